From an optimization exercise on the open Yosys and OpenROAD flow, aimed at small area, a short achievable clock period and few clock cycles per item; shortcuts taken in it are not production practice. At most, simulation tests tie the RTL to the original design; equivalence was not proved. Runs are listed by start time; runs that overlapped did not see each other's results, and the first one shown may already differ from the original design. Not every run is shown, and edits may drop behaviour that the tests do not exercise. No functional check of the RTL was part of runs 2 to 7, 11, 13 to 16, 18, 25, 28, 30 and 33.

<file path="design/flow/run.sh">
#!/bin/bash
# synth_recipe.tcl (not shown) runs the flow's synth.tcl, then flattens the netlist and writes it again
# the make line also repeats each setting of config.mk as NAME=value (left out here)
make -C /OpenROAD-flow-scripts/flow DESIGN_CONFIG=/design/flow/config.mk WORK_HOME=/design/flow/orfs CLKGATE_MAP_FILE= SYNTH_SCRIPT=/design/flow/synth_recipe.tcl finish
</file>
<file path="design/flow/design.v">
module bsm_xfade (
    input  wire        clk,
    input  wire        rst,
    input  wire        cmd_valid,
    output wire        cmd_ready,
    input  wire [11:0] cmd_len,
    input  wire        in_valid,
    output wire        in_ready,
    input  wire [15:0] in_dst,
    input  wire [15:0] in_src,
    output wire        out_valid,
    input  wire        out_ready,
    output wire [15:0] out_data
);
    localparam S_IDLE = 2'd0;
    localparam S_LOAD = 2'd1;
    localparam S_DIV  = 2'd2;
    localparam S_OUT  = 2'd3;
    reg [1:0]  state;
    reg [10:0] len_m1;    
    reg [10:0] idx;       
    reg        neg;       
    reg [25:0] rem;       
    reg [26:0] dsh;       
    reg [15:0] quot;      
    reg [3:0]  cnt;       
    assign cmd_ready = (state == S_IDLE);
    assign in_ready  = (state == S_LOAD);
    assign out_valid = (state == S_OUT);
    assign out_data  = neg ? (16'd0 - quot) : quot;
    wire [10:0]        w_src = len_m1 - idx;
    wire signed [27:0] p_src = $signed({1'b0, w_src}) * $signed(in_src);
    wire signed [27:0] p_dst = $signed({1'b0, idx}) * $signed(in_dst);
    wire signed [27:0] num   = p_src + p_dst;
    wire [27:0]        mag   = num[27] ? (28'd0 - num) : num;
    wire        fits    = ({1'b0, rem} >= dsh);
    wire [26:0] rem_sub = {1'b0, rem} - dsh;
    always @(posedge clk) begin
        if (rst) begin
            state <= S_IDLE;
        end else begin
            case (state)
                S_IDLE: begin
                    if (cmd_valid && cmd_len != 12'd0) begin
                        len_m1 <= cmd_len[10:0] - 11'd1;
                        idx    <= 11'd0;
                        state  <= S_LOAD;
                    end
                end
                S_LOAD: begin
                    if (in_valid) begin
                        if (len_m1 == 11'd0) begin
                            neg   <= 1'b0;
                            quot  <= in_src;
                            state <= S_OUT;
                        end else begin
                            neg   <= num[27];
                            rem   <= mag[25:0];
                            dsh   <= {1'b0, len_m1, 15'd0};
                            quot  <= 16'd0;
                            cnt   <= 4'd15;
                            state <= S_DIV;
                        end
                    end
                end
                S_DIV: begin
                    if (fits)
                        rem <= rem_sub[25:0];
                    quot <= {quot[14:0], fits};
                    dsh  <= {1'b0, dsh[26:1]};
                    cnt  <= cnt - 4'd1;
                    if (cnt == 4'd0)
                        state <= S_OUT;
                end
                S_OUT: begin
                    if (out_ready) begin
                        if (idx == len_m1) begin
                            state <= S_IDLE;
                        end else begin
                            idx   <= idx + 11'd1;
                            state <= S_LOAD;
                        end
                    end
                end
            endcase
        end
    end
endmodule
</file>
<file path="design/flow/constraint.sdc">
create_clock -name core_clock -period 10.0 [get_ports {clk}]
set_input_delay 2.0000 -clock core_clock [delete_from_list [all_inputs] [get_ports {clk}]]
set_output_delay 2.0000 -clock core_clock [all_outputs]
set_load 0.01 [all_outputs]
</file>
<file path="design/flow/config.mk">
export PLATFORM = sky130hd
export DESIGN_NAME = bsm_xfade
export DESIGN_NICKNAME = bsm_xfade
export VERILOG_FILES = /design/flow/design.v
export SDC_FILE = /design/flow/constraint.sdc
export NUM_CORES = 4
export LEC_CHECK = 0
export CAP_MARGIN = 20
export CORE_MARGIN = 2
export CORE_UTILIZATION = 40
export PLACE_DENSITY = 0.6
export SLEW_MARGIN = 20
</file>
==> flow_metrics.env, run 1 <==
export IMPL_status="finished clean"
export IMPL_drtIter0Drc=671
export IMPL_layout_nets=2866
export IMPL_setup_worst_path_end_class="flip-flop"
export IMPL_initial_utilization=0.404
export IMPL_fp_dieH_um=232
export IMPL_drv_cap=0
export IMPL_vias_per_cell=5.06
export IMPL_antenna_found_initial=0
export IMPL_drtPass1Iterations=5
export IMPL_timing_fmax_mhz=105
export IMPL_drt_total_wl_mm=50.8
export IMPL_setup_viol=0
export IMPL_drive_gt1_frac=0.0565
export IMPL_drv_slew=0
export IMPL_clock_latency_ns=0.38
export IMPL_min_period_over_period=0.952
export IMPL_core_area_um2=51300
export IMPL_avgSynthCellArea_um2=9.25
export IMPL_grt_max_degree=89
export IMPL_synth_edf_count=95
export IMPL_die_w_um=232
export IMPL_clk_pin_slew_ns=0.08
export IMPL_ys_seq_area_frac=0.140
export IMPL_dieArea_um2=53700
export IMPL_yosysWarningCount=1
export IMPL_slew_headroom=0.414
export IMPL_placement_cell_area_um2=22500
export IMPL_ys_seq_elements=97
export IMPL_cts_sinks=97
export IMPL_cts_root_buf="clkbuf_16"
export IMPL_tns_ns=0
export IMPL_via_count=15100
export IMPL_critPathLaunchType="input port"
export IMPL_holdBufCountCts=0
export IMPL_crit_type="input port to flip-flop"
export IMPL_ys_types=81
export IMPL_cts_tree="built"
export IMPL_nFillCells=5025
export IMPL_cts_max_level=3
export IMPL_portBuffers=67
export IMPL_fin_crit_ns=9.52
export IMPL_grt_pass1_wl_mm=83.8
export IMPL_track_usage=0.199
export IMPL_synth_ff_type="edfxtp_1"
export IMPL_tightest_slew_ns=0.875
export IMPL_syn_area_um2=20700
export IMPL_pin_count=68
export IMPL_rsz0062_at_grt="no"
export IMPL_grt_pass1_vias=15900
export IMPL_final_common_cell="inv_1"
export IMPL_ys_async_sr_fraction=0
export IMPL_final_cell_mix="inv_1, fa_1, and2_1, nand2_1, ha_1"
export IMPL_drt_antenna_violating_nets=0
export IMPL_synth_cells=2241
export IMPL_finalHoldViolations=0
export IMPL_hp_class="flip-flop to flip-flop"
export IMPL_fin_worst_skew_ns=0.0178
export IMPL_wl_per_cell_um=17.0
export IMPL_crit_fanout=17
export IMPL_final_area_um2=22800
export IMPL_routabilityCongestion=0.842
export IMPL_cts_made_buffers=9
export IMPL_mappedNetlistNets=2812
export IMPL_area_delta_synth_final_pct=9.90
export IMPL_cp_data_required_time_ns=10.13
export IMPL_rows=83
export IMPL_hpwl_mm=43.6
export IMPL_cp_data_arrival_time_ns=9.65
export IMPL_antenna_cells=0
export IMPL_drc=0
export IMPL_grt_ovfl_total=0
export IMPL_cts_buffer_depth=2
==> through the flow <==
step           utilization  setup slack (ns)  hold slack (ns)  cells
4_1_cts              0.444             0.506            0.555   2980
6_report             0.444             0.477            0.553   2980
3_5_place_dp         0.438             0.111            0.542   2964
5_1_grt              0.444            0.0570            0.597   2980
3_3_place_gp         0.438             0.218            0.531   2964
2_1_floorplan            -             0.635            0.505   2241
==> cell families (layout without fill, tap and decap cells) <==
| group | after synthesis | in the layout | share of synthesized area |
|---|---|---|---|
| buffers and inverters | 592 | 651 | 0.108 |
| xor gates and xnor gates | 91 | 91 | 0.0397 |
| AOI/OAI and AO/OA | 242 | 242 | 0.0817 |
| adders and majority gates | 522 | 522 | 0.449 |
| DFF | 97 | 97 | 0.140 |
| muxes | 12 | 12 | 0.00634 |
| and+or+nand+nor | 685 | 685 | 0.175 |
==> sequential cells by signal, summed over array words and instances, names as in the netlist <==
register	count
state	2
neg	1
len_m1	11
dsh	26
quot	16
idx	11
rem	26
cnt	4
==> critical path, cell delays in order <==
cell and delay, ns:
clkdlybuf4s50_1 0.72, nand2_1 0.14, fa_1 0.55, inv_1 0.05, fa_1 0.50, inv_1 0.05
fa_1 0.48, inv_1 0.06, fa_1 0.51, fa_1 0.52, fa_1 0.58, inv_1 0.07
fa_1 0.53, inv_1 0.04, ha_1 0.29, a2111o_1 0.50, o21ai_1 0.27, a211oi_2 0.13
o21ai_1 0.26, o21ai_2 0.15, xnor2_2 0.66, buf_4 0.25, a21oi_1 0.07, o31a_1 0.26
==> worst paths after layout <==
path                                start  endpoint  depth (start not counted)  slack (ns)
worst max-delay path            in_dst[5]    rem[6]                         24        0.48
worst max register to register  len_m1[0]   rem[24]                         34        0.53
worst min-delay path             state[0]  state[0]                          2        0.55
worst min register to register   state[0]  state[0]                          2        0.55
==> area by class of cell <==
cell class              count  area [um2]  area share
well taps                 680         851      0.0374
inverters                 499        1870      0.0822
multi-input cells        1552       15700       0.687
repair buffers            136        1200      0.0527
clock inverters             7        82.6     0.00363
flip-flops and latches     97        2890       0.127
clock buffers               9         225     0.00989
==> layer usage <==
layer,track usage,share of wire,vias to the layer above
li1,-,-,7075
met1,0.260,0.42,7626
met2,0.347,0.51,326
met3,0.0212,0.041,64
met4,0.0633,0.029,0
met5,0,0,-
==> repair_timing <==
item / 4_1_cts / 5_1_grt
resized for setup: 0 / 3
setup buffers: 0 / 0
endpoints found under the setup margin: 0 / 2
==> cells in the mapped netlist (all sizes together), types with 7 or more instances <==
master,number,area share
inv,499,0.090
fa,370,0.36
and2,244,0.074
nand2,195,0.035
ha,152,0.092
edfxtp,95,0.14
clkbuf,83,0.015
nor2,73,0.013
xnor2,66,0.029
o21ai,55,0.013
a21oi,44,0.011
nor3,27,0.0065
nor2b,26,0.0078
a21o,25,0.0091
xor2,25,0.011
o211ai,19,0.0071
nand2b,18,0.0054
o21a,18,0.0066
nand3,15,0.0036
or3,15,0.0045
nor4,13,0.0039
a211oi,11,0.0051
nand4,11,0.0036
buf,10,0.0027
mux2,9,0.0049
nor3b,9,0.0033
o31ai,9,0.0033
a31oi,8,0.0024
and3,7,0.0022
or2,7,0.0021
Testbench counts, summed over its fixed seeds: cycles 689,406, items 38,279.
Power of run 1 is left out: the tool's default activity adds up to more than one toggle a clock period on the data nets, which glitch-free logic cannot reach.
==> run 2, diff against run 1 <==
==> design/flow/design.v (replaced) <==
module bsm_xfade (
    input  wire        clk,
    input  wire        rst,
    input  wire        cmd_valid,
    output wire        cmd_ready,
    input  wire [11:0] cmd_len,
    input  wire        in_valid,
    output wire        in_ready,
    input  wire [15:0] in_dst,
    input  wire [15:0] in_src,
    output wire        out_valid,
    input  wire        out_ready,
    output wire [15:0] out_data
);
    localparam K   = 3;               
    localparam NC  = (29 + K - 1) / K;  
    localparam P0  = K * NC - 1;      
    reg        active;    
    reg [11:0] left;      
    reg        first;     
    reg        rdy_r;     
    reg [1:0]  nf;        
    reg        v1;        
    reg [10:0] dv;        
    reg [10:0] drem;      
    reg [28:0] q;         
    reg [3:0]  dcnt;      
    wire       qdone = (dcnt == 4'd0);
    reg [27:0] x;         
    reg [10:0] r;         
    reg [15:0] d1, s1;
    wire cmd_fire = cmd_valid && !active;
    wire in_fire  = in_valid && rdy_r;
    wire pop      = out_ready && (nf != 2'd0);
    assign cmd_ready = !active;
    assign in_ready  = rdy_r;
    reg [10:0] dr [0:K];
    reg [K-1:0] qb;
    reg [11:0] t;
    integer j;
    always @* begin
        dr[0] = drem;
        for (j = 0; j < K; j = j + 1) begin
            t = {dr[j], (dcnt == NC[3:0]) && (K*0 + j == P0 - 28)};
            if (t >= {1'b0, dv}) begin
                qb[K-1-j] = 1'b1;
                dr[j+1]   = t[10:0] - dv;
            end else begin
                qb[K-1-j] = 1'b0;
                dr[j+1]   = t[10:0];
            end
        end
    end
    wire [11:0] rs   = {1'b0, r} + {1'b0, drem};
    wire        rc   = (rs >= {1'b0, dv});
    wire [11:0] rn   = rc ? rs - {1'b0, dv} : rs;
    wire [29:0] xs   = {2'b0, x} + {1'b0, q} + {29'd0, rc};
    wire [27:0] xn   = (xs[29:28] != 2'b00) ? 28'hfffffff : xs[27:0];
    wire signed [16:0] dl = $signed({d1[15], d1}) - $signed({s1[15], s1});
    wire signed [46:0] pr = dl * $signed({1'b0, x});
    wire [46:0] y = pr + {{3{s1[15]}}, s1, 28'd0} + 47'd65536;
    wire [15:0] hi = y[43:28];
    wire        zi = (y[27:17] == 11'd0);
    wire [15:0] res = hi + {15'd0, hi[15] & ~zi};
    reg [15:0] e0, e1, e2;
    assign out_valid = (nf != 2'd0);
    assign out_data  = e0;
    wire [1:0] nf_pop = nf - {1'b0, pop};
    wire [1:0] nf_nx  = nf_pop + {1'b0, v1};
    always @(posedge clk) begin
        if (pop) begin
            e0 <= e1;
            e1 <= e2;
        end
        if (v1) begin
            case (nf_pop)
                2'd0: e0 <= res;
                2'd1: e1 <= res;
                default: e2 <= res;
            endcase
        end
        d1 <= in_dst;
        s1 <= in_src;
        if (dcnt != 4'd0) begin
            dcnt <= dcnt - 4'd1;
            drem <= dr[K];
            q    <= {q[28-K:0], qb};
        end
        if (cmd_fire) begin
            dv   <= cmd_len[10:0] - 11'd1;
            drem <= 11'd0;
            q    <= 29'd0;
            dcnt <= NC[3:0];
        end
        if (in_fire) begin
            if (first) begin
                x <= 28'd0;
                r <= 11'd0;
            end else begin
                x <= xn;
                r <= rn[10:0];
            end
        end
        if (rst) begin
            active <= 1'b0;
            left   <= 12'd0;
            first  <= 1'b0;
            rdy_r  <= 1'b0;
            nf     <= 2'd0;
            v1     <= 1'b0;
            dcnt   <= 4'd0;
        end else begin
            nf <= nf_nx;
            v1 <= in_fire;
            if (cmd_fire) begin
                active <= (cmd_len != 12'd0);
                left   <= cmd_len;
                first  <= 1'b1;
                rdy_r  <= (cmd_len != 12'd0) && ({1'b0, nf_nx} < 3'd3);
            end else begin
                if (in_fire) begin
                    left   <= left - 12'd1;
                    first  <= 1'b0;
                    active <= (left != 12'd1);
                end
                rdy_r <= active && !(in_fire && left == 12'd1)
                         && ((first && !in_fire) || (dcnt == 4'd0) || (dcnt == 4'd1))
                         && ({1'b0, nf_nx} + {2'b0, in_fire} < 3'd3);
            end
        end
    end
endmodule
==> flow_metrics.env, run 2 <==
export IMPL_cts_buffer_depth=2
export IMPL_timing_critical_path_buf_inv=31
export IMPL_dpl_worst_slack_ns=-0.508
export IMPL_pin_count=68
export IMPL_drive_gt1_frac=0.141
export IMPL_portBuffers=67
export IMPL_yosysMostFrequentCell="inv_1"
export IMPL_path_delay_family="buffers and inverters"
export IMPL_wl_per_cell_um=15.9
export IMPL_die_w_um=268
export IMPL_hold_slack_ns=0.476
export IMPL_rows=96
export IMPL_finalHoldViolations=0
export IMPL_synth_ff_type="dfxtp_1"
export IMPL_vias_per_cell=5.03
export IMPL_cts_made_buffers=17
export IMPL_cts_root_buf="clkbuf_16"
export IMPL_cts_sinks=192
export IMPL_fin_cells=4333
export IMPL_final_util=0.476
export IMPL_syn_area_um2=27800
export IMPL_initial_utilization=0.404
export IMPL_ys_types=89
export IMPL_largest_reg_flops=29
export IMPL_layout_nets=4113
export IMPL_rsz0062_at_grt="yes"
export IMPL_nFillCells=6640
export IMPL_clk_pin_slew_ns=0.08
export IMPL_cts_max_level=4
export IMPL_hp_class="flip-flop to flip-flop"
export IMPL_dieArea_um2=71600
export IMPL_grt_max_degree=52
export IMPL_fin_crit_ns=10.21
export IMPL_drt_total_wl_mm=68.8
export IMPL_tightest_slew_ns=1.01
export IMPL_hpwl_mm=53.7
export IMPL_synth_top_cells_by_area="fa_1, ha_1, dfxtp_1"
export IMPL_so_violations="setup timing"
export IMPL_grt_pass1_vias=22000
export IMPL_setup_worst_path_end_class="flip-flop"
export IMPL_track_usage=0.201
export IMPL_routabilityCongestion=0.856
export IMPL_core_area_um2=68700
export IMPL_timing_fmax_mhz=97.9
export IMPL_yosysWarningCount=2
export IMPL_fin_worst_skew_ns=0.0142
export IMPL_status="complete, but fails checks"
export IMPL_fp_dieH_um=268
export IMPL_largestRegisters="q: 29 flops, x: 28 flops"
export IMPL_setup_viol=3
export IMPL_holdBufCountCts=0
export IMPL_area_delta_synth_final_pct=17.8
export IMPL_grt_ovfl_total=0
export IMPL_dpl_cell_count=4212
export IMPL_synth_top_area_frac=0.296
export IMPL_avgSynthCellArea_um2=8.74
export IMPL_hold_depth=2
export IMPL_crit_type="flip-flop to flip-flop"
export IMPL_drc=0
export IMPL_critPathMaxStageDelay_ns=0.55
export IMPL_final_common_cell="inv_1"
export IMPL_drv_slew=0
export IMPL_final_cell_mix="inv_1, nand2_1, fa_1, ha_1, buf_4"
export IMPL_synth_commonest_cells="inv_1, nand2_1, fa_1"
export IMPL_drt_antenna_violating_nets=0
export IMPL_largest_register="q"
export IMPL_mappedNetlistNets=3904
export IMPL_timing_final_ws_setup_ns=-0.210
export IMPL_synth_area_leader_cell="fa_1"
export IMPL_synth_edf_count=66
export IMPL_rr_worst_depth=56
export IMPL_drv_cap=0
export IMPL_min_period_over_period=1.02
export IMPL_grt_pass1_wl_mm=114
export IMPL_via_count=21800
export IMPL_critPathLaunchType="flip-flop"
export IMPL_crit_path_frequent_cell="buf_4"
export IMPL_drtIter0Drc=1334
export IMPL_cts_tree="built"
export IMPL_ys_async_sr_fraction=0
export IMPL_cp_data_required_time_ns=10.40
export IMPL_cp_data_arrival_time_ns=10.61
export IMPL_timing_critical_path_depth=56
export IMPL_crit_fanout=3
export IMPL_antenna_found_initial=3
export IMPL_clock_latency_ns=0.47
export IMPL_cp_slowest_cell="fa_1"
export IMPL_drtPass1Iterations=6
export IMPL_slew_headroom=0.326
export IMPL_ys_seq_area_frac=0.162
export IMPL_synth_cells=3179
export IMPL_ys_seq_elements=192
run 2: cell count changes after synthesis, sizes merged, moves of 21 or more:
cell	before	now
inv	499	579
and2	244	131
ha	152	265
nand2	195	464
dfxtp	2	126
fa	370	411
edfxtp	95	66
mux2i	3	29
clkbuf	83	104
o21ai	55	121
a21oi	44	187
nor2	73	129
nor2b	26	75
a211oi	11	32
run 2: area by class of cell:
type	count	area [um2]	area share
multi-input cells	2290	21500	0.657
flip-flops and latches	192	4510	0.138
repair buffers	308	2790	0.0852
inverters	579	2170	0.0664
well taps	931	1160	0.0356
clock buffers	19	454	0.0139
clock inverters	13	141	0.00432
diodes	1	2.50	0.0000765
run 2: repair_timing:
item | in CTS | in global routing
endpoints found under the hold margin | 0 | 0
endpoints found under the setup margin | 21 | 39
cloned | 4 | 1
setup buffers | 62 | 24
gates resized for setup | 84 | 110
pin swaps | 52 | 60
run 2: path summary, 6_finish.rpt:
path	start	end	slack (ns)
worst max-delay path	s1[1]	e1[15]	-0.21
worst min-delay path	q[27]	q[27]	0.48
worst max register to register	s1[1]	e1[15]	-0.21
worst min register to register	q[27]	q[27]	0.48
run 2: kinds of logic after synthesis:
logic type                 share of synthesized area
and+or+nand+nor                                0.162
buffers and inverters                         0.0952
adders and majority gates                      0.416
AOI/OAI and AO/OA                              0.112
DFF                                            0.162
xor gates and xnor gates                      0.0372
muxes                                         0.0163
run 2: tightest hold or removal path, cell delays in order (launching register included):
cell,delay [ns]
dfxtp_1,0.33
nand2_1,0.05
a21oi_1,0.05
run 2: routing by layer:
metal | track usage | wire length (um) | vias up
met4 | 0.0565 | 1680 | 0
met3 | 0.0206 | 3090 | 74
met1 | 0.281 | 32000 | 10700
met2 | 0.330 | 32000 | 467
li1 | - | - | 10600
met5 | 0 | 0 | -
run 2: through the flow:
step           cell area [um2]  TNS (ns)
2_1_floorplan            27800         0
3_3_place_gp             30600    -0.703
3_5_place_dp             30600     -2.26
4_1_cts                  32100    -0.328
5_1_grt                  32700     -4.71
6_report                 32700    -0.506
Power of run 2 is left out for the same reason.
==> run 3, diff against run 2 <==
==> design/flow/design.v (replaced) <==
module bsm_xfade (
    input  wire        clk,
    input  wire        rst,
    input  wire        cmd_valid,
    output wire        cmd_ready,
    input  wire [11:0] cmd_len,
    input  wire        in_valid,
    output wire        in_ready,
    input  wire [15:0] in_dst,
    input  wire [15:0] in_src,
    output wire        out_valid,
    input  wire        out_ready,
    output wire [15:0] out_data
);
    localparam F   = 29;             
    localparam CT  = 14;            
    localparam K   = 3;             
    localparam NP  = F + 1;           
    localparam NC  = (NP + K - 1) / K;  
    localparam P0  = K * NC - 1;      
    localparam W   = F + 16 - CT;     
    reg        active;    
    reg [11:0] left;      
    reg        first;     
    reg        rdy_r;     
    reg [2:0]  cnt;       
    reg        ne;        
    reg [1:0]  wp, rp;    
    reg        vA, vB;    
    reg [10:0] dv;        
    reg [10:0] drem;      
    reg [F:0]  q;         
    reg [3:0]  dcnt;      
    reg [F-1:0] x;        
    reg [10:0]  r;        
    reg         rc;       
    wire cmd_fire = cmd_valid && !active;
    wire in_fire  = in_valid && rdy_r;
    wire pop      = out_ready && ne;
    assign cmd_ready = !active;
    assign in_ready  = rdy_r;
    reg [10:0] dr [0:K];
    reg [K-1:0] qb;
    reg [12:0] t;
    integer j;
    always @* begin
        dr[0] = drem;
        for (j = 0; j < K; j = j + 1) begin
            t = {1'b0, dr[j], (dcnt == NC[3:0]) && (j == P0 - F)} - {2'b0, dv};
            qb[K-1-j] = !t[12];
            dr[j+1]   = t[12] ? {dr[j][9:0], (dcnt == NC[3:0]) && (j == P0 - F)} : t[10:0];
        end
    end
    wire [11:0]  rmd = {1'b0, drem} - {1'b0, dv};           
    wire [11:0]  rn  = {1'b0, r} + (rc ? rmd : {1'b0, drem});
    wire [12:0]  rt  = {rn[11], rn} + {rmd[11], rmd};         
    wire [F+1:0] xs  = {2'b0, x} + {1'b0, q} + {{(F+1){1'b0}}, rc};
    wire [F-1:0] xn  = (xs[F+1:F] != 2'b00) ? {F{1'b1}} : xs[F-1:0];
    reg [16:0] dlA;
    reg [15:0] sA;
    wire [W-1:0] ra, rb;
    xf_mul u_mul (.dl(dlA), .x(x), .s(sA), .ra(ra), .rb(rb));
    reg [W-1:0] raB, rbB;
    wire [W-1:0] y   = raB + rbB;
    wire [15:0]  hi  = y[W-1:W-16];
    wire         zi  = (y[W-17:W-27] == 11'd0);
    wire [15:0]  res = hi + {15'd0, hi[15] & ~zi};
    reg [15:0] mem [0:3];
    assign out_valid = ne;
    assign out_data  = mem[rp];
    wire [2:0] cnt_nx = cnt - {2'b0, pop} + {2'b0, vB};
    always @(posedge clk) begin
        if (vB)
            mem[wp] <= res;
        dlA <= {in_dst[15], in_dst} - {in_src[15], in_src};
        sA  <= in_src;
        raB <= ra;
        rbB <= rb;
        if (dcnt != 4'd0) begin
            dcnt <= dcnt - 4'd1;
            drem <= dr[K];
            q    <= {q[F-K:0], qb};
        end
        if (cmd_fire) begin
            dv   <= cmd_len[10:0] - 11'd1;
            drem <= 11'd0;
            q    <= {(F+1){1'b0}};
            dcnt <= NC[3:0];
        end
        if (in_fire) begin
            if (first) begin
                x  <= {F{1'b0}};
                r  <= 11'd0;
                rc <= 1'b0;
            end else begin
                x  <= xn;
                r  <= rn[10:0];
                rc <= !rt[12];
            end
        end
        if (rst) begin
            active <= 1'b0;
            left   <= 12'd0;
            first  <= 1'b0;
            rdy_r  <= 1'b0;
            cnt    <= 3'd0;
            ne     <= 1'b0;
            wp     <= 2'd0;
            rp     <= 2'd0;
            vA     <= 1'b0;
            vB     <= 1'b0;
            dcnt   <= 4'd0;
        end else begin
            cnt <= cnt_nx;
            ne  <= (cnt_nx != 3'd0);
            if (vB) wp <= wp + 2'd1;
            if (pop) rp <= rp + 2'd1;
            vA <= in_fire;
            vB <= vA;
            if (cmd_fire) begin
                active <= (cmd_len != 12'd0);
                left   <= cmd_len;
                first  <= 1'b1;
                rdy_r  <= (cmd_len != 12'd0)
                          && ({1'b0, cnt_nx} + {3'b0, vA} < 4'd4);
            end else begin
                if (in_fire) begin
                    left   <= left - 12'd1;
                    first  <= 1'b0;
                    active <= (left != 12'd1);
                end
                rdy_r <= active && !(in_fire && left == 12'd1)
                         && ((first && !in_fire) || (dcnt == 4'd0) || (dcnt == 4'd1))
                         && ({1'b0, cnt_nx} + {3'b0, vA} + {3'b0, in_fire} < 4'd4);
            end
        end
    end
endmodule
module xf_mul (
    input  wire [16:0] dl,
    input  wire [28:0] x,
    input  wire [15:0] s,
    output wire [44:14] ra,
    output wire [44:14] rb
);
    wire [17:-1] db = {dl[16], dl, 1'b0};
    wire [29:-1] xe = {1'b0, x, 1'b0};
    wire one0 = db[0] ^ db[-1];
    wire two0 = (db[1] & ~db[0] & ~db[-1]) | (~db[1] & db[0] & db[-1]);
    wire neg0 = db[1] & ~(db[0] & db[-1]);
    wire nneg0 = ~neg0;
    wire p0_14 = ((one0 & xe[14]) | (two0 & xe[13])) ^ neg0;
    wire p0_15 = ((one0 & xe[15]) | (two0 & xe[14])) ^ neg0;
    wire p0_16 = ((one0 & xe[16]) | (two0 & xe[15])) ^ neg0;
    wire p0_17 = ((one0 & xe[17]) | (two0 & xe[16])) ^ neg0;
    wire p0_18 = ((one0 & xe[18]) | (two0 & xe[17])) ^ neg0;
    wire p0_19 = ((one0 & xe[19]) | (two0 & xe[18])) ^ neg0;
    wire p0_20 = ((one0 & xe[20]) | (two0 & xe[19])) ^ neg0;
    wire p0_21 = ((one0 & xe[21]) | (two0 & xe[20])) ^ neg0;
    wire p0_22 = ((one0 & xe[22]) | (two0 & xe[21])) ^ neg0;
    wire p0_23 = ((one0 & xe[23]) | (two0 & xe[22])) ^ neg0;
    wire p0_24 = ((one0 & xe[24]) | (two0 & xe[23])) ^ neg0;
    wire p0_25 = ((one0 & xe[25]) | (two0 & xe[24])) ^ neg0;
    wire p0_26 = ((one0 & xe[26]) | (two0 & xe[25])) ^ neg0;
    wire p0_27 = ((one0 & xe[27]) | (two0 & xe[26])) ^ neg0;
    wire p0_28 = ((one0 & xe[28]) | (two0 & xe[27])) ^ neg0;
    wire p0_29 = ((one0 & xe[29]) | (two0 & xe[28])) ^ neg0;
    wire one1 = db[2] ^ db[1];
    wire two1 = (db[3] & ~db[2] & ~db[1]) | (~db[3] & db[2] & db[1]);
    wire neg1 = db[3] & ~(db[2] & db[1]);
    wire nneg1 = ~neg1;
    wire p1_12 = ((one1 & xe[12]) | (two1 & xe[11])) ^ neg1;
    wire p1_13 = ((one1 & xe[13]) | (two1 & xe[12])) ^ neg1;
    wire p1_14 = ((one1 & xe[14]) | (two1 & xe[13])) ^ neg1;
    wire p1_15 = ((one1 & xe[15]) | (two1 & xe[14])) ^ neg1;
    wire p1_16 = ((one1 & xe[16]) | (two1 & xe[15])) ^ neg1;
    wire p1_17 = ((one1 & xe[17]) | (two1 & xe[16])) ^ neg1;
    wire p1_18 = ((one1 & xe[18]) | (two1 & xe[17])) ^ neg1;
    wire p1_19 = ((one1 & xe[19]) | (two1 & xe[18])) ^ neg1;
    wire p1_20 = ((one1 & xe[20]) | (two1 & xe[19])) ^ neg1;
    wire p1_21 = ((one1 & xe[21]) | (two1 & xe[20])) ^ neg1;
    wire p1_22 = ((one1 & xe[22]) | (two1 & xe[21])) ^ neg1;
    wire p1_23 = ((one1 & xe[23]) | (two1 & xe[22])) ^ neg1;
    wire p1_24 = ((one1 & xe[24]) | (two1 & xe[23])) ^ neg1;
    wire p1_25 = ((one1 & xe[25]) | (two1 & xe[24])) ^ neg1;
    wire p1_26 = ((one1 & xe[26]) | (two1 & xe[25])) ^ neg1;
    wire p1_27 = ((one1 & xe[27]) | (two1 & xe[26])) ^ neg1;
    wire p1_28 = ((one1 & xe[28]) | (two1 & xe[27])) ^ neg1;
    wire p1_29 = ((one1 & xe[29]) | (two1 & xe[28])) ^ neg1;
    wire one2 = db[4] ^ db[3];
    wire two2 = (db[5] & ~db[4] & ~db[3]) | (~db[5] & db[4] & db[3]);
    wire neg2 = db[5] & ~(db[4] & db[3]);
    wire nneg2 = ~neg2;
    wire p2_10 = ((one2 & xe[10]) | (two2 & xe[9])) ^ neg2;
    wire p2_11 = ((one2 & xe[11]) | (two2 & xe[10])) ^ neg2;
    wire p2_12 = ((one2 & xe[12]) | (two2 & xe[11])) ^ neg2;
    wire p2_13 = ((one2 & xe[13]) | (two2 & xe[12])) ^ neg2;
    wire p2_14 = ((one2 & xe[14]) | (two2 & xe[13])) ^ neg2;
    wire p2_15 = ((one2 & xe[15]) | (two2 & xe[14])) ^ neg2;
    wire p2_16 = ((one2 & xe[16]) | (two2 & xe[15])) ^ neg2;
    wire p2_17 = ((one2 & xe[17]) | (two2 & xe[16])) ^ neg2;
    wire p2_18 = ((one2 & xe[18]) | (two2 & xe[17])) ^ neg2;
    wire p2_19 = ((one2 & xe[19]) | (two2 & xe[18])) ^ neg2;
    wire p2_20 = ((one2 & xe[20]) | (two2 & xe[19])) ^ neg2;
    wire p2_21 = ((one2 & xe[21]) | (two2 & xe[20])) ^ neg2;
    wire p2_22 = ((one2 & xe[22]) | (two2 & xe[21])) ^ neg2;
    wire p2_23 = ((one2 & xe[23]) | (two2 & xe[22])) ^ neg2;
    wire p2_24 = ((one2 & xe[24]) | (two2 & xe[23])) ^ neg2;
    wire p2_25 = ((one2 & xe[25]) | (two2 & xe[24])) ^ neg2;
    wire p2_26 = ((one2 & xe[26]) | (two2 & xe[25])) ^ neg2;
    wire p2_27 = ((one2 & xe[27]) | (two2 & xe[26])) ^ neg2;
    wire p2_28 = ((one2 & xe[28]) | (two2 & xe[27])) ^ neg2;
    wire p2_29 = ((one2 & xe[29]) | (two2 & xe[28])) ^ neg2;
    wire one3 = db[6] ^ db[5];
    wire two3 = (db[7] & ~db[6] & ~db[5]) | (~db[7] & db[6] & db[5]);
    wire neg3 = db[7] & ~(db[6] & db[5]);
    wire nneg3 = ~neg3;
    wire p3_8 = ((one3 & xe[8]) | (two3 & xe[7])) ^ neg3;
    wire p3_9 = ((one3 & xe[9]) | (two3 & xe[8])) ^ neg3;
    wire p3_10 = ((one3 & xe[10]) | (two3 & xe[9])) ^ neg3;
    wire p3_11 = ((one3 & xe[11]) | (two3 & xe[10])) ^ neg3;
    wire p3_12 = ((one3 & xe[12]) | (two3 & xe[11])) ^ neg3;
    wire p3_13 = ((one3 & xe[13]) | (two3 & xe[12])) ^ neg3;
    wire p3_14 = ((one3 & xe[14]) | (two3 & xe[13])) ^ neg3;
    wire p3_15 = ((one3 & xe[15]) | (two3 & xe[14])) ^ neg3;
    wire p3_16 = ((one3 & xe[16]) | (two3 & xe[15])) ^ neg3;
    wire p3_17 = ((one3 & xe[17]) | (two3 & xe[16])) ^ neg3;
    wire p3_18 = ((one3 & xe[18]) | (two3 & xe[17])) ^ neg3;
    wire p3_19 = ((one3 & xe[19]) | (two3 & xe[18])) ^ neg3;
    wire p3_20 = ((one3 & xe[20]) | (two3 & xe[19])) ^ neg3;
    wire p3_21 = ((one3 & xe[21]) | (two3 & xe[20])) ^ neg3;
    wire p3_22 = ((one3 & xe[22]) | (two3 & xe[21])) ^ neg3;
    wire p3_23 = ((one3 & xe[23]) | (two3 & xe[22])) ^ neg3;
    wire p3_24 = ((one3 & xe[24]) | (two3 & xe[23])) ^ neg3;
    wire p3_25 = ((one3 & xe[25]) | (two3 & xe[24])) ^ neg3;
    wire p3_26 = ((one3 & xe[26]) | (two3 & xe[25])) ^ neg3;
    wire p3_27 = ((one3 & xe[27]) | (two3 & xe[26])) ^ neg3;
    wire p3_28 = ((one3 & xe[28]) | (two3 & xe[27])) ^ neg3;
    wire p3_29 = ((one3 & xe[29]) | (two3 & xe[28])) ^ neg3;
    wire one4 = db[8] ^ db[7];
    wire two4 = (db[9] & ~db[8] & ~db[7]) | (~db[9] & db[8] & db[7]);
    wire neg4 = db[9] & ~(db[8] & db[7]);
    wire nneg4 = ~neg4;
    wire p4_6 = ((one4 & xe[6]) | (two4 & xe[5])) ^ neg4;
    wire p4_7 = ((one4 & xe[7]) | (two4 & xe[6])) ^ neg4;
    wire p4_8 = ((one4 & xe[8]) | (two4 & xe[7])) ^ neg4;
    wire p4_9 = ((one4 & xe[9]) | (two4 & xe[8])) ^ neg4;
    wire p4_10 = ((one4 & xe[10]) | (two4 & xe[9])) ^ neg4;
    wire p4_11 = ((one4 & xe[11]) | (two4 & xe[10])) ^ neg4;
    wire p4_12 = ((one4 & xe[12]) | (two4 & xe[11])) ^ neg4;
    wire p4_13 = ((one4 & xe[13]) | (two4 & xe[12])) ^ neg4;
    wire p4_14 = ((one4 & xe[14]) | (two4 & xe[13])) ^ neg4;
    wire p4_15 = ((one4 & xe[15]) | (two4 & xe[14])) ^ neg4;
    wire p4_16 = ((one4 & xe[16]) | (two4 & xe[15])) ^ neg4;
    wire p4_17 = ((one4 & xe[17]) | (two4 & xe[16])) ^ neg4;
    wire p4_18 = ((one4 & xe[18]) | (two4 & xe[17])) ^ neg4;
    wire p4_19 = ((one4 & xe[19]) | (two4 & xe[18])) ^ neg4;
    wire p4_20 = ((one4 & xe[20]) | (two4 & xe[19])) ^ neg4;
    wire p4_21 = ((one4 & xe[21]) | (two4 & xe[20])) ^ neg4;
    wire p4_22 = ((one4 & xe[22]) | (two4 & xe[21])) ^ neg4;
    wire p4_23 = ((one4 & xe[23]) | (two4 & xe[22])) ^ neg4;
    wire p4_24 = ((one4 & xe[24]) | (two4 & xe[23])) ^ neg4;
    wire p4_25 = ((one4 & xe[25]) | (two4 & xe[24])) ^ neg4;
    wire p4_26 = ((one4 & xe[26]) | (two4 & xe[25])) ^ neg4;
    wire p4_27 = ((one4 & xe[27]) | (two4 & xe[26])) ^ neg4;
    wire p4_28 = ((one4 & xe[28]) | (two4 & xe[27])) ^ neg4;
    wire p4_29 = ((one4 & xe[29]) | (two4 & xe[28])) ^ neg4;
    wire one5 = db[10] ^ db[9];
    wire two5 = (db[11] & ~db[10] & ~db[9]) | (~db[11] & db[10] & db[9]);
    wire neg5 = db[11] & ~(db[10] & db[9]);
    wire nneg5 = ~neg5;
    wire p5_4 = ((one5 & xe[4]) | (two5 & xe[3])) ^ neg5;
    wire p5_5 = ((one5 & xe[5]) | (two5 & xe[4])) ^ neg5;
    wire p5_6 = ((one5 & xe[6]) | (two5 & xe[5])) ^ neg5;
    wire p5_7 = ((one5 & xe[7]) | (two5 & xe[6])) ^ neg5;
    wire p5_8 = ((one5 & xe[8]) | (two5 & xe[7])) ^ neg5;
    wire p5_9 = ((one5 & xe[9]) | (two5 & xe[8])) ^ neg5;
    wire p5_10 = ((one5 & xe[10]) | (two5 & xe[9])) ^ neg5;
    wire p5_11 = ((one5 & xe[11]) | (two5 & xe[10])) ^ neg5;
    wire p5_12 = ((one5 & xe[12]) | (two5 & xe[11])) ^ neg5;
    wire p5_13 = ((one5 & xe[13]) | (two5 & xe[12])) ^ neg5;
    wire p5_14 = ((one5 & xe[14]) | (two5 & xe[13])) ^ neg5;
    wire p5_15 = ((one5 & xe[15]) | (two5 & xe[14])) ^ neg5;
    wire p5_16 = ((one5 & xe[16]) | (two5 & xe[15])) ^ neg5;
    wire p5_17 = ((one5 & xe[17]) | (two5 & xe[16])) ^ neg5;
    wire p5_18 = ((one5 & xe[18]) | (two5 & xe[17])) ^ neg5;
    wire p5_19 = ((one5 & xe[19]) | (two5 & xe[18])) ^ neg5;
    wire p5_20 = ((one5 & xe[20]) | (two5 & xe[19])) ^ neg5;
    wire p5_21 = ((one5 & xe[21]) | (two5 & xe[20])) ^ neg5;
    wire p5_22 = ((one5 & xe[22]) | (two5 & xe[21])) ^ neg5;
    wire p5_23 = ((one5 & xe[23]) | (two5 & xe[22])) ^ neg5;
    wire p5_24 = ((one5 & xe[24]) | (two5 & xe[23])) ^ neg5;
    wire p5_25 = ((one5 & xe[25]) | (two5 & xe[24])) ^ neg5;
    wire p5_26 = ((one5 & xe[26]) | (two5 & xe[25])) ^ neg5;
    wire p5_27 = ((one5 & xe[27]) | (two5 & xe[26])) ^ neg5;
    wire p5_28 = ((one5 & xe[28]) | (two5 & xe[27])) ^ neg5;
    wire p5_29 = ((one5 & xe[29]) | (two5 & xe[28])) ^ neg5;
    wire one6 = db[12] ^ db[11];
    wire two6 = (db[13] & ~db[12] & ~db[11]) | (~db[13] & db[12] & db[11]);
    wire neg6 = db[13] & ~(db[12] & db[11]);
    wire nneg6 = ~neg6;
    wire p6_2 = ((one6 & xe[2]) | (two6 & xe[1])) ^ neg6;
    wire p6_3 = ((one6 & xe[3]) | (two6 & xe[2])) ^ neg6;
    wire p6_4 = ((one6 & xe[4]) | (two6 & xe[3])) ^ neg6;
    wire p6_5 = ((one6 & xe[5]) | (two6 & xe[4])) ^ neg6;
    wire p6_6 = ((one6 & xe[6]) | (two6 & xe[5])) ^ neg6;
    wire p6_7 = ((one6 & xe[7]) | (two6 & xe[6])) ^ neg6;
    wire p6_8 = ((one6 & xe[8]) | (two6 & xe[7])) ^ neg6;
    wire p6_9 = ((one6 & xe[9]) | (two6 & xe[8])) ^ neg6;
    wire p6_10 = ((one6 & xe[10]) | (two6 & xe[9])) ^ neg6;
    wire p6_11 = ((one6 & xe[11]) | (two6 & xe[10])) ^ neg6;
    wire p6_12 = ((one6 & xe[12]) | (two6 & xe[11])) ^ neg6;
    wire p6_13 = ((one6 & xe[13]) | (two6 & xe[12])) ^ neg6;
    wire p6_14 = ((one6 & xe[14]) | (two6 & xe[13])) ^ neg6;
    wire p6_15 = ((one6 & xe[15]) | (two6 & xe[14])) ^ neg6;
    wire p6_16 = ((one6 & xe[16]) | (two6 & xe[15])) ^ neg6;
    wire p6_17 = ((one6 & xe[17]) | (two6 & xe[16])) ^ neg6;
    wire p6_18 = ((one6 & xe[18]) | (two6 & xe[17])) ^ neg6;
    wire p6_19 = ((one6 & xe[19]) | (two6 & xe[18])) ^ neg6;
    wire p6_20 = ((one6 & xe[20]) | (two6 & xe[19])) ^ neg6;
    wire p6_21 = ((one6 & xe[21]) | (two6 & xe[20])) ^ neg6;
    wire p6_22 = ((one6 & xe[22]) | (two6 & xe[21])) ^ neg6;
    wire p6_23 = ((one6 & xe[23]) | (two6 & xe[22])) ^ neg6;
    wire p6_24 = ((one6 & xe[24]) | (two6 & xe[23])) ^ neg6;
    wire p6_25 = ((one6 & xe[25]) | (two6 & xe[24])) ^ neg6;
    wire p6_26 = ((one6 & xe[26]) | (two6 & xe[25])) ^ neg6;
    wire p6_27 = ((one6 & xe[27]) | (two6 & xe[26])) ^ neg6;
    wire p6_28 = ((one6 & xe[28]) | (two6 & xe[27])) ^ neg6;
    wire p6_29 = ((one6 & xe[29]) | (two6 & xe[28])) ^ neg6;
    wire one7 = db[14] ^ db[13];
    wire two7 = (db[15] & ~db[14] & ~db[13]) | (~db[15] & db[14] & db[13]);
    wire neg7 = db[15] & ~(db[14] & db[13]);
    wire nneg7 = ~neg7;
    wire p7_0 = ((one7 & xe[0]) | (two7 & xe[-1])) ^ neg7;
    wire p7_1 = ((one7 & xe[1]) | (two7 & xe[0])) ^ neg7;
    wire p7_2 = ((one7 & xe[2]) | (two7 & xe[1])) ^ neg7;
    wire p7_3 = ((one7 & xe[3]) | (two7 & xe[2])) ^ neg7;
    wire p7_4 = ((one7 & xe[4]) | (two7 & xe[3])) ^ neg7;
    wire p7_5 = ((one7 & xe[5]) | (two7 & xe[4])) ^ neg7;
    wire p7_6 = ((one7 & xe[6]) | (two7 & xe[5])) ^ neg7;
    wire p7_7 = ((one7 & xe[7]) | (two7 & xe[6])) ^ neg7;
    wire p7_8 = ((one7 & xe[8]) | (two7 & xe[7])) ^ neg7;
    wire p7_9 = ((one7 & xe[9]) | (two7 & xe[8])) ^ neg7;
    wire p7_10 = ((one7 & xe[10]) | (two7 & xe[9])) ^ neg7;
    wire p7_11 = ((one7 & xe[11]) | (two7 & xe[10])) ^ neg7;
    wire p7_12 = ((one7 & xe[12]) | (two7 & xe[11])) ^ neg7;
    wire p7_13 = ((one7 & xe[13]) | (two7 & xe[12])) ^ neg7;
    wire p7_14 = ((one7 & xe[14]) | (two7 & xe[13])) ^ neg7;
    wire p7_15 = ((one7 & xe[15]) | (two7 & xe[14])) ^ neg7;
    wire p7_16 = ((one7 & xe[16]) | (two7 & xe[15])) ^ neg7;
    wire p7_17 = ((one7 & xe[17]) | (two7 & xe[16])) ^ neg7;
    wire p7_18 = ((one7 & xe[18]) | (two7 & xe[17])) ^ neg7;
    wire p7_19 = ((one7 & xe[19]) | (two7 & xe[18])) ^ neg7;
    wire p7_20 = ((one7 & xe[20]) | (two7 & xe[19])) ^ neg7;
    wire p7_21 = ((one7 & xe[21]) | (two7 & xe[20])) ^ neg7;
    wire p7_22 = ((one7 & xe[22]) | (two7 & xe[21])) ^ neg7;
    wire p7_23 = ((one7 & xe[23]) | (two7 & xe[22])) ^ neg7;
    wire p7_24 = ((one7 & xe[24]) | (two7 & xe[23])) ^ neg7;
    wire p7_25 = ((one7 & xe[25]) | (two7 & xe[24])) ^ neg7;
    wire p7_26 = ((one7 & xe[26]) | (two7 & xe[25])) ^ neg7;
    wire p7_27 = ((one7 & xe[27]) | (two7 & xe[26])) ^ neg7;
    wire p7_28 = ((one7 & xe[28]) | (two7 & xe[27])) ^ neg7;
    wire p7_29 = ((one7 & xe[29]) | (two7 & xe[28])) ^ neg7;
    wire one8 = db[16] ^ db[15];
    wire two8 = (db[17] & ~db[16] & ~db[15]) | (~db[17] & db[16] & db[15]);
    wire neg8 = db[17] & ~(db[16] & db[15]);
    wire nneg8 = ~neg8;
    wire p8_0 = ((one8 & xe[0]) | (two8 & xe[-1])) ^ neg8;
    wire p8_1 = ((one8 & xe[1]) | (two8 & xe[0])) ^ neg8;
    wire p8_2 = ((one8 & xe[2]) | (two8 & xe[1])) ^ neg8;
    wire p8_3 = ((one8 & xe[3]) | (two8 & xe[2])) ^ neg8;
    wire p8_4 = ((one8 & xe[4]) | (two8 & xe[3])) ^ neg8;
    wire p8_5 = ((one8 & xe[5]) | (two8 & xe[4])) ^ neg8;
    wire p8_6 = ((one8 & xe[6]) | (two8 & xe[5])) ^ neg8;
    wire p8_7 = ((one8 & xe[7]) | (two8 & xe[6])) ^ neg8;
    wire p8_8 = ((one8 & xe[8]) | (two8 & xe[7])) ^ neg8;
    wire p8_9 = ((one8 & xe[9]) | (two8 & xe[8])) ^ neg8;
    wire p8_10 = ((one8 & xe[10]) | (two8 & xe[9])) ^ neg8;
    wire p8_11 = ((one8 & xe[11]) | (two8 & xe[10])) ^ neg8;
    wire p8_12 = ((one8 & xe[12]) | (two8 & xe[11])) ^ neg8;
    wire p8_13 = ((one8 & xe[13]) | (two8 & xe[12])) ^ neg8;
    wire p8_14 = ((one8 & xe[14]) | (two8 & xe[13])) ^ neg8;
    wire p8_15 = ((one8 & xe[15]) | (two8 & xe[14])) ^ neg8;
    wire p8_16 = ((one8 & xe[16]) | (two8 & xe[15])) ^ neg8;
    wire p8_17 = ((one8 & xe[17]) | (two8 & xe[16])) ^ neg8;
    wire p8_18 = ((one8 & xe[18]) | (two8 & xe[17])) ^ neg8;
    wire p8_19 = ((one8 & xe[19]) | (two8 & xe[18])) ^ neg8;
    wire p8_20 = ((one8 & xe[20]) | (two8 & xe[19])) ^ neg8;
    wire p8_21 = ((one8 & xe[21]) | (two8 & xe[20])) ^ neg8;
    wire p8_22 = ((one8 & xe[22]) | (two8 & xe[21])) ^ neg8;
    wire p8_23 = ((one8 & xe[23]) | (two8 & xe[22])) ^ neg8;
    wire p8_24 = ((one8 & xe[24]) | (two8 & xe[23])) ^ neg8;
    wire p8_25 = ((one8 & xe[25]) | (two8 & xe[24])) ^ neg8;
    wire p8_26 = ((one8 & xe[26]) | (two8 & xe[25])) ^ neg8;
    wire p8_27 = ((one8 & xe[27]) | (two8 & xe[26])) ^ neg8;
    wire p8_28 = ((one8 & xe[28]) | (two8 & xe[27])) ^ neg8;
    wire s1, c2;
    assign {c2, s1} = p0_14 + p1_12;
    wire s3, c4;
    assign {c4, s3} = p0_15 + p1_13;
    wire s5, c6;
    assign {c6, s5} = p0_16 + p1_14 + p2_12;
    wire s7, c8;
    assign {c8, s7} = p0_17 + p1_15 + p2_13;
    wire s9, c10;
    assign {c10, s9} = p0_18 + p1_16;
    wire s11, c12;
    assign {c12, s11} = p0_19 + p1_17;
    wire s13, c14;
    assign {c14, s13} = p0_20 + p1_18;
    wire s15, c16;
    assign {c16, s15} = p0_21 + p1_19;
    wire s17, c18;
    assign {c18, s17} = p0_22 + p1_20;
    wire s19, c20;
    assign {c20, s19} = p0_23 + p1_21;
    wire s21, c22;
    assign {c22, s21} = p0_24 + p1_22;
    wire s23, c24;
    assign {c24, s23} = p0_25 + p1_23;
    wire s25, c26;
    assign {c26, s25} = p0_26 + p1_24;
    wire s27, c28;
    assign {c28, s27} = p0_27 + p1_25;
    wire s29, c30;
    assign {c30, s29} = p0_28 + p1_26;
    wire s31, c32;
    assign {c32, s31} = p0_29 + p1_27 + p2_25;
    wire s33, c34;
    assign {c34, s33} = nneg0 + p1_28 + p2_26;
    wire s35, c36;
    assign {c36, s35} = p3_24 + p4_22;
    wire s37, c38;
    assign {c38, s37} = p1_29 + p2_27 + p3_25;
    wire s39, c40;
    assign {c40, s39} = p4_23 + p5_21;
    wire s41, c42;
    assign {c42, s41} = nneg1 + p2_28 + p3_26;
    wire s43, c44;
    assign {c44, s43} = p2_29 + p3_27;
    wire s45, c46;
    assign {c46, s45} = s1 + p2_10 + p3_8;
    wire s47, c48;
    assign {c48, s47} = p4_6 + p5_4;
    wire s49, c50;
    assign {c50, s49} = c2 + s3 + p2_11;
    wire s51, c52;
    assign {c52, s51} = p3_9 + p4_7 + p5_5;
    wire s53, c54;
    assign {c54, s53} = p6_3 + p7_1;
    wire s55, c56;
    assign {c56, s55} = c4 + s5 + p3_10;
    wire s57, c58;
    assign {c58, s57} = p4_8 + p5_6 + p6_4;
    wire s59, c60;
    assign {c60, s59} = p7_2 + p8_0 + neg8;
    wire s61, c62;
    assign {c62, s61} = c6 + s7 + p3_11;
    wire s63, c64;
    assign {c64, s63} = p4_9 + p5_7 + p6_5;
    wire s65, c66;
    assign {c66, s65} = p7_3 + p8_1 + 1'b1;
    wire s67, c68;
    assign {c68, s67} = c8 + s9 + p2_14;
    wire s69, c70;
    assign {c70, s69} = p3_12 + p4_10 + p5_8;
    wire s71, c72;
    assign {c72, s71} = p6_6 + p7_4 + p8_2;
    wire s73, c74;
    assign {c74, s73} = c10 + s11 + p2_15;
    wire s75, c76;
    assign {c76, s75} = p3_13 + p4_11 + p5_9;
    wire s77, c78;
    assign {c78, s77} = p6_7 + p7_5 + p8_3;
    wire s79, c80;
    assign {c80, s79} = c12 + s13 + p2_16;
    wire s81, c82;
    assign {c82, s81} = p3_14 + p4_12 + p5_10;
    wire s83, c84;
    assign {c84, s83} = p6_8 + p7_6 + p8_4;
    wire s85, c86;
    assign {c86, s85} = c14 + s15 + p2_17;
    wire s87, c88;
    assign {c88, s87} = p3_15 + p4_13 + p5_11;
    wire s89, c90;
    assign {c90, s89} = p6_9 + p7_7 + p8_5;
    wire s91, c92;
    assign {c92, s91} = c16 + s17 + p2_18;
    wire s93, c94;
    assign {c94, s93} = p3_16 + p4_14 + p5_12;
    wire s95, c96;
    assign {c96, s95} = p6_10 + p7_8 + p8_6;
    wire s97, c98;
    assign {c98, s97} = c18 + s19 + p2_19;
    wire s99, c100;
    assign {c100, s99} = p3_17 + p4_15 + p5_13;
    wire s101, c102;
    assign {c102, s101} = p6_11 + p7_9 + p8_7;
    wire s103, c104;
    assign {c104, s103} = c20 + s21 + p2_20;
    wire s105, c106;
    assign {c106, s105} = p3_18 + p4_16 + p5_14;
    wire s107, c108;
    assign {c108, s107} = p6_12 + p7_10 + p8_8;
    wire s109, c110;
    assign {c110, s109} = c22 + s23 + p2_21;
    wire s111, c112;
    assign {c112, s111} = p3_19 + p4_17 + p5_15;
    wire s113, c114;
    assign {c114, s113} = p6_13 + p7_11 + p8_9;
    wire s115, c116;
    assign {c116, s115} = c24 + s25 + p2_22;
    wire s117, c118;
    assign {c118, s117} = p3_20 + p4_18 + p5_16;
    wire s119, c120;
    assign {c120, s119} = p6_14 + p7_12 + p8_10;
    wire s121, c122;
    assign {c122, s121} = c26 + s27 + p2_23;
    wire s123, c124;
    assign {c124, s123} = p3_21 + p4_19 + p5_17;
    wire s125, c126;
    assign {c126, s125} = p6_15 + p7_13 + p8_11;
    wire s127, c128;
    assign {c128, s127} = c28 + s29 + p2_24;
    wire s129, c130;
    assign {c130, s129} = p3_22 + p4_20 + p5_18;
    wire s131, c132;
    assign {c132, s131} = p6_16 + p7_14 + p8_12;
    wire s133, c134;
    assign {c134, s133} = c30 + s31 + p3_23;
    wire s135, c136;
    assign {c136, s135} = p4_21 + p5_19 + p6_17;
    wire s137, c138;
    assign {c138, s137} = p7_15 + p8_13 + s[0];
    wire s139, c140;
    assign {c140, s139} = c32 + s33 + s35;
    wire s141, c142;
    assign {c142, s141} = p5_20 + p6_18 + p7_16;
    wire s143, c144;
    assign {c144, s143} = p8_14 + s[1] + 1'b1;
    wire s145, c146;
    assign {c146, s145} = c34 + c36 + s37;
    wire s147, c148;
    assign {c148, s147} = s39 + p6_19 + p7_17;
    wire s149, c150;
    assign {c150, s149} = p8_15 + s[2] + 1'b1;
    wire s151, c152;
    assign {c152, s151} = c38 + c40 + s41;
    wire s153, c154;
    assign {c154, s153} = p4_24 + p5_22 + p6_20;
    wire s155, c156;
    assign {c156, s155} = p7_18 + p8_16 + s[3];
    wire s157, c158;
    assign {c158, s157} = c42 + s43 + p4_25;
    wire s159, c160;
    assign {c160, s159} = p5_23 + p6_21 + p7_19;
    wire s161, c162;
    assign {c162, s161} = p8_17 + s[4] + 1'b1;
    wire s163, c164;
    assign {c164, s163} = c44 + nneg2 + p3_28;
    wire s165, c166;
    assign {c166, s165} = p4_26 + p5_24 + p6_22;
    wire s167, c168;
    assign {c168, s167} = p7_20 + p8_18 + s[5];
    wire s169, c170;
    assign {c170, s169} = p3_29 + p4_27 + p5_25;
    wire s171, c172;
    assign {c172, s171} = p6_23 + p7_21 + p8_19;
    wire s173, c174;
    assign {c174, s173} = s[6] + 1'b1;
    wire s175, c176;
    assign {c176, s175} = nneg3 + p4_28 + p5_26;
    wire s177, c178;
    assign {c178, s177} = p6_24 + p7_22 + p8_20;
    wire s179, c180;
    assign {c180, s179} = p4_29 + p5_27 + p6_25;
    wire s181, c182;
    assign {c182, s181} = p7_23 + p8_21;
    wire s183, c184;
    assign {c184, s183} = nneg4 + p5_28 + p6_26;
    wire s185, c186;
    assign {c186, s185} = p5_29 + p6_27;
    wire s187, c188;
    assign {c188, s187} = s45 + s47 + p6_2;
    wire s189, c190;
    assign {c190, s189} = c46 + c48 + s49;
    wire s191, c192;
    assign {c192, s191} = s51 + s53;
    wire s193, c194;
    assign {c194, s193} = c50 + c52 + c54;
    wire s195, c196;
    assign {c196, s195} = s55 + s57 + s59;
    wire s197, c198;
    assign {c198, s197} = c56 + c58 + c60;
    wire s199, c200;
    assign {c200, s199} = s61 + s63 + s65;
    wire s201, c202;
    assign {c202, s201} = c62 + c64 + c66;
    wire s203, c204;
    assign {c204, s203} = s67 + s69 + s71;
    wire s205, c206;
    assign {c206, s205} = c68 + c70 + c72;
    wire s207, c208;
    assign {c208, s207} = s73 + s75 + s77;
    wire s209, c210;
    assign {c210, s209} = c74 + c76 + c78;
    wire s211, c212;
    assign {c212, s211} = s79 + s81 + s83;
    wire s213, c214;
    assign {c214, s213} = c80 + c82 + c84;
    wire s215, c216;
    assign {c216, s215} = s85 + s87 + s89;
    wire s217, c218;
    assign {c218, s217} = c86 + c88 + c90;
    wire s219, c220;
    assign {c220, s219} = s91 + s93 + s95;
    wire s221, c222;
    assign {c222, s221} = c92 + c94 + c96;
    wire s223, c224;
    assign {c224, s223} = s97 + s99 + s101;
    wire s225, c226;
    assign {c226, s225} = c98 + c100 + c102;
    wire s227, c228;
    assign {c228, s227} = s103 + s105 + s107;
    wire s229, c230;
    assign {c230, s229} = c104 + c106 + c108;
    wire s231, c232;
    assign {c232, s231} = s109 + s111 + s113;
    wire s233, c234;
    assign {c234, s233} = c110 + c112 + c114;
    wire s235, c236;
    assign {c236, s235} = s115 + s117 + s119;
    wire s237, c238;
    assign {c238, s237} = c116 + c118 + c120;
    wire s239, c240;
    assign {c240, s239} = s121 + s123 + s125;
    wire s241, c242;
    assign {c242, s241} = c122 + c124 + c126;
    wire s243, c244;
    assign {c244, s243} = s127 + s129 + s131;
    wire s245, c246;
    assign {c246, s245} = c128 + c130 + c132;
    wire s247, c248;
    assign {c248, s247} = s133 + s135 + s137;
    wire s249, c250;
    assign {c250, s249} = c134 + c136 + c138;
    wire s251, c252;
    assign {c252, s251} = s139 + s141 + s143;
    wire s253, c254;
    assign {c254, s253} = c140 + c142 + c144;
    wire s255, c256;
    assign {c256, s255} = s145 + s147 + s149;
    wire s257, c258;
    assign {c258, s257} = c146 + c148 + c150;
    wire s259, c260;
    assign {c260, s259} = s151 + s153 + s155;
    wire s261, c262;
    assign {c262, s261} = c152 + c154 + c156;
    wire s263, c264;
    assign {c264, s263} = s157 + s159 + s161;
    wire s265, c266;
    assign {c266, s265} = c158 + c160 + c162;
    wire s267, c268;
    assign {c268, s267} = s163 + s165 + s167;
    wire s269, c270;
    assign {c270, s269} = c164 + c166 + c168;
    wire s271, c272;
    assign {c272, s271} = s169 + s171 + s173;
    wire s273, c274;
    assign {c274, s273} = c170 + c172 + c174;
    wire s275, c276;
    assign {c276, s275} = s175 + s177 + s[7];
    wire s277, c278;
    assign {c278, s277} = c176 + c178 + s179;
    wire s279, c280;
    assign {c280, s279} = s181 + s[8] + 1'b1;
    wire s281, c282;
    assign {c282, s281} = c180 + c182 + s183;
    wire s283, c284;
    assign {c284, s283} = p7_24 + p8_22 + s[9];
    wire s285, c286;
    assign {c286, s285} = c184 + s185 + p7_25;
    wire s287, c288;
    assign {c288, s287} = p8_23 + s[10] + 1'b1;
    wire s289, c290;
    assign {c290, s289} = c186 + nneg5 + p6_28;
    wire s291, c292;
    assign {c292, s291} = p7_26 + p8_24 + s[11];
    wire s293, c294;
    assign {c294, s293} = p6_29 + p7_27 + p8_25;
    wire s295, c296;
    assign {c296, s295} = s[12] + 1'b1;
    wire s297, c298;
    assign {c298, s297} = nneg6 + p7_28 + p8_26;
    wire s299, c300;
    assign {c300, s299} = p7_29 + p8_27;
    wire s301, c302;
    assign {c302, s301} = s187 + p7_0;
    wire s303, c304;
    assign {c304, s303} = c188 + s189 + s191;
    wire s305, c306;
    assign {c306, s305} = c190 + c192 + s193;
    wire s307, c308;
    assign {c308, s307} = c194 + c196 + s197;
    wire s309, c310;
    assign {c310, s309} = c198 + c200 + s201;
    wire s311, c312;
    assign {c312, s311} = c202 + c204 + s205;
    wire s313, c314;
    assign {c314, s313} = c206 + c208 + s209;
    wire s315, c316;
    assign {c316, s315} = c210 + c212 + s213;
    wire s317, c318;
    assign {c318, s317} = c214 + c216 + s217;
    wire s319, c320;
    assign {c320, s319} = c218 + c220 + s221;
    wire s321, c322;
    assign {c322, s321} = c222 + c224 + s225;
    wire s323, c324;
    assign {c324, s323} = c226 + c228 + s229;
    wire s325, c326;
    assign {c326, s325} = c230 + c232 + s233;
    wire s327, c328;
    assign {c328, s327} = c234 + c236 + s237;
    wire s329, c330;
    assign {c330, s329} = c238 + c240 + s241;
    wire s331, c332;
    assign {c332, s331} = c242 + c244 + s245;
    wire s333, c334;
    assign {c334, s333} = c246 + c248 + s249;
    wire s335, c336;
    assign {c336, s335} = c250 + c252 + s253;
    wire s337, c338;
    assign {c338, s337} = c254 + c256 + s257;
    wire s339, c340;
    assign {c340, s339} = c258 + c260 + s261;
    wire s341, c342;
    assign {c342, s341} = c262 + c264 + s265;
    wire s343, c344;
    assign {c344, s343} = c266 + c268 + s269;
    wire s345, c346;
    assign {c346, s345} = c270 + c272 + s273;
    wire s347, c348;
    assign {c348, s347} = c274 + c276 + s277;
    wire s349, c350;
    assign {c350, s349} = c278 + c280 + s281;
    wire s351, c352;
    assign {c352, s351} = c282 + c284 + s285;
    wire s353, c354;
    assign {c354, s353} = c286 + c288 + s289;
    wire s355, c356;
    assign {c356, s355} = c290 + c292 + s293;
    wire s357, c358;
    assign {c358, s357} = c294 + c296 + s297;
    wire s359, c360;
    assign {c360, s359} = c298 + s299 + s[14];
    wire s361, c362;
    assign {c362, s361} = c300 + nneg7 + p8_28;
    wire s363, c364;
    assign {c364, s363} = s301 + neg7;
    wire s365, c366;
    assign {c366, s365} = c302 + s303 + 1'b1;
    wire s367, c368;
    assign {c368, s367} = c304 + s305 + s195;
    wire s369, c370;
    assign {c370, s369} = c306 + s307 + s199;
    wire s371, c372;
    assign {c372, s371} = c308 + s309 + s203;
    wire s373, c374;
    assign {c374, s373} = c310 + s311 + s207;
    wire s375, c376;
    assign {c376, s375} = c312 + s313 + s211;
    wire s377, c378;
    assign {c378, s377} = c314 + s315 + s215;
    wire s379, c380;
    assign {c380, s379} = c316 + s317 + s219;
    wire s381, c382;
    assign {c382, s381} = c318 + s319 + s223;
    wire s383, c384;
    assign {c384, s383} = c320 + s321 + s227;
    wire s385, c386;
    assign {c386, s385} = c322 + s323 + s231;
    wire s387, c388;
    assign {c388, s387} = c324 + s325 + s235;
    wire s389, c390;
    assign {c390, s389} = c326 + s327 + s239;
    wire s391, c392;
    assign {c392, s391} = c328 + s329 + s243;
    wire s393, c394;
    assign {c394, s393} = c330 + s331 + s247;
    wire s395, c396;
    assign {c396, s395} = c332 + s333 + s251;
    wire s397, c398;
    assign {c398, s397} = c334 + s335 + s255;
    wire s399, c400;
    assign {c400, s399} = c336 + s337 + s259;
    wire s401, c402;
    assign {c402, s401} = c338 + s339 + s263;
    wire s403, c404;
    assign {c404, s403} = c340 + s341 + s267;
    wire s405, c406;
    assign {c406, s405} = c342 + s343 + s271;
    wire s407, c408;
    assign {c408, s407} = c344 + s345 + s275;
    wire s409, c410;
    assign {c410, s409} = c346 + s347 + s279;
    wire s411, c412;
    assign {c412, s411} = c348 + s349 + s283;
    wire s413, c414;
    assign {c414, s413} = c350 + s351 + s287;
    wire s415, c416;
    assign {c416, s415} = c352 + s353 + s291;
    wire s417, c418;
    assign {c418, s417} = c354 + s355 + s295;
    wire s419, c420;
    assign {c420, s419} = c356 + s357 + s[13];
    wire s421, c422;
    assign {c422, s421} = c358 + s359 + 1'b1;
    wire s423, c424;
    assign {c424, s423} = c360 + s361 + s[15];
    wire [44:0] rA = {c422, c420, c418, c416, c414, c412, c410, c408, c406, c404, c402, c400, c398, c396, c394, c392, c390, c388, c386, c384, c382, c380, c378, c376, c374, c372, c370, c368, c366, c364, s363, 1'b0, 1'b0, 1'b0, 1'b0, 1'b0, 1'b0, 1'b0, 1'b0, 1'b0, 1'b0, 1'b0, 1'b0, 1'b0, 1'b0};
    wire [44:0] rB = {s423, s421, s419, s417, s415, s413, s411, s409, s407, s405, s403, s401, s399, s397, s395, s393, s391, s389, s387, s385, s383, s381, s379, s377, s375, s373, s371, s369, s367, s365, 1'b1, 1'b0, 1'b0, 1'b0, 1'b0, 1'b0, 1'b0, 1'b0, 1'b0, 1'b0, 1'b0, 1'b0, 1'b0, 1'b0, 1'b0};
    assign ra = rA[44:14];
    assign rb = rB[44:14];
endmodule
==> flow_metrics.env, run 3 <==
export IMPL_status="finished clean"
export IMPL_setup_viol=0
export IMPL_routabilityCongestion=0.822
export IMPL_fin_crit_ns=8.71
export IMPL_synth_commonest_cells="inv_1, ha_1, fa_1"
export IMPL_setup_worst_path_end_class="flip-flop"
export IMPL_hp_class="flip-flop to flip-flop"
export IMPL_multi_input_comb_area_um2=16100
export IMPL_drtPass1Iterations=6
export IMPL_dieArea_um2=63200
export IMPL_rsz0062_at_grt="no"
export IMPL_drv_slew=0
export IMPL_portBuffers=67
export IMPL_rr_worst_depth=31
export IMPL_cp_data_arrival_time_ns=9.17
export IMPL_hold_end="q[28]"
export IMPL_fin_cells=3347
export IMPL_cts_tree="built"
export IMPL_synth_cells=2555
export IMPL_grt_ovfl_total=0
export IMPL_synth_top_area_frac=0.150
export IMPL_r2r_end="drem[6]"
export IMPL_cp_slowest_cell="a311oi_4"
export IMPL_clk_pin_slew_ns=0.06
export IMPL_cts_max_level=2
export IMPL_core_area_um2=60500
export IMPL_synth_top_cells_by_area="fa_1, edfxtp_1, dfxtp_1"
export IMPL_antenna_cells=0
export IMPL_min_delay_start="q[28]"
export IMPL_pin_count=68
export IMPL_layout_nets=2961
export IMPL_drtIter0Drc=1178
export IMPL_drt_total_wl_mm=60.3
export IMPL_avgSynthCellArea_um2=9.59
export IMPL_grt_max_degree=57
export IMPL_drt_antenna_violating_nets=0
export IMPL_mappedNetlistNets=2977
export IMPL_synth_ff_type="dfxtp_1"
export IMPL_area_delta_synth_final_pct=10.4
export IMPL_min_period_over_period=0.871
export IMPL_yosysWarningCount=2
export IMPL_holdBufCountCts=0
export IMPL_dpl_cell_count=3283
export IMPL_fp_dieH_um=251
export IMPL_rr_startpoint="dcnt[2]"
export IMPL_synth_edf_count=116
export IMPL_critPathMaxStageDelay_ns=0.74
export IMPL_wl_per_cell_um=18.0
export IMPL_tns_ns=0
export IMPL_grt_pass1_vias=18600
export IMPL_die_w_um=251
export IMPL_seqCellArea_um2=6810
export IMPL_nFillCells=5633
export IMPL_cts_sinks=282
export IMPL_critPathLaunchType="flip-flop"
export IMPL_largest_reg_flops=64
export IMPL_cts_buffer_depth=3
export IMPL_slew_headroom=0.271
export IMPL_cts_made_buffers=35
export IMPL_final_util=0.447
export IMPL_largestRegisters="mem: 64 flops, raB: 31 flops"
export IMPL_drv_cap=0
export IMPL_largest_register="mem"
export IMPL_ys_types=76
export IMPL_rows=90
export IMPL_final_cell_mix="inv_1, ha_1, fa_1, xnor2_1, dfxtp_1"
export IMPL_crit_type="flip-flop to flip-flop"
export IMPL_antenna_found_initial=0
export IMPL_timing_fmax_mhz=115
export IMPL_cp_data_required_time_ns=10.46
export IMPL_hold_slack_ns=0.466
export IMPL_hpwl_mm=43.7
export IMPL_yosysMostFrequentCell="inv_1"
export IMPL_crit_fanout=13
export IMPL_tightest_slew_ns=1.09
export IMPL_cts_root_buf="clkbuf_16"
export IMPL_drive_gt1_frac=0.0600
export IMPL_ys_seq_area_frac=0.278
export IMPL_vias_per_cell=5.42
export IMPL_fin_worst_skew_ns=0.0259
export IMPL_r2r_slack_ns=1.29
export IMPL_finalHoldViolations=0
export IMPL_clock_latency_ns=0.56
export IMPL_cts_repair_resized=0
export IMPL_post_cts_setup_buffers=0
export IMPL_grt_pass1_wl_mm=98.4
export IMPL_track_usage=0.192
export IMPL_synth_area_leader_cell="fa_1"
export IMPL_cp_startpoint="dcnt[2]"
export IMPL_ys_async_sr_fraction=0
export IMPL_via_count=18100
export IMPL_ys_seq_elements=282
export IMPL_hold_depth=2
export IMPL_final_common_cell="inv_1"
export IMPL_drc=0
export IMPL_syn_area_um2=24500
export IMPL_initial_utilization=0.405
-- run 3: cells by family (layout without fill, tap and decap cells) --
logic type / Yosys count / after routing / synth area share
XOR/XNOR: 317 / 317 / 0.113
flip-flops: 282 / 282 / 0.278
multiplexers: 61 / 61 / 0.0346
buffers and inverters: 420 / 430 / 0.0655
AND/OR/NAND/NOR: 524 / 524 / 0.103
adder cells (fa/ha/maj): 373 / 373 / 0.247
AO/OA/AOI/OAI: 578 / 578 / 0.159
-- run 3: layout make-up --
type,count,area share
multi-input cells,1853,0.596
clock inverters,22,0.00966
repair buffers,91,0.0320
well taps,782,0.0362
inverters,276,0.0383
flip-flops and latches,282,0.252
clock buffers,41,0.0363
-- run 3: worst max-delay path, delay by kind of cell (launching register included) --
kind / cells / cell delay, ns
compound gates: 17 / 4.52
fa+ha+maj: 4 / 1.19
buf+inv: 1 / 0.06
flops: 1 / 0.44
mux: 4 / 1.21
simple gates: 5 / 1.16
-- run 3: per-layer routing --
layer / share of wire / GRT usage / up-vias
li1: - / - / 8761
met1: 0.45 / 0.256 / 8808
met2: 0.47 / 0.325 / 473
met3: 0.053 / 0.0266 / 89
met4: 0.020 / 0.0532 / 0
met5: 0 / 0 / -
-- run 3: stage by stage --
stage	worst slack, ns	instance area [um2]
floorplan	2.69	24500
global placement	1.50	25800
detailed placement	1.38	25800
CTS	1.32	27000
global route	0.638	27100
finish	1.29	27100
-- run 3: worst max path at each step --
stage               endpoint  slack (ns)  cells past startpoint
floorplan            drem[9]        2.69                     34
global placement     drem[9]        1.50                     31
finish               drem[6]        1.29                     31
detailed placement   drem[4]        1.38                     31
CTS                  drem[2]        1.32                     31
global route        drem[10]        0.64                     31
Power of run 3 is left out for the same reason.
==> run 4, diff against run 3 <==
--- a/design/flow/design.v
+++ b/design/flow/design.v
@@ -32,4 +32,5 @@
     reg [F:0]  q;         
     reg [3:0]  dcnt;      
+    reg        dfirst;    
     reg [F-1:0] x;        
     reg [10:0]  r;        
@@ -47,7 +48,7 @@
         dr[0] = drem;
         for (j = 0; j < K; j = j + 1) begin
-            t = {1'b0, dr[j], (dcnt == NC[3:0]) && (j == P0 - F)} - {2'b0, dv};
+            t = {1'b0, dr[j], dfirst && (j == P0 - F)} - {2'b0, dv};
             qb[K-1-j] = !t[12];
-            dr[j+1]   = t[12] ? {dr[j][9:0], (dcnt == NC[3:0]) && (j == P0 - F)} : t[10:0];
+            dr[j+1]   = t[12] ? {dr[j][9:0], dfirst && (j == P0 - F)} : t[10:0];
         end
     end
@@ -82,4 +83,5 @@
             q    <= {q[F-K:0], qb};
         end
+        dfirst <= cmd_fire;
         if (cmd_fire) begin
             dv   <= cmd_len[10:0] - 11'd1;
--- a/design/flow/config.mk
+++ b/design/flow/config.mk
@@ -6,7 +6,9 @@
 export NUM_CORES = 4
 export LEC_CHECK = 0
+export ABC_CLOCK_PERIOD_IN_PS = 5000
 export CAP_MARGIN = 20
 export CORE_MARGIN = 2
 export CORE_UTILIZATION = 40
 export PLACE_DENSITY = 0.6
+export SETUP_SLACK_MARGIN = 5
 export SLEW_MARGIN = 20
==> flow_metrics.env, run 4 <==
export IMPL_drv_slew=0
export IMPL_timing_final_ws_setup_ns=3.72
export IMPL_via_count=18600
export IMPL_grt_max_degree=52
export IMPL_hp_class="flip-flop to flip-flop"
export IMPL_timing_fmax_mhz=159
export IMPL_largest_reg_flops=64
export IMPL_fin_crit_ns=6.28
export IMPL_ys_seq_area_frac=0.278
export IMPL_track_usage=0.198
export IMPL_crit_path_frequent_cell="a21o_1"
export IMPL_area_delta_synth_final_pct=13.2
export IMPL_rows=90
export IMPL_status="finished clean"
export IMPL_drt_antenna_violating_nets=0
export IMPL_drc=0
export IMPL_vias_per_cell=5.47
export IMPL_fin_worst_skew_ns=0.0248
export IMPL_core_area_um2=60500
export IMPL_slew_headroom=0.246
export IMPL_avgSynthCellArea_um2=9.57
export IMPL_synth_edf_count=116
export IMPL_drtPass1Iterations=6
export IMPL_cts_root_buf="clkbuf_16"
export IMPL_crit_fanout=8
export IMPL_antenna_cells=0
export IMPL_synth_commonest_cells="inv_1, ha_1, fa_1"
export IMPL_timing_critical_path_buf_inv=2
export IMPL_drtIter0Drc=1381
export IMPL_grt_ovfl_total=0
export IMPL_crit_type="flip-flop to flip-flop"
export IMPL_antenna_found_initial=1
export IMPL_wl_per_cell_um=18.3
export IMPL_dpl_worst_slack_ns=2.41
export IMPL_setup_viol=0
export IMPL_critPathLaunchType="flip-flop"
export IMPL_synth_top_cells_by_area="fa_1, edfxtp_1, dfxtp_1"
export IMPL_ys_seq_elements=283
export IMPL_grt_pass1_vias=19000
export IMPL_dieArea_um2=63300
export IMPL_clock_latency_ns=0.56
export IMPL_cp_data_arrival_time_ns=6.70
export IMPL_routabilityCongestion=0.842
export IMPL_tns_ns=0
export IMPL_final_cell_mix="inv_1, fa_1, ha_1, xnor2_1, dfxtp_1"
export IMPL_mappedNetlistNets=2985
export IMPL_drv_cap=0
export IMPL_critPathMaxStageDelay_ns=0.46
export IMPL_final_util=0.460
export IMPL_multi_input_comb_area_um2=16600
export IMPL_ys_types=89
export IMPL_drt_total_wl_mm=62.4
export IMPL_yosysMostFrequentCell="inv_1"
export IMPL_portBuffers=67
export IMPL_largest_register="mem"
export IMPL_path_delay_family="compound AO/OA/AOI/OAI gates"
export IMPL_clk_pin_slew_ns=0.06
export IMPL_cts_tree="built"
export IMPL_layout_nets=3018
export IMPL_largestRegisters="mem: 64 flops, raB: 31 flops"
export IMPL_hpwl_mm=45.2
export IMPL_tightest_slew_ns=1.13
export IMPL_synth_area_leader_cell="fa_1"
export IMPL_finalHoldViolations=0
export IMPL_cts_buffer_depth=3
export IMPL_syn_area_um2=24500
export IMPL_grt_pass1_wl_mm=101
export IMPL_nFillCells=5589
export IMPL_cp_data_required_time_ns=10.42
export IMPL_cts_made_buffers=35
export IMPL_yosysWarningCount=2
export IMPL_initial_utilization=0.406
export IMPL_synth_cells=2563
export IMPL_synth_top_area_frac=0.149
export IMPL_ys_async_sr_fraction=0
export IMPL_final_common_cell="inv_1"
export IMPL_setup_worst_path_end_class="flip-flop"
export IMPL_min_period_over_period=0.628
export IMPL_fp_dieH_um=252
export IMPL_synth_ff_type="dfxtp_1"
export IMPL_seqCellArea_um2=6830
export IMPL_drive_gt1_frac=0.103
export IMPL_rsz0062_at_grt="yes"
export IMPL_die_w_um=252
export IMPL_cts_max_level=2
export IMPL_cts_sinks=283
export IMPL_cp_slowest_cell="a221o_2"
export IMPL_pin_count=68
[run 4: final timing paths]
check                            from  cells past startpoint       to  slack [ns]
worst max-delay path            dv[0]                     30  drem[9]        3.72
worst min-delay path            q[28]                      2    q[28]        0.47
worst max register to register  dv[0]                     30  drem[9]        3.72
worst min register to register  q[28]                      2    q[28]        0.47
[run 4: worst register-to-register path: cells and delay by family (launching register included)]
kind                     cells  cell delay [ns]
AND/OR/NAND/NOR              6             1.02
buffers and inverters        2             0.24
flip-flops                   1             0.40
AO/OA/AOI/OAI               16             2.87
multiplexers                 2             0.59
adder cells (fa/ha/maj)      4             1.03
[run 4: final cells by class]
type,count,area share
clock buffer,44,0.0346
sequential,283,0.246
multi-input combinational,1863,0.597
tap,782,0.0352
inverter,278,0.0378
clock inverter,19,0.00504
timing repair buffer,135,0.0447
[run 4: logic make-up (layout without fill, tap and decap cells)]
group                      after synthesis  count (layout)  share of synthesized area
DFF                                    283             283                      0.278
muxes                                   49              49                     0.0293
buffers and inverters                  418             476                     0.0650
xor gates and xnor gates               332             332                      0.119
and+or+nand+nor                        518             518                      0.102
AOI/OAI and AO/OA                      590             591                      0.161
adders and majority gates              373             373                      0.246
[run 4: what timing repair did]
| action | CTS | global route |
|---|---|---|
| hold buffers | 0 | 0 |
| resized for setup | 42 | 56 |
| endpoints found under the hold margin | 0 | 0 |
| setup buffers | 23 | 22 |
| endpoints found under the setup margin | 38 | 70 |
| gates cloned | 0 | 1 |
| pin swaps | 30 | 35 |
[run 4: metal layers]
layer,routed length (um),share of wire,global-route usage,vias to the layer above
met5,13,0.00021,0,-
met4,1230,0.020,0.0524,2
met3,3490,0.056,0.0304,85
met2,28100,0.45,0.318,517
met1,29600,0.47,0.278,9125
li1,-,-,-,8891
[run 4: through the flow]
step | cells | hold WS, ns | area [um2]
after floorplan | 2563 | 0.436 | 24600
after global placement | 3294 | 0.458 | 25900
after detailed placement | 3294 | 0.464 | 25900
after CTS | 3380 | 0.471 | 27400
after global routing | 3404 | 0.499 | 27800
final | 3404 | 0.473 | 27800
Power of run 4 is left out for the same reason.
==> run 5, diff against run 4 <==
--- a/design/flow/design.v
+++ b/design/flow/design.v
@@ -24,8 +24,6 @@
     reg        first;     
     reg        rdy_r;     
-    reg [2:0]  cnt;       
-    reg        ne;        
-    reg [1:0]  wp, rp;    
-    reg        vA, vB;    
+    reg [1:0]  nf;        
+    reg        vA;        
     reg [10:0] dv;        
     reg [10:0] drem;      
@@ -38,5 +36,5 @@
     wire cmd_fire = cmd_valid && !active;
     wire in_fire  = in_valid && rdy_r;
-    wire pop      = out_ready && ne;
+    wire pop      = out_ready && (nf != 2'd0);
     assign cmd_ready = !active;
     assign in_ready  = rdy_r;
@@ -62,20 +60,27 @@
     wire [W-1:0] ra, rb;
     xf_mul u_mul (.dl(dlA), .x(x), .s(sA), .ra(ra), .rb(rb));
-    reg [W-1:0] raB, rbB;
-    wire [W-1:0] y   = raB + rbB;
+    wire [W-1:0] y   = ra + rb;
     wire [15:0]  hi  = y[W-1:W-16];
     wire         zi  = (y[W-17:W-27] == 11'd0);
     wire [15:0]  res = hi + {15'd0, hi[15] & ~zi};
-    reg [15:0] mem [0:3];
-    assign out_valid = ne;
-    assign out_data  = mem[rp];
-    wire [2:0] cnt_nx = cnt - {2'b0, pop} + {2'b0, vB};
+    reg [15:0] e0, e1, e2;
+    assign out_valid = (nf != 2'd0);
+    assign out_data  = e0;
+    wire [1:0] nf_pop = nf - {1'b0, pop};
+    wire [1:0] nf_nx  = nf_pop + {1'b0, vA};
     always @(posedge clk) begin
-        if (vB)
-            mem[wp] <= res;
+        if (pop) begin
+            e0 <= e1;
+            e1 <= e2;
+        end
+        if (vA) begin
+            case (nf_pop)
+                2'd0: e0 <= res;
+                2'd1: e1 <= res;
+                default: e2 <= res;
+            endcase
+        end
         dlA <= {in_dst[15], in_dst} - {in_src[15], in_src};
         sA  <= in_src;
-        raB <= ra;
-        rbB <= rb;
         if (dcnt != 4'd0) begin
             dcnt <= dcnt - 4'd1;
@@ -106,18 +111,10 @@
             first  <= 1'b0;
             rdy_r  <= 1'b0;
-            cnt    <= 3'd0;
-            ne     <= 1'b0;
-            wp     <= 2'd0;
-            rp     <= 2'd0;
+            nf     <= 2'd0;
             vA     <= 1'b0;
-            vB     <= 1'b0;
             dcnt   <= 4'd0;
         end else begin
-            cnt <= cnt_nx;
-            ne  <= (cnt_nx != 3'd0);
-            if (vB) wp <= wp + 2'd1;
-            if (pop) rp <= rp + 2'd1;
+            nf <= nf_nx;
             vA <= in_fire;
-            vB <= vA;
             if (cmd_fire) begin
                 active <= (cmd_len != 12'd0);
@@ -125,5 +122,5 @@
                 first  <= 1'b1;
                 rdy_r  <= (cmd_len != 12'd0)
-                          && ({1'b0, cnt_nx} + {3'b0, vA} < 4'd4);
+                          && (nf_nx != 2'd3);
             end else begin
                 if (in_fire) begin
@@ -134,5 +131,5 @@
                 rdy_r <= active && !(in_fire && left == 12'd1)
                          && ((first && !in_fire) || (dcnt == 4'd0) || (dcnt == 4'd1))
-                         && ({1'b0, cnt_nx} + {3'b0, vA} + {3'b0, in_fire} < 4'd4);
+                         && ({1'b0, nf_nx} + {2'b0, in_fire} < 3'd3);
             end
         end
==> flow_metrics.env, run 5 <==
export IMPL_tightest_slew_ns=1.03
export IMPL_cp_data_arrival_time_ns=7.55
export IMPL_ys_seq_area_frac=0.204
export IMPL_finalHoldViolations=0
export IMPL_rsz0062_at_grt="yes"
export IMPL_cts_root_buf="clkbuf_16"
export IMPL_routabilityCongestion=0.905
export IMPL_clk_pin_slew_ns=0.08
export IMPL_final_cell_mix="inv_1, nand2_1, buf_4, a21oi_1, xor2_1"
export IMPL_drtPass1Iterations=8
export IMPL_largestRegisters="q: 30 flops, x: 29 flops, dlA: 17 flops"
export IMPL_dieArea_um2=58500
export IMPL_wl_per_cell_um=19.1
export IMPL_initial_utilization=0.403
export IMPL_crit_type="flip-flop to flip-flop"
export IMPL_synth_edf_count=68
export IMPL_drive_gt1_frac=0.192
export IMPL_synth_cells=2585
export IMPL_fin_crit_ns=7.17
export IMPL_layout_nets=3150
export IMPL_hp_class="flip-flop to flip-flop"
export IMPL_yosysMostFrequentCell="inv_1"
export IMPL_pin_count=68
export IMPL_dpl_cell_count=3273
export IMPL_drtIter0Drc=1489
export IMPL_drc=0
export IMPL_fp_dieH_um=242
export IMPL_largest_register="q"
export IMPL_synth_commonest_cells="inv_1, a21oi_1, ha_1"
export IMPL_cp_slowest_cell="fa_1"
export IMPL_ys_seq_elements=197
export IMPL_antenna_found_initial=0
export IMPL_drt_total_wl_mm=67.0
export IMPL_cts_tree="built"
export IMPL_setup_worst_path_end_class="flip-flop"
export IMPL_cts_made_buffers=17
export IMPL_synth_ff_type="dfxtp_1"
export IMPL_cts_sinks=197
export IMPL_timing_fmax_mhz=139
export IMPL_portBuffers=67
export IMPL_setup_viol=0
export IMPL_hold_slack_ns=0.470
export IMPL_tns_ns=0
export IMPL_r2r_slack_ns=2.83
export IMPL_grt_pass1_wl_mm=105
export IMPL_cts_buffer_depth=2
export IMPL_fin_cells=3501
export IMPL_crit_path_frequent_cell="ha_4"
export IMPL_syn_area_um2=22600
export IMPL_critPathMaxStageDelay_ns=0.56
export IMPL_critPathLaunchType="flip-flop"
export IMPL_fin_worst_skew_ns=0.0203
export IMPL_drv_cap=0
export IMPL_drt_antenna_violating_nets=0
export IMPL_grt_ovfl_total=0
export IMPL_hpwl_mm=46.0
export IMPL_synth_top_area_frac=0.161
export IMPL_drv_slew=0
export IMPL_yosysWarningCount=2
export IMPL_slew_headroom=0.314
export IMPL_grt_max_degree=51
export IMPL_largest_reg_flops=30
export IMPL_synth_area_leader_cell="fa_1"
export IMPL_holdBufCountCts=0
export IMPL_clock_latency_ns=0.49
export IMPL_die_w_um=242
export IMPL_track_usage=0.223
export IMPL_rows=87
export IMPL_final_common_cell="inv_1"
export IMPL_via_count=19400
export IMPL_cp_data_required_time_ns=10.38
export IMPL_antenna_cells=0
export IMPL_ys_types=88
export IMPL_grt_pass1_vias=19500
export IMPL_mappedNetlistNets=3002
export IMPL_crit_fanout=6
export IMPL_cts_max_level=4
export IMPL_avgSynthCellArea_um2=8.76
export IMPL_core_area_um2=56200
export IMPL_ys_async_sr_fraction=0
export IMPL_synth_top_cells_by_area="fa_1, dfxtp_1, ha_1"
export IMPL_vias_per_cell=5.55
export IMPL_min_period_over_period=0.717
export IMPL_area_delta_synth_final_pct=22.1
export IMPL_status="finished clean"
[run 5: changes by cell type after synthesis, moves of 9 or more]
cell      delta
a21oi_1     +54
clkbuf_1    +17
dfxtp_1     -38
edfxtp_1    -48
mux2i_1     +14
mux4_2      -16
nand2_1     +28
nor3_1      -19
o211ai_1     -9
xnor2_1     -24
xor2_1      +14
[run 5: final timing paths]
check	cells after the start	start	end
setup reg to reg	30	dlA[3]	e1[12]
setup / recovery	30	dlA[3]	e1[12]
hold / removal	2	q[27]	q[27]
hold reg to reg	2	q[27]	q[27]
[run 5: metal layers]
metal / global-route usage / vias up / routed length [um]
li1: - / 9170 / -
met1: 0.281 / 9462 / 28200
met2: 0.375 / 641 / 32300
met3: 0.0452 / 172 / 4060
met4: 0.0842 / 0 / 2480
met5: 0 / - / 0
[run 5: layout make-up]
class	count	area [um2]
clock buffer	17	425
clock inverter	14	160
fill	5269	28500
inverter	277	1050
multi-input combinational	1957	17800
sequential	197	4660
tap	756	946
timing repair buffer	283	2630
[run 5: logic make-up after synthesis]
| kind of cell | share of synthesized area |
|---|---|
| AO/OA/AOI/OAI | 0.193 |
| XOR/XNOR | 0.125 |
| adder cells (fa/ha/maj) | 0.264 |
| buffers and inverters | 0.0728 |
| flip-flops | 0.204 |
| multiplexers | 0.0230 |
| AND/OR/NAND/NOR | 0.118 |
[run 5: critical path, delay by kind of cell (launching register included)]
| kind | cells | cell delay (ns) |
|---|---|---|
| simple gates | 5 | 0.99 |
| flops | 1 | 0.39 |
| buf+inv | 5 | 0.47 |
| xor+xnor | 1 | 0.12 |
| fa+ha+maj | 9 | 3.25 |
| compound gates | 8 | 1.37 |
| mux | 2 | 0.53 |
[run 5: what timing repair did]
action,in CTS,in global routing
endpoints found under the setup margin,60,94
resized for setup,196,71
setup buffers,152,35
hold endpoints to repair,0,0
gates cloned,9,1
pin swaps,81,72
[run 5: per-stage QoR]
step	util	cell area (um2)	setup slack, ns
after floorplan	-	23100	2.92
after global placement	0.430	24200	1.92
after detailed placement	0.430	24200	1.72
after CTS	0.482	27100	2.91
after global routing	0.492	27600	2.59
final	0.492	27600	2.83
Power of run 5 is left out for the same reason.
==> run 6, diff against run 5 <==
--- a/design/flow/design.v
+++ b/design/flow/design.v
@@ -13,10 +13,7 @@
     output wire [15:0] out_data
 );
-    localparam F   = 29;             
+    localparam F   = 29;              
     localparam CT  = 14;            
-    localparam K   = 3;             
-    localparam NP  = F + 1;           
-    localparam NC  = (NP + K - 1) / K;  
-    localparam P0  = K * NC - 1;      
+    localparam K   = 4;               
     localparam W   = F + 16 - CT;     
     reg        active;    
@@ -27,5 +24,5 @@
     reg        vA;        
     reg [10:0] dv;        
-    reg [10:0] drem;      
+    reg [11:0] pr;        
     reg [F:0]  q;         
     reg [3:0]  dcnt;      
@@ -39,18 +36,19 @@
     assign cmd_ready = !active;
     assign in_ready  = rdy_r;
-    reg [10:0] dr [0:K];
+    reg [11:0] dr [0:K];
     reg [K-1:0] qb;
-    reg [12:0] t;
+    reg [11:0] tw;
     integer j;
     always @* begin
-        dr[0] = drem;
+        dr[0] = pr;
         for (j = 0; j < K; j = j + 1) begin
-            t = {1'b0, dr[j], dfirst && (j == P0 - F)} - {2'b0, dv};
-            qb[K-1-j] = !t[12];
-            dr[j+1]   = t[12] ? {dr[j][9:0], dfirst && (j == P0 - F)} : t[10:0];
+            tw = {dr[j][10:0], dfirst && (j == 2)};
+            dr[j+1]   = dr[j][11] ? tw + {1'b0, dv} : tw - {1'b0, dv};
+            qb[K-1-j] = !dr[j+1][11];
         end
     end
-    wire [11:0]  rmd = {1'b0, drem} - {1'b0, dv};           
-    wire [11:0]  rn  = {1'b0, r} + (rc ? rmd : {1'b0, drem});
+    wire [10:0]  rr  = pr[11] ? pr[10:0] + dv : pr[10:0];     
+    wire [11:0]  rmd = {1'b0, rr} - {1'b0, dv};               
+    wire [11:0]  rn  = {1'b0, r} + (rc ? rmd : {1'b0, rr});
     wire [12:0]  rt  = {rn[11], rn} + {rmd[11], rmd};         
     wire [F+1:0] xs  = {2'b0, x} + {1'b0, q} + {{(F+1){1'b0}}, rc};
@@ -85,13 +83,20 @@
         if (dcnt != 4'd0) begin
             dcnt <= dcnt - 4'd1;
-            drem <= dr[K];
+            pr   <= dr[K];
             q    <= {q[F-K:0], qb};
         end
-        dfirst <= cmd_fire;
+        dfirst <= 1'b0;
         if (cmd_fire) begin
-            dv   <= cmd_len[10:0] - 11'd1;
-            drem <= 11'd0;
-            q    <= {(F+1){1'b0}};
-            dcnt <= NC[3:0];
+            dv <= cmd_len[10:0] - 11'd1;
+            q  <= {(F+1){1'b0}};
+            if (cmd_len > 12'd1024) begin
+                dcnt <= 4'd5; pr <= 12'd512;
+            end else if (cmd_len > 12'd64) begin
+                dcnt <= 4'd6; pr <= 12'd32;
+            end else if (cmd_len > 12'd4) begin
+                dcnt <= 4'd7; pr <= 12'd2;
+            end else begin
+                dcnt <= 4'd8; pr <= 12'd0; dfirst <= 1'b1;
+            end
         end
         if (in_fire) begin
@@ -121,6 +126,5 @@
                 left   <= cmd_len;
                 first  <= 1'b1;
-                rdy_r  <= (cmd_len != 12'd0)
-                          && (nf_nx != 2'd3);
+                rdy_r  <= (cmd_len != 12'd0) && (nf_nx != 2'd3);
             end else begin
                 if (in_fire) begin
==> flow_metrics.env, run 6 <==
export IMPL_cts_buffer_depth=2
export IMPL_drv_cap=0
export IMPL_clk_pin_slew_ns=0.08
export IMPL_synth_xor_area_frac=0.130
export IMPL_core_area_um2=60500
export IMPL_portBuffers=67
export IMPL_drc=0
export IMPL_clock_latency_ns=0.51
export IMPL_synth_comb_area_leader="adder cells"
export IMPL_grt_pass1_wl_mm=117
export IMPL_setup_worst_path_end_class="flip-flop"
export IMPL_dpl_worst_slack_ns=1.05
export IMPL_final_area_um2=30300
export IMPL_rsz0062_at_grt="yes"
export IMPL_synth_commonest_cells="inv_1, ha_1, a21oi_1"
export IMPL_yosys_area_share_simple=0.116
export IMPL_cp_data_required_time_ns=10.22
export IMPL_fin_worst_skew_ns=0.0222
export IMPL_ys_types=82
export IMPL_track_usage=0.234
export IMPL_crit_type="flip-flop to flip-flop"
export IMPL_grt_ovfl_total=0
export IMPL_drt_antenna_violating_nets=0
export IMPL_met3_usage=0.0437
export IMPL_vias_per_cell=5.67
export IMPL_dieArea_um2=63200
export IMPL_layout_nets=3458
export IMPL_cp_data_arrival_time_ns=8.14
export IMPL_avgSynthCellArea_um2=8.83
export IMPL_critPathLaunchType="flip-flop"
export IMPL_synth_mux_area_frac=0.0277
export IMPL_drtPass1Iterations=6
export IMPL_die_w_um=251
export IMPL_via_count=21400
export IMPL_grtUsageMet1=0.313
export IMPL_tightest_slew_ns=1.12
export IMPL_cp_slowest_cell="fa_2"
export IMPL_initial_utilization=0.405
export IMPL_placement_cell_area_um2=26100
export IMPL_synth_top_cells_by_area="fa_1, ha_1, edfxtp_1"
export IMPL_slew_headroom=0.252
export IMPL_fin_crit_ns=7.92
export IMPL_largestRegisters="q: 30 flops, x: 29 flops, dlA: 17 flops"
export IMPL_area_delta_synth_final_pct=23.9
export IMPL_cts_root_buf="clkbuf_16"
export IMPL_syn_area_um2=24500
export IMPL_holdBufCountCts=0
export IMPL_pin_count=68
export IMPL_synth_top_area_frac=0.152
export IMPL_timing_critical_path_buf_inv=6
export IMPL_use_met2=0.381
export IMPL_ys_seq_area_frac=0.195
export IMPL_cts_max_level=4
export IMPL_drive_gt1_frac=0.218
export IMPL_mappedNetlistNets=3248
export IMPL_cts_made_buffers=17
export IMPL_synth_compound_area_frac=0.190
export IMPL_cts_tree="built"
export IMPL_grt_busiest_layer="met2"
export IMPL_setup_viol=0
export IMPL_fp_dieH_um=251
export IMPL_status="finished clean"
export IMPL_final_cell_mix="inv_1, buf_4, ha_1, xor2_1, a21oi_1"
export IMPL_largest_register="q"
export IMPL_final_util=0.502
export IMPL_ys_async_sr_fraction=0
export IMPL_routabilityCongestion=0.904
export IMPL_ys_seq_elements=198
export IMPL_drv_slew=0
export IMPL_min_period_over_period=0.792
export IMPL_antenna_cells=0
export IMPL_drtIter0Drc=1595
export IMPL_yosysWarningCount=2
export IMPL_hpwl_mm=52.1
export IMPL_antenna_found_initial=1
export IMPL_synth_area_leader_cell="fa_1"
export IMPL_grt_pass1_vias=21600
export IMPL_timing_fmax_mhz=126
export IMPL_synth_edf_count=80
export IMPL_wl_per_cell_um=19.9
export IMPL_hp_class="flip-flop to flip-flop"
export IMPL_synth_cells=2772
export IMPL_cts_sinks=198
export IMPL_grt_max_degree=57
export IMPL_yosysMostFrequentCell="inv_1"
export IMPL_timing_final_ws_setup_ns=2.08
export IMPL_drt_total_wl_mm=75.3
export IMPL_tns_ns=0
export IMPL_synth_ff_type="dfxtp_1"
export IMPL_path_delay_family="adder cells"
export IMPL_critPathMaxStageDelay_ns=0.59
export IMPL_final_common_cell="inv_1"
export IMPL_rows=90
export IMPL_crit_fanout=7
export IMPL_largest_reg_flops=30
export IMPL_finalHoldViolations=0
export IMPL_synth_fa_ha_area_frac=0.275
-- run 6: kinds of logic (layout without fill, tap and decap cells) --
kind of cell / Yosys count / count (layout)
simple gates: 591 / 592
compound gates: 704 / 706
fa+ha+maj: 427 / 427
xor+xnor: 360 / 360
flops: 198 / 198
buf+inv: 426 / 646
mux: 66 / 66
-- run 6: routing by layer --
layer | share of wire | up-vias | wire [um]
li1 | - | 9990 | -
met1 | 0.44 | 10600 | 33000
met2 | 0.46 | 732 | 34800
met3 | 0.073 | 127 | 5500
met4 | 0.028 | 0 | 2090
met5 | 0 | - | 0
-- run 6: area by class of cell --
class / count / area [um2]
Timing Repair Buffer: 342 / 3060
Fill cell: 5432 / 30100
Clock inverter: 15 / 200
Sequential cell: 198 / 4800
Tap cell: 782 / 978
Multi-Input combinational cell: 2151 / 19800
Inverter: 272 / 1060
Clock buffer: 17 / 425
-- run 6: final timing paths --
check / start / to / slack [ns] / cells past startpoint
worst max register to register: dlA[15] / e2[15] / 2.08 / 31
worst min register to register: q[0] / q[4] / 0.46 / 2
worst max-delay path: dlA[15] / e2[15] / 2.08 / 31
worst min-delay path: q[0] / q[4] / 0.46 / 2
-- run 6: repair_timing --
action,in CTS,in global routing
gates resized for setup,276,120
pin swaps,114,67
setup buffers,203,31
endpoints found under the setup margin,91,94
gates cloned,4,2
-- run 6: tightest hold or removal path, stage by stage, from the launching register on --
cell,delay (ns)
dfxtp_1,0.32
nand2_1,0.05
a21oi_1,0.05
-- run 6: per-stage QoR --
step,hold WS (ns),cells
6_report,0.464,3777
3_5_place_dp,0.455,3504
2_1_floorplan,0.436,2772
5_1_grt,0.490,3777
4_1_cts,0.467,3743
3_3_place_gp,0.447,3504
Power of run 6 is left out for the same reason.
==> run 7, diff against run 6 <==
--- a/design/flow/design.v
+++ b/design/flow/design.v
@@ -21,6 +21,8 @@
     reg        first;     
     reg        rdy_r;     
-    reg [1:0]  nf;        
-    reg        vA;        
+    reg [2:0]  cnt;       
+    reg        ne;        
+    reg [1:0]  wp, rp;    
+    reg        vA, vB;    
     reg [10:0] dv;        
     reg [11:0] pr;        
@@ -33,5 +35,5 @@
     wire cmd_fire = cmd_valid && !active;
     wire in_fire  = in_valid && rdy_r;
-    wire pop      = out_ready && (nf != 2'd0);
+    wire pop      = out_ready && ne;
     assign cmd_ready = !active;
     assign in_ready  = rdy_r;
@@ -58,25 +60,18 @@
     wire [W-1:0] ra, rb;
     xf_mul u_mul (.dl(dlA), .x(x), .s(sA), .ra(ra), .rb(rb));
-    wire [W-1:0] y   = ra + rb;
+    reg [W-1:0] raB, rbB;
+    wire [W-1:0] y   = raB + rbB;
     wire [15:0]  hi  = y[W-1:W-16];
     wire         zi  = (y[W-17:W-27] == 11'd0);
     wire [15:0]  res = hi + {15'd0, hi[15] & ~zi};
-    reg [15:0] e0, e1, e2;
-    assign out_valid = (nf != 2'd0);
-    assign out_data  = e0;
-    wire [1:0] nf_pop = nf - {1'b0, pop};
-    wire [1:0] nf_nx  = nf_pop + {1'b0, vA};
+    reg [15:0] mem [0:3];
+    assign out_valid = ne;
+    assign out_data  = mem[rp];
+    wire [2:0] cnt_nx = cnt - {2'b0, pop} + {2'b0, vB};
     always @(posedge clk) begin
-        if (pop) begin
-            e0 <= e1;
-            e1 <= e2;
-        end
-        if (vA) begin
-            case (nf_pop)
-                2'd0: e0 <= res;
-                2'd1: e1 <= res;
-                default: e2 <= res;
-            endcase
-        end
+        if (vB)
+            mem[wp] <= res;
+        raB <= ra;
+        rbB <= rb;
         dlA <= {in_dst[15], in_dst} - {in_src[15], in_src};
         sA  <= in_src;
@@ -116,15 +111,24 @@
             first  <= 1'b0;
             rdy_r  <= 1'b0;
-            nf     <= 2'd0;
+            cnt    <= 3'd0;
+            ne     <= 1'b0;
+            wp     <= 2'd0;
+            rp     <= 2'd0;
             vA     <= 1'b0;
+            vB     <= 1'b0;
             dcnt   <= 4'd0;
         end else begin
-            nf <= nf_nx;
+            cnt <= cnt_nx;
+            ne  <= (cnt_nx != 3'd0);
+            if (vB) wp <= wp + 2'd1;
+            if (pop) rp <= rp + 2'd1;
             vA <= in_fire;
+            vB <= vA;
             if (cmd_fire) begin
                 active <= (cmd_len != 12'd0);
                 left   <= cmd_len;
                 first  <= 1'b1;
-                rdy_r  <= (cmd_len != 12'd0) && (nf_nx != 2'd3);
+                rdy_r  <= (cmd_len != 12'd0)
+                          && ({1'b0, cnt_nx} + {3'b0, vA} < 4'd4);
             end else begin
                 if (in_fire) begin
@@ -135,5 +139,5 @@
                 rdy_r <= active && !(in_fire && left == 12'd1)
                          && ((first && !in_fire) || (dcnt == 4'd0) || (dcnt == 4'd1))
-                         && ({1'b0, nf_nx} + {2'b0, in_fire} < 3'd3);
+                         && ({1'b0, cnt_nx} + {3'b0, vA} + {3'b0, in_fire} < 4'd4);
             end
         end
==> flow_metrics.env, run 7 <==
export IMPL_ys_seq_area_frac=0.264
export IMPL_cts_max_level=2
export IMPL_slew_headroom=0.287
export IMPL_cts_sinks=284
export IMPL_tightest_slew_ns=1.07
export IMPL_final_util=0.462
export IMPL_clock_latency_ns=0.57
export IMPL_antenna_cells=0
export IMPL_synth_cells=2781
export IMPL_syn_area_um2=26400
export IMPL_rsz0062_at_grt="yes"
export IMPL_fp_dieH_um=261
export IMPL_setup_viol=0
export IMPL_hold_depth=2
export IMPL_synth_ff_type="dfxtp_1"
export IMPL_die_w_um=261
export IMPL_yosysMostFrequentCell="inv_1"
export IMPL_largestRegisters="mem: 64 flops, raB: 31 flops"
export IMPL_grt_max_degree=56
export IMPL_vias_per_cell=5.46
export IMPL_area_delta_synth_final_pct=14.8
export IMPL_dieArea_um2=68000
export IMPL_mappedNetlistNets=3262
export IMPL_via_count=20400
export IMPL_avgSynthCellArea_um2=9.49
export IMPL_cp_slowest_cell="edfxtp_1"
export IMPL_layout_nets=3318
export IMPL_pin_count=68
export IMPL_hold_end="q[28]"
export IMPL_antenna_found_initial=0
export IMPL_ys_types=74
export IMPL_holdBufCountCts=0
export IMPL_rows=94
export IMPL_r2r_slack_ns=3.13
export IMPL_drtPass1Iterations=6
export IMPL_critPathMaxStageDelay_ns=0.51
export IMPL_drive_gt1_frac=0.119
export IMPL_drv_cap=0
export IMPL_fin_crit_ns=6.87
export IMPL_initial_utilization=0.403
export IMPL_yosysWarningCount=2
export IMPL_drt_total_wl_mm=68.6
export IMPL_drv_slew=0
export IMPL_clk_pin_slew_ns=0.06
export IMPL_synth_edf_count=128
export IMPL_wl_per_cell_um=18.4
export IMPL_crit_type="flip-flop to flip-flop"
export IMPL_hpwl_mm=48.9
export IMPL_finalHoldViolations=0
export IMPL_routabilityCongestion=0.904
export IMPL_synth_top_cells_by_area="edfxtp_1, fa_1, dfxtp_1"
export IMPL_tns_ns=0
export IMPL_largest_register="mem"
export IMPL_min_delay_start="q[28]"
export IMPL_dpl_worst_slack_ns=2.48
export IMPL_synth_area_leader_cell="edfxtp_1"
export IMPL_multi_input_comb_area_um2=18500
export IMPL_grt_pass1_vias=20800
export IMPL_cp_data_arrival_time_ns=7.18
export IMPL_portBuffers=67
export IMPL_cts_buffer_depth=3
export IMPL_cts_made_buffers=35
export IMPL_synth_commonest_cells="inv_1, ha_1, xnor2_1"
export IMPL_drc=0
export IMPL_ys_seq_elements=284
export IMPL_seqCellArea_um2=6970
export IMPL_drt_antenna_violating_nets=0
export IMPL_min_period_over_period=0.687
export IMPL_hp_class="flip-flop to flip-flop"
export IMPL_rr_startpoint="dv[1]"
export IMPL_nFillCells=6059
export IMPL_rr_worst_depth=31
export IMPL_setup_worst_path_end_class="flip-flop"
export IMPL_status="finished clean"
export IMPL_final_common_cell="inv_1"
export IMPL_cts_root_buf="clkbuf_16"
export IMPL_fin_worst_skew_ns=0.0367
export IMPL_drtIter0Drc=1536
export IMPL_timing_final_ws_setup_ns=3.13
export IMPL_core_area_um2=65500
export IMPL_cts_tree="built"
export IMPL_crit_fanout=5
export IMPL_cp_data_required_time_ns=10.31
export IMPL_grt_ovfl_total=0
export IMPL_largest_reg_flops=64
export IMPL_r2r_end="pr[11]"
export IMPL_synth_top_area_frac=0.146
export IMPL_track_usage=0.200
export IMPL_final_cell_mix="inv_1, ha_1, xnor2_1, fa_1, xor2_1"
export IMPL_grt_pass1_wl_mm=110
export IMPL_timing_fmax_mhz=146
export IMPL_ys_async_sr_fraction=0
export IMPL_critPathLaunchType="flip-flop"
[run 7: changes by cell type after synthesis, sizes merged, moves of 11 or more]
cell    previous run  this run
xnor2            169       208
and2              27        12
nor2             168       151
xor2             190       173
edfxtp            80       128
dfxtp            118       156
inv              270       308
o21ai             94       105
mux2i             51        19
mux4               0        16
o21a              32        19
a21oi            204       157
[run 7: metal layers]
metal  GRT usage  wire length, um  vias to the layer above
met3      0.0295             3740                      119
met4      0.0535             1590                        0
li1            -                -                     9649
met5           0                0                        -
met1       0.273            31100                    10000
met2       0.329            32100                      553
[run 7: how the worst max path moves through the flow]
| stage | to | start | slack, ns |
|---|---|---|---|
| final | pr[11] | dv[1] | 3.13 |
| after global routing | pr[11] | dv[1] | 2.81 |
| after CTS | pr[11] | dv[3] | 3.29 |
| after detailed placement | pr[11] | dv[1] | 2.48 |
| after global placement | pr[11] | dv[1] | 2.57 |
| after floorplan | pr[11] | dv[1] | 3.62 |
[run 7: cells by family (layout without fill, tap and decap cells)]
family | Yosys count | after routing | share of synthesized area
and+or+nand+nor | 526 | 527 | 0.0944
DFF | 284 | 284 | 0.264
AOI/OAI and AO/OA | 649 | 650 | 0.163
muxes | 51 | 51 | 0.0277
adders and majority gates | 433 | 433 | 0.258
buffers and inverters | 456 | 536 | 0.0656
xor gates and xnor gates | 382 | 382 | 0.127
[run 7: area by class of cell]
| cell class | count | area share |
|---|---|---|
| repair buffers | 162 | 0.0472 |
| clock buffers | 46 | 0.0320 |
| inverters | 311 | 0.0389 |
| clock inverters | 17 | 0.00553 |
| well taps | 864 | 0.0357 |
| flip-flops and latches | 284 | 0.230 |
| multi-input cells | 2043 | 0.611 |
[run 7: worst max-delay path, delay by kind of cell, from the launching register on]
family / cells / cell delay [ns]
AOI/OAI and AO/OA: 13 / 2.28
and+or+nand+nor: 7 / 1.35
adders and majority gates: 3 / 1.05
xor gates and xnor gates: 4 / 0.89
DFF: 1 / 0.51
buffers and inverters: 3 / 0.47
muxes: 1 / 0.08
[run 7: repair_timing]
item                       CTS  global route
gates resized for setup     56            92
setup endpoints to repair   65            83
pin swaps                   60            59
cloned                       0             2
setup buffers               49            22
[run 7: stage by stage]
stage / instance area (um2) / hold slack (ns) / cells
after floorplan: 26500 / 0.436 / 2781
after global placement: 27900 / 0.449 / 3591
after detailed placement: 27900 / 0.456 / 3591
after CTS: 29700 / 0.464 / 3703
after global routing: 30300 / 0.476 / 3727
final: 30300 / 0.468 / 3727
Power of run 7 is left out for the same reason.
==> run 8, diff against run 7 <==
--- a/design/flow/design.v
+++ b/design/flow/design.v
@@ -15,5 +15,5 @@
     localparam F   = 29;              
     localparam CT  = 14;            
-    localparam K   = 4;               
+    localparam K   = 3;               
     localparam W   = F + 16 - CT;     
     reg        active;    
@@ -45,5 +45,5 @@
         dr[0] = pr;
         for (j = 0; j < K; j = j + 1) begin
-            tw = {dr[j][10:0], dfirst && (j == 2)};
+            tw = {dr[j][10:0], dfirst && (j == 0)};
             dr[j+1]   = dr[j][11] ? tw + {1'b0, dv} : tw - {1'b0, dv};
             qb[K-1-j] = !dr[j+1][11];
@@ -85,12 +85,12 @@
             dv <= cmd_len[10:0] - 11'd1;
             q  <= {(F+1){1'b0}};
-            if (cmd_len > 12'd1024) begin
-                dcnt <= 4'd5; pr <= 12'd512;
+            if (cmd_len > 12'd512) begin
+                dcnt <= 4'd7; pr <= 12'd256;
             end else if (cmd_len > 12'd64) begin
-                dcnt <= 4'd6; pr <= 12'd32;
-            end else if (cmd_len > 12'd4) begin
-                dcnt <= 4'd7; pr <= 12'd2;
+                dcnt <= 4'd8; pr <= 12'd32;
+            end else if (cmd_len > 12'd8) begin
+                dcnt <= 4'd9; pr <= 12'd4;
             end else begin
-                dcnt <= 4'd8; pr <= 12'd0; dfirst <= 1'b1;
+                dcnt <= 4'd10; pr <= 12'd0; dfirst <= 1'b1;
             end
         end
--- a/design/flow/config.mk
+++ b/design/flow/config.mk
@@ -6,5 +6,5 @@
 export NUM_CORES = 4
 export LEC_CHECK = 0
-export ABC_CLOCK_PERIOD_IN_PS = 5000
+export ABC_CLOCK_PERIOD_IN_PS = 3500
 export CAP_MARGIN = 20
 export CORE_MARGIN = 2
==> flow_metrics.env, run 8 <==
export IMPL_area_delta_synth_final_pct=16.9
export IMPL_clock_latency_ns=0.56
export IMPL_setup_viol=0
export IMPL_cp_data_arrival_time_ns=5.41
export IMPL_fin_worst_skew_ns=0.0286
export IMPL_largest_reg_flops=64
export IMPL_synth_top_cells_by_area="edfxtp_1, fa_1, dfxtp_1"
export IMPL_grt_pass1_wl_mm=109
export IMPL_setup_worst_path_end_class="flip-flop"
export IMPL_cts_buffer_depth=3
export IMPL_finalHoldViolations=0
export IMPL_crit_path_frequent_cell="buf_4"
export IMPL_layout_nets=3302
export IMPL_dieArea_um2=67300
export IMPL_r2r_end="pr[11]"
export IMPL_track_usage=0.199
export IMPL_ys_seq_area_frac=0.267
export IMPL_largestRegisters="mem: 64 flops, raB: 31 flops"
export IMPL_largest_register="mem"
export IMPL_via_count=20400
export IMPL_final_common_cell="inv_1"
export IMPL_syn_area_um2=26100
export IMPL_antenna_cells=0
export IMPL_ys_types=86
export IMPL_yosysWarningCount=2
export IMPL_final_cell_mix="inv_1, ha_1, xnor2_1, fa_1, nand2_1"
export IMPL_timing_fmax_mhz=196
export IMPL_drc=0
export IMPL_fp_dieH_um=259
export IMPL_hpwl_mm=49.3
export IMPL_synth_area_leader_cell="edfxtp_1"
export IMPL_drv_cap=0
export IMPL_cts_root_buf="clkbuf_16"
export IMPL_synth_ff_type="dfxtp_1"
export IMPL_rows=93
export IMPL_core_area_um2=64500
export IMPL_ys_async_sr_fraction=0
export IMPL_grt_max_degree=56
export IMPL_die_w_um=259
export IMPL_grt_pass1_vias=20800
export IMPL_rr_worst_depth=24
export IMPL_tns_ns=0
export IMPL_synth_commonest_cells="inv_1, ha_1, xnor2_1"
export IMPL_r2r_slack_ns=4.90
export IMPL_cts_max_level=2
export IMPL_cp_slowest_cell="edfxtp_1"
export IMPL_rsz0062_at_grt="yes"
export IMPL_cts_sinks=284
export IMPL_mappedNetlistNets=3226
export IMPL_drt_total_wl_mm=68.5
export IMPL_crit_fanout=6
export IMPL_pin_count=68
export IMPL_fin_crit_ns=5.10
export IMPL_synth_edf_count=128
export IMPL_hold_end="q[27]"
export IMPL_avgSynthCellArea_um2=9.44
export IMPL_status="finished clean"
export IMPL_drv_slew=0
export IMPL_vias_per_cell=5.48
export IMPL_drtPass1Iterations=8
export IMPL_cts_made_buffers=36
export IMPL_min_delay_start="q[27]"
export IMPL_drt_antenna_violating_nets=0
export IMPL_yosysMostFrequentCell="inv_1"
export IMPL_grt_ovfl_total=0
export IMPL_drtIter0Drc=1342
export IMPL_slew_headroom=0.251
export IMPL_hp_class="flip-flop to flip-flop"
export IMPL_cts_tree="built"
export IMPL_crit_chain="buf_4 > buf_6 > inv_6 > buf_4 > a31oi_2 > xnor2_1 > ha_2 > o21ai_0 > o21ai_2 > a31oi_4 > xnor2_2 > ha_4 > and3_1 > a21oi_2 > nor4bb_4 > a21oi_2 > xnor2_2 > buf_4 > ha_4 > inv_1 > a221oi_2 > mux2i_1 > xnor2_1 > and2_1"
export IMPL_initial_utilization=0.405
export IMPL_routabilityCongestion=0.874
export IMPL_ys_seq_elements=284
export IMPL_cp_data_required_time_ns=10.31
export IMPL_rr_startpoint="dv[0]"
export IMPL_critPathMaxStageDelay_ns=0.46
export IMPL_portBuffers=67
export IMPL_antenna_found_initial=0
export IMPL_synth_cells=2764
export IMPL_crit_type="flip-flop to flip-flop"
export IMPL_drive_gt1_frac=0.135
export IMPL_min_period_over_period=0.510
export IMPL_wl_per_cell_um=18.4
export IMPL_critPathLaunchType="flip-flop"
export IMPL_clk_pin_slew_ns=0.06
export IMPL_hold_depth=2
export IMPL_synth_top_area_frac=0.147
export IMPL_tightest_slew_ns=1.12
## run 8: cell count changes after synthesis, moves of 9 or more
| cell | before | now |
|---|---|---|
| a21oi_1 | 157 | 188 |
| ha_1 | 245 | 228 |
| nand2_1 | 158 | 169 |
| nor3_1 | 36 | 45 |
| o21ai_0 | 97 | 74 |
| o21bai_1 | 37 | 17 |
| xor2_1 | 173 | 157 |
## run 8: worst max-delay path, delay by kind of cell, from the launching register on
kind / cells / cell delay, ns
flops: 1 / 0.46
fa+ha+maj: 3 / 0.93
simple gates: 3 / 0.66
compound gates: 7 / 1.21
mux: 1 / 0.14
buf+inv: 6 / 0.67
xor+xnor: 4 / 0.79
## run 8: how the worst max path moves through the flow
stage | start | endpoint | slack, ns | depth (start not counted)
floorplan | dv[1] | rc | 5.00 | 23
global placement | dv[1] | pr[10] | 4.24 | 24
detailed placement | dv[1] | pr[10] | 4.06 | 23
CTS | dv[0] | rc | 4.92 | 24
global route | dv[0] | rc | 4.58 | 26
finish | dv[0] | pr[11] | 4.90 | 24
## run 8: per-stage QoR
stage | area [um2] | setup WS (ns) | utilization | hold WS, ns | std cells
2_1_floorplan | 26200 | 5.00 | - | 0.436 | 2764
3_3_place_gp | 27500 | 4.24 | 0.427 | 0.456 | 3564
3_5_place_dp | 27600 | 4.06 | 0.427 | 0.453 | 3564
4_1_cts | 29400 | 4.92 | 0.456 | 0.462 | 3666
5_1_grt | 30500 | 4.58 | 0.473 | 0.473 | 3722
6_report | 30500 | 4.90 | 0.473 | 0.464 | 3722
## run 8: routing by layer
| layer | global-route usage | part of all wire | wire length, um |
|---|---|---|---|
| met5 | 0 | 0 | 0 |
| met4 | 0.0573 | 0.022 | 1510 |
| met3 | 0.0352 | 0.065 | 4460 |
| met2 | 0.331 | 0.47 | 32200 |
| met1 | 0.266 | 0.44 | 30300 |
## run 8: cell families (layout without fill, tap and decap cells)
logic type / count (synthesis) / after routing / synth area share
buffers and inverters: 450 / 552 / 0.0657
multiplexers: 41 / 41 / 0.0238
flip-flops: 284 / 284 / 0.267
AND/OR/NAND/NOR: 556 / 556 / 0.102
AO/OA/AOI/OAI: 658 / 658 / 0.169
adder cells (fa/ha/maj): 413 / 413 / 0.251
XOR/XNOR: 362 / 363 / 0.122
## run 8: area by class of cell
class	count	area, um2
fillers	5941	34000
multi-input cells	2031	18500
flip-flops and latches	284	6970
repair buffers	183	1570
inverters	304	1150
well taps	855	1070
clock buffers	43	990
clock inverters	22	251
## run 8: what timing repair did
item                                    in CTS  in global routing
endpoints found under the setup margin      23                 68
resized for setup                           60                151
cloned                                       1                  1
hold endpoints to repair                     0                  0
pin swaps                                   37                 93
hold buffers                                 0                  0
setup buffers                               36                 55
Testbench counts for the RTL of run 8, summed over its fixed seeds: cycles 41,401, items 38,279.
Power of run 8 is left out for the same reason.
==> run 9, diff against run 8 <==
--- a/design/flow/config.mk
+++ b/design/flow/config.mk
@@ -6,5 +6,5 @@
 export NUM_CORES = 4
 export LEC_CHECK = 0
-export ABC_CLOCK_PERIOD_IN_PS = 3500
+export ABC_CLOCK_PERIOD_IN_PS = 5000
 export CAP_MARGIN = 20
 export CORE_MARGIN = 2
==> flow_metrics.env, run 9 <==
export IMPL_vias_per_cell=5.48
export IMPL_status="finished clean"
export IMPL_dpl_worst_slack_ns=4.06
export IMPL_ys_async_sr_fraction=0
export IMPL_synth_commonest_cells="inv_1, ha_1, xnor2_1"
export IMPL_drtIter0Drc=1342
export IMPL_timing_final_ws_setup_ns=4.90
export IMPL_clock_latency_ns=0.56
export IMPL_antenna_found_initial=0
export IMPL_tightest_slew_ns=1.12
export IMPL_syn_area_um2=26100
export IMPL_cts_buffer_depth=3
export IMPL_largest_reg_flops=64
export IMPL_rr_startpoint="dv[0]"
export IMPL_finalHoldViolations=0
export IMPL_grt_pass1_vias=20800
export IMPL_fp_dieH_um=259
export IMPL_fin_worst_skew_ns=0.0286
export IMPL_pin_count=68
export IMPL_r2r_end="pr[11]"
export IMPL_crit_fanout=6
export IMPL_cts_root_buf="clkbuf_16"
export IMPL_rsz0062_at_grt="yes"
export IMPL_area_delta_synth_final_pct=16.9
export IMPL_drtPass1Iterations=8
export IMPL_r2r_slack_ns=4.90
export IMPL_crit_type="flip-flop to flip-flop"
export IMPL_drt_antenna_violating_nets=0
export IMPL_cts_tree="built"
export IMPL_die_w_um=259
export IMPL_slew_headroom=0.251
export IMPL_core_area_um2=64500
export IMPL_drc=0
export IMPL_rows=93
export IMPL_tns_ns=0
export IMPL_largest_register="mem"
export IMPL_cts_made_buffers=36
export IMPL_hp_class="flip-flop to flip-flop"
export IMPL_nFillCells=5941
export IMPL_synth_ff_type="dfxtp_1"
export IMPL_ys_seq_elements=284
export IMPL_layout_nets=3302
export IMPL_min_period_over_period=0.510
export IMPL_drt_total_wl_mm=68.5
export IMPL_via_count=20400
export IMPL_dieArea_um2=67300
export IMPL_fin_crit_ns=5.10
export IMPL_initial_utilization=0.405
export IMPL_wl_per_cell_um=18.4
export IMPL_grt_max_degree=56
export IMPL_avgSynthCellArea_um2=9.44
export IMPL_critPathLaunchType="flip-flop"
export IMPL_synth_cells=2764
export IMPL_cp_data_arrival_time_ns=5.41
export IMPL_timing_fmax_mhz=196
export IMPL_largestRegisters="mem: 64 flops, raB: 31 flops"
export IMPL_final_common_cell="inv_1"
export IMPL_cp_startpoint="dv[0]"
export IMPL_final_cell_mix="inv_1, ha_1, xnor2_1, fa_1, nand2_1"
export IMPL_drive_gt1_frac=0.135
export IMPL_rr_worst_depth=24
export IMPL_ys_seq_area_frac=0.267
export IMPL_hold_slack_ns=0.464
export IMPL_endpoint="pr[11]"
export IMPL_drv_slew=0
export IMPL_grt_ovfl_total=0
export IMPL_portBuffers=67
export IMPL_clk_pin_slew_ns=0.06
export IMPL_cts_max_level=2
export IMPL_cp_data_required_time_ns=10.31
export IMPL_synth_top_area_frac=0.147
export IMPL_grt_pass1_wl_mm=109
export IMPL_drv_cap=0
export IMPL_synth_edf_count=128
export IMPL_setup_worst_path_end_class="flip-flop"
export IMPL_synth_top_cells_by_area="edfxtp_1, fa_1, dfxtp_1"
export IMPL_setup_viol=0
export IMPL_hpwl_mm=49.3
export IMPL_track_usage=0.199
export IMPL_routabilityCongestion=0.874
export IMPL_mappedNetlistNets=3226
export IMPL_yosysWarningCount=2
export IMPL_cts_sinks=284
export IMPL_ys_types=86
export IMPL_antenna_cells=0
export IMPL_yosysMostFrequentCell="inv_1"
export IMPL_synth_area_leader_cell="edfxtp_1"
[run 9: cell counts in the layout (fill, tap and decap cells not counted)]
Identical to the previous run, type by type.
[run 9: worst min-delay path by stage]
stage,slack (ns),from,endpoint,cells after the start
after CTS,0.46,q[27],q[27],2
after detailed placement,0.45,q[27],q[27],2
after global routing,0.47,q[27],q[27],2
final,0.46,q[27],q[27],2
after floorplan,0.44,q[27],q[27],2
after global placement,0.46,q[27],q[27],2
[run 9: metal layers]
metal | share of wire | GRT usage | wire length [um]
met5 | 0 | 0 | 0
met4 | 0.022 | 0.0573 | 1510
met3 | 0.065 | 0.0352 | 4460
met2 | 0.47 | 0.331 | 32200
met1 | 0.44 | 0.266 | 30300
[run 9: timing repair]
item | CTS | global route
hold buffers | 0 | 0
setup buffers | 36 | 55
gates cloned | 1 | 1
gates resized for setup | 60 | 151
setup endpoints to repair | 23 | 68
pin swaps | 37 | 93
[run 9: area by class of cell]
class	count	area, um2	share of cell area
well taps	855	1070	0.0351
clock buffers	43	990	0.0324
clock inverters	22	251	0.00824
repair buffers	183	1570	0.0516
inverters	304	1150	0.0378
multi-input cells	2031	18500	0.606
flip-flops and latches	284	6970	0.228
[run 9: kinds of logic (layout without fill, tap and decap cells)]
kind of cell	count (synthesis)	in the layout	synth area share
compound gates	658	658	0.169
simple gates	556	556	0.102
buf+inv	450	552	0.0657
fa+ha+maj	413	413	0.251
xor+xnor	362	363	0.122
flops	284	284	0.267
mux	41	41	0.0238
[run 9: worst max-delay path, cell delays in order, from the launching register on]
cell,delay (ns)
edfxtp_1,0.46
buf_4,0.18
buf_6,0.11
inv_6,0.06
buf_4,0.10
a31oi_2,0.09
xnor2_1,0.17
ha_2,0.35
o21ai_0,0.15
o21ai_2,0.32
a31oi_4,0.14
xnor2_2,0.32
ha_4,0.29
and3_1,0.16
a21oi_2,0.15
nor4bb_4,0.32
a21oi_2,0.08
xnor2_2,0.14
buf_4,0.16
ha_4,0.29
inv_1,0.06
a221oi_2,0.28
mux2i_1,0.14
xnor2_1,0.16
and2_1,0.18
[run 9: per-stage QoR]
stage / util / area (um2) / instances
after global routing: 0.473 / 30500 / 3722
after detailed placement: 0.427 / 27600 / 3564
final: 0.473 / 30500 / 3722
after floorplan: - / 26200 / 2764
after CTS: 0.456 / 29400 / 3666
after global placement: 0.427 / 27500 / 3564
Power of run 9 is left out for the same reason.
==> run 10, diff against run 9 <==
--- a/design/flow/config.mk
+++ b/design/flow/config.mk
@@ -6,5 +6,5 @@
 export NUM_CORES = 4
 export LEC_CHECK = 0
-export ABC_CLOCK_PERIOD_IN_PS = 5000
+export ABC_AREA = 1
 export CAP_MARGIN = 20
 export CORE_MARGIN = 2
==> flow_metrics.env, run 10 <==
export IMPL_mappedNetlistNets=4061
export IMPL_routabilityCongestion=0.916
export IMPL_yosysWarningCount=2
export IMPL_grt_ovfl_total=0
export IMPL_synth_edf_count=128
export IMPL_largest_register="mem"
export IMPL_synth_top_area_frac=0.137
export IMPL_fin_worst_skew_ns=0.0187
export IMPL_min_period_over_period=0.479
export IMPL_grt_pass1_wl_mm=124
export IMPL_grt_max_degree=47
export IMPL_track_usage=0.219
export IMPL_via_count=23700
export IMPL_synth_area_leader_cell="edfxtp_1"
export IMPL_largestRegisters="mem: 64 flops, raB: 31 flops"
export IMPL_cts_buffer_depth=3
export IMPL_fp_dieH_um=269
export IMPL_slew_headroom=0.300
export IMPL_cts_max_level=2
export IMPL_status="finished clean"
export IMPL_avgSynthCellArea_um2=7.79
export IMPL_hpwl_mm=60.8
export IMPL_ys_seq_area_frac=0.248
export IMPL_drv_cap=0
export IMPL_wl_per_cell_um=17.1
export IMPL_core_area_um2=69800
export IMPL_clock_latency_ns=0.56
export IMPL_rows=97
export IMPL_final_common_cell="nand2_1"
export IMPL_r2r_end="pr[11]"
export IMPL_finalHoldViolations=0
export IMPL_rr_worst_depth=22
export IMPL_rsz0062_at_grt="yes"
export IMPL_cts_tree="built"
export IMPL_timing_fmax_mhz=209
export IMPL_min_delay_start="rp[0]"
export IMPL_ys_seq_elements=284
export IMPL_cp_data_required_time_ns=10.30
export IMPL_critPathLaunchType="flip-flop"
export IMPL_cts_made_buffers=36
export IMPL_clk_pin_slew_ns=0.06
export IMPL_synth_cells=3599
export IMPL_antenna_found_initial=2
export IMPL_drt_total_wl_mm=79.1
export IMPL_portBuffers=67
export IMPL_cts_sinks=284
export IMPL_drtIter0Drc=1784
export IMPL_hold_depth=1
export IMPL_vias_per_cell=5.14
export IMPL_yosysMostFrequentCell="nand2_1"
export IMPL_synth_commonest_cells="nand2_1, inv_1, xor2_1"
export IMPL_holdBufCountCts=0
export IMPL_cp_data_arrival_time_ns=5.10
export IMPL_synth_ff_type="dfxtp_1"
export IMPL_drive_gt1_frac=0.0743
export IMPL_drv_slew=0
export IMPL_dieArea_um2=72300
export IMPL_fin_crit_ns=4.79
export IMPL_crit_type="flip-flop to flip-flop"
export IMPL_layout_nets=4108
export IMPL_crit_fanout=6
export IMPL_drtPass1Iterations=5
export IMPL_syn_area_um2=28000
export IMPL_r2r_slack_ns=5.21
export IMPL_ys_types=62
export IMPL_tightest_slew_ns=1.04
export IMPL_drt_antenna_violating_nets=0
export IMPL_hp_class="flip-flop to flip-flop"
export IMPL_grt_pass1_vias=23100
export IMPL_hold_end="rp[0]"
export IMPL_rr_startpoint="dv[0]"
export IMPL_setup_viol=0
export IMPL_tns_ns=0
export IMPL_area_delta_synth_final_pct=12.2
export IMPL_ys_async_sr_fraction=0
export IMPL_pin_count=68
export IMPL_final_cell_mix="nand2_1, inv_1, xor2_1, nor2_1, o22ai_1"
export IMPL_die_w_um=269
export IMPL_cts_root_buf="clkbuf_16"
export IMPL_antenna_cells=0
export IMPL_drc=0
export IMPL_largest_reg_flops=64
export IMPL_setup_worst_path_end_class="flip-flop"
export IMPL_initial_utilization=0.402
export IMPL_synth_top_cells_by_area="edfxtp_1, fa_1, dfxtp_1"
## run 10: cell count changes in the layout (fill, tap and decap cells not counted), sizes merged, moves of 69 or more
cell and delta:
nand2 +502, xnor2 -163, o22ai +216, nor2 +167, o21ai +69, a22oi -161
nand3 +100, inv +315, xor2 +151
## run 10: cell families (layout without fill, tap and decap cells)
group | after synthesis | count (layout) | synth area share
adders and majority gates | 413 | 413 | 0.234
AOI/OAI and AO/OA | 607 | 607 | 0.126
muxes | 1 | 1 | 0.000357
buffers and inverters | 741 | 816 | 0.101
and+or+nand+nor | 1202 | 1202 | 0.180
DFF | 284 | 284 | 0.248
xor gates and xnor gates | 351 | 351 | 0.110
## run 10: layout make-up
cell class | instances | area [um2]
repair inverters | 1 | 5.00
inverters | 631 | 2390
clock buffers | 56 | 1060
well taps | 940 | 1180
repair buffers | 118 | 1060
fillers | 7031 | 38300
multi-input cells | 2574 | 18700
flip-flops and latches | 284 | 6970
clock inverters | 10 | 125
## run 10: worst max path at each step
stage,from,end,depth (start not counted)
detailed placement,dv[1],pr[11],22
global placement,dv[1],pr[11],22
finish,dv[0],pr[11],22
CTS,dv[1],pr[11],28
floorplan,pr[11],pr[11],29
global route,dv[1],pr[11],26
## run 10: metrics by stage
stage	cell area (um2)	std cells	setup slack [ns]	util	hold WS, ns
after floorplan	28000	3599	5.26	-	0.407
after global placement	29600	4513	4.43	0.424	0.457
after detailed placement	29600	4513	4.27	0.424	0.465
after CTS	30800	4587	5.00	0.442	0.479
after global routing	31500	4614	4.88	0.451	0.511
final	31500	4614	5.21	0.451	0.475
## run 10: critical path, stage by stage, from the launching register on
cell and delay (ns):
edfxtp_1 0.39, inv_2 0.08, ha_2 0.36, inv_2 0.06, o21ai_2 0.13, inv_1 0.08
fa_2 0.57, inv_1 0.07, ha_1 0.39, nand2_1 0.10, o21ai_2 0.22, a31oi_1 0.14
o21ai_1 0.24, xnor2_1 0.11, o21ai_1 0.35, ha_1 0.38, a21oi_1 0.20, o21bai_1 0.08
a21oi_1 0.16, o21ai_2 0.09, nand3b_1 0.17, nand3_2 0.09, a21oi_1 0.08
## run 10: timing repair
item	4_1_cts	5_1_grt
setup buffers	7	27
gates cloned	1	0
endpoints found under the setup margin	13	18
pin swaps	1	19
gates resized for setup	22	103
## run 10: per-layer routing
metal	share of wire	GRT usage	vias up	routed length, um
met5	0	0	-	0
met4	0.028	0.0692	0	2250
met3	0.064	0.0349	132	5050
met2	0.45	0.350	724	35500
met1	0.46	0.302	11100	36300
li1	-	-	11800	-
Power of run 10 is left out for the same reason.
==> run 11, diff against run 10 <==
--- a/design/flow/design.v
+++ b/design/flow/design.v
@@ -31,6 +31,6 @@
     reg        dfirst;    
     reg [F-1:0] x;        
-    reg [10:0]  r;        
-    reg         rc;       
+    reg [11:0]  u;        
+    reg         second;   
     wire cmd_fire = cmd_valid && !active;
     wire in_fire  = in_valid && rdy_r;
@@ -38,22 +38,37 @@
     assign cmd_ready = !active;
     assign in_ready  = rdy_r;
-    reg [11:0] dr [0:K];
-    reg [K-1:0] qb;
-    reg [11:0] tw;
-    integer j;
-    always @* begin
-        dr[0] = pr;
-        for (j = 0; j < K; j = j + 1) begin
-            tw = {dr[j][10:0], dfirst && (j == 0)};
-            dr[j+1]   = dr[j][11] ? tw + {1'b0, dv} : tw - {1'b0, dv};
-            qb[K-1-j] = !dr[j+1][11];
+    wire [11:0] dr [0:K];
+    wire [K-1:0] qb;
+    assign dr[0] = pr;
+    genvar gj;
+    generate
+        for (gj = 0; gj < K; gj = gj + 1) begin : g_div
+            wire sub = !dr[gj][11];
+            wire co;
+            xf_add #(12) u_a (
+                .a({dr[gj][10:0], dfirst && (gj == 0)}),
+                .b({1'b0, dv} ^ {12{sub}}), .ci(sub), .s(dr[gj+1]), .co(co));
+            assign qb[K-1-gj] = !dr[gj+1][11];
         end
-    end
-    wire [10:0]  rr  = pr[11] ? pr[10:0] + dv : pr[10:0];     
-    wire [11:0]  rmd = {1'b0, rr} - {1'b0, dv};               
-    wire [11:0]  rn  = {1'b0, r} + (rc ? rmd : {1'b0, rr});
-    wire [12:0]  rt  = {rn[11], rn} + {rmd[11], rmd};         
-    wire [F+1:0] xs  = {2'b0, x} + {1'b0, q} + {{(F+1){1'b0}}, rc};
-    wire [F-1:0] xn  = (xs[F+1:F] != 2'b00) ? {F{1'b1}} : xs[F-1:0];
+    endgenerate
+    wire [11:0]  pd;
+    wire         pd_co;
+    xf_add #(12) u_pd (.a(pr), .b({1'b0, dv} ^ {12{!pr[11]}}), .ci(!pr[11]),
+                       .s(pd), .co(pd_co));
+    wire [11:0]  rr  = pr[11] ? pd : pr;                     
+    wire [11:0]  rmd = pr[11] ? pr : pd;                     
+    wire         cu  = !second && !u[11];
+    wire [11:0]  un;
+    wire         un_co;
+    xf_add #(12) u_un (.a(second ? rmd : u), .b(cu ? rmd : rr), .ci(1'b0),
+                       .s(un), .co(un_co));
+    wire [F:0]   xs;
+    wire         xs_co;
+    xf_add #(F+1) u_xs (.a({1'b0, x}), .b(q), .ci(cu), .s(xs), .co(xs_co));
+    wire [F-1:0] xn  = (xs[F] | xs_co) ? {F{1'b1}} : xs[F-1:0];
+    wire [16:0] dl_in;
+    wire        dl_co;
+    xf_add #(17) u_dl (.a({in_dst[15], in_dst}), .b(~{in_src[15], in_src}), .ci(1'b1),
+                       .s(dl_in), .co(dl_co));
     reg [16:0] dlA;
     reg [15:0] sA;
@@ -61,8 +76,12 @@
     xf_mul u_mul (.dl(dlA), .x(x), .s(sA), .ra(ra), .rb(rb));
     reg [W-1:0] raB, rbB;
-    wire [W-1:0] y   = raB + rbB;
+    wire [W-1:0] y;
+    wire         y_co;
+    xf_add #(W) u_y (.a(raB), .b(rbB), .ci(1'b0), .s(y), .co(y_co));
     wire [15:0]  hi  = y[W-1:W-16];
     wire         zi  = (y[W-17:W-27] == 11'd0);
-    wire [15:0]  res = hi + {15'd0, hi[15] & ~zi};
+    wire [15:0]  res;
+    wire         res_co;
+    xf_add #(16) u_res (.a(hi), .b(16'd0), .ci(hi[15] & ~zi), .s(res), .co(res_co));
     reg [15:0] mem [0:3];
     assign out_valid = ne;
@@ -74,5 +93,5 @@
         raB <= ra;
         rbB <= rb;
-        dlA <= {in_dst[15], in_dst} - {in_src[15], in_src};
+        dlA <= dl_in;
         sA  <= in_src;
         if (dcnt != 4'd0) begin
@@ -96,12 +115,10 @@
         end
         if (in_fire) begin
+            second <= first;
             if (first) begin
-                x  <= {F{1'b0}};
-                r  <= 11'd0;
-                rc <= 1'b0;
+                x <= {F{1'b0}};
             end else begin
-                x  <= xn;
-                r  <= rn[10:0];
-                rc <= !rt[12];
+                x <= xn;
+                u <= un;
             end
         end
@@ -831,2 +848,31 @@
     assign rb = rB[44:14];
 endmodule
+module xf_add #(parameter N = 8) (
+    input  wire [N-1:0] a,
+    input  wire [N-1:0] b,
+    input  wire         ci,
+    output wire [N-1:0] s,
+    output wire         co
+);
+    localparam L = $clog2(N + 1);
+    wire [N:0] g0 = {a & b, ci};
+    wire [N:0] p0 = {a ^ b, 1'b0};
+    reg  [N:0] g, p;
+    integer lv, i;
+    always @* begin
+        g = g0;
+        p = p0;
+        for (lv = 0; lv < L; lv = lv + 1)
+            for (i = (2 << lv) - 1; i <= N; i = i + (2 << lv)) begin
+                g[i] = g[i] | (p[i] & g[i - (1 << lv)]);
+                p[i] = p[i] & p[i - (1 << lv)];
+            end
+        for (lv = L - 2; lv >= 0; lv = lv - 1)
+            for (i = (3 << lv) - 1; i <= N; i = i + (2 << lv)) begin
+                g[i] = g[i] | (p[i] & g[i - (1 << lv)]);
+                p[i] = p[i] & p[i - (1 << lv)];
+            end
+    end
+    assign s  = p0[N:1] ^ g[N-1:0];
+    assign co = g[N];
+endmodule
--- a/design/flow/config.mk
+++ b/design/flow/config.mk
@@ -6,5 +6,5 @@
 export NUM_CORES = 4
 export LEC_CHECK = 0
-export ABC_AREA = 1
+export ABC_CLOCK_PERIOD_IN_PS = 5000
 export CAP_MARGIN = 20
 export CORE_MARGIN = 2
==> flow_metrics.env, run 11 <==
export IMPL_grt_pass1_wl_mm=96.2
export IMPL_pin_count=68
export IMPL_fp_dieH_um=250
export IMPL_min_period_over_period=0.668
export IMPL_mappedNetlistNets=2845
export IMPL_final_common_cell="inv_1"
export IMPL_drv_slew=0
export IMPL_vias_per_cell=5.32
export IMPL_finalHoldViolations=0
export IMPL_tns_ns=0
export IMPL_hpwl_mm=42.6
export IMPL_setup_viol=0
export IMPL_die_w_um=250
export IMPL_grt_ovfl_total=0
export IMPL_final_cell_mix="inv_1, fa_1, xnor2_1, ha_1, a22oi_1"
export IMPL_drv_cap=0
export IMPL_synth_top_cells_by_area="fa_1, edfxtp_1, dfxtp_1"
export IMPL_portBuffers=67
export IMPL_drtPass1Iterations=6
export IMPL_ys_types=72
export IMPL_dpl_cell_count=3116
export IMPL_cts_tree="built"
export IMPL_ys_async_sr_fraction=0
export IMPL_drc=0
export IMPL_ys_seq_area_frac=0.289
export IMPL_antenna_cells=0
export IMPL_track_usage=0.191
export IMPL_cts_root_buf="clkbuf_16"
export IMPL_wl_per_cell_um=18.4
export IMPL_setup_worst_path_end_class="flip-flop"
export IMPL_cts_buffer_depth=3
export IMPL_fin_cells=3227
export IMPL_rsz0062_at_grt="yes"
export IMPL_tightest_slew_ns=1.10
export IMPL_cp_data_arrival_time_ns=7.05
export IMPL_hp_class="flip-flop to flip-flop"
export IMPL_antenna_found_initial=2
export IMPL_synth_ff_type="dfxtp_1"
export IMPL_fin_crit_ns=6.68
export IMPL_grt_pass1_vias=18000
export IMPL_grt_max_degree=50
export IMPL_dieArea_um2=62400
export IMPL_ys_seq_elements=285
export IMPL_drt_antenna_violating_nets=0
export IMPL_clk_pin_slew_ns=0.07
export IMPL_drive_gt1_frac=0.116
export IMPL_path_delay_family="compound AO/OA/AOI/OAI gates"
export IMPL_drtIter0Drc=1304
export IMPL_yosysMostFrequentCell="inv_1"
export IMPL_yosysWarningCount=6
export IMPL_slew_headroom=0.270
export IMPL_critPathMaxStageDelay_ns=0.43
export IMPL_timing_fmax_mhz=150
export IMPL_synth_area_leader_cell="fa_1"
export IMPL_cp_slowest_cell="or4_4"
export IMPL_cp_data_required_time_ns=10.36
export IMPL_avgSynthCellArea_um2=10.2
export IMPL_initial_utilization=0.403
export IMPL_crit_type="flip-flop to flip-flop"
export IMPL_timing_critical_path_buf_inv=5
export IMPL_area_delta_synth_final_pct=15.3
export IMPL_synth_edf_count=129
export IMPL_clock_latency_ns=0.60
export IMPL_status="finished clean"
export IMPL_cts_sinks=285
export IMPL_crit_path_frequent_cell="xnor2_4"
export IMPL_drt_total_wl_mm=59.4
export IMPL_holdBufCountCts=0
export IMPL_routabilityCongestion=0.825
export IMPL_crit_fanout=7
export IMPL_synth_top_area_frac=0.196
export IMPL_synth_commonest_cells="inv_1, fa_1, xnor2_1"
export IMPL_core_area_um2=60000
export IMPL_fin_worst_skew_ns=0.0144
export IMPL_largest_reg_flops=64
export IMPL_rows=90
export IMPL_critPathLaunchType="flip-flop"
export IMPL_largestRegisters="mem: 64 flops, raB: 31 flops"
export IMPL_largest_register="mem"
export IMPL_via_count=17200
export IMPL_synth_cells=2373
export IMPL_cts_max_level=1
export IMPL_cts_made_buffers=31
export IMPL_layout_nets=2892
export IMPL_syn_area_um2=24200
[run 11: changes by cell type after synthesis, sizes merged, moves of 159 or more]
cell	delta
a22oi	+159
inv	-328
nand2	-519
nor2	-232
o22ai	-218
xor2	-172
[run 11: worst paths after layout]
path	start	end	slack [ns]	depth (start not counted)
worst max-delay path	pr[11]	pr[11]	3.32	31
worst min-delay path	q[28]	q[28]	0.46	2
worst max register to register	pr[11]	pr[11]	3.32	31
worst min register to register	q[28]	q[28]	0.46	2
[run 11: final cells by class]
| cell class | instances | area (um2) |
|---|---|---|
| Multi-Input combinational cell | 1655 | 16300 |
| Fill cell | 5483 | 32200 |
| Sequential cell | 285 | 7010 |
| Timing Repair Buffer | 154 | 1390 |
| Clock inverter | 16 | 160 |
| Tap cell | 782 | 978 |
| Clock buffer | 42 | 890 |
| Inverter | 293 | 1110 |
[run 11: timing repair]
| action | in CTS | in global routing |
|---|---|---|
| pin swaps | 26 | 36 |
| setup endpoints to repair | 60 | 55 |
| gates cloned | 1 | 0 |
| setup buffers | 36 | 16 |
| resized for setup | 53 | 51 |
[run 11: logic make-up (layout without fill, tap and decap cells)]
logic type / Yosys count / count (layout) / synth area share
compound gates: 438 / 438 / 0.121
xor+xnor: 334 / 335 / 0.123
fa+ha+maj: 423 / 423 / 0.293
buf+inv: 434 / 505 / 0.0680
flops: 285 / 285 / 0.289
mux: 27 / 27 / 0.0196
simple gates: 432 / 432 / 0.0872
[run 11: stage by stage]
stage | area [um2] | utilization | hold WS [ns] | setup slack, ns
3_3_place_gp | 25800 | 0.429 | 0.448 | 2.25
4_1_cts | 27500 | 0.458 | 0.464 | 3.41
6_report | 27900 | 0.464 | 0.460 | 3.32
5_1_grt | 27900 | 0.464 | 0.480 | 3.10
3_5_place_dp | 25800 | 0.430 | 0.454 | 1.99
2_1_floorplan | 24400 | - | 0.436 | 3.28
[run 11: per-layer routing]
metal  global-route usage  vias up  share of wire
met5                    0        -              0
met4               0.0554        0          0.023
met3               0.0240       98          0.059
met2                0.318      521           0.47
met1                0.260     8512           0.45
li1                     -     8031              -
[run 11: worst min-delay path, stage by stage (launching register included)]
cell and delay [ns]:
dfxtp_1 0.31, nand2_1 0.05, a21oi_1 0.05
Power of run 11 is left out for the same reason.
==> run 12, diff against run 11 <==
==> design/flow/design.v: back to that of run 8 <==
--- a/design/flow/config.mk
+++ b/design/flow/config.mk
@@ -6,9 +6,9 @@
 export NUM_CORES = 4
 export LEC_CHECK = 0
-export ABC_CLOCK_PERIOD_IN_PS = 5000
 export CAP_MARGIN = 20
 export CORE_MARGIN = 2
-export CORE_UTILIZATION = 40
-export PLACE_DENSITY = 0.6
+export CORE_UTILIZATION = 60
+export CTS_BUF_LIST = sky130_fd_sc_hd__clkbuf_4 sky130_fd_sc_hd__clkbuf_8
+export PLACE_DENSITY = 0.7
 export SETUP_SLACK_MARGIN = 5
 export SLEW_MARGIN = 20
==> flow_metrics.env, run 12 <==
export IMPL_status="finished clean"
export IMPL_portBuffers=67
export IMPL_synth_fa_ha_area_frac=0.251
export IMPL_cts_max_level=2
export IMPL_rows=76
export IMPL_synth_area_leader_cell="edfxtp_1"
export IMPL_setup_viol=0
export IMPL_drt_total_wl_mm=70.4
export IMPL_drc=0
export IMPL_syn_area_um2=26100
export IMPL_initial_utilization=0.607
export IMPL_antenna_found_initial=5
export IMPL_drt_antenna_violating_nets=0
export IMPL_synth_ff_type="dfxtp_1"
export IMPL_final_area_um2=29600
export IMPL_fp_dieH_um=213
export IMPL_yosysWarningCount=2
export IMPL_synth_edf_count=128
export IMPL_drv_slew=0
export IMPL_hold_slack_ns=0.465
export IMPL_clock_latency_ns=0.67
export IMPL_ys_types=86
export IMPL_cts_tree="built"
export IMPL_hp_class="flip-flop to flip-flop"
export IMPL_crit_fanout=3
export IMPL_grt_pass1_vias=21000
export IMPL_ys_seq_elements=284
export IMPL_mappedNetlistNets=3226
export IMPL_drtPass1Iterations=5
export IMPL_cp_data_arrival_time_ns=5.70
export IMPL_critPathLaunchType="flip-flop"
export IMPL_pin_count=68
export IMPL_cts_made_buffers=50
export IMPL_dieArea_um2=45200
export IMPL_synth_comb_area_leader="adder cells"
export IMPL_nFillCells=3405
export IMPL_setup_worst_path_end_class="flip-flop"
export IMPL_synth_cells=2764
export IMPL_timing_fmax_mhz=188
export IMPL_finalHoldViolations=0
export IMPL_ys_seq_area_frac=0.267
export IMPL_wl_per_cell_um=20.2
export IMPL_die_w_um=213
export IMPL_grt_max_degree=56
export IMPL_track_usage=0.310
export IMPL_area_delta_synth_final_pct=13.5
export IMPL_routabilityCongestion=0.912
export IMPL_via_count=20900
export IMPL_final_util=0.689
export IMPL_synth_compound_area_frac=0.169
export IMPL_final_common_cell="inv_1"
export IMPL_slew_headroom=0.282
export IMPL_synth_xor_area_frac=0.122
export IMPL_synth_mux_area_frac=0.0238
export IMPL_final_cell_mix="inv_1, ha_1, xnor2_1, fa_1, a21oi_1"
export IMPL_largest_reg_flops=64
export IMPL_crit_type="flip-flop to flip-flop"
export IMPL_min_period_over_period=0.531
export IMPL_holdBufCountCts=0
export IMPL_synth_top_area_frac=0.147
export IMPL_placement_cell_area_um2=27300
export IMPL_grt_pass1_wl_mm=110
export IMPL_layout_nets=3312
export IMPL_largestRegisters="mem: 64 flops, raB: 31 flops"
export IMPL_vias_per_cell=6.00
export IMPL_drive_gt1_frac=0.132
export IMPL_cts_buffer_depth=3
export IMPL_cts_sinks=284
export IMPL_drtIter0Drc=1686
export IMPL_ys_async_sr_fraction=0
export IMPL_grt_ovfl_total=0
export IMPL_hpwl_mm=50.8
export IMPL_fin_worst_skew_ns=0.0228
export IMPL_clk_pin_slew_ns=0.07
export IMPL_synth_top_cells_by_area="edfxtp_1, fa_1, dfxtp_1"
export IMPL_synth_commonest_cells="inv_1, ha_1, xnor2_1"
export IMPL_rsz0062_at_grt="yes"
export IMPL_tightest_slew_ns=1.08
export IMPL_largest_register="mem"
export IMPL_drv_cap=0
export IMPL_cts_root_buf="clkbuf_8"
export IMPL_core_area_um2=43000
export IMPL_yosys_area_share_simple=0.102
export IMPL_cp_data_required_time_ns=10.39
export IMPL_fin_crit_ns=5.31
export IMPL_yosysMostFrequentCell="inv_1"
export IMPL_avgSynthCellArea_um2=9.44
export IMPL_tns_ns=0
-- run 12: changes by cell type after synthesis, moves of 17 or more --
| cell | delta |
|---|---|
| nor3_1 | +26 |
| nor2_1 | +64 |
| fa_1 | -52 |
| nand2_1 | +17 |
| a21boi_0 | +17 |
| a21oi_1 | +76 |
| ha_1 | +42 |
| xor2_1 | +21 |
| a21o_1 | +18 |
| o21ai_0 | +19 |
-- run 12: final timing paths --
kind,start,slack (ns),endpoint,cells after the start
max,dv[0],4.69,rc,24
min,q[28],0.46,q[28],2
max reg2reg,dv[0],4.69,rc,24
min reg2reg,q[28],0.46,q[28],2
-- run 12: final cells by class --
cell class / instances / area [um2] / share of cell area
diodes: 3 / 7.51 / 0.000253
repair buffers: 180 / 1550 / 0.0523
well taps: 585 / 732 / 0.0247
clock buffers: 67 / 866 / 0.0292
multi-input cells: 2030 / 18100 / 0.612
inverters: 304 / 1170 / 0.0394
flip-flops and latches: 284 / 6970 / 0.235
clock inverters: 26 / 193 / 0.00651
-- run 12: cell families (layout without fill, tap and decap cells) --
family                   after synthesis  count (layout)
AO/OA/AOI/OAI                        658             658
XOR/XNOR                             362             362
adder cells (fa/ha/maj)              413             413
buffers and inverters                450             577
flip-flops                           284             284
multiplexers                          41              41
other                                  0               3
AND/OR/NAND/NOR                      556             556
-- run 12: per-stage QoR --
step                      setup slack [ns]  cells
after floorplan                       5.00   2764
after global placement                4.46   3299
after detailed placement              4.29   3299
after CTS                             4.90   3438
after global routing                  4.47   3478
final                                 4.69   3479
-- run 12: critical path, stage by stage (launching register included) --
cell and delay, ns:
edfxtp_1 0.42, ha_2 0.22, inv_2 0.04, fa_2 0.58, mux2i_4 0.07, buf_4 0.14, ha_1 0.26, nor2b_1 0.18
o21ai_1 0.11, a21oi_1 0.22, o21ai_1 0.13, a21boi_2 0.19, o21ai_2 0.09, buf_4 0.13, a21boi_2 0.18, o31a_1 0.18
a21oi_1 0.08, mux2_4 0.29, ha_4 0.29, nor3_1 0.05, or3_1 0.35, xnor2_1 0.15, ha_1 0.24, o41ai_2 0.31
o21ai_1 0.13
-- run 12: what timing repair did --
item / CTS / global route
setup buffers: 45 / 38
endpoints found under the setup margin: 15 / 31
pin swaps: 40 / 72
gates cloned: 1 / 0
gates resized for setup: 55 / 107
-- run 12: layer usage --
layer / GRT usage / up-vias / wire, um
li1: - / 9693 / -
met1: 0.420 / 10200 / 30400
met2: 0.496 / 833 / 32400
met3: 0.0724 / 145 / 5730
met4: 0.0907 / 4 / 1820
met5: 0 / - / 23
Testbench counts for the RTL of run 12, summed over its fixed seeds: cycles 41,401, items 38,279.
Power of run 12 is left out for the same reason.
==> run 13, diff against run 12 <==
--- a/design/flow/design.v
+++ b/design/flow/design.v
@@ -17,11 +17,10 @@
     localparam K   = 3;               
     localparam W   = F + 16 - CT;     
+    localparam WL  = F - CT;          
     reg        active;    
     reg [11:0] left;      
     reg        first;     
     reg        rdy_r;     
-    reg [2:0]  cnt;       
-    reg        ne;        
-    reg [1:0]  wp, rp;    
+    reg [1:0]  nq;        
     reg        vA, vB;    
     reg [10:0] dv;        
@@ -31,49 +30,92 @@
     reg        dfirst;    
     reg [F-1:0] x;        
-    reg [10:0]  r;        
-    reg         rc;       
+    reg [11:0]  u;        
+    reg         second;   
     wire cmd_fire = cmd_valid && !active;
     wire in_fire  = in_valid && rdy_r;
-    wire pop      = out_ready && ne;
+    wire pop      = out_ready && (nq != 2'd0);
+    wire [1:0] nq_pop = nq - {1'b0, pop};
+    wire stallB   = vB && (nq_pop == 2'd2);    
+    wire stallA   = vA && stallB;              
+    wire moveB    = vB && !stallB;
     assign cmd_ready = !active;
     assign in_ready  = rdy_r;
-    reg [11:0] dr [0:K];
-    reg [K-1:0] qb;
-    reg [11:0] tw;
-    integer j;
-    always @* begin
-        dr[0] = pr;
-        for (j = 0; j < K; j = j + 1) begin
-            tw = {dr[j][10:0], dfirst && (j == 0)};
-            dr[j+1]   = dr[j][11] ? tw + {1'b0, dv} : tw - {1'b0, dv};
-            qb[K-1-j] = !dr[j+1][11];
+    wire [11:0] dr [0:K];
+    wire [K-1:0] qb;
+    assign dr[0] = pr;
+    genvar gj;
+    generate
+        for (gj = 0; gj < K; gj = gj + 1) begin : g_div
+            wire sub = !dr[gj][11];
+            assign dr[gj+1] = {dr[gj][10:0], dfirst && (gj == 0)}
+                              + ({1'b0, dv} ^ {12{sub}}) + {11'd0, sub};
+            assign qb[K-1-gj] = !dr[gj+1][11];
         end
-    end
-    wire [10:0]  rr  = pr[11] ? pr[10:0] + dv : pr[10:0];     
-    wire [11:0]  rmd = {1'b0, rr} - {1'b0, dv};               
-    wire [11:0]  rn  = {1'b0, r} + (rc ? rmd : {1'b0, rr});
-    wire [12:0]  rt  = {rn[11], rn} + {rmd[11], rmd};         
-    wire [F+1:0] xs  = {2'b0, x} + {1'b0, q} + {{(F+1){1'b0}}, rc};
-    wire [F-1:0] xn  = (xs[F+1:F] != 2'b00) ? {F{1'b1}} : xs[F-1:0];
+    endgenerate
+    wire [11:0]  pd;
+    wire         pd_co;
+    xf_add #(12) u_pd (.a(pr), .b({1'b0, dv} ^ {12{!pr[11]}}), .ci(!pr[11]),
+                       .s(pd), .co(pd_co));
+    wire [11:0]  rr  = pr[11] ? pd : pr;                     
+    wire [11:0]  rmd = pr[11] ? pr : pd;                     
+    wire         cu  = !second && !u[11];
+    wire [11:0]  un;
+    wire         un_co;
+    xf_add #(12) u_un (.a(second ? rmd : u), .b(cu ? rmd : rr), .ci(1'b0),
+                       .s(un), .co(un_co));
+    wire [F:0]   xs;
+    wire         xs_co;
+    xf_add #(F+1) u_xs (.a({1'b0, x}), .b(q), .ci(cu), .s(xs), .co(xs_co));
+    wire [F-1:0] xn  = (xs[F] | xs_co) ? {F{1'b1}} : xs[F-1:0];
+    wire [16:0] dl_in;
+    wire        dl_co;
+    xf_add #(17) u_dl (.a({in_dst[15], in_dst}), .b(~{in_src[15], in_src}), .ci(1'b1),
+                       .s(dl_in), .co(dl_co));
     reg [16:0] dlA;
     reg [15:0] sA;
     wire [W-1:0] ra, rb;
     xf_mul u_mul (.dl(dlA), .x(x), .s(sA), .ra(ra), .rb(rb));
-    reg [W-1:0] raB, rbB;
-    wire [W-1:0] y   = raB + rbB;
-    wire [15:0]  hi  = y[W-1:W-16];
-    wire         zi  = (y[W-17:W-27] == 11'd0);
-    wire [15:0]  res = hi + {15'd0, hi[15] & ~zi};
-    reg [15:0] mem [0:3];
-    assign out_valid = ne;
-    assign out_data  = mem[rp];
-    wire [2:0] cnt_nx = cnt - {2'b0, pop} + {2'b0, vB};
+    wire [WL-1:0] lp = ra[WL-1:0] ^ rb[WL-1:0];
+    wire [WL-1:0] lt = ra[WL-1:0] | rb[WL-1:0];
+    wire [WL-1:0] ls;
+    wire          lco;
+    xf_add #(WL) u_lo (.a(ra[WL-1:0]), .b(rb[WL-1:0]), .ci(1'b0), .s(ls), .co(lco));
+    wire [3:0]    l4s;
+    wire          c11;    
+    xf_add #(WL-11) u_l4 (.a(ra[WL-12:0]), .b(rb[WL-12:0]), .ci(1'b0), .s(l4s), .co(c11));
+    wire          zl  = (lp[WL-11] == c11) && (lp[WL-1:WL-10] == lt[WL-2:WL-11]);
+    reg  [15:0]   raB, rbB;
+    reg           zB, cB;
+    wire [15:0]  hi;
+    wire         hi_co;
+    xf_add #(16) u_y (.a(raB), .b(rbB), .ci(cB), .s(hi), .co(hi_co));
+    wire         zi  = zB;
+    wire [15:0]  res;
+    wire         res_co;
+    xf_add #(16) u_res (.a(hi), .b(16'd0), .ci(hi[15] & ~zi), .s(res), .co(res_co));
+    reg [15:0] e0, e1;
+    assign out_valid = (nq != 2'd0);
+    assign out_data  = e0;
+    wire [1:0] nq_nx  = nq_pop + {1'b0, moveB};
+    wire       vA_nx  = in_fire || stallA;
+    wire       vB_nx  = (vA && !stallB) || stallB;
+    wire [2:0] cnt_nx = {1'b0, nq_nx} + {2'b0, vA_nx} + {2'b0, vB_nx};
     always @(posedge clk) begin
-        if (vB)
-            mem[wp] <= res;
-        raB <= ra;
-        rbB <= rb;
-        dlA <= {in_dst[15], in_dst} - {in_src[15], in_src};
-        sA  <= in_src;
+        if (pop)
+            e0 <= e1;
+        if (moveB) begin
+            if (nq_pop == 2'd0) e0 <= res;
+            else                e1 <= res;
+        end
+        if (!stallB) begin
+            raB <= ra[W-1:WL];
+            rbB <= rb[W-1:WL];
+            zB  <= zl;
+            cB  <= lco;
+        end
+        if (!stallA) begin
+            dlA <= dl_in;
+            sA  <= in_src;
+        end
         if (dcnt != 4'd0) begin
             dcnt <= dcnt - 4'd1;
@@ -96,12 +138,10 @@
         end
         if (in_fire) begin
+            second <= first;
             if (first) begin
-                x  <= {F{1'b0}};
-                r  <= 11'd0;
-                rc <= 1'b0;
+                x <= {F{1'b0}};
             end else begin
-                x  <= xn;
-                r  <= rn[10:0];
-                rc <= !rt[12];
+                x <= xn;
+                u <= un;
             end
         end
@@ -111,24 +151,17 @@
             first  <= 1'b0;
             rdy_r  <= 1'b0;
-            cnt    <= 3'd0;
-            ne     <= 1'b0;
-            wp     <= 2'd0;
-            rp     <= 2'd0;
+            nq     <= 2'd0;
             vA     <= 1'b0;
             vB     <= 1'b0;
             dcnt   <= 4'd0;
         end else begin
-            cnt <= cnt_nx;
-            ne  <= (cnt_nx != 3'd0);
-            if (vB) wp <= wp + 2'd1;
-            if (pop) rp <= rp + 2'd1;
-            vA <= in_fire;
-            vB <= vA;
+            nq <= nq_nx;
+            vA <= vA_nx;
+            vB <= vB_nx;
             if (cmd_fire) begin
                 active <= (cmd_len != 12'd0);
                 left   <= cmd_len;
                 first  <= 1'b1;
-                rdy_r  <= (cmd_len != 12'd0)
-                          && ({1'b0, cnt_nx} + {3'b0, vA} < 4'd4);
+                rdy_r  <= (cmd_len != 12'd0) && (cnt_nx != 3'd4);
             end else begin
                 if (in_fire) begin
@@ -139,5 +172,5 @@
                 rdy_r <= active && !(in_fire && left == 12'd1)
                          && ((first && !in_fire) || (dcnt == 4'd0) || (dcnt == 4'd1))
-                         && ({1'b0, cnt_nx} + {3'b0, vA} + {3'b0, in_fire} < 4'd4);
+                         && (cnt_nx != 3'd4);
             end
         end
@@ -831,2 +864,31 @@
     assign rb = rB[44:14];
 endmodule
+module xf_add #(parameter N = 8) (
+    input  wire [N-1:0] a,
+    input  wire [N-1:0] b,
+    input  wire         ci,
+    output wire [N-1:0] s,
+    output wire         co
+);
+    localparam L = $clog2(N + 1);
+    wire [N:0] g0 = {a & b, ci};
+    wire [N:0] p0 = {a ^ b, 1'b0};
+    reg  [N:0] g, p;
+    integer lv, i;
+    always @* begin
+        g = g0;
+        p = p0;
+        for (lv = 0; lv < L; lv = lv + 1)
+            for (i = (2 << lv) - 1; i <= N; i = i + (2 << lv)) begin
+                g[i] = g[i] | (p[i] & g[i - (1 << lv)]);
+                p[i] = p[i] & p[i - (1 << lv)];
+            end
+        for (lv = L - 2; lv >= 0; lv = lv - 1)
+            for (i = (3 << lv) - 1; i <= N; i = i + (2 << lv)) begin
+                g[i] = g[i] | (p[i] & g[i - (1 << lv)]);
+                p[i] = p[i] & p[i - (1 << lv)];
+            end
+    end
+    assign s  = p0[N:1] ^ g[N-1:0];
+    assign co = g[N];
+endmodule
==> design/flow/config.mk (replaced) <==
export PLATFORM = sky130hd
export DESIGN_NAME = bsm_xfade
export DESIGN_NICKNAME = bsm_xfade
export VERILOG_FILES = /design/flow/design.v
export SDC_FILE = /design/flow/constraint.sdc
export NUM_CORES = 4
export LEC_CHECK = 0
export ABC_CLOCK_PERIOD_IN_PS = 5000
export CAP_MARGIN = 20
export CORE_MARGIN = 2
export CORE_UTILIZATION = 40
export PLACE_DENSITY = 0.6
export SETUP_SLACK_MARGIN = 5
export SLEW_MARGIN = 20
==> flow_metrics.env, run 13 <==
export IMPL_status="finished clean"
export IMPL_cp_slowest_cell="edfxtp_1"
export IMPL_hpwl_mm=42.0
export IMPL_endpoint="pr[11]"
export IMPL_clock_latency_ns=0.58
export IMPL_drc=0
export IMPL_hp_class="flip-flop to flip-flop"
export IMPL_synth_comb_area_leader="adder cells"
export IMPL_synth_cells=2326
export IMPL_via_count=16900
export IMPL_yosysMostFrequentCell="inv_1"
export IMPL_min_delay_start="q[28]"
export IMPL_synth_compound_area_frac=0.137
export IMPL_crit_type="flip-flop to flip-flop"
export IMPL_cts_buffer_depth=3
export IMPL_drv_slew=0
export IMPL_synth_ff_type="edfxtp_1"
export IMPL_cts_tree="built"
export IMPL_timing_fmax_mhz=159
export IMPL_syn_area_um2=22700
export IMPL_slew_headroom=0.264
export IMPL_fin_crit_ns=6.28
export IMPL_antenna_found_initial=0
export IMPL_ys_async_sr_fraction=0
export IMPL_largest_register="q"
export IMPL_final_cell_mix="inv_1, fa_1, xnor2_1, ha_1"
export IMPL_met3_length_mm=3.10
export IMPL_synth_mux_area_frac=0.0129
export IMPL_dpl_worst_slack_ns=2.42
export IMPL_cp_data_arrival_time_ns=6.61
export IMPL_yosysWarningCount=7
export IMPL_rr_worst_depth=29
export IMPL_timing_final_ws_setup_ns=3.72
export IMPL_avgSynthCellArea_um2=9.77
export IMPL_yosys_area_share_simple=0.0929
export IMPL_synth_edf_count=148
export IMPL_drv_cap=0
export IMPL_holdBufCountCts=0
export IMPL_grt_ovfl_total=0
export IMPL_pin_count=68
export IMPL_area_delta_synth_final_pct=16.2
export IMPL_vias_per_cell=5.33
export IMPL_routed_top_layer="met4"
export IMPL_wl_met2_mm=28.5
export IMPL_grt_pass1_vias=17500
export IMPL_tns_ns=0
export IMPL_fp_dieH_um=242
export IMPL_portBuffers=67
export IMPL_antenna_cells=0
export IMPL_synth_commonest_cells="inv_1, fa_1, xnor2_1"
export IMPL_synth_area_leader_cell="edfxtp_1"
export IMPL_cts_made_buffers=28
export IMPL_drtIter0Drc=1078
export IMPL_wl_per_cell_um=18.5
export IMPL_grt_pass1_wl_mm=93.7
export IMPL_drive_gt1_frac=0.119
export IMPL_r2r_end="pr[11]"
export IMPL_largest_reg_flops=30
export IMPL_layout_nets=2847
export IMPL_cts_root_buf="clkbuf_16"
export IMPL_routabilityCongestion=0.854
export IMPL_track_usage=0.197
export IMPL_final_common_cell="inv_1"
export IMPL_largestRegisters="q: 30 flops, x: 29 flops, dlA: 17 flops"
export IMPL_finalHoldViolations=0
export IMPL_drt_met1_wl_mm=25.0
export IMPL_initial_utilization=0.404
export IMPL_cp_data_required_time_ns=10.32
export IMPL_die_w_um=242
export IMPL_critPathLaunchType="flip-flop"
export IMPL_synth_top_cells_by_area="edfxtp_1, fa_1, ha_1"
export IMPL_rr_startpoint="pr[11]"
export IMPL_setup_worst_path_end_class="flip-flop"
export IMPL_cts_max_level=1
export IMPL_ys_seq_area_frac=0.257
export IMPL_ys_seq_elements=218
export IMPL_cp_startpoint="pr[11]"
export IMPL_fin_worst_skew_ns=0.0165
export IMPL_dieArea_um2=58700
export IMPL_ys_types=70
export IMPL_cts_sinks=218
export IMPL_drtPass1Iterations=5
export IMPL_tightest_slew_ns=1.10
export IMPL_grt_max_degree=47
export IMPL_crit_fanout=6
export IMPL_rows=87
export IMPL_mappedNetlistNets=2785
export IMPL_critPathMaxStageDelay_ns=0.45
export IMPL_drt_antenna_violating_nets=0
export IMPL_drt_total_wl_mm=58.5
export IMPL_synth_fa_ha_area_frac=0.299
export IMPL_setup_viol=0
export IMPL_core_area_um2=56300
export IMPL_r2r_slack_ns=3.72
export IMPL_rsz0062_at_grt="yes"
export IMPL_synth_xor_area_frac=0.133
export IMPL_clk_pin_slew_ns=0.06
export IMPL_min_period_over_period=0.628
export IMPL_synth_top_area_frac=0.196
[run 13: cell count changes after synthesis, moves of 19 or more]
| cell | change |
|---|---|
| dfxtp_1 | -86 |
| a21oi_1 | -61 |
| nor2_1 | -51 |
| ha_1 | -39 |
| fa_1 | +36 |
| inv_1 | -30 |
| edfxtp_1 | +20 |
| nor3_1 | -19 |
[run 13: area by class of cell]
type                       instances  area (um2)
sequential                       218        5850
tap                              756         946
clock inverter                     7        56.3
fill                            5192       29900
inverter                         272        1040
multi-input combinational       1698       16100
clock buffer                      45         815
timing repair buffer             170        1610
[run 13: logic make-up (layout without fill, tap and decap cells)]
family,count (synthesis),count (layout)
fa+ha+maj,410,410
simple gates,444,444
xor+xnor,343,343
flops,218,218
mux,29,29
compound gates,471,472
buf+inv,411,494
[run 13: metrics by stage]
step / hold WS [ns] / cells / instance area, um2 / utilization
after global placement: 0.452 / 3041 / 24100 / 0.429
after detailed placement: 0.455 / 3041 / 24100 / 0.429
after global routing: 0.492 / 3166 / 26400 / 0.469
after CTS: 0.465 / 3142 / 25800 / 0.459
final: 0.466 / 3166 / 26400 / 0.469
after floorplan: 0.436 / 2326 / 22800 / -
[run 13: what timing repair did]
action	4_1_cts	5_1_grt
setup buffers	46	22
pin swaps	38	64
resized for setup	74	77
cloned	3	2
setup endpoints to repair	18	22
[run 13: critical path, delay by kind of cell, from the launching register on]
kind            cells  cell delay, ns
buf+inv             4            0.53
fa+ha+maj           3            0.92
flops               1            0.45
compound gates      8            1.62
xor+xnor            6            0.94
simple gates        7            1.25
mux                 1            0.29
[run 13: how the worst min path moves through the flow]
stage                        to  slack [ns]  cells past startpoint
after floorplan           q[28]        0.44                      2
after global placement    q[28]        0.45                      2
after detailed placement  q[28]        0.46                      2
after CTS                 q[28]        0.47                      2
after global routing      q[28]        0.49                      2
final                     q[28]        0.47                      2
[run 13: layer usage]
layer / vias up / global-route usage
met5: - / 0
met4: 0 / 0.0683
met3: 111 / 0.0240
met2: 485 / 0.339
met1: 8332 / 0.256
li1: 7931 / -
Power of run 13 is left out for the same reason.
==> run 14, diff against run 13 <==
--- a/design/flow/design.v
+++ b/design/flow/design.v
@@ -47,7 +47,6 @@
     generate
         for (gj = 0; gj < K; gj = gj + 1) begin : g_div
-            wire sub = !dr[gj][11];
-            assign dr[gj+1] = {dr[gj][10:0], dfirst && (gj == 0)}
-                              + ({1'b0, dv} ^ {12{sub}}) + {11'd0, sub};
+            wire [11:0] tw = {dr[gj][10:0], dfirst && (gj == 0)};
+            assign dr[gj+1] = dr[gj][11] ? tw + {1'b0, dv} : tw - {1'b0, dv};
             assign qb[K-1-gj] = !dr[gj+1][11];
         end
==> flow_metrics.env, run 14 <==
export IMPL_timing_fmax_mhz=190
export IMPL_grt_pass1_vias=18400
export IMPL_via_count=17700
export IMPL_rows=89
export IMPL_hold_depth=2
export IMPL_drt_antenna_violating_nets=0
export IMPL_cts_sinks=218
export IMPL_drc=0
export IMPL_syn_area_um2=23600
export IMPL_portBuffers=67
export IMPL_grt_max_degree=45
export IMPL_cp_data_required_time_ns=10.33
export IMPL_r2r_end="pr[11]"
export IMPL_final_cell_mix="inv_1, fa_1, ha_1, xnor2_1, a22oi_1"
export IMPL_cts_buffer_depth=3
export IMPL_crit_path_frequent_cell="buf_6"
export IMPL_nFillCells=5416
export IMPL_timing_critical_path_depth=27
export IMPL_mappedNetlistNets=2926
export IMPL_cts_root_buf="clkbuf_16"
export IMPL_yosysMostFrequentCell="inv_1"
export IMPL_path_delay_family="compound AO/OA/AOI/OAI gates"
export IMPL_min_delay_start="q[28]"
export IMPL_ys_seq_area_frac=0.247
export IMPL_multi_input_comb_area_um2=16800
export IMPL_rsz0062_at_grt="yes"
export IMPL_cp_data_arrival_time_ns=5.60
export IMPL_yosysWarningCount=7
export IMPL_track_usage=0.201
export IMPL_synth_ff_type="edfxtp_1"
export IMPL_hp_class="flip-flop to flip-flop"
export IMPL_clock_latency_ns=0.59
export IMPL_core_area_um2=58700
export IMPL_ys_types=68
export IMPL_layout_nets=2981
export IMPL_fin_worst_skew_ns=0.0250
export IMPL_dieArea_um2=61000
export IMPL_cts_tree="built"
export IMPL_r2r_slack_ns=4.73
export IMPL_fin_crit_ns=5.28
export IMPL_rr_startpoint="dv[0]"
export IMPL_crit_type="flip-flop to flip-flop"
export IMPL_final_common_cell="inv_1"
export IMPL_pin_count=68
export IMPL_drive_gt1_frac=0.112
export IMPL_drtIter0Drc=1152
export IMPL_crit_fanout=7
export IMPL_synth_cells=2443
export IMPL_die_w_um=247
export IMPL_synth_edf_count=148
export IMPL_tns_ns=0
export IMPL_vias_per_cell=5.36
export IMPL_initial_utilization=0.403
export IMPL_critPathMaxStageDelay_ns=0.40
export IMPL_clk_pin_slew_ns=0.06
export IMPL_cts_made_buffers=28
export IMPL_drv_cap=0
export IMPL_tightest_slew_ns=1.02
export IMPL_critPathLaunchType="flip-flop"
export IMPL_min_period_over_period=0.528
export IMPL_drtPass1Iterations=5
export IMPL_antenna_cells=0
export IMPL_grt_ovfl_total=0
export IMPL_finalHoldViolations=0
export IMPL_cp_slowest_cell="edfxtp_1"
export IMPL_setup_worst_path_end_class="flip-flop"
export IMPL_antenna_found_initial=0
export IMPL_status="finished clean"
export IMPL_hold_end="q[28]"
export IMPL_ys_seq_elements=218
export IMPL_wl_per_cell_um=18.4
export IMPL_setup_viol=0
export IMPL_seqCellArea_um2=5850
export IMPL_synth_area_leader_cell="edfxtp_1"
export IMPL_drt_total_wl_mm=60.6
export IMPL_synth_top_cells_by_area="edfxtp_1, fa_1, ha_1"
export IMPL_timing_critical_path_buf_inv=4
export IMPL_fp_dieH_um=247
export IMPL_ys_async_sr_fraction=0
export IMPL_routabilityCongestion=0.899
export IMPL_synth_top_area_frac=0.188
export IMPL_rr_worst_depth=27
export IMPL_area_delta_synth_final_pct=15.3
export IMPL_hpwl_mm=43.8
export IMPL_largestRegisters="q: 30 flops, x: 29 flops, dlA: 17 flops"
export IMPL_largest_reg_flops=30
export IMPL_synth_commonest_cells="inv_1, fa_1, ha_1"
export IMPL_cts_max_level=1
export IMPL_slew_headroom=0.320
export IMPL_drv_slew=0
export IMPL_grt_pass1_wl_mm=98.1
export IMPL_largest_register="q"
export IMPL_avgSynthCellArea_um2=9.67
-- run 14: cell types whose count changed in the layout (fill, tap and decap cells not counted), sizes merged, moves of 8 or more --
cell / change
a21oi: -30
ha: +24
inv: +17
nand2b: +15
o211ai: +15
o21ai: +15
mux2i: +11
nor2b: +8
-- run 14: how the worst max path moves through the flow --
| stage | startpoint | end | slack (ns) |
|---|---|---|---|
| after floorplan | dv[0] | pr[11] | 4.96 |
| after global placement | out_ready | rdy_r | 3.68 |
| after detailed placement | dlA[1] | cB | 3.61 |
| after CTS | dlA[4] | cB | 4.85 |
| after global routing | dv[0] | pr[11] | 4.52 |
| final | dv[0] | pr[11] | 4.73 |
-- run 14: cell type report --
type                    instances  area share
multi-input cells            1789       0.616
flip-flops and latches        218       0.215
repair buffers                172      0.0602
inverters                     289      0.0403
well taps                     773      0.0355
clock buffers                  42      0.0303
clock inverters                10     0.00271
-- run 14: worst register-to-register path: stages, from the launching register on --
cell,delay (ns)
edfxtp_1,0.40
buf_6,0.15
inv_4,0.06
ha_4,0.13
nor2b_4,0.19
a21oi_2,0.08
xnor2_1,0.16
ha_2,0.31
o21ai_2,0.16
nand2b_1,0.07
a31o_1,0.22
a311oi_2,0.38
xnor2_2,0.18
buf_6,0.18
mux2_4,0.34
xnor2_4,0.17
ha_4,0.24
and3_4,0.15
a21oi_2,0.09
o21ai_1,0.07
o21ai_1,0.14
nand2b_1,0.09
a21o_1,0.20
a311oi_1,0.27
mux2i_1,0.16
xnor2_2,0.17
buf_6,0.14
and2_1,0.14
-- run 14: logic make-up (layout without fill, tap and decap cells) --
| group | count (synthesis) | count (layout) | synth area share |
|---|---|---|---|
| AO/OA/AOI/OAI | 497 | 497 | 0.141 |
| AND/OR/NAND/NOR | 479 | 479 | 0.0981 |
| buffers and inverters | 436 | 513 | 0.0698 |
| adder cells (fa/ha/maj) | 434 | 434 | 0.300 |
| XOR/XNOR | 336 | 336 | 0.125 |
| flip-flops | 218 | 218 | 0.247 |
| multiplexers | 43 | 43 | 0.0186 |
-- run 14: metrics by stage --
| stage | area (um2) | utilization | instances | hold slack (ns) | setup WS (ns) |
|---|---|---|---|---|---|
| after floorplan | 23700 | - | 2443 | 0.406 | 4.96 |
| after global placement | 25100 | 0.427 | 3169 | 0.453 | 3.68 |
| after detailed placement | 25100 | 0.427 | 3169 | 0.458 | 3.61 |
| after CTS | 26700 | 0.456 | 3275 | 0.468 | 4.85 |
| after global routing | 27200 | 0.464 | 3293 | 0.479 | 4.52 |
| final | 27200 | 0.464 | 3293 | 0.468 | 4.73 |
-- run 14: metal layers --
| layer | part of all wire | vias to the layer above | GRT usage |
|---|---|---|---|
| met1 | 0.43 | 8752 | 0.261 |
| met4 | 0.028 | 0 | 0.0670 |
| met2 | 0.49 | 459 | 0.343 |
| met3 | 0.052 | 103 | 0.0272 |
| li1 | - | 8343 | - |
| met5 | 0 | - | 0 |
-- run 14: repair_timing --
item                                    in CTS  in global routing
setup buffers                               53                 17
gates cloned                                 1                  1
endpoints found under the setup margin      21                 23
hold buffers                                 0                  0
pin swaps                                   32                 33
gates resized for setup                     66                 68
Power of run 14 is left out for the same reason.
==> run 15, diff against run 14 <==
--- a/design/flow/config.mk
+++ b/design/flow/config.mk
@@ -6,9 +6,8 @@
 export NUM_CORES = 4
 export LEC_CHECK = 0
-export ABC_CLOCK_PERIOD_IN_PS = 5000
 export CAP_MARGIN = 20
 export CORE_MARGIN = 2
-export CORE_UTILIZATION = 40
-export PLACE_DENSITY = 0.6
+export CORE_UTILIZATION = 60
+export PLACE_DENSITY = 0.7
 export SETUP_SLACK_MARGIN = 5
 export SLEW_MARGIN = 20
==> flow_metrics.env, run 15 <==
export IMPL_status="finished clean"
export IMPL_drv_slew=0
export IMPL_largestRegisters="q: 30 flops, x: 29 flops, dlA: 17 flops"
export IMPL_r2r_end="pr[11]"
export IMPL_holdBufCountCts=0
export IMPL_ys_seq_area_frac=0.247
export IMPL_largest_reg_flops=30
export IMPL_synth_cells=2443
export IMPL_cts_sinks=218
export IMPL_cts_buffer_depth=3
export IMPL_drt_antenna_violating_nets=0
export IMPL_cts_max_level=1
export IMPL_ys_async_sr_fraction=0
export IMPL_portBuffers=67
export IMPL_tns_ns=0
export IMPL_setup_worst_path_end_class="flip-flop"
export IMPL_pin_count=68
export IMPL_yosysMostFrequentCell="inv_1"
export IMPL_hold_depth=2
export IMPL_drt_total_wl_mm=60.7
export IMPL_drive_gt1_frac=0.119
export IMPL_cts_tree="built"
export IMPL_cp_startpoint="dv[0]"
export IMPL_yosysWarningCount=7
export IMPL_antenna_cells=0
export IMPL_synth_ff_type="edfxtp_1"
export IMPL_drc=0
export IMPL_synth_area_leader_cell="edfxtp_1"
export IMPL_finalHoldViolations=0
export IMPL_critPathMaxStageDelay_ns=0.49
export IMPL_crit_type="flip-flop to flip-flop"
export IMPL_grt_pass1_vias=18700
export IMPL_seqCellArea_um2=5850
export IMPL_area_delta_synth_final_pct=14.3
export IMPL_critPathLaunchType="flip-flop"
export IMPL_ys_types=68
export IMPL_drv_cap=0
export IMPL_via_count=18000
export IMPL_final_area_um2=27000
export IMPL_hp_class="flip-flop to flip-flop"
export IMPL_grt_ovfl_total=0
export IMPL_fin_worst_skew_ns=0.0187
export IMPL_hold_end="q[21]"
export IMPL_slew_headroom=0.375
export IMPL_syn_area_um2=23600
export IMPL_cp_data_arrival_time_ns=5.51
export IMPL_drtIter0Drc=1494
export IMPL_setup_viol=0
export IMPL_synth_commonest_cells="inv_1, fa_1, ha_1"
export IMPL_routed_top_layer="met4"
export IMPL_rsz0062_at_grt="yes"
export IMPL_placement_cell_area_um2=24700
export IMPL_min_delay_start="q[18]"
export IMPL_die_w_um=202
export IMPL_vias_per_cell=5.91
export IMPL_layout_nets=2995
export IMPL_fin_crit_ns=5.20
export IMPL_drt_met1_wl_mm=25.0
export IMPL_synth_top_cells_by_area="edfxtp_1, fa_1, ha_1"
export IMPL_grt_max_degree=56
export IMPL_final_cell_mix="inv_1, fa_1, ha_1, xnor2_1, a22oi_1"
export IMPL_cp_data_required_time_ns=10.31
export IMPL_cts_made_buffers=25
export IMPL_cts_root_buf="clkbuf_16"
export IMPL_avgSynthCellArea_um2=9.67
export IMPL_routabilityCongestion=0.951
export IMPL_grt_pass1_wl_mm=98.7
export IMPL_largest_register="q"
export IMPL_track_usage=0.302
export IMPL_antenna_found_initial=0
export IMPL_synth_edf_count=148
export IMPL_min_period_over_period=0.520
export IMPL_rr_startpoint="dv[0]"
export IMPL_clock_latency_ns=0.57
export IMPL_crit_fanout=4
export IMPL_drtPass1Iterations=5
export IMPL_fp_dieH_um=202
export IMPL_wl_per_cell_um=19.9
export IMPL_synth_top_area_frac=0.188
export IMPL_cp_slowest_cell="edfxtp_1"
export IMPL_final_common_cell="inv_1"
export IMPL_clk_pin_slew_ns=0.06
export IMPL_tightest_slew_ns=0.938
export IMPL_initial_utilization=0.610
export IMPL_timing_fmax_mhz=192
export IMPL_ys_seq_elements=218
export IMPL_dieArea_um2=41000
export IMPL_core_area_um2=38700
export IMPL_wl_met2_mm=29.5
export IMPL_r2r_slack_ns=4.80
export IMPL_rr_worst_depth=25
export IMPL_nFillCells=2986
export IMPL_timing_final_ws_setup_ns=4.80
export IMPL_met3_length_mm=4.27
export IMPL_rows=72
export IMPL_final_util=0.697
export IMPL_hpwl_mm=43.2
export IMPL_dpl_worst_slack_ns=3.55
export IMPL_mappedNetlistNets=2926
export IMPL_multi_input_comb_area_um2=16800
run 15: cell families (layout without fill, tap and decap cells):
| logic type | after synthesis | after routing | share of synthesized area |
|---|---|---|---|
| AO/OA/AOI/OAI | 497 | 497 | 0.141 |
| AND/OR/NAND/NOR | 479 | 479 | 0.0981 |
| buffers and inverters | 436 | 524 | 0.0698 |
| adder cells (fa/ha/maj) | 434 | 434 | 0.300 |
| XOR/XNOR | 336 | 336 | 0.125 |
| flip-flops | 218 | 218 | 0.247 |
| multiplexers | 43 | 43 | 0.0186 |
run 15: timing repair:
action,in CTS,in global routing
gates cloned,2,0
setup buffers,63,24
gates resized for setup,75,63
endpoints found under the hold margin,0,0
setup endpoints to repair,23,22
pin swaps,46,46
run 15: area by class of cell:
cell class	instances	share of cell area
inverter	289	0.0409
clock inverter	18	0.00866
timing repair buffer	189	0.0635
sequential	218	0.216
multi-input combinational	1789	0.623
clock buffer	28	0.0240
tap	518	0.0240
run 15: per-layer routing:
layer / track usage / vias to the layer above
li1: - / 8369
met1: 0.395 / 8826
met2: 0.511 / 672
met3: 0.0480 / 141
met4: 0.102 / 0
met5: 0 / -
run 15: through the flow:
step                      std cells  hold WS (ns)
after floorplan                2443         0.406
after global placement         2914         0.456
after detailed placement       2914         0.469
after CTS                      3025         0.479
after global routing           3049         0.508
final                          3049         0.477
run 15: worst max-delay path, delay by kind of cell, from the launching register on:
kind	cells	cell delay (ns)
muxes	1	0.23
AOI/OAI and AO/OA	11	1.94
adders and majority gates	3	0.82
DFF	1	0.49
buffers and inverters	3	0.41
xor gates and xnor gates	3	0.45
and+or+nand+nor	4	0.60
run 15: how the worst max path moves through the flow:
stage                     cells past startpoint  endpoint
after floorplan                              28    pr[11]
after global placement                       23        cB
after detailed placement                     23        cB
after CTS                                    26    pr[11]
after global routing                         25    pr[11]
final                                        25    pr[11]
Power of run 15 is left out for the same reason.
==> run 16, diff against run 15 <==
--- a/design/flow/design.v
+++ b/design/flow/design.v
@@ -22,5 +22,6 @@
     reg        first;     
     reg        rdy_r;     
-    reg [1:0]  nq;        
+    reg        full_r;    
+    reg        nq;        
     reg        vA, vB;    
     reg [10:0] dv;        
@@ -33,12 +34,12 @@
     reg         second;   
     wire cmd_fire = cmd_valid && !active;
-    wire in_fire  = in_valid && rdy_r;
-    wire pop      = out_ready && (nq != 2'd0);
-    wire [1:0] nq_pop = nq - {1'b0, pop};
-    wire stallB   = vB && (nq_pop == 2'd2);    
+    wire in_fire  = in_valid && in_ready;
+    wire pop      = out_ready && nq;
+    wire nq_pop   = nq && !pop;
+    wire stallB   = vB && nq_pop;              
     wire stallA   = vA && stallB;              
     wire moveB    = vB && !stallB;
     assign cmd_ready = !active;
-    assign in_ready  = rdy_r;
+    assign in_ready  = rdy_r && (!full_r || out_ready);
     wire [11:0] dr [0:K];
     wire [K-1:0] qb;
@@ -93,18 +94,13 @@
     wire         res_co;
     xf_add #(16) u_res (.a(hi), .b(16'd0), .ci(hi[15] & ~zi), .s(res), .co(res_co));
-    reg [15:0] e0, e1;
-    assign out_valid = (nq != 2'd0);
+    reg [15:0] e0;
+    assign out_valid = nq;
     assign out_data  = e0;
-    wire [1:0] nq_nx  = nq_pop + {1'b0, moveB};
+    wire       nq_nx  = nq_pop || moveB;
     wire       vA_nx  = in_fire || stallA;
     wire       vB_nx  = (vA && !stallB) || stallB;
-    wire [2:0] cnt_nx = {1'b0, nq_nx} + {2'b0, vA_nx} + {2'b0, vB_nx};
     always @(posedge clk) begin
-        if (pop)
-            e0 <= e1;
-        if (moveB) begin
-            if (nq_pop == 2'd0) e0 <= res;
-            else                e1 <= res;
-        end
+        if (moveB)
+            e0 <= res;
         if (!stallB) begin
             raB <= ra[W-1:WL];
@@ -150,5 +146,6 @@
             first  <= 1'b0;
             rdy_r  <= 1'b0;
-            nq     <= 2'd0;
+            nq     <= 1'b0;
+            full_r <= 1'b0;
             vA     <= 1'b0;
             vB     <= 1'b0;
@@ -158,9 +155,10 @@
             vA <= vA_nx;
             vB <= vB_nx;
+            full_r <= nq_nx && vA_nx && vB_nx;
             if (cmd_fire) begin
                 active <= (cmd_len != 12'd0);
                 left   <= cmd_len;
                 first  <= 1'b1;
-                rdy_r  <= (cmd_len != 12'd0) && (cnt_nx != 3'd4);
+                rdy_r  <= (cmd_len != 12'd0);
             end else begin
                 if (in_fire) begin
@@ -170,6 +168,5 @@
                 end
                 rdy_r <= active && !(in_fire && left == 12'd1)
-                         && ((first && !in_fire) || (dcnt == 4'd0) || (dcnt == 4'd1))
-                         && (cnt_nx != 3'd4);
+                         && ((first && !in_fire) || (dcnt == 4'd0) || (dcnt == 4'd1));
             end
         end
--- a/design/flow/config.mk
+++ b/design/flow/config.mk
@@ -6,8 +6,9 @@
 export NUM_CORES = 4
 export LEC_CHECK = 0
+export ABC_CLOCK_PERIOD_IN_PS = 5000
 export CAP_MARGIN = 20
 export CORE_MARGIN = 2
-export CORE_UTILIZATION = 60
-export PLACE_DENSITY = 0.7
+export CORE_UTILIZATION = 40
+export PLACE_DENSITY = 0.6
 export SETUP_SLACK_MARGIN = 5
 export SLEW_MARGIN = 20
==> flow_metrics.env, run 16 <==
export IMPL_status="finished clean"
export IMPL_crit_fanout=5
export IMPL_grt_max_degree=44
export IMPL_grt_pass1_vias=18800
export IMPL_synth_top_cells_by_area="edfxtp_1, fa_1, ha_1"
export IMPL_ys_seq_area_frac=0.239
export IMPL_critPathMaxStageDelay_ns=0.51
export IMPL_hold_depth=2
export IMPL_yosysMostFrequentCell="inv_1"
export IMPL_clock_latency_ns=0.58
export IMPL_layout_nets=3007
export IMPL_rows=88
export IMPL_cp_data_required_time_ns=10.46
export IMPL_fin_worst_skew_ns=0.0214
export IMPL_fp_dieH_um=244
export IMPL_cts_sinks=202
export IMPL_final_common_cell="inv_1"
export IMPL_grt_pass1_wl_mm=103
export IMPL_ys_seq_elements=202
export IMPL_via_count=18200
export IMPL_grt_ovfl_total=0
export IMPL_cts_tree="built"
export IMPL_r2r_end="q[0]"
export IMPL_largest_register="q"
export IMPL_core_area_um2=57400
export IMPL_fin_crit_ns=5.05
export IMPL_finalHoldViolations=0
export IMPL_timing_critical_path_buf_inv=4
export IMPL_hp_class="flip-flop to flip-flop"
export IMPL_rsz0062_at_grt="yes"
export IMPL_critPathLaunchType="flip-flop"
export IMPL_largest_reg_flops=30
export IMPL_min_delay_start="q[28]"
export IMPL_antenna_cells=0
export IMPL_setup_viol=0
export IMPL_wl_per_cell_um=19.5
export IMPL_drv_cap=0
export IMPL_synth_ff_type="edfxtp_1"
export IMPL_avgSynthCellArea_um2=9.57
export IMPL_setup_worst_path_end_class="flip-flop"
export IMPL_largestRegisters="q: 30 flops, x: 29 flops, dlA: 17 flops"
export IMPL_die_w_um=244
export IMPL_cts_made_buffers=26
export IMPL_mappedNetlistNets=2893
export IMPL_final_cell_mix="inv_1, fa_1, ha_1, xnor2_1, nand2_1"
export IMPL_tns_ns=0
export IMPL_drive_gt1_frac=0.153
export IMPL_final_util=0.478
export IMPL_drtPass1Iterations=6
export IMPL_crit_chain="buf_4 > inv_1 > a21oi_1 > xnor2_1 > ha_1 > o21ai_2 > or2b_1 > and3_4 > nor3_4 > nor2_4 > buf_12 > buf_4 > mux2i_4 > ha_4 > nand2b_1 > a21oi_4 > nor2_4 > o31ai_4 > o41a_1 > a221oi_2 > o21ai_2 > and3_4 > o31a_1"
export IMPL_slew_headroom=0.426
export IMPL_portBuffers=67
export IMPL_initial_utilization=0.403
export IMPL_cts_max_level=1
export IMPL_crit_type="flip-flop to flip-flop"
export IMPL_drt_total_wl_mm=64.7
export IMPL_ys_async_sr_fraction=0
export IMPL_cts_buffer_depth=3
export IMPL_area_delta_synth_final_pct=18.7
export IMPL_timing_fmax_mhz=198
export IMPL_drc=0
export IMPL_drtIter0Drc=1429
export IMPL_synth_edf_count=148
export IMPL_hpwl_mm=44.9
export IMPL_path_delay_family="compound AO/OA/AOI/OAI gates"
export IMPL_track_usage=0.215
export IMPL_rr_worst_depth=23
export IMPL_tightest_slew_ns=0.852
export IMPL_cp_slowest_cell="edfxtp_1"
export IMPL_r2r_slack_ns=4.95
export IMPL_synth_area_leader_cell="edfxtp_1"
export IMPL_synth_top_area_frac=0.192
export IMPL_clk_pin_slew_ns=0.06
export IMPL_dieArea_um2=59700
export IMPL_synth_commonest_cells="inv_1, fa_1, ha_1"
export IMPL_syn_area_um2=23100
export IMPL_drt_antenna_violating_nets=0
export IMPL_antenna_found_initial=1
export IMPL_pin_count=68
export IMPL_rr_startpoint="dv[3]"
export IMPL_cp_data_arrival_time_ns=5.51
export IMPL_yosysWarningCount=7
export IMPL_drv_slew=0
export IMPL_synth_cells=2414
export IMPL_cts_root_buf="clkbuf_16"
export IMPL_min_period_over_period=0.505
export IMPL_routabilityCongestion=0.894
export IMPL_ys_types=76
export IMPL_vias_per_cell=5.48
export IMPL_hold_end="q[28]"
-- run 16: cell types whose count changed in the layout (fill, tap and decap cells not counted), sizes merged, moves of 6 or more --
cell,before,now
mux2i,38,17
a21oi,98,142
clkbuf,28,34
nor3,27,40
dfxtp,70,54
o31ai,8,2
nor2b,50,43
nor2,102,115
o211ai,22,11
xor2,148,140
buf,123,152
o21ai,89,73
a21o,43,35
nand2b,52,42
-- run 16: routing by layer --
layer / vias to the layer above / wire length, um / track usage
li1: 8373 / - / -
met1: 9042 / 27800 / 0.288
met2: 598 / 30900 / 0.363
met3: 142 / 3810 / 0.0294
met4: 2 / 2180 / 0.0622
met5: - / 16 / 0.00163
-- run 16: worst min-delay path, stage by stage, from the launching register on --
cell and delay, ns:
dfxtp_1 0.31, nand2_1 0.05, a21oi_1 0.05
-- run 16: stage by stage --
stage	hold WS [ns]	cell area [um2]	instances	setup WS [ns]
global route	0.494	27400	3311	4.73
finish	0.466	27400	3311	4.95
CTS	0.469	26800	3291	4.95
detailed placement	0.460	24500	3144	3.93
floorplan	0.436	23200	2414	5.00
global placement	0.453	24500	3144	4.02
-- run 16: area by class of cell --
class	count	area (um2)
sequential	202	5530
timing repair buffer	224	2140
multi-input combinational	1781	16900
tap	765	957
clock buffer	31	679
clock inverter	15	135
inverter	293	1120
fill	5277	29900
-- run 16: timing repair --
| action | CTS | global route |
|---|---|---|
| gates cloned | 5 | 1 |
| hold buffers | 0 | 0 |
| pin swaps | 58 | 64 |
| setup buffers | 96 | 19 |
| gates resized for setup | 122 | 111 |
| setup endpoints to repair | 21 | 18 |
-- run 16: worst max path at each step --
| stage | slack [ns] | cells after the start | to | startpoint |
|---|---|---|---|---|
| floorplan | 5.00 | 22 | cB | dlA[1] |
| global placement | 4.02 | 21 | cB | dlA[1] |
| detailed placement | 3.93 | 21 | cB | dlA[1] |
| CTS | 4.95 | 24 | pr[11] | dv[6] |
| global route | 4.73 | 25 | pr[11] | dv[4] |
| finish | 4.95 | 23 | q[0] | dv[3] |
-- run 16: logic make-up after synthesis --
family | synth area share
xor+xnor | 0.123
fa+ha+maj | 0.304
buf+inv | 0.0710
flops | 0.239
simple gates | 0.105
mux | 0.0103
compound gates | 0.147
Power of run 16 is left out for the same reason.
==> run 17, diff against run 16 <==
--- a/design/flow/design.v
+++ b/design/flow/design.v
@@ -22,6 +22,5 @@
     reg        first;     
     reg        rdy_r;     
-    reg        full_r;    
-    reg        nq;        
+    reg [1:0]  nq;        
     reg        vA, vB;    
     reg [10:0] dv;        
@@ -34,12 +33,12 @@
     reg         second;   
     wire cmd_fire = cmd_valid && !active;
-    wire in_fire  = in_valid && in_ready;
-    wire pop      = out_ready && nq;
-    wire nq_pop   = nq && !pop;
-    wire stallB   = vB && nq_pop;              
+    wire in_fire  = in_valid && rdy_r;
+    wire pop      = out_ready && (nq != 2'd0);
+    wire [1:0] nq_pop = nq - {1'b0, pop};
+    wire stallB   = vB && (nq_pop == 2'd2);    
     wire stallA   = vA && stallB;              
     wire moveB    = vB && !stallB;
     assign cmd_ready = !active;
-    assign in_ready  = rdy_r && (!full_r || out_ready);
+    assign in_ready  = rdy_r;
     wire [11:0] dr [0:K];
     wire [K-1:0] qb;
@@ -94,13 +93,18 @@
     wire         res_co;
     xf_add #(16) u_res (.a(hi), .b(16'd0), .ci(hi[15] & ~zi), .s(res), .co(res_co));
-    reg [15:0] e0;
-    assign out_valid = nq;
+    reg [15:0] e0, e1;
+    assign out_valid = (nq != 2'd0);
     assign out_data  = e0;
-    wire       nq_nx  = nq_pop || moveB;
+    wire [1:0] nq_nx  = nq_pop + {1'b0, moveB};
     wire       vA_nx  = in_fire || stallA;
     wire       vB_nx  = (vA && !stallB) || stallB;
+    wire [2:0] cnt_nx = {1'b0, nq_nx} + {2'b0, vA_nx} + {2'b0, vB_nx};
     always @(posedge clk) begin
-        if (moveB)
-            e0 <= res;
+        if (pop)
+            e0 <= e1;
+        if (moveB) begin
+            if (nq_pop == 2'd0) e0 <= res;
+            else                e1 <= res;
+        end
         if (!stallB) begin
             raB <= ra[W-1:WL];
@@ -146,6 +150,5 @@
             first  <= 1'b0;
             rdy_r  <= 1'b0;
-            nq     <= 1'b0;
-            full_r <= 1'b0;
+            nq     <= 2'd0;
             vA     <= 1'b0;
             vB     <= 1'b0;
@@ -155,10 +158,9 @@
             vA <= vA_nx;
             vB <= vB_nx;
-            full_r <= nq_nx && vA_nx && vB_nx;
             if (cmd_fire) begin
                 active <= (cmd_len != 12'd0);
                 left   <= cmd_len;
                 first  <= 1'b1;
-                rdy_r  <= (cmd_len != 12'd0);
+                rdy_r  <= (cmd_len != 12'd0) && (cnt_nx != 3'd4);
             end else begin
                 if (in_fire) begin
@@ -168,5 +170,6 @@
                 end
                 rdy_r <= active && !(in_fire && left == 12'd1)
-                         && ((first && !in_fire) || (dcnt == 4'd0) || (dcnt == 4'd1));
+                         && ((first && !in_fire) || (dcnt == 4'd0) || (dcnt == 4'd1))
+                         && (cnt_nx != 3'd4);
             end
         end
@@ -867,5 +870,6 @@
     output wire         co
 );
-    localparam L = $clog2(N + 1);
+    localparam L = (N < 2) ? 1 : (N < 4) ? 2 : (N < 8) ? 3 : (N < 16) ? 4 :
+                   (N < 32) ? 5 : (N < 64) ? 6 : 7;    
     wire [N:0] g0 = {a & b, ci};
     wire [N:0] p0 = {a ^ b, 1'b0};
--- a/design/flow/config.mk
+++ b/design/flow/config.mk
@@ -6,9 +6,8 @@
 export NUM_CORES = 4
 export LEC_CHECK = 0
-export ABC_CLOCK_PERIOD_IN_PS = 5000
 export CAP_MARGIN = 20
 export CORE_MARGIN = 2
-export CORE_UTILIZATION = 40
-export PLACE_DENSITY = 0.6
+export CORE_UTILIZATION = 60
+export PLACE_DENSITY = 0.7
 export SETUP_SLACK_MARGIN = 5
 export SLEW_MARGIN = 20
==> flow_metrics.env, run 17 <==
export IMPL_clk_pin_slew_ns=0.06
export IMPL_antenna_cells=0
export IMPL_die_w_um=202
export IMPL_cts_tree="built"
export IMPL_tightest_slew_ns=0.938
export IMPL_r2r_end="pr[11]"
export IMPL_drtIter0Drc=1494
export IMPL_hold_slack_ns=0.477
export IMPL_timing_fmax_mhz=192
export IMPL_largest_reg_flops=30
export IMPL_multi_input_comb_area_um2=16800
export IMPL_yosysMostFrequentCell="inv_1"
export IMPL_track_usage=0.302
export IMPL_crit_fanout=4
export IMPL_slew_headroom=0.375
export IMPL_rr_startpoint="dv[0]"
export IMPL_hp_class="flip-flop to flip-flop"
export IMPL_cp_data_arrival_time_ns=5.51
export IMPL_cp_data_required_time_ns=10.31
export IMPL_holdBufCountCts=0
export IMPL_ys_types=68
export IMPL_fin_worst_skew_ns=0.0187
export IMPL_setup_worst_path_end_class="flip-flop"
export IMPL_syn_area_um2=23600
export IMPL_final_cell_mix="inv_1, fa_1, ha_1, xnor2_1, a22oi_1"
export IMPL_pin_count=68
export IMPL_critPathMaxStageDelay_ns=0.49
export IMPL_layout_nets=2995
export IMPL_rr_worst_depth=25
export IMPL_dieArea_um2=41000
export IMPL_routabilityCongestion=0.951
export IMPL_fp_dieH_um=202
export IMPL_endpoint="pr[11]"
export IMPL_mappedNetlistNets=2926
export IMPL_r2r_slack_ns=4.80
export IMPL_cts_sinks=218
export IMPL_drtPass1Iterations=5
export IMPL_setup_viol=0
export IMPL_status="finished clean"
export IMPL_synth_top_cells_by_area="edfxtp_1, fa_1, ha_1"
export IMPL_cp_startpoint="dv[0]"
export IMPL_area_delta_synth_final_pct=14.3
export IMPL_rows=72
export IMPL_tns_ns=0
export IMPL_hpwl_mm=43.2
export IMPL_drive_gt1_frac=0.119
export IMPL_synth_commonest_cells="inv_1, fa_1, ha_1"
export IMPL_synth_area_leader_cell="edfxtp_1"
export IMPL_rsz0062_at_grt="yes"
export IMPL_seqCellArea_um2=5850
export IMPL_crit_type="flip-flop to flip-flop"
export IMPL_grt_max_degree=56
export IMPL_drt_total_wl_mm=60.7
export IMPL_ys_seq_elements=218
export IMPL_drt_antenna_violating_nets=0
export IMPL_critPathLaunchType="flip-flop"
export IMPL_synth_cells=2443
export IMPL_antenna_found_initial=0
export IMPL_largest_register="q"
export IMPL_initial_utilization=0.610
export IMPL_drc=0
export IMPL_cts_buffer_depth=3
export IMPL_drv_cap=0
export IMPL_cts_root_buf="clkbuf_16"
export IMPL_grt_pass1_wl_mm=98.7
export IMPL_nFillCells=2986
export IMPL_cts_made_buffers=25
export IMPL_final_common_cell="inv_1"
export IMPL_grt_ovfl_total=0
export IMPL_yosysWarningCount=7
export IMPL_vias_per_cell=5.91
export IMPL_drv_slew=0
export IMPL_min_period_over_period=0.520
export IMPL_clock_latency_ns=0.57
export IMPL_wl_per_cell_um=19.9
export IMPL_core_area_um2=38700
export IMPL_ys_seq_area_frac=0.247
export IMPL_finalHoldViolations=0
export IMPL_largestRegisters="q: 30 flops, x: 29 flops, dlA: 17 flops"
export IMPL_cp_slowest_cell="edfxtp_1"
export IMPL_synth_edf_count=148
export IMPL_synth_ff_type="edfxtp_1"
export IMPL_avgSynthCellArea_um2=9.67
export IMPL_synth_top_area_frac=0.188
export IMPL_portBuffers=67
export IMPL_grt_pass1_vias=18700
export IMPL_ys_async_sr_fraction=0
export IMPL_cts_max_level=1
export IMPL_fin_crit_ns=5.20
export IMPL_via_count=18000
run 17: cell types whose count changed after synthesis, moves of 6 or more:
cell,delta
a21o_1,+8
mux2i_1,+20
dfxtp_1,+16
o21ai_0,+14
nor3_1,-12
a21oi_1,-43
nor2_1,-12
nor2b_1,+7
o31ai_1,+6
xor2_1,+8
nand2b_1,+10
o211ai_1,+12
clkbuf_1,+11
run 17: cell families (layout without fill, tap and decap cells):
logic type               Yosys count  after routing  share of synthesized area
XOR/XNOR                         336            336                      0.125
flip-flops                       218            218                      0.247
buffers and inverters            436            524                     0.0698
AND/OR/NAND/NOR                  479            479                     0.0981
AO/OA/AOI/OAI                    497            497                      0.141
adder cells (fa/ha/maj)          434            434                      0.300
multiplexers                      43             43                     0.0186
run 17: through the flow:
step / instances / util / setup slack (ns) / instance area, um2
global placement: 2914 / 0.639 / 3.73 / 24700
global route: 3049 / 0.697 / 4.57 / 27000
detailed placement: 2914 / 0.639 / 3.55 / 24700
floorplan: 2443 / - / 4.96 / 23700
finish: 3049 / 0.697 / 4.80 / 27000
CTS: 3025 / 0.684 / 4.85 / 26500
run 17: cell type report:
type	instances	share of cell area
clock inverter	18	0.00866
timing repair buffer	189	0.0635
inverter	289	0.0409
multi-input combinational	1789	0.623
sequential	218	0.216
clock buffer	28	0.0240
tap	518	0.0240
run 17: critical path: cells and delay by family, from the launching register on:
| family | cells | cell delay (ns) |
|---|---|---|
| buf+inv | 3 | 0.41 |
| xor+xnor | 3 | 0.45 |
| mux | 1 | 0.23 |
| flops | 1 | 0.49 |
| fa+ha+maj | 3 | 0.82 |
| compound gates | 11 | 1.94 |
| simple gates | 4 | 0.60 |
run 17: worst min-delay path by stage:
stage	from	endpoint	cells after the start
after floorplan	first	second	0
after CTS	q[18]	q[21]	2
final	q[18]	q[21]	2
after detailed placement	q[10]	q[10]	2
after global placement	q[28]	q[28]	2
after global routing	q[20]	q[23]	2
run 17: timing repair:
item,4_1_cts,5_1_grt
pin swaps,46,46
resized for setup,75,63
setup buffers,63,24
endpoints found under the setup margin,23,22
endpoints found under the hold margin,0,0
cloned,2,0
run 17: per-layer routing:
layer	track usage	vias up	routed length, um
met5	0	-	0
met4	0.102	0	2050
met3	0.0480	141	4270
met2	0.511	672	29500
met1	0.395	8826	25000
li1	-	8369	-
Testbench counts for the RTL of run 17, summed over its fixed seeds: cycles 41,401, items 38,279.
Power of run 17 is left out for the same reason.
==> run 18, diff against run 17 <==
--- a/design/flow/design.v
+++ b/design/flow/design.v
@@ -19,8 +19,9 @@
     localparam WL  = F - CT;          
     reg        active;    
-    reg [11:0] left;      
+    reg        dz;        
     reg        first;     
     reg        rdy_r;     
-    reg [1:0]  nq;        
+    reg        full_r;    
+    reg        nq;        
     reg        vA, vB;    
     reg [10:0] dv;        
@@ -33,12 +34,12 @@
     reg         second;   
     wire cmd_fire = cmd_valid && !active;
-    wire in_fire  = in_valid && rdy_r;
-    wire pop      = out_ready && (nq != 2'd0);
-    wire [1:0] nq_pop = nq - {1'b0, pop};
-    wire stallB   = vB && (nq_pop == 2'd2);    
+    wire in_fire  = in_valid && in_ready;
+    wire pop      = out_ready && nq;
+    wire nq_pop   = nq && !pop;
+    wire stallB   = vB && nq_pop;              
     wire stallA   = vA && stallB;              
     wire moveB    = vB && !stallB;
     assign cmd_ready = !active;
-    assign in_ready  = rdy_r;
+    assign in_ready  = rdy_r && (!full_r || out_ready);
     wire [11:0] dr [0:K];
     wire [K-1:0] qb;
@@ -66,5 +67,7 @@
     wire         xs_co;
     xf_add #(F+1) u_xs (.a({1'b0, x}), .b(q), .ci(cu), .s(xs), .co(xs_co));
-    wire [F-1:0] xn  = (xs[F] | xs_co) ? {F{1'b1}} : xs[F-1:0];
+    wire         ovf = xs[F] | xs_co;      
+    wire [F-1:0] xn  = ovf ? {F{1'b1}} : xs[F-1:0];
+    wire         last = first ? dz : ovf;
     wire [16:0] dl_in;
     wire        dl_co;
@@ -93,18 +96,13 @@
     wire         res_co;
     xf_add #(16) u_res (.a(hi), .b(16'd0), .ci(hi[15] & ~zi), .s(res), .co(res_co));
-    reg [15:0] e0, e1;
-    assign out_valid = (nq != 2'd0);
+    reg [15:0] e0;
+    assign out_valid = nq;
     assign out_data  = e0;
-    wire [1:0] nq_nx  = nq_pop + {1'b0, moveB};
+    wire       nq_nx  = nq_pop || moveB;
     wire       vA_nx  = in_fire || stallA;
     wire       vB_nx  = (vA && !stallB) || stallB;
-    wire [2:0] cnt_nx = {1'b0, nq_nx} + {2'b0, vA_nx} + {2'b0, vB_nx};
     always @(posedge clk) begin
-        if (pop)
-            e0 <= e1;
-        if (moveB) begin
-            if (nq_pop == 2'd0) e0 <= res;
-            else                e1 <= res;
-        end
+        if (moveB)
+            e0 <= res;
         if (!stallB) begin
             raB <= ra[W-1:WL];
@@ -147,8 +145,8 @@
         if (rst) begin
             active <= 1'b0;
-            left   <= 12'd0;
             first  <= 1'b0;
             rdy_r  <= 1'b0;
-            nq     <= 2'd0;
+            nq     <= 1'b0;
+            full_r <= 1'b0;
             vA     <= 1'b0;
             vB     <= 1'b0;
@@ -158,18 +156,17 @@
             vA <= vA_nx;
             vB <= vB_nx;
+            full_r <= nq_nx && vA_nx && vB_nx;
             if (cmd_fire) begin
                 active <= (cmd_len != 12'd0);
-                left   <= cmd_len;
+                dz     <= (cmd_len == 12'd1);
                 first  <= 1'b1;
-                rdy_r  <= (cmd_len != 12'd0) && (cnt_nx != 3'd4);
+                rdy_r  <= (cmd_len != 12'd0);
             end else begin
                 if (in_fire) begin
-                    left   <= left - 12'd1;
                     first  <= 1'b0;
-                    active <= (left != 12'd1);
+                    active <= !last;
                 end
-                rdy_r <= active && !(in_fire && left == 12'd1)
-                         && ((first && !in_fire) || (dcnt == 4'd0) || (dcnt == 4'd1))
-                         && (cnt_nx != 3'd4);
+                rdy_r <= active && !(in_fire && last)
+                         && ((first && !in_fire) || (dcnt == 4'd0) || (dcnt == 4'd1));
             end
         end
--- a/design/flow/config.mk
+++ b/design/flow/config.mk
@@ -6,8 +6,9 @@
 export NUM_CORES = 4
 export LEC_CHECK = 0
+export ABC_CLOCK_PERIOD_IN_PS = 5000
 export CAP_MARGIN = 20
 export CORE_MARGIN = 2
-export CORE_UTILIZATION = 60
-export PLACE_DENSITY = 0.7
+export CORE_UTILIZATION = 40
+export PLACE_DENSITY = 0.6
 export SETUP_SLACK_MARGIN = 5
 export SLEW_MARGIN = 20
==> flow_metrics.env, run 18 <==
export IMPL_clk_pin_slew_ns=0.08
export IMPL_routabilityCongestion=0.891
export IMPL_cts_tree="built"
export IMPL_fin_crit_ns=5.48
export IMPL_rsz0062_at_grt="yes"
export IMPL_hpwl_mm=46.2
export IMPL_final_cell_mix="inv_1, fa_1, ha_1, a22oi_1, xnor2_1"
export IMPL_cts_root_buf="clkbuf_16"
export IMPL_critPathMaxStageDelay_ns=0.54
export IMPL_layout_nets=2894
export IMPL_hp_class="flip-flop to flip-flop"
export IMPL_crit_path_frequent_cell="a21o_1"
export IMPL_wl_met2_mm=28.8
export IMPL_ys_seq_elements=191
export IMPL_crit_chain="buf_6 > nor2_1 > nand2_1 > o21ai_4 > a22oi_2 > xnor2_1 > ha_1 > inv_1 > fa_1 > inv_2 > fa_2 > fa_1 > inv_1 > fa_1 > inv_1 > ha_1 > a21o_1 > a21o_1 > a21o_1 > a21o_1 > a21oi_2 > o21ai_1 > a2111oi_1 > o21ai_1"
export IMPL_drt_met1_wl_mm=28.4
export IMPL_met3_length_mm=4.82
export IMPL_wl_per_cell_um=20.0
export IMPL_antenna_found_initial=2
export IMPL_track_usage=0.223
export IMPL_yosysMostFrequentCell="inv_1"
export IMPL_portBuffers=67
export IMPL_mappedNetlistNets=2792
export IMPL_slew_headroom=0.373
export IMPL_cts_sinks=191
export IMPL_cp_data_arrival_time_ns=5.73
export IMPL_cp_data_required_time_ns=10.25
export IMPL_ys_async_sr_fraction=0
export IMPL_grt_max_degree=56
export IMPL_fin_worst_skew_ns=0.0189
export IMPL_syn_area_um2=22500
export IMPL_final_common_cell="inv_1"
export IMPL_routed_top_layer="met4"
export IMPL_grt_pass1_vias=17600
export IMPL_drv_cap=0
export IMPL_setup_worst_path_end_class="flip-flop"
export IMPL_cts_made_buffers=17
export IMPL_cts_max_level=4
export IMPL_multi_input_comb_area_um2=16300
export IMPL_holdBufCountCts=0
export IMPL_via_count=17400
export IMPL_synth_area_leader_cell="edfxtp_1"
export IMPL_vias_per_cell=5.48
export IMPL_synth_top_area_frac=0.199
export IMPL_cp_slowest_cell="fa_1"
export IMPL_tns_ns=0
export IMPL_setup_viol=0
export IMPL_status="finished clean"
export IMPL_min_period_over_period=0.548
export IMPL_critPathLaunchType="flip-flop"
export IMPL_cts_buffer_depth=2
export IMPL_timing_fmax_mhz=182
export IMPL_drtIter0Drc=1265
export IMPL_initial_utilization=0.406
export IMPL_yosysWarningCount=7
export IMPL_seqCellArea_um2=5320
export IMPL_drt_antenna_violating_nets=0
export IMPL_synth_commonest_cells="inv_1, fa_1, ha_1"
export IMPL_largest_register="q"
export IMPL_nFillCells=5157
export IMPL_rows=86
export IMPL_crit_fanout=5
export IMPL_ys_seq_area_frac=0.237
export IMPL_synth_edf_count=149
export IMPL_fp_dieH_um=241
export IMPL_tightest_slew_ns=0.940
export IMPL_dpl_cell_count=3035
export IMPL_crit_type="flip-flop to flip-flop"
export IMPL_drv_slew=0
export IMPL_grt_ovfl_total=0
export IMPL_pin_count=68
export IMPL_area_delta_synth_final_pct=16.8
export IMPL_drt_total_wl_mm=63.6
export IMPL_synth_ff_type="edfxtp_1"
export IMPL_largest_reg_flops=30
export IMPL_antenna_cells=0
export IMPL_grt_pass1_wl_mm=98.6
export IMPL_avgSynthCellArea_um2=9.71
export IMPL_fin_cells=3177
export IMPL_drtPass1Iterations=6
export IMPL_drive_gt1_frac=0.146
export IMPL_die_w_um=241
export IMPL_core_area_um2=55300
export IMPL_synth_top_cells_by_area="edfxtp_1, fa_1, ha_1"
export IMPL_ys_types=74
export IMPL_dieArea_um2=58100
export IMPL_drc=0
export IMPL_largestRegisters="q: 30 flops, x: 29 flops, dlA: 17 flops"
export IMPL_clock_latency_ns=0.51
export IMPL_finalHoldViolations=0
export IMPL_synth_cells=2314
export IMPL_hold_slack_ns=0.472
## run 18: changes by cell type after synthesis, sizes merged, moves of 14 or more
cell	before	now
nand2b	52	25
clkbuf	120	106
a21oi	98	132
xnor2	188	162
o21ai	89	58
nand2	153	132
inv	288	307
nor2b	50	31
o211ai	22	4
dfxtp	70	42
## run 18: final cells by class
class | instances | share of cell area
Tap cell | 748 | 0.0357
Inverter | 308 | 0.0445
Clock inverter | 14 | 0.00625
Timing Repair Buffer | 217 | 0.0735
Sequential cell | 191 | 0.203
Clock buffer | 18 | 0.0167
Multi-Input combinational cell | 1681 | 0.621
## run 18: logic make-up (layout without fill, tap and decap cells)
group                      Yosys count  in the layout  synth area share
buffers and inverters              442            557            0.0740
adders and majority gates          429            429             0.313
AOI/OAI and AO/OA                  491            491             0.147
and+or+nand+nor                    405            405            0.0862
muxes                               41             41            0.0188
DFF                                191            191             0.237
xor gates and xnor gates           315            315             0.125
## run 18: path summary, 6_finish.rpt
check	slack, ns	startpoint	depth (start not counted)	to
worst max-delay path	4.52	dlA[1]	24	cB
worst min-delay path	0.47	q[28]	2	q[28]
worst max register to register	4.52	dlA[1]	24	cB
worst min register to register	0.47	q[28]	2	q[28]
## run 18: metrics by stage
step           worst slack [ns]  utilization  instance area (um2)
2_1_floorplan              4.73            -                22600
3_3_place_gp               3.78        0.433                23900
3_5_place_dp               3.68        0.433                23900
4_1_cts                    4.44        0.461                25500
5_1_grt                    4.39        0.474                26200
6_report                   4.52        0.474                26200
## run 18: critical path: cells and delay by family (launching register included)
family                   cells  cell delay, ns
AND/OR/NAND/NOR              2            0.18
flip-flops                   1            0.49
XOR/XNOR                     1            0.15
AO/OA/AOI/OAI               10            1.52
buffers and inverters        5            0.38
adder cells (fa/ha/maj)      6            2.50
## run 18: routing by layer
| metal | track usage | up-vias |
|---|---|---|
| li1 | - | 8004 |
| met1 | 0.313 | 8627 |
| met2 | 0.348 | 683 |
| met3 | 0.0423 | 93 |
| met4 | 0.0722 | 0 |
| met5 | 0 | - |
## run 18: timing repair
| action | in CTS | in global routing |
|---|---|---|
| endpoints found under the hold margin | 0 | 0 |
| gates resized for setup | 96 | 83 |
| endpoints found under the setup margin | 17 | 19 |
| gates cloned | 2 | 1 |
| pin swaps | 42 | 47 |
| setup buffers | 68 | 39 |
Power of run 18 is left out for the same reason.
==> run 19, diff against run 18 <==
--- a/design/flow/design.v
+++ b/design/flow/design.v
@@ -80,15 +80,21 @@
     wire [WL-1:0] lp = ra[WL-1:0] ^ rb[WL-1:0];
     wire [WL-1:0] lt = ra[WL-1:0] | rb[WL-1:0];
-    wire [WL-1:0] ls;
-    wire          lco;
-    xf_add #(WL) u_lo (.a(ra[WL-1:0]), .b(rb[WL-1:0]), .ci(1'b0), .s(ls), .co(lco));
-    wire [3:0]    l4s;
-    wire          c11;    
-    xf_add #(WL-11) u_l4 (.a(ra[WL-12:0]), .b(rb[WL-12:0]), .ci(1'b0), .s(l4s), .co(c11));
+    wire [3:0]    lg, lpp;
+    wire [3:0]    s0, s1, s2;
+    wire [2:0]    s3;
+    xf_add #(4) u_g0 (.a(ra[3:0]),   .b(rb[3:0]),   .ci(1'b0), .s(s0), .co(lg[0]));
+    xf_add #(4) u_g1 (.a(ra[7:4]),   .b(rb[7:4]),   .ci(1'b0), .s(s1), .co(lg[1]));
+    xf_add #(4) u_g2 (.a(ra[11:8]),  .b(rb[11:8]),  .ci(1'b0), .s(s2), .co(lg[2]));
+    xf_add #(3) u_g3 (.a(ra[14:12]), .b(rb[14:12]), .ci(1'b0), .s(s3), .co(lg[3]));
+    assign lpp = {&lp[14:12], &lp[11:8], &lp[7:4], &lp[3:0]};
+    wire          c11 = lg[0];    
     wire          zl  = (lp[WL-11] == c11) && (lp[WL-1:WL-10] == lt[WL-2:WL-11]);
     reg  [15:0]   raB, rbB;
-    reg           zB, cB;
+    reg           zB;
+    reg  [3:0]    gB;
+    reg  [3:1]    pB;
     wire [15:0]  hi;
     wire         hi_co;
+    wire         cB  = gB[3] | pB[3] & (gB[2] | pB[2] & (gB[1] | pB[1] & gB[0]));
     xf_add #(16) u_y (.a(raB), .b(rbB), .ci(cB), .s(hi), .co(hi_co));
     wire         zi  = zB;
@@ -109,5 +115,6 @@
             rbB <= rb[W-1:WL];
             zB  <= zl;
-            cB  <= lco;
+            gB  <= lg;
+            pB  <= lpp[3:1];
         end
         if (!stallA) begin
==> flow_metrics.env, run 19 <==
export IMPL_status="finished clean"
export IMPL_finalHoldViolations=0
export IMPL_cts_root_buf="clkbuf_16"
export IMPL_fp_dieH_um=241
export IMPL_synth_cells=2316
export IMPL_holdBufCountCts=0
export IMPL_synth_mux_area_frac=0.00866
export IMPL_cts_buffer_depth=2
export IMPL_yosysWarningCount=7
export IMPL_area_delta_synth_final_pct=16.3
export IMPL_timing_fmax_mhz=190
export IMPL_hold_slack_ns=0.482
export IMPL_r2r_slack_ns=4.73
export IMPL_via_count=17100
export IMPL_final_area_um2=26200
export IMPL_synth_edf_count=155
export IMPL_tightest_slew_ns=0.975
export IMPL_synth_comb_area_leader="adder cells"
export IMPL_pin_count=68
export IMPL_syn_area_um2=22500
export IMPL_rr_startpoint="dv[5]"
export IMPL_nFillCells=5235
export IMPL_layout_nets=2874
export IMPL_min_period_over_period=0.527
export IMPL_ys_types=72
export IMPL_crit_type="flip-flop to flip-flop"
export IMPL_cp_data_arrival_time_ns=5.54
export IMPL_cts_made_buffers=17
export IMPL_fin_worst_skew_ns=0.0117
export IMPL_core_area_um2=56100
export IMPL_largest_reg_flops=30
export IMPL_rr_worst_depth=22
export IMPL_cp_slowest_cell="or4_4"
export IMPL_synth_top_area_frac=0.207
export IMPL_mappedNetlistNets=2794
export IMPL_drv_slew=0
export IMPL_crit_path_frequent_cell="a21oi_2"
export IMPL_grt_pass1_wl_mm=93.8
export IMPL_critPathMaxStageDelay_ns=0.58
export IMPL_synth_xor_area_frac=0.130
export IMPL_wl_per_cell_um=18.8
export IMPL_crit_chain="or4_4 > nor2_4 > a21oi_2 > xnor2_1 > ha_1 > and2_4 > a221oi_4 > a31oi_4 > o21a_4 > buf_4 > or2_4 > a21oi_2 > xnor2_2 > ha_1 > inv_1 > a21oi_2 > nor2_1 > o41a_1 > a211oi_2 > mux2i_2 > xnor2_2 > and2_1"
export IMPL_ys_seq_elements=197
export IMPL_drv_cap=0
export IMPL_avgSynthCellArea_um2=9.73
export IMPL_hpwl_mm=42.9
export IMPL_antenna_cells=0
export IMPL_ys_seq_area_frac=0.244
export IMPL_path_delay_family="compound AO/OA/AOI/OAI gates"
export IMPL_final_common_cell="inv_1"
export IMPL_timing_critical_path_buf_inv=2
export IMPL_routabilityCongestion=0.871
export IMPL_slew_headroom=0.344
export IMPL_placement_cell_area_um2=24000
export IMPL_largestRegisters="q: 30 flops, x: 29 flops, dlA: 17 flops"
export IMPL_min_delay_start="q[26]"
export IMPL_cts_sinks=197
export IMPL_clock_latency_ns=0.50
export IMPL_track_usage=0.206
export IMPL_antenna_found_initial=1
export IMPL_setup_viol=0
export IMPL_final_cell_mix="inv_1, fa_1, ha_1, xor2_1, xnor2_1"
export IMPL_portBuffers=67
export IMPL_synth_top_cells_by_area="edfxtp_1, fa_1, ha_1"
export IMPL_hold_end="q[26]"
export IMPL_synth_compound_area_frac=0.144
export IMPL_r2r_end="pr[11]"
export IMPL_clk_pin_slew_ns=0.09
export IMPL_rows=87
export IMPL_rsz0062_at_grt="yes"
export IMPL_drtPass1Iterations=6
export IMPL_largest_register="q"
export IMPL_setup_worst_path_end_class="flip-flop"
export IMPL_grt_ovfl_total=0
export IMPL_drtIter0Drc=1404
export IMPL_crit_fanout=7
export IMPL_grt_pass1_vias=17200
export IMPL_vias_per_cell=5.42
export IMPL_synth_fa_ha_area_frac=0.311
export IMPL_synth_area_leader_cell="edfxtp_1"
export IMPL_drt_total_wl_mm=59.6
export IMPL_hp_class="flip-flop to flip-flop"
export IMPL_yosys_area_share_simple=0.0877
export IMPL_drt_antenna_violating_nets=0
export IMPL_ys_async_sr_fraction=0
export IMPL_die_w_um=241
export IMPL_final_util=0.468
export IMPL_drive_gt1_frac=0.132
export IMPL_fin_crit_ns=5.27
export IMPL_yosysMostFrequentCell="inv_1"
export IMPL_hold_depth=2
export IMPL_synth_ff_type="edfxtp_1"
export IMPL_cts_max_level=4
export IMPL_tns_ns=0
export IMPL_initial_utilization=0.402
export IMPL_cp_data_required_time_ns=10.26
export IMPL_critPathLaunchType="flip-flop"
export IMPL_grt_max_degree=44
export IMPL_drc=0
export IMPL_synth_commonest_cells="inv_1, fa_1, ha_1"
export IMPL_cts_tree="built"
export IMPL_dieArea_um2=58300
[run 19: what timing repair did]
action	4_1_cts	5_1_grt
setup buffers	37	50
setup endpoints to repair	31	26
cloned	2	3
resized for setup	75	106
pin swaps	40	100
[run 19: kinds of logic after synthesis]
logic type      after synthesis
simple gates                399
buf+inv                     444
flops                       197
xor+xnor                    335
fa+ha+maj                   429
mux                          19
compound gates              493
[run 19: layer usage]
layer	part of all wire	vias to the layer above	track usage
li1	-	7948	-
met1	0.46	8585	0.293
met2	0.46	550	0.321
met3	0.061	56	0.0433
met4	0.014	2	0.0518
met5	0.00013	-	0
[run 19: layout make-up]
cell class              instances  area, um2  share of cell area
multi-input cells            1677      16200               0.619
repair buffers                195       1770              0.0677
flip-flops and latches        197       5500               0.210
clock inverters                14        180             0.00687
well taps                     756        946              0.0361
clock buffers                  18        429              0.0164
inverters                     308       1170              0.0446
[run 19: worst max path at each step]
stage	slack, ns	cells past startpoint	startpoint	end
CTS	4.81	22	dv[5]	pr[11]
global route	4.53	22	dv[5]	pr[11]
finish	4.73	22	dv[5]	pr[11]
detailed placement	3.94	22	dv[0]	pr[11]
global placement	4.19	22	dv[0]	pr[11]
floorplan	4.87	23	dv[4]	pr[11]
[run 19: through the flow]
| step | std cells | setup WS [ns] |
|---|---|---|
| 4_1_cts | 3112 | 4.81 |
| 2_1_floorplan | 2316 | 4.87 |
| 6_report | 3165 | 4.73 |
| 3_3_place_gp | 3041 | 4.19 |
| 3_5_place_dp | 3041 | 3.94 |
| 5_1_grt | 3165 | 4.53 |
[run 19: worst reg2reg max path: stages, from the launching register on]
cell and delay [ns]:
edfxtp_1 0.43, or4_4 0.58, nor2_4 0.11, a21oi_2 0.06
xnor2_1 0.19, ha_1 0.30, and2_4 0.19, a221oi_4 0.29
a31oi_4 0.15, o21a_4 0.22, buf_4 0.14, or2_4 0.30
a21oi_2 0.21, xnor2_2 0.10, ha_1 0.36, inv_1 0.10
a21oi_2 0.17, nor2_1 0.05, o41a_1 0.36, a211oi_2 0.26
mux2i_2 0.12, xnor2_2 0.17, and2_1 0.17
Testbench counts for the RTL of run 19, summed over its fixed seeds: cycles 41,401, items 38,279.
Power of run 19 is left out for the same reason.
==> run 20, diff against run 19 <==
--- a/design/flow/config.mk
+++ b/design/flow/config.mk
@@ -6,9 +6,8 @@
 export NUM_CORES = 4
 export LEC_CHECK = 0
-export ABC_CLOCK_PERIOD_IN_PS = 5000
-export CAP_MARGIN = 20
+export CAP_MARGIN = 5
 export CORE_MARGIN = 2
 export CORE_UTILIZATION = 40
 export PLACE_DENSITY = 0.6
 export SETUP_SLACK_MARGIN = 5
-export SLEW_MARGIN = 20
+export SLEW_MARGIN = 5
==> flow_metrics.env, run 20 <==
export IMPL_yosysMostFrequentCell="inv_1"
export IMPL_portBuffers=67
export IMPL_timing_final_ws_setup_ns=4.79
export IMPL_antenna_cells=0
export IMPL_drc=0
export IMPL_seqCellArea_um2=5500
export IMPL_ys_types=72
export IMPL_cp_data_arrival_time_ns=5.47
export IMPL_setup_worst_path_end_class="flip-flop"
export IMPL_dpl_worst_slack_ns=4.02
export IMPL_synth_ff_type="edfxtp_1"
export IMPL_core_area_um2=56100
export IMPL_hp_class="flip-flop to flip-flop"
export IMPL_setup_viol=0
export IMPL_crit_fanout=6
export IMPL_routabilityCongestion=0.871
export IMPL_dieArea_um2=58300
export IMPL_mappedNetlistNets=2794
export IMPL_syn_area_um2=22500
export IMPL_hpwl_mm=42.8
export IMPL_fin_worst_skew_ns=0.0142
export IMPL_status="finished clean"
export IMPL_min_period_over_period=0.521
export IMPL_layout_nets=2851
export IMPL_fin_crit_ns=5.21
export IMPL_crit_type="flip-flop to flip-flop"
export IMPL_fp_dieH_um=241
export IMPL_yosysWarningCount=7
export IMPL_cts_buffer_depth=2
export IMPL_initial_utilization=0.402
export IMPL_via_count=16900
export IMPL_antenna_found_initial=0
export IMPL_tns_ns=0
export IMPL_track_usage=0.204
export IMPL_drv_slew=0
export IMPL_cp_data_required_time_ns=10.26
export IMPL_drtIter0Drc=1328
export IMPL_grt_pass1_vias=17100
export IMPL_grt_pass1_wl_mm=93.0
export IMPL_cts_sinks=197
export IMPL_final_common_cell="inv_1"
export IMPL_drt_antenna_violating_nets=0
export IMPL_pin_count=68
export IMPL_ys_seq_elements=197
export IMPL_final_cell_mix="inv_1, fa_1, ha_1, xor2_1, xnor2_1"
export IMPL_slew_headroom=0.277
export IMPL_wl_per_cell_um=18.5
export IMPL_ys_async_sr_fraction=0
export IMPL_rsz0062_at_grt="yes"
export IMPL_drive_gt1_frac=0.107
export IMPL_synth_area_leader_cell="edfxtp_1"
export IMPL_grt_max_degree=44
export IMPL_r2r_slack_ns=4.79
export IMPL_clk_pin_slew_ns=0.08
export IMPL_synth_top_area_frac=0.207
export IMPL_tightest_slew_ns=1.08
export IMPL_grt_ovfl_total=0
export IMPL_largestRegisters="q: 30 flops, x: 29 flops, dlA: 17 flops"
export IMPL_avgSynthCellArea_um2=9.73
export IMPL_cts_made_buffers=17
export IMPL_largest_reg_flops=30
export IMPL_clock_latency_ns=0.50
export IMPL_area_delta_synth_final_pct=14.3
export IMPL_synth_edf_count=155
export IMPL_vias_per_cell=5.38
export IMPL_timing_fmax_mhz=192
export IMPL_synth_commonest_cells="inv_1, fa_1, ha_1"
export IMPL_finalHoldViolations=0
export IMPL_synth_top_cells_by_area="edfxtp_1, fa_1, ha_1"
export IMPL_largest_register="q"
export IMPL_drtPass1Iterations=6
export IMPL_ys_seq_area_frac=0.244
export IMPL_drt_total_wl_mm=58.2
export IMPL_drv_cap=0
export IMPL_rows=87
export IMPL_nFillCells=5269
export IMPL_multi_input_comb_area_um2=16000
export IMPL_cts_root_buf="clkbuf_16"
export IMPL_die_w_um=241
export IMPL_cts_max_level=4
export IMPL_critPathLaunchType="flip-flop"
export IMPL_synth_cells=2316
export IMPL_cts_tree="built"
## run 20: final timing paths
check / to / cells past startpoint / from
hold / removal: q[4] / 2 / q[4]
hold reg to reg: q[4] / 2 / q[4]
setup / recovery: pr[11] / 21 / dv[4]
setup reg to reg: pr[11] / 21 / dv[4]
## run 20: kinds of logic after synthesis
| family | synth area share |
|---|---|
| xor gates and xnor gates | 0.130 |
| buffers and inverters | 0.0746 |
| AOI/OAI and AO/OA | 0.144 |
| DFF | 0.244 |
| and+or+nand+nor | 0.0877 |
| muxes | 0.00866 |
| adders and majority gates | 0.311 |
## run 20: cell type report
type | instances | area share
flip-flops and latches | 197 | 0.213
clock inverters | 14 | 0.00549
well taps | 756 | 0.0367
multi-input cells | 1677 | 0.622
clock buffers | 18 | 0.0167
repair buffers | 172 | 0.0604
inverters | 308 | 0.0453
## run 20: metal layers
layer | global-route usage | vias to the layer above | part of all wire
li1 | - | 7901 | -
met1 | 0.294 | 8455 | 0.47
met2 | 0.317 | 488 | 0.46
met3 | 0.0384 | 62 | 0.056
met4 | 0.0499 | 0 | 0.015
met5 | 0 | - | 0
## run 20: stage by stage
| stage | hold slack (ns) | instances | area, um2 | util |
|---|---|---|---|---|
| final | 0.481 | 3142 | 25700 | 0.459 |
| after global routing | 0.499 | 3142 | 25700 | 0.459 |
| after CTS | 0.484 | 3106 | 25100 | 0.448 |
| after detailed placement | 0.471 | 3041 | 24000 | 0.428 |
| after global placement | 0.461 | 3041 | 24000 | 0.428 |
| after floorplan | 0.406 | 2316 | 22600 | - |
## run 20: repair_timing
item / CTS / global route
setup endpoints to repair: 31 / 22
hold buffers: 0 / 0
pin swaps: 32 / 51
setup buffers: 32 / 33
resized for setup: 66 / 72
cloned: 1 / 3
## run 20: worst max-delay path, stage by stage, from the launching register on
cell	delay (ns)
edfxtp_1	0.43
or4_4	0.58
nor2_4	0.14
a21oi_2	0.07
xnor2_1	0.20
ha_1	0.29
and2_4	0.18
a221oi_4	0.27
a31oi_4	0.15
o21a_4	0.24
or2_4	0.31
o21ai_4	0.23
ha_4	0.24
a21o_1	0.17
a21o_1	0.19
a21oi_2	0.18
o21ai_2	0.09
a41o_1	0.19
o41a_1	0.32
mux2i_2	0.20
xnor2_2	0.13
and2_1	0.17
Power of run 20 is left out for the same reason.
==> run 21, diff against run 20 <==
--- a/design/flow/config.mk
+++ b/design/flow/config.mk
@@ -6,8 +6,9 @@
 export NUM_CORES = 4
 export LEC_CHECK = 0
-export CAP_MARGIN = 5
+export CAP_MARGIN = 0
 export CORE_MARGIN = 2
 export CORE_UTILIZATION = 40
+export CTS_BUF_LIST = sky130_fd_sc_hd__clkbuf_8
 export PLACE_DENSITY = 0.6
 export SETUP_SLACK_MARGIN = 5
-export SLEW_MARGIN = 5
+export SLEW_MARGIN = 0
==> flow_metrics.env, run 21 <==
export IMPL_status="finished clean"
export IMPL_hp_class="flip-flop to flip-flop"
export IMPL_fin_worst_skew_ns=0.0183
export IMPL_hold_slack_ns=0.487
export IMPL_hold_depth=2
export IMPL_final_util=0.456
export IMPL_drtIter0Drc=1315
export IMPL_portBuffers=67
export IMPL_vias_per_cell=5.36
export IMPL_cp_data_arrival_time_ns=5.56
export IMPL_die_w_um=241
export IMPL_largestRegisters="q: 30 flops, x: 29 flops, dlA: 17 flops"
export IMPL_crit_fanout=6
export IMPL_grt_ovfl_total=0
export IMPL_drv_slew=0
export IMPL_drtPass1Iterations=6
export IMPL_use_met2=0.315
export IMPL_grt_max_degree=44
export IMPL_clk_pin_slew_ns=0.12
export IMPL_min_period_over_period=0.521
export IMPL_initial_utilization=0.402
export IMPL_ys_seq_area_frac=0.244
export IMPL_nFillCells=5293
export IMPL_rows=87
export IMPL_cts_root_buf="clkbuf_8"
export IMPL_crit_type="flip-flop to flip-flop"
export IMPL_grt_pass1_vias=17100
export IMPL_area_delta_synth_final_pct=13.4
export IMPL_tightest_slew_ns=1.10
export IMPL_final_cell_mix="inv_1, fa_1, ha_1, xor2_1, xnor2_1"
export IMPL_largest_reg_flops=30
export IMPL_syn_area_um2=22500
export IMPL_drive_gt1_frac=0.105
export IMPL_synth_area_leader_cell="edfxtp_1"
export IMPL_cts_tree="built"
export IMPL_final_common_cell="inv_1"
export IMPL_rsz0062_at_grt="yes"
export IMPL_hpwl_mm=42.8
export IMPL_met3_usage=0.0431
export IMPL_setup_viol=0
export IMPL_mappedNetlistNets=2794
export IMPL_synth_top_area_frac=0.207
export IMPL_layout_nets=2850
export IMPL_holdBufCountCts=0
export IMPL_cts_max_level=4
export IMPL_wl_per_cell_um=18.6
export IMPL_antenna_found_initial=1
export IMPL_ys_async_sr_fraction=0
export IMPL_yosysMostFrequentCell="inv_1"
export IMPL_synth_top_cells_by_area="edfxtp_1, fa_1, ha_1"
export IMPL_core_area_um2=56100
export IMPL_largest_register="q"
export IMPL_finalHoldViolations=0
export IMPL_cts_sinks=197
export IMPL_track_usage=0.204
export IMPL_synth_commonest_cells="inv_1, fa_1, ha_1"
export IMPL_slew_headroom=0.266
export IMPL_fp_dieH_um=241
export IMPL_avgSynthCellArea_um2=9.73
export IMPL_synth_cells=2316
export IMPL_rr_worst_depth=22
export IMPL_drc=0
export IMPL_grt_pass1_wl_mm=92.6
export IMPL_drv_cap=0
export IMPL_clock_latency_ns=0.57
export IMPL_timing_fmax_mhz=192
export IMPL_ys_seq_elements=197
export IMPL_yosysWarningCount=7
export IMPL_cts_made_buffers=17
export IMPL_tns_ns=0
export IMPL_drt_antenna_violating_nets=0
export IMPL_grtUsageMet1=0.290
export IMPL_synth_ff_type="edfxtp_1"
export IMPL_ys_types=72
export IMPL_routabilityCongestion=0.871
export IMPL_r2r_slack_ns=4.79
export IMPL_setup_worst_path_end_class="flip-flop"
export IMPL_fin_crit_ns=5.21
export IMPL_dieArea_um2=58300
export IMPL_drt_total_wl_mm=58.3
export IMPL_grt_busiest_layer="met2"
export IMPL_synth_edf_count=155
export IMPL_via_count=16800
export IMPL_pin_count=68
export IMPL_critPathLaunchType="flip-flop"
export IMPL_cp_data_required_time_ns=10.34
export IMPL_cts_buffer_depth=2
==> run 21: cell counts after synthesis <==
Identical to the previous run, type by type.
==> run 21: per-layer routing <==
| layer | wire, um | part of all wire |
|---|---|---|
| met5 | 0 | 0 |
| met4 | 1190 | 0.020 |
| met3 | 3520 | 0.060 |
| met2 | 26600 | 0.46 |
| met1 | 27000 | 0.46 |
==> run 21: worst max-delay path: stages, from the launching register on <==
cell,delay [ns]
edfxtp_1,0.44
or4_4,0.58
nor2_4,0.13
a21oi_2,0.07
xnor2_1,0.20
ha_1,0.29
and2_4,0.19
a221oi_4,0.29
a31oi_4,0.15
nor3_4,0.29
or2_4,0.27
nand3_4,0.10
o21ai_4,0.11
ha_4,0.25
a21o_1,0.17
a21o_1,0.19
a21oi_2,0.18
o21ai_2,0.09
a41o_1,0.19
o41a_1,0.32
mux2i_2,0.20
xnor2_2,0.13
and2_1,0.17
==> run 21: layout make-up <==
cell class              instances  area (um2)  area share
diodes                          1        2.50   0.0000979
clock inverters                15         145     0.00568
flip-flops and latches        197        5500       0.215
clock buffers                  17         234     0.00916
multi-input cells            1677       16000       0.626
well taps                     756         946      0.0370
inverters                     308        1170      0.0457
repair buffers                171        1550      0.0608
==> run 21: kinds of logic (layout without fill, tap and decap cells) <==
family	after synthesis	in the layout	share of synthesized area
AO/OA/AOI/OAI	493	493	0.144
buffers and inverters	444	511	0.0746
adder cells (fa/ha/maj)	429	429	0.311
AND/OR/NAND/NOR	399	401	0.0877
XOR/XNOR	335	335	0.130
flip-flops	197	197	0.244
multiplexers	19	19	0.00866
other	0	1	0
==> run 21: final timing paths <==
path         startpoint     end
min               q[26]   q[26]
max               dv[4]  pr[11]
min reg2reg       q[26]   q[26]
max reg2reg       dv[4]  pr[11]
==> run 21: what timing repair did <==
| item | in CTS | in global routing |
|---|---|---|
| gates cloned | 1 | 3 |
| pin swaps | 33 | 46 |
| resized for setup | 66 | 70 |
| endpoints found under the setup margin | 30 | 22 |
| setup buffers | 31 | 33 |
| endpoints found under the hold margin | 0 | 0 |
==> run 21: metrics by stage <==
stage	std cells	worst slack, ns	instance area [um2]
2_1_floorplan	2316	4.87	22600
3_3_place_gp	3041	4.19	24000
3_5_place_dp	3041	4.02	24000
4_1_cts	3105	4.84	24900
5_1_grt	3142	4.62	25500
6_report	3142	4.79	25500
Power of run 21 is left out for the same reason.
==> run 22, diff against run 21 <==
==> design/flow/config.mk (replaced) <==
export PLATFORM = sky130hd
export DESIGN_NAME = bsm_xfade
export DESIGN_NICKNAME = bsm_xfade
export VERILOG_FILES = /design/flow/design.v
export SDC_FILE = /design/flow/constraint.sdc
export NUM_CORES = 4
export LEC_CHECK = 0
export CAP_MARGIN = 5
export CORE_MARGIN = 2
export CORE_UTILIZATION = 40
export PLACE_DENSITY = 0.75
export SETUP_SLACK_MARGIN = 5
export SLEW_MARGIN = 5
==> flow_metrics.env, run 22 <==
export IMPL_vias_per_cell=5.59
export IMPL_cts_tree="built"
export IMPL_setup_viol=0
export IMPL_syn_area_um2=22500
export IMPL_fin_crit_ns=5.27
export IMPL_synth_commonest_cells="inv_1, fa_1, ha_1"
export IMPL_critPathLaunchType="flip-flop"
export IMPL_largest_reg_flops=30
export IMPL_timing_fmax_mhz=190
export IMPL_cts_max_level=4
export IMPL_track_usage=0.212
export IMPL_path_delay_family="compound AO/OA/AOI/OAI gates"
export IMPL_dieArea_um2=58300
export IMPL_tns_ns=0
export IMPL_crit_type="flip-flop to flip-flop"
export IMPL_rr_worst_depth=21
export IMPL_fin_worst_skew_ns=0.0360
export IMPL_yosysMostFrequentCell="inv_1"
export IMPL_clock_latency_ns=0.52
export IMPL_largestRegisters="q: 30 flops, x: 29 flops, dlA: 17 flops"
export IMPL_wl_per_cell_um=19.7
export IMPL_drv_slew=0
export IMPL_timing_critical_path_depth=21
export IMPL_area_delta_synth_final_pct=14.2
export IMPL_drv_cap=0
export IMPL_r2r_slack_ns=4.73
export IMPL_drtIter0Drc=1581
export IMPL_nFillCells=5120
export IMPL_synth_cells=2316
export IMPL_min_period_over_period=0.527
export IMPL_timing_critical_path_buf_inv=1
export IMPL_crit_chain="or4_4 > nor2_4 > a21oi_2 > xnor2_1 > ha_1 > buf_6 > a221oi_4 > a31oi_4 > o21a_4 > or2_4 > o21ai_4 > ha_4 > a21o_1 > a21o_1 > a21oi_4 > o21ai_2 > a41o_1 > o41a_1 > mux2i_1 > xnor2_1 > and2_1"
export IMPL_cp_data_required_time_ns=10.25
export IMPL_ys_seq_elements=197
export IMPL_antenna_found_initial=2
export IMPL_hpwl_mm=43.6
export IMPL_synth_ff_type="edfxtp_1"
export IMPL_drc=0
export IMPL_drt_total_wl_mm=61.8
export IMPL_setup_worst_path_end_class="flip-flop"
export IMPL_final_common_cell="inv_1"
export IMPL_grt_max_degree=42
export IMPL_synth_top_area_frac=0.207
export IMPL_cts_made_buffers=17
export IMPL_synth_top_cells_by_area="edfxtp_1, fa_1, ha_1"
export IMPL_cts_buffer_depth=2
export IMPL_cts_sinks=197
export IMPL_ys_async_sr_fraction=0
export IMPL_multi_input_comb_area_um2=16000
export IMPL_initial_utilization=0.402
export IMPL_drt_antenna_violating_nets=0
export IMPL_layout_nets=2850
export IMPL_cts_root_buf="clkbuf_16"
export IMPL_hp_class="flip-flop to flip-flop"
export IMPL_status="finished clean"
export IMPL_crit_fanout=8
export IMPL_seqCellArea_um2=5500
export IMPL_critPathMaxStageDelay_ns=0.60
export IMPL_hold_depth=2
export IMPL_synth_area_leader_cell="edfxtp_1"
export IMPL_rsz0062_at_grt="yes"
export IMPL_cp_slowest_cell="or4_4"
export IMPL_grt_ovfl_total=0
export IMPL_drive_gt1_frac=0.109
export IMPL_mappedNetlistNets=2794
export IMPL_final_cell_mix="inv_1, fa_1, ha_1, xor2_1, xnor2_1"
export IMPL_cp_data_arrival_time_ns=5.52
export IMPL_pin_count=68
export IMPL_slew_headroom=0.207
export IMPL_routabilityCongestion=0.949
export IMPL_grt_pass1_wl_mm=95.6
export IMPL_portBuffers=67
export IMPL_fp_dieH_um=241
export IMPL_die_w_um=241
export IMPL_clk_pin_slew_ns=0.08
export IMPL_rows=87
export IMPL_synth_edf_count=155
export IMPL_finalHoldViolations=0
export IMPL_avgSynthCellArea_um2=9.73
export IMPL_largest_register="q"
export IMPL_drtPass1Iterations=6
export IMPL_core_area_um2=56100
export IMPL_grt_pass1_vias=17900
export IMPL_yosysWarningCount=7
export IMPL_ys_types=72
export IMPL_via_count=17600
export IMPL_ys_seq_area_frac=0.244
export IMPL_tightest_slew_ns=1.19
## run 22: cell counts after synthesis
Identical to the previous run, type by type.
## run 22: routing by layer
layer,GRT usage,share of wire
met1,0.269,0.41
met4,0.0965,0.041
met5,0,0
met2,0.344,0.47
met3,0.0509,0.086
## run 22: worst min-delay path, stage by stage, from the launching register on
cell     delay, ns
dfxtp_1       0.33
nand2_1       0.06
a21oi_1       0.05
## run 22: cell families after synthesis
logic type	share of synthesized area
adders and majority gates	0.311
muxes	0.00866
AOI/OAI and AO/OA	0.144
xor gates and xnor gates	0.130
and+or+nand+nor	0.0877
DFF	0.244
buffers and inverters	0.0746
## run 22: area by class of cell
type | instances | area share
multi-input cells | 1678 | 0.623
flip-flops and latches | 197 | 0.214
repair buffers | 170 | 0.0576
inverters | 308 | 0.0453
well taps | 756 | 0.0368
clock buffers | 17 | 0.0165
clock inverters | 15 | 0.00685
diodes | 1 | 0.0000972
## run 22: path summary, 6_finish.rpt
check,startpoint,end
setup / recovery,dv[4],pr[11]
hold / removal,q[10],q[10]
setup reg to reg,dv[4],pr[11]
hold reg to reg,q[10],q[10]
## run 22: timing repair
item,CTS,global route
cloned,3,2
pin swaps,31,40
endpoints found under the hold margin,0,0
setup buffers,31,38
hold buffers,0,0
gates resized for setup,58,77
setup endpoints to repair,44,25
## run 22: stage by stage
stage | cells | util | hold WS [ns] | setup slack [ns] | cell area, um2
after floorplan | 2316 | - | 0.406 | 4.87 | 22600
after global placement | 3035 | 0.428 | 0.449 | 3.88 | 24000
after detailed placement | 3035 | 0.428 | 0.475 | 3.80 | 24000
after CTS | 3101 | 0.447 | 0.486 | 4.85 | 25100
after global routing | 3141 | 0.459 | 0.504 | 4.46 | 25700
final | 3142 | 0.459 | 0.483 | 4.73 | 25700
Power of run 22 is left out for the same reason.
==> run 23, diff against run 22 <==
--- a/design/flow/config.mk
+++ b/design/flow/config.mk
@@ -8,6 +8,6 @@
 export CAP_MARGIN = 5
 export CORE_MARGIN = 2
-export CORE_UTILIZATION = 40
-export PLACE_DENSITY = 0.75
+export CORE_UTILIZATION = 60
+export PLACE_DENSITY = 0.7
 export SETUP_SLACK_MARGIN = 5
 export SLEW_MARGIN = 5
==> flow_metrics.env, run 23 <==
export IMPL_fp_dieH_um=198
export IMPL_die_w_um=198
export IMPL_placement_cell_area_um2=23700
export IMPL_synth_fa_ha_area_frac=0.311
export IMPL_initial_utilization=0.613
export IMPL_synth_area_leader_cell="edfxtp_1"
export IMPL_largestRegisters="q: 30 flops, x: 29 flops, dlA: 17 flops"
export IMPL_syn_area_um2=22500
export IMPL_fin_crit_ns=5.14
export IMPL_clk_pin_slew_ns=0.08
export IMPL_setup_viol=0
export IMPL_synth_comb_area_leader="adder cells"
export IMPL_cts_max_level=4
export IMPL_cts_made_buffers=17
export IMPL_min_period_over_period=0.514
export IMPL_cts_tree="built"
export IMPL_dpl_worst_slack_ns=3.85
export IMPL_synth_mux_area_frac=0.00866
export IMPL_timing_fmax_mhz=194
export IMPL_holdBufCountCts=0
export IMPL_fin_worst_skew_ns=0.0181
export IMPL_grt_pass1_vias=17600
export IMPL_dpl_cell_count=2754
export IMPL_cp_data_arrival_time_ns=5.36
export IMPL_vias_per_cell=6.12
export IMPL_synth_edf_count=155
export IMPL_ys_types=72
export IMPL_drtPass1Iterations=9
export IMPL_yosysMostFrequentCell="inv_1"
export IMPL_drive_gt1_frac=0.111
export IMPL_rsz0062_at_grt="yes"
export IMPL_finalHoldViolations=0
export IMPL_yosys_area_share_simple=0.0877
export IMPL_core_area_um2=36800
export IMPL_drv_cap=0
export IMPL_final_area_um2=25400
export IMPL_antenna_found_initial=4
export IMPL_yosysWarningCount=7
export IMPL_synth_cells=2316
export IMPL_setup_worst_path_end_class="flip-flop"
export IMPL_tns_ns=0
export IMPL_portBuffers=67
export IMPL_drt_antenna_violating_nets=0
export IMPL_synth_commonest_cells="inv_1, fa_1, ha_1"
export IMPL_drv_slew=0
export IMPL_synth_ff_type="edfxtp_1"
export IMPL_cts_sinks=197
export IMPL_cts_root_buf="clkbuf_16"
export IMPL_clock_latency_ns=0.46
export IMPL_ys_async_sr_fraction=0
export IMPL_pin_count=68
export IMPL_ys_seq_elements=197
export IMPL_via_count=17500
export IMPL_largest_reg_flops=30
export IMPL_cts_buffer_depth=2
export IMPL_rows=70
export IMPL_grt_max_degree=44
export IMPL_synth_xor_area_frac=0.130
export IMPL_hp_class="flip-flop to flip-flop"
export IMPL_crit_fanout=7
export IMPL_routabilityCongestion=0.942
export IMPL_fin_cells=2861
export IMPL_layout_nets=2857
export IMPL_status="finished clean"
export IMPL_crit_type="flip-flop to flip-flop"
export IMPL_timing_final_ws_setup_ns=4.86
export IMPL_tightest_slew_ns=1.11
export IMPL_area_delta_synth_final_pct=12.7
export IMPL_dieArea_um2=39100
export IMPL_synth_compound_area_frac=0.144
export IMPL_wl_per_cell_um=21.4
export IMPL_avgSynthCellArea_um2=9.73
export IMPL_final_common_cell="inv_1"
export IMPL_grt_pass1_wl_mm=95.8
export IMPL_drt_total_wl_mm=61.1
export IMPL_drc=0
export IMPL_ys_seq_area_frac=0.244
export IMPL_hpwl_mm=44.1
export IMPL_cp_data_required_time_ns=10.21
export IMPL_final_cell_mix="inv_1, fa_1, ha_1, xor2_1, xnor2_1"
export IMPL_grt_ovfl_total=0
export IMPL_drtIter0Drc=1628
export IMPL_critPathLaunchType="flip-flop"
export IMPL_track_usage=0.319
export IMPL_mappedNetlistNets=2794
export IMPL_synth_top_cells_by_area="edfxtp_1, fa_1, ha_1"
export IMPL_largest_register="q"
export IMPL_slew_headroom=0.260
export IMPL_synth_top_area_frac=0.207
[run 23: cell counts after synthesis]
No cell type changed its count.
[run 23: final cells by class]
type / count / area (um2)
repair buffers: 178 / 1550
fillers: 2807 / 11400
clock buffers: 18 / 429
diodes: 1 / 2.50
well taps: 468 / 586
flip-flops and latches: 197 / 5500
inverters: 308 / 1170
multi-input cells: 1677 / 16000
clock inverters: 14 / 159
[run 23: routing by layer]
metal	GRT usage	vias to the layer above	wire [um]
met5	0	-	23
met4	0.118	4	2140
li1	-	7903	-
met1	0.431	8571	25000
met2	0.509	862	28000
met3	0.0683	174	5940
[run 23: cells by family after synthesis]
family,after synthesis
buf+inv,444
mux,19
simple gates,399
fa+ha+maj,429
flops,197
xor+xnor,335
compound gates,493
[run 23: repair_timing]
item                                    4_1_cts  5_1_grt
endpoints found under the setup margin       42       26
setup buffers                                33       37
gates resized for setup                      57       71
pin swaps                                    31       44
cloned                                        2        2
[run 23: path summary, 6_finish.rpt]
check / start / end / slack, ns / cells after the start
hold reg to reg: q[28] / q[28] / 0.47 / 2
setup reg to reg: dv[5] / pr[11] / 4.86 / 22
hold / removal: q[28] / q[28] / 0.47 / 2
setup / recovery: dv[5] / pr[11] / 4.86 / 22
[run 23: metrics by stage]
stage,utilization,hold slack [ns]
floorplan,-,0.406
global placement,0.644,0.456
detailed placement,0.644,0.465
CTS,0.673,0.478
global route,0.690,0.501
finish,0.690,0.466
[run 23: worst max-delay path: stages, from the launching register on]
cell,delay [ns]
edfxtp_1,0.41
buf_4,0.17
nor4_2,0.44
a21oi_1,0.15
xnor2_1,0.16
ha_1,0.33
and2_4,0.17
a221oi_4,0.28
a31oi_4,0.15
o21a_4,0.23
or2_4,0.30
nand3_4,0.09
o21ai_4,0.08
fa_2,0.41
a21oi_2,0.15
o21ai_2,0.08
a21oi_2,0.16
nor2_1,0.06
o41a_1,0.46
a211oi_2,0.20
mux2i_1,0.11
xnor2_1,0.14
and2_1,0.17
Power of run 23 is left out for the same reason.
==> run 24, diff against run 23 <==
==> design/flow/flow/run.sh (new file) <==
#!/bin/bash
# The standard layout (standard.sh: standard synthesis and ORFS
# from floorplan to finish), with the ports buffered by the smallest
# buffer instead of the delay buffer buffer_ports picks by default.
set -euo pipefail
export BUFFER_PORTS_ARGS="-buffer_cell sky130_fd_sc_hd__buf_1"
bash standard.sh > standard.log 2>&1
==> design/flow/standard.sh (new file) <==
#!/bin/bash
# synth_recipe.tcl (not shown) runs the flow's synth.tcl, then flattens the netlist and writes it again
# the make line also repeats each setting of config.mk as NAME=value (left out here)
make -C /OpenROAD-flow-scripts/flow DESIGN_CONFIG=/design/flow/config.mk WORK_HOME=/design/flow/orfs CLKGATE_MAP_FILE= SYNTH_SCRIPT=/design/flow/synth_recipe.tcl "${@:-finish}"
--- a/design/flow/config.mk
+++ b/design/flow/config.mk
@@ -8,6 +8,6 @@
 export CAP_MARGIN = 5
 export CORE_MARGIN = 2
-export CORE_UTILIZATION = 60
-export PLACE_DENSITY = 0.7
+export CORE_UTILIZATION = 40
+export PLACE_DENSITY = 0.6
 export SETUP_SLACK_MARGIN = 5
 export SLEW_MARGIN = 5
removed: design/flow/run.sh
==> flow_metrics.env, run 24 <==
export IMPL_status="finished clean"
export IMPL_drt_total_wl_mm=58.0
export IMPL_drt_antenna_violating_nets=0
export IMPL_core_area_um2=56100
export IMPL_grt_max_degree=45
export IMPL_clk_pin_slew_ns=0.08
export IMPL_synth_area_leader_cell="edfxtp_1"
export IMPL_fin_crit_ns=5.25
export IMPL_dieArea_um2=58300
export IMPL_grt_pass1_vias=16900
export IMPL_yosysMostFrequentCell="inv_1"
export IMPL_fin_worst_skew_ns=0.0134
export IMPL_rsz0062_at_grt="yes"
export IMPL_hp_class="flip-flop to flip-flop"
export IMPL_cp_data_required_time_ns=10.26
export IMPL_wl_per_cell_um=18.4
export IMPL_min_period_over_period=0.525
export IMPL_mappedNetlistNets=2794
export IMPL_cts_tree="built"
export IMPL_min_delay_start="q[4]"
export IMPL_ys_types=72
export IMPL_hpwl_mm=42.8
export IMPL_drive_gt1_frac=0.116
export IMPL_ys_async_sr_fraction=0
export IMPL_grtUsageMet1=0.285
export IMPL_synth_top_cells_by_area="edfxtp_1, fa_1, ha_1"
export IMPL_synth_top_area_frac=0.207
export IMPL_via_count=16900
export IMPL_drtPass1Iterations=6
export IMPL_syn_area_um2=22500
export IMPL_use_met2=0.303
export IMPL_rr_worst_depth=22
export IMPL_largest_reg_flops=30
export IMPL_path_delay_family="compound AO/OA/AOI/OAI gates"
export IMPL_routabilityCongestion=0.871
export IMPL_tightest_slew_ns=1.07
export IMPL_crit_type="flip-flop to flip-flop"
export IMPL_track_usage=0.201
export IMPL_avgSynthCellArea_um2=9.73
export IMPL_r2r_slack_ns=4.75
export IMPL_slew_headroom=0.285
export IMPL_drtIter0Drc=1460
export IMPL_grt_ovfl_total=0
export IMPL_portBuffers=67
export IMPL_largest_register="q"
export IMPL_drv_slew=0
export IMPL_rows=87
export IMPL_final_common_cell="inv_1"
export IMPL_initial_utilization=0.402
export IMPL_pin_count=68
export IMPL_ys_seq_elements=197
export IMPL_synth_ff_type="edfxtp_1"
export IMPL_antenna_cells=0
export IMPL_hold_end="q[4]"
export IMPL_cts_max_level=4
export IMPL_crit_fanout=6
export IMPL_setup_worst_path_end_class="flip-flop"
export IMPL_grt_busiest_layer="met2"
export IMPL_met3_usage=0.0490
export IMPL_layout_nets=2857
export IMPL_drv_cap=0
export IMPL_synth_cells=2316
export IMPL_synth_edf_count=155
export IMPL_hold_depth=2
export IMPL_timing_fmax_mhz=190
export IMPL_timing_critical_path_buf_inv=1
export IMPL_dpl_worst_slack_ns=3.84
export IMPL_cts_sinks=197
export IMPL_crit_chain="or4_4 > nor2_4 > a21oi_2 > xnor2_1 > ha_1 > and2_4 > a221oi_4 > a31oi_4 > o21a_4 > or2_4 > nand2_1 > o21ai_2 > ha_1 > buf_4 > a21o_1 > a21oi_2 > o21ai_2 > a41o_1 > o41a_1 > mux2i_2 > xnor2_2 > and2_1"
export IMPL_setup_viol=0
export IMPL_r2r_end="pr[11]"
export IMPL_cts_buffer_depth=2
export IMPL_synth_commonest_cells="inv_1, fa_1, ha_1"
export IMPL_tns_ns=0
export IMPL_yosysWarningCount=7
export IMPL_timing_final_ws_setup_ns=4.75
export IMPL_cp_slowest_cell="or4_4"
export IMPL_fp_dieH_um=241
export IMPL_ys_seq_area_frac=0.244
export IMPL_cts_root_buf="clkbuf_16"
export IMPL_largestRegisters="q: 30 flops, x: 29 flops, dlA: 17 flops"
export IMPL_vias_per_cell=5.38
export IMPL_critPathLaunchType="flip-flop"
export IMPL_cp_data_arrival_time_ns=5.51
export IMPL_cts_made_buffers=17
export IMPL_critPathMaxStageDelay_ns=0.58
export IMPL_rr_startpoint="dv[4]"
export IMPL_grt_pass1_wl_mm=91.1
export IMPL_final_cell_mix="inv_1, fa_1, ha_1, xor2_1, a22oi_1"
export IMPL_finalHoldViolations=0
export IMPL_drc=0
export IMPL_die_w_um=241
export IMPL_clock_latency_ns=0.51
export IMPL_area_delta_synth_final_pct=12.9
export IMPL_antenna_found_initial=0
-- run 24: layout make-up --
class | instances | area (um2)
clock buffer | 18 | 439
clock inverter | 14 | 159
fill | 5300 | 30600
inverter | 308 | 1170
multi-input combinational | 1677 | 16100
sequential | 197 | 5500
tap | 756 | 946
timing repair buffer | 178 | 1170
-- run 24: stage by stage --
step | hold WS, ns | instance area [um2] | util | instances
4_1_cts | 0.482 | 24800 | 0.442 | 3119
2_1_floorplan | 0.406 | 22600 | - | 2316
3_5_place_dp | 0.471 | 23600 | 0.421 | 3043
6_report | 0.478 | 25400 | 0.454 | 3148
3_3_place_gp | 0.457 | 23600 | 0.421 | 3043
5_1_grt | 0.499 | 25400 | 0.454 | 3148
-- run 24: routing by layer --
metal	up-vias	share of wire
met5	-	0
met4	0	0.021
met3	67	0.072
met2	509	0.45
met1	8437	0.46
li1	7909	-
-- run 24: worst max-delay path by stage --
stage | slack [ns] | cells after the start | to | start
4_1_cts | 4.88 | 18 | zB | dlA[2]
3_5_place_dp | 3.84 | 18 | zB | dlA[1]
6_report | 4.75 | 22 | pr[11] | dv[4]
2_1_floorplan | 4.87 | 23 | pr[11] | dv[4]
3_3_place_gp | 3.94 | 18 | zB | dlA[1]
5_1_grt | 4.59 | 21 | pr[11] | dv[5]
-- run 24: worst reg2reg max path, stage by stage, from the launching register on --
cell,delay (ns)
edfxtp_1,0.44
or4_4,0.58
nor2_4,0.12
a21oi_2,0.07
xnor2_1,0.13
ha_1,0.35
and2_4,0.20
a221oi_4,0.31
a31oi_4,0.15
o21a_4,0.24
or2_4,0.29
nand2_1,0.10
o21ai_2,0.07
ha_1,0.35
buf_4,0.16
a21o_1,0.18
a21oi_2,0.15
o21ai_2,0.08
a41o_1,0.20
o41a_1,0.34
mux2i_2,0.22
xnor2_2,0.12
and2_1,0.17
-- run 24: repair_timing --
item,4_1_cts,5_1_grt
hold buffers,0,0
gates cloned,1,3
gates resized for setup,53,90
endpoints found under the setup margin,42,24
pin swaps,29,58
setup buffers,43,26
-- run 24: cell families after synthesis --
kind of cell,after synthesis,synth area share
xor gates and xnor gates,335,0.130
AOI/OAI and AO/OA,493,0.144
adders and majority gates,429,0.311
and+or+nand+nor,399,0.0877
DFF,197,0.244
muxes,19,0.00866
buffers and inverters,444,0.0746
Power of run 24 is left out for the same reason.
==> run 25, diff against run 24 <==
--- a/design/flow/design.v
+++ b/design/flow/design.v
@@ -30,8 +30,11 @@
     reg [3:0]  dcnt;      
     reg        dfirst;    
+    reg        qv;        
     reg [F-1:0] x;        
     reg [11:0]  u;        
     reg         second;   
     wire cmd_fire = cmd_valid && !active;
+    wire [10:0] dnew = cmd_len[10:0] - 11'd1;
+    wire hit      = qv && (dnew == dv);         
     wire in_fire  = in_valid && in_ready;
     wire pop      = out_ready && nq;
@@ -128,6 +131,6 @@
         end
         dfirst <= 1'b0;
-        if (cmd_fire) begin
-            dv <= cmd_len[10:0] - 11'd1;
+        if (cmd_fire && !hit) begin
+            dv <= dnew;
             q  <= {(F+1){1'b0}};
             if (cmd_len > 12'd512) begin
@@ -159,4 +162,5 @@
             vB     <= 1'b0;
             dcnt   <= 4'd0;
+            qv     <= 1'b0;
         end else begin
             nq <= nq_nx;
@@ -164,4 +168,8 @@
             vB <= vB_nx;
             full_r <= nq_nx && vA_nx && vB_nx;
+            if (cmd_fire && !hit)
+                qv <= 1'b0;
+            else if (dcnt == 4'd1)
+                qv <= 1'b1;
             if (cmd_fire) begin
                 active <= (cmd_len != 12'd0);
==> design/flow/run.sh (new file) <==
#!/bin/bash
# synth_recipe.tcl (not shown) runs the flow's synth.tcl, then flattens the netlist and writes it again
# the make line also repeats each setting of config.mk as NAME=value (left out here)
make -C /OpenROAD-flow-scripts/flow DESIGN_CONFIG=/design/flow/config.mk WORK_HOME=/design/flow/orfs CLKGATE_MAP_FILE= SYNTH_SCRIPT=/design/flow/synth_recipe.tcl finish
removed: design/flow/flow/run.sh
removed: design/flow/standard.sh
==> flow_metrics.env, run 25 <==
export IMPL_finalHoldViolations=0
export IMPL_synth_top_area_frac=0.203
export IMPL_grt_max_degree=69
export IMPL_rr_startpoint="dv[1]"
export IMPL_setup_viol=0
export IMPL_mappedNetlistNets=2832
export IMPL_crit_type="flip-flop to flip-flop"
export IMPL_drc=0
export IMPL_cts_sinks=198
export IMPL_holdBufCountCts=0
export IMPL_grt_pass1_vias=17600
export IMPL_via_count=17200
export IMPL_timing_fmax_mhz=185
export IMPL_synth_commonest_cells="inv_1, fa_1, ha_1"
export IMPL_synth_fa_ha_area_frac=0.307
export IMPL_dieArea_um2=59300
export IMPL_hp_class="flip-flop to flip-flop"
export IMPL_tightest_slew_ns=1.13
export IMPL_path_delay_family="compound AO/OA/AOI/OAI gates"
export IMPL_routabilityCongestion=0.898
export IMPL_setup_worst_path_end_class="flip-flop"
export IMPL_yosysMostFrequentCell="inv_1"
export IMPL_clk_pin_slew_ns=0.08
export IMPL_clock_latency_ns=0.49
export IMPL_track_usage=0.204
export IMPL_min_delay_start="q[4]"
export IMPL_synth_top_cells_by_area="edfxtp_1, fa_1, ha_1"
export IMPL_fin_crit_ns=5.40
export IMPL_drtIter0Drc=1175
export IMPL_largestRegisters="q: 30 flops, x: 29 flops, dlA: 17 flops"
export IMPL_grt_pass1_wl_mm=96.0
export IMPL_cts_made_buffers=17
export IMPL_core_area_um2=56500
export IMPL_antenna_cells=0
export IMPL_syn_area_um2=22900
export IMPL_area_delta_synth_final_pct=14.4
export IMPL_synth_cells=2353
export IMPL_vias_per_cell=5.37
export IMPL_wl_per_cell_um=18.7
export IMPL_pin_count=68
export IMPL_yosys_area_share_simple=0.0852
export IMPL_synth_ff_type="edfxtp_1"
export IMPL_ys_async_sr_fraction=0
export IMPL_crit_chain="buf_4 > nor3_4 > a31oi_1 > xnor2_1 > ha_1 > o211ai_1 > a21oi_1 > o41ai_2 > buf_4 > a311oi_4 > xnor2_2 > buf_6 > mux2i_4 > ha_4 > and2_4 > a311o_1 > o31a_1 > a41o_1 > o41ai_2 > nor2b_1 > mux2_4 > o21ai_1 > a21oi_1"
export IMPL_cts_root_buf="clkbuf_16"
export IMPL_drv_cap=0
export IMPL_synth_mux_area_frac=0.0173
export IMPL_slew_headroom=0.245
export IMPL_grt_ovfl_total=0
export IMPL_synth_compound_area_frac=0.144
export IMPL_ys_types=73
export IMPL_cp_startpoint="dv[1]"
export IMPL_largest_reg_flops=30
export IMPL_synth_xor_area_frac=0.132
export IMPL_cp_slowest_cell="edfxtp_1"
export IMPL_drt_total_wl_mm=59.6
export IMPL_final_cell_mix="inv_1, fa_1, ha_1, xnor2_1, xor2_1"
export IMPL_critPathMaxStageDelay_ns=0.49
export IMPL_multi_input_comb_area_um2=16300
export IMPL_seqCellArea_um2=5520
export IMPL_crit_fanout=4
export IMPL_yosysWarningCount=7
export IMPL_rows=87
export IMPL_nFillCells=5270
export IMPL_ys_seq_area_frac=0.240
export IMPL_synth_edf_count=155
export IMPL_fin_worst_skew_ns=0.0130
export IMPL_layout_nets=2907
export IMPL_drive_gt1_frac=0.117
export IMPL_largest_register="q"
export IMPL_initial_utilization=0.406
export IMPL_antenna_found_initial=0
export IMPL_cp_data_arrival_time_ns=5.60
export IMPL_timing_critical_path_buf_inv=3
export IMPL_ys_seq_elements=198
export IMPL_final_common_cell="inv_1"
export IMPL_final_area_um2=26200
export IMPL_rsz0062_at_grt="yes"
export IMPL_portBuffers=67
export IMPL_drv_slew=0
export IMPL_cts_buffer_depth=2
export IMPL_cts_max_level=4
export IMPL_critPathLaunchType="flip-flop"
export IMPL_fp_dieH_um=243
export IMPL_cts_tree="built"
export IMPL_synth_comb_area_leader="adder cells"
export IMPL_hpwl_mm=44.4
export IMPL_drt_antenna_violating_nets=0
export IMPL_avgSynthCellArea_um2=9.75
export IMPL_placement_cell_area_um2=24500
export IMPL_drtPass1Iterations=5
export IMPL_min_period_over_period=0.540
export IMPL_cp_data_required_time_ns=10.20
export IMPL_synth_area_leader_cell="edfxtp_1"
export IMPL_tns_ns=0
export IMPL_die_w_um=243
export IMPL_status="finished clean"
[run 25: cell count changes after synthesis, sizes merged, moves of 4 or more]
cell / before / now
a31oi: 14 / 8
o21ai: 67 / 62
nand2: 127 / 131
a21boi: 2 / 6
xnor2: 168 / 175
inv: 306 / 312
buf: 21 / 28
mux2i: 15 / 21
mux2: 4 / 16
nor4: 7 / 11
clkbuf: 115 / 106
[run 25: final cells by class]
type / instances / share of cell area
tap: 756 / 0.0360
inverter: 313 / 0.0452
timing repair buffer: 190 / 0.0639
multi-input combinational: 1708 / 0.622
sequential: 198 / 0.210
clock buffer: 19 / 0.0173
clock inverter: 13 / 0.00515
[run 25: final timing paths]
| path | slack [ns] | cells past startpoint | to |
|---|---|---|---|
| hold reg to reg | 0.48 | 2 | q[4] |
| setup reg to reg | 4.60 | 23 | pr[11] |
| hold / removal | 0.48 | 2 | q[4] |
| setup / recovery | 4.60 | 23 | pr[11] |
[run 25: cell families after synthesis]
logic type | Yosys count
flip-flops | 198
buffers and inverters | 447
AND/OR/NAND/NOR | 403
adder cells (fa/ha/maj) | 430
XOR/XNOR | 343
AO/OA/AOI/OAI | 495
multiplexers | 37
[run 25: worst min-delay path, delay by kind of cell (launching register included)]
| family | cells | cell delay (ns) |
|---|---|---|
| AOI/OAI and AO/OA | 1 | 0.05 |
| DFF | 1 | 0.33 |
| and+or+nand+nor | 1 | 0.06 |
[run 25: routing by layer]
metal	track usage	share of wire	vias to the layer above
met5	0	0	-
met4	0.0558	0.018	0
met3	0.0328	0.056	71
met2	0.333	0.48	480
met1	0.280	0.45	8546
li1	-	-	8075
[run 25: stage by stage]
stage	std cells	hold slack (ns)	utilization	setup WS [ns]
floorplan	2353	0.406	-	4.70
global placement	3083	0.460	0.433	4.26
detailed placement	3083	0.471	0.433	4.03
CTS	3153	0.482	0.452	4.77
global route	3197	0.498	0.465	4.38
finish	3197	0.483	0.465	4.60
[run 25: repair_timing]
item,in CTS,in global routing
setup endpoints to repair,31,26
setup buffers,37,43
cloned,1,1
gates resized for setup,56,75
pin swaps,35,42
Power of run 25 is left out for the same reason.
==> run 26, diff against run 25 <==
--- a/design/flow/design.v
+++ b/design/flow/design.v
@@ -15,5 +15,5 @@
     localparam F   = 29;              
     localparam CT  = 14;            
-    localparam K   = 3;               
+    localparam K   = 2;               
     localparam W   = F + 16 - CT;     
     localparam WL  = F - CT;          
@@ -134,12 +134,16 @@
             dv <= dnew;
             q  <= {(F+1){1'b0}};
-            if (cmd_len > 12'd512) begin
-                dcnt <= 4'd7; pr <= 12'd256;
+            if (cmd_len > 12'd1024) begin
+                dcnt <= 4'd10; pr <= 12'd512;
+            end else if (cmd_len > 12'd256) begin
+                dcnt <= 4'd11; pr <= 12'd128;
             end else if (cmd_len > 12'd64) begin
-                dcnt <= 4'd8; pr <= 12'd32;
-            end else if (cmd_len > 12'd8) begin
-                dcnt <= 4'd9; pr <= 12'd4;
+                dcnt <= 4'd12; pr <= 12'd32;
+            end else if (cmd_len > 12'd16) begin
+                dcnt <= 4'd13; pr <= 12'd8;
+            end else if (cmd_len > 12'd4) begin
+                dcnt <= 4'd14; pr <= 12'd2;
             end else begin
-                dcnt <= 4'd10; pr <= 12'd0; dfirst <= 1'b1;
+                dcnt <= 4'd15; pr <= 12'd0; dfirst <= 1'b1;
             end
         end
==> flow_metrics.env, run 26 <==
export IMPL_clock_latency_ns=0.49
export IMPL_mappedNetlistNets=2767
export IMPL_yosysWarningCount=7
export IMPL_ys_async_sr_fraction=0
export IMPL_die_w_um=240
export IMPL_rr_worst_depth=16
export IMPL_synth_edf_count=155
export IMPL_yosysMostFrequentCell="inv_1"
export IMPL_cts_sinks=198
export IMPL_track_usage=0.204
export IMPL_area_delta_synth_final_pct=13.5
export IMPL_min_delay_start="q[28]"
export IMPL_grt_ovfl_total=0
export IMPL_cts_buffer_depth=2
export IMPL_cts_tree="built"
export IMPL_hold_depth=2
export IMPL_wl_per_cell_um=18.6
export IMPL_path_delay_family="buffers and inverters"
export IMPL_critPathMaxStageDelay_ns=0.48
export IMPL_tightest_slew_ns=1.28
export IMPL_layout_nets=2811
export IMPL_critPathLaunchType="input port"
export IMPL_drive_gt1_frac=0.103
export IMPL_slew_headroom=0.145
export IMPL_ys_seq_area_frac=0.247
export IMPL_synth_commonest_cells="inv_1, fa_1, ha_1"
export IMPL_hp_class="flip-flop to flip-flop"
export IMPL_fin_crit_ns=4.93
export IMPL_core_area_um2=55200
export IMPL_largestRegisters="q: 30 flops, x: 29 flops, dlA: 17 flops"
export IMPL_grt_max_degree=63
export IMPL_grt_pass1_vias=16700
export IMPL_cts_max_level=4
export IMPL_synth_top_cells_by_area="edfxtp_1, fa_1, ha_1"
export IMPL_antenna_cells=0
export IMPL_finalHoldViolations=0
export IMPL_setup_viol=0
export IMPL_crit_type="input port to output pin"
export IMPL_rows=86
export IMPL_rsz0062_at_grt="yes"
export IMPL_initial_utilization=0.405
export IMPL_ys_seq_elements=198
export IMPL_grt_pass1_wl_mm=91.8
export IMPL_drv_slew=0
export IMPL_crit_chain="clkdlybuf4s50_1 > inv_1 > a21boi_2 > clkdlybuf4s15_2"
export IMPL_drv_cap=0
export IMPL_setup_worst_path_end_class="output pin"
export IMPL_cp_startpoint="out_ready"
export IMPL_synth_ff_type="edfxtp_1"
export IMPL_syn_area_um2=22400
export IMPL_rr_startpoint="dlA[2]"
export IMPL_portBuffers=67
export IMPL_drt_total_wl_mm=57.8
export IMPL_hpwl_mm=42.6
export IMPL_timing_critical_path_buf_inv=3
export IMPL_largest_reg_flops=30
export IMPL_synth_area_leader_cell="edfxtp_1"
export IMPL_min_period_over_period=0.493
export IMPL_tns_ns=0
export IMPL_clk_pin_slew_ns=0.08
export IMPL_drt_antenna_violating_nets=0
export IMPL_largest_register="q"
export IMPL_synth_cells=2312
export IMPL_crit_fanout=2
export IMPL_vias_per_cell=5.33
export IMPL_avgSynthCellArea_um2=9.67
export IMPL_fp_dieH_um=240
export IMPL_cts_root_buf="clkbuf_16"
export IMPL_fin_worst_skew_ns=0.0124
export IMPL_cp_data_required_time_ns=8.00
export IMPL_pin_count=68
export IMPL_synth_top_area_frac=0.208
export IMPL_via_count=16600
export IMPL_routabilityCongestion=0.864
export IMPL_dieArea_um2=57800
export IMPL_status="finished clean"
export IMPL_cts_made_buffers=17
export IMPL_drc=0
export IMPL_antenna_found_initial=0
export IMPL_drtPass1Iterations=6
export IMPL_final_common_cell="inv_1"
export IMPL_ys_types=74
export IMPL_final_cell_mix="inv_1, fa_1, xnor2_1, ha_1"
export IMPL_drtIter0Drc=1615
export IMPL_timing_fmax_mhz=203
export IMPL_cp_slowest_cell="clkdlybuf4s50_1"
export IMPL_cp_data_arrival_time_ns=2.93
export IMPL_timing_critical_path_depth=4
-- run 26: logic make-up after synthesis --
group	Yosys count	synth area share
AO/OA/AOI/OAI	459	0.136
XOR/XNOR	336	0.133
adder cells (fa/ha/maj)	406	0.301
buffers and inverters	459	0.0781
flip-flops	198	0.247
multiplexers	24	0.0109
AND/OR/NAND/NOR	430	0.0947
-- run 26: cell type report --
type | count | area, um2
Clock inverter | 11 | 109
Multi-Input combinational cell | 1655 | 15500
Inverter | 319 | 1210
Tap cell | 748 | 936
Timing Repair Buffer | 165 | 1590
Sequential cell | 198 | 5520
Fill cell | 5144 | 29800
Clock buffer | 21 | 472
-- run 26: per-layer routing --
layer | wire, um | global-route usage | up-vias
li1 | - | - | 7828
met1 | 26600 | 0.286 | 8267
met2 | 26800 | 0.319 | 435
met3 | 3480 | 0.0414 | 69
met4 | 1000 | 0.0591 | 0
met5 | 0 | 0 | -
-- run 26: what timing repair did --
action / CTS / global route
pin swaps: 4 / 48
hold buffers: 0 / 0
setup buffers: 11 / 46
resized for setup: 33 / 99
gates cloned: 1 / 6
setup endpoints to repair: 42 / 28
-- run 26: worst min-delay path, cell delays in order, from the launching register on --
cell and delay (ns):
dfxtp_1 0.32, nand2_1 0.06, a21oi_1 0.05
-- run 26: path summary, 6_finish.rpt --
path / slack (ns) / endpoint
setup / recovery: 5.07 / in_ready
hold / removal: 0.47 / q[28]
setup reg to reg: 5.13 / zB
hold reg to reg: 0.47 / q[28]
-- run 26: metrics by stage --
| stage | hold WS [ns] | utilization | std cells | area [um2] | worst slack (ns) |
|---|---|---|---|---|---|
| finish | 0.473 | 0.460 | 3117 | 25400 | 5.07 |
| global route | 0.508 | 0.460 | 3117 | 25400 | 4.75 |
| CTS | 0.476 | 0.444 | 3065 | 24500 | 4.97 |
| detailed placement | 0.464 | 0.430 | 3021 | 23700 | 3.71 |
| global placement | 0.455 | 0.430 | 3021 | 23700 | 3.94 |
| floorplan | 0.406 | - | 2312 | 22400 | 5.03 |
Testbench counts for the RTL of run 26, summed over its fixed seeds: cycles 40,550, items 38,279.
Power of run 26 is left out for the same reason.
==> run 27, diff against run 26 <==
==> design/flow/flow/run.sh (new file) <==
#!/bin/bash
# The standard layout (standard.sh: standard synthesis and ORFS
# from floorplan to finish), with the ports buffered by the smallest
# buffer instead of the delay buffer buffer_ports picks by default.
set -euo pipefail
export BUFFER_PORTS_ARGS="-buffer_cell sky130_fd_sc_hd__buf_1"
bash standard.sh > standard.log 2>&1
==> design/flow/standard.sh (new file) <==
#!/bin/bash
# synth_recipe.tcl (not shown) runs the flow's synth.tcl, then flattens the netlist and writes it again
# the make line also repeats each setting of config.mk as NAME=value (left out here)
make -C /OpenROAD-flow-scripts/flow DESIGN_CONFIG=/design/flow/config.mk WORK_HOME=/design/flow/orfs CLKGATE_MAP_FILE= SYNTH_SCRIPT=/design/flow/synth_recipe.tcl "${@:-finish}"
removed: design/flow/run.sh
==> flow_metrics.env, run 27 <==
export IMPL_status="finished clean"
export IMPL_hp_class="flip-flop to flip-flop"
export IMPL_dieArea_um2=57800
export IMPL_ys_seq_area_frac=0.247
export IMPL_crit_type="flip-flop to flip-flop"
export IMPL_final_cell_mix="inv_1, fa_1, xnor2_1, ha_1, edfxtp_1"
export IMPL_timing_fmax_mhz=204
export IMPL_drtIter0Drc=1398
export IMPL_largestRegisters="q: 30 flops, x: 29 flops, dlA: 17 flops"
export IMPL_grt_ovfl_total=0
export IMPL_wl_per_cell_um=18.9
export IMPL_synth_top_cells_by_area="edfxtp_1, fa_1, ha_1"
export IMPL_pin_count=68
export IMPL_initial_utilization=0.405
export IMPL_drtPass1Iterations=5
export IMPL_crit_fanout=5
export IMPL_fin_crit_ns=4.90
export IMPL_drt_total_wl_mm=59.2
export IMPL_synth_edf_count=155
export IMPL_cts_max_level=4
export IMPL_routabilityCongestion=0.889
export IMPL_avgSynthCellArea_um2=9.67
export IMPL_ys_async_sr_fraction=0
export IMPL_slew_headroom=0.227
export IMPL_cts_sinks=198
export IMPL_largest_reg_flops=30
export IMPL_grt_pass1_vias=16800
export IMPL_rsz0062_at_grt="yes"
export IMPL_clock_latency_ns=0.51
export IMPL_grt_pass1_wl_mm=92.2
export IMPL_largest_register="q"
export IMPL_area_delta_synth_final_pct=12.2
export IMPL_wl_met2_mm=26.9
export IMPL_final_common_cell="inv_1"
export IMPL_cp_data_required_time_ns=10.24
export IMPL_track_usage=0.205
export IMPL_synth_ff_type="edfxtp_1"
export IMPL_r2r_end="zB"
export IMPL_via_count=16900
export IMPL_cts_buffer_depth=2
export IMPL_core_area_um2=55200
export IMPL_tightest_slew_ns=1.16
export IMPL_synth_fa_ha_area_frac=0.301
export IMPL_r2r_slack_ns=5.10
export IMPL_finalHoldViolations=0
export IMPL_hold_depth=2
export IMPL_synth_cells=2312
export IMPL_antenna_cells=0
export IMPL_yosysWarningCount=7
export IMPL_synth_xor_area_frac=0.133
export IMPL_clk_pin_slew_ns=0.09
export IMPL_yosysMostFrequentCell="inv_1"
export IMPL_die_w_um=240
export IMPL_ys_types=74
export IMPL_synth_compound_area_frac=0.136
export IMPL_synth_mux_area_frac=0.0109
export IMPL_drc=0
export IMPL_ys_seq_elements=198
export IMPL_routed_top_layer="met4"
export IMPL_final_util=0.455
export IMPL_min_period_over_period=0.490
export IMPL_setup_worst_path_end_class="flip-flop"
export IMPL_syn_area_um2=22400
export IMPL_synth_area_leader_cell="edfxtp_1"
export IMPL_holdBufCountCts=0
export IMPL_drt_antenna_violating_nets=0
export IMPL_rr_startpoint="dlA[1]"
export IMPL_grt_max_degree=63
export IMPL_met3_length_mm=3.55
export IMPL_portBuffers=67
export IMPL_rows=86
export IMPL_mappedNetlistNets=2767
export IMPL_synth_commonest_cells="inv_1, fa_1, ha_1"
export IMPL_rr_worst_depth=15
export IMPL_layout_nets=2824
export IMPL_synth_comb_area_leader="adder cells"
export IMPL_fin_worst_skew_ns=0.0277
export IMPL_antenna_found_initial=0
export IMPL_yosys_area_share_simple=0.0947
export IMPL_drive_gt1_frac=0.105
export IMPL_drv_cap=0
export IMPL_hpwl_mm=42.5
export IMPL_tns_ns=0
export IMPL_fp_dieH_um=240
export IMPL_synth_top_area_frac=0.208
export IMPL_drv_slew=0
export IMPL_critPathLaunchType="flip-flop"
export IMPL_hold_end="q[28]"
export IMPL_min_delay_start="q[28]"
export IMPL_vias_per_cell=5.40
export IMPL_cts_tree="built"
export IMPL_setup_viol=0
export IMPL_drt_met1_wl_mm=26.9
export IMPL_cts_root_buf="clkbuf_16"
export IMPL_cp_data_arrival_time_ns=5.14
export IMPL_cts_made_buffers=17
==> run 27: changes by cell type in the layout (fill, tap and decap cells not counted), sizes merged <==
cell,change
clkbuf,+5
clkdlybuf4s15,-1
clkinv,-5
clkdlybuf4s50,-66
buf,+77
inv,+3
==> run 27: layer usage <==
| metal | vias up | track usage |
|---|---|---|
| met5 | - | 0 |
| met4 | 0 | 0.0755 |
| met3 | 110 | 0.0330 |
| met2 | 548 | 0.318 |
| met1 | 8379 | 0.287 |
| li1 | 7852 | - |
==> run 27: logic make-up after synthesis <==
family	after synthesis
adder cells (fa/ha/maj)	406
AO/OA/AOI/OAI	459
XOR/XNOR	336
AND/OR/NAND/NOR	430
flip-flops	198
buffers and inverters	459
multiplexers	24
==> run 27: metrics by stage <==
stage          instance area [um2]  hold slack [ns]  worst slack, ns  std cells
6_report                     25100            0.476             5.10       3130
5_1_grt                      25100            0.497             4.89       3130
4_1_cts                      24100            0.484             5.00       3065
3_5_place_dp                 23300            0.463             3.91       3024
3_3_place_gp                 23300            0.458             3.99       3024
2_1_floorplan                22400            0.406             5.03       2312
==> run 27: critical path: stages, from the launching register on <==
cell and delay, ns:
edfxtp_1 0.44, buf_12 0.16, ha_4 0.27, buf_4 0.15
a22oi_1 0.24, xnor2_1 0.16, fa_2 0.61, fa_2 0.46
fa_1 0.43, fa_1 0.46, fa_1 0.49, inv_1 0.04
ha_1 0.26, a21o_1 0.22, xor2_1 0.19, nor3_2 0.06
==> run 27: layout make-up <==
| type | count | area [um2] |
|---|---|---|
| well taps | 748 | 936 |
| repair buffers | 177 | 1320 |
| fillers | 5239 | 30100 |
| flip-flops and latches | 198 | 5520 |
| inverters | 319 | 1210 |
| clock inverters | 8 | 72.6 |
| repair inverters | 1 | 6.26 |
| multi-input cells | 1655 | 15500 |
| clock buffers | 24 | 527 |
==> run 27: repair_timing <==
action / in CTS / in global routing
pin swaps: 3 / 40
setup buffers: 9 / 58
resized for setup: 22 / 94
endpoints found under the setup margin: 19 / 8
cloned: 0 / 7
==> run 27: how the worst max path moves through the flow <==
stage / from / to / depth (start not counted)
final: dlA[1] / zB / 15
after global routing: pB[1] / e0[15] / 23
after CTS: dlA[1] / gB[1] / 15
after detailed placement: pB[1] / e0[15] / 20
after global placement: pB[1] / e0[15] / 20
after floorplan: dlA[3] / gB[1] / 16
Power of run 27 is left out for the same reason.
==> run 28, diff against run 27 <==
--- a/design/flow/design.v
+++ b/design/flow/design.v
@@ -451,427 +451,639 @@
     wire p8_28 = ((one8 & xe[28]) | (two8 & xe[27])) ^ neg8;
     wire s1, c2;
-    assign {c2, s1} = p0_14 + p1_12;
+    assign s1 = p0_14 ^ p1_12;
+    assign c2 = p0_14 & p1_12;
     wire s3, c4;
-    assign {c4, s3} = p0_15 + p1_13;
+    assign s3 = p0_15 ^ p1_13;
+    assign c4 = p0_15 & p1_13;
     wire s5, c6;
-    assign {c6, s5} = p0_16 + p1_14 + p2_12;
+    assign s5 = p0_16 ^ p1_14 ^ p2_12;
+    assign c6 = (p0_16 & p1_14) | (p0_16 & p2_12) | (p1_14 & p2_12);
     wire s7, c8;
-    assign {c8, s7} = p0_17 + p1_15 + p2_13;
+    assign s7 = p0_17 ^ p1_15 ^ p2_13;
+    assign c8 = (p0_17 & p1_15) | (p0_17 & p2_13) | (p1_15 & p2_13);
     wire s9, c10;
-    assign {c10, s9} = p0_18 + p1_16;
+    assign s9 = p0_18 ^ p1_16;
+    assign c10 = p0_18 & p1_16;
     wire s11, c12;
-    assign {c12, s11} = p0_19 + p1_17;
+    assign s11 = p0_19 ^ p1_17;
+    assign c12 = p0_19 & p1_17;
     wire s13, c14;
-    assign {c14, s13} = p0_20 + p1_18;
+    assign s13 = p0_20 ^ p1_18;
+    assign c14 = p0_20 & p1_18;
     wire s15, c16;
-    assign {c16, s15} = p0_21 + p1_19;
+    assign s15 = p0_21 ^ p1_19;
+    assign c16 = p0_21 & p1_19;
     wire s17, c18;
-    assign {c18, s17} = p0_22 + p1_20;
+    assign s17 = p0_22 ^ p1_20;
+    assign c18 = p0_22 & p1_20;
     wire s19, c20;
-    assign {c20, s19} = p0_23 + p1_21;
+    assign s19 = p0_23 ^ p1_21;
+    assign c20 = p0_23 & p1_21;
     wire s21, c22;
-    assign {c22, s21} = p0_24 + p1_22;
+    assign s21 = p0_24 ^ p1_22;
+    assign c22 = p0_24 & p1_22;
     wire s23, c24;
-    assign {c24, s23} = p0_25 + p1_23;
+    assign s23 = p0_25 ^ p1_23;
+    assign c24 = p0_25 & p1_23;
     wire s25, c26;
-    assign {c26, s25} = p0_26 + p1_24;
+    assign s25 = p0_26 ^ p1_24;
+    assign c26 = p0_26 & p1_24;
     wire s27, c28;
-    assign {c28, s27} = p0_27 + p1_25;
+    assign s27 = p0_27 ^ p1_25;
+    assign c28 = p0_27 & p1_25;
     wire s29, c30;
-    assign {c30, s29} = p0_28 + p1_26;
+    assign s29 = p0_28 ^ p1_26;
+    assign c30 = p0_28 & p1_26;
     wire s31, c32;
-    assign {c32, s31} = p0_29 + p1_27 + p2_25;
+    assign s31 = p0_29 ^ p1_27 ^ p2_25;
+    assign c32 = (p0_29 & p1_27) | (p0_29 & p2_25) | (p1_27 & p2_25);
     wire s33, c34;
-    assign {c34, s33} = nneg0 + p1_28 + p2_26;
+    assign s33 = nneg0 ^ p1_28 ^ p2_26;
+    assign c34 = (nneg0 & p1_28) | (nneg0 & p2_26) | (p1_28 & p2_26);
     wire s35, c36;
-    assign {c36, s35} = p3_24 + p4_22;
+    assign s35 = p3_24 ^ p4_22;
+    assign c36 = p3_24 & p4_22;
     wire s37, c38;
-    assign {c38, s37} = p1_29 + p2_27 + p3_25;
+    assign s37 = p1_29 ^ p2_27 ^ p3_25;
+    assign c38 = (p1_29 & p2_27) | (p1_29 & p3_25) | (p2_27 & p3_25);
     wire s39, c40;
-    assign {c40, s39} = p4_23 + p5_21;
+    assign s39 = p4_23 ^ p5_21;
+    assign c40 = p4_23 & p5_21;
     wire s41, c42;
-    assign {c42, s41} = nneg1 + p2_28 + p3_26;
+    assign s41 = nneg1 ^ p2_28 ^ p3_26;
+    assign c42 = (nneg1 & p2_28) | (nneg1 & p3_26) | (p2_28 & p3_26);
     wire s43, c44;
-    assign {c44, s43} = p2_29 + p3_27;
+    assign s43 = p2_29 ^ p3_27;
+    assign c44 = p2_29 & p3_27;
     wire s45, c46;
-    assign {c46, s45} = s1 + p2_10 + p3_8;
+    assign s45 = s1 ^ p2_10 ^ p3_8;
+    assign c46 = (s1 & p2_10) | (s1 & p3_8) | (p2_10 & p3_8);
     wire s47, c48;
-    assign {c48, s47} = p4_6 + p5_4;
+    assign s47 = p4_6 ^ p5_4;
+    assign c48 = p4_6 & p5_4;
     wire s49, c50;
-    assign {c50, s49} = c2 + s3 + p2_11;
+    assign s49 = c2 ^ s3 ^ p2_11;
+    assign c50 = (c2 & s3) | (c2 & p2_11) | (s3 & p2_11);
     wire s51, c52;
-    assign {c52, s51} = p3_9 + p4_7 + p5_5;
+    assign s51 = p3_9 ^ p4_7 ^ p5_5;
+    assign c52 = (p3_9 & p4_7) | (p3_9 & p5_5) | (p4_7 & p5_5);
     wire s53, c54;
-    assign {c54, s53} = p6_3 + p7_1;
+    assign s53 = p6_3 ^ p7_1;
+    assign c54 = p6_3 & p7_1;
     wire s55, c56;
-    assign {c56, s55} = c4 + s5 + p3_10;
+    assign s55 = c4 ^ s5 ^ p3_10;
+    assign c56 = (c4 & s5) | (c4 & p3_10) | (s5 & p3_10);
     wire s57, c58;
-    assign {c58, s57} = p4_8 + p5_6 + p6_4;
+    assign s57 = p4_8 ^ p5_6 ^ p6_4;
+    assign c58 = (p4_8 & p5_6) | (p4_8 & p6_4) | (p5_6 & p6_4);
     wire s59, c60;
-    assign {c60, s59} = p7_2 + p8_0 + neg8;
+    assign s59 = p7_2 ^ p8_0 ^ neg8;
+    assign c60 = (p7_2 & p8_0) | (p7_2 & neg8) | (p8_0 & neg8);
     wire s61, c62;
-    assign {c62, s61} = c6 + s7 + p3_11;
+    assign s61 = c6 ^ s7 ^ p3_11;
+    assign c62 = (c6 & s7) | (c6 & p3_11) | (s7 & p3_11);
     wire s63, c64;
-    assign {c64, s63} = p4_9 + p5_7 + p6_5;
+    assign s63 = p4_9 ^ p5_7 ^ p6_5;
+    assign c64 = (p4_9 & p5_7) | (p4_9 & p6_5) | (p5_7 & p6_5);
     wire s65, c66;
-    assign {c66, s65} = p7_3 + p8_1 + 1'b1;
+    assign s65 = p7_3 ^ p8_1 ^ 1'b1;
+    assign c66 = (p7_3 & p8_1) | (p7_3 & 1'b1) | (p8_1 & 1'b1);
     wire s67, c68;
-    assign {c68, s67} = c8 + s9 + p2_14;
+    assign s67 = c8 ^ s9 ^ p2_14;
+    assign c68 = (c8 & s9) | (c8 & p2_14) | (s9 & p2_14);
     wire s69, c70;
-    assign {c70, s69} = p3_12 + p4_10 + p5_8;
+    assign s69 = p3_12 ^ p4_10 ^ p5_8;
+    assign c70 = (p3_12 & p4_10) | (p3_12 & p5_8) | (p4_10 & p5_8);
     wire s71, c72;
-    assign {c72, s71} = p6_6 + p7_4 + p8_2;
+    assign s71 = p6_6 ^ p7_4 ^ p8_2;
+    assign c72 = (p6_6 & p7_4) | (p6_6 & p8_2) | (p7_4 & p8_2);
     wire s73, c74;
-    assign {c74, s73} = c10 + s11 + p2_15;
+    assign s73 = c10 ^ s11 ^ p2_15;
+    assign c74 = (c10 & s11) | (c10 & p2_15) | (s11 & p2_15);
     wire s75, c76;
-    assign {c76, s75} = p3_13 + p4_11 + p5_9;
+    assign s75 = p3_13 ^ p4_11 ^ p5_9;
+    assign c76 = (p3_13 & p4_11) | (p3_13 & p5_9) | (p4_11 & p5_9);
     wire s77, c78;
-    assign {c78, s77} = p6_7 + p7_5 + p8_3;
+    assign s77 = p6_7 ^ p7_5 ^ p8_3;
+    assign c78 = (p6_7 & p7_5) | (p6_7 & p8_3) | (p7_5 & p8_3);
     wire s79, c80;
-    assign {c80, s79} = c12 + s13 + p2_16;
+    assign s79 = c12 ^ s13 ^ p2_16;
+    assign c80 = (c12 & s13) | (c12 & p2_16) | (s13 & p2_16);
     wire s81, c82;
-    assign {c82, s81} = p3_14 + p4_12 + p5_10;
+    assign s81 = p3_14 ^ p4_12 ^ p5_10;
+    assign c82 = (p3_14 & p4_12) | (p3_14 & p5_10) | (p4_12 & p5_10);
     wire s83, c84;
-    assign {c84, s83} = p6_8 + p7_6 + p8_4;
+    assign s83 = p6_8 ^ p7_6 ^ p8_4;
+    assign c84 = (p6_8 & p7_6) | (p6_8 & p8_4) | (p7_6 & p8_4);
     wire s85, c86;
-    assign {c86, s85} = c14 + s15 + p2_17;
+    assign s85 = c14 ^ s15 ^ p2_17;
+    assign c86 = (c14 & s15) | (c14 & p2_17) | (s15 & p2_17);
     wire s87, c88;
-    assign {c88, s87} = p3_15 + p4_13 + p5_11;
+    assign s87 = p3_15 ^ p4_13 ^ p5_11;
+    assign c88 = (p3_15 & p4_13) | (p3_15 & p5_11) | (p4_13 & p5_11);
     wire s89, c90;
-    assign {c90, s89} = p6_9 + p7_7 + p8_5;
+    assign s89 = p6_9 ^ p7_7 ^ p8_5;
+    assign c90 = (p6_9 & p7_7) | (p6_9 & p8_5) | (p7_7 & p8_5);
     wire s91, c92;
-    assign {c92, s91} = c16 + s17 + p2_18;
+    assign s91 = c16 ^ s17 ^ p2_18;
+    assign c92 = (c16 & s17) | (c16 & p2_18) | (s17 & p2_18);
     wire s93, c94;
-    assign {c94, s93} = p3_16 + p4_14 + p5_12;
+    assign s93 = p3_16 ^ p4_14 ^ p5_12;
+    assign c94 = (p3_16 & p4_14) | (p3_16 & p5_12) | (p4_14 & p5_12);
     wire s95, c96;
-    assign {c96, s95} = p6_10 + p7_8 + p8_6;
+    assign s95 = p6_10 ^ p7_8 ^ p8_6;
+    assign c96 = (p6_10 & p7_8) | (p6_10 & p8_6) | (p7_8 & p8_6);
     wire s97, c98;
-    assign {c98, s97} = c18 + s19 + p2_19;
+    assign s97 = c18 ^ s19 ^ p2_19;
+    assign c98 = (c18 & s19) | (c18 & p2_19) | (s19 & p2_19);
     wire s99, c100;
-    assign {c100, s99} = p3_17 + p4_15 + p5_13;
+    assign s99 = p3_17 ^ p4_15 ^ p5_13;
+    assign c100 = (p3_17 & p4_15) | (p3_17 & p5_13) | (p4_15 & p5_13);
     wire s101, c102;
-    assign {c102, s101} = p6_11 + p7_9 + p8_7;
+    assign s101 = p6_11 ^ p7_9 ^ p8_7;
+    assign c102 = (p6_11 & p7_9) | (p6_11 & p8_7) | (p7_9 & p8_7);
     wire s103, c104;
-    assign {c104, s103} = c20 + s21 + p2_20;
+    assign s103 = c20 ^ s21 ^ p2_20;
+    assign c104 = (c20 & s21) | (c20 & p2_20) | (s21 & p2_20);
     wire s105, c106;
-    assign {c106, s105} = p3_18 + p4_16 + p5_14;
+    assign s105 = p3_18 ^ p4_16 ^ p5_14;
+    assign c106 = (p3_18 & p4_16) | (p3_18 & p5_14) | (p4_16 & p5_14);
     wire s107, c108;
-    assign {c108, s107} = p6_12 + p7_10 + p8_8;
+    assign s107 = p6_12 ^ p7_10 ^ p8_8;
+    assign c108 = (p6_12 & p7_10) | (p6_12 & p8_8) | (p7_10 & p8_8);
     wire s109, c110;
-    assign {c110, s109} = c22 + s23 + p2_21;
+    assign s109 = c22 ^ s23 ^ p2_21;
+    assign c110 = (c22 & s23) | (c22 & p2_21) | (s23 & p2_21);
     wire s111, c112;
-    assign {c112, s111} = p3_19 + p4_17 + p5_15;
+    assign s111 = p3_19 ^ p4_17 ^ p5_15;
+    assign c112 = (p3_19 & p4_17) | (p3_19 & p5_15) | (p4_17 & p5_15);
     wire s113, c114;
-    assign {c114, s113} = p6_13 + p7_11 + p8_9;
+    assign s113 = p6_13 ^ p7_11 ^ p8_9;
+    assign c114 = (p6_13 & p7_11) | (p6_13 & p8_9) | (p7_11 & p8_9);
     wire s115, c116;
-    assign {c116, s115} = c24 + s25 + p2_22;
+    assign s115 = c24 ^ s25 ^ p2_22;
+    assign c116 = (c24 & s25) | (c24 & p2_22) | (s25 & p2_22);
     wire s117, c118;
-    assign {c118, s117} = p3_20 + p4_18 + p5_16;
+    assign s117 = p3_20 ^ p4_18 ^ p5_16;
+    assign c118 = (p3_20 & p4_18) | (p3_20 & p5_16) | (p4_18 & p5_16);
     wire s119, c120;
-    assign {c120, s119} = p6_14 + p7_12 + p8_10;
+    assign s119 = p6_14 ^ p7_12 ^ p8_10;
+    assign c120 = (p6_14 & p7_12) | (p6_14 & p8_10) | (p7_12 & p8_10);
     wire s121, c122;
-    assign {c122, s121} = c26 + s27 + p2_23;
+    assign s121 = c26 ^ s27 ^ p2_23;
+    assign c122 = (c26 & s27) | (c26 & p2_23) | (s27 & p2_23);
     wire s123, c124;
-    assign {c124, s123} = p3_21 + p4_19 + p5_17;
+    assign s123 = p3_21 ^ p4_19 ^ p5_17;
+    assign c124 = (p3_21 & p4_19) | (p3_21 & p5_17) | (p4_19 & p5_17);
     wire s125, c126;
-    assign {c126, s125} = p6_15 + p7_13 + p8_11;
+    assign s125 = p6_15 ^ p7_13 ^ p8_11;
+    assign c126 = (p6_15 & p7_13) | (p6_15 & p8_11) | (p7_13 & p8_11);
     wire s127, c128;
-    assign {c128, s127} = c28 + s29 + p2_24;
+    assign s127 = c28 ^ s29 ^ p2_24;
+    assign c128 = (c28 & s29) | (c28 & p2_24) | (s29 & p2_24);
     wire s129, c130;
-    assign {c130, s129} = p3_22 + p4_20 + p5_18;
+    assign s129 = p3_22 ^ p4_20 ^ p5_18;
+    assign c130 = (p3_22 & p4_20) | (p3_22 & p5_18) | (p4_20 & p5_18);
     wire s131, c132;
-    assign {c132, s131} = p6_16 + p7_14 + p8_12;
+    assign s131 = p6_16 ^ p7_14 ^ p8_12;
+    assign c132 = (p6_16 & p7_14) | (p6_16 & p8_12) | (p7_14 & p8_12);
     wire s133, c134;
-    assign {c134, s133} = c30 + s31 + p3_23;
+    assign s133 = c30 ^ s31 ^ p3_23;
+    assign c134 = (c30 & s31) | (c30 & p3_23) | (s31 & p3_23);
     wire s135, c136;
-    assign {c136, s135} = p4_21 + p5_19 + p6_17;
+    assign s135 = p4_21 ^ p5_19 ^ p6_17;
+    assign c136 = (p4_21 & p5_19) | (p4_21 & p6_17) | (p5_19 & p6_17);
     wire s137, c138;
-    assign {c138, s137} = p7_15 + p8_13 + s[0];
+    assign s137 = p7_15 ^ p8_13 ^ s[0];
+    assign c138 = (p7_15 & p8_13) | (p7_15 & s[0]) | (p8_13 & s[0]);
     wire s139, c140;
-    assign {c140, s139} = c32 + s33 + s35;
+    assign s139 = c32 ^ s33 ^ s35;
+    assign c140 = (c32 & s33) | (c32 & s35) | (s33 & s35);
     wire s141, c142;
-    assign {c142, s141} = p5_20 + p6_18 + p7_16;
+    assign s141 = p5_20 ^ p6_18 ^ p7_16;
+    assign c142 = (p5_20 & p6_18) | (p5_20 & p7_16) | (p6_18 & p7_16);
     wire s143, c144;
-    assign {c144, s143} = p8_14 + s[1] + 1'b1;
+    assign s143 = p8_14 ^ s[1] ^ 1'b1;
+    assign c144 = (p8_14 & s[1]) | (p8_14 & 1'b1) | (s[1] & 1'b1);
     wire s145, c146;
-    assign {c146, s145} = c34 + c36 + s37;
+    assign s145 = c34 ^ c36 ^ s37;
+    assign c146 = (c34 & c36) | (c34 & s37) | (c36 & s37);
     wire s147, c148;
-    assign {c148, s147} = s39 + p6_19 + p7_17;
+    assign s147 = s39 ^ p6_19 ^ p7_17;
+    assign c148 = (s39 & p6_19) | (s39 & p7_17) | (p6_19 & p7_17);
     wire s149, c150;
-    assign {c150, s149} = p8_15 + s[2] + 1'b1;
+    assign s149 = p8_15 ^ s[2] ^ 1'b1;
+    assign c150 = (p8_15 & s[2]) | (p8_15 & 1'b1) | (s[2] & 1'b1);
     wire s151, c152;
-    assign {c152, s151} = c38 + c40 + s41;
+    assign s151 = c38 ^ c40 ^ s41;
+    assign c152 = (c38 & c40) | (c38 & s41) | (c40 & s41);
     wire s153, c154;
-    assign {c154, s153} = p4_24 + p5_22 + p6_20;
+    assign s153 = p4_24 ^ p5_22 ^ p6_20;
+    assign c154 = (p4_24 & p5_22) | (p4_24 & p6_20) | (p5_22 & p6_20);
     wire s155, c156;
-    assign {c156, s155} = p7_18 + p8_16 + s[3];
+    assign s155 = p7_18 ^ p8_16 ^ s[3];
+    assign c156 = (p7_18 & p8_16) | (p7_18 & s[3]) | (p8_16 & s[3]);
     wire s157, c158;
-    assign {c158, s157} = c42 + s43 + p4_25;
+    assign s157 = c42 ^ s43 ^ p4_25;
+    assign c158 = (c42 & s43) | (c42 & p4_25) | (s43 & p4_25);
     wire s159, c160;
-    assign {c160, s159} = p5_23 + p6_21 + p7_19;
+    assign s159 = p5_23 ^ p6_21 ^ p7_19;
+    assign c160 = (p5_23 & p6_21) | (p5_23 & p7_19) | (p6_21 & p7_19);
     wire s161, c162;
-    assign {c162, s161} = p8_17 + s[4] + 1'b1;
+    assign s161 = p8_17 ^ s[4] ^ 1'b1;
+    assign c162 = (p8_17 & s[4]) | (p8_17 & 1'b1) | (s[4] & 1'b1);
     wire s163, c164;
-    assign {c164, s163} = c44 + nneg2 + p3_28;
+    assign s163 = c44 ^ nneg2 ^ p3_28;
+    assign c164 = (c44 & nneg2) | (c44 & p3_28) | (nneg2 & p3_28);
     wire s165, c166;
-    assign {c166, s165} = p4_26 + p5_24 + p6_22;
+    assign s165 = p4_26 ^ p5_24 ^ p6_22;
+    assign c166 = (p4_26 & p5_24) | (p4_26 & p6_22) | (p5_24 & p6_22);
     wire s167, c168;
-    assign {c168, s167} = p7_20 + p8_18 + s[5];
+    assign s167 = p7_20 ^ p8_18 ^ s[5];
+    assign c168 = (p7_20 & p8_18) | (p7_20 & s[5]) | (p8_18 & s[5]);
     wire s169, c170;
-    assign {c170, s169} = p3_29 + p4_27 + p5_25;
+    assign s169 = p3_29 ^ p4_27 ^ p5_25;
+    assign c170 = (p3_29 & p4_27) | (p3_29 & p5_25) | (p4_27 & p5_25);
     wire s171, c172;
-    assign {c172, s171} = p6_23 + p7_21 + p8_19;
+    assign s171 = p6_23 ^ p7_21 ^ p8_19;
+    assign c172 = (p6_23 & p7_21) | (p6_23 & p8_19) | (p7_21 & p8_19);
     wire s173, c174;
-    assign {c174, s173} = s[6] + 1'b1;
+    assign s173 = s[6] ^ 1'b1;
+    assign c174 = s[6] & 1'b1;
     wire s175, c176;
-    assign {c176, s175} = nneg3 + p4_28 + p5_26;
+    assign s175 = nneg3 ^ p4_28 ^ p5_26;
+    assign c176 = (nneg3 & p4_28) | (nneg3 & p5_26) | (p4_28 & p5_26);
     wire s177, c178;
-    assign {c178, s177} = p6_24 + p7_22 + p8_20;
+    assign s177 = p6_24 ^ p7_22 ^ p8_20;
+    assign c178 = (p6_24 & p7_22) | (p6_24 & p8_20) | (p7_22 & p8_20);
     wire s179, c180;
-    assign {c180, s179} = p4_29 + p5_27 + p6_25;
+    assign s179 = p4_29 ^ p5_27 ^ p6_25;
+    assign c180 = (p4_29 & p5_27) | (p4_29 & p6_25) | (p5_27 & p6_25);
     wire s181, c182;
-    assign {c182, s181} = p7_23 + p8_21;
+    assign s181 = p7_23 ^ p8_21;
+    assign c182 = p7_23 & p8_21;
     wire s183, c184;
-    assign {c184, s183} = nneg4 + p5_28 + p6_26;
+    assign s183 = nneg4 ^ p5_28 ^ p6_26;
+    assign c184 = (nneg4 & p5_28) | (nneg4 & p6_26) | (p5_28 & p6_26);
     wire s185, c186;
-    assign {c186, s185} = p5_29 + p6_27;
+    assign s185 = p5_29 ^ p6_27;
+    assign c186 = p5_29 & p6_27;
     wire s187, c188;
-    assign {c188, s187} = s45 + s47 + p6_2;
+    assign s187 = s45 ^ s47 ^ p6_2;
+    assign c188 = (s45 & s47) | (s45 & p6_2) | (s47 & p6_2);
     wire s189, c190;
-    assign {c190, s189} = c46 + c48 + s49;
+    assign s189 = c46 ^ c48 ^ s49;
+    assign c190 = (c46 & c48) | (c46 & s49) | (c48 & s49);
     wire s191, c192;
-    assign {c192, s191} = s51 + s53;
+    assign s191 = s51 ^ s53;
+    assign c192 = s51 & s53;
     wire s193, c194;
-    assign {c194, s193} = c50 + c52 + c54;
+    assign s193 = c50 ^ c52 ^ c54;
+    assign c194 = (c50 & c52) | (c50 & c54) | (c52 & c54);
     wire s195, c196;
-    assign {c196, s195} = s55 + s57 + s59;
+    assign s195 = s55 ^ s57 ^ s59;
+    assign c196 = (s55 & s57) | (s55 & s59) | (s57 & s59);
     wire s197, c198;
-    assign {c198, s197} = c56 + c58 + c60;
+    assign s197 = c56 ^ c58 ^ c60;
+    assign c198 = (c56 & c58) | (c56 & c60) | (c58 & c60);
     wire s199, c200;
-    assign {c200, s199} = s61 + s63 + s65;
+    assign s199 = s61 ^ s63 ^ s65;
+    assign c200 = (s61 & s63) | (s61 & s65) | (s63 & s65);
     wire s201, c202;
-    assign {c202, s201} = c62 + c64 + c66;
+    assign s201 = c62 ^ c64 ^ c66;
+    assign c202 = (c62 & c64) | (c62 & c66) | (c64 & c66);
     wire s203, c204;
-    assign {c204, s203} = s67 + s69 + s71;
+    assign s203 = s67 ^ s69 ^ s71;
+    assign c204 = (s67 & s69) | (s67 & s71) | (s69 & s71);
     wire s205, c206;
-    assign {c206, s205} = c68 + c70 + c72;
+    assign s205 = c68 ^ c70 ^ c72;
+    assign c206 = (c68 & c70) | (c68 & c72) | (c70 & c72);
     wire s207, c208;
-    assign {c208, s207} = s73 + s75 + s77;
+    assign s207 = s73 ^ s75 ^ s77;
+    assign c208 = (s73 & s75) | (s73 & s77) | (s75 & s77);
     wire s209, c210;
-    assign {c210, s209} = c74 + c76 + c78;
+    assign s209 = c74 ^ c76 ^ c78;
+    assign c210 = (c74 & c76) | (c74 & c78) | (c76 & c78);
     wire s211, c212;
-    assign {c212, s211} = s79 + s81 + s83;
+    assign s211 = s79 ^ s81 ^ s83;
+    assign c212 = (s79 & s81) | (s79 & s83) | (s81 & s83);
     wire s213, c214;
-    assign {c214, s213} = c80 + c82 + c84;
+    assign s213 = c80 ^ c82 ^ c84;
+    assign c214 = (c80 & c82) | (c80 & c84) | (c82 & c84);
     wire s215, c216;
-    assign {c216, s215} = s85 + s87 + s89;
+    assign s215 = s85 ^ s87 ^ s89;
+    assign c216 = (s85 & s87) | (s85 & s89) | (s87 & s89);
     wire s217, c218;
-    assign {c218, s217} = c86 + c88 + c90;
+    assign s217 = c86 ^ c88 ^ c90;
+    assign c218 = (c86 & c88) | (c86 & c90) | (c88 & c90);
     wire s219, c220;
-    assign {c220, s219} = s91 + s93 + s95;
+    assign s219 = s91 ^ s93 ^ s95;
+    assign c220 = (s91 & s93) | (s91 & s95) | (s93 & s95);
     wire s221, c222;
-    assign {c222, s221} = c92 + c94 + c96;
+    assign s221 = c92 ^ c94 ^ c96;
+    assign c222 = (c92 & c94) | (c92 & c96) | (c94 & c96);
     wire s223, c224;
-    assign {c224, s223} = s97 + s99 + s101;
+    assign s223 = s97 ^ s99 ^ s101;
+    assign c224 = (s97 & s99) | (s97 & s101) | (s99 & s101);
     wire s225, c226;
-    assign {c226, s225} = c98 + c100 + c102;
+    assign s225 = c98 ^ c100 ^ c102;
+    assign c226 = (c98 & c100) | (c98 & c102) | (c100 & c102);
     wire s227, c228;
-    assign {c228, s227} = s103 + s105 + s107;
+    assign s227 = s103 ^ s105 ^ s107;
+    assign c228 = (s103 & s105) | (s103 & s107) | (s105 & s107);
     wire s229, c230;
-    assign {c230, s229} = c104 + c106 + c108;
+    assign s229 = c104 ^ c106 ^ c108;
+    assign c230 = (c104 & c106) | (c104 & c108) | (c106 & c108);
     wire s231, c232;
-    assign {c232, s231} = s109 + s111 + s113;
+    assign s231 = s109 ^ s111 ^ s113;
+    assign c232 = (s109 & s111) | (s109 & s113) | (s111 & s113);
     wire s233, c234;
-    assign {c234, s233} = c110 + c112 + c114;
+    assign s233 = c110 ^ c112 ^ c114;
+    assign c234 = (c110 & c112) | (c110 & c114) | (c112 & c114);
     wire s235, c236;
-    assign {c236, s235} = s115 + s117 + s119;
+    assign s235 = s115 ^ s117 ^ s119;
+    assign c236 = (s115 & s117) | (s115 & s119) | (s117 & s119);
     wire s237, c238;
-    assign {c238, s237} = c116 + c118 + c120;
+    assign s237 = c116 ^ c118 ^ c120;
+    assign c238 = (c116 & c118) | (c116 & c120) | (c118 & c120);
     wire s239, c240;
-    assign {c240, s239} = s121 + s123 + s125;
+    assign s239 = s121 ^ s123 ^ s125;
+    assign c240 = (s121 & s123) | (s121 & s125) | (s123 & s125);
     wire s241, c242;
-    assign {c242, s241} = c122 + c124 + c126;
+    assign s241 = c122 ^ c124 ^ c126;
+    assign c242 = (c122 & c124) | (c122 & c126) | (c124 & c126);
     wire s243, c244;
-    assign {c244, s243} = s127 + s129 + s131;
+    assign s243 = s127 ^ s129 ^ s131;
+    assign c244 = (s127 & s129) | (s127 & s131) | (s129 & s131);
     wire s245, c246;
-    assign {c246, s245} = c128 + c130 + c132;
+    assign s245 = c128 ^ c130 ^ c132;
+    assign c246 = (c128 & c130) | (c128 & c132) | (c130 & c132);
     wire s247, c248;
-    assign {c248, s247} = s133 + s135 + s137;
+    assign s247 = s133 ^ s135 ^ s137;
+    assign c248 = (s133 & s135) | (s133 & s137) | (s135 & s137);
     wire s249, c250;
-    assign {c250, s249} = c134 + c136 + c138;
+    assign s249 = c134 ^ c136 ^ c138;
+    assign c250 = (c134 & c136) | (c134 & c138) | (c136 & c138);
     wire s251, c252;
-    assign {c252, s251} = s139 + s141 + s143;
+    assign s251 = s139 ^ s141 ^ s143;
+    assign c252 = (s139 & s141) | (s139 & s143) | (s141 & s143);
     wire s253, c254;
-    assign {c254, s253} = c140 + c142 + c144;
+    assign s253 = c140 ^ c142 ^ c144;
+    assign c254 = (c140 & c142) | (c140 & c144) | (c142 & c144);
     wire s255, c256;
-    assign {c256, s255} = s145 + s147 + s149;
+    assign s255 = s145 ^ s147 ^ s149;
+    assign c256 = (s145 & s147) | (s145 & s149) | (s147 & s149);
     wire s257, c258;
-    assign {c258, s257} = c146 + c148 + c150;
+    assign s257 = c146 ^ c148 ^ c150;
+    assign c258 = (c146 & c148) | (c146 & c150) | (c148 & c150);
     wire s259, c260;
-    assign {c260, s259} = s151 + s153 + s155;
+    assign s259 = s151 ^ s153 ^ s155;
+    assign c260 = (s151 & s153) | (s151 & s155) | (s153 & s155);
     wire s261, c262;
-    assign {c262, s261} = c152 + c154 + c156;
+    assign s261 = c152 ^ c154 ^ c156;
+    assign c262 = (c152 & c154) | (c152 & c156) | (c154 & c156);
     wire s263, c264;
-    assign {c264, s263} = s157 + s159 + s161;
+    assign s263 = s157 ^ s159 ^ s161;
+    assign c264 = (s157 & s159) | (s157 & s161) | (s159 & s161);
     wire s265, c266;
-    assign {c266, s265} = c158 + c160 + c162;
+    assign s265 = c158 ^ c160 ^ c162;
+    assign c266 = (c158 & c160) | (c158 & c162) | (c160 & c162);
     wire s267, c268;
-    assign {c268, s267} = s163 + s165 + s167;
+    assign s267 = s163 ^ s165 ^ s167;
+    assign c268 = (s163 & s165) | (s163 & s167) | (s165 & s167);
     wire s269, c270;
-    assign {c270, s269} = c164 + c166 + c168;
+    assign s269 = c164 ^ c166 ^ c168;
+    assign c270 = (c164 & c166) | (c164 & c168) | (c166 & c168);
     wire s271, c272;
-    assign {c272, s271} = s169 + s171 + s173;
+    assign s271 = s169 ^ s171 ^ s173;
+    assign c272 = (s169 & s171) | (s169 & s173) | (s171 & s173);
     wire s273, c274;
-    assign {c274, s273} = c170 + c172 + c174;
+    assign s273 = c170 ^ c172 ^ c174;
+    assign c274 = (c170 & c172) | (c170 & c174) | (c172 & c174);
     wire s275, c276;
-    assign {c276, s275} = s175 + s177 + s[7];
+    assign s275 = s175 ^ s177 ^ s[7];
+    assign c276 = (s175 & s177) | (s175 & s[7]) | (s177 & s[7]);
     wire s277, c278;
-    assign {c278, s277} = c176 + c178 + s179;
+    assign s277 = c176 ^ c178 ^ s179;
+    assign c278 = (c176 & c178) | (c176 & s179) | (c178 & s179);
     wire s279, c280;
-    assign {c280, s279} = s181 + s[8] + 1'b1;
+    assign s279 = s181 ^ s[8] ^ 1'b1;
+    assign c280 = (s181 & s[8]) | (s181 & 1'b1) | (s[8] & 1'b1);
     wire s281, c282;
-    assign {c282, s281} = c180 + c182 + s183;
+    assign s281 = c180 ^ c182 ^ s183;
+    assign c282 = (c180 & c182) | (c180 & s183) | (c182 & s183);
     wire s283, c284;
-    assign {c284, s283} = p7_24 + p8_22 + s[9];
+    assign s283 = p7_24 ^ p8_22 ^ s[9];
+    assign c284 = (p7_24 & p8_22) | (p7_24 & s[9]) | (p8_22 & s[9]);
     wire s285, c286;
-    assign {c286, s285} = c184 + s185 + p7_25;
+    assign s285 = c184 ^ s185 ^ p7_25;
+    assign c286 = (c184 & s185) | (c184 & p7_25) | (s185 & p7_25);
     wire s287, c288;
-    assign {c288, s287} = p8_23 + s[10] + 1'b1;
+    assign s287 = p8_23 ^ s[10] ^ 1'b1;
+    assign c288 = (p8_23 & s[10]) | (p8_23 & 1'b1) | (s[10] & 1'b1);
     wire s289, c290;
-    assign {c290, s289} = c186 + nneg5 + p6_28;
+    assign s289 = c186 ^ nneg5 ^ p6_28;
+    assign c290 = (c186 & nneg5) | (c186 & p6_28) | (nneg5 & p6_28);
     wire s291, c292;
-    assign {c292, s291} = p7_26 + p8_24 + s[11];
+    assign s291 = p7_26 ^ p8_24 ^ s[11];
+    assign c292 = (p7_26 & p8_24) | (p7_26 & s[11]) | (p8_24 & s[11]);
     wire s293, c294;
-    assign {c294, s293} = p6_29 + p7_27 + p8_25;
+    assign s293 = p6_29 ^ p7_27 ^ p8_25;
+    assign c294 = (p6_29 & p7_27) | (p6_29 & p8_25) | (p7_27 & p8_25);
     wire s295, c296;
-    assign {c296, s295} = s[12] + 1'b1;
+    assign s295 = s[12] ^ 1'b1;
+    assign c296 = s[12] & 1'b1;
     wire s297, c298;
-    assign {c298, s297} = nneg6 + p7_28 + p8_26;
+    assign s297 = nneg6 ^ p7_28 ^ p8_26;
+    assign c298 = (nneg6 & p7_28) | (nneg6 & p8_26) | (p7_28 & p8_26);
     wire s299, c300;
-    assign {c300, s299} = p7_29 + p8_27;
+    assign s299 = p7_29 ^ p8_27;
+    assign c300 = p7_29 & p8_27;
     wire s301, c302;
-    assign {c302, s301} = s187 + p7_0;
+    assign s301 = s187 ^ p7_0;
+    assign c302 = s187 & p7_0;
     wire s303, c304;
-    assign {c304, s303} = c188 + s189 + s191;
+    assign s303 = c188 ^ s189 ^ s191;
+    assign c304 = (c188 & s189) | (c188 & s191) | (s189 & s191);
     wire s305, c306;
-    assign {c306, s305} = c190 + c192 + s193;
+    assign s305 = c190 ^ c192 ^ s193;
+    assign c306 = (c190 & c192) | (c190 & s193) | (c192 & s193);
     wire s307, c308;
-    assign {c308, s307} = c194 + c196 + s197;
+    assign s307 = c194 ^ c196 ^ s197;
+    assign c308 = (c194 & c196) | (c194 & s197) | (c196 & s197);
     wire s309, c310;
-    assign {c310, s309} = c198 + c200 + s201;
+    assign s309 = c198 ^ c200 ^ s201;
+    assign c310 = (c198 & c200) | (c198 & s201) | (c200 & s201);
     wire s311, c312;
-    assign {c312, s311} = c202 + c204 + s205;
+    assign s311 = c202 ^ c204 ^ s205;
+    assign c312 = (c202 & c204) | (c202 & s205) | (c204 & s205);
     wire s313, c314;
-    assign {c314, s313} = c206 + c208 + s209;
+    assign s313 = c206 ^ c208 ^ s209;
+    assign c314 = (c206 & c208) | (c206 & s209) | (c208 & s209);
     wire s315, c316;
-    assign {c316, s315} = c210 + c212 + s213;
+    assign s315 = c210 ^ c212 ^ s213;
+    assign c316 = (c210 & c212) | (c210 & s213) | (c212 & s213);
     wire s317, c318;
-    assign {c318, s317} = c214 + c216 + s217;
+    assign s317 = c214 ^ c216 ^ s217;
+    assign c318 = (c214 & c216) | (c214 & s217) | (c216 & s217);
     wire s319, c320;
-    assign {c320, s319} = c218 + c220 + s221;
+    assign s319 = c218 ^ c220 ^ s221;
+    assign c320 = (c218 & c220) | (c218 & s221) | (c220 & s221);
     wire s321, c322;
-    assign {c322, s321} = c222 + c224 + s225;
+    assign s321 = c222 ^ c224 ^ s225;
+    assign c322 = (c222 & c224) | (c222 & s225) | (c224 & s225);
     wire s323, c324;
-    assign {c324, s323} = c226 + c228 + s229;
+    assign s323 = c226 ^ c228 ^ s229;
+    assign c324 = (c226 & c228) | (c226 & s229) | (c228 & s229);
     wire s325, c326;
-    assign {c326, s325} = c230 + c232 + s233;
+    assign s325 = c230 ^ c232 ^ s233;
+    assign c326 = (c230 & c232) | (c230 & s233) | (c232 & s233);
     wire s327, c328;
-    assign {c328, s327} = c234 + c236 + s237;
+    assign s327 = c234 ^ c236 ^ s237;
+    assign c328 = (c234 & c236) | (c234 & s237) | (c236 & s237);
     wire s329, c330;
-    assign {c330, s329} = c238 + c240 + s241;
+    assign s329 = c238 ^ c240 ^ s241;
+    assign c330 = (c238 & c240) | (c238 & s241) | (c240 & s241);
     wire s331, c332;
-    assign {c332, s331} = c242 + c244 + s245;
+    assign s331 = c242 ^ c244 ^ s245;
+    assign c332 = (c242 & c244) | (c242 & s245) | (c244 & s245);
     wire s333, c334;
-    assign {c334, s333} = c246 + c248 + s249;
+    assign s333 = c246 ^ c248 ^ s249;
+    assign c334 = (c246 & c248) | (c246 & s249) | (c248 & s249);
     wire s335, c336;
-    assign {c336, s335} = c250 + c252 + s253;
+    assign s335 = c250 ^ c252 ^ s253;
+    assign c336 = (c250 & c252) | (c250 & s253) | (c252 & s253);
     wire s337, c338;
-    assign {c338, s337} = c254 + c256 + s257;
+    assign s337 = c254 ^ c256 ^ s257;
+    assign c338 = (c254 & c256) | (c254 & s257) | (c256 & s257);
     wire s339, c340;
-    assign {c340, s339} = c258 + c260 + s261;
+    assign s339 = c258 ^ c260 ^ s261;
+    assign c340 = (c258 & c260) | (c258 & s261) | (c260 & s261);
     wire s341, c342;
-    assign {c342, s341} = c262 + c264 + s265;
+    assign s341 = c262 ^ c264 ^ s265;
+    assign c342 = (c262 & c264) | (c262 & s265) | (c264 & s265);
     wire s343, c344;
-    assign {c344, s343} = c266 + c268 + s269;
+    assign s343 = c266 ^ c268 ^ s269;
+    assign c344 = (c266 & c268) | (c266 & s269) | (c268 & s269);
     wire s345, c346;
-    assign {c346, s345} = c270 + c272 + s273;
+    assign s345 = c270 ^ c272 ^ s273;
+    assign c346 = (c270 & c272) | (c270 & s273) | (c272 & s273);
     wire s347, c348;
-    assign {c348, s347} = c274 + c276 + s277;
+    assign s347 = c274 ^ c276 ^ s277;
+    assign c348 = (c274 & c276) | (c274 & s277) | (c276 & s277);
     wire s349, c350;
-    assign {c350, s349} = c278 + c280 + s281;
+    assign s349 = c278 ^ c280 ^ s281;
+    assign c350 = (c278 & c280) | (c278 & s281) | (c280 & s281);
     wire s351, c352;
-    assign {c352, s351} = c282 + c284 + s285;
+    assign s351 = c282 ^ c284 ^ s285;
+    assign c352 = (c282 & c284) | (c282 & s285) | (c284 & s285);
     wire s353, c354;
-    assign {c354, s353} = c286 + c288 + s289;
+    assign s353 = c286 ^ c288 ^ s289;
+    assign c354 = (c286 & c288) | (c286 & s289) | (c288 & s289);
     wire s355, c356;
-    assign {c356, s355} = c290 + c292 + s293;
+    assign s355 = c290 ^ c292 ^ s293;
+    assign c356 = (c290 & c292) | (c290 & s293) | (c292 & s293);
     wire s357, c358;
-    assign {c358, s357} = c294 + c296 + s297;
+    assign s357 = c294 ^ c296 ^ s297;
+    assign c358 = (c294 & c296) | (c294 & s297) | (c296 & s297);
     wire s359, c360;
-    assign {c360, s359} = c298 + s299 + s[14];
+    assign s359 = c298 ^ s299 ^ s[14];
+    assign c360 = (c298 & s299) | (c298 & s[14]) | (s299 & s[14]);
     wire s361, c362;
-    assign {c362, s361} = c300 + nneg7 + p8_28;
+    assign s361 = c300 ^ nneg7 ^ p8_28;
+    assign c362 = (c300 & nneg7) | (c300 & p8_28) | (nneg7 & p8_28);
     wire s363, c364;
-    assign {c364, s363} = s301 + neg7;
+    assign s363 = s301 ^ neg7;
+    assign c364 = s301 & neg7;
     wire s365, c366;
-    assign {c366, s365} = c302 + s303 + 1'b1;
+    assign s365 = c302 ^ s303 ^ 1'b1;
+    assign c366 = (c302 & s303) | (c302 & 1'b1) | (s303 & 1'b1);
     wire s367, c368;
-    assign {c368, s367} = c304 + s305 + s195;
+    assign s367 = c304 ^ s305 ^ s195;
+    assign c368 = (c304 & s305) | (c304 & s195) | (s305 & s195);
     wire s369, c370;
-    assign {c370, s369} = c306 + s307 + s199;
+    assign s369 = c306 ^ s307 ^ s199;
+    assign c370 = (c306 & s307) | (c306 & s199) | (s307 & s199);
     wire s371, c372;
-    assign {c372, s371} = c308 + s309 + s203;
+    assign s371 = c308 ^ s309 ^ s203;
+    assign c372 = (c308 & s309) | (c308 & s203) | (s309 & s203);
     wire s373, c374;
-    assign {c374, s373} = c310 + s311 + s207;
+    assign s373 = c310 ^ s311 ^ s207;
+    assign c374 = (c310 & s311) | (c310 & s207) | (s311 & s207);
     wire s375, c376;
-    assign {c376, s375} = c312 + s313 + s211;
+    assign s375 = c312 ^ s313 ^ s211;
+    assign c376 = (c312 & s313) | (c312 & s211) | (s313 & s211);
     wire s377, c378;
-    assign {c378, s377} = c314 + s315 + s215;
+    assign s377 = c314 ^ s315 ^ s215;
+    assign c378 = (c314 & s315) | (c314 & s215) | (s315 & s215);
     wire s379, c380;
-    assign {c380, s379} = c316 + s317 + s219;
+    assign s379 = c316 ^ s317 ^ s219;
+    assign c380 = (c316 & s317) | (c316 & s219) | (s317 & s219);
     wire s381, c382;
-    assign {c382, s381} = c318 + s319 + s223;
+    assign s381 = c318 ^ s319 ^ s223;
+    assign c382 = (c318 & s319) | (c318 & s223) | (s319 & s223);
     wire s383, c384;
-    assign {c384, s383} = c320 + s321 + s227;
+    assign s383 = c320 ^ s321 ^ s227;
+    assign c384 = (c320 & s321) | (c320 & s227) | (s321 & s227);
     wire s385, c386;
-    assign {c386, s385} = c322 + s323 + s231;
+    assign s385 = c322 ^ s323 ^ s231;
+    assign c386 = (c322 & s323) | (c322 & s231) | (s323 & s231);
     wire s387, c388;
-    assign {c388, s387} = c324 + s325 + s235;
+    assign s387 = c324 ^ s325 ^ s235;
+    assign c388 = (c324 & s325) | (c324 & s235) | (s325 & s235);
     wire s389, c390;
-    assign {c390, s389} = c326 + s327 + s239;
+    assign s389 = c326 ^ s327 ^ s239;
+    assign c390 = (c326 & s327) | (c326 & s239) | (s327 & s239);
     wire s391, c392;
-    assign {c392, s391} = c328 + s329 + s243;
+    assign s391 = c328 ^ s329 ^ s243;
+    assign c392 = (c328 & s329) | (c328 & s243) | (s329 & s243);
     wire s393, c394;
-    assign {c394, s393} = c330 + s331 + s247;
+    assign s393 = c330 ^ s331 ^ s247;
+    assign c394 = (c330 & s331) | (c330 & s247) | (s331 & s247);
     wire s395, c396;
-    assign {c396, s395} = c332 + s333 + s251;
+    assign s395 = c332 ^ s333 ^ s251;
+    assign c396 = (c332 & s333) | (c332 & s251) | (s333 & s251);
     wire s397, c398;
-    assign {c398, s397} = c334 + s335 + s255;
+    assign s397 = c334 ^ s335 ^ s255;
+    assign c398 = (c334 & s335) | (c334 & s255) | (s335 & s255);
     wire s399, c400;
-    assign {c400, s399} = c336 + s337 + s259;
+    assign s399 = c336 ^ s337 ^ s259;
+    assign c400 = (c336 & s337) | (c336 & s259) | (s337 & s259);
     wire s401, c402;
-    assign {c402, s401} = c338 + s339 + s263;
+    assign s401 = c338 ^ s339 ^ s263;
+    assign c402 = (c338 & s339) | (c338 & s263) | (s339 & s263);
     wire s403, c404;
-    assign {c404, s403} = c340 + s341 + s267;
+    assign s403 = c340 ^ s341 ^ s267;
+    assign c404 = (c340 & s341) | (c340 & s267) | (s341 & s267);
     wire s405, c406;
-    assign {c406, s405} = c342 + s343 + s271;
+    assign s405 = c342 ^ s343 ^ s271;
+    assign c406 = (c342 & s343) | (c342 & s271) | (s343 & s271);
     wire s407, c408;
-    assign {c408, s407} = c344 + s345 + s275;
+    assign s407 = c344 ^ s345 ^ s275;
+    assign c408 = (c344 & s345) | (c344 & s275) | (s345 & s275);
     wire s409, c410;
-    assign {c410, s409} = c346 + s347 + s279;
+    assign s409 = c346 ^ s347 ^ s279;
+    assign c410 = (c346 & s347) | (c346 & s279) | (s347 & s279);
     wire s411, c412;
-    assign {c412, s411} = c348 + s349 + s283;
+    assign s411 = c348 ^ s349 ^ s283;
+    assign c412 = (c348 & s349) | (c348 & s283) | (s349 & s283);
     wire s413, c414;
-    assign {c414, s413} = c350 + s351 + s287;
+    assign s413 = c350 ^ s351 ^ s287;
+    assign c414 = (c350 & s351) | (c350 & s287) | (s351 & s287);
     wire s415, c416;
-    assign {c416, s415} = c352 + s353 + s291;
+    assign s415 = c352 ^ s353 ^ s291;
+    assign c416 = (c352 & s353) | (c352 & s291) | (s353 & s291);
     wire s417, c418;
-    assign {c418, s417} = c354 + s355 + s295;
+    assign s417 = c354 ^ s355 ^ s295;
+    assign c418 = (c354 & s355) | (c354 & s295) | (s355 & s295);
     wire s419, c420;
-    assign {c420, s419} = c356 + s357 + s[13];
+    assign s419 = c356 ^ s357 ^ s[13];
+    assign c420 = (c356 & s357) | (c356 & s[13]) | (s357 & s[13]);
     wire s421, c422;
-    assign {c422, s421} = c358 + s359 + 1'b1;
+    assign s421 = c358 ^ s359 ^ 1'b1;
+    assign c422 = (c358 & s359) | (c358 & 1'b1) | (s359 & 1'b1);
     wire s423, c424;
-    assign {c424, s423} = c360 + s361 + s[15];
+    assign s423 = c360 ^ s361 ^ s[15];
+    assign c424 = (c360 & s361) | (c360 & s[15]) | (s361 & s[15]);
     wire [44:0] rA = {c422, c420, c418, c416, c414, c412, c410, c408, c406, c404, c402, c400, c398, c396, c394, c392, c390, c388, c386, c384, c382, c380, c378, c376, c374, c372, c370, c368, c366, c364, s363, 1'b0, 1'b0, 1'b0, 1'b0, 1'b0, 1'b0, 1'b0, 1'b0, 1'b0, 1'b0, 1'b0, 1'b0, 1'b0, 1'b0};
     wire [44:0] rB = {s423, s421, s419, s417, s415, s413, s411, s409, s407, s405, s403, s401, s399, s397, s395, s393, s391, s389, s387, s385, s383, s381, s379, s377, s375, s373, s371, s369, s367, s365, 1'b1, 1'b0, 1'b0, 1'b0, 1'b0, 1'b0, 1'b0, 1'b0, 1'b0, 1'b0, 1'b0, 1'b0, 1'b0, 1'b0, 1'b0};
==> design/flow/run.sh (new file) <==
#!/bin/bash
# synth_recipe.tcl (not shown) runs the flow's synth.tcl, then flattens the netlist and writes it again
# the make line also repeats each setting of config.mk as NAME=value (left out here)
make -C /OpenROAD-flow-scripts/flow DESIGN_CONFIG=/design/flow/config.mk WORK_HOME=/design/flow/orfs CLKGATE_MAP_FILE= SYNTH_SCRIPT=/design/flow/synth_recipe.tcl finish
removed: design/flow/flow/run.sh
removed: design/flow/standard.sh
==> flow_metrics.env, run 28 <==
export IMPL_synth_edf_count=155
export IMPL_yosys_area_share_simple=0.0838
export IMPL_cts_tree="built"
export IMPL_synth_top_area_frac=0.209
export IMPL_cp_data_required_time_ns=10.33
export IMPL_layout_nets=2770
export IMPL_synth_top_cells_by_area="edfxtp_1, fa_1, ha_1"
export IMPL_track_usage=0.204
export IMPL_cts_max_level=4
export IMPL_fin_crit_ns=5.00
export IMPL_antenna_cells=0
export IMPL_routabilityCongestion=0.898
export IMPL_synth_fa_ha_area_frac=0.301
export IMPL_initial_utilization=0.405
export IMPL_ys_async_sr_fraction=0
export IMPL_rr_worst_depth=18
export IMPL_tightest_slew_ns=1.18
export IMPL_dieArea_um2=57700
export IMPL_grt_pass1_vias=16900
export IMPL_pin_count=68
export IMPL_drtIter0Drc=1246
export IMPL_yosysWarningCount=7
export IMPL_drc=0
export IMPL_cp_data_arrival_time_ns=5.33
export IMPL_largestRegisters="q: 30 flops, x: 29 flops, dlA: 17 flops"
export IMPL_synth_commonest_cells="inv_1, fa_1, ha_1"
export IMPL_rows=86
export IMPL_largest_register="q"
export IMPL_final_common_cell="inv_1"
export IMPL_nFillCells=5309
export IMPL_setup_worst_path_end_class="flip-flop"
export IMPL_drt_antenna_violating_nets=0
export IMPL_antenna_found_initial=0
export IMPL_area_delta_synth_final_pct=10.3
export IMPL_cts_root_buf="clkbuf_16"
export IMPL_avgSynthCellArea_um2=9.67
export IMPL_crit_fanout=10
export IMPL_status="finished clean"
export IMPL_grt_pass1_wl_mm=91.4
export IMPL_finalHoldViolations=0
export IMPL_drt_total_wl_mm=57.2
export IMPL_portBuffers=67
export IMPL_timing_fmax_mhz=200
export IMPL_crit_type="flip-flop to flip-flop"
export IMPL_setup_viol=0
export IMPL_cts_sinks=198
export IMPL_drv_cap=0
export IMPL_drv_slew=0
export IMPL_min_period_over_period=0.500
export IMPL_grt_max_degree=55
export IMPL_cts_buffer_depth=2
export IMPL_synth_cells=2307
export IMPL_clock_latency_ns=0.50
export IMPL_hold_depth=2
export IMPL_yosysMostFrequentCell="inv_1"
export IMPL_mappedNetlistNets=2761
export IMPL_slew_headroom=0.211
export IMPL_synth_ff_type="edfxtp_1"
export IMPL_synth_area_leader_cell="edfxtp_1"
export IMPL_critPathLaunchType="flip-flop"
export IMPL_ys_seq_area_frac=0.247
export IMPL_wl_per_cell_um=18.6
export IMPL_via_count=16400
export IMPL_vias_per_cell=5.34
export IMPL_ys_types=72
export IMPL_synth_xor_area_frac=0.134
export IMPL_hold_slack_ns=0.479
export IMPL_synth_compound_area_frac=0.140
export IMPL_tns_ns=0
export IMPL_holdBufCountCts=0
export IMPL_final_cell_mix="inv_1, fa_1, ha_1, xor2_1, xnor2_1"
export IMPL_synth_mux_area_frac=0.0126
export IMPL_ys_seq_elements=198
export IMPL_fin_worst_skew_ns=0.0146
export IMPL_core_area_um2=55100
export IMPL_grt_ovfl_total=0
export IMPL_hp_class="flip-flop to flip-flop"
export IMPL_drtPass1Iterations=6
export IMPL_drive_gt1_frac=0.0661
export IMPL_rsz0062_at_grt="yes"
export IMPL_syn_area_um2=22300
export IMPL_fp_dieH_um=240
export IMPL_synth_comb_area_leader="adder cells"
export IMPL_clk_pin_slew_ns=0.08
export IMPL_hpwl_mm=42.0
export IMPL_die_w_um=240
export IMPL_cts_made_buffers=17
export IMPL_largest_reg_flops=30
==> run 28: cell count changes after synthesis, moves of 8 or more <==
| cell | previous run | this run |
|---|---|---|
| xnor2_1 | 179 | 169 |
| o21ai_0 | 35 | 46 |
| nand2_1 | 134 | 124 |
| nand3_1 | 23 | 12 |
| inv_1 | 316 | 340 |
| xor2_1 | 154 | 170 |
| nor3_1 | 30 | 18 |
| nor2_1 | 100 | 108 |
| nor4_1 | 12 | 4 |
==> run 28: path summary, 6_finish.rpt <==
kind                              end   start  slack [ns]
worst max register to register     zB  dlA[1]        5.00
worst max-delay path               zB  dlA[1]        5.00
worst min-delay path            q[14]   q[14]        0.48
worst min register to register  q[14]   q[14]        0.48
==> run 28: final cells by class <==
cell class                 count  area [um2]  share of cell area
tap                          748         936              0.0380
timing repair buffer         123        1130              0.0460
sequential                   198        5520               0.224
inverter                     342        1290              0.0523
multi-input combinational   1634       15200               0.616
clock inverter                13         114             0.00463
clock buffer                  19         464              0.0189
==> run 28: cells by family (layout without fill, tap and decap cells) <==
logic type	count (synthesis)	count (layout)
buffers and inverters	477	497
AOI/OAI and AO/OA	472	474
DFF	198	198
adders and majority gates	406	406
and+or+nand+nor	387	387
xor gates and xnor gates	340	340
muxes	27	27
==> run 28: what timing repair did <==
item                                    4_1_cts  5_1_grt
hold endpoints to repair                      0        0
endpoints found under the setup margin       19       61
setup buffers                                10       12
cloned                                        0        3
pin swaps                                     0        3
gates resized for setup                      16       30
==> run 28: routing by layer <==
layer	global-route usage	part of all wire	up-vias
met2	0.323	0.46	580
li1	-	-	7708
met5	0	0	-
met4	0.0687	0.025	0
met1	0.281	0.45	8034
met3	0.0367	0.063	98
==> run 28: critical path, stage by stage, from the launching register on <==
cell	delay, ns
edfxtp_1	0.48
buf_6	0.19
nor2_1	0.13
nand2_2	0.13
o21ai_4	0.13
buf_4	0.16
a22oi_1	0.06
xor2_1	0.25
fa_2	0.48
fa_1	0.54
fa_1	0.44
inv_1	0.08
fa_1	0.43
fa_1	0.51
inv_1	0.04
ha_1	0.26
a21o_1	0.21
xor2_1	0.15
nor3_1	0.14
==> run 28: per-stage QoR <==
step	util	std cells	cell area, um2	worst slack (ns)
4_1_cts	0.443	3062	24400	5.00
3_3_place_gp	0.430	3020	23700	4.36
3_5_place_dp	0.430	3020	23700	4.28
6_report	0.447	3077	24600	5.00
5_1_grt	0.447	3077	24600	4.80
2_1_floorplan	-	2307	22300	5.02
Power of run 28 is left out for the same reason.
==> run 29, diff against run 28 <==
==> design/flow/design.v: back to that of run 26 <==
--- a/design/flow/config.mk
+++ b/design/flow/config.mk
@@ -8,6 +8,6 @@
 export CAP_MARGIN = 5
 export CORE_MARGIN = 2
-export CORE_UTILIZATION = 40
-export PLACE_DENSITY = 0.6
+export CORE_UTILIZATION = 60
+export PLACE_DENSITY = 0.7
 export SETUP_SLACK_MARGIN = 5
 export SLEW_MARGIN = 5
==> flow_metrics.env, run 29 <==
export IMPL_status="finished clean"
export IMPL_rsz0062_at_grt="yes"
export IMPL_timing_fmax_mhz=203
export IMPL_cts_root_buf="clkbuf_16"
export IMPL_layout_nets=2800
export IMPL_setup_viol=0
export IMPL_grt_pass1_vias=17100
export IMPL_initial_utilization=0.609
export IMPL_drtIter0Drc=1586
export IMPL_cts_tree="built"
export IMPL_cp_data_arrival_time_ns=2.93
export IMPL_tns_ns=0
export IMPL_cp_data_required_time_ns=8.00
export IMPL_drive_gt1_frac=0.0861
export IMPL_final_cell_mix="inv_1, fa_1, ha_1, xnor2_1"
export IMPL_clock_latency_ns=0.47
export IMPL_drt_antenna_violating_nets=0
export IMPL_dpl_worst_slack_ns=4.16
export IMPL_grt_pass1_wl_mm=89.5
export IMPL_ys_async_sr_fraction=0
export IMPL_grt_max_degree=64
export IMPL_vias_per_cell=6.00
export IMPL_drv_cap=0
export IMPL_largest_register="q"
export IMPL_slew_headroom=0.176
export IMPL_via_count=17000
export IMPL_cts_buffer_depth=2
export IMPL_area_delta_synth_final_pct=11.2
export IMPL_synth_top_area_frac=0.208
export IMPL_portBuffers=67
export IMPL_timing_final_ws_setup_ns=5.07
export IMPL_die_w_um=197
export IMPL_final_common_cell="inv_1"
export IMPL_fin_worst_skew_ns=0.0141
export IMPL_clk_pin_slew_ns=0.08
export IMPL_avgSynthCellArea_um2=9.67
export IMPL_crit_type="input port to output pin"
export IMPL_cp_startpoint="out_ready"
export IMPL_synth_area_leader_cell="edfxtp_1"
export IMPL_synth_top_cells_by_area="edfxtp_1, fa_1, ha_1"
export IMPL_rows=70
export IMPL_cts_made_buffers=17
export IMPL_synth_cells=2312
export IMPL_ys_seq_area_frac=0.247
export IMPL_finalHoldViolations=0
export IMPL_cts_max_level=4
export IMPL_crit_fanout=2
export IMPL_rr_startpoint="x[15]"
export IMPL_synth_ff_type="edfxtp_1"
export IMPL_grt_ovfl_total=0
export IMPL_core_area_um2=36700
export IMPL_antenna_cells=0
export IMPL_fin_crit_ns=4.93
export IMPL_ys_types=74
export IMPL_nFillCells=2816
export IMPL_synth_commonest_cells="inv_1, fa_1, ha_1"
export IMPL_wl_per_cell_um=20.1
export IMPL_drt_total_wl_mm=56.9
export IMPL_yosysWarningCount=7
export IMPL_hpwl_mm=40.9
export IMPL_drc=0
export IMPL_largest_reg_flops=30
export IMPL_routabilityCongestion=0.893
export IMPL_yosysMostFrequentCell="inv_1"
export IMPL_track_usage=0.296
export IMPL_dpl_cell_count=2743
export IMPL_mappedNetlistNets=2767
export IMPL_drtPass1Iterations=6
export IMPL_largestRegisters="q: 30 flops, x: 29 flops, dlA: 17 flops"
export IMPL_syn_area_um2=22400
export IMPL_fin_cells=2826
export IMPL_setup_worst_path_end_class="output pin"
export IMPL_cts_sinks=198
export IMPL_ys_seq_elements=198
export IMPL_fp_dieH_um=197
export IMPL_holdBufCountCts=0
export IMPL_pin_count=68
export IMPL_min_delay_start="q[28]"
export IMPL_dieArea_um2=38800
export IMPL_hp_class="flip-flop to flip-flop"
export IMPL_antenna_found_initial=1
export IMPL_synth_edf_count=155
export IMPL_min_period_over_period=0.493
export IMPL_critPathLaunchType="input port"
export IMPL_drv_slew=0
export IMPL_tightest_slew_ns=1.23
run 29: metrics by stage:
stage	area, um2	hold slack (ns)	utilization
after floorplan	22400	0.406	-
after global routing	24900	0.506	0.678
after CTS	24200	0.480	0.659
final	24900	0.477	0.678
after detailed placement	23400	0.457	0.637
after global placement	23400	0.450	0.637
run 29: timing repair:
item,in CTS,in global routing
hold endpoints to repair,0,0
gates cloned,0,4
setup endpoints to repair,34,26
gates resized for setup,33,65
pin swaps,3,16
setup buffers,7,40
run 29: cells by family (layout without fill, tap and decap cells):
logic type,count (synthesis),count (layout),synth area share
adder cells (fa/ha/maj),406,406,0.301
AO/OA/AOI/OAI,459,459,0.136
multiplexers,24,24,0.0109
AND/OR/NAND/NOR,430,430,0.0947
flip-flops,198,198,0.247
XOR/XNOR,336,336,0.133
buffers and inverters,459,505,0.0781
run 29: path summary, 6_finish.rpt:
kind	end	slack (ns)	cells past startpoint
setup / recovery	in_ready	5.07	4
hold / removal	q[28]	0.48	2
setup reg to reg	zB	5.11	17
hold reg to reg	q[28]	0.48	2
run 29: critical path: stages:
cell and delay, ns:
clkdlybuf4s50_1 0.49, inv_1 0.06, a21boi_2 0.15, clkdlybuf4s15_2 0.24
run 29: metal layers:
| metal | up-vias | global-route usage | part of all wire |
|---|---|---|---|
| met5 | - | 0 | 0.00025 |
| met4 | 2 | 0.0780 | 0.022 |
| met3 | 109 | 0.0770 | 0.090 |
| met2 | 688 | 0.461 | 0.45 |
| met1 | 8351 | 0.413 | 0.44 |
| li1 | 7809 | - | - |
run 29: final cells by class:
type | count | area [um2] | share of cell area
Multi-Input combinational cell | 1655 | 15400 | 0.620
Sequential cell | 198 | 5520 | 0.222
Timing Repair Buffer | 154 | 1520 | 0.0611
Inverter | 319 | 1210 | 0.0487
Tap cell | 468 | 586 | 0.0235
Clock buffer | 17 | 425 | 0.0171
Clock inverter | 15 | 196 | 0.00790
Testbench counts for the RTL of run 29, summed over its fixed seeds: cycles 40,550, items 38,279.
Power of run 29 is left out for the same reason.
==> run 30, diff against run 29 <==
--- a/design/flow/design.v
+++ b/design/flow/design.v
@@ -91,8 +91,7 @@
     xf_add #(3) u_g3 (.a(ra[14:12]), .b(rb[14:12]), .ci(1'b0), .s(s3), .co(lg[3]));
     assign lpp = {&lp[14:12], &lp[11:8], &lp[7:4], &lp[3:0]};
-    wire          c11 = lg[0];    
-    wire          zl  = (lp[WL-11] == c11) && (lp[WL-1:WL-10] == lt[WL-2:WL-11]);
+    wire          zl  = (lp[WL-1:WL-10] == lt[WL-2:WL-11]);
     reg  [15:0]   raB, rbB;
-    reg           zB;
+    reg           zB, p11B;
     reg  [3:0]    gB;
     reg  [3:1]    pB;
@@ -101,5 +100,5 @@
     wire         cB  = gB[3] | pB[3] & (gB[2] | pB[2] & (gB[1] | pB[1] & gB[0]));
     xf_add #(16) u_y (.a(raB), .b(rbB), .ci(cB), .s(hi), .co(hi_co));
-    wire         zi  = zB;
+    wire         zi  = zB && (p11B == gB[0]);
     wire [15:0]  res;
     wire         res_co;
@@ -118,4 +117,5 @@
             rbB <= rb[W-1:WL];
             zB  <= zl;
+            p11B <= lp[WL-11];
             gB  <= lg;
             pB  <= lpp[3:1];
@@ -451,427 +451,639 @@
     wire p8_28 = ((one8 & xe[28]) | (two8 & xe[27])) ^ neg8;
     wire s1, c2;
-    assign {c2, s1} = p0_14 + p1_12;
+    assign s1 = p0_14 ^ p1_12;
+    assign c2 = p0_14 & p1_12;
     wire s3, c4;
-    assign {c4, s3} = p0_15 + p1_13;
+    assign s3 = p0_15 ^ p1_13;
+    assign c4 = p0_15 & p1_13;
     wire s5, c6;
-    assign {c6, s5} = p0_16 + p1_14 + p2_12;
+    assign s5 = p0_16 ^ p1_14 ^ p2_12;
+    assign c6 = (p0_16 & p1_14) | (p0_16 & p2_12) | (p1_14 & p2_12);
     wire s7, c8;
-    assign {c8, s7} = p0_17 + p1_15 + p2_13;
+    assign s7 = p0_17 ^ p1_15 ^ p2_13;
+    assign c8 = (p0_17 & p1_15) | (p0_17 & p2_13) | (p1_15 & p2_13);
     wire s9, c10;
-    assign {c10, s9} = p0_18 + p1_16;
+    assign s9 = p0_18 ^ p1_16;
+    assign c10 = p0_18 & p1_16;
     wire s11, c12;
-    assign {c12, s11} = p0_19 + p1_17;
+    assign s11 = p0_19 ^ p1_17;
+    assign c12 = p0_19 & p1_17;
     wire s13, c14;
-    assign {c14, s13} = p0_20 + p1_18;
+    assign s13 = p0_20 ^ p1_18;
+    assign c14 = p0_20 & p1_18;
     wire s15, c16;
-    assign {c16, s15} = p0_21 + p1_19;
+    assign s15 = p0_21 ^ p1_19;
+    assign c16 = p0_21 & p1_19;
     wire s17, c18;
-    assign {c18, s17} = p0_22 + p1_20;
+    assign s17 = p0_22 ^ p1_20;
+    assign c18 = p0_22 & p1_20;
     wire s19, c20;
-    assign {c20, s19} = p0_23 + p1_21;
+    assign s19 = p0_23 ^ p1_21;
+    assign c20 = p0_23 & p1_21;
     wire s21, c22;
-    assign {c22, s21} = p0_24 + p1_22;
+    assign s21 = p0_24 ^ p1_22;
+    assign c22 = p0_24 & p1_22;
     wire s23, c24;
-    assign {c24, s23} = p0_25 + p1_23;
+    assign s23 = p0_25 ^ p1_23;
+    assign c24 = p0_25 & p1_23;
     wire s25, c26;
-    assign {c26, s25} = p0_26 + p1_24;
+    assign s25 = p0_26 ^ p1_24;
+    assign c26 = p0_26 & p1_24;
     wire s27, c28;
-    assign {c28, s27} = p0_27 + p1_25;
+    assign s27 = p0_27 ^ p1_25;
+    assign c28 = p0_27 & p1_25;
     wire s29, c30;
-    assign {c30, s29} = p0_28 + p1_26;
+    assign s29 = p0_28 ^ p1_26;
+    assign c30 = p0_28 & p1_26;
     wire s31, c32;
-    assign {c32, s31} = p0_29 + p1_27 + p2_25;
+    assign s31 = p0_29 ^ p1_27 ^ p2_25;
+    assign c32 = (p0_29 & p1_27) | (p0_29 & p2_25) | (p1_27 & p2_25);
     wire s33, c34;
-    assign {c34, s33} = nneg0 + p1_28 + p2_26;
+    assign s33 = nneg0 ^ p1_28 ^ p2_26;
+    assign c34 = (nneg0 & p1_28) | (nneg0 & p2_26) | (p1_28 & p2_26);
     wire s35, c36;
-    assign {c36, s35} = p3_24 + p4_22;
+    assign s35 = p3_24 ^ p4_22;
+    assign c36 = p3_24 & p4_22;
     wire s37, c38;
-    assign {c38, s37} = p1_29 + p2_27 + p3_25;
+    assign s37 = p1_29 ^ p2_27 ^ p3_25;
+    assign c38 = (p1_29 & p2_27) | (p1_29 & p3_25) | (p2_27 & p3_25);
     wire s39, c40;
-    assign {c40, s39} = p4_23 + p5_21;
+    assign s39 = p4_23 ^ p5_21;
+    assign c40 = p4_23 & p5_21;
     wire s41, c42;
-    assign {c42, s41} = nneg1 + p2_28 + p3_26;
+    assign s41 = nneg1 ^ p2_28 ^ p3_26;
+    assign c42 = (nneg1 & p2_28) | (nneg1 & p3_26) | (p2_28 & p3_26);
     wire s43, c44;
-    assign {c44, s43} = p2_29 + p3_27;
+    assign s43 = p2_29 ^ p3_27;
+    assign c44 = p2_29 & p3_27;
     wire s45, c46;
-    assign {c46, s45} = s1 + p2_10 + p3_8;
+    assign s45 = s1 ^ p2_10 ^ p3_8;
+    assign c46 = (s1 & p2_10) | (s1 & p3_8) | (p2_10 & p3_8);
     wire s47, c48;
-    assign {c48, s47} = p4_6 + p5_4;
+    assign s47 = p4_6 ^ p5_4;
+    assign c48 = p4_6 & p5_4;
     wire s49, c50;
-    assign {c50, s49} = c2 + s3 + p2_11;
+    assign s49 = c2 ^ s3 ^ p2_11;
+    assign c50 = (c2 & s3) | (c2 & p2_11) | (s3 & p2_11);
     wire s51, c52;
-    assign {c52, s51} = p3_9 + p4_7 + p5_5;
+    assign s51 = p3_9 ^ p4_7 ^ p5_5;
+    assign c52 = (p3_9 & p4_7) | (p3_9 & p5_5) | (p4_7 & p5_5);
     wire s53, c54;
-    assign {c54, s53} = p6_3 + p7_1;
+    assign s53 = p6_3 ^ p7_1;
+    assign c54 = p6_3 & p7_1;
     wire s55, c56;
-    assign {c56, s55} = c4 + s5 + p3_10;
+    assign s55 = c4 ^ s5 ^ p3_10;
+    assign c56 = (c4 & s5) | (c4 & p3_10) | (s5 & p3_10);
     wire s57, c58;
-    assign {c58, s57} = p4_8 + p5_6 + p6_4;
+    assign s57 = p4_8 ^ p5_6 ^ p6_4;
+    assign c58 = (p4_8 & p5_6) | (p4_8 & p6_4) | (p5_6 & p6_4);
     wire s59, c60;
-    assign {c60, s59} = p7_2 + p8_0 + neg8;
+    assign s59 = p7_2 ^ p8_0 ^ neg8;
+    assign c60 = (p7_2 & p8_0) | (p7_2 & neg8) | (p8_0 & neg8);
     wire s61, c62;
-    assign {c62, s61} = c6 + s7 + p3_11;
+    assign s61 = c6 ^ s7 ^ p3_11;
+    assign c62 = (c6 & s7) | (c6 & p3_11) | (s7 & p3_11);
     wire s63, c64;
-    assign {c64, s63} = p4_9 + p5_7 + p6_5;
+    assign s63 = p4_9 ^ p5_7 ^ p6_5;
+    assign c64 = (p4_9 & p5_7) | (p4_9 & p6_5) | (p5_7 & p6_5);
     wire s65, c66;
-    assign {c66, s65} = p7_3 + p8_1 + 1'b1;
+    assign s65 = p7_3 ^ p8_1 ^ 1'b1;
+    assign c66 = (p7_3 & p8_1) | (p7_3 & 1'b1) | (p8_1 & 1'b1);
     wire s67, c68;
-    assign {c68, s67} = c8 + s9 + p2_14;
+    assign s67 = c8 ^ s9 ^ p2_14;
+    assign c68 = (c8 & s9) | (c8 & p2_14) | (s9 & p2_14);
     wire s69, c70;
-    assign {c70, s69} = p3_12 + p4_10 + p5_8;
+    assign s69 = p3_12 ^ p4_10 ^ p5_8;
+    assign c70 = (p3_12 & p4_10) | (p3_12 & p5_8) | (p4_10 & p5_8);
     wire s71, c72;
-    assign {c72, s71} = p6_6 + p7_4 + p8_2;
+    assign s71 = p6_6 ^ p7_4 ^ p8_2;
+    assign c72 = (p6_6 & p7_4) | (p6_6 & p8_2) | (p7_4 & p8_2);
     wire s73, c74;
-    assign {c74, s73} = c10 + s11 + p2_15;
+    assign s73 = c10 ^ s11 ^ p2_15;
+    assign c74 = (c10 & s11) | (c10 & p2_15) | (s11 & p2_15);
     wire s75, c76;
-    assign {c76, s75} = p3_13 + p4_11 + p5_9;
+    assign s75 = p3_13 ^ p4_11 ^ p5_9;
+    assign c76 = (p3_13 & p4_11) | (p3_13 & p5_9) | (p4_11 & p5_9);
     wire s77, c78;
-    assign {c78, s77} = p6_7 + p7_5 + p8_3;
+    assign s77 = p6_7 ^ p7_5 ^ p8_3;
+    assign c78 = (p6_7 & p7_5) | (p6_7 & p8_3) | (p7_5 & p8_3);
     wire s79, c80;
-    assign {c80, s79} = c12 + s13 + p2_16;
+    assign s79 = c12 ^ s13 ^ p2_16;
+    assign c80 = (c12 & s13) | (c12 & p2_16) | (s13 & p2_16);
     wire s81, c82;
-    assign {c82, s81} = p3_14 + p4_12 + p5_10;
+    assign s81 = p3_14 ^ p4_12 ^ p5_10;
+    assign c82 = (p3_14 & p4_12) | (p3_14 & p5_10) | (p4_12 & p5_10);
     wire s83, c84;
-    assign {c84, s83} = p6_8 + p7_6 + p8_4;
+    assign s83 = p6_8 ^ p7_6 ^ p8_4;
+    assign c84 = (p6_8 & p7_6) | (p6_8 & p8_4) | (p7_6 & p8_4);
     wire s85, c86;
-    assign {c86, s85} = c14 + s15 + p2_17;
+    assign s85 = c14 ^ s15 ^ p2_17;
+    assign c86 = (c14 & s15) | (c14 & p2_17) | (s15 & p2_17);
     wire s87, c88;
-    assign {c88, s87} = p3_15 + p4_13 + p5_11;
+    assign s87 = p3_15 ^ p4_13 ^ p5_11;
+    assign c88 = (p3_15 & p4_13) | (p3_15 & p5_11) | (p4_13 & p5_11);
     wire s89, c90;
-    assign {c90, s89} = p6_9 + p7_7 + p8_5;
+    assign s89 = p6_9 ^ p7_7 ^ p8_5;
+    assign c90 = (p6_9 & p7_7) | (p6_9 & p8_5) | (p7_7 & p8_5);
     wire s91, c92;
-    assign {c92, s91} = c16 + s17 + p2_18;
+    assign s91 = c16 ^ s17 ^ p2_18;
+    assign c92 = (c16 & s17) | (c16 & p2_18) | (s17 & p2_18);
     wire s93, c94;
-    assign {c94, s93} = p3_16 + p4_14 + p5_12;
+    assign s93 = p3_16 ^ p4_14 ^ p5_12;
+    assign c94 = (p3_16 & p4_14) | (p3_16 & p5_12) | (p4_14 & p5_12);
     wire s95, c96;
-    assign {c96, s95} = p6_10 + p7_8 + p8_6;
+    assign s95 = p6_10 ^ p7_8 ^ p8_6;
+    assign c96 = (p6_10 & p7_8) | (p6_10 & p8_6) | (p7_8 & p8_6);
     wire s97, c98;
-    assign {c98, s97} = c18 + s19 + p2_19;
+    assign s97 = c18 ^ s19 ^ p2_19;
+    assign c98 = (c18 & s19) | (c18 & p2_19) | (s19 & p2_19);
     wire s99, c100;
-    assign {c100, s99} = p3_17 + p4_15 + p5_13;
+    assign s99 = p3_17 ^ p4_15 ^ p5_13;
+    assign c100 = (p3_17 & p4_15) | (p3_17 & p5_13) | (p4_15 & p5_13);
     wire s101, c102;
-    assign {c102, s101} = p6_11 + p7_9 + p8_7;
+    assign s101 = p6_11 ^ p7_9 ^ p8_7;
+    assign c102 = (p6_11 & p7_9) | (p6_11 & p8_7) | (p7_9 & p8_7);
     wire s103, c104;
-    assign {c104, s103} = c20 + s21 + p2_20;
+    assign s103 = c20 ^ s21 ^ p2_20;
+    assign c104 = (c20 & s21) | (c20 & p2_20) | (s21 & p2_20);
     wire s105, c106;
-    assign {c106, s105} = p3_18 + p4_16 + p5_14;
+    assign s105 = p3_18 ^ p4_16 ^ p5_14;
+    assign c106 = (p3_18 & p4_16) | (p3_18 & p5_14) | (p4_16 & p5_14);
     wire s107, c108;
-    assign {c108, s107} = p6_12 + p7_10 + p8_8;
+    assign s107 = p6_12 ^ p7_10 ^ p8_8;
+    assign c108 = (p6_12 & p7_10) | (p6_12 & p8_8) | (p7_10 & p8_8);
     wire s109, c110;
-    assign {c110, s109} = c22 + s23 + p2_21;
+    assign s109 = c22 ^ s23 ^ p2_21;
+    assign c110 = (c22 & s23) | (c22 & p2_21) | (s23 & p2_21);
     wire s111, c112;
-    assign {c112, s111} = p3_19 + p4_17 + p5_15;
+    assign s111 = p3_19 ^ p4_17 ^ p5_15;
+    assign c112 = (p3_19 & p4_17) | (p3_19 & p5_15) | (p4_17 & p5_15);
     wire s113, c114;
-    assign {c114, s113} = p6_13 + p7_11 + p8_9;
+    assign s113 = p6_13 ^ p7_11 ^ p8_9;
+    assign c114 = (p6_13 & p7_11) | (p6_13 & p8_9) | (p7_11 & p8_9);
     wire s115, c116;
-    assign {c116, s115} = c24 + s25 + p2_22;
+    assign s115 = c24 ^ s25 ^ p2_22;
+    assign c116 = (c24 & s25) | (c24 & p2_22) | (s25 & p2_22);
     wire s117, c118;
-    assign {c118, s117} = p3_20 + p4_18 + p5_16;
+    assign s117 = p3_20 ^ p4_18 ^ p5_16;
+    assign c118 = (p3_20 & p4_18) | (p3_20 & p5_16) | (p4_18 & p5_16);
     wire s119, c120;
-    assign {c120, s119} = p6_14 + p7_12 + p8_10;
+    assign s119 = p6_14 ^ p7_12 ^ p8_10;
+    assign c120 = (p6_14 & p7_12) | (p6_14 & p8_10) | (p7_12 & p8_10);
     wire s121, c122;
-    assign {c122, s121} = c26 + s27 + p2_23;
+    assign s121 = c26 ^ s27 ^ p2_23;
+    assign c122 = (c26 & s27) | (c26 & p2_23) | (s27 & p2_23);
     wire s123, c124;
-    assign {c124, s123} = p3_21 + p4_19 + p5_17;
+    assign s123 = p3_21 ^ p4_19 ^ p5_17;
+    assign c124 = (p3_21 & p4_19) | (p3_21 & p5_17) | (p4_19 & p5_17);
     wire s125, c126;
-    assign {c126, s125} = p6_15 + p7_13 + p8_11;
+    assign s125 = p6_15 ^ p7_13 ^ p8_11;
+    assign c126 = (p6_15 & p7_13) | (p6_15 & p8_11) | (p7_13 & p8_11);
     wire s127, c128;
-    assign {c128, s127} = c28 + s29 + p2_24;
+    assign s127 = c28 ^ s29 ^ p2_24;
+    assign c128 = (c28 & s29) | (c28 & p2_24) | (s29 & p2_24);
     wire s129, c130;
-    assign {c130, s129} = p3_22 + p4_20 + p5_18;
+    assign s129 = p3_22 ^ p4_20 ^ p5_18;
+    assign c130 = (p3_22 & p4_20) | (p3_22 & p5_18) | (p4_20 & p5_18);
     wire s131, c132;
-    assign {c132, s131} = p6_16 + p7_14 + p8_12;
+    assign s131 = p6_16 ^ p7_14 ^ p8_12;
+    assign c132 = (p6_16 & p7_14) | (p6_16 & p8_12) | (p7_14 & p8_12);
     wire s133, c134;
-    assign {c134, s133} = c30 + s31 + p3_23;
+    assign s133 = c30 ^ s31 ^ p3_23;
+    assign c134 = (c30 & s31) | (c30 & p3_23) | (s31 & p3_23);
     wire s135, c136;
-    assign {c136, s135} = p4_21 + p5_19 + p6_17;
+    assign s135 = p4_21 ^ p5_19 ^ p6_17;
+    assign c136 = (p4_21 & p5_19) | (p4_21 & p6_17) | (p5_19 & p6_17);
     wire s137, c138;
-    assign {c138, s137} = p7_15 + p8_13 + s[0];
+    assign s137 = p7_15 ^ p8_13 ^ s[0];
+    assign c138 = (p7_15 & p8_13) | (p7_15 & s[0]) | (p8_13 & s[0]);
     wire s139, c140;
-    assign {c140, s139} = c32 + s33 + s35;
+    assign s139 = c32 ^ s33 ^ s35;
+    assign c140 = (c32 & s33) | (c32 & s35) | (s33 & s35);
     wire s141, c142;
-    assign {c142, s141} = p5_20 + p6_18 + p7_16;
+    assign s141 = p5_20 ^ p6_18 ^ p7_16;
+    assign c142 = (p5_20 & p6_18) | (p5_20 & p7_16) | (p6_18 & p7_16);
     wire s143, c144;
-    assign {c144, s143} = p8_14 + s[1] + 1'b1;
+    assign s143 = p8_14 ^ s[1] ^ 1'b1;
+    assign c144 = (p8_14 & s[1]) | (p8_14 & 1'b1) | (s[1] & 1'b1);
     wire s145, c146;
-    assign {c146, s145} = c34 + c36 + s37;
+    assign s145 = c34 ^ c36 ^ s37;
+    assign c146 = (c34 & c36) | (c34 & s37) | (c36 & s37);
     wire s147, c148;
-    assign {c148, s147} = s39 + p6_19 + p7_17;
+    assign s147 = s39 ^ p6_19 ^ p7_17;
+    assign c148 = (s39 & p6_19) | (s39 & p7_17) | (p6_19 & p7_17);
     wire s149, c150;
-    assign {c150, s149} = p8_15 + s[2] + 1'b1;
+    assign s149 = p8_15 ^ s[2] ^ 1'b1;
+    assign c150 = (p8_15 & s[2]) | (p8_15 & 1'b1) | (s[2] & 1'b1);
     wire s151, c152;
-    assign {c152, s151} = c38 + c40 + s41;
+    assign s151 = c38 ^ c40 ^ s41;
+    assign c152 = (c38 & c40) | (c38 & s41) | (c40 & s41);
     wire s153, c154;
-    assign {c154, s153} = p4_24 + p5_22 + p6_20;
+    assign s153 = p4_24 ^ p5_22 ^ p6_20;
+    assign c154 = (p4_24 & p5_22) | (p4_24 & p6_20) | (p5_22 & p6_20);
     wire s155, c156;
-    assign {c156, s155} = p7_18 + p8_16 + s[3];
+    assign s155 = p7_18 ^ p8_16 ^ s[3];
+    assign c156 = (p7_18 & p8_16) | (p7_18 & s[3]) | (p8_16 & s[3]);
     wire s157, c158;
-    assign {c158, s157} = c42 + s43 + p4_25;
+    assign s157 = c42 ^ s43 ^ p4_25;
+    assign c158 = (c42 & s43) | (c42 & p4_25) | (s43 & p4_25);
     wire s159, c160;
-    assign {c160, s159} = p5_23 + p6_21 + p7_19;
+    assign s159 = p5_23 ^ p6_21 ^ p7_19;
+    assign c160 = (p5_23 & p6_21) | (p5_23 & p7_19) | (p6_21 & p7_19);
     wire s161, c162;
-    assign {c162, s161} = p8_17 + s[4] + 1'b1;
+    assign s161 = p8_17 ^ s[4] ^ 1'b1;
+    assign c162 = (p8_17 & s[4]) | (p8_17 & 1'b1) | (s[4] & 1'b1);
     wire s163, c164;
-    assign {c164, s163} = c44 + nneg2 + p3_28;
+    assign s163 = c44 ^ nneg2 ^ p3_28;
+    assign c164 = (c44 & nneg2) | (c44 & p3_28) | (nneg2 & p3_28);
     wire s165, c166;
-    assign {c166, s165} = p4_26 + p5_24 + p6_22;
+    assign s165 = p4_26 ^ p5_24 ^ p6_22;
+    assign c166 = (p4_26 & p5_24) | (p4_26 & p6_22) | (p5_24 & p6_22);
     wire s167, c168;
-    assign {c168, s167} = p7_20 + p8_18 + s[5];
+    assign s167 = p7_20 ^ p8_18 ^ s[5];
+    assign c168 = (p7_20 & p8_18) | (p7_20 & s[5]) | (p8_18 & s[5]);
     wire s169, c170;
-    assign {c170, s169} = p3_29 + p4_27 + p5_25;
+    assign s169 = p3_29 ^ p4_27 ^ p5_25;
+    assign c170 = (p3_29 & p4_27) | (p3_29 & p5_25) | (p4_27 & p5_25);
     wire s171, c172;
-    assign {c172, s171} = p6_23 + p7_21 + p8_19;
+    assign s171 = p6_23 ^ p7_21 ^ p8_19;
+    assign c172 = (p6_23 & p7_21) | (p6_23 & p8_19) | (p7_21 & p8_19);
     wire s173, c174;
-    assign {c174, s173} = s[6] + 1'b1;
+    assign s173 = s[6] ^ 1'b1;
+    assign c174 = s[6] & 1'b1;
     wire s175, c176;
-    assign {c176, s175} = nneg3 + p4_28 + p5_26;
+    assign s175 = nneg3 ^ p4_28 ^ p5_26;
+    assign c176 = (nneg3 & p4_28) | (nneg3 & p5_26) | (p4_28 & p5_26);
     wire s177, c178;
-    assign {c178, s177} = p6_24 + p7_22 + p8_20;
+    assign s177 = p6_24 ^ p7_22 ^ p8_20;
+    assign c178 = (p6_24 & p7_22) | (p6_24 & p8_20) | (p7_22 & p8_20);
     wire s179, c180;
-    assign {c180, s179} = p4_29 + p5_27 + p6_25;
+    assign s179 = p4_29 ^ p5_27 ^ p6_25;
+    assign c180 = (p4_29 & p5_27) | (p4_29 & p6_25) | (p5_27 & p6_25);
     wire s181, c182;
-    assign {c182, s181} = p7_23 + p8_21;
+    assign s181 = p7_23 ^ p8_21;
+    assign c182 = p7_23 & p8_21;
     wire s183, c184;
-    assign {c184, s183} = nneg4 + p5_28 + p6_26;
+    assign s183 = nneg4 ^ p5_28 ^ p6_26;
+    assign c184 = (nneg4 & p5_28) | (nneg4 & p6_26) | (p5_28 & p6_26);
     wire s185, c186;
-    assign {c186, s185} = p5_29 + p6_27;
+    assign s185 = p5_29 ^ p6_27;
+    assign c186 = p5_29 & p6_27;
     wire s187, c188;
-    assign {c188, s187} = s45 + s47 + p6_2;
+    assign s187 = s45 ^ s47 ^ p6_2;
+    assign c188 = (s45 & s47) | (s45 & p6_2) | (s47 & p6_2);
     wire s189, c190;
-    assign {c190, s189} = c46 + c48 + s49;
+    assign s189 = c46 ^ c48 ^ s49;
+    assign c190 = (c46 & c48) | (c46 & s49) | (c48 & s49);
     wire s191, c192;
-    assign {c192, s191} = s51 + s53;
+    assign s191 = s51 ^ s53;
+    assign c192 = s51 & s53;
     wire s193, c194;
-    assign {c194, s193} = c50 + c52 + c54;
+    assign s193 = c50 ^ c52 ^ c54;
+    assign c194 = (c50 & c52) | (c50 & c54) | (c52 & c54);
     wire s195, c196;
-    assign {c196, s195} = s55 + s57 + s59;
+    assign s195 = s55 ^ s57 ^ s59;
+    assign c196 = (s55 & s57) | (s55 & s59) | (s57 & s59);
     wire s197, c198;
-    assign {c198, s197} = c56 + c58 + c60;
+    assign s197 = c56 ^ c58 ^ c60;
+    assign c198 = (c56 & c58) | (c56 & c60) | (c58 & c60);
     wire s199, c200;
-    assign {c200, s199} = s61 + s63 + s65;
+    assign s199 = s61 ^ s63 ^ s65;
+    assign c200 = (s61 & s63) | (s61 & s65) | (s63 & s65);
     wire s201, c202;
-    assign {c202, s201} = c62 + c64 + c66;
+    assign s201 = c62 ^ c64 ^ c66;
+    assign c202 = (c62 & c64) | (c62 & c66) | (c64 & c66);
     wire s203, c204;
-    assign {c204, s203} = s67 + s69 + s71;
+    assign s203 = s67 ^ s69 ^ s71;
+    assign c204 = (s67 & s69) | (s67 & s71) | (s69 & s71);
     wire s205, c206;
-    assign {c206, s205} = c68 + c70 + c72;
+    assign s205 = c68 ^ c70 ^ c72;
+    assign c206 = (c68 & c70) | (c68 & c72) | (c70 & c72);
     wire s207, c208;
-    assign {c208, s207} = s73 + s75 + s77;
+    assign s207 = s73 ^ s75 ^ s77;
+    assign c208 = (s73 & s75) | (s73 & s77) | (s75 & s77);
     wire s209, c210;
-    assign {c210, s209} = c74 + c76 + c78;
+    assign s209 = c74 ^ c76 ^ c78;
+    assign c210 = (c74 & c76) | (c74 & c78) | (c76 & c78);
     wire s211, c212;
-    assign {c212, s211} = s79 + s81 + s83;
+    assign s211 = s79 ^ s81 ^ s83;
+    assign c212 = (s79 & s81) | (s79 & s83) | (s81 & s83);
     wire s213, c214;
-    assign {c214, s213} = c80 + c82 + c84;
+    assign s213 = c80 ^ c82 ^ c84;
+    assign c214 = (c80 & c82) | (c80 & c84) | (c82 & c84);
     wire s215, c216;
-    assign {c216, s215} = s85 + s87 + s89;
+    assign s215 = s85 ^ s87 ^ s89;
+    assign c216 = (s85 & s87) | (s85 & s89) | (s87 & s89);
     wire s217, c218;
-    assign {c218, s217} = c86 + c88 + c90;
+    assign s217 = c86 ^ c88 ^ c90;
+    assign c218 = (c86 & c88) | (c86 & c90) | (c88 & c90);
     wire s219, c220;
-    assign {c220, s219} = s91 + s93 + s95;
+    assign s219 = s91 ^ s93 ^ s95;
+    assign c220 = (s91 & s93) | (s91 & s95) | (s93 & s95);
     wire s221, c222;
-    assign {c222, s221} = c92 + c94 + c96;
+    assign s221 = c92 ^ c94 ^ c96;
+    assign c222 = (c92 & c94) | (c92 & c96) | (c94 & c96);
     wire s223, c224;
-    assign {c224, s223} = s97 + s99 + s101;
+    assign s223 = s97 ^ s99 ^ s101;
+    assign c224 = (s97 & s99) | (s97 & s101) | (s99 & s101);
     wire s225, c226;
-    assign {c226, s225} = c98 + c100 + c102;
+    assign s225 = c98 ^ c100 ^ c102;
+    assign c226 = (c98 & c100) | (c98 & c102) | (c100 & c102);
     wire s227, c228;
-    assign {c228, s227} = s103 + s105 + s107;
+    assign s227 = s103 ^ s105 ^ s107;
+    assign c228 = (s103 & s105) | (s103 & s107) | (s105 & s107);
     wire s229, c230;
-    assign {c230, s229} = c104 + c106 + c108;
+    assign s229 = c104 ^ c106 ^ c108;
+    assign c230 = (c104 & c106) | (c104 & c108) | (c106 & c108);
     wire s231, c232;
-    assign {c232, s231} = s109 + s111 + s113;
+    assign s231 = s109 ^ s111 ^ s113;
+    assign c232 = (s109 & s111) | (s109 & s113) | (s111 & s113);
     wire s233, c234;
-    assign {c234, s233} = c110 + c112 + c114;
+    assign s233 = c110 ^ c112 ^ c114;
+    assign c234 = (c110 & c112) | (c110 & c114) | (c112 & c114);
     wire s235, c236;
-    assign {c236, s235} = s115 + s117 + s119;
+    assign s235 = s115 ^ s117 ^ s119;
+    assign c236 = (s115 & s117) | (s115 & s119) | (s117 & s119);
     wire s237, c238;
-    assign {c238, s237} = c116 + c118 + c120;
+    assign s237 = c116 ^ c118 ^ c120;
+    assign c238 = (c116 & c118) | (c116 & c120) | (c118 & c120);
     wire s239, c240;
-    assign {c240, s239} = s121 + s123 + s125;
+    assign s239 = s121 ^ s123 ^ s125;
+    assign c240 = (s121 & s123) | (s121 & s125) | (s123 & s125);
     wire s241, c242;
-    assign {c242, s241} = c122 + c124 + c126;
+    assign s241 = c122 ^ c124 ^ c126;
+    assign c242 = (c122 & c124) | (c122 & c126) | (c124 & c126);
     wire s243, c244;
-    assign {c244, s243} = s127 + s129 + s131;
+    assign s243 = s127 ^ s129 ^ s131;
+    assign c244 = (s127 & s129) | (s127 & s131) | (s129 & s131);
     wire s245, c246;
-    assign {c246, s245} = c128 + c130 + c132;
+    assign s245 = c128 ^ c130 ^ c132;
+    assign c246 = (c128 & c130) | (c128 & c132) | (c130 & c132);
     wire s247, c248;
-    assign {c248, s247} = s133 + s135 + s137;
+    assign s247 = s133 ^ s135 ^ s137;
+    assign c248 = (s133 & s135) | (s133 & s137) | (s135 & s137);
     wire s249, c250;
-    assign {c250, s249} = c134 + c136 + c138;
+    assign s249 = c134 ^ c136 ^ c138;
+    assign c250 = (c134 & c136) | (c134 & c138) | (c136 & c138);
     wire s251, c252;
-    assign {c252, s251} = s139 + s141 + s143;
+    assign s251 = s139 ^ s141 ^ s143;
+    assign c252 = (s139 & s141) | (s139 & s143) | (s141 & s143);
     wire s253, c254;
-    assign {c254, s253} = c140 + c142 + c144;
+    assign s253 = c140 ^ c142 ^ c144;
+    assign c254 = (c140 & c142) | (c140 & c144) | (c142 & c144);
     wire s255, c256;
-    assign {c256, s255} = s145 + s147 + s149;
+    assign s255 = s145 ^ s147 ^ s149;
+    assign c256 = (s145 & s147) | (s145 & s149) | (s147 & s149);
     wire s257, c258;
-    assign {c258, s257} = c146 + c148 + c150;
+    assign s257 = c146 ^ c148 ^ c150;
+    assign c258 = (c146 & c148) | (c146 & c150) | (c148 & c150);
     wire s259, c260;
-    assign {c260, s259} = s151 + s153 + s155;
+    assign s259 = s151 ^ s153 ^ s155;
+    assign c260 = (s151 & s153) | (s151 & s155) | (s153 & s155);
     wire s261, c262;
-    assign {c262, s261} = c152 + c154 + c156;
+    assign s261 = c152 ^ c154 ^ c156;
+    assign c262 = (c152 & c154) | (c152 & c156) | (c154 & c156);
     wire s263, c264;
-    assign {c264, s263} = s157 + s159 + s161;
+    assign s263 = s157 ^ s159 ^ s161;
+    assign c264 = (s157 & s159) | (s157 & s161) | (s159 & s161);
     wire s265, c266;
-    assign {c266, s265} = c158 + c160 + c162;
+    assign s265 = c158 ^ c160 ^ c162;
+    assign c266 = (c158 & c160) | (c158 & c162) | (c160 & c162);
     wire s267, c268;
-    assign {c268, s267} = s163 + s165 + s167;
+    assign s267 = s163 ^ s165 ^ s167;
+    assign c268 = (s163 & s165) | (s163 & s167) | (s165 & s167);
     wire s269, c270;
-    assign {c270, s269} = c164 + c166 + c168;
+    assign s269 = c164 ^ c166 ^ c168;
+    assign c270 = (c164 & c166) | (c164 & c168) | (c166 & c168);
     wire s271, c272;
-    assign {c272, s271} = s169 + s171 + s173;
+    assign s271 = s169 ^ s171 ^ s173;
+    assign c272 = (s169 & s171) | (s169 & s173) | (s171 & s173);
     wire s273, c274;
-    assign {c274, s273} = c170 + c172 + c174;
+    assign s273 = c170 ^ c172 ^ c174;
+    assign c274 = (c170 & c172) | (c170 & c174) | (c172 & c174);
     wire s275, c276;
-    assign {c276, s275} = s175 + s177 + s[7];
+    assign s275 = s175 ^ s177 ^ s[7];
+    assign c276 = (s175 & s177) | (s175 & s[7]) | (s177 & s[7]);
     wire s277, c278;
-    assign {c278, s277} = c176 + c178 + s179;
+    assign s277 = c176 ^ c178 ^ s179;
+    assign c278 = (c176 & c178) | (c176 & s179) | (c178 & s179);
     wire s279, c280;
-    assign {c280, s279} = s181 + s[8] + 1'b1;
+    assign s279 = s181 ^ s[8] ^ 1'b1;
+    assign c280 = (s181 & s[8]) | (s181 & 1'b1) | (s[8] & 1'b1);
     wire s281, c282;
-    assign {c282, s281} = c180 + c182 + s183;
+    assign s281 = c180 ^ c182 ^ s183;
+    assign c282 = (c180 & c182) | (c180 & s183) | (c182 & s183);
     wire s283, c284;
-    assign {c284, s283} = p7_24 + p8_22 + s[9];
+    assign s283 = p7_24 ^ p8_22 ^ s[9];
+    assign c284 = (p7_24 & p8_22) | (p7_24 & s[9]) | (p8_22 & s[9]);
     wire s285, c286;
-    assign {c286, s285} = c184 + s185 + p7_25;
+    assign s285 = c184 ^ s185 ^ p7_25;
+    assign c286 = (c184 & s185) | (c184 & p7_25) | (s185 & p7_25);
     wire s287, c288;
-    assign {c288, s287} = p8_23 + s[10] + 1'b1;
+    assign s287 = p8_23 ^ s[10] ^ 1'b1;
+    assign c288 = (p8_23 & s[10]) | (p8_23 & 1'b1) | (s[10] & 1'b1);
     wire s289, c290;
-    assign {c290, s289} = c186 + nneg5 + p6_28;
+    assign s289 = c186 ^ nneg5 ^ p6_28;
+    assign c290 = (c186 & nneg5) | (c186 & p6_28) | (nneg5 & p6_28);
     wire s291, c292;
-    assign {c292, s291} = p7_26 + p8_24 + s[11];
+    assign s291 = p7_26 ^ p8_24 ^ s[11];
+    assign c292 = (p7_26 & p8_24) | (p7_26 & s[11]) | (p8_24 & s[11]);
     wire s293, c294;
-    assign {c294, s293} = p6_29 + p7_27 + p8_25;
+    assign s293 = p6_29 ^ p7_27 ^ p8_25;
+    assign c294 = (p6_29 & p7_27) | (p6_29 & p8_25) | (p7_27 & p8_25);
     wire s295, c296;
-    assign {c296, s295} = s[12] + 1'b1;
+    assign s295 = s[12] ^ 1'b1;
+    assign c296 = s[12] & 1'b1;
     wire s297, c298;
-    assign {c298, s297} = nneg6 + p7_28 + p8_26;
+    assign s297 = nneg6 ^ p7_28 ^ p8_26;
+    assign c298 = (nneg6 & p7_28) | (nneg6 & p8_26) | (p7_28 & p8_26);
     wire s299, c300;
-    assign {c300, s299} = p7_29 + p8_27;
+    assign s299 = p7_29 ^ p8_27;
+    assign c300 = p7_29 & p8_27;
     wire s301, c302;
-    assign {c302, s301} = s187 + p7_0;
+    assign s301 = s187 ^ p7_0;
+    assign c302 = s187 & p7_0;
     wire s303, c304;
-    assign {c304, s303} = c188 + s189 + s191;
+    assign s303 = c188 ^ s189 ^ s191;
+    assign c304 = (c188 & s189) | (c188 & s191) | (s189 & s191);
     wire s305, c306;
-    assign {c306, s305} = c190 + c192 + s193;
+    assign s305 = c190 ^ c192 ^ s193;
+    assign c306 = (c190 & c192) | (c190 & s193) | (c192 & s193);
     wire s307, c308;
-    assign {c308, s307} = c194 + c196 + s197;
+    assign s307 = c194 ^ c196 ^ s197;
+    assign c308 = (c194 & c196) | (c194 & s197) | (c196 & s197);
     wire s309, c310;
-    assign {c310, s309} = c198 + c200 + s201;
+    assign s309 = c198 ^ c200 ^ s201;
+    assign c310 = (c198 & c200) | (c198 & s201) | (c200 & s201);
     wire s311, c312;
-    assign {c312, s311} = c202 + c204 + s205;
+    assign s311 = c202 ^ c204 ^ s205;
+    assign c312 = (c202 & c204) | (c202 & s205) | (c204 & s205);
     wire s313, c314;
-    assign {c314, s313} = c206 + c208 + s209;
+    assign s313 = c206 ^ c208 ^ s209;
+    assign c314 = (c206 & c208) | (c206 & s209) | (c208 & s209);
     wire s315, c316;
-    assign {c316, s315} = c210 + c212 + s213;
+    assign s315 = c210 ^ c212 ^ s213;
+    assign c316 = (c210 & c212) | (c210 & s213) | (c212 & s213);
     wire s317, c318;
-    assign {c318, s317} = c214 + c216 + s217;
+    assign s317 = c214 ^ c216 ^ s217;
+    assign c318 = (c214 & c216) | (c214 & s217) | (c216 & s217);
     wire s319, c320;
-    assign {c320, s319} = c218 + c220 + s221;
+    assign s319 = c218 ^ c220 ^ s221;
+    assign c320 = (c218 & c220) | (c218 & s221) | (c220 & s221);
     wire s321, c322;
-    assign {c322, s321} = c222 + c224 + s225;
+    assign s321 = c222 ^ c224 ^ s225;
+    assign c322 = (c222 & c224) | (c222 & s225) | (c224 & s225);
     wire s323, c324;
-    assign {c324, s323} = c226 + c228 + s229;
+    assign s323 = c226 ^ c228 ^ s229;
+    assign c324 = (c226 & c228) | (c226 & s229) | (c228 & s229);
     wire s325, c326;
-    assign {c326, s325} = c230 + c232 + s233;
+    assign s325 = c230 ^ c232 ^ s233;
+    assign c326 = (c230 & c232) | (c230 & s233) | (c232 & s233);
     wire s327, c328;
-    assign {c328, s327} = c234 + c236 + s237;
+    assign s327 = c234 ^ c236 ^ s237;
+    assign c328 = (c234 & c236) | (c234 & s237) | (c236 & s237);
     wire s329, c330;
-    assign {c330, s329} = c238 + c240 + s241;
+    assign s329 = c238 ^ c240 ^ s241;
+    assign c330 = (c238 & c240) | (c238 & s241) | (c240 & s241);
     wire s331, c332;
-    assign {c332, s331} = c242 + c244 + s245;
+    assign s331 = c242 ^ c244 ^ s245;
+    assign c332 = (c242 & c244) | (c242 & s245) | (c244 & s245);
     wire s333, c334;
-    assign {c334, s333} = c246 + c248 + s249;
+    assign s333 = c246 ^ c248 ^ s249;
+    assign c334 = (c246 & c248) | (c246 & s249) | (c248 & s249);
     wire s335, c336;
-    assign {c336, s335} = c250 + c252 + s253;
+    assign s335 = c250 ^ c252 ^ s253;
+    assign c336 = (c250 & c252) | (c250 & s253) | (c252 & s253);
     wire s337, c338;
-    assign {c338, s337} = c254 + c256 + s257;
+    assign s337 = c254 ^ c256 ^ s257;
+    assign c338 = (c254 & c256) | (c254 & s257) | (c256 & s257);
     wire s339, c340;
-    assign {c340, s339} = c258 + c260 + s261;
+    assign s339 = c258 ^ c260 ^ s261;
+    assign c340 = (c258 & c260) | (c258 & s261) | (c260 & s261);
     wire s341, c342;
-    assign {c342, s341} = c262 + c264 + s265;
+    assign s341 = c262 ^ c264 ^ s265;
+    assign c342 = (c262 & c264) | (c262 & s265) | (c264 & s265);
     wire s343, c344;
-    assign {c344, s343} = c266 + c268 + s269;
+    assign s343 = c266 ^ c268 ^ s269;
+    assign c344 = (c266 & c268) | (c266 & s269) | (c268 & s269);
     wire s345, c346;
-    assign {c346, s345} = c270 + c272 + s273;
+    assign s345 = c270 ^ c272 ^ s273;
+    assign c346 = (c270 & c272) | (c270 & s273) | (c272 & s273);
     wire s347, c348;
-    assign {c348, s347} = c274 + c276 + s277;
+    assign s347 = c274 ^ c276 ^ s277;
+    assign c348 = (c274 & c276) | (c274 & s277) | (c276 & s277);
     wire s349, c350;
-    assign {c350, s349} = c278 + c280 + s281;
+    assign s349 = c278 ^ c280 ^ s281;
+    assign c350 = (c278 & c280) | (c278 & s281) | (c280 & s281);
     wire s351, c352;
-    assign {c352, s351} = c282 + c284 + s285;
+    assign s351 = c282 ^ c284 ^ s285;
+    assign c352 = (c282 & c284) | (c282 & s285) | (c284 & s285);
     wire s353, c354;
-    assign {c354, s353} = c286 + c288 + s289;
+    assign s353 = c286 ^ c288 ^ s289;
+    assign c354 = (c286 & c288) | (c286 & s289) | (c288 & s289);
     wire s355, c356;
-    assign {c356, s355} = c290 + c292 + s293;
+    assign s355 = c290 ^ c292 ^ s293;
+    assign c356 = (c290 & c292) | (c290 & s293) | (c292 & s293);
     wire s357, c358;
-    assign {c358, s357} = c294 + c296 + s297;
+    assign s357 = c294 ^ c296 ^ s297;
+    assign c358 = (c294 & c296) | (c294 & s297) | (c296 & s297);
     wire s359, c360;
-    assign {c360, s359} = c298 + s299 + s[14];
+    assign s359 = c298 ^ s299 ^ s[14];
+    assign c360 = (c298 & s299) | (c298 & s[14]) | (s299 & s[14]);
     wire s361, c362;
-    assign {c362, s361} = c300 + nneg7 + p8_28;
+    assign s361 = c300 ^ nneg7 ^ p8_28;
+    assign c362 = (c300 & nneg7) | (c300 & p8_28) | (nneg7 & p8_28);
     wire s363, c364;
-    assign {c364, s363} = s301 + neg7;
+    assign s363 = s301 ^ neg7;
+    assign c364 = s301 & neg7;
     wire s365, c366;
-    assign {c366, s365} = c302 + s303 + 1'b1;
+    assign s365 = c302 ^ s303 ^ 1'b1;
+    assign c366 = (c302 & s303) | (c302 & 1'b1) | (s303 & 1'b1);
     wire s367, c368;
-    assign {c368, s367} = c304 + s305 + s195;
+    assign s367 = c304 ^ s305 ^ s195;
+    assign c368 = (c304 & s305) | (c304 & s195) | (s305 & s195);
     wire s369, c370;
-    assign {c370, s369} = c306 + s307 + s199;
+    assign s369 = c306 ^ s307 ^ s199;
+    assign c370 = (c306 & s307) | (c306 & s199) | (s307 & s199);
     wire s371, c372;
-    assign {c372, s371} = c308 + s309 + s203;
+    assign s371 = c308 ^ s309 ^ s203;
+    assign c372 = (c308 & s309) | (c308 & s203) | (s309 & s203);
     wire s373, c374;
-    assign {c374, s373} = c310 + s311 + s207;
+    assign s373 = c310 ^ s311 ^ s207;
+    assign c374 = (c310 & s311) | (c310 & s207) | (s311 & s207);
     wire s375, c376;
-    assign {c376, s375} = c312 + s313 + s211;
+    assign s375 = c312 ^ s313 ^ s211;
+    assign c376 = (c312 & s313) | (c312 & s211) | (s313 & s211);
     wire s377, c378;
-    assign {c378, s377} = c314 + s315 + s215;
+    assign s377 = c314 ^ s315 ^ s215;
+    assign c378 = (c314 & s315) | (c314 & s215) | (s315 & s215);
     wire s379, c380;
-    assign {c380, s379} = c316 + s317 + s219;
+    assign s379 = c316 ^ s317 ^ s219;
+    assign c380 = (c316 & s317) | (c316 & s219) | (s317 & s219);
     wire s381, c382;
-    assign {c382, s381} = c318 + s319 + s223;
+    assign s381 = c318 ^ s319 ^ s223;
+    assign c382 = (c318 & s319) | (c318 & s223) | (s319 & s223);
     wire s383, c384;
-    assign {c384, s383} = c320 + s321 + s227;
+    assign s383 = c320 ^ s321 ^ s227;
+    assign c384 = (c320 & s321) | (c320 & s227) | (s321 & s227);
     wire s385, c386;
-    assign {c386, s385} = c322 + s323 + s231;
+    assign s385 = c322 ^ s323 ^ s231;
+    assign c386 = (c322 & s323) | (c322 & s231) | (s323 & s231);
     wire s387, c388;
-    assign {c388, s387} = c324 + s325 + s235;
+    assign s387 = c324 ^ s325 ^ s235;
+    assign c388 = (c324 & s325) | (c324 & s235) | (s325 & s235);
     wire s389, c390;
-    assign {c390, s389} = c326 + s327 + s239;
+    assign s389 = c326 ^ s327 ^ s239;
+    assign c390 = (c326 & s327) | (c326 & s239) | (s327 & s239);
     wire s391, c392;
-    assign {c392, s391} = c328 + s329 + s243;
+    assign s391 = c328 ^ s329 ^ s243;
+    assign c392 = (c328 & s329) | (c328 & s243) | (s329 & s243);
     wire s393, c394;
-    assign {c394, s393} = c330 + s331 + s247;
+    assign s393 = c330 ^ s331 ^ s247;
+    assign c394 = (c330 & s331) | (c330 & s247) | (s331 & s247);
     wire s395, c396;
-    assign {c396, s395} = c332 + s333 + s251;
+    assign s395 = c332 ^ s333 ^ s251;
+    assign c396 = (c332 & s333) | (c332 & s251) | (s333 & s251);
     wire s397, c398;
-    assign {c398, s397} = c334 + s335 + s255;
+    assign s397 = c334 ^ s335 ^ s255;
+    assign c398 = (c334 & s335) | (c334 & s255) | (s335 & s255);
     wire s399, c400;
-    assign {c400, s399} = c336 + s337 + s259;
+    assign s399 = c336 ^ s337 ^ s259;
+    assign c400 = (c336 & s337) | (c336 & s259) | (s337 & s259);
     wire s401, c402;
-    assign {c402, s401} = c338 + s339 + s263;
+    assign s401 = c338 ^ s339 ^ s263;
+    assign c402 = (c338 & s339) | (c338 & s263) | (s339 & s263);
     wire s403, c404;
-    assign {c404, s403} = c340 + s341 + s267;
+    assign s403 = c340 ^ s341 ^ s267;
+    assign c404 = (c340 & s341) | (c340 & s267) | (s341 & s267);
     wire s405, c406;
-    assign {c406, s405} = c342 + s343 + s271;
+    assign s405 = c342 ^ s343 ^ s271;
+    assign c406 = (c342 & s343) | (c342 & s271) | (s343 & s271);
     wire s407, c408;
-    assign {c408, s407} = c344 + s345 + s275;
+    assign s407 = c344 ^ s345 ^ s275;
+    assign c408 = (c344 & s345) | (c344 & s275) | (s345 & s275);
     wire s409, c410;
-    assign {c410, s409} = c346 + s347 + s279;
+    assign s409 = c346 ^ s347 ^ s279;
+    assign c410 = (c346 & s347) | (c346 & s279) | (s347 & s279);
     wire s411, c412;
-    assign {c412, s411} = c348 + s349 + s283;
+    assign s411 = c348 ^ s349 ^ s283;
+    assign c412 = (c348 & s349) | (c348 & s283) | (s349 & s283);
     wire s413, c414;
-    assign {c414, s413} = c350 + s351 + s287;
+    assign s413 = c350 ^ s351 ^ s287;
+    assign c414 = (c350 & s351) | (c350 & s287) | (s351 & s287);
     wire s415, c416;
-    assign {c416, s415} = c352 + s353 + s291;
+    assign s415 = c352 ^ s353 ^ s291;
+    assign c416 = (c352 & s353) | (c352 & s291) | (s353 & s291);
     wire s417, c418;
-    assign {c418, s417} = c354 + s355 + s295;
+    assign s417 = c354 ^ s355 ^ s295;
+    assign c418 = (c354 & s355) | (c354 & s295) | (s355 & s295);
     wire s419, c420;
-    assign {c420, s419} = c356 + s357 + s[13];
+    assign s419 = c356 ^ s357 ^ s[13];
+    assign c420 = (c356 & s357) | (c356 & s[13]) | (s357 & s[13]);
     wire s421, c422;
-    assign {c422, s421} = c358 + s359 + 1'b1;
+    assign s421 = c358 ^ s359 ^ 1'b1;
+    assign c422 = (c358 & s359) | (c358 & 1'b1) | (s359 & 1'b1);
     wire s423, c424;
-    assign {c424, s423} = c360 + s361 + s[15];
+    assign s423 = c360 ^ s361 ^ s[15];
+    assign c424 = (c360 & s361) | (c360 & s[15]) | (s361 & s[15]);
     wire [44:0] rA = {c422, c420, c418, c416, c414, c412, c410, c408, c406, c404, c402, c400, c398, c396, c394, c392, c390, c388, c386, c384, c382, c380, c378, c376, c374, c372, c370, c368, c366, c364, s363, 1'b0, 1'b0, 1'b0, 1'b0, 1'b0, 1'b0, 1'b0, 1'b0, 1'b0, 1'b0, 1'b0, 1'b0, 1'b0, 1'b0};
     wire [44:0] rB = {s423, s421, s419, s417, s415, s413, s411, s409, s407, s405, s403, s401, s399, s397, s395, s393, s391, s389, s387, s385, s383, s381, s379, s377, s375, s373, s371, s369, s367, s365, 1'b1, 1'b0, 1'b0, 1'b0, 1'b0, 1'b0, 1'b0, 1'b0, 1'b0, 1'b0, 1'b0, 1'b0, 1'b0, 1'b0, 1'b0};
--- a/design/flow/config.mk
+++ b/design/flow/config.mk
@@ -8,6 +8,6 @@
 export CAP_MARGIN = 5
 export CORE_MARGIN = 2
-export CORE_UTILIZATION = 60
-export PLACE_DENSITY = 0.7
+export CORE_UTILIZATION = 40
+export PLACE_DENSITY = 0.6
 export SETUP_SLACK_MARGIN = 5
 export SLEW_MARGIN = 5
==> flow_metrics.env, run 30 <==
export IMPL_cp_data_arrival_time_ns=2.86
export IMPL_synth_cells=2331
export IMPL_critPathLaunchType="input port"
export IMPL_cts_max_level=4
export IMPL_initial_utilization=0.406
export IMPL_cts_buffer_depth=2
export IMPL_fp_dieH_um=241
export IMPL_cts_tree="built"
export IMPL_cts_made_buffers=17
export IMPL_largestRegisters="q: 30 flops, x: 29 flops, dlA: 17 flops"
export IMPL_ys_seq_elements=199
export IMPL_core_area_um2=55300
export IMPL_yosysMostFrequentCell="inv_1"
export IMPL_grt_max_degree=58
export IMPL_avgSynthCellArea_um2=9.62
export IMPL_hpwl_mm=43.6
export IMPL_largest_register="q"
export IMPL_synth_edf_count=156
export IMPL_rows=86
export IMPL_clk_pin_slew_ns=0.09
export IMPL_grt_ovfl_total=0
export IMPL_drv_cap=0
export IMPL_yosysWarningCount=7
export IMPL_status="finished clean"
export IMPL_layout_nets=2795
export IMPL_drtPass1Iterations=6
export IMPL_synth_ff_type="edfxtp_1"
export IMPL_wl_per_cell_um=18.9
export IMPL_rr_startpoint="dlA[3]"
export IMPL_min_period_over_period=0.486
export IMPL_antenna_found_initial=0
export IMPL_nFillCells=5317
export IMPL_drt_total_wl_mm=58.6
export IMPL_drtIter0Drc=1197
export IMPL_tns_ns=0
export IMPL_crit_type="input port to output pin"
export IMPL_grt_pass1_wl_mm=94.3
export IMPL_rsz0062_at_grt="yes"
export IMPL_via_count=16800
export IMPL_synth_area_leader_cell="edfxtp_1"
export IMPL_cp_startpoint="out_ready"
export IMPL_drive_gt1_frac=0.0705
export IMPL_fin_cells=3102
export IMPL_fin_crit_ns=4.86
export IMPL_dieArea_um2=58000
export IMPL_final_common_cell="inv_1"
export IMPL_hp_class="flip-flop to flip-flop"
export IMPL_multi_input_comb_area_um2=15200
export IMPL_cp_data_required_time_ns=8.00
export IMPL_cts_root_buf="clkbuf_16"
export IMPL_dpl_cell_count=3049
export IMPL_tightest_slew_ns=1.11
export IMPL_die_w_um=241
export IMPL_setup_worst_path_end_class="output pin"
export IMPL_antenna_cells=0
export IMPL_drt_antenna_violating_nets=0
export IMPL_synth_top_area_frac=0.209
export IMPL_finalHoldViolations=0
export IMPL_track_usage=0.210
export IMPL_vias_per_cell=5.42
export IMPL_grt_pass1_vias=17400
export IMPL_routabilityCongestion=0.891
export IMPL_mappedNetlistNets=2785
export IMPL_synth_commonest_cells="inv_1, fa_1, ha_1"
export IMPL_min_delay_start="q[28]"
export IMPL_ys_async_sr_fraction=0
export IMPL_ys_types=73
export IMPL_fin_worst_skew_ns=0.0145
export IMPL_crit_fanout=2
export IMPL_synth_top_cells_by_area="edfxtp_1, fa_1, ha_1"
export IMPL_final_cell_mix="inv_1, fa_1, ha_1, xnor2_1, a22oi_1"
export IMPL_drv_slew=0
export IMPL_ys_seq_area_frac=0.247
export IMPL_area_delta_synth_final_pct=10.9
export IMPL_syn_area_um2=22400
export IMPL_cts_sinks=199
export IMPL_pin_count=68
export IMPL_seqCellArea_um2=5550
export IMPL_clock_latency_ns=0.51
export IMPL_timing_fmax_mhz=206
export IMPL_holdBufCountCts=0
export IMPL_setup_viol=0
export IMPL_portBuffers=67
export IMPL_drc=0
export IMPL_largest_reg_flops=30
export IMPL_slew_headroom=0.258
[run 30: cell count changes in the layout (fill, tap and decap cells not counted), sizes merged, moves of 5 or more]
cell and change:
a21oi +5, buf -25, inv +41, mux2 +7, mux2i -12, nand2 -12, nand3 -11, nand4 -5
nor4 -7, o21ai +9, o31ai +11, xnor2 -10
[run 30: routing by layer]
metal	share of wire	up-vias	global-route usage
li1	-	7798	-
met1	0.44	8339	0.283
met2	0.47	560	0.340
met3	0.063	106	0.0392
met4	0.025	0	0.0700
met5	0	-	0
[run 30: final timing paths]
path              endpoint  slack (ns)  depth (start not counted)
hold reg to reg      q[28]        0.46                          2
setup / recovery  in_ready        5.14                          4
hold / removal       q[28]        0.46                          2
setup reg to reg        zB        5.19                         19
[run 30: per-stage QoR]
| stage | hold WS [ns] | setup WS, ns | instance area [um2] | util |
|---|---|---|---|---|
| final | 0.463 | 5.14 | 24900 | 0.450 |
| after floorplan | 0.406 | 5.06 | 22400 | - |
| after global routing | 0.506 | 4.97 | 24900 | 0.450 |
| after detailed placement | 0.458 | 4.31 | 23900 | 0.432 |
| after CTS | 0.471 | 5.01 | 24500 | 0.444 |
| after global placement | 0.461 | 4.36 | 23900 | 0.432 |
[run 30: timing repair]
item / CTS / global route
gates resized for setup: 12 / 42
setup buffers: 4 / 16
gates cloned: 0 / 1
endpoints found under the setup margin: 25 / 27
pin swaps: 0 / 17
endpoints found under the hold margin: 0 / 0
[run 30: kinds of logic (layout without fill, tap and decap cells)]
| logic type | after synthesis | count (layout) | share of synthesized area |
|---|---|---|---|
| DFF | 199 | 199 | 0.247 |
| xor gates and xnor gates | 332 | 332 | 0.132 |
| AOI/OAI and AO/OA | 488 | 488 | 0.145 |
| muxes | 19 | 19 | 0.00920 |
| adders and majority gates | 406 | 406 | 0.299 |
| buffers and inverters | 501 | 524 | 0.0850 |
| and+or+nand+nor | 386 | 386 | 0.0829 |
[run 30: final cells by class]
| type | instances | area share |
|---|---|---|
| Inverter | 366 | 0.0556 |
| Tap cell | 748 | 0.0376 |
| Timing Repair Buffer | 126 | 0.0459 |
| Multi-Input combinational cell | 1631 | 0.613 |
| Sequential cell | 199 | 0.223 |
| Clock buffer | 19 | 0.0187 |
| Clock inverter | 13 | 0.00599 |
[run 30: worst max-delay path, cell delays in order]
cell and delay (ns):
clkdlybuf4s50_1 0.48, inv_1 0.05, a21boi_2 0.17, clkbuf_2 0.16
Power of run 30 is left out for the same reason.
==> run 31, diff against run 30 <==
--- a/design/flow/design.v
+++ b/design/flow/design.v
@@ -51,6 +51,7 @@
     generate
         for (gj = 0; gj < K; gj = gj + 1) begin : g_div
-            wire [11:0] tw = {dr[gj][10:0], dfirst && (gj == 0)};
-            assign dr[gj+1] = dr[gj][11] ? tw + {1'b0, dv} : tw - {1'b0, dv};
+            wire sub = !dr[gj][11];
+            assign dr[gj+1] = {dr[gj][10:0], dfirst && (gj == 0)}
+                              + ({1'b0, dv} ^ {12{sub}}) + {11'd0, sub};
             assign qb[K-1-gj] = !dr[gj+1][11];
         end
==> flow_metrics.env, run 31 <==
export IMPL_seqCellArea_um2=5550
export IMPL_routabilityCongestion=0.870
export IMPL_finalHoldViolations=0
export IMPL_mappedNetlistNets=2693
export IMPL_synth_top_cells_by_area="edfxtp_1, fa_1, ha_1"
export IMPL_hold_depth=2
export IMPL_grt_max_degree=51
export IMPL_setup_worst_path_end_class="flip-flop"
export IMPL_min_delay_start="q[29]"
export IMPL_crit_type="flip-flop to flip-flop"
export IMPL_final_cell_mix="inv_1, fa_1, xnor2_1, ha_1, a22oi_1"
export IMPL_antenna_cells=0
export IMPL_ys_async_sr_fraction=0
export IMPL_nFillCells=5056
export IMPL_drv_cap=0
export IMPL_cts_root_buf="clkbuf_16"
export IMPL_die_w_um=237
export IMPL_cts_tree="built"
export IMPL_core_area_um2=53800
export IMPL_slew_headroom=0.299
export IMPL_min_period_over_period=0.486
export IMPL_cts_max_level=4
export IMPL_cts_sinks=199
export IMPL_via_count=16000
export IMPL_vias_per_cell=5.33
export IMPL_r2r_slack_ns=5.14
export IMPL_yosysMostFrequentCell="inv_1"
export IMPL_final_util=0.455
export IMPL_rsz0062_at_grt="yes"
export IMPL_largest_register="q"
export IMPL_grt_pass1_vias=16400
export IMPL_clk_pin_slew_ns=0.08
export IMPL_tightest_slew_ns=1.05
export IMPL_rr_worst_depth=20
export IMPL_critPathLaunchType="flip-flop"
export IMPL_drt_antenna_violating_nets=0
export IMPL_ys_seq_elements=199
export IMPL_drive_gt1_frac=0.0914
export IMPL_hpwl_mm=40.4
export IMPL_synth_commonest_cells="inv_1, fa_1, xnor2_1"
export IMPL_crit_fanout=7
export IMPL_cp_data_arrival_time_ns=5.16
export IMPL_drt_total_wl_mm=54.3
export IMPL_syn_area_um2=21800
export IMPL_drv_slew=0
export IMPL_fp_dieH_um=237
export IMPL_setup_viol=0
export IMPL_status="finished clean"
export IMPL_portBuffers=67
export IMPL_synth_area_leader_cell="edfxtp_1"
export IMPL_synth_ff_type="edfxtp_1"
export IMPL_drtIter0Drc=1303
export IMPL_pin_count=68
export IMPL_fin_worst_skew_ns=0.0163
export IMPL_drtPass1Iterations=7
export IMPL_use_met2=0.315
export IMPL_synth_cells=2252
export IMPL_layout_nets=2737
export IMPL_largest_reg_flops=30
export IMPL_avgSynthCellArea_um2=9.68
export IMPL_r2r_end="zB"
export IMPL_cts_made_buffers=17
export IMPL_rows=85
export IMPL_yosysWarningCount=7
export IMPL_drc=0
export IMPL_rr_startpoint="dlA[3]"
export IMPL_dieArea_um2=56400
export IMPL_clock_latency_ns=0.50
export IMPL_track_usage=0.196
export IMPL_hp_class="flip-flop to flip-flop"
export IMPL_timing_fmax_mhz=206
export IMPL_hold_end="q[29]"
export IMPL_initial_utilization=0.405
export IMPL_final_common_cell="inv_1"
export IMPL_wl_per_cell_um=18.1
export IMPL_tns_ns=0
export IMPL_synth_top_area_frac=0.215
export IMPL_grtUsageMet1=0.265
export IMPL_multi_input_comb_area_um2=14800
export IMPL_grt_busiest_layer="met2"
export IMPL_largestRegisters="q: 30 flops, x: 29 flops, dlA: 17 flops"
export IMPL_antenna_found_initial=0
export IMPL_fin_crit_ns=4.86
export IMPL_ys_types=68
export IMPL_grt_ovfl_total=0
export IMPL_holdBufCountCts=0
export IMPL_area_delta_synth_final_pct=12.4
export IMPL_met3_usage=0.0398
export IMPL_ys_seq_area_frac=0.254
export IMPL_grt_pass1_wl_mm=86.9
export IMPL_synth_edf_count=156
export IMPL_cp_data_required_time_ns=10.30
export IMPL_cts_buffer_depth=2
[run 31: critical path: stages (launching register included)]
cell      delay, ns
edfxtp_1       0.44
buf_4          0.18
nand2_1        0.07
o21ai_2        0.08
buf_6          0.15
buf_4          0.13
buf_4          0.13
a22oi_1        0.18
xor2_1         0.17
ha_1           0.27
fa_2           0.53
inv_1          0.05
fa_2           0.39
fa_2           0.53
inv_1          0.05
fa_1           0.39
inv_1          0.08
ha_1           0.24
xor2_4         0.18
nand4_1        0.13
nor4_1         0.29
[run 31: logic make-up (layout without fill, tap and decap cells)]
| family | count (synthesis) | after routing | share of synthesized area |
|---|---|---|---|
| compound gates | 447 | 447 | 0.133 |
| xor+xnor | 341 | 341 | 0.138 |
| fa+ha+maj | 393 | 393 | 0.300 |
| buf+inv | 492 | 549 | 0.0855 |
| flops | 199 | 199 | 0.254 |
| mux | 15 | 15 | 0.00741 |
| simple gates | 365 | 365 | 0.0809 |
[run 31: layout make-up]
| type | count | share of cell area |
|---|---|---|
| clock buffer | 18 | 0.0175 |
| sequential | 199 | 0.226 |
| inverter | 361 | 0.0556 |
| timing repair buffer | 156 | 0.0559 |
| clock inverter | 14 | 0.00623 |
| tap | 696 | 0.0355 |
| multi-input combinational | 1561 | 0.603 |
[run 31: routing by layer]
layer | vias up | wire length [um]
met5 | - | 0
met1 | 7977 | 24400
li1 | 7493 | -
met3 | 65 | 3670
met2 | 485 | 25300
met4 | 0 | 963
[run 31: worst max-delay path by stage]
stage / from / cells past startpoint / slack [ns] / to
finish: dlA[3] / 20 / 5.14 / zB
detailed placement: cmd_len[3] / 9 / 4.12 / pr[3]
global route: pr[11] / 21 / 4.94 / pr[10]
CTS: out_ready / 4 / 5.01 / in_ready
global placement: cmd_len[3] / 9 / 4.22 / pr[3]
floorplan: pr[11] / 22 / 4.94 / pr[11]
[run 31: per-stage QoR]
step	setup WS, ns	hold slack [ns]	cell area (um2)	std cells
2_1_floorplan	4.94	0.406	21800	2252
3_3_place_gp	4.22	0.448	23200	2922
3_5_place_dp	4.12	0.454	23200	2922
4_1_cts	5.01	0.468	23900	2961
5_1_grt	4.94	0.483	24500	3005
6_report	5.14	0.462	24500	3005
[run 31: what timing repair did]
item,in CTS,in global routing
endpoints found under the setup margin,36,24
setup buffers,7,42
resized for setup,24,53
hold endpoints to repair,0,0
cloned,0,2
pin swaps,1,18
Testbench counts for the RTL of run 31, summed over its fixed seeds: cycles 40,550, items 38,279.
Power of run 31 is left out for the same reason.
==> run 32, diff against run 31 <==
--- a/design/flow/config.mk
+++ b/design/flow/config.mk
@@ -8,6 +8,6 @@
 export CAP_MARGIN = 5
 export CORE_MARGIN = 2
-export CORE_UTILIZATION = 40
-export PLACE_DENSITY = 0.6
+export CORE_UTILIZATION = 60
+export PLACE_DENSITY = 0.7
 export SETUP_SLACK_MARGIN = 5
 export SLEW_MARGIN = 5
==> flow_metrics.env, run 32 <==
export IMPL_status="finished clean"
export IMPL_rows=69
export IMPL_crit_chain="buf_12 > xnor2_4 > ha_4 > or2_2 > a21oi_1 > a31oi_1 > a41o_1 > o41ai_4 > xnor2_4 > buf_4 > xnor2_1 > ha_1 > o21ai_0 > o21a_1 > o311ai_2 > a21o_1 > a21oi_2 > xnor2_1 > xnor2_1 > nor2_1"
export IMPL_final_common_cell="inv_1"
export IMPL_path_delay_family="compound AO/OA/AOI/OAI gates"
export IMPL_synth_top_cells_by_area="edfxtp_1, fa_1, ha_1"
export IMPL_track_usage=0.283
export IMPL_nFillCells=2789
export IMPL_multi_input_comb_area_um2=14800
export IMPL_vias_per_cell=5.90
export IMPL_hp_class="flip-flop to flip-flop"
export IMPL_rsz0062_at_grt="no"
export IMPL_cp_data_arrival_time_ns=5.14
export IMPL_cp_slowest_cell="o41ai_4"
export IMPL_clock_latency_ns=0.47
export IMPL_layout_nets=2722
export IMPL_timing_critical_path_depth=20
export IMPL_timing_fmax_mhz=203
export IMPL_hpwl_mm=39.2
export IMPL_setup_viol=0
export IMPL_seqCellArea_um2=5550
export IMPL_pin_count=68
export IMPL_fin_worst_skew_ns=0.0141
export IMPL_synth_cells=2252
export IMPL_antenna_cells=0
export IMPL_mappedNetlistNets=2693
export IMPL_syn_area_um2=21800
export IMPL_slew_headroom=0.243
export IMPL_critPathMaxStageDelay_ns=0.46
export IMPL_synth_mux_area_frac=0.00741
export IMPL_yosysMostFrequentCell="inv_1"
export IMPL_synth_edf_count=156
export IMPL_core_area_um2=35700
export IMPL_cts_max_level=4
export IMPL_yosys_area_share_simple=0.0809
export IMPL_ys_types=68
export IMPL_largest_register="q"
export IMPL_ys_seq_elements=199
export IMPL_crit_path_frequent_cell="xnor2_1"
export IMPL_synth_ff_type="edfxtp_1"
export IMPL_cts_made_buffers=17
export IMPL_synth_fa_ha_area_frac=0.300
export IMPL_tns_ns=0
export IMPL_area_delta_synth_final_pct=11.0
export IMPL_drt_total_wl_mm=52.8
export IMPL_final_cell_mix="inv_1, fa_1, xnor2_1, ha_1, a22oi_1"
export IMPL_cts_tree="built"
export IMPL_clk_pin_slew_ns=0.09
export IMPL_initial_utilization=0.611
export IMPL_finalHoldViolations=0
export IMPL_ys_async_sr_fraction=0
export IMPL_crit_fanout=33
export IMPL_tightest_slew_ns=1.13
export IMPL_min_period_over_period=0.493
export IMPL_crit_type="flip-flop to flip-flop"
export IMPL_drtPass1Iterations=6
export IMPL_cp_data_required_time_ns=10.21
export IMPL_cts_root_buf="clkbuf_16"
export IMPL_portBuffers=67
export IMPL_drtIter0Drc=1498
export IMPL_rr_worst_depth=20
export IMPL_die_w_um=195
export IMPL_hold_depth=2
export IMPL_drc=0
export IMPL_grt_pass1_wl_mm=85.6
export IMPL_drv_cap=0
export IMPL_yosysWarningCount=7
export IMPL_holdBufCountCts=0
export IMPL_synth_commonest_cells="inv_1, fa_1, xnor2_1"
export IMPL_fin_crit_ns=4.93
export IMPL_drt_antenna_violating_nets=0
export IMPL_drv_slew=0
export IMPL_synth_compound_area_frac=0.133
export IMPL_synth_comb_area_leader="adder cells"
export IMPL_setup_worst_path_end_class="flip-flop"
export IMPL_drive_gt1_frac=0.0820
export IMPL_dieArea_um2=37900
export IMPL_synth_top_area_frac=0.215
export IMPL_largest_reg_flops=30
export IMPL_grt_max_degree=67
export IMPL_critPathLaunchType="flip-flop"
export IMPL_via_count=16200
export IMPL_avgSynthCellArea_um2=9.68
export IMPL_grt_ovfl_total=0
export IMPL_cts_sinks=199
export IMPL_largestRegisters="q: 30 flops, x: 29 flops, dlA: 17 flops"
export IMPL_synth_xor_area_frac=0.138
export IMPL_synth_area_leader_cell="edfxtp_1"
export IMPL_wl_per_cell_um=19.2
export IMPL_grt_pass1_vias=16900
export IMPL_routabilityCongestion=0.908
export IMPL_antenna_found_initial=0
export IMPL_timing_critical_path_buf_inv=2
export IMPL_fp_dieH_um=195
export IMPL_ys_seq_area_frac=0.254
export IMPL_cts_buffer_depth=2
## run 32: cell counts after synthesis
Identical to the previous run, type by type.
## run 32: worst min-delay path, cell delays in order, from the launching register on
cell	delay, ns
dfxtp_1	0.32
nand2_1	0.05
a21oi_1	0.05
## run 32: path summary, 6_finish.rpt
kind                              from      to  slack [ns]
worst min-delay path             q[29]   q[29]        0.46
worst max register to register  pr[11]  pr[11]        5.07
worst min register to register   q[29]   q[29]        0.46
worst max-delay path            pr[11]  pr[11]        5.07
## run 32: logic make-up (layout without fill, tap and decap cells)
| family | Yosys count | after routing |
|---|---|---|
| buffers and inverters | 492 | 533 |
| AO/OA/AOI/OAI | 447 | 448 |
| adder cells (fa/ha/maj) | 393 | 393 |
| AND/OR/NAND/NOR | 365 | 365 |
| XOR/XNOR | 341 | 341 |
| flip-flops | 199 | 199 |
| multiplexers | 15 | 15 |
## run 32: per-stage QoR
step                      cell area [um2]  std cells  hold slack (ns)   util  worst slack, ns
after global placement              22800       2682            0.451  0.641             3.90
after global routing                24200       2755            0.482  0.678             4.84
after floorplan                     21800       2252            0.406      -             4.94
after detailed placement            22800       2682            0.453  0.641             3.75
after CTS                           23600       2720            0.463  0.662             5.03
final                               24200       2755            0.462  0.678             5.07
## run 32: metal layers
metal  vias up  global-route usage  share of wire  wire (um)
li1       7473                   -              -          -
met1      7998               0.372           0.41      21900
met2       661               0.478           0.48      25600
met3       117              0.0469          0.074       3930
met4         0              0.0957          0.026       1380
met5         -                   0              0          0
## run 32: area by class of cell
class,instances,share of cell area
repair buffers,140,0.0534
clock buffers,20,0.0202
multi-input cells,1562,0.612
flip-flops and latches,199,0.229
well taps,461,0.0238
clock inverters,12,0.00533
inverters,361,0.0562
## run 32: timing repair
item                                   CTS  global route
setup endpoints to repair               31            15
pin swaps                                1            14
gates resized for setup                 20            58
setup buffers                            6            34
endpoints found under the hold margin    0             0
cloned                                   0             1
Power of run 32 is left out for the same reason.
==> run 33: too many edits to list; what changed since run 32 <==
design/flow/design.v: 1123 -> 1105 lines; modules unchanged: 2
  xf_mul: edited, 899 -> 881 lines, shown in part
==> module xf_mul, changes in run 33, first 44 of 1088 lines <==
@@ -7,4 +7,5 @@
 );
     wire [17:-1] db = {dl[16], dl, 1'b0};
+    wire nsg = ~dl[16];
     wire [29:-1] xe = {1'b0, x, 1'b0};
     wire one0 = db[0] ^ db[-1];
@@ -12,5 +13,4 @@
     wire neg0 = db[1] & ~(db[0] & db[-1]);
     wire nneg0 = ~neg0;
-    wire p0_14 = ((one0 & xe[14]) | (two0 & xe[13])) ^ neg0;
     wire p0_15 = ((one0 & xe[15]) | (two0 & xe[14])) ^ neg0;
     wire p0_16 = ((one0 & xe[16]) | (two0 & xe[15])) ^ neg0;
@@ -32,5 +32,4 @@
     wire neg1 = db[3] & ~(db[2] & db[1]);
     wire nneg1 = ~neg1;
-    wire p1_12 = ((one1 & xe[12]) | (two1 & xe[11])) ^ neg1;
     wire p1_13 = ((one1 & xe[13]) | (two1 & xe[12])) ^ neg1;
     wire p1_14 = ((one1 & xe[14]) | (two1 & xe[13])) ^ neg1;
@@ -54,5 +53,4 @@
     wire neg2 = db[5] & ~(db[4] & db[3]);
     wire nneg2 = ~neg2;
-    wire p2_10 = ((one2 & xe[10]) | (two2 & xe[9])) ^ neg2;
     wire p2_11 = ((one2 & xe[11]) | (two2 & xe[10])) ^ neg2;
     wire p2_12 = ((one2 & xe[12]) | (two2 & xe[11])) ^ neg2;
@@ -78,5 +76,4 @@
     wire neg3 = db[7] & ~(db[6] & db[5]);
     wire nneg3 = ~neg3;
-    wire p3_8 = ((one3 & xe[8]) | (two3 & xe[7])) ^ neg3;
     wire p3_9 = ((one3 & xe[9]) | (two3 & xe[8])) ^ neg3;
     wire p3_10 = ((one3 & xe[10]) | (two3 & xe[9])) ^ neg3;
@@ -258,641 +255,626 @@
     wire p8_28 = ((one8 & xe[28]) | (two8 & xe[27])) ^ neg8;
     wire s1, c2;
-    assign s1 = p0_14 ^ p1_12;
-    assign c2 = p0_14 & p1_12;
+    assign s1 = p0_16 ^ p1_14 ^ p2_12;
+    assign c2 = (p0_16 & p1_14) | (p0_16 & p2_12) | (p1_14 & p2_12);
     wire s3, c4;
-    assign s3 = p0_15 ^ p1_13;
-    assign c4 = p0_15 & p1_13;
+    assign s3 = p0_17 ^ p1_15 ^ p2_13;
+    assign c4 = (p0_17 & p1_15) | (p0_17 & p2_13) | (p1_15 & p2_13);
     wire s5, c6;
-    assign s5 = p0_16 ^ p1_14 ^ p2_12;
--- a/design/flow/config.mk
+++ b/design/flow/config.mk
@@ -8,6 +8,6 @@
 export CAP_MARGIN = 5
 export CORE_MARGIN = 2
-export CORE_UTILIZATION = 60
-export PLACE_DENSITY = 0.7
+export CORE_UTILIZATION = 40
+export PLACE_DENSITY = 0.6
 export SETUP_SLACK_MARGIN = 5
 export SLEW_MARGIN = 5
==> flow_metrics.env, run 33 <==
export IMPL_grt_pass1_vias=16400
export IMPL_finalHoldViolations=0
export IMPL_clk_pin_slew_ns=0.07
export IMPL_cts_made_buffers=17
export IMPL_synth_top_area_frac=0.216
export IMPL_grt_pass1_wl_mm=87.0
export IMPL_avgSynthCellArea_um2=9.67
export IMPL_area_delta_synth_final_pct=13.9
export IMPL_ys_seq_area_frac=0.256
export IMPL_antenna_found_initial=0
export IMPL_drtIter0Drc=1254
export IMPL_fp_dieH_um=237
export IMPL_rows=85
export IMPL_cts_max_level=4
export IMPL_drt_antenna_violating_nets=0
export IMPL_wl_per_cell_um=17.9
export IMPL_synth_commonest_cells="inv_1, fa_1, ha_1"
export IMPL_drv_slew=0
export IMPL_yosysWarningCount=7
export IMPL_ys_types=71
export IMPL_hpwl_mm=39.4
export IMPL_synth_mux_area_frac=0.00543
export IMPL_synth_top_cells_by_area="edfxtp_1, fa_1, ha_1"
export IMPL_synth_comb_area_leader="adder cells"
export IMPL_setup_worst_path_end_class="output pin"
export IMPL_setup_viol=0
export IMPL_largestRegisters="q: 30 flops, x: 29 flops, dlA: 17 flops"
export IMPL_ys_async_sr_fraction=0
export IMPL_cts_root_buf="clkbuf_16"
export IMPL_cp_data_arrival_time_ns=2.92
export IMPL_r2r_slack_ns=5.17
export IMPL_ys_seq_elements=199
export IMPL_synth_compound_area_frac=0.134
export IMPL_holdBufCountCts=0
export IMPL_cts_tree="built"
export IMPL_drt_total_wl_mm=54.2
export IMPL_synth_ff_type="edfxtp_1"
export IMPL_synth_fa_ha_area_frac=0.299
export IMPL_drtPass1Iterations=7
export IMPL_cts_buffer_depth=2
export IMPL_drv_cap=0
export IMPL_largest_reg_flops=30
export IMPL_fin_worst_skew_ns=0.0126
export IMPL_synth_area_leader_cell="edfxtp_1"
export IMPL_synth_cells=2240
export IMPL_tightest_slew_ns=1.12
export IMPL_mappedNetlistNets=2677
export IMPL_fin_crit_ns=4.92
export IMPL_core_area_um2=53700
export IMPL_min_period_over_period=0.492
export IMPL_layout_nets=2754
export IMPL_slew_headroom=0.252
export IMPL_timing_fmax_mhz=203
export IMPL_via_count=16000
export IMPL_clock_latency_ns=0.50
export IMPL_status="finished clean"
export IMPL_cts_sinks=199
export IMPL_crit_fanout=2
export IMPL_final_cell_mix="inv_1, fa_1, ha_1, xnor2_1"
export IMPL_synth_edf_count=156
export IMPL_drc=0
export IMPL_antenna_cells=0
export IMPL_hp_class="flip-flop to flip-flop"
export IMPL_rsz0062_at_grt="yes"
export IMPL_critPathLaunchType="input port"
export IMPL_die_w_um=237
export IMPL_yosys_area_share_simple=0.0878
export IMPL_largest_register="q"
export IMPL_crit_type="input port to output pin"
export IMPL_synth_xor_area_frac=0.131
export IMPL_dieArea_um2=56000
export IMPL_vias_per_cell=5.30
export IMPL_syn_area_um2=21700
export IMPL_grt_ovfl_total=0
export IMPL_initial_utilization=0.403
export IMPL_portBuffers=67
export IMPL_grt_max_degree=64
export IMPL_yosysMostFrequentCell="inv_1"
export IMPL_drive_gt1_frac=0.104
export IMPL_cp_data_required_time_ns=8.00
export IMPL_final_common_cell="inv_1"
export IMPL_pin_count=68
export IMPL_track_usage=0.196
export IMPL_routabilityCongestion=0.875
export IMPL_tns_ns=0
## run 33: cell count changes in the layout (fill, tap and decap cells not counted), sizes merged, moves of 5 or more
cell	change
nand2b	+9
nand3	+8
xor2	-9
xnor2	-13
o21ai	+16
nand2	+11
a21oi	-17
nor3	+6
nor3b	-5
o211ai	+5
buf	+43
nor2	-8
## run 33: metrics by stage
stage	instances	setup slack, ns	hold slack (ns)	util	area (um2)
after floorplan	2240	5.02	0.406	-	21700
final	3026	5.08	0.465	0.459	24700
after CTS	2957	5.00	0.470	0.443	23800
after detailed placement	2913	4.19	0.460	0.429	23000
after global placement	2913	4.21	0.456	0.429	23000
after global routing	3026	4.88	0.492	0.459	24700
## run 33: final timing paths
kind / startpoint / end / cells after the start
max reg2reg: dlA[3] / zB / 17
min reg2reg: q[28] / q[28] / 2
max: out_ready / in_ready / 4
min: q[28] / q[28] / 2
## run 33: final cells by class
type                            instances  area (um2)
Clock buffer                           20         458
Clock inverter                         12         138
Inverter                              362        1370
Fill cell                            4974       29000
Sequential cell                       199        5550
Tap cell                              696         871
Timing Repair Buffer                  185        1650
Multi-Input combinational cell       1552       14600
## run 33: logic make-up after synthesis
family | count (synthesis)
AOI/OAI and AO/OA | 443
xor gates and xnor gates | 320
adders and majority gates | 389
buffers and inverters | 489
DFF | 199
muxes | 11
and+or+nand+nor | 389
## run 33: worst max-delay path, cell delays in order
cell and delay (ns):
clkdlybuf4s50_1 0.48, inv_1 0.06, a21boi_2 0.14, clkdlybuf4s15_2 0.24
## run 33: per-layer routing
metal / track usage / share of wire / vias to the layer above
met3: 0.0326 / 0.061 / 77
met2: 0.322 / 0.47 / 493
met5: 0 / 0 / -
li1: - / - / 7542
met4: 0.0547 / 0.019 / 0
met1: 0.268 / 0.45 / 7925
## run 33: timing repair
item                       4_1_cts  5_1_grt
setup buffers                   12       67
cloned                           0        2
pin swaps                        1       25
gates resized for setup         20       68
setup endpoints to repair       22       15
Power of run 33 is left out for the same reason.
==> run 34, diff against run 33 <==
==> design/flow/design.v: back to that of run 31 <==
--- a/design/flow/config.mk
+++ b/design/flow/config.mk
@@ -6,8 +6,8 @@
 export NUM_CORES = 4
 export LEC_CHECK = 0
-export CAP_MARGIN = 5
+export CAP_MARGIN = 0
 export CORE_MARGIN = 2
 export CORE_UTILIZATION = 40
 export PLACE_DENSITY = 0.6
 export SETUP_SLACK_MARGIN = 5
-export SLEW_MARGIN = 5
+export SLEW_MARGIN = 0
==> flow_metrics.env, run 34 <==
export IMPL_drv_slew=0
export IMPL_finalHoldViolations=0
export IMPL_vias_per_cell=5.33
export IMPL_hpwl_mm=40.4
export IMPL_synth_comb_area_leader="adder cells"
export IMPL_cts_max_level=4
export IMPL_layout_nets=2737
export IMPL_via_count=16000
export IMPL_yosysWarningCount=7
export IMPL_portBuffers=67
export IMPL_synth_ff_type="edfxtp_1"
export IMPL_grt_max_degree=51
export IMPL_routabilityCongestion=0.870
export IMPL_fin_worst_skew_ns=0.0163
export IMPL_placement_cell_area_um2=23200
export IMPL_synth_mux_area_frac=0.00741
export IMPL_area_delta_synth_final_pct=12.4
export IMPL_timing_fmax_mhz=206
export IMPL_drtIter0Drc=1303
export IMPL_drc=0
export IMPL_largest_reg_flops=30
export IMPL_largestRegisters="q: 30 flops, x: 29 flops, dlA: 17 flops"
export IMPL_clk_pin_slew_ns=0.08
export IMPL_cts_sinks=199
export IMPL_drv_cap=0
export IMPL_clock_latency_ns=0.50
export IMPL_final_area_um2=24500
export IMPL_yosys_area_share_simple=0.0809
export IMPL_mappedNetlistNets=2693
export IMPL_final_common_cell="inv_1"
export IMPL_synth_fa_ha_area_frac=0.300
export IMPL_track_usage=0.196
export IMPL_ys_seq_elements=199
export IMPL_antenna_found_initial=0
export IMPL_status="finished clean"
export IMPL_syn_area_um2=21800
export IMPL_cts_made_buffers=17
export IMPL_largest_register="q"
export IMPL_drive_gt1_frac=0.0914
export IMPL_crit_fanout=7
export IMPL_synth_cells=2252
export IMPL_yosysMostFrequentCell="inv_1"
export IMPL_cts_buffer_depth=2
export IMPL_drtPass1Iterations=7
export IMPL_grt_pass1_wl_mm=86.9
export IMPL_dieArea_um2=56400
export IMPL_grt_ovfl_total=0
export IMPL_wl_per_cell_um=18.1
export IMPL_holdBufCountCts=0
export IMPL_synth_top_area_frac=0.215
export IMPL_ys_seq_area_frac=0.254
export IMPL_rsz0062_at_grt="yes"
export IMPL_r2r_slack_ns=5.14
export IMPL_synth_edf_count=156
export IMPL_fp_dieH_um=237
export IMPL_cp_data_arrival_time_ns=5.16
export IMPL_hp_class="flip-flop to flip-flop"
export IMPL_tns_ns=0
export IMPL_ys_async_sr_fraction=0
export IMPL_cts_tree="built"
export IMPL_drt_antenna_violating_nets=0
export IMPL_initial_utilization=0.405
export IMPL_die_w_um=237
export IMPL_pin_count=68
export IMPL_synth_area_leader_cell="edfxtp_1"
export IMPL_cts_root_buf="clkbuf_16"
export IMPL_synth_compound_area_frac=0.133
export IMPL_rows=85
export IMPL_critPathLaunchType="flip-flop"
export IMPL_avgSynthCellArea_um2=9.68
export IMPL_final_cell_mix="inv_1, fa_1, xnor2_1, ha_1, a22oi_1"
export IMPL_drt_total_wl_mm=54.3
export IMPL_synth_top_cells_by_area="edfxtp_1, fa_1, ha_1"
export IMPL_cp_data_required_time_ns=10.30
export IMPL_grt_pass1_vias=16400
export IMPL_core_area_um2=53800
export IMPL_slew_headroom=0.299
export IMPL_crit_type="flip-flop to flip-flop"
export IMPL_synth_xor_area_frac=0.138
export IMPL_setup_viol=0
export IMPL_tightest_slew_ns=1.05
export IMPL_synth_commonest_cells="inv_1, fa_1, xnor2_1"
export IMPL_min_period_over_period=0.486
export IMPL_setup_worst_path_end_class="flip-flop"
export IMPL_fin_crit_ns=4.86
export IMPL_antenna_cells=0
export IMPL_ys_types=68
run 34: cell count changes after synthesis, moves of 5 or more:
| cell | delta |
|---|---|
| xor2_1 | +8 |
| xnor2_1 | +14 |
| nand2b_1 | -9 |
| nand2_1 | -11 |
| nor3b_1 | +6 |
| o21ai_0 | -15 |
| nor3_1 | -5 |
| nand3_1 | -8 |
| o211ai_1 | -5 |
| a21oi_1 | +19 |
| nor2_1 | +9 |
run 34: critical path: stages, from the launching register on:
cell and delay (ns):
edfxtp_1 0.44, buf_4 0.18, nand2_1 0.07, o21ai_2 0.08, buf_6 0.15, buf_4 0.13
buf_4 0.13, a22oi_1 0.18, xor2_1 0.17, ha_1 0.27, fa_2 0.53, inv_1 0.05
fa_2 0.39, fa_2 0.53, inv_1 0.05, fa_1 0.39, inv_1 0.08, ha_1 0.24
xor2_4 0.18, nand4_1 0.13, nor4_1 0.29
run 34: repair_timing:
| item | CTS | global route |
|---|---|---|
| setup buffers | 7 | 42 |
| gates resized for setup | 24 | 53 |
| pin swaps | 1 | 18 |
| setup endpoints to repair | 36 | 24 |
| gates cloned | 0 | 2 |
run 34: per-stage QoR:
step                      setup slack (ns)  utilization  cells  hold slack [ns]
after floorplan                       4.94            -   2252            0.406
after global placement                4.22        0.431   2922            0.448
after detailed placement              4.12        0.431   2922            0.454
after CTS                             5.01        0.444   2961            0.468
after global routing                  4.94        0.455   3005            0.483
final                                 5.14        0.455   3005            0.462
run 34: layout make-up:
class,count,area (um2)
Tap cell,696,871
Timing Repair Buffer,156,1370
Multi-Input combinational cell,1561,14800
Clock buffer,18,429
Sequential cell,199,5550
Clock inverter,14,153
Fill cell,5056,29300
Inverter,361,1360
run 34: kinds of logic after synthesis:
logic type,after synthesis
muxes,15
adders and majority gates,393
and+or+nand+nor,365
DFF,199
buffers and inverters,492
xor gates and xnor gates,341
AOI/OAI and AO/OA,447
run 34: path summary, 6_finish.rpt:
check,endpoint,startpoint,cells past startpoint
worst min-delay path,q[29],q[29],2
worst min register to register,q[29],q[29],2
worst max-delay path,zB,dlA[3],20
worst max register to register,zB,dlA[3],20
run 34: routing by layer:
metal / GRT usage / share of wire / vias up
li1: - / - / 7493
met1: 0.265 / 0.45 / 7977
met2: 0.315 / 0.47 / 485
met3: 0.0398 / 0.068 / 65
met4: 0.0625 / 0.018 / 0
met5: 0 / 0 / -
Testbench counts for the RTL of run 34, summed over its fixed seeds: cycles 40,550, items 38,279.
Power of run 34 is left out for the same reason.
==> run 35, diff against run 34 <==
==> design/flow/flow/run.sh (new file) <==
#!/bin/bash
# The standard layout (standard.sh: standard synthesis and ORFS
# from floorplan to finish), with the ports buffered by the smallest
# buffer instead of the delay buffer buffer_ports picks by default.
set -euo pipefail
export BUFFER_PORTS_ARGS="-buffer_cell sky130_fd_sc_hd__buf_1"
bash standard.sh > standard.log 2>&1
==> design/flow/standard.sh (new file) <==
#!/bin/bash
# synth_recipe.tcl (not shown) runs the flow's synth.tcl, then flattens the netlist and writes it again
# the make line also repeats each setting of config.mk as NAME=value (left out here)
make -C /OpenROAD-flow-scripts/flow DESIGN_CONFIG=/design/flow/config.mk WORK_HOME=/design/flow/orfs CLKGATE_MAP_FILE= SYNTH_SCRIPT=/design/flow/synth_recipe.tcl "${@:-finish}"
--- a/design/flow/config.mk
+++ b/design/flow/config.mk
@@ -6,8 +6,8 @@
 export NUM_CORES = 4
 export LEC_CHECK = 0
-export CAP_MARGIN = 0
+export CAP_MARGIN = 5
 export CORE_MARGIN = 2
 export CORE_UTILIZATION = 40
 export PLACE_DENSITY = 0.6
 export SETUP_SLACK_MARGIN = 5
-export SLEW_MARGIN = 0
+export SLEW_MARGIN = 5
removed: design/flow/run.sh
==> flow_metrics.env, run 35 <==
export IMPL_rows=85
export IMPL_cts_sinks=199
export IMPL_ys_async_sr_fraction=0
export IMPL_cts_tree="built"
export IMPL_r2r_end="zB"
export IMPL_rsz0062_at_grt="no"
export IMPL_met3_usage=0.0431
export IMPL_holdBufCountCts=0
export IMPL_final_common_cell="inv_1"
export IMPL_grt_pass1_wl_mm=86.0
export IMPL_clock_latency_ns=0.50
export IMPL_rr_worst_depth=16
export IMPL_avgSynthCellArea_um2=9.68
export IMPL_grtUsageMet1=0.263
export IMPL_hp_class="flip-flop to flip-flop"
export IMPL_cp_data_required_time_ns=10.31
export IMPL_cp_data_arrival_time_ns=5.13
export IMPL_status="finished clean"
export IMPL_synth_top_area_frac=0.215
export IMPL_r2r_slack_ns=5.18
export IMPL_antenna_cells=0
export IMPL_grt_max_degree=67
export IMPL_drtPass1Iterations=5
export IMPL_ys_seq_area_frac=0.254
export IMPL_crit_fanout=8
export IMPL_drv_cap=0
export IMPL_tightest_slew_ns=1.05
export IMPL_initial_utilization=0.405
export IMPL_fin_crit_ns=4.82
export IMPL_antenna_found_initial=0
export IMPL_drt_antenna_violating_nets=0
export IMPL_cts_max_level=4
export IMPL_die_w_um=237
export IMPL_synth_area_leader_cell="edfxtp_1"
export IMPL_grt_ovfl_total=0
export IMPL_pin_count=68
export IMPL_yosysMostFrequentCell="inv_1"
export IMPL_yosysWarningCount=7
export IMPL_layout_nets=2728
export IMPL_portBuffers=67
export IMPL_track_usage=0.194
export IMPL_ys_seq_elements=199
export IMPL_drv_slew=0
export IMPL_ys_types=68
export IMPL_clk_pin_slew_ns=0.08
export IMPL_hold_depth=2
export IMPL_fin_cells=2996
export IMPL_tns_ns=0
export IMPL_slew_headroom=0.298
export IMPL_drive_gt1_frac=0.0865
export IMPL_largestRegisters="q: 30 flops, x: 29 flops, dlA: 17 flops"
export IMPL_cts_made_buffers=17
export IMPL_fin_worst_skew_ns=0.0137
export IMPL_drt_total_wl_mm=53.8
export IMPL_synth_commonest_cells="inv_1, fa_1, xnor2_1"
export IMPL_routabilityCongestion=0.906
export IMPL_fp_dieH_um=237
export IMPL_synth_cells=2252
export IMPL_synth_edf_count=156
export IMPL_cts_buffer_depth=2
export IMPL_largest_register="q"
export IMPL_core_area_um2=53800
export IMPL_rr_startpoint="dlA[1]"
export IMPL_cp_startpoint="dlA[1]"
export IMPL_setup_worst_path_end_class="flip-flop"
export IMPL_dieArea_um2=56400
export IMPL_grt_busiest_layer="met2"
export IMPL_mappedNetlistNets=2693
export IMPL_finalHoldViolations=0
export IMPL_area_delta_synth_final_pct=10.8
export IMPL_crit_type="flip-flop to flip-flop"
export IMPL_endpoint="zB"
export IMPL_hpwl_mm=40.2
export IMPL_vias_per_cell=5.29
export IMPL_synth_top_cells_by_area="edfxtp_1, fa_1, ha_1"
export IMPL_syn_area_um2=21800
export IMPL_final_cell_mix="inv_1, fa_1, xnor2_1, ha_1, edfxtp_1"
export IMPL_grt_pass1_vias=16200
export IMPL_dpl_cell_count=2928
export IMPL_cts_root_buf="clkbuf_16"
export IMPL_wl_per_cell_um=18.0
export IMPL_use_met2=0.308
export IMPL_critPathLaunchType="flip-flop"
export IMPL_largest_reg_flops=30
export IMPL_via_count=15800
export IMPL_min_period_over_period=0.482
export IMPL_drc=0
export IMPL_timing_fmax_mhz=207
export IMPL_drtIter0Drc=1133
export IMPL_setup_viol=0
export IMPL_synth_ff_type="edfxtp_1"
run 35: cells by family after synthesis:
group / after synthesis / share of synthesized area
flops: 199 / 0.254
buf+inv: 492 / 0.0855
fa+ha+maj: 393 / 0.300
mux: 15 / 0.00741
simple gates: 365 / 0.0809
compound gates: 447 / 0.133
xor+xnor: 341 / 0.138
run 35: what timing repair did:
action / CTS / global route
resized for setup: 18 / 72
setup buffers: 5 / 28
pin swaps: 1 / 27
setup endpoints to repair: 16 / 13
gates cloned: 0 / 3
run 35: per-stage QoR:
stage	hold WS [ns]	area, um2	utilization	setup WS (ns)
floorplan	0.406	21800	-	4.94
global placement	0.441	22800	0.424	4.67
detailed placement	0.449	22800	0.424	4.60
CTS	0.461	23500	0.437	4.99
global route	0.500	24100	0.449	4.96
finish	0.462	24100	0.449	5.18
run 35: worst max-delay path, stage by stage, from the launching register on:
cell	delay, ns
edfxtp_1	0.44
buf_12	0.16
ha_4	0.30
buf_4	0.15
a22oi_1	0.20
xor2_1	0.19
ha_1	0.27
fa_1	0.43
fa_1	0.54
inv_1	0.05
fa_1	0.47
inv_1	0.05
fa_1	0.48
ha_4	0.33
xor2_4	0.17
nand4_1	0.14
nor4_1	0.28
run 35: cell type report:
type                       instances  area, um2
fill                            5109      29700
multi-input combinational       1561      14800
timing repair buffer             147        968
clock buffer                      18        429
tap                              696        871
clock inverter                    14        135
inverter                         361       1360
sequential                       199       5550
run 35: how the worst min path moves through the flow:
stage          start  slack [ns]  endpoint
2_1_floorplan  first        0.41    second
6_report       q[28]        0.46     q[28]
3_3_place_gp   q[29]        0.44     q[29]
3_5_place_dp   q[29]        0.45     q[29]
4_1_cts        q[29]        0.46     q[29]
5_1_grt        q[28]        0.50     q[28]
run 35: metal layers:
| layer | vias to the layer above | wire length, um |
|---|---|---|
| met2 | 422 | 24800 |
| met4 | 0 | 1430 |
| li1 | 7482 | - |
| met1 | 7867 | 24200 |
| met5 | - | 0 |
| met3 | 78 | 3440 |
Power of run 35 is left out for the same reason.

-- re-timing with driven ports --
In the flow no input, the clock included, has a driving cell. The finished layouts below were timed again as built, in two steps. Step 1 assumes that a clkbuf_16 drives the clock port and a buf_2 every other input. Step 2 times the ports against the registers' clock, not the clock port: input delays grow and output delays shrink by t, the midpoint of the rising clock arrivals with the driver on. Three values: ideal, step 1, step 2; two values: the first two.
| run | t, ns | setup WS [ns] | worst setup path at the end | clock arrival spread, ns | worst register clock-pin slew, ns |
|---|---|---|---|---|---|
| run 1 | 0.426 | 0.477 / 0.508 / 0.082 | input to register | 0.019 / 0.018 | 0.09 / 0.09 |
| run 2 | 0.521 | -0.210 / -0.210 / -0.210 | register to register | 0.015 / 0.014 | 0.08 / 0.08 |
| run 3 | 0.604 | 1.289 / 1.289 / 1.289 | register to register | 0.026 / 0.026 | 0.07 / 0.07 |
| run 4 | 0.605 | 3.724 / 3.724 / 3.724 | register to register | 0.025 / 0.025 | 0.06 / 0.06 |
| run 5 | 0.542 | 2.828 / 2.828 / 2.828 | register to register | 0.024 / 0.025 | 0.09 / 0.09 |
| run 6 | 0.566 | 2.077 / 2.077 / 2.077 | register to register | 0.023 / 0.023 | 0.10 / 0.10 |
| run 7 | 0.607 | 3.130 / 3.130 / 3.130 | register to register | 0.037 / 0.037 | 0.07 / 0.07 |
| run 8 | 0.607 | 4.897 / 4.897 / 4.797 | input to register | 0.029 / 0.030 | 0.07 / 0.07 |
| run 9 | 0.607 | 4.897 / 4.897 / 4.797 | input to register | 0.029 / 0.030 | 0.07 / 0.07 |
| run 10 | 0.617 | 5.206 / 5.206 / 5.043 | input to register | 0.024 / 0.024 | 0.06 / 0.06 |
| run 11 | 0.655 | 3.316 / 3.316 / 3.316 | register to register | 0.014 / 0.015 | 0.07 / 0.07 |
| run 12 | 0.708 | 4.693 / 4.693 / 4.601 | input to register | 0.031 / 0.032 | 0.09 / 0.09 |
| run 13 | 0.625 | 3.717 / 3.717 / 3.717 | register to register | 0.017 / 0.017 | 0.06 / 0.06 |
| run 14 | 0.634 | 4.725 / 4.725 / 4.594 | input to register | 0.027 / 0.026 | 0.06 / 0.06 |
| run 15 | 0.621 | 4.804 / 4.804 / 4.662 | input to register | 0.021 / 0.021 | 0.07 / 0.07 |
| run 16 | 0.629 | 4.950 / 4.950 / 4.692 | input to register | 0.022 / 0.021 | 0.07 / 0.07 |
| run 17 | 0.621 | 4.804 / 4.804 / 4.662 | input to register | 0.021 / 0.021 | 0.07 / 0.07 |
| run 18 | 0.551 | 4.516 / 4.516 / 4.516 | register to register | 0.020 / 0.020 | 0.08 / 0.08 |
| run 19 | 0.557 | 4.725 / 4.725 / 4.705 | input to register | 0.013 / 0.012 | 0.09 / 0.09 |
| run 20 | 0.548 | 4.788 / 4.788 / 4.656 | input to register | 0.015 / 0.014 | 0.08 / 0.08 |
| run 21 | 0.617 | 4.786 / 4.786 / 4.706 | input to register | 0.019 / 0.019 | 0.12 / 0.12 |
| run 22 | 0.548 | 4.734 / 4.734 / 4.675 | input to register | 0.036 / 0.037 | 0.08 / 0.08 |
| run 23 | 0.508 | 4.857 / 4.857 / 4.649 | input to register | 0.019 / 0.018 | 0.09 / 0.09 |
| run 24 | 0.558 | 4.748 / 4.748 / 4.748 | register to register | 0.018 / 0.018 | 0.09 / 0.09 |
| run 25 | 0.542 | 4.603 / 4.603 / 4.603 | register to register | 0.014 / 0.014 | 0.09 / 0.09 |
| run 26 | 0.550 | 5.072 / 5.045 / 4.636 | input to register | 0.014 / 0.014 | 0.08 / 0.08 |
| run 27 | 0.553 | 5.102 / 5.102 / 4.672 | input to register | 0.027 / 0.028 | 0.09 / 0.09 |
| run 28 | 0.555 | 5.002 / 5.002 / 4.611 | input to register | 0.015 / 0.016 | 0.09 / 0.09 |
| run 29 | 0.523 | 5.070 / 5.046 / 4.637 | input to register | 0.015 / 0.014 | 0.09 / 0.09 |
| run 30 | 0.559 | 5.136 / 5.098 / 4.615 | input to register | 0.015 / 0.015 | 0.09 / 0.09 |
| run 31 | 0.545 | 5.139 / 5.117 / 4.675 | input to register | 0.018 / 0.018 | 0.09 / 0.09 |
| run 32 | 0.514 | 5.070 / 5.070 / 4.736 | input to register | 0.015 / 0.015 | 0.09 / 0.09 |
| run 33 | 0.552 | 5.084 / 5.048 / 4.619 | input to register | 0.013 / 0.012 | 0.08 / 0.08 |
| run 34 | 0.545 | 5.139 / 5.117 / 4.675 | input to register | 0.018 / 0.018 | 0.09 / 0.09 |
| run 35 | 0.550 | 5.176 / 5.176 / 4.987 | input to register | 0.014 / 0.014 | 0.08 / 0.08 |
The setup slack of run 30, which loses most, moves by -0.038 ns with the drivers and by -0.521 ns with both steps.
